Context: an optimization exercise on an open-source flow, tuned for small area, a short achievable clock period and few clock cycles per item. The choices shown serve that exercise and are no tape-out recipe.
RTL that was checked went through simulation tests only; none was proved equivalent to the original.
Order is by start time. A run may have started before the one above it ended, and the first run may already hold edits.
Some runs may be left out. An edit can pass the tests and still lose a function that they never use.
For runs 1, 4 to 10, 17, 19, 21, 30 and 33, only the layout was checked, not whether the RTL still works.
No activity file was given, so power comes from the tool's default toggle rates.

==> flow/design.v <==
module netblk_rx (
    input  wire        clk,
    input  wire        rst,
    input  wire        in_valid,
    output wire        in_ready,
    input  wire [31:0] in_data,
    input  wire [2:0]  in_nbytes,    
    input  wire        in_last,
    output wire        res_valid,
    input  wire        res_ready,
    output reg  [2:0]  res_kind,
    output reg  [31:0] res_src,
    output reg  [7:0]  res_type,
    output reg  [15:0] res_id,
    output reg  [15:0] res_seq,
    output reg  [10:0] res_dlen,
    output reg  [1:0]  res_rstat,
    output reg  [15:0] res_ip_csum,
    output reg  [15:0] res_icmp_csum
);
    localparam KIND_SHORT   = 3'd0;   
    localparam KIND_PROTO   = 3'd1;   
    localparam KIND_ICMP_SH = 3'd2;   
    localparam KIND_REQ     = 3'd3;   
    localparam KIND_REP     = 3'd4;   
    localparam KIND_UNK     = 3'd5;   
    localparam ST_OK      = 2'd0;
    localparam ST_NOROUTE = 2'd1;
    localparam ST_INVALID = 2'd2;
    localparam S_RECV   = 2'd0;
    localparam S_FINISH = 2'd1;
    localparam S_RESULT = 2'd2;
    function [15:0] oc_add;
        input [15:0] a;
        input [15:0] b;
        reg   [16:0] s;
        begin
            s      = {1'b0, a} + {1'b0, b};
            oc_add = s[15:0] + {15'd0, s[16]};
        end
    endfunction
    reg [1:0]  state;
    reg [8:0]  widx;       
    reg [10:0] len;        
    reg [7:0]  proto;
    reg [31:0] src;
    reg [7:0]  icmp_type;
    reg [15:0] id;
    reg [15:0] seq;
    reg [15:0] acc;        
    assign in_ready  = (state == S_RECV);
    assign res_valid = (state == S_RESULT);
    wire accept = in_valid && in_ready;
    reg [31:0] word_masked;
    always @(*) begin
        case (in_nbytes)
            3'd0:    word_masked = 32'h0000_0000;
            3'd1:    word_masked = in_data & 32'hFF00_0000;
            3'd2:    word_masked = in_data & 32'hFFFF_0000;
            3'd3:    word_masked = in_data & 32'hFFFF_FF00;
            default: word_masked = in_data;
        endcase
    end
    wire        is_short  = (len < 11'd20);
    wire        is_icmp   = (proto == 8'd1);
    wire        icmp_sh   = (len < 11'd28);
    wire [10:0] dlen      = len - 11'd28;
    wire        src_lb    = (src[31:24] == 8'd127);
    reg  [2:0]  kind;
    always @(*) begin
        if (is_short)                 kind = KIND_SHORT;
        else if (!is_icmp)            kind = KIND_PROTO;
        else if (icmp_sh)             kind = KIND_ICMP_SH;
        else if (icmp_type == 8'd8)   kind = KIND_REQ;
        else if (icmp_type == 8'd0)   kind = KIND_REP;
        else                          kind = KIND_UNK;
    end
    reg  [1:0]  rstat;
    always @(*) begin
        if (len > 11'd1500)           rstat = ST_INVALID;
        else if (!src_lb)             rstat = ST_NOROUTE;
        else                          rstat = ST_OK;
    end
    wire [15:0] ip_sum   = oc_add(oc_add(16'h0403, {5'd0, len}),
                                  oc_add(src[31:16], src[15:0]));
    wire [15:0] icmp_sum = oc_add(acc, oc_add(id, seq));
    wire        send_ok  = (kind == KIND_REQ) && (rstat == ST_OK);
    always @(posedge clk) begin
        if (rst) begin
            state         <= S_RECV;
            widx          <= 9'd0;
            len           <= 11'd0;
            proto         <= 8'd0;
            src           <= 32'd0;
            icmp_type     <= 8'd0;
            id            <= 16'd0;
            seq           <= 16'd0;
            acc           <= 16'd0;
            res_kind      <= 3'd0;
            res_src       <= 32'd0;
            res_type      <= 8'd0;
            res_id        <= 16'd0;
            res_seq       <= 16'd0;
            res_dlen      <= 11'd0;
            res_rstat     <= 2'd0;
            res_ip_csum   <= 16'd0;
            res_icmp_csum <= 16'd0;
        end else begin
            case (state)
                S_RECV: begin
                    if (accept) begin
                        widx <= widx + 9'd1;
                        len  <= len + {8'd0, in_nbytes};
                        case (widx)
                            9'd2: proto <= word_masked[23:16];
                            9'd3: src   <= word_masked;
                            9'd5: icmp_type <= word_masked[31:24];
                            9'd6: begin
                                id  <= word_masked[31:16];
                                seq <= word_masked[15:0];
                            end
                            default: ;
                        endcase
                        if (widx >= 9'd7)
                            acc <= oc_add(acc, oc_add(word_masked[31:16],
                                                      word_masked[15:0]));
                        if (in_last)
                            state <= S_FINISH;
                    end
                end
                S_FINISH: begin
                    res_kind      <= kind;
                    res_src       <= is_short ? 32'd0 : src;
                    res_type      <= (kind >= KIND_REQ) ? icmp_type : 8'd0;
                    res_id        <= (kind >= KIND_REQ) ? id : 16'd0;
                    res_seq       <= (kind >= KIND_REQ) ? seq : 16'd0;
                    res_dlen      <= (kind >= KIND_REQ) ? dlen : 11'd0;
                    res_rstat     <= (kind == KIND_REQ) ? rstat : ST_OK;
                    res_ip_csum   <= send_ok ? ~ip_sum : 16'd0;
                    res_icmp_csum <= send_ok ? ~icmp_sum : 16'd0;
                    state         <= S_RESULT;
                end
                S_RESULT: begin
                    if (res_ready) begin
                        widx      <= 9'd0;
                        len       <= 11'd0;
                        proto     <= 8'd0;
                        src       <= 32'd0;
                        icmp_type <= 8'd0;
                        id        <= 16'd0;
                        seq       <= 16'd0;
                        acc       <= 16'd0;
                        state     <= S_RECV;
                    end
                end
                default: state <= S_RECV;
            endcase
        end
    end
endmodule
==> flow/run.sh <==
#!/bin/bash
# synth_recipe.tcl (not shown) runs the flow's synth.tcl, then flattens the netlist and writes it again
# the make line also repeats each setting of config.mk as NAME=value (left out here)
make -C /OpenROAD-flow-scripts/flow DESIGN_CONFIG=/design/flow/config.mk WORK_HOME=/design/flow/orfs CLKGATE_MAP_FILE= SYNTH_SCRIPT=/design/flow/synth_recipe.tcl finish
==> flow/config.mk <==
export PLATFORM = sky130hd
export DESIGN_NAME = netblk_rx
export DESIGN_NICKNAME = netblk_rx
export VERILOG_FILES = /design/flow/design.v
export SDC_FILE = /design/flow/constraint.sdc
export NUM_CORES = 4
export LEC_CHECK = 0
export CAP_MARGIN = 20
export CORE_AREA = 5 5 205 205
export DIE_AREA = 0 0 210 210
export SLEW_MARGIN = 20
==> flow/constraint.sdc <==
create_clock -name core_clock -period 12.0 [get_ports {clk}]
set_input_delay 2.4000 -clock core_clock [delete_from_list [all_inputs] [get_ports {clk}]]
set_output_delay 2.4000 -clock core_clock [all_outputs]
set_load 0.01 [all_outputs]
==> results.py, run 1 <==
metrics = {
    "run_status": {
        "status": "finished clean",
    },
    "timing": {
        "finClkSkew_ns": 0.03122,
        "finalMaxSlewViolations": 0,
        "setup_viol_count_final": 0,
        "report.final.hold_viol_count": 0,
        "fin_crit_ns": 10.56,
        "slew-limit-headroom_pct": 12.69,
        "grt_setup_unrepaired": "false",
        "fmax_mhz": 94.72,
        "setup-tns-final_ns": 0,
        "worst_slew_pin_slew_ns": 1.298,
        "fin_crit_sh_pct": 87.98,
    },
    "clock_tree": {
        "cts_sinks": 238,
        "numCtsBuffers": 28,
        "post_cts_resized": 0,
        "clk_latency_ns": 0.57,
        "ctsRootBufferMaster": "clkbuf_16",
        "cts_tree": "built",
        "clk_pin_slew_ns": 0.06,
        "hold_buffers": 0,
        "cts_max_level": 1,
        "cts_setup_buffers": 0,
        "clockBufferDepth": 3,
    },
    "synth": {
        "yosysSeqAreaShare_pct": 31.69,
        "yosys_most_used_dff": "dfxtp_1",
        "yosys_warnings": 1,
        "avgSynthCellArea_um2": 7.964,
        "synth_area_leaders": "dfxtp_1 (32%), ha_1 (10%), a21oi_1 (6.1%)",
        "synthSimpleGateAreaFrac_pct": 23.71,
        "ys_ff_latch": 238,
        "syn_inst": 1888,
        "synth_comb_area_leader": "simple AND/OR/NAND/NOR gates",
        "synth_fa_ha_area_share_pct": 11.08,
        "synth_compound_area_share_pct": 18.56,
        "yosysMostFrequentCell": "dfxtp_1",
        "synthMuxAreaShare_pct": 1.265,
        "yosysUniqueCellTypes": 74,
        "syn_nets": 2057,
        "netlist_top_cells_count": "dfxtp_1 (238), nand2_1 (223), nor2_1 (185)",
        "yosysTopAreaCellShare_pct": 31.69,
        "synth_xor_xnor_area_share_pct": 9.952,
        "synth_top_cell_by_area": "dfxtp_1",
        "synthArstFlopShare_pct": 0,
        "synth_area_mm2": 0.01504,
        "synth_edf_count": 0,
    },
    "power_and_ir_drop": {
        "switching_share_pct": 26.85,
        "power_leakage_nw": 7.113,
        "p_per_area_mw_per_mm2": 105.9,
        "power_frac_seq_pct": 42.2,
        "p_comb_share_pct": 13.1,
        "p_sw_mw": 0.5118,
        "p_clk_share_pct": 44.7,
        "p_int_mw": 1.394,
        "ir_drop_mv": 0.1326,
    },
    "critical_path": {
        "crit_type": "primary input to register",
        "crit_path_start": "in_nbytes[1]",
        "crit_family": "simple AND/OR/NAND/NOR gates",
        "critPathCaptureType": "register",
        "cp_slowest_cell": "nor4_1",
        "crit_top_cell": "ha_1",
        "critPathArrivalTime_ns": 10.97,
        "crit_path_max_fanout": 15,
        "required_ns": 12.41,
        "slowest_delay_ns": 0.77,
        "start_kind": "primary input",
        "r2r_start": "src[16]",
        "crit_buf_inv": 2,
    },
    "floorplan": {
        "row_count": 73,
        "dieHeight_um": 210,
        "ios": 162,
        "core-area_mm2": 0.03964,
        "die_w_um": 210,
        "die_area_mm2": 0.04410,
        "start_util_pct": 37.93,
    },
    "global_route": {
        "grt_usage_pct": 20.47,
        "grt_overflow": 0,
        "grt_first_pass_wirelength_um": 73100,
        "antenna_found_initial": 1,
        "grt_pass1_vias": 12770,
        "grt_max_degree": 93,
    },
    "job": {
        "drv_cap": 0,
    },
    "placed_design": {
        "io_buffers": 161,
        "place_area_mm2": 0.01708,
        "hpwlAfterDp_um": 36180,
        "place_congestion": 0.8762,
    },
    "final_layout": {
        "nNetsFinal": 2168,
        "area_growth_syn_to_layout_pct": 19.69,
        "drive_gt1_share_pct": 4.412,
        "fin_area_mm2": 0.01800,
    },
    "route": {
        "detail-route-antenna-nets": 0,
        "wire_per_inst_um": 18.56,
        "wirelength_um": 47190,
        "drc": 0,
        "drt_iter0_drc": 1006,
        "viasPerCell": 5.435,
        "vias": 13820,
        "drt_first_pass_iters": 8,
    },
    "hold_path": {
        "holdCritStartpoint": "res_seq[14]",
        "hp-class": "register to register",
    },
}
cells by family after synthesis:
family	count (synthesis)
AOI/OAI and AO/OA	436
DFF	238
xor gates and xnor gates	166
adders and majority gates	129
buffers and inverters	148
and+or+nand+nor	752
muxes	19
sequential cells by signal (all words and copies together), names as in the netlist, 9 cells and up:
register / cells
acc: 16
res_dlen: 11
widx: 9
src: 32
res_src: 32
seq: 16
res_icmp_csum: 16
len: 11
res_ip_csum: 16
res_id: 16
id: 16
res_seq: 16
final timing paths:
kind / endpoint / slack (ns) / depth (start not counted)
worst min-delay path: res_seq[14] / 0.45 / 2
worst max register to register: res_ip_csum[15] / 4.27 / 34
worst min register to register: res_seq[14] / 0.45 / 2
worst max-delay path: acc[15] / 1.44 / 38
per-stage QoR:
stage               power, mW  util, %  hold WS (ns)  cells  setup WS, ns
detailed placement      1.068    43.09        0.4448   2493         1.008
global placement        1.066    43.09        0.4396   2493         1.208
global route            1.983    45.39        0.4659   2542        0.6395
floorplan              0.9934        -        0.4518   1888         2.471
CTS                     1.925    45.38        0.4538   2541         1.587
finish                  1.906    45.40        0.4491   2543         1.442
per-layer routing:
metal	vias to the layer above	wire length [µm]	global-route usage, %
met5	-	0	0
met4	0	1162	5.131
met3	65	3249	3.557
met2	404	19490	30.32
met1	6495	23300	30.84
li1	6857	-	-
power groups by stage:
| stage | sequential (mW) | clock (mW) | combinational, mW |
|---|---|---|---|
| after floorplan | 0.817 | 0 | 0.176 |
| after global placement | 0.821 | 0 | 0.245 |
| after detailed placement | 0.821 | 0 | 0.246 |
| after CTS | 0.804 | 0.873 | 0.248 |
| after global routing | 0.804 | 0.904 | 0.274 |
| final | 0.804 | 0.852 | 0.250 |
tightest hold or removal path, delay by kind of cell, from the launching register on:
family / cells / cell delay, ns
compound gates: 1 / 0.05
flops: 1 / 0.30
simple gates: 1 / 0.05
layout by cell type, fill, tap and decap left out, types with 6 or more instances in the layout:
| cell | Yosys | layout |
|---|---|---|
| clkbuf_16 | 0 | 28 |
| a211oi_1 | 11 | 11 |
| nor2b_1 | 25 | 23 |
| o21bai_1 | 10 | 10 |
| nand3_1 | 127 | 127 |
| ha_1 | 122 | 122 |
| a21o_1 | 30 | 30 |
| mux2i_1 | 19 | 19 |
| nor3b_1 | 8 | 8 |
| clkinv_2 | 0 | 7 |
| nand4_1 | 12 | 12 |
| xnor2_1 | 89 | 89 |
| and3_1 | 36 | 36 |
| nor4_1 | 8 | 8 |
| a31oi_1 | 8 | 8 |
| a21oi_1 | 183 | 182 |
| nand2b_1 | 26 | 25 |
| o211ai_1 | 9 | 9 |
| xor2_1 | 74 | 74 |
| o21ai_0 | 40 | 39 |
| clkdlybuf4s50_1 | 0 | 160 |
| nor2_1 | 185 | 184 |
| or3_1 | 10 | 10 |
| fa_1 | 7 | 7 |
| dfxtp_1 | 238 | 238 |
| o21a_1 | 14 | 14 |
| and2_1 | 30 | 30 |
| or2_2 | 12 | 12 |
| nor3_1 | 24 | 23 |
| a22oi_1 | 74 | 74 |
| nand2_1 | 223 | 223 |
| inv_1 | 54 | 54 |
| buf_4 | 0 | 14 |
| o21ai_1 | 6 | 6 |
area by class of cell:
class,instances,area (µm²)
fillers,3925,21640
multi-input cells,1502,9747
flip-flops and latches,238,4765
repair buffers,175,1718
clock buffers,35,747.0
well taps,525,656.9
inverters,54,202.7
clock inverters,13,158.9
diodes,1,2.502
==> run 2: changes to the inputs <==
==> flow/design.v (replaced) <==
module netblk_rx (
    input  wire        clk,
    input  wire        rst,
    input  wire        in_valid,
    output wire        in_ready,
    input  wire [31:0] in_data,
    input  wire [2:0]  in_nbytes,    
    input  wire        in_last,
    output wire        res_valid,
    input  wire        res_ready,
    output wire [2:0]  res_kind,
    output wire [31:0] res_src,
    output wire [7:0]  res_type,
    output wire [15:0] res_id,
    output wire [15:0] res_seq,
    output wire [10:0] res_dlen,
    output wire [1:0]  res_rstat,
    output wire [15:0] res_ip_csum,
    output wire [15:0] res_icmp_csum
);
    localparam [10:0] CNT0 = 11'd2020;    
    reg        done;       
    reg [10:0] cnt;        
    reg        icmp;       
    reg [31:0] src;
    reg [7:0]  icmp_type;
    reg [15:0] id;
    reg [15:0] seq;
    reg [15:0] acc;        
    reg [1:0]  accc;       
    assign in_ready  = !done || res_ready;
    assign res_valid = done;
    wire accept = in_valid && in_ready;
    reg [31:0] word_masked;
    always @(*) begin
        case (in_nbytes)
            3'd0:    word_masked = 32'h0000_0000;
            3'd1:    word_masked = in_data & 32'hFF00_0000;
            3'd2:    word_masked = in_data & 32'hFFFF_0000;
            3'd3:    word_masked = in_data & 32'hFFFF_FF00;
            default: word_masked = in_data;
        endcase
    end
    wire       neg   = cnt[10] & cnt[9];            
    wire [8:0] kk    = cnt[10:2];
    wire       at2   = !done && (kk == 9'd507);
    wire       at3   = !done && (kk == 9'd508);
    wire       at5   = !done && (kk == 9'd510);
    wire       at6   = !done && (kk == 9'd511);
    wire       data  = !done && !neg;               
    wire [10:0] cnt_base = done ? CNT0 : cnt;
    wire [17:0] acc_sum  = (data ? {acc} + {16'd0, accc} : 17'd0)
                         + {2'd0, word_masked[31:16]} + {2'd0, word_masked[15:0]};
    always @(posedge clk) begin
        if (rst) begin
            done <= 1'b0;
            cnt  <= CNT0;
        end else begin
            if (accept && in_last)
                done <= 1'b1;
            else if (res_ready)
                done <= 1'b0;
            if (in_ready)
                cnt <= cnt_base + (in_valid ? {8'd0, in_nbytes} : 11'd0);
        end
    end
    always @(posedge clk) begin
        if (accept) begin
            if (at2) icmp      <= (in_data[23:16] == 8'd1);
            if (at3) src       <= in_data;
            if (at5) icmp_type <= in_data[31:24];
            if (at6) begin
                id  <= in_data[31:16];
                seq <= in_data[15:0];
            end
            acc  <= acc_sum[15:0];
            accc <= acc_sum[17:16];
        end
    end
    wire is_short = neg && (cnt[10:3] != 8'hFF);    
    wire ge3      = icmp && !neg;                   
    wire is_req   = ge3 && (icmp_type == 8'd8);
    wire too_long = !neg && (cnt > 11'd1472);       
    wire src_lb   = (src[31:24] == 8'd127);
    wire send_ok  = is_req && !too_long && src_lb;
    assign res_kind = is_short               ? 3'd0 :
                      !icmp                  ? 3'd1 :
                      neg                    ? 3'd2 :
                      (icmp_type == 8'd8)    ? 3'd3 :
                      (icmp_type == 8'd0)    ? 3'd4 : 3'd5;
    assign res_src   = is_short ? 32'd0 : src;
    assign res_type  = ge3 ? icmp_type : 8'd0;
    assign res_id    = ge3 ? id : 16'd0;
    assign res_seq   = ge3 ? seq : 16'd0;
    assign res_dlen  = ge3 ? cnt : 11'd0;
    assign res_rstat = !is_req  ? 2'd0 :
                       too_long ? 2'd2 :
                       !src_lb  ? 2'd1 : 2'd0;
    wire [17:0] ip_s  = 18'h0041F + {7'd0, cnt} + {2'd0, src[31:16]} + {2'd0, src[15:0]};
    wire [16:0] ip_t  = {1'b0, ip_s[15:0]} + {15'd0, ip_s[17:16]};
    wire [15:0] ip_f  = ip_t[15:0] + {15'd0, ip_t[16]};
    wire [16:0] ic_t  = {1'b0, acc} + {15'd0, accc};
    wire [15:0] ic_f  = ic_t[15:0] + {15'd0, ic_t[16]};
    assign res_ip_csum   = send_ok ? ~ip_f : 16'd0;
    assign res_icmp_csum = send_ok ? ~ic_f : 16'd0;
endmodule
==> results.py, run 2 <==
metrics = {
    "clock_tree": {
        "ctsRootBufferMaster": "clkbuf_16",
        "post_cts_resized": 0,
        "clk_latency_ns": 0.36,
        "cts_setup_buffers": 0,
        "cts_sinks": 103,
        "cts_tree": "built",
        "clk_pin_slew_ns": 0.07,
        "clockBufferDepth": 2,
        "cts_max_level": 3,
        "hold_buffers": 0,
        "numCtsBuffers": 9,
    },
    "critical_path": {
        "rrSetupSlack_ns": 7.05,
        "start_kind": "register",
        "worst-r2r-cell-count": 17,
        "critPathArrivalTime_ns": 7.62,
        "slowest_delay_ns": 0.54,
        "required_ns": 9.60,
        "r2r_start": "acc[0]",
        "cp_slowest_cell": "clkdlybuf4s50_1",
        "critPathCaptureType": "output port",
        "r2r-end": "accc[0]",
        "crit_path_max_fanout": 9,
        "crit_type": "register to output port",
    },
    "floorplan": {
        "die_area_mm2": 0.04410,
        "core-area_mm2": 0.03964,
        "row_count": 73,
        "die_w_um": 210,
        "dieHeight_um": 210,
        "ios": 162,
        "start_util_pct": 21.10,
    },
    "route": {
        "drt_iter0_drc": 571,
        "vias": 6930,
        "drc": 0,
        "wire_per_inst_um": 17.16,
        "drt_first_pass_iters": 5,
        "detail-route-antenna-nets": 0,
        "viasPerCell": 4.400,
        "wirelength_um": 27030,
    },
    "timing": {
        "finalMaxSlewViolations": 0,
        "worst_slew_pin_slew_ns": 0.9382,
        "setup_viol_count_final": 0,
        "fmax_mhz": 99.83,
        "fin_crit_sh_pct": 83.47,
        "grt_setup_unrepaired": "false",
        "finClkSkew_ns": 0.01186,
        "fin_crit_ns": 10.02,
        "setup-tns-final_ns": 0,
        "slew-limit-headroom_pct": 37.45,
        "report.final.hold_viol_count": 0,
    },
    "synth": {
        "avgSynthCellArea_um2": 9.377,
        "synth_area_leaders": "edfxtp_1 (33%), ha_1 (9.7%), fa_1 (7.7%)",
        "netlist_top_cells_count": "inv_1 (106), nor2_1 (106), edfxtp_1 (91)",
        "yosysSeqAreaShare_pct": 35.54,
        "syn_inst": 892,
        "yosys_most_used_dff": "edfxtp_1",
        "yosysUniqueCellTypes": 84,
        "synth_area_mm2": 0.008364,
        "yosys_warnings": 1,
        "synth_edf_count": 91,
        "synthArstFlopShare_pct": 0,
        "ys_ff_latch": 103,
        "syn_nets": 1029,
        "yosysTopAreaCellShare_pct": 32.67,
        "synth_top_cell_by_area": "edfxtp_1",
    },
    "placed_design": {
        "place_congestion": 0.8810,
        "place_area_mm2": 0.01057,
        "io_buffers": 161,
        "post-place-cells": 1558,
        "hpwlAfterDp_um": 22400,
    },
    "final_layout": {
        "largest_reg_flops": 32,
        "nNetsFinal": 1181,
        "area_growth_syn_to_layout_pct": 29.63,
        "mostFrequentLayoutCells": "clkdlybuf4s50_1 (161), inv_1 (106), nor2_1 (105)",
        "drive_gt1_share_pct": 5.624,
        "fin_area_mm2": 0.01084,
        "fin_cells": 1575,
        "layout_commonest_cell": "clkdlybuf4s50_1",
        "largest_register": "src",
    },
    "job": {
        "drv_cap": 0,
    },
    "hold_path": {
        "hold-path-cell-count": 2,
        "hold_end": "cnt[3]",
        "hp-class": "register to register",
        "holdCritStartpoint": "cnt[3]",
    },
    "power_and_ir_drop": {
        "power_leakage_nw": 4.499,
        "p_per_area_mw_per_mm2": 82.18,
        "ir_drop_mv": 0.07108,
        "total_power_mw": 0.8911,
    },
    "global_route": {
        "antenna_found_initial": 2,
        "grt_usage_pct": 11.92,
        "grt_overflow": 0,
        "grt_pass1_vias": 6713,
        "grt_first_pass_wirelength_um": 40450,
        "grt_max_degree": 47,
    },
    "run_status": {
        "status": "finished clean",
    },
}
-- run 2: cells by family (layout without fill, tap and decap cells) --
family	Yosys count	after routing	synth area share, %
multiplexers	3	3	0.3740
flip-flops	103	103	35.54
other	0	1	0
adder cells (fa/ha/maj)	97	97	17.38
AO/OA/AOI/OAI	102	102	9.095
buffers and inverters	133	290	6.208
XOR/XNOR	74	74	8.362
AND/OR/NAND/NOR	380	380	23.04
-- run 2: how the worst max path moves through the flow --
stage,from,endpoint,slack [ns],cells after the start
6_report,src[18],res_ip_csum[15],1.98,31
3_3_place_gp,src[2],res_ip_csum[15],2.55,31
4_1_cts,src[18],res_ip_csum[15],2.00,31
3_5_place_dp,src[18],res_ip_csum[15],2.41,31
5_1_grt,src[3],res_ip_csum[15],1.35,31
2_1_floorplan,src[2],res_ip_csum[15],3.57,30
-- run 2: area by class of cell --
class	instances	area (µm²)
timing repair buffer	168	1664
multi-input combinational	656	4875
inverter	106	397.9
tap	525	656.9
sequential	103	2973
clock buffer	11	232.7
antenna	1	2.502
fill	4240	28800
clock inverter	5	41.29
-- run 2: power by group --
group / total, mW / leakage (nW) / internal (mW) / switching, mW
clock network: 0.281 / 0.127 / 0.143 / 0.138
logic: 0.195 / 3.44 / 0.0800 / 0.115
registers: 0.416 / 0.931 / 0.404 / 0.0116
total: 0.891 / 4.50 / 0.627 / 0.264
-- run 2: routing by layer --
layer,share of wire (%),GRT usage (%)
met1,43,15.30
met2,49,20.66
met3,6.4,2.396
met4,1.8,2.948
met5,0.048,0
-- run 2: critical path, delay by kind of cell, from the launching register on --
| kind | cells | cell delay (ns) |
|---|---|---|
| buffers and inverters | 3 | 0.70 |
| AO/OA/AOI/OAI | 6 | 1.54 |
| flip-flops | 1 | 0.38 |
| AND/OR/NAND/NOR | 14 | 2.59 |
| XOR/XNOR | 2 | 0.28 |
| adder cells (fa/ha/maj) | 6 | 1.76 |
-- run 2: stage by stage --
stage               setup WS [ns]  util (%)  hold WS [ns]
floorplan                   3.568         -        0.4985
global placement            2.548     26.66        0.5220
detailed placement          2.415     26.66        0.5511
CTS                         1.996     27.35        0.5648
global route                1.349     27.35        0.5908
finish                      1.983     27.35        0.5560
Testbench counts for the RTL of run 2, summed over its fixed seeds: cycles 117,851, packets 3,200.
==> run 3: changes to the inputs <==
==> flow/flow/run.sh (new file) <==
#!/bin/bash
# Standard synthesis, then the standard layout with plain buf_1 port buffers
# instead of the delay buffers buffer_ports picks by default.
set -euo pipefail
bash standard.sh synth > synth.log 2>&1
bash standard.sh BUFFER_PORTS_ARGS="-buffer_cell sky130_fd_sc_hd__buf_1" finish > layout.log 2>&1
==> flow/standard.sh (new file) <==
#!/bin/bash
# synth_recipe.tcl (not shown) runs the flow's synth.tcl, then flattens the netlist and writes it again
# the make line also repeats each setting of config.mk as NAME=value (left out here)
make -C /OpenROAD-flow-scripts/flow DESIGN_CONFIG=/design/flow/config.mk WORK_HOME=/design/flow/orfs CLKGATE_MAP_FILE= SYNTH_SCRIPT=/design/flow/synth_recipe.tcl "${@:-finish}"
removed: flow/run.sh
==> results.py, run 3 <==
metrics = {
    "run_status": {
        "status": "finished clean",
    },
    "power_and_ir_drop": {
        "p_int_mw": 0.6217,
        "p_per_area_mw_per_mm2": 91.13,
        "ir_drop_mv": 0.07111,
        "switching_share_pct": 30.75,
        "p_comb_share_pct": 20.5,
        "p_sw_mw": 0.2761,
        "power_leakage_nw": 4.128,
        "power_frac_seq_pct": 46.4,
        "p_clk_share_pct": 33.1,
    },
    "synth": {
        "avgSynthCellArea_um2": 9.377,
        "yosysUniqueCellTypes": 84,
        "syn_nets": 1029,
        "syn_inst": 892,
        "synthArstFlopShare_pct": 0,
        "synth_edf_count": 91,
        "synth_top_cell_by_area": "edfxtp_1",
        "yosysTopAreaCellShare_pct": 32.67,
        "yosys_most_used_dff": "edfxtp_1",
        "netlist_top_cells_count": "inv_1 (106), nor2_1 (106), edfxtp_1 (91)",
        "synth_area_mm2": 0.008364,
        "yosys_warnings": 1,
        "synth_area_leaders": "edfxtp_1 (33%), ha_1 (9.7%), fa_1 (7.7%)",
        "ys_ff_latch": 103,
        "yosysSeqAreaShare_pct": 35.54,
    },
    "critical_path": {
        "crit_buf_inv": 3,
        "critPathArrivalTime_ns": 7.21,
        "critPathCaptureType": "output port",
        "start_kind": "register",
        "cp_slowest_cell": "fa_1",
        "required_ns": 9.60,
        "worst-r2r-cell-count": 17,
        "crit_family": "simple AND/OR/NAND/NOR gates",
        "crit_type": "register to output port",
        "slowest_delay_ns": 0.50,
        "cp.depth": 31,
        "crit_path_max_fanout": 9,
    },
    "clock_tree": {
        "numCtsBuffers": 9,
        "clockBufferDepth": 2,
        "clk_latency_ns": 0.36,
        "clk_pin_slew_ns": 0.07,
        "hold_buffers": 0,
        "cts_setup_buffers": 0,
        "post_cts_resized": 0,
        "ctsRootBufferMaster": "clkbuf_16",
        "cts_tree": "built",
        "cts_sinks": 103,
        "cts_max_level": 3,
    },
    "timing": {
        "setup-tns-final_ns": 0,
        "report.final.hold_viol_count": 0,
        "finalWorstSetupSlack_ns": 2.388,
        "slew-limit-headroom_pct": 29.70,
        "grt_setup_unrepaired": "false",
        "setup_viol_count_final": 0,
        "fin_crit_ns": 9.612,
        "fin_crit_sh_pct": 80.10,
        "finClkSkew_ns": 0.009435,
        "finalMaxSlewViolations": 0,
        "worst_slew_pin_slew_ns": 1.052,
        "fmax_mhz": 104.0,
    },
    "floorplan": {
        "start_util_pct": 21.10,
        "die_area_mm2": 0.04410,
        "row_count": 73,
        "ios": 162,
        "die_w_um": 210,
        "core-area_mm2": 0.03964,
        "dieHeight_um": 210,
    },
    "route": {
        "drt_first_pass_iters": 5,
        "detail-route-antenna-nets": 0,
        "vias": 6855,
        "wire_per_inst_um": 16.94,
        "wirelength_um": 26670,
        "drt_iter0_drc": 419,
        "viasPerCell": 4.355,
        "drc": 0,
    },
    "placed_design": {
        "io_buffers": 161,
        "place_congestion": 0.8690,
        "hpwlAfterDp_um": 22200,
        "place_ws_ns": 2.809,
    },
    "final_layout": {
        "largest_register": "src",
        "area_growth_syn_to_layout_pct": 17.79,
        "fillCellCount": 4335,
        "drive_gt1_share_pct": 5.635,
        "mostFrequentLayoutCells": "buf_1 (161), inv_1 (106), nor2_1 (105)",
        "nNetsFinal": 1179,
        "layout_commonest_cell": "buf_1",
        "largest_reg_flops": 32,
    },
    "job": {
        "drv_cap": 0,
    },
    "global_route": {
        "grt_first_pass_wirelength_um": 39740,
        "grt_pass1_vias": 6688,
        "grt_max_degree": 47,
        "grt_overflow": 0,
        "antenna_found_initial": 3,
        "grt_usage_pct": 11.72,
    },
    "hold_path": {
        "hp-class": "register to register",
        "hold-path-cell-count": 2,
    },
}
[run 3: cell types whose count changed in the layout (fill, tap and decap cells not counted), sizes merged]
| cell | before | now |
|---|---|---|
| diode | 1 | 2 |
| inv | 108 | 110 |
| clkbuf | 11 | 9 |
| buf | 7 | 166 |
| clkinv | 1 | 2 |
| clkinvlp | 2 | 1 |
| clkdlybuf4s50 | 161 | 0 |
[run 3: final cells by class]
| cell class | instances | area, µm² | area share [%] |
|---|---|---|---|
| antenna | 2 | 5.005 | 0.05080 |
| clock buffer | 9 | 225.2 | 2.286 |
| clock inverter | 7 | 72.57 | 0.7366 |
| inverter | 106 | 397.9 | 4.039 |
| multi-input combinational | 656 | 4880 | 49.53 |
| sequential | 103 | 2973 | 30.18 |
| tap | 525 | 656.9 | 6.668 |
| timing repair buffer | 166 | 641.9 | 6.515 |
[run 3: worst paths after layout]
| kind | startpoint | slack [ns] | end |
|---|---|---|---|
| hold reg to reg | cnt[3] | 0.56 | cnt[3] |
| setup / recovery | src[2] | 2.39 | res_ip_csum[15] |
| hold / removal | cnt[3] | 0.56 | cnt[3] |
| setup reg to reg | acc[0] | 7.08 | accc[0] |
[run 3: per-layer routing]
| metal | up-vias | global-route usage, % | wire, µm |
|---|---|---|---|
| met5 | - | 0 | 32 |
| met4 | 4 | 2.880 | 432 |
| met3 | 24 | 2.218 | 1367 |
| met2 | 161 | 20.03 | 12990 |
| met1 | 3310 | 15.37 | 11850 |
| li1 | 3356 | - | - |
[run 3: power by group through the flow]
stage               clock [mW]  combinational, mW  sequential, mW
global placement             0              0.179           0.424
floorplan                    0              0.134           0.419
global route             0.320              0.204           0.418
detailed placement           0              0.181           0.425
CTS                      0.307              0.183           0.416
finish                   0.298              0.184           0.417
[run 3: cell families (layout without fill, tap and decap cells)]
kind of cell	count (synthesis)	after routing	synth area share [%]
AOI/OAI and AO/OA	102	102	9.095
xor gates and xnor gates	74	74	8.362
adders and majority gates	97	97	17.38
buffers and inverters	133	288	6.208
DFF	103	103	35.54
muxes	3	3	0.3740
other	0	2	0
and+or+nand+nor	380	380	23.04
[run 3: worst register-to-register path: cells and delay by family, from the launching register on]
kind / cells / cell delay (ns)
buf+inv: 1 / 0.06
simple gates: 3 / 0.57
flops: 1 / 0.37
compound gates: 7 / 1.48
xor+xnor: 2 / 0.63
fa+ha+maj: 4 / 1.56
[run 3: per-stage QoR]
| stage | utilization, % | cell area (µm²) | power, mW | cells | hold slack, ns |
|---|---|---|---|---|---|
| 2_1_floorplan | - | 8364 | 0.5526 | 892 | 0.4985 |
| 3_3_place_gp | 24.09 | 9549 | 0.6035 | 1556 | 0.5247 |
| 3_5_place_dp | 24.09 | 9549 | 0.6060 | 1556 | 0.5465 |
| 4_1_cts | 24.84 | 9847 | 0.9067 | 1572 | 0.5560 |
| 5_1_grt | 24.84 | 9847 | 0.9422 | 1572 | 0.5782 |
| 6_report | 24.85 | 9852 | 0.8978 | 1574 | 0.5605 |
==> run 4: changes to the inputs <==
==> flow/design.v (replaced) <==
module netblk_rx (
    input  wire        clk,
    input  wire        rst,
    input  wire        in_valid,
    output wire        in_ready,
    input  wire [31:0] in_data,
    input  wire [2:0]  in_nbytes,    
    input  wire        in_last,
    output wire        res_valid,
    input  wire        res_ready,
    output reg  [2:0]  res_kind,
    output reg  [31:0] res_src,
    output reg  [7:0]  res_type,
    output reg  [15:0] res_id,
    output reg  [15:0] res_seq,
    output reg  [10:0] res_dlen,
    output reg  [1:0]  res_rstat,
    output reg  [15:0] res_ip_csum,
    output reg  [15:0] res_icmp_csum
);
    localparam [10:0] CNT0 = 11'd2020;    
    reg        rdy;        
    reg        v1;
    reg [31:0] d1;
    reg [2:0]  nb1;
    reg        l1;
    reg        done;       
    reg        np;         
    assign in_ready  = rdy;
    assign res_valid = done;
    wire accept = in_valid && rdy;
    wire take   = done && res_ready;
    wire c2     = v1 && (!done || res_ready);    
    wire v1_next   = (v1 && !c2) || accept;
    wire done_next = (c2 && l1) || (done && !res_ready);
    always @(posedge clk) begin
        if (rst) begin
            rdy  <= 1'b1;
            v1   <= 1'b0;
            done <= 1'b0;
            np   <= 1'b1;
        end else begin
            if (c2)
                np <= l1;
            rdy  <= !(done_next && v1_next);
            v1   <= v1_next;
            done <= done_next;
        end
    end
    always @(posedge clk) begin
        if (accept) begin
            d1  <= in_data;
            nb1 <= in_nbytes;
            l1  <= in_last;
        end
    end
    reg        icmp;       
    reg [31:0] w;
    always @(*) begin
        case (nb1)
            3'd0:    w = 32'h0000_0000;
            3'd1:    w = d1 & 32'hFF00_0000;
            3'd2:    w = d1 & 32'hFFFF_0000;
            3'd3:    w = d1 & 32'hFFFF_FF00;
            default: w = d1;
        endcase
    end
    wire [10:0] kb    = np ? CNT0 : res_dlen;
    wire [8:0]  kk    = kb[10:2];                   
    wire        at2   = (kk == 9'd507);
    wire        at3   = (kk == 9'd508);
    wire        at4   = (kk == 9'd509);
    wire        at5   = (kk == 9'd510);
    wire        at6   = (kk == 9'd511);
    wire        data  = !(kb[10] && kb[9]);         
    wire [10:0] cnt_n = kb + {8'd0, nb1};
    wire        neg   = cnt_n[10] & cnt_n[9];       
    wire        lt20  = neg && (cnt_n[10:3] != 8'hFF);
    wire        big   = !neg && (cnt_n > 11'd1472);  
    wire        ge3     = icmp && !neg;
    wire        is_req  = ge3 && (res_type == 8'd8);
    wire        src_lb  = (res_src[31:24] == 8'd127);
    wire        send_ok = is_req && !big && src_lb;
    wire        last    = l1;
    wire [15:0] abase = data ? res_icmp_csum : 16'd0;
    wire [17:0] as    = {2'd0, abase} + {2'd0, w[31:16]} + {2'd0, w[15:0]};
    wire [16:0] ax    = {1'b0, as[15:0]} + {15'd0, as[17:16]};
    wire [15:0] af    = ax[16] ? {ax[15:2], ax[1:0] + 2'd1} : ax[15:0];
    wire [17:0] is0   = 18'h00417 + {2'd0, res_src[31:16]} + {2'd0, res_src[15:0]};
    wire [16:0] ix0   = {1'b0, is0[15:0]} + {15'd0, is0[17:16]};
    wire [15:0] if0   = ix0[16] ? {ix0[15:2], ix0[1:0] + 2'd1} : ix0[15:0];
    wire [16:0] ix1   = {1'b0, res_ip_csum} + {14'd0, nb1};
    wire [15:0] if1   = ix1[16] ? {ix1[15:3], ix1[2:0] + 3'd1} : ix1[15:0];
    always @(posedge clk) begin
        if (c2) begin
            if (at2) icmp <= (d1[23:16] == 8'd1);
            if (last && lt20)      res_src <= 32'd0;
            else if (at3)          res_src <= d1;
            if (last && !ge3)      res_type <= 8'd0;
            else if (at5)          res_type <= d1[31:24];
            if (last && !ge3) begin
                res_id  <= 16'd0;
                res_seq <= 16'd0;
            end else if (at6) begin
                res_id  <= d1[31:16];
                res_seq <= d1[15:0];
            end
            res_dlen <= (last && !ge3) ? 11'd0 : cnt_n;
            if (last)              res_icmp_csum <= send_ok ? ~af : 16'd0;
            else                   res_icmp_csum <= af;
            if (last)              res_ip_csum <= send_ok ? ~if1 : 16'd0;
            else if (at4)          res_ip_csum <= if0;
            else                   res_ip_csum <= if1;
            if (last) begin
                res_kind  <= lt20                   ? 3'd0 :
                             !icmp                  ? 3'd1 :
                             neg                    ? 3'd2 :
                             (res_type == 8'd8)     ? 3'd3 :
                             (res_type == 8'd0)     ? 3'd4 : 3'd5;
                res_rstat <= !is_req ? 2'd0 :
                             big     ? 2'd2 :
                             !src_lb ? 2'd1 : 2'd0;
            end
        end
    end
endmodule
==> results.py, run 4 <==
metrics = {
    "critical_path": {
        "crit_family": "simple AND/OR/NAND/NOR gates",
        "required_ns": 12.17,
        "critPathCaptureType": "register",
        "cp_slowest_cell": "edfxtp_1",
        "cp_cell_sequence": "or2_2 -> nand2_1 -> fa_1 -> inv_1 -> ha_1 -> a211oi_1 -> o211a_1 -> o31ai_1 -> a21oi_1 -> o21ai_0 -> a21o_1 -> a21oi_1 -> xor2_1 -> ha_1 -> inv_1 -> fa_1 -> or3_1 -> nand4b_1 -> nor3_1 -> nand4_1 -> xnor2_1 -> mux2i_1",
        "slowest_delay_ns": 0.71,
        "start_kind": "register",
        "crit_buf_inv": 2,
        "crit_path_max_fanout": 13,
        "critPathArrivalTime_ns": 6.72,
        "crit_type": "register to register",
    },
    "global_route": {
        "grt_max_degree": 41,
        "use_met2_pct": 23.29,
        "antenna_found_initial": 0,
        "grt_overflow": 0,
        "use_met1_pct": 17.15,
        "top_usage_layer": "met2",
        "grt_usage_pct": 13.56,
        "grt_first_pass_wirelength_um": 45800,
        "grt_pass1_vias": 7692,
        "grt_use_met3_pct": 2.783,
    },
    "final_layout": {
        "fin_area_mm2": 0.01203,
        "drive_gt1_share_pct": 6.023,
        "mostFrequentLayoutCells": "buf_1 (161), edfxtp_1 (157), nand2_1 (101)",
        "largestRegisters": "d1 x32, res_src x32",
        "fillCellCount": 4161,
        "layout_commonest_cell": "buf_1",
        "area_growth_syn_to_layout_pct": 17.55,
        "nNetsFinal": 1235,
        "diodes": 0,
    },
    "power_and_ir_drop": {
        "p_per_area_mw_per_mm2": 130.6,
        "power_leakage_nw": 4.409,
        "total_power_mw": 1.570,
        "ir_drop_mv": 0.07280,
    },
    "timing": {
        "setup_viol_count_final": 0,
        "setup-tns-final_ns": 0,
        "report.final.hold_viol_count": 0,
        "finClkSkew_ns": 0.01383,
        "fin_crit_sh_pct": 54.57,
        "finalMaxSlewViolations": 0,
        "fin_crit_ns": 6.548,
        "slew-limit-headroom_pct": 32.08,
        "fmax_mhz": 152.7,
        "worst_slew_pin_slew_ns": 1.019,
        "grt_setup_unrepaired": "false",
    },
    "clock_tree": {
        "cts_max_level": 4,
        "hold_buffers": 0,
        "clk_pin_slew_ns": 0.08,
        "ctsRootBufferMaster": "clkbuf_16",
        "numCtsBuffers": 17,
        "clockBufferDepth": 2,
        "post_cts_resized": 0,
        "clk_latency_ns": 0.45,
        "cts_tree": "built",
        "cts_sinks": 161,
        "cts_setup_buffers": 0,
    },
    "placed_design": {
        "hpwlAfterDp_um": 23690,
        "place_area_mm2": 0.01143,
        "place_congestion": 0.8464,
        "io_buffers": 161,
    },
    "job": {
        "drv_cap": 0,
    },
    "synth": {
        "synthArstFlopShare_pct": 0,
        "yosys_warnings": 1,
        "synth_area_mm2": 0.01023,
        "avgSynthCellArea_um2": 10.64,
        "syn_nets": 1080,
        "ys_ff_latch": 161,
        "yosys_most_used_dff": "edfxtp_1",
        "synth_edf_count": 157,
        "syn_inst": 961,
        "synth_top_cell_by_area": "edfxtp_1",
        "netlist_top_cells_count": "edfxtp_1 (157), nand2_1 (101), and2_1 (78)",
        "yosysTopAreaCellShare_pct": 46.09,
        "yosysUniqueCellTypes": 75,
        "synth_area_leaders": "edfxtp_1 (46%), ha_1 (7.0%), and2_1 (4.8%)",
        "yosysMostFrequentCell": "edfxtp_1",
        "yosysSeqAreaShare_pct": 46.87,
    },
    "route": {
        "drc": 0,
        "vias": 7728,
        "wirelength_um": 30210,
        "wire_per_inst_um": 18.26,
        "drt_first_pass_iters": 5,
        "drt_iter0_drc": 593,
        "detail-route-antenna-nets": 0,
        "viasPerCell": 4.672,
    },
    "run_status": {
        "status": "finished clean",
    },
    "floorplan": {
        "start_util_pct": 25.81,
        "die_w_um": 210,
        "dieHeight_um": 210,
        "ios": 162,
        "row_count": 73,
        "die_area_mm2": 0.04410,
        "core-area_mm2": 0.03964,
    },
    "hold_path": {
        "hp-class": "register to register",
    },
}
-- run 4: changes by cell type in the layout (fill, tap and decap cells not counted), sizes merged, moves of 9 or more --
cell / before / now
fa: 32 / 22
and3: 53 / 7
edfxtp: 91 / 157
clkbuf: 9 / 19
nor2: 107 / 41
o21ai: 18 / 38
nand2: 87 / 101
o22ai: 1 / 10
or3: 5 / 14
a21oi: 26 / 48
inv: 110 / 72
mux2i: 2 / 13
and2: 21 / 78
-- run 4: worst min-delay path, delay by kind of cell, from the launching register on --
kind | cells | cell delay (ns)
flops | 1 | 0.31
compound gates | 1 | 0.08
simple gates | 1 | 0.06
buf+inv | 1 | 0.05
-- run 4: path summary, 6_finish.rpt --
check | startpoint | end | slack (ns) | depth (start not counted)
max | nb1[2] | res_icmp_csum[14] | 5.45 | 22
min | v1 | rdy | 0.52 | 3
max reg2reg | nb1[2] | res_icmp_csum[14] | 5.45 | 22
min reg2reg | v1 | rdy | 0.52 | 3
-- run 4: cell type report --
type | count | area, µm² | share of cell area [%]
clock buffer | 19 | 442.9 | 3.683
clock inverter | 13 | 153.9 | 1.280
inverter | 68 | 255.2 | 2.123
multi-input combinational | 701 | 5072 | 42.18
sequential | 161 | 4795 | 39.87
tap | 525 | 656.9 | 5.462
timing repair buffer | 167 | 649.4 | 5.400
-- run 4: per-layer routing --
layer	vias to the layer above	part of all wire, %
li1	3785	-
met1	3726	44
met2	188	50
met3	29	4.1
met4	0	2.1
met5	-	0
-- run 4: through the flow --
stage	utilization (%)	instances	hold slack, ns	setup slack (ns)
6_report	30.34	1654	0.5231	5.452
5_1_grt	30.34	1654	0.5643	4.961
4_1_cts	30.34	1654	0.5223	5.485
3_5_place_dp	28.83	1622	0.5036	5.524
3_3_place_gp	28.83	1622	0.5019	5.733
2_1_floorplan	-	961	0.4789	6.071
-- run 4: cells by family (layout without fill, tap and decap cells) --
logic type / after synthesis / count (layout) / share of synthesized area (%)
mux: 17 / 17 / 1.712
flops: 161 / 161 / 46.87
simple gates: 363 / 363 / 18.91
xor+xnor: 69 / 69 / 5.908
compound gates: 173 / 173 / 11.46
buf+inv: 99 / 267 / 3.865
fa+ha+maj: 79 / 79 / 11.28
-- run 4: where the power goes --
group	internal, mW	switching, mW
Combinational	0.127	0.199
Clock	0.316	0.245
Sequential	0.654	0.0283
Total	1.10	0.472
==> run 5: changes to the inputs <==
--- a/flow/design.v
+++ b/flow/design.v
@@ -49,6 +49,6 @@
     end
     always @(posedge clk) begin
+        d1 <= in_data;
         if (accept) begin
-            d1  <= in_data;
             nb1 <= in_nbytes;
             l1  <= in_last;
@@ -83,12 +83,11 @@
     wire        send_ok = is_req && !big && src_lb;
     wire        last    = l1;
-    wire [15:0] abase = data ? res_icmp_csum : 16'd0;
+    wire [15:0] abase = at3  ? 16'h0413 :
+                        data ? res_icmp_csum : 16'd0;
     wire [17:0] as    = {2'd0, abase} + {2'd0, w[31:16]} + {2'd0, w[15:0]};
     wire [16:0] ax    = {1'b0, as[15:0]} + {15'd0, as[17:16]};
     wire [15:0] af    = ax[16] ? {ax[15:2], ax[1:0] + 2'd1} : ax[15:0];
-    wire [17:0] is0   = 18'h00417 + {2'd0, res_src[31:16]} + {2'd0, res_src[15:0]};
-    wire [16:0] ix0   = {1'b0, is0[15:0]} + {15'd0, is0[17:16]};
-    wire [15:0] if0   = ix0[16] ? {ix0[15:2], ix0[1:0] + 2'd1} : ix0[15:0];
-    wire [16:0] ix1   = {1'b0, res_ip_csum} + {14'd0, nb1};
+    wire [15:0] ibase = at4 ? res_icmp_csum : res_ip_csum;
+    wire [16:0] ix1   = {1'b0, ibase} + {14'd0, nb1};
     wire [15:0] if1   = ix1[16] ? {ix1[15:3], ix1[2:0] + 3'd1} : ix1[15:0];
     always @(posedge clk) begin
@@ -110,5 +109,4 @@
             else                   res_icmp_csum <= af;
             if (last)              res_ip_csum <= send_ok ? ~if1 : 16'd0;
-            else if (at4)          res_ip_csum <= if0;
             else                   res_ip_csum <= if1;
             if (last) begin
==> results.py, run 5 <==
metrics = {
    "critical_path": {
        "start_kind": "register",
        "crit_family": "simple AND/OR/NAND/NOR gates",
        "crit_buf_inv": 2,
        "cp.depth": 24,
        "cp_slowest_cell": "nor3b_1",
        "cp_cell_sequence": "nand4_1 -> nor4_1 -> nor3b_1 -> a21oi_1 -> fa_1 -> inv_1 -> ha_1 -> inv_1 -> fa_1 -> nand2b_1 -> a21oi_1 -> o21ai_0 -> nand2_1 -> a21o_1 -> a21oi_1 -> o21ba_2 -> or2_2 -> fa_1 -> nor3_1 -> nand3_1 -> nor4_4 -> nand4_4 -> a2111oi_0 -> nor2_1",
        "rrSetupSlack_ns": 4.88,
        "crit_type": "register to register",
        "worst-r2r-cell-count": 24,
        "slowest_delay_ns": 0.67,
        "critPathArrivalTime_ns": 7.29,
        "critPathCaptureType": "register",
        "crit_path_start": "res_dlen[6]",
        "r2r-end": "res_icmp_csum[1]",
        "crit_path_max_fanout": 8,
        "required_ns": 12.16,
        "r2r_start": "res_dlen[6]",
    },
    "global_route": {
        "grt_overflow": 0,
        "grt_usage_pct": 11.27,
        "grt_first_pass_wirelength_um": 38270,
        "antenna_found_initial": 0,
        "grt_pass1_vias": 6389,
        "grt_max_degree": 42,
    },
    "power_and_ir_drop": {
        "power_leakage_nw": 3.957,
        "p_per_area_mw_per_mm2": 142.2,
        "power_frac_seq_pct": 44.3,
        "p_sw_mw": 0.4550,
        "p_comb_share_pct": 18.3,
        "p_clk_share_pct": 37.3,
        "p_int_mw": 1.050,
        "ir_drop_mv": 0.07851,
        "total_power_mw": 1.505,
        "switching_share_pct": 30.24,
    },
    "route": {
        "detail-route-antenna-nets": 0,
        "route.met3.wl_um": 1407,
        "viasPerCell": 4.292,
        "wirelength_um": 25250,
        "drt_iter0_drc": 304,
        "routed.top_layer": "met4",
        "wire_per_inst_um": 16.92,
        "wl_met1_um": 10590,
        "drc": 0,
        "vias": 6403,
        "drt_first_pass_iters": 4,
        "route.met2.wl_um": 12730,
    },
    "final_layout": {
        "diodes": 0,
        "layout_commonest_cell": "buf_1",
        "mostFrequentLayoutCells": "buf_1 (161), edfxtp_1 (125), nand2_1 (92)",
        "fin_cells": 1492,
        "area_growth_syn_to_layout_pct": 20.50,
        "multi_input_comb_area_mm2": 0.004009,
        "largestRegisters": "d1 x32, res_src x32",
        "nNetsFinal": 1038,
        "fillCellCount": 4171,
        "drive_gt1_share_pct": 8.170,
        "regArea_mm2": 0.004474,
    },
    "synth": {
        "yosysTopAreaCellShare_pct": 42.74,
        "yosysUniqueCellTypes": 74,
        "yosysMostFrequentCell": "edfxtp_1",
        "yosysSeqAreaShare_pct": 50.94,
        "syn_nets": 880,
        "synth_area_mm2": 0.008783,
        "netlist_top_cells_count": "edfxtp_1 (125), nand2_1 (92), and2_1 (71)",
        "synth_area_leaders": "edfxtp_1 (43%), dfxtp_1 (8.2%), and2_1 (5.1%)",
        "ys_ff_latch": 161,
        "synth_edf_count": 125,
        "syn_inst": 796,
        "synthArstFlopShare_pct": 0,
        "yosys_most_used_dff": "edfxtp_1",
        "yosys_warnings": 1,
        "synth_top_cell_by_area": "edfxtp_1",
        "avgSynthCellArea_um2": 11.03,
    },
    "timing": {
        "fin_crit_sh_pct": 59.37,
        "setup_viol_count_final": 0,
        "setup-tns-final_ns": 0,
        "grt_setup_unrepaired": "false",
        "finalMaxSlewViolations": 0,
        "fin_crit_ns": 7.125,
        "report.final.hold_viol_count": 0,
        "finalWorstSetupSlack_ns": 4.875,
        "slew-limit-headroom_pct": 32.55,
        "finClkSkew_ns": 0.01800,
        "worst_slew_pin_slew_ns": 1.009,
        "fmax_mhz": 140.4,
        "hold_slack_ns": 0.5326,
    },
    "hold_path": {
        "hold-path-cell-count": 3,
        "hp-class": "register to register",
        "hold_end": "rdy",
        "holdCritStartpoint": "v1",
    },
    "placed_design": {
        "post-place-cells": 1460,
        "hpwlAfterDp_um": 19680,
        "io_buffers": 161,
        "place_congestion": 0.8694,
        "place_ws_ns": 4.966,
    },
    "clock_tree": {
        "hold_buffers": 0,
        "post_cts_resized": 0,
        "clk_latency_ns": 0.44,
        "clk_pin_slew_ns": 0.07,
        "clockBufferDepth": 2,
        "cts_max_level": 4,
        "numCtsBuffers": 17,
        "cts_setup_buffers": 0,
        "cts_tree": "built",
        "ctsRootBufferMaster": "clkbuf_16",
        "cts_sinks": 161,
    },
    "job": {
        "drv_cap": 0,
    },
    "run_status": {
        "status": "finished clean",
    },
    "floorplan": {
        "core-area_mm2": 0.03964,
        "ios": 162,
        "die_w_um": 210,
        "start_util_pct": 22.16,
        "dieHeight_um": 210,
        "die_area_mm2": 0.04410,
        "row_count": 73,
    },
}
==> run 5: area by class of cell <==
cell class,count,area share [%]
Clock buffer,18,4.256
Clock inverter,14,1.549
Inverter,48,1.702
Multi-Input combinational cell,559,37.88
Sequential cell,161,42.27
Tap cell,525,6.206
Timing Repair Buffer,167,6.135
==> run 5: per-stage QoR <==
stage / util, % / area, µm²
after floorplan: - / 8783
after global placement: 25.15 / 9970
after detailed placement: 25.15 / 9970
after CTS: 26.70 / 10580
after global routing: 26.70 / 10580
final: 26.70 / 10580
==> run 5: power groups by stage <==
stage	clock network [mW]	registers, mW	logic [mW]
6_report	0.562	0.667	0.276
3_5_place_dp	0	0.681	0.276
5_1_grt	0.603	0.671	0.308
2_1_floorplan	0	0.674	0.199
3_3_place_gp	0	0.680	0.273
4_1_cts	0.580	0.669	0.278
==> run 5: routing by layer <==
metal | track usage, % | vias up
li1 | - | 3132
met1 | 13.49 | 3111
met2 | 19.61 | 137
met3 | 3.170 | 23
met4 | 3.690 | 0
met5 | 0 | -
==> run 5: kinds of logic after synthesis <==
kind of cell	synth area share [%]
and+or+nand+nor	20.26
DFF	50.94
AOI/OAI and AO/OA	8.932
buffers and inverters	3.632
xor gates and xnor gates	4.672
adders and majority gates	7.977
muxes	3.590
==> run 5: worst reg2reg max path, cell delays in order, from the launching register on <==
cell,delay (ns)
edfxtp_1,0.49
nand4_1,0.20
nor4_1,0.64
nor3b_1,0.67
a21oi_1,0.13
fa_1,0.46
inv_1,0.07
ha_1,0.17
inv_1,0.06
fa_1,0.41
nand2b_1,0.20
a21oi_1,0.29
o21ai_0,0.21
nand2_1,0.15
a21o_1,0.12
a21oi_1,0.07
o21ba_2,0.21
or2_2,0.29
fa_1,0.45
nor3_1,0.28
nand3_1,0.25
nor4_4,0.38
nand4_4,0.18
a2111oi_0,0.39
nor2_1,0.08
==> run 5: worst max-delay path by stage <==
stage	endpoint	slack [ns]
3_3_place_gp	res_icmp_csum[1]	5.22
3_5_place_dp	res_icmp_csum[1]	4.97
6_report	res_icmp_csum[1]	4.88
2_1_floorplan	res_icmp_csum[1]	5.92
5_1_grt	res_icmp_csum[1]	4.51
4_1_cts	res_icmp_csum[1]	4.94
==> run 6: changes to the inputs <==
--- a/flow/design.v
+++ b/flow/design.v
@@ -20,4 +20,41 @@
 );
     localparam [10:0] CNT0 = 11'd2020;    
+    function [15:0] oc_add;
+        input [15:0] a;
+        input [15:0] b;
+        reg   [15:0] g, p, g1, p1, g2, p2, g3, p3, g4;
+        integer i;
+        begin
+            g = a & b;
+            p = a ^ b;
+            for (i = 0; i < 16; i = i + 1) begin
+                g1[i] = g[i]  | (p[i]  & g[(i + 15) % 16]);
+                p1[i] = p[i]  & p[(i + 15) % 16];
+            end
+            for (i = 0; i < 16; i = i + 1) begin
+                g2[i] = g1[i] | (p1[i] & g1[(i + 14) % 16]);
+                p2[i] = p1[i] & p1[(i + 14) % 16];
+            end
+            for (i = 0; i < 16; i = i + 1) begin
+                g3[i] = g2[i] | (p2[i] & g2[(i + 12) % 16]);
+                p3[i] = p2[i] & p2[(i + 12) % 16];
+            end
+            for (i = 0; i < 16; i = i + 1)
+                g4[i] = g3[i] | (p3[i] & g3[(i + 8) % 16]);
+            for (i = 0; i < 16; i = i + 1)
+                oc_add[i] = p[i] ^ g4[(i + 15) % 16];
+        end
+    endfunction
+    function [15:0] oc_add3;
+        input [15:0] a;
+        input [15:0] b;
+        input [15:0] c;
+        reg   [15:0] s, y;
+        begin
+            s = a ^ b ^ c;
+            y = (a & b) | (a & c) | (b & c);
+            oc_add3 = oc_add(s, {y[14:0], y[15]});
+        end
+    endfunction
     reg        rdy;        
     reg        v1;
@@ -30,6 +67,5 @@
     assign res_valid = done;
     wire accept = in_valid && rdy;
-    wire take   = done && res_ready;
-    wire c2     = v1 && (!done || res_ready);    
+    wire c2     = v1 && !done;                
     wire v1_next   = (v1 && !c2) || accept;
     wire done_next = (c2 && l1) || (done && !res_ready);
@@ -41,9 +77,9 @@
             np   <= 1'b1;
         end else begin
-            if (c2)
-                np <= l1;
             rdy  <= !(done_next && v1_next);
             v1   <= v1_next;
             done <= done_next;
+            if (c2)
+                np <= l1;
         end
     end
@@ -74,8 +110,16 @@
     wire        at6   = (kk == 9'd511);
     wire        data  = !(kb[10] && kb[9]);         
-    wire [10:0] cnt_n = kb + {8'd0, nb1};
-    wire        neg   = cnt_n[10] & cnt_n[9];       
-    wire        lt20  = neg && (cnt_n[10:3] != 8'hFF);
-    wire        big   = !neg && (cnt_n > 11'd1472);  
+    wire        full  = nb1[2];                     
+    wire        lt20  = !data && (kk <= 9'd508 || (at4 && !full));
+    wire        neg   = !data && !(at6 && full);    
+    wire        big   = data && (kk > 9'd368 || (kk == 9'd368 && nb1 != 3'd0));
+    wire [3:0]  clo   = {1'b0, kb[2:0]} + {1'b0, nb1};
+    reg  [7:0]  chi;
+    integer j;
+    always @(*) begin
+        for (j = 0; j < 8; j = j + 1)
+            chi[j] = kb[3 + j] ^ (clo[3] & (&(kb[3 +: 8] | (8'hFF << j))));
+    end
+    wire [10:0] cnt_n = {chi, clo[2:0]};
     wire        ge3     = icmp && !neg;
     wire        is_req  = ge3 && (res_type == 8'd8);
@@ -85,10 +129,7 @@
     wire [15:0] abase = at3  ? 16'h0413 :
                         data ? res_icmp_csum : 16'd0;
-    wire [17:0] as    = {2'd0, abase} + {2'd0, w[31:16]} + {2'd0, w[15:0]};
-    wire [16:0] ax    = {1'b0, as[15:0]} + {15'd0, as[17:16]};
-    wire [15:0] af    = ax[16] ? {ax[15:2], ax[1:0] + 2'd1} : ax[15:0];
+    wire [15:0] af    = oc_add3(abase, w[31:16], w[15:0]);
     wire [15:0] ibase = at4 ? res_icmp_csum : res_ip_csum;
-    wire [16:0] ix1   = {1'b0, ibase} + {14'd0, nb1};
-    wire [15:0] if1   = ix1[16] ? {ix1[15:3], ix1[2:0] + 3'd1} : ix1[15:0];
+    wire [15:0] if1   = oc_add(ibase, {13'd0, nb1});
     always @(posedge clk) begin
         if (c2) begin
==> results.py, run 6 <==
metrics = {
    "global_route": {
        "grt_overflow": 0,
        "grt_first_pass_wirelength_um": 39320,
        "grt_pass1_vias": 6383,
        "grt_usage_pct": 11.67,
        "antenna_found_initial": 1,
        "grt_max_degree": 44,
    },
    "floorplan": {
        "ios": 162,
        "row_count": 73,
        "start_util_pct": 21.40,
        "core-area_mm2": 0.03964,
        "die_w_um": 210,
        "dieHeight_um": 210,
        "die_area_mm2": 0.04410,
    },
    "synth": {
        "yosysTopAreaCellShare_pct": 44.25,
        "synth_edf_count": 125,
        "synth_top_cell_by_area": "edfxtp_1",
        "yosys_warnings": 1,
        "syn_nets": 852,
        "synth_area_mm2": 0.008482,
        "avgSynthCellArea_um2": 10.99,
        "synthMuxAreaShare_pct": 5.414,
        "yosysMostFrequentCell": "edfxtp_1",
        "yosys_most_used_dff": "edfxtp_1",
        "synth_area_leaders": "edfxtp_1 (44%), dfxtp_1 (8.5%), and2_1 (5.4%)",
        "ys_ff_latch": 161,
        "synthArstFlopShare_pct": 0,
        "synth_xor_xnor_area_share_pct": 3.186,
        "yosysUniqueCellTypes": 64,
        "synthSimpleGateAreaFrac_pct": 19.06,
        "yosysSeqAreaShare_pct": 52.75,
        "synth_fa_ha_area_share_pct": 7.405,
        "synth_compound_area_share_pct": 8.762,
        "syn_inst": 772,
        "synth_comb_area_leader": "simple AND/OR/NAND/NOR gates",
        "netlist_top_cells_count": "edfxtp_1 (125), nand2_1 (93), and2_1 (73)",
    },
    "route": {
        "drt_first_pass_iters": 5,
        "wirelength_um": 26460,
        "drt_iter0_drc": 519,
        "viasPerCell": 4.402,
        "drc": 0,
        "wire_per_inst_um": 18.08,
        "detail-route-antenna-nets": 0,
        "vias": 6440,
    },
    "placed_design": {
        "io_buffers": 161,
        "place_area_mm2": 0.009671,
        "place_congestion": 0.9111,
        "hpwlAfterDp_um": 20600,
    },
    "power_and_ir_drop": {
        "switching_share_pct": 29.61,
        "p_comb_share_pct": 16.5,
        "power_frac_seq_pct": 45.0,
        "p_int_mw": 1.042,
        "p_clk_share_pct": 38.6,
        "p_sw_mw": 0.4384,
        "ir_drop_mv": 0.08162,
        "power_leakage_nw": 3.764,
        "p_per_area_mw_per_mm2": 143.9,
    },
    "critical_path": {
        "crit_buf_inv": 0,
        "required_ns": 12.16,
        "r2r-end": "res_ip_csum[11]",
        "critPathArrivalTime_ns": 4.75,
        "crit_path_max_fanout": 19,
        "rrSetupSlack_ns": 7.41,
        "cp_slowest_cell": "or3_1",
        "worst-r2r-cell-count": 10,
        "slowest_delay_ns": 0.70,
        "crit_type": "register to register",
        "r2r_start": "np",
        "cp_cell_sequence": "nand4b_4 -> or3_1 -> mux2_2 -> ha_1 -> a21oi_1 -> o21bai_1 -> o221ai_1 -> or4_4 -> xnor2_2 -> mux2i_1",
        "crit_family": "simple AND/OR/NAND/NOR gates",
        "start_kind": "register",
        "critPathCaptureType": "register",
    },
    "clock_tree": {
        "cts_sinks": 161,
        "ctsRootBufferMaster": "clkbuf_16",
        "cts_tree": "built",
        "cts_setup_buffers": 0,
        "clk_latency_ns": 0.43,
        "hold_buffers": 0,
        "numCtsBuffers": 17,
        "clk_pin_slew_ns": 0.07,
        "post_cts_resized": 0,
        "clockBufferDepth": 2,
        "cts_max_level": 4,
    },
    "final_layout": {
        "drive_gt1_share_pct": 6.403,
        "largestRegisters": "d1 x32, res_src x32",
        "fin_area_mm2": 0.01029,
        "layout_commonest_cell": "buf_1",
        "area_growth_syn_to_layout_pct": 21.29,
        "mostFrequentLayoutCells": "buf_1 (161), edfxtp_1 (125), nand2_1 (93)",
        "nNetsFinal": 1004,
    },
    "run_status": {
        "status": "finished clean",
    },
    "hold_path": {
        "hold-path-cell-count": 2,
        "holdCritStartpoint": "v1",
        "hp-class": "register to register",
        "hold_end": "v1",
    },
    "job": {
        "drv_cap": 0,
    },
    "timing": {
        "worst_slew_pin_slew_ns": 1.049,
        "fin_crit_sh_pct": 38.26,
        "report.final.hold_viol_count": 0,
        "slew-limit-headroom_pct": 29.90,
        "finalMaxSlewViolations": 0,
        "finClkSkew_ns": 0.01481,
        "grt_setup_unrepaired": "false",
        "fin_crit_ns": 4.591,
        "fmax_mhz": 217.8,
        "setup-tns-final_ns": 0,
        "setup_viol_count_final": 0,
    },
}
[run 6: cell types whose count changed in the layout (fill, tap and decap cells not counted), moves of 12 or more]
cell	before	now
nor3_1	9	21
a21oi_1	35	49
mux2i_1	27	41
xor2_1	24	9
[run 6: per-stage QoR]
stage	instances	setup WS [ns]	total power, mW	utilization (%)	hold WS, ns
after floorplan	772	7.987	0.8360	-	0.4687
after global placement	1430	7.613	0.9190	24.40	0.4870
after detailed placement	1430	7.381	0.9218	24.40	0.4996
after CTS	1462	7.416	1.494	25.95	0.5154
after global routing	1463	7.120	1.548	25.95	0.5730
final	1463	7.409	1.480	25.95	0.5143
[run 6: cells by family (layout without fill, tap and decap cells)]
kind of cell	Yosys count	count (layout)
multiplexers	45	45
adder cells (fa/ha/maj)	40	40
AO/OA/AOI/OAI	120	120
flip-flops	161	161
other	0	1
AND/OR/NAND/NOR	301	301
buffers and inverters	75	240
XOR/XNOR	30	30
[run 6: power groups by stage]
stage / logic, mW / clock network, mW / registers [mW]
after floorplan: 0.166 / 0 / 0.670
after global placement: 0.241 / 0 / 0.678
after detailed placement: 0.243 / 0 / 0.679
after CTS: 0.244 / 0.583 / 0.667
after global routing: 0.270 / 0.609 / 0.669
final: 0.244 / 0.571 / 0.666
[run 6: area by class of cell]
type	count	area, µm²
Timing Repair Buffer	167	649.4
Clock buffer	17	425.4
Inverter	41	153.9
Clock inverter	15	188.9
Antenna cell	1	2.502
Multi-Input combinational cell	536	3736
Fill cell	4210	29350
Tap cell	525	656.9
Sequential cell	161	4474
[run 6: worst register-to-register path, cell delays in order (launching register included)]
cell and delay, ns:
dfxtp_1 0.69, nand4b_4 0.33, or3_1 0.71, mux2_2 0.42, ha_1 0.37, a21oi_1 0.12, o21bai_1 0.39, o221ai_1 0.40
or4_4 0.64, xnor2_2 0.15, mux2i_1 0.12
[run 6: worst max-delay path by stage]
| stage | startpoint | to | slack, ns | cells after the start |
|---|---|---|---|---|
| CTS | np | res_ip_csum[11] | 7.42 | 10 |
| global placement | np | res_ip_csum[11] | 7.61 | 10 |
| finish | np | res_ip_csum[11] | 7.41 | 10 |
| floorplan | res_dlen[9] | res_ip_csum[11] | 7.99 | 13 |
| global route | np | res_ip_csum[11] | 7.12 | 10 |
| detailed placement | np | res_ip_csum[11] | 7.38 | 10 |
[run 6: per-layer routing]
| metal | up-vias | global-route usage, % | part of all wire, % |
|---|---|---|---|
| met5 | - | 0 | 0 |
| met4 | 0 | 4.140 | 2.0 |
| met3 | 29 | 3.378 | 7.3 |
| met2 | 209 | 19.05 | 48 |
| met1 | 3150 | 14.83 | 43 |
| li1 | 3052 | - | - |
==> run 7: changes to the inputs <==
--- a/flow/design.v
+++ b/flow/design.v
@@ -64,9 +64,13 @@
     reg        done;       
     reg        np;         
+    reg        qv;         
     assign in_ready  = rdy;
     assign res_valid = done;
     wire accept = in_valid && rdy;
     wire c2     = v1 && !done;                
-    wire v1_next   = (v1 && !c2) || accept;
+    wire absorb = v1 && done && !l1 && !qv;
+    wire v1_next   = (v1 && !c2 && !absorb) || accept;
+    wire l1_next   = accept ? in_last : l1;
+    wire qv_next   = absorb || (qv && !c2);
     wire done_next = (c2 && l1) || (done && !res_ready);
     always @(posedge clk) begin
@@ -76,8 +80,10 @@
             done <= 1'b0;
             np   <= 1'b1;
+            qv   <= 1'b0;
         end else begin
-            rdy  <= !(done_next && v1_next);
+            rdy  <= !(done_next && v1_next && (l1_next || qv_next));
             v1   <= v1_next;
             done <= done_next;
+            qv   <= qv_next;
             if (c2)
                 np <= l1;
@@ -102,5 +108,5 @@
         endcase
     end
-    wire [10:0] kb    = np ? CNT0 : res_dlen;
+    wire [10:0] kb    = np ? (qv ? CNT0 + 11'd4 : CNT0) : res_dlen;
     wire [8:0]  kk    = kb[10:2];                   
     wire        at2   = (kk == 9'd507);
==> flow/flow/run.sh (replaced) <==
#!/bin/bash
# Standard synthesis, then the standard layout with plain buf_1 port buffers
# instead of the delay buffers buffer_ports picks by default, and timing
# repair aiming at a setup slack of 8.0 ns.
set -euo pipefail
bash standard.sh synth > synth.log 2>&1
bash standard.sh BUFFER_PORTS_ARGS="-buffer_cell sky130_fd_sc_hd__buf_1" SETUP_SLACK_MARGIN=8.0 finish > layout.log 2>&1
==> results.py, run 7 <==
metrics = {
    "run_status": {
        "status": "finished clean",
    },
    "final_layout": {
        "layout_commonest_cell": "buf_1",
        "largestRegisters": "d1 x32, res_src x32",
        "mostFrequentLayoutCells": "buf_1 (161), edfxtp_1 (124), nand2_1 (109)",
        "regArea_mm2": 0.004484,
        "nNetsFinal": 1048,
        "area_growth_syn_to_layout_pct": 21.26,
        "multi_input_comb_area_mm2": 0.003886,
        "fin_cells": 1507,
        "fillCellCount": 4213,
        "drive_gt1_share_pct": 7.034,
    },
    "synth": {
        "synth_top_cell_by_area": "edfxtp_1",
        "synthArstFlopShare_pct": 0,
        "ys_ff_latch": 162,
        "avgSynthCellArea_um2": 10.75,
        "netlist_top_cells_count": "edfxtp_1 (124), nand2_1 (110), nor2b_1 (67)",
        "syn_nets": 887,
        "synth_area_mm2": 0.008675,
        "yosysUniqueCellTypes": 61,
        "yosysMostFrequentCell": "edfxtp_1",
        "syn_inst": 807,
        "yosysSeqAreaShare_pct": 51.69,
        "yosys_most_used_dff": "edfxtp_1",
        "yosysTopAreaCellShare_pct": 42.93,
        "synth_edf_count": 124,
        "synth_area_leaders": "edfxtp_1 (43%), dfxtp_1 (8.8%), mux2i_1 (4.8%)",
        "yosys_warnings": 1,
    },
    "floorplan": {
        "core-area_mm2": 0.03964,
        "die_area_mm2": 0.04410,
        "row_count": 73,
        "die_w_um": 210,
        "ios": 162,
        "start_util_pct": 21.88,
        "dieHeight_um": 210,
    },
    "power_and_ir_drop": {
        "total_power_mw": 1.511,
        "ir_drop_mv": 0.09348,
        "power_leakage_nw": 3.939,
        "p_per_area_mw_per_mm2": 143.6,
    },
    "critical_path": {
        "crit_type": "register to register",
        "crit_path_max_fanout": 22,
        "critPathArrivalTime_ns": 4.03,
        "required_ns": 12.17,
        "critPathCaptureType": "register",
        "start_kind": "register",
    },
    "timing": {
        "report.final.hold_viol_count": 0,
        "setup-tns-final_ns": 0,
        "slew-limit-headroom_pct": 42.71,
        "fmax_mhz": 259.0,
        "finalWorstSetupSlack_ns": 8.140,
        "finalMaxSlewViolations": 0,
        "worst_slew_pin_slew_ns": 0.8593,
        "fin_crit_ns": 3.860,
        "fin_crit_sh_pct": 32.17,
        "finClkSkew_ns": 0.01346,
        "grt_setup_unrepaired": "false",
        "setup_viol_count_final": 0,
    },
    "hold_path": {
        "hp-class": "register to register",
    },
    "placed_design": {
        "place_congestion": 0.9243,
        "place_ws_ns": 7.940,
        "post-place-cells": 1468,
        "hpwlAfterDp_um": 20860,
        "io_buffers": 161,
    },
    "clock_tree": {
        "clk_pin_slew_ns": 0.07,
        "cts_tree": "built",
        "cts_max_level": 4,
        "ctsRootBufferMaster": "clkbuf_16",
        "hold_buffers": 0,
        "numCtsBuffers": 17,
        "clk_latency_ns": 0.45,
        "cts_sinks": 162,
        "clockBufferDepth": 2,
    },
    "route": {
        "detail-route-antenna-nets": 0,
        "drt_iter0_drc": 450,
        "drc": 0,
        "viasPerCell": 4.451,
        "drt_first_pass_iters": 13,
        "vias": 6707,
        "wirelength_um": 27030,
        "wire_per_inst_um": 17.94,
    },
    "global_route": {
        "grt_usage_pct": 11.97,
        "grt_overflow": 0,
        "grt_pass1_vias": 6528,
        "grt_first_pass_wirelength_um": 40480,
        "grt_max_degree": 45,
        "antenna_found_initial": 1,
    },
    "job": {
        "drv_cap": 0,
    },
}
==> run 7: final timing paths <==
path,startpoint,to,slack [ns],cells past startpoint
setup / recovery,np,res_icmp_csum[2],8.14,14
hold reg to reg,done,v1,0.55,2
hold / removal,done,v1,0.55,2
setup reg to reg,np,res_icmp_csum[2],8.14,14
==> run 7: power breakdown <==
part	switching, mW	internal, mW	leakage (nW)
Combinational	0.182	0.106	2.17
Sequential	0.0354	0.646	1.48
Clock	0.263	0.278	0.287
Total	0.481	1.03	3.94
==> run 7: cells by family (layout without fill, tap and decap cells) <==
group                    Yosys count  after routing  synth area share, %
AND/OR/NAND/NOR                  304            304                18.26
XOR/XNOR                          33             33                3.332
buffers and inverters             83            257                4.139
other                              0              1                    0
flip-flops                       162            162                51.69
multiplexers                      44             44                5.106
adder cells (fa/ha/maj)           40             40                7.241
AO/OA/AOI/OAI                    141            141                10.23
==> run 7: metal layers <==
metal	vias up	global-route usage [%]	wire, µm
met5	-	0	0
met4	0	4.275	558
met3	35	2.366	1442
met2	195	20.70	13740
met1	3260	14.92	11290
li1	3217	-	-
==> run 7: critical path, stage by stage (launching register included) <==
cell      delay (ns)
dfxtp_1         0.31
buf_4           0.20
nand3b_1        0.24
nor2_2          0.17
and3_2          0.27
a21oi_1         0.11
fa_1            0.57
inv_1           0.04
ha_1            0.39
nand2_1         0.08
o21ai_1         0.35
a21oi_1         0.13
o41ai_1         0.42
xnor2_1         0.19
mux2i_1         0.09
==> run 7: metrics by stage <==
stage          hold slack (ns)  utilization [%]  area (µm²)
2_1_floorplan           0.5089                -        8675
3_3_place_gp            0.5299            24.87        9857
3_5_place_dp            0.5426            24.87        9857
4_1_cts                 0.5506            26.36       10450
5_1_grt                 0.5963            26.54       10520
6_report                0.5508            26.54       10520
==> run 7: layout make-up <==
cell class,instances,share of cell area [%]
Clock inverter,15,1.511
Timing Repair Buffer,177,6.887
Antenna cell,1,0.02379
Inverter,48,1.713
Clock buffer,17,4.044
Multi-Input combinational cell,562,36.95
Tap cell,525,6.245
Sequential cell,162,42.63
==> run 7: repair_timing <==
item / 4_1_cts / 5_1_grt
setup endpoints to repair: 5 / 16
resized for setup: 3 / 10
setup buffers: 1 / 5
pin swaps: 0 / 1
==> run 8: changes to the inputs <==
==> flow/flow/run.sh (replaced) <==
#!/bin/bash
# Standard synthesis, then the standard layout with plain buf_1 port buffers
# instead of the delay buffers buffer_ports picks by default, and timing
# repair aiming at a setup slack of 8.6 ns.
set -euo pipefail
bash standard.sh synth > synth.log 2>&1
bash standard.sh BUFFER_PORTS_ARGS="-buffer_cell sky130_fd_sc_hd__buf_1" SETUP_SLACK_MARGIN=8.6 finish > layout.log 2>&1
==> results.py, run 8 <==
metrics = {
    "timing": {
        "report.final.hold_viol_count": 0,
        "fin_crit_ns": 3.625,
        "worst_slew_pin_slew_ns": 0.9107,
        "slew-limit-headroom_pct": 39.28,
        "grt_setup_unrepaired": "true",
        "setup_viol_count_final": 0,
        "finalWorstSetupSlack_ns": 8.375,
        "finClkSkew_ns": 0.01826,
        "setup-tns-final_ns": 0,
        "finalMaxSlewViolations": 0,
        "fin_crit_sh_pct": 30.21,
        "fmax_mhz": 275.8,
    },
    "floorplan": {
        "ios": 162,
        "start_util_pct": 21.88,
        "die_w_um": 210,
        "dieHeight_um": 210,
        "die_area_mm2": 0.04410,
        "row_count": 73,
        "core-area_mm2": 0.03964,
    },
    "route": {
        "detail-route-antenna-nets": 0,
        "vias": 7422,
        "drt_iter0_drc": 543,
        "viasPerCell": 4.553,
        "drt_first_pass_iters": 8,
        "wirelength_um": 30930,
        "wire_per_inst_um": 18.97,
        "drc": 0,
    },
    "global_route": {
        "antenna_found_initial": 1,
        "grt_usage_pct": 12.91,
        "use_met2_pct": 22.20,
        "grt_overflow": 0,
        "grt_first_pass_wirelength_um": 43410,
        "top_usage_layer": "met2",
        "grt_use_met3_pct": 3.349,
        "grt_pass1_vias": 7021,
        "grt_max_degree": 39,
        "use_met1_pct": 15.16,
    },
    "clock_tree": {
        "clockBufferDepth": 2,
        "numCtsBuffers": 17,
        "ctsRootBufferMaster": "clkbuf_16",
        "clk_pin_slew_ns": 0.07,
        "cts_sinks": 162,
        "hold_buffers": 0,
        "cts_tree": "built",
        "clk_latency_ns": 0.45,
        "cts_max_level": 4,
    },
    "critical_path": {
        "start_kind": "register",
        "worst-r2r-cell-count": 16,
        "critPathArrivalTime_ns": 1.23,
        "critPathCaptureType": "output port",
        "crit_type": "register to output port",
        "crit_path_max_fanout": 6,
        "required_ns": 9.60,
    },
    "final_layout": {
        "largestRegisters": "d1 x32, res_src x32",
        "area_growth_syn_to_layout_pct": 44.09,
        "nNetsFinal": 1171,
        "fin_cells": 1630,
        "drive_gt1_share_pct": 33.88,
        "layout_commonest_cell": "edfxtp_1",
        "mostFrequentLayoutCells": "edfxtp_1 (124), buf_4 (120), buf_1 (97)",
        "fin_area_mm2": 0.01250,
    },
    "synth": {
        "syn_nets": 887,
        "yosysUniqueCellTypes": 61,
        "yosysMostFrequentCell": "edfxtp_1",
        "yosys_warnings": 1,
        "synth_area_leaders": "edfxtp_1 (43%), dfxtp_1 (8.8%), mux2i_1 (4.8%)",
        "yosysTopAreaCellShare_pct": 42.93,
        "avgSynthCellArea_um2": 10.75,
        "netlist_top_cells_count": "edfxtp_1 (124), nand2_1 (110), nor2b_1 (67)",
        "ys_ff_latch": 162,
        "yosysSeqAreaShare_pct": 51.69,
        "synthArstFlopShare_pct": 0,
        "synth_area_mm2": 0.008675,
        "synth_top_cell_by_area": "edfxtp_1",
        "yosys_most_used_dff": "edfxtp_1",
        "syn_inst": 807,
        "synth_edf_count": 124,
    },
    "placed_design": {
        "hpwlAfterDp_um": 20890,
        "place_area_mm2": 0.009889,
        "post-place-cells": 1466,
        "place_ws_ns": 7.724,
        "io_buffers": 161,
        "place_congestion": 0.9336,
    },
    "power_and_ir_drop": {
        "p_int_mw": 1.124,
        "p_per_area_mw_per_mm2": 133.4,
        "p_clk_share_pct": 32.0,
        "p_comb_share_pct": 27.7,
        "power_leakage_nw": 4.920,
        "ir_drop_mv": 0.1063,
        "total_power_mw": 1.667,
        "p_sw_mw": 0.5436,
        "power_frac_seq_pct": 40.3,
        "switching_share_pct": 32.60,
    },
    "job": {
        "drv_cap": 0,
    },
    "hold_path": {
        "hold-path-cell-count": 2,
        "hp-class": "register to register",
    },
    "run_status": {
        "status": "finished clean",
    },
}
[run 8: changes by cell type in the layout (fill, tap and decap cells not counted), sizes merged]
cell,before,now
buf,177,252
clkbuf,17,64
a21oi,53,54
clkinv,5,4
inv,57,58
[run 8: repair_timing]
| item | 4_1_cts | 5_1_grt |
|---|---|---|
| pin swaps | 11 | 43 |
| gates cloned | 1 | 0 |
| setup buffers | 67 | 63 |
| endpoints found under the setup margin | 83 | 101 |
| resized for setup | 104 | 186 |
[run 8: critical path, stage by stage, from the launching register on]
cell and delay (ns):
edfxtp_1 0.50, buf_6 0.17, buf_6 0.12
[run 8: per-stage QoR]
step | util, % | hold slack [ns]
6_report | 31.53 | 0.5298
5_1_grt | 31.53 | 0.5569
4_1_cts | 28.61 | 0.5313
3_5_place_dp | 24.95 | 0.5455
3_3_place_gp | 24.95 | 0.5284
2_1_floorplan | - | 0.5089
[run 8: layout make-up]
cell class | instances | area (µm²)
tap | 525 | 656.9
multi-input combinational | 563 | 4674
clock inverter | 15 | 142.6
timing repair buffer | 299 | 1927
fill | 4004 | 27140
inverter | 48 | 180.2
sequential | 162 | 4491
clock buffer | 17 | 425.4
antenna | 1 | 2.502
[run 8: metal layers]
layer | vias up | share of wire, %
li1 | 3461 | -
met1 | 3634 | 40
met2 | 257 | 50
met3 | 70 | 5.9
met4 | 0 | 4.7
met5 | - | 0
[run 8: path summary, 6_finish.rpt]
path                              startpoint                to  slack (ns)
worst min-delay path                    done                v1        0.53
worst max-delay path            res_dlen[10]      res_dlen[10]        8.37
worst min register to register          done                v1        0.53
worst max register to register  res_dlen[10]  res_icmp_csum[0]        8.51
[run 8: power groups by stage]
stage / combinational [mW] / sequential [mW] / clock, mW
6_report: 0.462 / 0.672 / 0.533
5_1_grt: 0.494 / 0.675 / 0.568
4_1_cts: 0.359 / 0.673 / 0.547
3_5_place_dp: 0.284 / 0.698 / 0
3_3_place_gp: 0.284 / 0.697 / 0
2_1_floorplan: 0.197 / 0.687 / 0
[run 8: cells by family (layout without fill, tap and decap cells)]
kind of cell               Yosys count  count (layout)  synth area share, %
muxes                               44              44                5.106
adders and majority gates           40              40                7.241
xor gates and xnor gates            33              33                3.332
buffers and inverters               83             379                4.139
AOI/OAI and AO/OA                  141             142                10.23
other                                0               1                    0
and+or+nand+nor                    304             304                18.26
DFF                                162             162                51.69
==> run 9: changes to the inputs <==
--- a/flow/design.v
+++ b/flow/design.v
@@ -63,10 +63,11 @@
     reg        l1;
     reg        done;       
-    reg        np;         
     reg        qv;         
+    reg [7:0]  at;         
     assign in_ready  = rdy;
     assign res_valid = done;
     wire accept = in_valid && rdy;
     wire c2     = v1 && !done;                
+    wire take   = done && res_ready;
     wire absorb = v1 && done && !l1 && !qv;
     wire v1_next   = (v1 && !c2 && !absorb) || accept;
@@ -79,6 +80,6 @@
             v1   <= 1'b0;
             done <= 1'b0;
-            np   <= 1'b1;
             qv   <= 1'b0;
+            at   <= 8'd1;
         end else begin
             rdy  <= !(done_next && v1_next && (l1_next || qv_next));
@@ -86,6 +87,8 @@
             done <= done_next;
             qv   <= qv_next;
-            if (c2)
-                np <= l1;
+            if ((c2 && l1))
+                at <= 8'd1;
+            else if (c2 || absorb)
+                at <= {at[7] | at[6], at[5:0], 1'b0};
         end
     end
@@ -108,14 +111,14 @@
         endcase
     end
-    wire [10:0] kb    = np ? (qv ? CNT0 + 11'd4 : CNT0) : res_dlen;
+    wire [10:0] kb    = res_dlen;
     wire [8:0]  kk    = kb[10:2];                   
-    wire        at2   = (kk == 9'd507);
-    wire        at3   = (kk == 9'd508);
-    wire        at4   = (kk == 9'd509);
-    wire        at5   = (kk == 9'd510);
-    wire        at6   = (kk == 9'd511);
-    wire        data  = !(kb[10] && kb[9]);         
+    wire        at2   = at[2];
+    wire        at3   = at[3];
+    wire        at4   = at[4];
+    wire        at5   = at[5];
+    wire        at6   = at[6];
+    wire        data  = at[7];
     wire        full  = nb1[2];                     
-    wire        lt20  = !data && (kk <= 9'd508 || (at4 && !full));
+    wire        lt20  = (|at[3:0]) || (at4 && !full);
     wire        neg   = !data && !(at6 && full);    
     wire        big   = data && (kk > 9'd368 || (kk == 9'd368 && nb1 != 3'd0));
@@ -153,4 +156,8 @@
             end
             res_dlen <= (last && !ge3) ? 11'd0 : cnt_n;
+        end
+        if (rst || take)
+            res_dlen <= (qv_next && !rst) ? CNT0 + 11'd4 : CNT0;
+        if (c2) begin
             if (last)              res_icmp_csum <= send_ok ? ~af : 16'd0;
             else                   res_icmp_csum <= af;
==> flow/flow/run.sh (replaced) <==
#!/bin/bash
# Standard synthesis, then the standard layout with plain buf_1 port buffers
# instead of the delay buffers buffer_ports picks by default, and timing
# repair aiming at a setup slack of 8.0 ns.
set -euo pipefail
bash standard.sh synth > synth.log 2>&1
bash standard.sh BUFFER_PORTS_ARGS="-buffer_cell sky130_fd_sc_hd__buf_1" SETUP_SLACK_MARGIN=8.0 finish > layout.log 2>&1
==> results.py, run 9 <==
metrics = {
    "floorplan": {
        "dieHeight_um": 210,
        "core-area_mm2": 0.03964,
        "row_count": 73,
        "die_w_um": 210,
        "start_util_pct": 21.69,
        "ios": 162,
        "die_area_mm2": 0.04410,
    },
    "power_and_ir_drop": {
        "power_leakage_nw": 3.702,
        "p_comb_share_pct": 15.7,
        "p_clk_share_pct": 37.6,
        "p_int_mw": 1.075,
        "switching_share_pct": 28.31,
        "p_per_area_mw_per_mm2": 144.7,
        "ir_drop_mv": 0.09111,
        "total_power_mw": 1.500,
        "p_sw_mw": 0.4246,
        "power_frac_seq_pct": 46.7,
    },
    "clock_tree": {
        "clockBufferDepth": 2,
        "cts_sinks": 169,
        "clk_latency_ns": 0.44,
        "cts_max_level": 4,
        "ctsRootBufferMaster": "clkbuf_16",
        "clk_pin_slew_ns": 0.06,
        "numCtsBuffers": 17,
        "cts_tree": "built",
        "hold_buffers": 0,
    },
    "final_layout": {
        "largestRegisters": "d1 x32, res_src x32",
        "fin_area_mm2": 0.01036,
        "mostFrequentLayoutCells": "buf_1 (161), edfxtp_1 (124), nand2_1 (66)",
        "regArea_mm2": 0.004624,
        "fin_cells": 1448,
        "layout_commonest_cell": "buf_1",
        "multi_input_comb_area_mm2": 0.003697,
        "fin_util_pct": 26.14,
        "fillCellCount": 4225,
        "nNetsFinal": 989,
        "drive_gt1_share_pct": 6.508,
        "area_growth_syn_to_layout_pct": 20.52,
    },
    "route": {
        "drc": 0,
        "drt_first_pass_iters": 6,
        "viasPerCell": 4.440,
        "detail-route-antenna-nets": 0,
        "vias": 6429,
        "drt_iter0_drc": 521,
        "wirelength_um": 26350,
        "wire_per_inst_um": 18.20,
    },
    "global_route": {
        "grt_overflow": 0,
        "grt_first_pass_wirelength_um": 39410,
        "antenna_found_initial": 1,
        "grt_max_degree": 39,
        "grt_pass1_vias": 6373,
        "grt_usage_pct": 11.74,
    },
    "synth": {
        "ys_ff_latch": 169,
        "yosysSeqAreaShare_pct": 53.78,
        "synthMuxAreaShare_pct": 4.467,
        "yosys_most_used_dff": "edfxtp_1",
        "synth_xor_xnor_area_share_pct": 3.870,
        "synthSimpleGateAreaFrac_pct": 16.59,
        "netlist_top_cells_count": "edfxtp_1 (124), nand2_1 (66), and2_1 (55)",
        "synth_fa_ha_area_share_pct": 7.304,
        "synth_edf_count": 124,
        "synth_top_cell_by_area": "edfxtp_1",
        "synth_area_mm2": 0.008599,
        "synth_area_leaders": "edfxtp_1 (43%), dfxtp_1 (10%), mux2i_1 (4.1%)",
        "yosysMostFrequentCell": "edfxtp_1",
        "yosysUniqueCellTypes": 60,
        "syn_inst": 759,
        "yosys_warnings": 1,
        "synth_compound_area_share_pct": 10.29,
        "syn_nets": 839,
        "synth_comb_area_leader": "simple AND/OR/NAND/NOR gates",
        "synthArstFlopShare_pct": 0,
        "avgSynthCellArea_um2": 11.33,
        "yosysTopAreaCellShare_pct": 43.30,
    },
    "hold_path": {
        "hold-path-cell-count": 2,
        "hp-class": "register to register",
        "holdCritStartpoint": "at[2]",
        "hold_end": "at[2]",
    },
    "critical_path": {
        "critPathCaptureType": "register",
        "crit_path_max_fanout": 12,
        "worst-r2r-cell-count": 10,
        "cp_slowest_cell": "ha_1",
        "crit_type": "register to register",
        "slowest_delay_ns": 0.51,
        "rrSetupSlack_ns": 8.12,
        "required_ns": 12.24,
        "r2r-end": "res_icmp_csum[2]",
        "critPathArrivalTime_ns": 4.12,
        "start_kind": "register",
        "r2r_start": "at[7]",
        "cp_cell_sequence": "nor2b_4 -> and2_1 -> fa_1 -> ha_1 -> nand2_1 -> o21ai_1 -> a31oi_1 -> o41ai_1 -> xnor2_1 -> mux2i_1",
        "crit_family": "compound AO/OA/AOI/OAI gates",
        "crit_buf_inv": 0,
        "cp.depth": 10,
    },
    "timing": {
        "fin_crit_sh_pct": 32.32,
        "grt_setup_unrepaired": "false",
        "fin_crit_ns": 3.879,
        "setup_viol_count_final": 0,
        "finalMaxSlewViolations": 0,
        "report.final.hold_viol_count": 0,
        "finClkSkew_ns": 0.01572,
        "worst_slew_pin_slew_ns": 1.046,
        "slew-limit-headroom_pct": 30.14,
        "fmax_mhz": 257.8,
        "setup-tns-final_ns": 0,
    },
    "run_status": {
        "status": "finished clean",
    },
    "placed_design": {
        "place_congestion": 0.8968,
        "place_area_mm2": 0.009698,
        "hpwlAfterDp_um": 20070,
        "post-place-cells": 1409,
        "io_buffers": 161,
    },
    "job": {
        "drv_cap": 0,
    },
}
[run 9: cell types whose count changed in the layout (fill, tap and decap cells not counted), sizes merged, moves of 10 or more]
cell / before / now
a21o: 5 / 15
nand3: 15 / 25
clkbuf: 64 / 19
nor3: 22 / 8
inv: 58 / 34
nand2: 110 / 66
nor2b: 67 / 46
buf: 252 / 172
and2: 7 / 57
[run 9: metal layers]
layer  vias up  GRT usage (%)  part of all wire, %
li1       3025              -                    -
met1      3127          15.13                   43
met2       248          18.38                   46
met3        29          4.242                  8.7
met4         0          3.938                  2.1
met5         -              0                    0
[run 9: worst max path at each step]
stage | startpoint | end | slack (ns)
after global placement | at[7] | res_icmp_csum[0] | 7.69
after CTS | at[7] | res_icmp_csum[2] | 7.98
after floorplan | done | res_src[0] | 8.47
after global routing | at[7] | res_icmp_csum[13] | 8.01
final | at[7] | res_icmp_csum[2] | 8.12
after detailed placement | at[7] | res_icmp_csum[2] | 7.69
[run 9: final cells by class]
| class | instances | area share (%) |
|---|---|---|
| diodes | 1 | 0.02415 |
| clock buffers | 19 | 4.274 |
| clock inverters | 13 | 1.497 |
| inverters | 26 | 0.9417 |
| multi-input cells | 523 | 35.68 |
| flip-flops and latches | 169 | 44.62 |
| well taps | 525 | 6.338 |
| repair buffers | 172 | 6.628 |
[run 9: stage by stage]
| step | setup WS [ns] | hold slack (ns) |
|---|---|---|
| 6_report | 8.121 | 0.5010 |
| 3_3_place_gp | 7.692 | 0.4610 |
| 4_1_cts | 7.978 | 0.5002 |
| 2_1_floorplan | 8.473 | 0.4491 |
| 3_5_place_dp | 7.686 | 0.4899 |
| 5_1_grt | 8.009 | 0.5196 |
[run 9: kinds of logic (layout without fill, tap and decap cells)]
group / after synthesis / count (layout)
AO/OA/AOI/OAI: 141 / 141
XOR/XNOR: 38 / 38
adder cells (fa/ha/maj): 40 / 40
buffers and inverters: 67 / 230
flip-flops: 169 / 169
multiplexers: 38 / 38
other: 0 / 1
AND/OR/NAND/NOR: 266 / 266
[run 9: power groups by stage]
stage | registers, mW | logic, mW | clock network, mW
final | 0.701 | 0.236 | 0.564
after global routing | 0.705 | 0.261 | 0.604
after CTS | 0.702 | 0.237 | 0.581
after detailed placement | 0.715 | 0.232 | 0
after global placement | 0.715 | 0.231 | 0
after floorplan | 0.709 | 0.157 | 0
[run 9: what timing repair did]
action | in CTS | in global routing
setup endpoints to repair | 14 | 7
setup buffers | 6 | 0
gates resized for setup | 1 | 4
[run 9: worst register-to-register path, stage by stage, from the launching register on]
cell	delay, ns
dfxtp_1	0.47
nor2b_4	0.42
and2_1	0.26
fa_1	0.44
ha_1	0.51
nand2_1	0.19
o21ai_1	0.28
a31oi_1	0.22
o41ai_1	0.46
xnor2_1	0.21
mux2i_1	0.22
==> run 10: changes to the inputs <==
--- a/flow/config.mk
+++ b/flow/config.mk
@@ -7,5 +7,5 @@
 export LEC_CHECK = 0
 export CAP_MARGIN = 20
-export CORE_AREA = 5 5 205 205
-export DIE_AREA = 0 0 210 210
+export CORE_MARGIN = 2
+export CORE_UTILIZATION = 55
 export SLEW_MARGIN = 20
==> results.py, run 10 <==
metrics = {
    "route": {
        "wire_per_inst_um": 19.43,
        "detail-route-antenna-nets": 0,
        "drc": 0,
        "wirelength_um": 22020,
        "viasPerCell": 5.752,
        "drt_first_pass_iters": 5,
        "vias": 6517,
        "drt_iter0_drc": 605,
    },
    "critical_path": {
        "crit_path_max_fanout": 9,
        "critPathCaptureType": "register",
        "worst-r2r-cell-count": 11,
        "crit_path_start": "nb1[1]",
        "rrSetupSlack_ns": 8.21,
        "r2r-end": "res_icmp_csum[0]",
        "critPathArrivalTime_ns": 3.95,
        "r2r_start": "nb1[1]",
        "crit_type": "register to register",
        "required_ns": 12.16,
        "start_kind": "register",
        "crit_end": "res_icmp_csum[0]",
    },
    "floorplan": {
        "dieHeight_um": 129.0,
        "ios": 162,
        "die_area_mm2": 0.01665,
        "core-area_mm2": 0.01526,
        "die_w_um": 129.0,
        "row_count": 45,
        "start_util_pct": 56.36,
    },
    "clock_tree": {
        "numCtsBuffers": 17,
        "ctsRootBufferMaster": "clkbuf_16",
        "clockBufferDepth": 2,
        "hold_buffers": 0,
        "cts_max_level": 4,
        "clk_latency_ns": 0.43,
        "cts_tree": "built",
        "clk_pin_slew_ns": 0.07,
        "cts_sinks": 169,
    },
    "final_layout": {
        "drive_gt1_share_pct": 6.725,
        "diodes": 0,
        "mostFrequentLayoutCells": "buf_1 (161), edfxtp_1 (124), nand2_1 (66)",
        "layout_commonest_cell": "buf_1",
        "area_growth_syn_to_layout_pct": 16.73,
        "fillCellCount": 1226,
        "nNetsFinal": 989,
        "largestRegisters": "d1 x32, res_src x32",
        "regArea_mm2": 0.004624,
        "multi_input_comb_area_mm2": 0.003692,
    },
    "synth": {
        "syn_nets": 839,
        "yosysTopAreaCellShare_pct": 43.30,
        "yosys_warnings": 1,
        "yosysMostFrequentCell": "edfxtp_1",
        "ys_ff_latch": 169,
        "yosysSeqAreaShare_pct": 53.78,
        "syn_inst": 759,
        "synthArstFlopShare_pct": 0,
        "avgSynthCellArea_um2": 11.33,
        "netlist_top_cells_count": "edfxtp_1 (124), nand2_1 (66), and2_1 (55)",
        "synth_top_cell_by_area": "edfxtp_1",
        "synth_area_mm2": 0.008599,
        "yosys_most_used_dff": "edfxtp_1",
        "synth_edf_count": 124,
        "yosysUniqueCellTypes": 60,
        "synth_area_leaders": "edfxtp_1 (43%), dfxtp_1 (10%), mux2i_1 (4.1%)",
    },
    "power_and_ir_drop": {
        "p_sw_mw": 0.4329,
        "p_per_area_mw_per_mm2": 152.6,
        "power_frac_seq_pct": 45.4,
        "power_leakage_nw": 3.720,
        "p_int_mw": 1.099,
        "p_clk_share_pct": 39.3,
        "switching_share_pct": 28.26,
        "p_comb_share_pct": 15.3,
        "ir_drop_mv": 0.1351,
        "total_power_mw": 1.532,
    },
    "timing": {
        "hold_slack_ns": 0.4855,
        "worst_slew_pin_slew_ns": 0.9103,
        "slew-limit-headroom_pct": 39.17,
        "finalMaxSlewViolations": 0,
        "setup_viol_count_final": 0,
        "fin_crit_sh_pct": 31.60,
        "grt_setup_unrepaired": "false",
        "setup-tns-final_ns": 0,
        "fmax_mhz": 263.7,
        "finalWorstSetupSlack_ns": 8.208,
        "report.final.hold_viol_count": 0,
        "finClkSkew_ns": 0.008032,
        "fin_crit_ns": 3.792,
    },
    "placed_design": {
        "hpwlAfterDp_um": 15840,
        "io_buffers": 161,
        "place_congestion": 0.9260,
        "place_ws_ns": 7.918,
    },
    "run_status": {
        "status": "finished clean",
    },
    "global_route": {
        "antenna_found_initial": 0,
        "grt_use_met3_pct": 6.152,
        "grt_first_pass_wirelength_um": 33950,
        "grt_max_degree": 42,
        "grt_usage_pct": 27.06,
        "use_met2_pct": 41.58,
        "use_met1_pct": 37.85,
        "grt_pass1_vias": 6269,
        "top_usage_layer": "met2",
        "grt_overflow": 0,
    },
    "job": {
        "drv_cap": 0,
    },
    "hold_path": {
        "hp-class": "register to register",
    },
}
run 10: cell types whose count changed in the layout (fill, tap and decap cells not counted), moves of 2 or more:
cell / previous run / this run
clkinv_4: 2 / 0
clkinvlp_4: 0 / 2
ha_2: 0 / 2
inv_6: 7 / 2
clkinv_8: 0 / 3
inv_8: 1 / 5
ha_1: 23 / 21
run 10: metal layers:
layer  part of all wire, %  vias up
li1                      -     3019
met4                   2.4        0
met3                   5.5       39
met5                     0        -
met1                    46     3202
met2                    46      257
run 10: worst min path at each step:
| stage | slack [ns] | start | endpoint | cells past startpoint |
|---|---|---|---|---|
| 4_1_cts | 0.48 | at[5] | at[5] | 2 |
| 2_1_floorplan | 0.45 | at[0] | at[0] | 1 |
| 3_5_place_dp | 0.47 | at[0] | at[0] | 1 |
| 5_1_grt | 0.51 | at[5] | at[6] | 2 |
| 3_3_place_gp | 0.46 | at[1] | at[1] | 2 |
| 6_report | 0.49 | at[5] | at[5] | 2 |
run 10: layout make-up:
class	instances	area share, %
clock buffer	17	4.238
clock inverter	15	2.268
inverter	26	0.9722
multi-input combinational	523	36.78
sequential	169	46.07
tap	211	2.630
timing repair buffer	172	7.042
run 10: worst max-delay path, cell delays in order (launching register included):
cell and delay [ns]:
edfxtp_1 0.40, buf_4 0.17, or3_4 0.45, and2_2 0.23, fa_1 0.46, ha_2 0.45, nand4_1 0.23, nor3_1 0.35
a221oi_1 0.17, o311ai_1 0.32, xnor2_1 0.19, mux2i_1 0.09
run 10: logic make-up after synthesis:
family | Yosys count | synth area share (%)
simple gates | 266 | 16.59
flops | 169 | 53.78
compound gates | 141 | 10.29
buf+inv | 67 | 3.710
fa+ha+maj | 40 | 7.304
xor+xnor | 38 | 3.870
mux | 38 | 4.467
run 10: repair_timing:
action                     CTS  global route
resized for setup            2             5
setup endpoints to repair    4             7
setup buffers                3             2
pin swaps                    0             0
cloned                       0             0
run 10: stage by stage:
step	std cells	util, %	area, µm²
6_report	1133	65.79	10040
5_1_grt	1133	65.79	10040
4_1_cts	1130	65.43	9983
3_5_place_dp	1095	60.95	9300
3_3_place_gp	1095	60.95	9300
2_1_floorplan	759	-	8600
run 10: power by group through the flow:
stage | clock [mW] | sequential, mW | combinational [mW]
final | 0.603 | 0.696 | 0.234
after CTS | 0.607 | 0.696 | 0.230
after detailed placement | 0 | 0.709 | 0.226
after global placement | 0 | 0.708 | 0.223
after floorplan | 0 | 0.709 | 0.157
after global routing | 0.627 | 0.699 | 0.261
==> run 11: changes to the inputs <==
--- a/flow/design.v
+++ b/flow/design.v
@@ -93,6 +93,16 @@
         end
     end
+    reg [31:0] in_masked;
+    always @(*) begin
+        case (in_nbytes)
+            3'd0:    in_masked = 32'h0000_0000;
+            3'd1:    in_masked = in_data & 32'hFF00_0000;
+            3'd2:    in_masked = in_data & 32'hFFFF_0000;
+            3'd3:    in_masked = in_data & 32'hFFFF_FF00;
+            default: in_masked = in_data;
+        endcase
+    end
     always @(posedge clk) begin
-        d1 <= in_data;
+        d1 <= in_masked;
         if (accept) begin
             nb1 <= in_nbytes;
@@ -101,14 +111,5 @@
     end
     reg        icmp;       
-    reg [31:0] w;
-    always @(*) begin
-        case (nb1)
-            3'd0:    w = 32'h0000_0000;
-            3'd1:    w = d1 & 32'hFF00_0000;
-            3'd2:    w = d1 & 32'hFFFF_0000;
-            3'd3:    w = d1 & 32'hFFFF_FF00;
-            default: w = d1;
-        endcase
-    end
+    wire [31:0] w = d1;
     wire [10:0] kb    = res_dlen;
     wire [8:0]  kk    = kb[10:2];                   
@@ -140,5 +141,13 @@
     wire [15:0] af    = oc_add3(abase, w[31:16], w[15:0]);
     wire [15:0] ibase = at4 ? res_icmp_csum : res_ip_csum;
-    wire [15:0] if1   = oc_add(ibase, {13'd0, nb1});
+    wire [3:0]  ilo   = {1'b0, ibase[2:0]} + {1'b0, nb1};
+    reg  [12:0] ihi;
+    integer m;
+    always @(*) begin
+        for (m = 0; m < 13; m = m + 1)
+            ihi[m] = ibase[3 + m] ^ (ilo[3] & (&(ibase[3 +: 13] | (13'h1FFF << m))));
+    end
+    wire        icy   = ilo[3] & (&ibase[15:3]);
+    wire [15:0] if1   = icy ? {13'd0, ilo[2:0] + 3'd1} : {ihi, ilo[2:0]};
     always @(posedge clk) begin
         if (c2) begin
==> results.py, run 11 <==
metrics = {
    "route": {
        "drc": 0,
        "viasPerCell": 5.638,
        "wire_per_inst_um": 19.12,
        "wirelength_um": 21700,
        "drt_first_pass_iters": 5,
        "detail-route-antenna-nets": 0,
        "vias": 6399,
        "drt_iter0_drc": 478,
    },
    "critical_path": {
        "required_ns": 12.05,
        "crit_path_max_fanout": 11,
        "crit_type": "primary input to register",
        "critPathArrivalTime_ns": 3.66,
        "critPathCaptureType": "register",
        "start_kind": "primary input",
    },
    "synth": {
        "netlist_top_cells_count": "edfxtp_1 (124), a21oi_1 (78), inv_1 (75)",
        "avgSynthCellArea_um2": 10.89,
        "synth_area_mm2": 0.008514,
        "yosysUniqueCellTypes": 47,
        "ys_ff_latch": 169,
        "synth_top_cell_by_area": "edfxtp_1",
        "yosys_most_used_dff": "edfxtp_1",
        "yosys_warnings": 1,
        "syn_inst": 782,
        "synth_area_leaders": "edfxtp_1 (44%), dfxtp_1 (11%), a21oi_1 (4.6%)",
        "yosysSeqAreaShare_pct": 54.31,
        "synth_edf_count": 124,
        "syn_nets": 865,
        "yosysMostFrequentCell": "edfxtp_1",
        "synthArstFlopShare_pct": 0,
        "yosysTopAreaCellShare_pct": 43.73,
    },
    "clock_tree": {
        "cts_setup_buffers": 0,
        "cts_tree": "built",
        "clk_pin_slew_ns": 0.07,
        "cts_sinks": 169,
        "numCtsBuffers": 17,
        "clockBufferDepth": 2,
        "clk_latency_ns": 0.43,
        "ctsRootBufferMaster": "clkbuf_16",
        "cts_max_level": 4,
    },
    "floorplan": {
        "die_area_mm2": 0.01649,
        "start_util_pct": 56.22,
        "die_w_um": 128.4,
        "core-area_mm2": 0.01515,
        "row_count": 45,
        "ios": 162,
        "dieHeight_um": 128.4,
    },
    "placed_design": {
        "place_congestion": 0.9370,
        "hpwlAfterDp_um": 15950,
        "io_buffers": 161,
        "post-place-cells": 1103,
        "place_area_mm2": 0.009278,
    },
    "final_layout": {
        "fin_cells": 1135,
        "mostFrequentLayoutCells": "buf_1 (161), edfxtp_1 (124), a21oi_1 (77)",
        "nNetsFinal": 1017,
        "largestRegisters": "d1 x32, res_src x32",
        "fin_area_mm2": 0.009884,
        "diodes": 0,
        "area_growth_syn_to_layout_pct": 16.09,
        "layout_commonest_cell": "buf_1",
        "drive_gt1_share_pct": 6.125,
    },
    "global_route": {
        "antenna_found_initial": 0,
        "grt_usage_pct": 26.60,
        "grt_overflow": 0,
        "grt_first_pass_wirelength_um": 33110,
        "grt_max_degree": 67,
        "grt_pass1_vias": 6178,
    },
    "power_and_ir_drop": {
        "total_power_mw": 1.462,
        "ir_drop_mv": 0.09423,
        "p_per_area_mw_per_mm2": 147.9,
        "power_leakage_nw": 3.803,
    },
    "timing": {
        "fin_crit_ns": 3.615,
        "finClkSkew_ns": 0.01290,
        "grt_setup_unrepaired": "false",
        "fin_crit_sh_pct": 30.13,
        "worst_slew_pin_slew_ns": 0.7983,
        "setup-tns-final_ns": 0,
        "setup_viol_count_final": 0,
        "report.final.hold_viol_count": 0,
        "slew-limit-headroom_pct": 46.78,
        "fmax_mhz": 276.6,
        "finalMaxSlewViolations": 0,
    },
    "hold_path": {
        "hp-class": "register to register",
    },
    "job": {
        "drv_cap": 0,
    },
    "run_status": {
        "status": "finished clean",
    },
}
## run 11: cell count changes in the layout (fill, tap and decap cells not counted), moves of 5 or more
cell     previous run  this run
inv_1              26        75
and2_1             55        12
a21oi_1            46        77
nor2_1             23        51
nor2b_1            43        24
a31oi_1             6         1
and3_1              8         3
## run 11: logic make-up after synthesis
| family | Yosys count | synth area share (%) |
|---|---|---|
| and+or+nand+nor | 220 | 12.77 |
| adders and majority gates | 43 | 7.906 |
| AOI/OAI and AO/OA | 151 | 10.18 |
| DFF | 169 | 54.31 |
| xor gates and xnor gates | 43 | 4.511 |
| buffers and inverters | 113 | 5.202 |
| muxes | 43 | 5.114 |
## run 11: power by group
part / switching [mW] / leakage (nW) / total [mW] / internal, mW
Sequential: 0.0240 / 1.55 / 0.692 / 0.668
Combinational: 0.143 / 1.97 / 0.223 / 0.0801
Clock: 0.265 / 0.291 / 0.546 / 0.282
## run 11: worst max-delay path: stages
cell and delay [ns]:
buf_1 0.13, a21oi_1 0.62, nand2b_1 0.51
## run 11: area by class of cell
| class | count | area [µm²] |
|---|---|---|
| timing repair buffer | 170 | 671.9 |
| multi-input combinational | 500 | 3467 |
| fill | 1239 | 5261 |
| inverter | 76 | 285.3 |
| clock buffer | 17 | 425.4 |
| sequential | 169 | 4626 |
| tap | 188 | 235.2 |
| clock inverter | 15 | 173.9 |
## run 11: repair_timing
item,CTS,global route
endpoints found under the hold margin,0,0
setup endpoints to repair,0,16
hold buffers,0,0
gates resized for setup,0,2
## run 11: worst paths after layout
kind,slack (ns),to,start,depth (start not counted)
min reg2reg,0.48,at[1],at[0],2
max reg2reg,8.40,res_icmp_csum[2],at[7],11
min,0.48,at[1],at[0],2
max,8.38,res_dlen[3],rst,3
## run 11: layer usage
metal / global-route usage (%) / vias to the layer above / share of wire [%]
met2: 41.55 / 257 / 46
met5: 0 / - / 0
met3: 5.530 / 31 / 6.2
met4: 9.179 / 0 / 2.5
li1: - / 3026 / -
met1: 37.31 / 3085 / 45
## run 11: per-stage QoR
stage,hold WS (ns),util (%),setup WS (ns)
6_report,0.4805,65.26,8.385
5_1_grt,0.5022,65.26,8.168
4_1_cts,0.4801,65.21,8.037
3_5_place_dp,0.4654,61.26,7.989
3_3_place_gp,0.4623,61.26,8.074
2_1_floorplan,0.4491,-,8.473
Testbench counts for the RTL of run 11, summed over its fixed seeds: cycles 117,999, packets 3,200.
==> run 12: changes to the inputs <==
==> flow/flow/run.sh (replaced) <==
#!/bin/bash
# Standard synthesis, then the standard layout with plain buf_1 port buffers
# instead of the delay buffers buffer_ports picks by default, and timing
# repair aiming at a setup slack of 8.6 ns.
set -euo pipefail
bash standard.sh synth > synth.log 2>&1
bash standard.sh BUFFER_PORTS_ARGS="-buffer_cell sky130_fd_sc_hd__buf_1" SETUP_SLACK_MARGIN=8.6 finish > layout.log 2>&1
==> results.py, run 12 <==
metrics = {
    "run_status": {
        "status": "finished clean",
    },
    "critical_path": {
        "start_kind": "register",
        "crit_path_start": "res_icmp_csum[8]",
        "critPathArrivalTime_ns": 1.10,
        "cp.depth": 1,
        "slowest_delay_ns": 0.49,
        "crit_buf_inv": 1,
        "r2r-end": "res_icmp_csum[0]",
        "rrSetupSlack_ns": 8.68,
        "crit_type": "register to output port",
        "crit_end": "res_icmp_csum[8]",
        "worst-r2r-cell-count": 12,
        "critPathCaptureType": "output port",
        "required_ns": 9.60,
        "crit_path_max_fanout": 2,
        "r2r_start": "at[7]",
        "crit_family": "flip-flops",
        "cp_slowest_cell": "edfxtp_1",
        "cp_cell_sequence": "buf_1",
    },
    "final_layout": {
        "layout_commonest_cell": "buf_1",
        "fillCellCount": 1178,
        "diodes": 0,
        "fin_area_mm2": 0.01037,
        "fin_cells": 1186,
        "largestRegisters": "d1 x32, res_src x32",
        "area_growth_syn_to_layout_pct": 21.81,
        "drive_gt1_share_pct": 16.13,
        "nNetsFinal": 1068,
        "fin_util_pct": 68.48,
        "mostFrequentLayoutCells": "buf_1 (128), edfxtp_1 (124), inv_1 (75)",
    },
    "synth": {
        "yosysUniqueCellTypes": 47,
        "synth_top_cell_by_area": "edfxtp_1",
        "yosysSeqAreaShare_pct": 54.31,
        "syn_nets": 865,
        "synth_area_mm2": 0.008514,
        "synth_edf_count": 124,
        "yosysMostFrequentCell": "edfxtp_1",
        "avgSynthCellArea_um2": 10.89,
        "syn_inst": 782,
        "netlist_top_cells_count": "edfxtp_1 (124), a21oi_1 (78), inv_1 (75)",
        "yosys_most_used_dff": "edfxtp_1",
        "synth_area_leaders": "edfxtp_1 (44%), dfxtp_1 (11%), a21oi_1 (4.6%)",
        "yosys_warnings": 1,
        "synthArstFlopShare_pct": 0,
        "yosysTopAreaCellShare_pct": 43.73,
        "ys_ff_latch": 169,
    },
    "job": {
        "drv_cap": 0,
    },
    "placed_design": {
        "place_congestion": 1.007,
        "post-place-cells": 1103,
        "place_ws_ns": 7.958,
        "hpwlAfterDp_um": 16060,
        "io_buffers": 161,
        "place_area_mm2": 0.009278,
    },
    "floorplan": {
        "die_area_mm2": 0.01649,
        "ios": 162,
        "core-area_mm2": 0.01515,
        "die_w_um": 128.4,
        "dieHeight_um": 128.4,
        "start_util_pct": 56.22,
        "row_count": 45,
    },
    "route": {
        "drc": 0,
        "viasPerCell": 5.691,
        "detail-route-antenna-nets": 0,
        "drt_iter0_drc": 630,
        "drt_first_pass_iters": 6,
        "vias": 6750,
        "wirelength_um": 23040,
        "wire_per_inst_um": 19.42,
    },
    "power_and_ir_drop": {
        "total_power_mw": 1.481,
        "p_per_area_mw_per_mm2": 142.8,
        "ir_drop_mv": 0.09530,
        "power_leakage_nw": 4.150,
    },
    "global_route": {
        "antenna_found_initial": 0,
        "grt_usage_pct": 27.95,
        "grt_pass1_vias": 6458,
        "grt_max_degree": 67,
        "grt_overflow": 0,
        "grt_first_pass_wirelength_um": 34420,
    },
    "timing": {
        "fmax_mhz": 286.0,
        "setup-tns-final_ns": 0,
        "fin_crit_ns": 3.497,
        "slew-limit-headroom_pct": 26.30,
        "finalMaxSlewViolations": 0,
        "setup_viol_count_final": 0,
        "finalWorstSetupSlack_ns": 8.503,
        "hold_slack_ns": 0.4889,
        "fin_crit_sh_pct": 29.14,
        "grt_setup_unrepaired": "true",
        "worst_slew_pin_slew_ns": 1.100,
        "report.final.hold_viol_count": 0,
        "finClkSkew_ns": 0.01172,
    },
    "clock_tree": {
        "clk_pin_slew_ns": 0.07,
        "numCtsBuffers": 17,
        "ctsRootBufferMaster": "clkbuf_16",
        "clk_latency_ns": 0.44,
        "cts_sinks": 169,
        "clockBufferDepth": 2,
        "cts_max_level": 4,
        "cts_tree": "built",
    },
    "hold_path": {
        "hp-class": "register to register",
    },
}
==> run 12: cell type report <==
type | count | area, µm² | area share [%]
clock buffers | 17 | 425.4 | 4.102
clock inverters | 15 | 136.4 | 1.315
inverters | 76 | 289.0 | 2.787
multi-input cells | 500 | 3542 | 34.15
flip-flops and latches | 169 | 4631 | 44.65
well taps | 188 | 235.2 | 2.268
repair buffers | 221 | 1112 | 10.73
==> run 12: how the worst min path moves through the flow <==
stage | cells after the start | start | endpoint
finish | 2 | at[5] | at[5]
floorplan | 1 | at[0] | at[0]
global route | 2 | at[1] | at[1]
global placement | 1 | at[0] | at[0]
CTS | 2 | at[5] | at[5]
detailed placement | 2 | at[5] | at[5]
==> run 12: layer usage <==
metal,vias to the layer above,track usage [%],share of wire [%]
li1,3129,-,-
met3,47,5.489,6.1
met4,0,9.244,2.7
met2,300,44.93,48
met5,-,0,0
met1,3274,38.46,43
==> run 12: where the power goes <==
part           switching [mW]  internal [mW]
logic                   0.162          0.100
registers              0.0171          0.668
clock network           0.244          0.290
total                   0.423           1.06
==> run 12: repair_timing <==
item,in CTS,in global routing
gates cloned,0,0
pin swaps,0,3
setup buffers,37,14
setup endpoints to repair,67,105
hold buffers,0,0
resized for setup,7,56
==> run 12: cells by family (layout without fill, tap and decap cells) <==
| family | Yosys count | after routing | share of synthesized area, % |
|---|---|---|---|
| xor+xnor | 43 | 43 | 4.511 |
| buf+inv | 113 | 329 | 5.202 |
| simple gates | 220 | 220 | 12.77 |
| mux | 43 | 43 | 5.114 |
| compound gates | 151 | 151 | 10.18 |
| flops | 169 | 169 | 54.31 |
| fa+ha+maj | 43 | 43 | 7.906 |
==> run 13: changes to the inputs <==
==> flow/flow/run.sh (replaced) <==
#!/bin/bash
# Standard synthesis, then the standard layout with plain buf_1 port buffers
# instead of the delay buffers buffer_ports picks by default, and timing
# repair aiming at a setup slack of 8.9 ns.
set -euo pipefail
bash standard.sh synth > synth.log 2>&1
bash standard.sh BUFFER_PORTS_ARGS="-buffer_cell sky130_fd_sc_hd__buf_1" SETUP_SLACK_MARGIN=8.9 finish > layout.log 2>&1
==> results.py, run 13 <==
metrics = {
    "global_route": {
        "grt_max_degree": 67,
        "antenna_found_initial": 0,
        "top_usage_layer": "met2",
        "grt_use_met3_pct": 5.946,
        "use_met1_pct": 37.40,
        "grt_usage_pct": 28.18,
        "grt_overflow": 0,
        "grt_pass1_vias": 6305,
        "use_met2_pct": 45.96,
        "grt_first_pass_wirelength_um": 34650,
    },
    "synth": {
        "synthMuxAreaShare_pct": 5.114,
        "syn_nets": 865,
        "syn_inst": 782,
        "netlist_top_cells_count": "edfxtp_1 (124), a21oi_1 (78), inv_1 (75)",
        "synth_comb_area_leader": "simple AND/OR/NAND/NOR gates",
        "synth_area_mm2": 0.008514,
        "synthSimpleGateAreaFrac_pct": 12.77,
        "yosys_most_used_dff": "edfxtp_1",
        "synth_edf_count": 124,
        "yosysUniqueCellTypes": 47,
        "yosysTopAreaCellShare_pct": 43.73,
        "avgSynthCellArea_um2": 10.89,
        "yosysMostFrequentCell": "edfxtp_1",
        "synthArstFlopShare_pct": 0,
        "yosysSeqAreaShare_pct": 54.31,
        "ys_ff_latch": 169,
        "synth_fa_ha_area_share_pct": 7.906,
        "synth_top_cell_by_area": "edfxtp_1",
        "synth_xor_xnor_area_share_pct": 4.511,
        "synth_area_leaders": "edfxtp_1 (44%), dfxtp_1 (11%), a21oi_1 (4.6%)",
        "synth_compound_area_share_pct": 10.18,
        "yosys_warnings": 1,
    },
    "route": {
        "drt_first_pass_iters": 5,
        "detail-route-antenna-nets": 0,
        "wirelength_um": 23700,
        "wire_per_inst_um": 19.64,
        "drc": 0,
        "viasPerCell": 5.663,
        "vias": 6835,
        "drt_iter0_drc": 764,
    },
    "timing": {
        "setup_viol_count_final": 0,
        "finalWorstSetupSlack_ns": 8.523,
        "report.final.hold_viol_count": 0,
        "fin_crit_sh_pct": 28.97,
        "grt_setup_unrepaired": "true",
        "slew-limit-headroom_pct": 46.24,
        "setup-tns-final_ns": 0,
        "finalMaxSlewViolations": 0,
        "fin_crit_ns": 3.477,
        "worst_slew_pin_slew_ns": 0.8065,
        "fmax_mhz": 287.6,
        "finClkSkew_ns": 0.01032,
    },
    "run_status": {
        "status": "finished clean",
    },
    "clock_tree": {
        "clk_latency_ns": 0.43,
        "numCtsBuffers": 17,
        "hold_buffers": 0,
        "clockBufferDepth": 2,
        "clk_pin_slew_ns": 0.07,
        "cts_sinks": 169,
        "cts_max_level": 4,
        "cts_tree": "built",
        "ctsRootBufferMaster": "clkbuf_16",
    },
    "critical_path": {
        "cp_slowest_cell": "edfxtp_1",
        "slowest_delay_ns": 0.48,
        "crit_family": "flip-flops",
        "critPathCaptureType": "output port",
        "crit_buf_inv": 1,
        "start_kind": "register",
        "critPathArrivalTime_ns": 1.08,
        "cp_cell_sequence": "clkbuf_2",
        "required_ns": 9.60,
        "crit_path_max_fanout": 2,
        "crit_type": "register to output port",
    },
    "floorplan": {
        "dieHeight_um": 128.4,
        "core-area_mm2": 0.01515,
        "die_w_um": 128.4,
        "row_count": 45,
        "start_util_pct": 56.22,
        "ios": 162,
        "die_area_mm2": 0.01649,
    },
    "final_layout": {
        "mostFrequentLayoutCells": "edfxtp_1 (124), clkbuf_2 (106), buf_4 (79)",
        "layout_commonest_cell": "edfxtp_1",
        "largestRegisters": "d1 x32, res_src x32",
        "area_growth_syn_to_layout_pct": 28.95,
        "nNetsFinal": 1089,
        "fin_area_mm2": 0.01098,
        "fin_cells": 1207,
        "drive_gt1_share_pct": 28.95,
        "fillCellCount": 1074,
        "diodes": 0,
    },
    "placed_design": {
        "hpwlAfterDp_um": 15820,
        "post-place-cells": 1102,
        "place_ws_ns": 8.107,
        "place_congestion": 0.8732,
        "io_buffers": 161,
        "place_area_mm2": 0.009300,
    },
    "power_and_ir_drop": {
        "total_power_mw": 1.558,
        "p_per_area_mw_per_mm2": 141.9,
        "power_leakage_nw": 4.541,
        "ir_drop_mv": 0.09284,
    },
    "job": {
        "drv_cap": 0,
    },
    "hold_path": {
        "hp-class": "register to register",
    },
}
## run 13: cell types whose count changed in the layout (fill, tap and decap cells not counted), moves of 4 or more
cell | previous run | this run
a21oi_4 | 0 | 6
o21ai_2 | 1 | 6
ha_4 | 0 | 8
a21oi_1 | 67 | 57
ha_2 | 2 | 6
ha_1 | 23 | 11
clkbuf_2 | 32 | 106
buf_4 | 58 | 79
buf_1 | 128 | 53
nand2_1 | 63 | 59
a21oi_2 | 11 | 15
o21ai_0 | 20 | 13
inv_6 | 7 | 3
## run 13: layout make-up
cell class	count	area (µm²)	area share [%]
timing repair buffer	242	1385	12.62
inverter	76	289.0	2.632
clock buffer	17	425.4	3.875
sequential	169	4638	42.24
multi-input combinational	500	3800	34.61
clock inverter	15	206.4	1.880
tap	188	235.2	2.142
## run 13: final timing paths
path               startpoint               end  slack [ns]  depth (start not counted)
max          res_icmp_csum[5]  res_icmp_csum[5]        8.52                          1
min                     at[1]             at[1]        0.49                          2
max reg2reg             at[7]  res_icmp_csum[9]        8.77                         12
min reg2reg             at[1]             at[1]        0.49                          2
## run 13: layer usage
metal	up-vias	part of all wire, %
met5	-	0
met4	0	2.8
met3	40	5.8
met2	291	49
met1	3326	42
li1	3178	-
## run 13: cell families (layout without fill, tap and decap cells)
| kind of cell | count (synthesis) | in the layout |
|---|---|---|
| AOI/OAI and AO/OA | 151 | 151 |
| xor gates and xnor gates | 43 | 43 |
| adders and majority gates | 43 | 43 |
| buffers and inverters | 113 | 350 |
| DFF | 169 | 169 |
| muxes | 43 | 43 |
| and+or+nand+nor | 220 | 220 |
## run 13: repair_timing
action,4_1_cts,5_1_grt
endpoints found under the setup margin,149,161
pin swaps,0,18
cloned,0,0
resized for setup,21,175
setup buffers,44,28
## run 13: power by group
group	total [mW]	internal, mW	switching (mW)
registers	0.685	0.667	0.0175
clock network	0.584	0.337	0.248
logic	0.289	0.117	0.172
## run 13: per-stage QoR
step / util, % / hold WS, ns
after detailed placement: 61.40 / 0.4683
after floorplan: - / 0.4491
after global placement: 61.40 / 0.4623
after CTS: 68.19 / 0.4838
final: 72.49 / 0.4889
after global routing: 72.49 / 0.5038
==> run 14: changes to the inputs <==
==> flow/flow/run.sh (replaced) <==
#!/bin/bash
# Standard synthesis, then the standard layout with plain buf_1 port buffers
# instead of the delay buffers buffer_ports picks by default, and timing
# repair aiming at a setup slack of 8.3 ns.
set -euo pipefail
bash standard.sh synth > synth.log 2>&1
bash standard.sh BUFFER_PORTS_ARGS="-buffer_cell sky130_fd_sc_hd__buf_1" SETUP_SLACK_MARGIN=8.3 finish > layout.log 2>&1
==> results.py, run 14 <==
metrics = {
    "final_layout": {
        "fin_util_pct": 65.39,
        "fin_cells": 1137,
        "multi_input_comb_area_mm2": 0.003471,
        "layout_commonest_cell": "buf_1",
        "diodes": 0,
        "largestRegisters": "d1 x32, res_src x32",
        "area_growth_syn_to_layout_pct": 16.31,
        "nNetsFinal": 1019,
        "fillCellCount": 1238,
        "regArea_mm2": 0.004626,
        "mostFrequentLayoutCells": "buf_1 (161), edfxtp_1 (124), a21oi_1 (76)",
        "drive_gt1_share_pct": 6.428,
    },
    "global_route": {
        "grt_max_degree": 67,
        "grt_first_pass_wirelength_um": 33110,
        "grt_overflow": 0,
        "grt_pass1_vias": 6178,
        "antenna_found_initial": 0,
        "grt_usage_pct": 26.60,
    },
    "clock_tree": {
        "hold_buffers": 0,
        "ctsRootBufferMaster": "clkbuf_16",
        "cts_tree": "built",
        "cts_sinks": 169,
        "cts_max_level": 4,
        "clk_pin_slew_ns": 0.07,
        "clk_latency_ns": 0.43,
        "clockBufferDepth": 2,
        "numCtsBuffers": 17,
    },
    "route": {
        "viasPerCell": 5.613,
        "drt_first_pass_iters": 5,
        "detail-route-antenna-nets": 0,
        "drc": 0,
        "drt_iter0_drc": 419,
        "wirelength_um": 21630,
        "vias": 6382,
        "wire_per_inst_um": 19.02,
    },
    "critical_path": {
        "crit_type": "register to output port",
        "crit_family": "flip-flops",
        "cp_cell_sequence": "buf_1",
        "slowest_delay_ns": 0.54,
        "rrSetupSlack_ns": 8.52,
        "required_ns": 9.60,
        "critPathCaptureType": "output port",
        "crit_buf_inv": 1,
        "crit_path_max_fanout": 4,
        "cp_slowest_cell": "edfxtp_1",
        "critPathArrivalTime_ns": 1.15,
        "start_kind": "register",
    },
    "timing": {
        "fin_crit_ns": 3.553,
        "report.final.hold_viol_count": 0,
        "setup-tns-final_ns": 0,
        "setup_viol_count_final": 0,
        "slew-limit-headroom_pct": 47.62,
        "finalMaxSlewViolations": 0,
        "finClkSkew_ns": 0.01282,
        "fin_crit_sh_pct": 29.61,
        "fmax_mhz": 281.4,
        "worst_slew_pin_slew_ns": 0.7798,
        "hold_slack_ns": 0.4772,
        "grt_setup_unrepaired": "false",
    },
    "floorplan": {
        "ios": 162,
        "start_util_pct": 56.22,
        "die_area_mm2": 0.01649,
        "row_count": 45,
        "core-area_mm2": 0.01515,
        "die_w_um": 128.4,
        "dieHeight_um": 128.4,
    },
    "synth": {
        "ys_ff_latch": 169,
        "synth_top_cell_by_area": "edfxtp_1",
        "netlist_top_cells_count": "edfxtp_1 (124), a21oi_1 (78), inv_1 (75)",
        "synth_area_leaders": "edfxtp_1 (44%), dfxtp_1 (11%), a21oi_1 (4.6%)",
        "yosys_most_used_dff": "edfxtp_1",
        "syn_inst": 782,
        "avgSynthCellArea_um2": 10.89,
        "synth_edf_count": 124,
        "yosysMostFrequentCell": "edfxtp_1",
        "yosysUniqueCellTypes": 47,
        "synthArstFlopShare_pct": 0,
        "synth_area_mm2": 0.008514,
        "yosysSeqAreaShare_pct": 54.31,
        "syn_nets": 865,
        "yosysTopAreaCellShare_pct": 43.73,
        "yosys_warnings": 1,
    },
    "placed_design": {
        "place_congestion": 0.9370,
        "post-place-cells": 1103,
        "io_buffers": 161,
        "hpwlAfterDp_um": 15950,
    },
    "job": {
        "drv_cap": 0,
    },
    "hold_path": {
        "hp-class": "register to register",
    },
    "power_and_ir_drop": {
        "total_power_mw": 1.461,
        "p_per_area_mw_per_mm2": 147.5,
        "ir_drop_mv": 0.09435,
        "power_leakage_nw": 3.814,
    },
    "run_status": {
        "status": "finished clean",
    },
}
## run 14: cell count changes in the layout (fill, tap and decap cells not counted), sizes merged
| cell | before | now |
|---|---|---|
| buf | 136 | 172 |
| bufinv | 3 | 0 |
| clkbuf | 123 | 17 |
| clkinv | 4 | 8 |
| clkinvlp | 2 | 0 |
| inv | 82 | 83 |
## run 14: final timing paths
kind,from,end,depth (start not counted)
max,res_icmp_csum[6],res_icmp_csum[6],1
min,at[1],at[1],2
max reg2reg,at[7],res_icmp_csum[7],12
min reg2reg,at[1],at[1],2
## run 14: kinds of logic (layout without fill, tap and decap cells)
group,count (synthesis),count (layout),share of synthesized area [%]
xor+xnor,43,43,4.511
mux,43,43,5.114
compound gates,151,151,10.18
fa+ha+maj,43,43,7.906
simple gates,220,220,12.77
flops,169,169,54.31
buf+inv,113,280,5.202
## run 14: layer usage
metal | up-vias | GRT usage [%] | wire, µm
li1 | 3027 | - | -
met1 | 3072 | 37.31 | 9722
met2 | 249 | 41.55 | 9959
met3 | 34 | 5.530 | 1374
met4 | 0 | 9.179 | 568
met5 | - | 0 | 0
## run 14: layout make-up
| cell class | instances | area share (%) |
|---|---|---|
| sequential | 169 | 46.71 |
| multi-input combinational | 500 | 35.05 |
| timing repair buffer | 172 | 6.936 |
| clock buffer | 17 | 4.296 |
| inverter | 76 | 2.881 |
| tap | 188 | 2.375 |
| clock inverter | 15 | 1.756 |
## run 14: per-stage QoR
stage	setup slack [ns]	area [µm²]
3_5_place_dp	7.989	9278
5_1_grt	8.345	9903
6_report	8.447	9903
2_1_floorplan	8.473	8514
3_3_place_gp	8.074	9278
4_1_cts	8.318	9879
## run 14: where the power goes
| group | total [mW] | switching (mW) | internal (mW) | leakage, nW |
|---|---|---|---|---|
| clock | 0.546 | 0.264 | 0.282 | 0.291 |
| sequential | 0.692 | 0.0240 | 0.668 | 1.55 |
| combinational | 0.223 | 0.143 | 0.0801 | 1.98 |
| total | 1.46 | 0.431 | 1.03 | 3.81 |
## run 14: worst reg2reg max path: stages, from the launching register on
cell and delay (ns):
dfxtp_1 0.49, nor2b_4 0.24, buf_4 0.14, nand2_1 0.09
fa_1 0.51, inv_1 0.05, ha_1 0.39, a21oi_1 0.28
o21ai_0 0.21, a221oi_1 0.35, o21bai_1 0.13, xnor2_1 0.23
mux2i_1 0.10
## run 14: what timing repair did
action | 4_1_cts | 5_1_grt
endpoints found under the setup margin | 15 | 27
resized for setup | 1 | 2
cloned | 0 | 0
setup buffers | 0 | 2
==> run 15: changes to the inputs <==
--- a/flow/config.mk
+++ b/flow/config.mk
@@ -9,3 +9,5 @@
 export CORE_MARGIN = 2
 export CORE_UTILIZATION = 55
+export CTS_CLUSTER_DIAMETER = 60
+export CTS_CLUSTER_SIZE = 40
 export SLEW_MARGIN = 20
==> results.py, run 15 <==
metrics = {
    "power_and_ir_drop": {
        "p_sw_mw": 0.4311,
        "p_comb_share_pct": 15.3,
        "power_frac_seq_pct": 47.4,
        "power_leakage_nw": 3.814,
        "ir_drop_mv": 0.09435,
        "p_clk_share_pct": 37.4,
        "switching_share_pct": 29.50,
        "p_per_area_mw_per_mm2": 147.5,
        "p_int_mw": 1.030,
    },
    "timing": {
        "slew-limit-headroom_pct": 47.62,
        "finalMaxSlewViolations": 0,
        "grt_setup_unrepaired": "false",
        "fin_crit_sh_pct": 29.61,
        "setup_viol_count_final": 0,
        "finClkSkew_ns": 0.01282,
        "setup-tns-final_ns": 0,
        "worst_slew_pin_slew_ns": 0.7798,
        "fin_crit_ns": 3.553,
        "report.final.hold_viol_count": 0,
        "fmax_mhz": 281.4,
    },
    "clock_tree": {
        "cts_max_level": 4,
        "ctsRootBufferMaster": "clkbuf_16",
        "clockBufferDepth": 2,
        "numCtsBuffers": 17,
        "clk_latency_ns": 0.43,
        "clk_pin_slew_ns": 0.07,
        "hold_buffers": 0,
        "cts_sinks": 169,
        "cts_tree": "built",
    },
    "synth": {
        "yosysSeqAreaShare_pct": 54.31,
        "yosysTopAreaCellShare_pct": 43.73,
        "synth_edf_count": 124,
        "synth_top_cell_by_area": "edfxtp_1",
        "yosysMostFrequentCell": "edfxtp_1",
        "yosys_most_used_dff": "edfxtp_1",
        "avgSynthCellArea_um2": 10.89,
        "synth_area_mm2": 0.008514,
        "netlist_top_cells_count": "edfxtp_1 (124), a21oi_1 (78), inv_1 (75)",
        "yosys_warnings": 1,
        "yosysUniqueCellTypes": 47,
        "syn_nets": 865,
        "syn_inst": 782,
        "ys_ff_latch": 169,
        "synthArstFlopShare_pct": 0,
        "synth_area_leaders": "edfxtp_1 (44%), dfxtp_1 (11%), a21oi_1 (4.6%)",
    },
    "global_route": {
        "grt_max_degree": 67,
        "grt_overflow": 0,
        "grt_first_pass_wirelength_um": 33110,
        "grt_pass1_vias": 6178,
        "antenna_found_initial": 0,
        "grt_usage_pct": 26.60,
    },
    "critical_path": {
        "required_ns": 9.60,
        "critPathArrivalTime_ns": 1.15,
        "start_kind": "register",
        "critPathCaptureType": "output port",
        "crit_buf_inv": 1,
        "crit_type": "register to output port",
        "cp_cell_sequence": "buf_1",
        "cp_slowest_cell": "edfxtp_1",
        "crit_family": "flip-flops",
        "slowest_delay_ns": 0.54,
        "crit_path_max_fanout": 4,
    },
    "final_layout": {
        "multi_input_comb_area_mm2": 0.003471,
        "diodes": 0,
        "regArea_mm2": 0.004626,
        "mostFrequentLayoutCells": "buf_1 (161), edfxtp_1 (124), a21oi_1 (76)",
        "fin_util_pct": 65.39,
        "area_growth_syn_to_layout_pct": 16.31,
        "fillCellCount": 1238,
        "drive_gt1_share_pct": 6.428,
        "largestRegisters": "d1 x32, res_src x32",
        "nNetsFinal": 1019,
        "layout_commonest_cell": "buf_1",
    },
    "route": {
        "drt_iter0_drc": 419,
        "drc": 0,
        "viasPerCell": 5.613,
        "detail-route-antenna-nets": 0,
        "drt_first_pass_iters": 5,
        "wire_per_inst_um": 19.02,
        "wirelength_um": 21630,
        "vias": 6382,
    },
    "floorplan": {
        "die_area_mm2": 0.01649,
        "dieHeight_um": 128.4,
        "die_w_um": 128.4,
        "row_count": 45,
        "start_util_pct": 56.22,
        "core-area_mm2": 0.01515,
        "ios": 162,
    },
    "placed_design": {
        "io_buffers": 161,
        "place_congestion": 0.9370,
        "hpwlAfterDp_um": 15950,
    },
    "run_status": {
        "status": "finished clean",
    },
    "hold_path": {
        "hp-class": "register to register",
    },
    "job": {
        "drv_cap": 0,
    },
}
-- run 15: cell counts after synthesis --
No cell type changed its count.
-- run 15: area by class of cell --
| class | count | area share (%) |
|---|---|---|
| tap | 188 | 2.375 |
| multi-input combinational | 500 | 35.05 |
| sequential | 169 | 46.71 |
| inverter | 76 | 2.881 |
| timing repair buffer | 172 | 6.936 |
| clock buffer | 17 | 4.296 |
| clock inverter | 15 | 1.756 |
-- run 15: per-layer routing --
metal	part of all wire, %	track usage [%]	up-vias	routed length, µm
li1	-	-	3027	-
met1	45	37.31	3072	9722
met2	46	41.55	249	9959
met3	6.4	5.530	34	1374
met4	2.6	9.179	0	568
met5	0	0	-	0
-- run 15: kinds of logic (layout without fill, tap and decap cells) --
| logic type | after synthesis | after routing | share of synthesized area, % |
|---|---|---|---|
| AO/OA/AOI/OAI | 151 | 151 | 10.18 |
| XOR/XNOR | 43 | 43 | 4.511 |
| adder cells (fa/ha/maj) | 43 | 43 | 7.906 |
| buffers and inverters | 113 | 280 | 5.202 |
| flip-flops | 169 | 169 | 54.31 |
| multiplexers | 43 | 43 | 5.114 |
| AND/OR/NAND/NOR | 220 | 220 | 12.77 |
-- run 15: path summary, 6_finish.rpt --
check	start	end	slack [ns]	cells past startpoint
setup reg to reg	at[7]	res_icmp_csum[7]	8.52	12
hold reg to reg	at[1]	at[1]	0.48	2
hold / removal	at[1]	at[1]	0.48	2
setup / recovery	res_icmp_csum[6]	res_icmp_csum[6]	8.45	1
-- run 15: per-stage QoR --
stage	std cells	setup WS (ns)	power, mW	hold WS (ns)	area (µm²)
3_3_place_gp	1103	8.074	0.9229	0.4623	9278
3_5_place_dp	1103	7.989	0.9275	0.4654	9278
2_1_floorplan	782	8.473	0.8535	0.4491	8514
6_report	1137	8.447	1.461	0.4772	9903
4_1_cts	1135	8.318	1.466	0.4801	9879
5_1_grt	1137	8.345	1.515	0.5022	9903
-- run 15: timing repair --
item,4_1_cts,5_1_grt
pin swaps,0,0
gates resized for setup,1,2
endpoints found under the hold margin,0,0
setup endpoints to repair,15,27
setup buffers,0,2
-- run 15: power by group through the flow --
stage / registers, mW / logic [mW] / clock network, mW
floorplan: 0.708 / 0.146 / 0
global placement: 0.704 / 0.219 / 0
detailed placement: 0.705 / 0.222 / 0
CTS: 0.692 / 0.224 / 0.550
global route: 0.695 / 0.249 / 0.571
finish: 0.692 / 0.223 / 0.546
==> run 16: changes to the inputs <==
--- a/flow/config.mk
+++ b/flow/config.mk
@@ -9,5 +9,4 @@
 export CORE_MARGIN = 2
 export CORE_UTILIZATION = 55
-export CTS_CLUSTER_DIAMETER = 60
-export CTS_CLUSTER_SIZE = 40
+export CTS_BUF_LIST = sky130_fd_sc_hd__clkbuf_8
 export SLEW_MARGIN = 20
==> results.py, run 16 <==
metrics = {
    "run_status": {
        "status": "finished clean",
    },
    "critical_path": {
        "start_kind": "register",
        "crit_path_max_fanout": 4,
        "slowest_delay_ns": 0.55,
        "worst-r2r-cell-count": 12,
        "cp_slowest_cell": "edfxtp_1",
        "crit_type": "register to output port",
        "crit_family": "flip-flops",
        "rrSetupSlack_ns": 8.52,
        "required_ns": 9.60,
        "r2r-end": "res_icmp_csum[7]",
        "r2r_start": "at[7]",
        "crit_buf_inv": 1,
        "crit_end": "res_icmp_csum[6]",
        "crit_path_start": "res_icmp_csum[6]",
        "cp.depth": 1,
        "critPathArrivalTime_ns": 1.21,
        "cp_cell_sequence": "buf_1",
        "critPathCaptureType": "output port",
    },
    "global_route": {
        "antenna_found_initial": 0,
        "grt_overflow": 0,
        "grt_pass1_vias": 6178,
        "grt_max_degree": 67,
        "grt_first_pass_wirelength_um": 32800,
        "grt_usage_pct": 26.31,
    },
    "timing": {
        "fin_crit_ns": 3.611,
        "setup-tns-final_ns": 0,
        "slew-limit-headroom_pct": 47.49,
        "report.final.hold_viol_count": 0,
        "finalWorstSetupSlack_ns": 8.389,
        "finalMaxSlewViolations": 0,
        "grt_setup_unrepaired": "false",
        "hold_slack_ns": 0.4835,
        "finClkSkew_ns": 0.01646,
        "worst_slew_pin_slew_ns": 0.7877,
        "fin_crit_sh_pct": 30.10,
        "fmax_mhz": 276.9,
        "setup_viol_count_final": 0,
    },
    "route": {
        "drt_iter0_drc": 439,
        "vias": 6428,
        "viasPerCell": 5.653,
        "detail-route-antenna-nets": 0,
        "wire_per_inst_um": 18.95,
        "drt_first_pass_iters": 5,
        "drc": 0,
        "wirelength_um": 21540,
    },
    "synth": {
        "synthSimpleGateAreaFrac_pct": 12.77,
        "yosysUniqueCellTypes": 47,
        "yosysSeqAreaShare_pct": 54.31,
        "synthArstFlopShare_pct": 0,
        "ys_ff_latch": 169,
        "synth_xor_xnor_area_share_pct": 4.511,
        "synth_top_cell_by_area": "edfxtp_1",
        "yosysTopAreaCellShare_pct": 43.73,
        "syn_nets": 865,
        "yosysMostFrequentCell": "edfxtp_1",
        "synth_area_leaders": "edfxtp_1 (44%), dfxtp_1 (11%), a21oi_1 (4.6%)",
        "synth_edf_count": 124,
        "syn_inst": 782,
        "avgSynthCellArea_um2": 10.89,
        "synth_area_mm2": 0.008514,
        "yosys_warnings": 1,
        "synth_compound_area_share_pct": 10.18,
        "synth_fa_ha_area_share_pct": 7.906,
        "synth_comb_area_leader": "simple AND/OR/NAND/NOR gates",
        "netlist_top_cells_count": "edfxtp_1 (124), a21oi_1 (78), inv_1 (75)",
        "synthMuxAreaShare_pct": 5.114,
        "yosys_most_used_dff": "edfxtp_1",
    },
    "floorplan": {
        "ios": 162,
        "die_area_mm2": 0.01649,
        "dieHeight_um": 128.4,
        "die_w_um": 128.4,
        "start_util_pct": 56.22,
        "row_count": 45,
        "core-area_mm2": 0.01515,
    },
    "final_layout": {
        "fin_area_mm2": 0.009712,
        "largestRegisters": "d1 x32, res_src x32",
        "mostFrequentLayoutCells": "buf_1 (161), edfxtp_1 (124), a21oi_1 (76)",
        "fillCellCount": 1254,
        "layout_commonest_cell": "buf_1",
        "area_growth_syn_to_layout_pct": 14.06,
        "diodes": 0,
        "nNetsFinal": 1019,
        "drive_gt1_share_pct": 6.428,
    },
    "placed_design": {
        "place_ws_ns": 7.989,
        "hpwlAfterDp_um": 15950,
        "place_congestion": 0.9370,
        "place_area_mm2": 0.009278,
        "io_buffers": 161,
    },
    "clock_tree": {
        "numCtsBuffers": 17,
        "cts_max_level": 4,
        "clk_latency_ns": 0.47,
        "clockBufferDepth": 2,
        "ctsRootBufferMaster": "clkbuf_8",
        "cts_tree": "built",
        "clk_pin_slew_ns": 0.10,
        "cts_sinks": 169,
    },
    "power_and_ir_drop": {
        "p_int_mw": 0.9072,
        "p_per_area_mw_per_mm2": 136.3,
        "power_frac_seq_pct": 52.3,
        "ir_drop_mv": 0.07259,
        "power_leakage_nw": 3.727,
        "p_comb_share_pct": 16.9,
        "total_power_mw": 1.323,
        "p_clk_share_pct": 30.9,
        "p_sw_mw": 0.4162,
        "switching_share_pct": 31.45,
    },
    "hold_path": {
        "hp-class": "register to register",
    },
    "job": {
        "drv_cap": 0,
    },
}
==> run 16: cell counts after synthesis <==
No cell type changed its count.
==> run 16: metrics by stage <==
stage,utilization [%],instances
after global placement,61.26,1103
after floorplan,-,782
after global routing,64.12,1137
after detailed placement,61.26,1103
after CTS,63.97,1135
final,64.12,1137
==> run 16: worst min path at each step <==
stage                from    end  slack [ns]  cells past startpoint
floorplan           at[0]  at[0]        0.45                      1
global route        at[1]  at[1]        0.51                      2
CTS                 at[1]  at[1]        0.48                      2
detailed placement  at[0]  at[0]        0.47                      1
finish              at[1]  at[1]        0.48                      2
global placement    at[0]  at[0]        0.46                      1
==> run 16: final cells by class <==
class | count | area, µm² | area share (%)
Multi-Input combinational cell | 500 | 3471 | 35.74
Timing Repair Buffer | 172 | 686.9 | 7.073
Inverter | 76 | 285.3 | 2.937
Tap cell | 188 | 235.2 | 2.422
Clock inverter | 15 | 173.9 | 1.791
Sequential cell | 169 | 4626 | 47.63
Clock buffer | 17 | 234.0 | 2.409
==> run 16: cell families after synthesis <==
group / after synthesis
and+or+nand+nor: 220
DFF: 169
AOI/OAI and AO/OA: 151
buffers and inverters: 113
xor gates and xnor gates: 43
muxes: 43
adders and majority gates: 43
==> run 16: worst register-to-register path, stage by stage (launching register included) <==
cell	delay [ns]
dfxtp_1	0.50
nor2b_4	0.24
buf_4	0.13
nand2_1	0.09
fa_1	0.51
inv_1	0.05
ha_1	0.38
a21oi_1	0.27
o21ai_0	0.21
a221oi_1	0.35
o21bai_1	0.13
xnor2_1	0.23
mux2i_1	0.10
==> run 16: repair_timing <==
item                                    in CTS  in global routing
hold buffers                                 0                  0
endpoints found under the setup margin      15                 16
resized for setup                            1                  2
setup buffers                                0                  2
==> run 16: per-layer routing <==
layer,wire length (µm),GRT usage [%]
met5,0,0
met4,607,10.47
met3,1431,5.405
met2,9927,40.83
met1,9574,36.60
==> run 16: power by group through the flow <==
| stage | registers, mW | logic, mW | clock network (mW) |
|---|---|---|---|
| after floorplan | 0.708 | 0.146 | 0 |
| after global placement | 0.704 | 0.219 | 0 |
| after detailed placement | 0.705 | 0.222 | 0 |
| after CTS | 0.692 | 0.223 | 0.412 |
| after global routing | 0.695 | 0.248 | 0.430 |
| final | 0.692 | 0.223 | 0.409 |
==> run 17: changes to the inputs <==
--- a/flow/design.v
+++ b/flow/design.v
@@ -137,7 +137,5 @@
     wire        send_ok = is_req && !big && src_lb;
     wire        last    = l1;
-    wire [15:0] abase = at3  ? 16'h0413 :
-                        data ? res_icmp_csum : 16'd0;
-    wire [15:0] af    = oc_add3(abase, w[31:16], w[15:0]);
+    wire [15:0] af    = oc_add3(res_icmp_csum, w[31:16], w[15:0]);
     wire [15:0] ibase = at4 ? res_icmp_csum : res_ip_csum;
     wire [3:0]  ilo   = {1'b0, ibase[2:0]} + {1'b0, nb1};
@@ -170,4 +168,6 @@
         if (c2) begin
             if (last)              res_icmp_csum <= send_ok ? ~af : 16'd0;
+            else if (at2)          res_icmp_csum <= 16'h0413;
+            else if (at5)          res_icmp_csum <= 16'd0;
             else                   res_icmp_csum <= af;
             if (last)              res_ip_csum <= send_ok ? ~if1 : 16'd0;
--- a/flow/config.mk
+++ b/flow/config.mk
@@ -9,4 +9,3 @@
 export CORE_MARGIN = 2
 export CORE_UTILIZATION = 55
-export CTS_BUF_LIST = sky130_fd_sc_hd__clkbuf_8
 export SLEW_MARGIN = 20
==> results.py, run 17 <==
metrics = {
    "synth": {
        "yosys_most_used_dff": "edfxtp_1",
        "avgSynthCellArea_um2": 11.64,
        "yosysSeqAreaShare_pct": 54.30,
        "synthArstFlopShare_pct": 0,
        "yosysTopAreaCellShare_pct": 43.72,
        "synth_area_mm2": 0.008517,
        "synth_edf_count": 124,
        "netlist_top_cells_count": "edfxtp_1 (124), nor2b_1 (62), a21oi_1 (50), nand2_1 (50), and2_1 (47)",
        "yosysMostFrequentCell": "edfxtp_1",
        "syn_nets": 815,
        "synth_top_cell_by_area": "edfxtp_1",
        "ys_ff_latch": 169,
        "syn_inst": 732,
        "yosysUniqueCellTypes": 55,
        "yosys_warnings": 1,
        "synth_area_leaders": "edfxtp_1 (44%), dfxtp_1 (11%), mux2i_1 (4.6%)",
    },
    "route": {
        "drt_iter0_drc": 462,
        "wire_per_inst_um": 20.19,
        "detail-route-antenna-nets": 0,
        "viasPerCell": 5.849,
        "routed.top_layer": "met4",
        "route.met3.wl_um": 1406,
        "vias": 6358,
        "wl_met1_um": 9609,
        "drt_first_pass_iters": 5,
        "drc": 0,
        "route.met2.wl_um": 10200,
        "wirelength_um": 21940,
    },
    "clock_tree": {
        "clk_latency_ns": 0.43,
        "cts_tree": "built",
        "post_cts_resized": 0,
        "clockBufferDepth": 2,
        "numCtsBuffers": 17,
        "hold_buffers": 0,
        "clk_pin_slew_ns": 0.07,
        "ctsRootBufferMaster": "clkbuf_16",
        "cts_setup_buffers": 0,
        "cts_sinks": 169,
        "cts_max_level": 4,
    },
    "critical_path": {
        "start_kind": "register",
        "critPathCaptureType": "output port",
        "cp_slowest_cell": "edfxtp_1",
        "crit_family": "flip-flops",
        "crit_type": "register to output port",
        "r2r_start": "res_icmp_csum[7]",
        "crit_buf_inv": 1,
        "worst-r2r-cell-count": 8,
        "rrSetupSlack_ns": 8.50,
        "crit_path_max_fanout": 4,
        "required_ns": 9.60,
        "cp.depth": 1,
        "r2r-end": "res_icmp_csum[10]",
        "cp_cell_sequence": "buf_1",
        "critPathArrivalTime_ns": 1.23,
        "slowest_delay_ns": 0.60,
    },
    "floorplan": {
        "row_count": 45,
        "dieHeight_um": 128.4,
        "start_util_pct": 56.23,
        "die_area_mm2": 0.01650,
        "ios": 162,
        "core-area_mm2": 0.01515,
        "die_w_um": 128.4,
    },
    "final_layout": {
        "nNetsFinal": 969,
        "fin_cells": 1087,
        "area_growth_syn_to_layout_pct": 15.87,
        "fillCellCount": 1220,
        "largestRegisters": "d1 x32, res_src x32",
        "mostFrequentLayoutCells": "buf_1 (161), edfxtp_1 (124), nor2b_1 (60)",
        "drive_gt1_share_pct": 6.118,
        "fin_util_pct": 65.15,
        "multi_input_comb_area_mm2": 0.003727,
        "layout_commonest_cell": "buf_1",
        "diodes": 0,
        "regArea_mm2": 0.004626,
        "fin_area_mm2": 0.009868,
    },
    "global_route": {
        "grt_first_pass_wirelength_um": 32690,
        "antenna_found_initial": 0,
        "grt_usage_pct": 26.90,
        "grt_pass1_vias": 5859,
        "grt_max_degree": 42,
        "grt_overflow": 0,
    },
    "power_and_ir_drop": {
        "power_frac_seq_pct": 42.0,
        "p_comb_share_pct": 27.0,
        "power_leakage_nw": 3.568,
        "p_per_area_mw_per_mm2": 174.5,
        "p_int_mw": 1.130,
        "p_clk_share_pct": 31.0,
        "ir_drop_mv": 0.1062,
        "p_sw_mw": 0.5919,
        "switching_share_pct": 34.37,
    },
    "hold_path": {
        "hold-path-cell-count": 2,
        "holdCritStartpoint": "at[1]",
        "hp-class": "register to register",
        "hold_end": "at[2]",
    },
    "timing": {
        "finClkSkew_ns": 0.008992,
        "finalWorstSetupSlack_ns": 8.374,
        "fin_crit_ns": 3.626,
        "worst_slew_pin_slew_ns": 0.8724,
        "setup_viol_count_final": 0,
        "slew-limit-headroom_pct": 41.70,
        "fin_crit_sh_pct": 30.21,
        "fmax_mhz": 275.8,
        "finalMaxSlewViolations": 0,
        "setup-tns-final_ns": 0,
        "grt_setup_unrepaired": "false",
        "report.final.hold_viol_count": 0,
    },
    "placed_design": {
        "hpwlAfterDp_um": 16420,
        "post-place-cells": 1054,
        "place_ws_ns": 8.077,
        "io_buffers": 161,
        "place_congestion": 0.9151,
        "place_area_mm2": 0.009270,
    },
    "run_status": {
        "status": "finished clean",
    },
    "job": {
        "drv_cap": 0,
    },
}
[run 17: cell types whose count changed after synthesis, sizes merged, moves of 5 or more]
cell	delta
o21bai	-7
nand2	-13
a221oi	-7
and2	+35
nor2	-15
clkbuf	-6
nor4	+5
nor2b	+35
inv	-64
a21oi	-28
nand3	-6
xnor2	-11
o31ai	+5
[run 17: metal layers]
metal | global-route usage (%) | vias to the layer above
met3 | 5.239 | 41
met2 | 41.99 | 271
met5 | 0 | -
li1 | - | 2964
met1 | 37.18 | 3082
met4 | 11.31 | 0
[run 17: final cells by class]
class                           count  share of cell area [%]
Clock buffer                       17                   4.311
Timing Repair Buffer              167                   6.707
Tap cell                          188                   2.384
Multi-Input combinational cell    520                   37.77
Clock inverter                     15                   1.534
Sequential cell                   169                   46.87
Inverter                           11                  0.4184
[run 17: worst max-delay path by stage]
stage	end	startpoint	slack, ns
floorplan	res_src[0]	done	8.47
global placement	res_dlen[5]	rst	8.17
detailed placement	res_dlen[9]	rst	8.08
CTS	res_icmp_csum[7]	res_icmp_csum[7]	8.37
global route	res_icmp_csum[1]	res_icmp_csum[8]	8.35
finish	res_icmp_csum[7]	res_icmp_csum[7]	8.37
[run 17: cells by family (layout without fill, tap and decap cells)]
logic type	count (synthesis)	count (layout)	share of synthesized area [%]
xor gates and xnor gates	34	34	3.496
and+or+nand+nor	276	276	18.08
DFF	169	169	54.30
muxes	46	46	5.538
buffers and inverters	43	210	2.101
adders and majority gates	43	43	7.904
AOI/OAI and AO/OA	121	121	8.580
[run 17: tightest hold or removal path: stages, from the launching register on]
cell	delay, ns
dfxtp_1	0.32
nand3_1	0.06
a21oi_1	0.05
[run 17: metrics by stage]
step / hold slack (ns) / power (mW)
finish: 0.4810 / 1.722
global route: 0.4893 / 1.798
CTS: 0.4802 / 1.722
detailed placement: 0.4720 / 1.192
global placement: 0.4602 / 1.182
floorplan: 0.4491 / 1.048
[run 17: power by group through the flow]
stage | Combinational [mW] | Sequential, mW | Clock [mW]
final | 0.464 | 0.724 | 0.534
after global routing | 0.509 | 0.728 | 0.561
after CTS | 0.458 | 0.724 | 0.540
after detailed placement | 0.455 | 0.736 | 0
after global placement | 0.446 | 0.736 | 0
after floorplan | 0.318 | 0.730 | 0
==> run 18: changes to the inputs <==
--- a/flow/design.v
+++ b/flow/design.v
@@ -137,5 +137,7 @@
     wire        send_ok = is_req && !big && src_lb;
     wire        last    = l1;
-    wire [15:0] af    = oc_add3(res_icmp_csum, w[31:16], w[15:0]);
+    wire [15:0] abase = at3  ? 16'h0413 :
+                        data ? res_icmp_csum : 16'd0;
+    wire [15:0] af    = oc_add3(abase, w[31:16], w[15:0]);
     wire [15:0] ibase = at4 ? res_icmp_csum : res_ip_csum;
     wire [3:0]  ilo   = {1'b0, ibase[2:0]} + {1'b0, nb1};
@@ -168,6 +170,4 @@
         if (c2) begin
             if (last)              res_icmp_csum <= send_ok ? ~af : 16'd0;
-            else if (at2)          res_icmp_csum <= 16'h0413;
-            else if (at5)          res_icmp_csum <= 16'd0;
             else                   res_icmp_csum <= af;
             if (last)              res_ip_csum <= send_ok ? ~if1 : 16'd0;
==> flow/flow/run.sh (replaced) <==
#!/bin/bash
# Standard synthesis, then the standard layout with plain buf_1 port buffers
# instead of the delay buffers buffer_ports picks by default, and timing
# repair aiming at a setup slack of 8.45 ns.
set -euo pipefail
bash standard.sh synth > synth.log 2>&1
bash standard.sh BUFFER_PORTS_ARGS="-buffer_cell sky130_fd_sc_hd__buf_1" SETUP_SLACK_MARGIN=8.45 finish > layout.log 2>&1
--- a/flow/config.mk
+++ b/flow/config.mk
@@ -9,3 +9,4 @@
 export CORE_MARGIN = 2
 export CORE_UTILIZATION = 55
+export CTS_BUF_LIST = sky130_fd_sc_hd__clkbuf_8
 export SLEW_MARGIN = 20
==> results.py, run 18 <==
metrics = {
    "placed_design": {
        "io_buffers": 161,
        "hpwlAfterDp_um": 15950,
        "place_area_mm2": 0.009278,
        "place_congestion": 0.9370,
    },
    "critical_path": {
        "critPathCaptureType": "output port",
        "slowest_delay_ns": 0.50,
        "cp_cell_sequence": "clkbuf_2",
        "required_ns": 9.60,
        "crit_path_max_fanout": 2,
        "r2r_start": "at[7]",
        "start_kind": "register",
        "critPathArrivalTime_ns": 1.15,
        "cp_slowest_cell": "edfxtp_1",
        "worst-r2r-cell-count": 12,
        "r2r-end": "res_icmp_csum[7]",
        "rrSetupSlack_ns": 8.61,
        "crit_buf_inv": 1,
        "crit_family": "flip-flops",
        "crit_type": "register to output port",
    },
    "synth": {
        "yosysUniqueCellTypes": 47,
        "yosys_most_used_dff": "edfxtp_1",
        "netlist_top_cells_count": "edfxtp_1 (124), a21oi_1 (78), inv_1 (75)",
        "syn_nets": 865,
        "syn_inst": 782,
        "synth_edf_count": 124,
        "yosysMostFrequentCell": "edfxtp_1",
        "synth_fa_ha_area_share_pct": 7.906,
        "synth_area_mm2": 0.008514,
        "synth_compound_area_share_pct": 10.18,
        "synth_xor_xnor_area_share_pct": 4.511,
        "ys_ff_latch": 169,
        "yosysTopAreaCellShare_pct": 43.73,
        "synthArstFlopShare_pct": 0,
        "synthSimpleGateAreaFrac_pct": 12.77,
        "yosysSeqAreaShare_pct": 54.31,
        "synth_comb_area_leader": "simple AND/OR/NAND/NOR gates",
        "synthMuxAreaShare_pct": 5.114,
        "avgSynthCellArea_um2": 10.89,
        "synth_area_leaders": "edfxtp_1 (44%), dfxtp_1 (11%), a21oi_1 (4.6%)",
        "yosys_warnings": 1,
        "synth_top_cell_by_area": "edfxtp_1",
    },
    "clock_tree": {
        "ctsRootBufferMaster": "clkbuf_8",
        "numCtsBuffers": 17,
        "clockBufferDepth": 2,
        "cts_sinks": 169,
        "clk_pin_slew_ns": 0.10,
        "cts_tree": "built",
        "cts_max_level": 4,
        "clk_latency_ns": 0.48,
    },
    "global_route": {
        "grt_overflow": 0,
        "grt_max_degree": 67,
        "grt_pass1_vias": 6225,
        "antenna_found_initial": 0,
        "grt_usage_pct": 26.73,
        "grt_first_pass_wirelength_um": 33190,
    },
    "timing": {
        "fin_crit_ns": 3.546,
        "worst_slew_pin_slew_ns": 0.7928,
        "report.final.hold_viol_count": 0,
        "setup-tns-final_ns": 0,
        "finClkSkew_ns": 0.01535,
        "fin_crit_sh_pct": 29.55,
        "finalMaxSlewViolations": 0,
        "fmax_mhz": 282.0,
        "slew-limit-headroom_pct": 47.15,
        "grt_setup_unrepaired": "true",
        "setup_viol_count_final": 0,
        "hold_slack_ns": 0.4835,
    },
    "power_and_ir_drop": {
        "p_int_mw": 0.9125,
        "p_comb_share_pct": 17.6,
        "p_sw_mw": 0.4176,
        "switching_share_pct": 31.39,
        "total_power_mw": 1.330,
        "p_per_area_mw_per_mm2": 135.2,
        "power_frac_seq_pct": 51.8,
        "ir_drop_mv": 0.07261,
        "power_leakage_nw": 3.806,
        "p_clk_share_pct": 30.7,
    },
    "floorplan": {
        "dieHeight_um": 128.4,
        "start_util_pct": 56.22,
        "die_area_mm2": 0.01649,
        "core-area_mm2": 0.01515,
        "row_count": 45,
        "ios": 162,
        "die_w_um": 128.4,
    },
    "final_layout": {
        "fillCellCount": 1247,
        "diodes": 0,
        "nNetsFinal": 1035,
        "largestRegisters": "d1 x32, res_src x32",
        "fin_area_mm2": 0.009839,
        "mostFrequentLayoutCells": "buf_1 (160), edfxtp_1 (124), a21oi_1 (76)",
        "layout_commonest_cell": "buf_1",
        "area_growth_syn_to_layout_pct": 15.56,
        "drive_gt1_share_pct": 8.394,
    },
    "route": {
        "drt_iter0_drc": 442,
        "viasPerCell": 5.616,
        "vias": 6475,
        "wirelength_um": 21910,
        "drc": 0,
        "wire_per_inst_um": 19.00,
        "drt_first_pass_iters": 5,
        "detail-route-antenna-nets": 0,
    },
    "hold_path": {
        "holdCritStartpoint": "at[1]",
        "hp-class": "register to register",
        "hold-path-cell-count": 2,
        "hold_end": "at[1]",
    },
    "run_status": {
        "status": "finished clean",
    },
    "job": {
        "drv_cap": 0,
    },
}
-- run 18: area by class of cell --
class | count | area, µm² | area share [%]
Multi-Input combinational cell | 500 | 3471 | 35.27
Timing Repair Buffer | 188 | 808.3 | 8.215
Inverter | 76 | 289.0 | 2.937
Clock buffer | 17 | 234.0 | 2.378
Tap cell | 188 | 235.2 | 2.391
Sequential cell | 169 | 4628 | 47.04
Clock inverter | 15 | 173.9 | 1.768
-- run 18: kinds of logic (layout without fill, tap and decap cells) --
kind of cell / after synthesis / after routing
compound gates: 151 / 151
xor+xnor: 43 / 43
fa+ha+maj: 43 / 43
buf+inv: 113 / 296
flops: 169 / 169
mux: 43 / 43
simple gates: 220 / 220
-- run 18: what timing repair did --
action                                  4_1_cts  5_1_grt
pin swaps                                     0        0
hold endpoints to repair                      0        0
setup buffers                                10        8
gates resized for setup                       3        4
endpoints found under the setup margin       27       61
hold buffers                                  0        0
-- run 18: stage by stage --
stage | std cells | setup slack (ns) | util [%]
4_1_cts | 1145 | 8.439 | 64.50
6_report | 1153 | 8.454 | 64.96
5_1_grt | 1153 | 8.423 | 64.96
3_3_place_gp | 1103 | 8.074 | 61.26
3_5_place_dp | 1103 | 7.989 | 61.26
2_1_floorplan | 782 | 8.473 | -
-- run 18: worst max path at each step --
stage | start | end | slack (ns) | cells past startpoint
2_1_floorplan | done | res_src[0] | 8.47 | 3
3_3_place_gp | rst | res_dlen[7] | 8.07 | 3
3_5_place_dp | rst | res_dlen[8] | 7.99 | 3
4_1_cts | res_icmp_csum[8] | res_icmp_csum[8] | 8.44 | 1
5_1_grt | res_icmp_csum[8] | res_icmp_csum[8] | 8.42 | 1
6_report | res_icmp_csum[8] | res_icmp_csum[8] | 8.45 | 1
-- run 18: power by group through the flow --
stage	Clock, mW	Combinational (mW)	Sequential [mW]
floorplan	0	0.146	0.708
global placement	0	0.219	0.704
detailed placement	0	0.222	0.705
CTS	0.412	0.231	0.689
global route	0.430	0.260	0.692
finish	0.408	0.234	0.688
-- run 18: routing by layer --
layer,up-vias,global-route usage (%),share of wire (%)
met3,43,5.322,6.8
met4,0,11.25,3.5
li1,3060,-,-
met5,-,0,0
met1,3099,37.19,44
met2,273,41.33,46
Testbench counts for the RTL of run 18, summed over its fixed seeds: cycles 117,999, packets 3,200.
==> run 19: changes to the inputs <==
--- a/flow/design.v
+++ b/flow/design.v
@@ -137,7 +137,5 @@
     wire        send_ok = is_req && !big && src_lb;
     wire        last    = l1;
-    wire [15:0] abase = at3  ? 16'h0413 :
-                        data ? res_icmp_csum : 16'd0;
-    wire [15:0] af    = oc_add3(abase, w[31:16], w[15:0]);
+    wire [15:0] af    = oc_add3(res_icmp_csum, w[31:16], w[15:0]);
     wire [15:0] ibase = at4 ? res_icmp_csum : res_ip_csum;
     wire [3:0]  ilo   = {1'b0, ibase[2:0]} + {1'b0, nb1};
@@ -170,4 +168,6 @@
         if (c2) begin
             if (last)              res_icmp_csum <= send_ok ? ~af : 16'd0;
+            else if (at2)          res_icmp_csum <= 16'h0413;
+            else if (at5)          res_icmp_csum <= 16'd0;
             else                   res_icmp_csum <= af;
             if (last)              res_ip_csum <= send_ok ? ~if1 : 16'd0;
==> results.py, run 19 <==
metrics = {
    "synth": {
        "synthArstFlopShare_pct": 0,
        "synth_top_cell_by_area": "edfxtp_1",
        "yosysSeqAreaShare_pct": 54.30,
        "synth_edf_count": 124,
        "yosysUniqueCellTypes": 55,
        "yosysMostFrequentCell": "edfxtp_1",
        "syn_nets": 815,
        "ys_ff_latch": 169,
        "synth_area_mm2": 0.008517,
        "netlist_top_cells_count": "edfxtp_1 (124), nor2b_1 (62), a21oi_1 (50), nand2_1 (50), and2_1 (47)",
        "avgSynthCellArea_um2": 11.64,
        "synth_area_leaders": "edfxtp_1 (44%), dfxtp_1 (11%), mux2i_1 (4.6%)",
        "yosysTopAreaCellShare_pct": 43.72,
        "syn_inst": 732,
        "yosys_most_used_dff": "edfxtp_1",
        "yosys_warnings": 1,
    },
    "placed_design": {
        "place_congestion": 0.9151,
        "hpwlAfterDp_um": 16420,
        "io_buffers": 161,
        "place_ws_ns": 8.077,
    },
    "timing": {
        "setup_viol_count_final": 0,
        "setup-tns-final_ns": 0,
        "fin_crit_ns": 3.554,
        "worst_slew_pin_slew_ns": 0.8594,
        "report.final.hold_viol_count": 0,
        "fmax_mhz": 281.4,
        "finalMaxSlewViolations": 0,
        "finClkSkew_ns": 0.01462,
        "grt_setup_unrepaired": "true",
        "finalWorstSetupSlack_ns": 8.446,
        "fin_crit_sh_pct": 29.61,
        "slew-limit-headroom_pct": 42.57,
    },
    "route": {
        "vias": 6417,
        "viasPerCell": 5.760,
        "drt_first_pass_iters": 7,
        "drt_iter0_drc": 450,
        "detail-route-antenna-nets": 0,
        "wirelength_um": 22290,
        "wire_per_inst_um": 20.01,
        "drc": 0,
    },
    "critical_path": {
        "cp_cell_sequence": "clkbuf_2",
        "required_ns": 9.60,
        "critPathCaptureType": "output port",
        "critPathArrivalTime_ns": 1.15,
        "cp.depth": 1,
        "worst-r2r-cell-count": 9,
        "crit_type": "register to output port",
        "crit_family": "flip-flops",
        "r2r_start": "res_icmp_csum[7]",
        "crit_path_start": "res_icmp_csum[4]",
        "slowest_delay_ns": 0.51,
        "crit_buf_inv": 1,
        "start_kind": "register",
        "cp_slowest_cell": "edfxtp_1",
        "crit_path_max_fanout": 3,
    },
    "clock_tree": {
        "cts_max_level": 4,
        "clk_latency_ns": 0.46,
        "cts_sinks": 169,
        "ctsRootBufferMaster": "clkbuf_8",
        "clk_pin_slew_ns": 0.10,
        "clockBufferDepth": 2,
        "numCtsBuffers": 17,
        "cts_tree": "built",
        "hold_buffers": 0,
    },
    "power_and_ir_drop": {
        "total_power_mw": 1.603,
        "p_per_area_mw_per_mm2": 162.0,
        "ir_drop_mv": 0.08893,
        "power_leakage_nw": 3.616,
    },
    "hold_path": {
        "hold-path-cell-count": 2,
        "holdCritStartpoint": "at[1]",
        "hp-class": "register to register",
    },
    "final_layout": {
        "largestRegisters": "d1 x32, res_src x32",
        "area_growth_syn_to_layout_pct": 16.16,
        "mostFrequentLayoutCells": "buf_1 (160), edfxtp_1 (124), nor2b_1 (60)",
        "drive_gt1_share_pct": 9.179,
        "diodes": 0,
        "nNetsFinal": 996,
        "layout_commonest_cell": "buf_1",
        "fin_util_pct": 65.32,
    },
    "floorplan": {
        "core-area_mm2": 0.01515,
        "dieHeight_um": 128.4,
        "start_util_pct": 56.23,
        "die_area_mm2": 0.01650,
        "ios": 162,
        "die_w_um": 128.4,
        "row_count": 45,
    },
    "run_status": {
        "status": "finished clean",
    },
    "global_route": {
        "grt_usage_pct": 27.37,
        "grt_overflow": 0,
        "grt_pass1_vias": 5966,
        "grt_first_pass_wirelength_um": 33210,
        "grt_max_degree": 42,
        "antenna_found_initial": 0,
    },
    "job": {
        "drv_cap": 0,
    },
}
run 19: cell count changes after synthesis, sizes merged, moves of 5 or more:
cell,previous run,this run
nor4,4,9
inv,75,11
a221oi,8,1
a21oi,78,50
nor2,52,37
xnor2,27,16
and2,12,47
nand2,63,50
o31ai,0,5
nand3,22,16
nor2b,27,62
clkbuf,34,28
o21bai,8,1
run 19: stage by stage:
| step | hold WS [ns] | instance area (µm²) | std cells |
|---|---|---|---|
| after global placement | 0.4602 | 9270 | 1054 |
| after floorplan | 0.4491 | 8517 | 732 |
| final | 0.4861 | 9893 | 1114 |
| after detailed placement | 0.4720 | 9270 | 1054 |
| after global routing | 0.4929 | 9893 | 1114 |
| after CTS | 0.4829 | 9799 | 1105 |
run 19: layout make-up:
cell class	instances	area (µm²)
clock buffer	17	234.0
multi-input combinational	520	3731
fill	1228	5253
timing repair buffer	194	873.3
tap	188	235.2
clock inverter	15	151.4
inverter	11	41.29
sequential	169	4627
run 19: report_power, final:
group          internal (mW)  leakage (nW)  switching [mW]
Sequential             0.678          1.55          0.0324
Combinational          0.190          1.88           0.309
Clock                  0.155         0.190           0.237
Total                   1.02          3.62           0.579
run 19: layer usage:
metal | track usage (%) | share of wire [%]
met5 | 0 | 0
met4 | 11.51 | 3.3
met3 | 5.572 | 7.2
met2 | 43.05 | 47
met1 | 37.38 | 42
run 19: timing repair:
action	in CTS	in global routing
resized for setup	1	7
setup endpoints to repair	17	27
gates cloned	0	0
setup buffers	19	8
run 19: logic make-up (layout without fill, tap and decap cells):
family,after synthesis,after routing,share of synthesized area [%]
buf+inv,43,237,2.101
flops,169,169,54.30
xor+xnor,34,34,3.496
fa+ha+maj,43,43,7.904
simple gates,276,276,18.08
mux,46,46,5.538
compound gates,121,121,8.580
run 19: worst paths after layout:
path                       endpoint  slack, ns
setup reg to reg  res_icmp_csum[10]       8.48
hold reg to reg               at[2]       0.49
setup / recovery   res_icmp_csum[4]       8.45
hold / removal                at[2]       0.49
==> run 20: changes to the inputs <==
--- a/flow/design.v
+++ b/flow/design.v
@@ -137,5 +137,7 @@
     wire        send_ok = is_req && !big && src_lb;
     wire        last    = l1;
-    wire [15:0] af    = oc_add3(res_icmp_csum, w[31:16], w[15:0]);
+    wire [15:0] abase = at3  ? 16'h0413 :
+                        data ? res_icmp_csum : 16'd0;
+    wire [15:0] af    = oc_add3(abase, w[31:16], w[15:0]);
     wire [15:0] ibase = at4 ? res_icmp_csum : res_ip_csum;
     wire [3:0]  ilo   = {1'b0, ibase[2:0]} + {1'b0, nb1};
@@ -168,6 +170,4 @@
         if (c2) begin
             if (last)              res_icmp_csum <= send_ok ? ~af : 16'd0;
-            else if (at2)          res_icmp_csum <= 16'h0413;
-            else if (at5)          res_icmp_csum <= 16'd0;
             else                   res_icmp_csum <= af;
             if (last)              res_ip_csum <= send_ok ? ~if1 : 16'd0;
--- a/flow/config.mk
+++ b/flow/config.mk
@@ -8,5 +8,5 @@
 export CAP_MARGIN = 20
 export CORE_MARGIN = 2
-export CORE_UTILIZATION = 55
+export CORE_UTILIZATION = 70
 export CTS_BUF_LIST = sky130_fd_sc_hd__clkbuf_8
 export SLEW_MARGIN = 20
==> results.py, run 20 <==
metrics = {
    "timing": {
        "slew-limit-headroom_pct": 30.66,
        "finalMaxSlewViolations": 0,
        "finClkSkew_ns": 0.008334,
        "report.final.hold_viol_count": 0,
        "setup-tns-final_ns": 0,
        "setup_viol_count_final": 0,
        "fin_crit_sh_pct": 29.37,
        "fmax_mhz": 283.7,
        "worst_slew_pin_slew_ns": 1.032,
        "grt_setup_unrepaired": "true",
        "fin_crit_ns": 3.525,
    },
    "hold_path": {
        "hold-path-cell-count": 2,
        "hold_end": "at[5]",
        "hp-class": "register to register",
        "holdCritStartpoint": "at[5]",
    },
    "global_route": {
        "grt_overflow": 0,
        "grt_max_degree": 67,
        "grt_usage_pct": 33.14,
        "antenna_found_initial": 0,
        "grt_first_pass_wirelength_um": 32210,
        "grt_pass1_vias": 6175,
    },
    "synth": {
        "yosysTopAreaCellShare_pct": 43.73,
        "yosysUniqueCellTypes": 47,
        "synth_area_mm2": 0.008514,
        "yosysSeqAreaShare_pct": 54.31,
        "synthSimpleGateAreaFrac_pct": 12.77,
        "synth_fa_ha_area_share_pct": 7.906,
        "synth_edf_count": 124,
        "syn_inst": 782,
        "ys_ff_latch": 169,
        "synth_top_cell_by_area": "edfxtp_1",
        "synthMuxAreaShare_pct": 5.114,
        "avgSynthCellArea_um2": 10.89,
        "synth_area_leaders": "edfxtp_1 (44%), dfxtp_1 (11%), a21oi_1 (4.6%)",
        "synth_comb_area_leader": "simple AND/OR/NAND/NOR gates",
        "synth_xor_xnor_area_share_pct": 4.511,
        "yosys_warnings": 1,
        "syn_nets": 865,
        "yosys_most_used_dff": "edfxtp_1",
        "synthArstFlopShare_pct": 0,
        "netlist_top_cells_count": "edfxtp_1 (124), a21oi_1 (78), inv_1 (75)",
        "synth_compound_area_share_pct": 10.18,
        "yosysMostFrequentCell": "edfxtp_1",
    },
    "power_and_ir_drop": {
        "ir_drop_mv": 0.07343,
        "p_clk_share_pct": 30.4,
        "p_int_mw": 0.9235,
        "total_power_mw": 1.324,
        "switching_share_pct": 30.26,
        "p_comb_share_pct": 17.6,
        "power_frac_seq_pct": 52.0,
        "power_leakage_nw": 3.766,
        "p_per_area_mw_per_mm2": 136.2,
        "p_sw_mw": 0.4006,
    },
    "floorplan": {
        "die_w_um": 114.3,
        "core-area_mm2": 0.01196,
        "start_util_pct": 71.18,
        "dieHeight_um": 114.3,
        "row_count": 40,
        "die_area_mm2": 0.01306,
        "ios": 162,
    },
    "clock_tree": {
        "clockBufferDepth": 2,
        "clk_pin_slew_ns": 0.09,
        "cts_tree": "built",
        "numCtsBuffers": 17,
        "hold_buffers": 0,
        "cts_max_level": 4,
        "ctsRootBufferMaster": "clkbuf_8",
        "cts_sinks": 169,
        "clk_latency_ns": 0.48,
    },
    "route": {
        "route.met3.wl_um": 1660,
        "viasPerCell": 6.026,
        "routed.top_layer": "met4",
        "vias": 6665,
        "wirelength_um": 21560,
        "route.met2.wl_um": 10590,
        "drt_first_pass_iters": 5,
        "drc": 0,
        "wire_per_inst_um": 19.50,
        "detail-route-antenna-nets": 0,
        "drt_iter0_drc": 812,
        "wl_met1_um": 8539,
    },
    "final_layout": {
        "drive_gt1_share_pct": 7.508,
        "largestRegisters": "d1 x32, res_src x32",
        "mostFrequentLayoutCells": "buf_1 (161), edfxtp_1 (124), a21oi_1 (76)",
        "fin_area_mm2": 0.009724,
        "area_growth_syn_to_layout_pct": 14.21,
        "diodes": 0,
        "layout_commonest_cell": "buf_1",
        "nNetsFinal": 1029,
    },
    "critical_path": {
        "cp_slowest_cell": "edfxtp_1",
        "critPathArrivalTime_ns": 1.12,
        "critPathCaptureType": "output port",
        "crit_family": "flip-flops",
        "crit_path_max_fanout": 2,
        "worst-r2r-cell-count": 12,
        "r2r_start": "at[7]",
        "required_ns": 9.60,
        "start_kind": "register",
        "r2r-end": "res_icmp_csum[8]",
        "rrSetupSlack_ns": 8.65,
        "crit_type": "register to output port",
        "crit_buf_inv": 1,
        "slowest_delay_ns": 0.48,
        "cp_cell_sequence": "buf_1",
    },
    "run_status": {
        "status": "finished clean",
    },
    "placed_design": {
        "place_congestion": 0.9454,
        "io_buffers": 161,
        "place_area_mm2": 0.009226,
        "hpwlAfterDp_um": 15310,
    },
    "job": {
        "drv_cap": 0,
    },
}
run 20: worst register-to-register path, stage by stage, from the launching register on:
cell and delay (ns):
dfxtp_2 0.43, nor2b_4 0.26, buf_4 0.19, nand2_1 0.08, fa_1 0.48, inv_1 0.05, ha_1 0.37, a21oi_1 0.23
o21ai_0 0.20, a221oi_1 0.31, o21bai_1 0.12, xnor2_1 0.24, mux2i_1 0.11
run 20: worst max-delay path by stage:
stage                           from          endpoint  slack (ns)  cells after the start
floorplan                       done        res_src[0]        8.47                      3
global placement               at[7]  res_icmp_csum[8]        8.04                     11
detailed placement             at[7]  res_icmp_csum[8]        8.00                     11
CTS                             done         res_valid        8.46                      1
global route                   at[7]  res_icmp_csum[8]        8.43                     12
finish              res_icmp_csum[9]  res_icmp_csum[9]        8.48                      1
run 20: logic make-up (layout without fill, tap and decap cells):
group / after synthesis / in the layout
simple gates: 220 / 220
flops: 169 / 169
compound gates: 151 / 151
buf+inv: 113 / 290
fa+ha+maj: 43 / 43
xor+xnor: 43 / 43
mux: 43 / 43
run 20: layout make-up:
cell class	instances	area, µm²
multi-input combinational	500	3471
tap	147	183.9
timing repair buffer	182	762.0
clock buffer	17	234.0
sequential	169	4628
fill	744	2237
inverter	76	285.3
clock inverter	15	160.2
run 20: metrics by stage:
step | std cells | worst slack, ns | utilization (%) | hold WS (ns)
floorplan | 782 | 8.473 | - | 0.4491
global placement | 1062 | 8.042 | 77.13 | 0.4600
detailed placement | 1062 | 8.003 | 77.13 | 0.4690
CTS | 1104 | 8.456 | 81.12 | 0.4837
global route | 1106 | 8.431 | 81.30 | 0.5043
finish | 1106 | 8.475 | 81.30 | 0.4840
run 20: power by group through the flow:
| stage | sequential, mW | combinational, mW | clock (mW) |
|---|---|---|---|
| floorplan | 0.708 | 0.146 | 0 |
| global placement | 0.703 | 0.214 | 0 |
| detailed placement | 0.705 | 0.220 | 0 |
| CTS | 0.688 | 0.230 | 0.402 |
| global route | 0.691 | 0.254 | 0.425 |
| finish | 0.689 | 0.233 | 0.402 |
run 20: repair_timing:
item	in CTS	in global routing
gates resized for setup	2	3
setup buffers	10	2
endpoints found under the setup margin	26	26
run 20: layer usage:
layer	GRT usage [%]	up-vias
met5	0	-
met4	14.63	0
met3	6.194	60
met2	53.45	365
met1	44.34	3188
li1	-	3052
Testbench counts for the RTL of run 20, summed over its fixed seeds: cycles 117,999, packets 3,200.
==> run 21: changes to the inputs <==
--- a/flow/design.v
+++ b/flow/design.v
@@ -23,25 +23,30 @@
         input [15:0] a;
         input [15:0] b;
-        reg   [15:0] g, p, g1, p1, g2, p2, g3, p3, g4;
-        integer i;
+        reg   [15:0] g, p, gg, pp, gn, pn, c;
+        integer i, l;
         begin
             g = a & b;
             p = a ^ b;
-            for (i = 0; i < 16; i = i + 1) begin
-                g1[i] = g[i]  | (p[i]  & g[(i + 15) % 16]);
-                p1[i] = p[i]  & p[(i + 15) % 16];
+            gg = g;
+            pp = p;
+            for (i = 1; i < 16; i = i + 2) begin
+                gg[i] = g[i] | (p[i] & g[i - 1]);
+                pp[i] = p[i] & p[i - 1];
             end
-            for (i = 0; i < 16; i = i + 1) begin
-                g2[i] = g1[i] | (p1[i] & g1[(i + 14) % 16]);
-                p2[i] = p1[i] & p1[(i + 14) % 16];
+            for (l = 2; l < 16; l = l * 2) begin
+                gn = gg;
+                pn = pp;
+                for (i = 1; i < 16; i = i + 2) begin
+                    gn[i] = gg[i] | (pp[i] & gg[(i + 16 - l) % 16]);
+                    pn[i] = pp[i] & pp[(i + 16 - l) % 16];
+                end
+                gg = gn;
+                pp = pn;
             end
-            for (i = 0; i < 16; i = i + 1) begin
-                g3[i] = g2[i] | (p2[i] & g2[(i + 12) % 16]);
-                p3[i] = p2[i] & p2[(i + 12) % 16];
-            end
-            for (i = 0; i < 16; i = i + 1)
-                g4[i] = g3[i] | (p3[i] & g3[(i + 8) % 16]);
-            for (i = 0; i < 16; i = i + 1)
-                oc_add[i] = p[i] ^ g4[(i + 15) % 16];
+            for (i = 0; i < 16; i = i + 2)
+                c[i] = gg[(i + 15) % 16];
+            for (i = 1; i < 16; i = i + 2)
+                c[i] = g[i - 1] | (p[i - 1] & c[i - 1]);
+            oc_add = p ^ c;
         end
     endfunction
@@ -137,7 +142,5 @@
     wire        send_ok = is_req && !big && src_lb;
     wire        last    = l1;
-    wire [15:0] abase = at3  ? 16'h0413 :
-                        data ? res_icmp_csum : 16'd0;
-    wire [15:0] af    = oc_add3(abase, w[31:16], w[15:0]);
+    wire [15:0] af    = oc_add3(res_icmp_csum, w[31:16], w[15:0]);
     wire [15:0] ibase = at4 ? res_icmp_csum : res_ip_csum;
     wire [3:0]  ilo   = {1'b0, ibase[2:0]} + {1'b0, nb1};
@@ -170,4 +173,6 @@
         if (c2) begin
             if (last)              res_icmp_csum <= send_ok ? ~af : 16'd0;
+            else if (at2)          res_icmp_csum <= 16'h0413;
+            else if (at5)          res_icmp_csum <= 16'd0;
             else                   res_icmp_csum <= af;
             if (last)              res_ip_csum <= send_ok ? ~if1 : 16'd0;
--- a/flow/config.mk
+++ b/flow/config.mk
@@ -8,5 +8,5 @@
 export CAP_MARGIN = 20
 export CORE_MARGIN = 2
-export CORE_UTILIZATION = 70
+export CORE_UTILIZATION = 55
 export CTS_BUF_LIST = sky130_fd_sc_hd__clkbuf_8
 export SLEW_MARGIN = 20
==> results.py, run 21 <==
metrics = {
    "final_layout": {
        "area_growth_syn_to_layout_pct": 16.60,
        "fin_cells": 1086,
        "largestRegisters": "d1 x32, res_src x32",
        "layout_commonest_cell": "buf_1",
        "multi_input_comb_area_mm2": 0.003507,
        "nNetsFinal": 974,
        "mostFrequentLayoutCells": "buf_1 (159), edfxtp_1 (124), inv_1 (68)",
        "regArea_mm2": 0.004626,
        "fillCellCount": 1205,
        "drive_gt1_share_pct": 11.38,
    },
    "power_and_ir_drop": {
        "ir_drop_mv": 0.07522,
        "p_clk_share_pct": 27.0,
        "power_leakage_nw": 3.732,
        "power_frac_seq_pct": 46.1,
        "p_per_area_mw_per_mm2": 156.0,
        "p_sw_mw": 0.5118,
        "switching_share_pct": 33.24,
        "p_comb_share_pct": 26.9,
        "total_power_mw": 1.539,
        "p_int_mw": 1.028,
    },
    "clock_tree": {
        "cts_max_level": 4,
        "clk_latency_ns": 0.47,
        "clk_pin_slew_ns": 0.10,
        "cts_sinks": 169,
        "cts_tree": "built",
        "numCtsBuffers": 17,
        "clockBufferDepth": 2,
        "ctsRootBufferMaster": "clkbuf_8",
    },
    "critical_path": {
        "critPathArrivalTime_ns": 1.13,
        "critPathCaptureType": "output port",
        "cp_cell_sequence": "buf_1",
        "slowest_delay_ns": 0.49,
        "start_kind": "register",
        "crit_buf_inv": 1,
        "crit_path_max_fanout": 4,
        "crit_type": "register to output port",
        "required_ns": 9.60,
        "crit_family": "flip-flops",
        "cp_slowest_cell": "edfxtp_1",
    },
    "route": {
        "viasPerCell": 5.570,
        "wirelength_um": 20830,
        "drt_iter0_drc": 442,
        "detail-route-antenna-nets": 0,
        "vias": 6049,
        "drc": 0,
        "drt_first_pass_iters": 5,
        "wire_per_inst_um": 19.18,
    },
    "synth": {
        "syn_nets": 793,
        "ys_ff_latch": 169,
        "synth_area_mm2": 0.008464,
        "yosys_warnings": 1,
        "yosys_most_used_dff": "edfxtp_1",
        "yosysSeqAreaShare_pct": 54.63,
        "yosysTopAreaCellShare_pct": 43.99,
        "yosysUniqueCellTypes": 55,
        "synth_area_leaders": "edfxtp_1 (44%), dfxtp_1 (11%), fa_1 (6.1%)",
        "synthArstFlopShare_pct": 0,
        "synth_edf_count": 124,
        "avgSynthCellArea_um2": 12.06,
        "yosysMostFrequentCell": "edfxtp_1",
        "netlist_top_cells_count": "edfxtp_1 (124), inv_1 (68), a21oi_1 (53)",
        "syn_inst": 702,
        "synth_top_cell_by_area": "edfxtp_1",
    },
    "timing": {
        "report.final.hold_viol_count": 0,
        "setup-tns-final_ns": 0,
        "finalMaxSlewViolations": 0,
        "grt_setup_unrepaired": "true",
        "fmax_mhz": 283.2,
        "setup_viol_count_final": 0,
        "fin_crit_ns": 3.531,
        "slew-limit-headroom_pct": 37.39,
        "finClkSkew_ns": 0.01182,
        "worst_slew_pin_slew_ns": 0.9392,
        "fin_crit_sh_pct": 29.43,
    },
    "placed_design": {
        "post-place-cells": 1032,
        "hpwlAfterDp_um": 15110,
        "io_buffers": 161,
        "place_congestion": 0.9227,
    },
    "job": {
        "drv_cap": 0,
    },
    "global_route": {
        "grt_usage_pct": 25.82,
        "grt_first_pass_wirelength_um": 31370,
        "grt_pass1_vias": 5687,
        "grt_overflow": 0,
        "antenna_found_initial": 0,
        "grt_max_degree": 43,
    },
    "floorplan": {
        "row_count": 45,
        "die_area_mm2": 0.01640,
        "ios": 162,
        "start_util_pct": 55.89,
        "dieHeight_um": 128.1,
        "core-area_mm2": 0.01515,
        "die_w_um": 128.1,
    },
    "hold_path": {
        "hp-class": "register to register",
    },
    "run_status": {
        "status": "finished clean",
    },
}
run 21: what timing repair did:
action / CTS / global route
hold buffers: 0 / 0
gates resized for setup: 1 / 15
setup buffers: 12 / 7
setup endpoints to repair: 12 / 28
run 21: power by group through the flow:
| stage | combinational [mW] | clock (mW) | sequential [mW] |
|---|---|---|---|
| floorplan | 0.270 | 0 | 0.729 |
| global placement | 0.369 | 0 | 0.729 |
| detailed placement | 0.376 | 0 | 0.732 |
| CTS | 0.398 | 0.422 | 0.710 |
| global route | 0.461 | 0.441 | 0.713 |
| finish | 0.414 | 0.416 | 0.709 |
run 21: kinds of logic after synthesis:
| kind of cell | Yosys count | share of synthesized area (%) |
|---|---|---|
| DFF | 169 | 54.63 |
| and+or+nand+nor | 201 | 13.59 |
| muxes | 44 | 5.351 |
| AOI/OAI and AO/OA | 112 | 8.588 |
| xor gates and xnor gates | 31 | 3.208 |
| buffers and inverters | 94 | 4.789 |
| adders and majority gates | 51 | 9.845 |
run 21: through the flow:
step	setup WS, ns	utilization, %	area (µm²)	hold WS, ns
6_report	8.469	65.16	9869	0.4882
5_1_grt	8.362	65.13	9864	0.5020
4_1_cts	8.438	64.25	9732	0.4936
3_5_place_dp	8.064	60.93	9228	0.4784
3_3_place_gp	8.187	60.93	9228	0.4608
2_1_floorplan	8.715	-	8468	0.4487
run 21: metal layers:
layer,routed length (µm),up-vias,track usage [%]
met5,0,-,0
met4,418,0,7.822
met3,1262,33,5.050
met2,10020,228,41.59
met1,9123,2962,35.85
li1,-,2826,-
run 21: area by class of cell:
class / count / area share, %
repair buffers: 187 / 8.329
clock inverters: 15 / 1.813
multi-input cells: 439 / 35.53
well taps: 188 / 2.383
inverters: 69 / 2.650
clock buffers: 17 / 2.371
diodes: 2 / 0.05071
flip-flops and latches: 169 / 46.87
run 21: final timing paths:
path | start | slack [ns] | end | cells after the start
setup / recovery | res_icmp_csum[10] | 8.47 | res_icmp_csum[10] | 1
hold / removal | at[0] | 0.49 | at[1] | 2
setup reg to reg | res_icmp_csum[15] | 8.54 | res_icmp_csum[15] | 11
hold reg to reg | at[0] | 0.49 | at[1] | 2
==> run 22: changes to the inputs <==
--- a/flow/design.v
+++ b/flow/design.v
@@ -69,5 +69,5 @@
     reg        done;       
     reg        qv;         
-    reg [7:0]  at;         
+    reg [2:0]  k2;         
     assign in_ready  = rdy;
     assign res_valid = done;
@@ -86,5 +86,5 @@
             done <= 1'b0;
             qv   <= 1'b0;
-            at   <= 8'd1;
+            k2   <= 3'd0;
         end else begin
             rdy  <= !(done_next && v1_next && (l1_next || qv_next));
@@ -93,7 +93,7 @@
             qv   <= qv_next;
             if ((c2 && l1))
-                at <= 8'd1;
-            else if (c2 || absorb)
-                at <= {at[7] | at[6], at[5:0], 1'b0};
+                k2 <= 3'd0;
+            else if ((c2 || absorb) && k2 != 3'd7)
+                k2 <= k2 + 3'd1;
         end
     end
@@ -119,12 +119,12 @@
     wire [10:0] kb    = res_dlen;
     wire [8:0]  kk    = kb[10:2];                   
-    wire        at2   = at[2];
-    wire        at3   = at[3];
-    wire        at4   = at[4];
-    wire        at5   = at[5];
-    wire        at6   = at[6];
-    wire        data  = at[7];
+    wire        at2   = (k2 == 3'd2);
+    wire        at3   = (k2 == 3'd3);
+    wire        at4   = (k2 == 3'd4);
+    wire        at5   = (k2 == 3'd5);
+    wire        at6   = (k2 == 3'd6);
+    wire        data  = (k2 == 3'd7);
     wire        full  = nb1[2];                     
-    wire        lt20  = (|at[3:0]) || (at4 && !full);
+    wire        lt20  = !k2[2] || (at4 && !full);
     wire        neg   = !data && !(at6 && full);    
     wire        big   = data && (kk > 9'd368 || (kk == 9'd368 && nb1 != 3'd0));
@@ -143,5 +143,5 @@
     wire        last    = l1;
     wire [15:0] af    = oc_add3(res_icmp_csum, w[31:16], w[15:0]);
-    wire [15:0] ibase = at4 ? res_icmp_csum : res_ip_csum;
+    wire [15:0] ibase = res_ip_csum;
     wire [3:0]  ilo   = {1'b0, ibase[2:0]} + {1'b0, nb1};
     reg  [12:0] ihi;
@@ -177,4 +177,5 @@
             else                   res_icmp_csum <= af;
             if (last)              res_ip_csum <= send_ok ? ~if1 : 16'd0;
+            else if (at3)          res_ip_csum <= af;
             else                   res_ip_csum <= if1;
             if (last) begin
==> results.py, run 22 <==
metrics = {
    "clock_tree": {
        "numCtsBuffers": 17,
        "clk_pin_slew_ns": 0.10,
        "clk_latency_ns": 0.46,
        "cts_tree": "built",
        "ctsRootBufferMaster": "clkbuf_8",
        "cts_sinks": 164,
        "clockBufferDepth": 2,
        "cts_max_level": 4,
    },
    "synth": {
        "yosysUniqueCellTypes": 52,
        "synth_area_mm2": 0.008147,
        "yosysTopAreaCellShare_pct": 45.71,
        "synthArstFlopShare_pct": 0,
        "yosysSeqAreaShare_pct": 55.54,
        "syn_inst": 705,
        "yosysMostFrequentCell": "edfxtp_1",
        "syn_nets": 802,
        "ys_ff_latch": 164,
        "synth_area_leaders": "edfxtp_1 (46%), dfxtp_1 (9.8%), fa_1 (6.4%)",
        "synth_top_cell_by_area": "edfxtp_1",
        "yosys_warnings": 1,
        "avgSynthCellArea_um2": 11.56,
        "netlist_top_cells_count": "edfxtp_1 (124), a21oi_1 (52), inv_1 (50)",
        "synth_edf_count": 124,
        "yosys_most_used_dff": "edfxtp_1",
    },
    "timing": {
        "report.final.hold_viol_count": 0,
        "fin_crit_ns": 3.605,
        "grt_setup_unrepaired": "true",
        "hold_slack_ns": 0.5705,
        "fin_crit_sh_pct": 30.04,
        "finClkSkew_ns": 0.01202,
        "setup-tns-final_ns": 0,
        "setup_viol_count_final": 0,
        "fmax_mhz": 277.4,
        "slew-limit-headroom_pct": 32.94,
        "finalWorstSetupSlack_ns": 8.395,
        "finalMaxSlewViolations": 0,
        "worst_slew_pin_slew_ns": 1.003,
    },
    "route": {
        "vias": 6048,
        "wirelength_um": 21180,
        "detail-route-antenna-nets": 0,
        "drc": 0,
        "drt_first_pass_iters": 5,
        "wire_per_inst_um": 19.61,
        "drt_iter0_drc": 469,
        "viasPerCell": 5.600,
    },
    "critical_path": {
        "slowest_delay_ns": 0.47,
        "cp_cell_sequence": "buf_6 -> buf_6",
        "required_ns": 9.60,
        "critPathArrivalTime_ns": 1.20,
        "critPathCaptureType": "output port",
        "start_kind": "register",
        "crit_type": "register to output port",
        "crit_top_cell": "buf_6",
        "crit_path_max_fanout": 2,
        "cp_slowest_cell": "edfxtp_1",
    },
    "final_layout": {
        "nNetsFinal": 980,
        "mostFrequentLayoutCells": "buf_1 (158), edfxtp_1 (124), inv_1 (50)",
        "drive_gt1_share_pct": 12.05,
        "diodes": 0,
        "area_growth_syn_to_layout_pct": 18.80,
        "layout_commonest_cell": "buf_1",
        "largestRegisters": "d1 x32, res_src x32",
    },
    "floorplan": {
        "dieHeight_um": 125.7,
        "start_util_pct": 56.27,
        "die_w_um": 125.7,
        "die_area_mm2": 0.01580,
        "core-area_mm2": 0.01448,
        "row_count": 44,
        "ios": 162,
    },
    "global_route": {
        "grt_pass1_vias": 5901,
        "grt_first_pass_wirelength_um": 32540,
        "grt_overflow": 0,
        "grt_usage_pct": 27.01,
        "grt_max_degree": 40,
        "antenna_found_initial": 0,
    },
    "placed_design": {
        "place_congestion": 0.9145,
        "hpwlAfterDp_um": 15550,
        "place_ws_ns": 8.062,
        "io_buffers": 161,
    },
    "job": {
        "drv_cap": 0,
    },
    "hold_path": {
        "hp-class": "register to register",
    },
    "power_and_ir_drop": {
        "ir_drop_mv": 0.09166,
        "p_per_area_mw_per_mm2": 160.6,
        "total_power_mw": 1.554,
        "power_leakage_nw": 3.580,
    },
    "run_status": {
        "status": "finished clean",
    },
}
[run 22: changes by cell type after synthesis, moves of 8 or more]
cell,before,now
xor2_1,6,16
nor2_1,33,45
nor3_1,6,14
o22ai_1,2,10
inv_1,68,50
o21ai_0,16,49
mux2i_1,37,5
xnor2_1,25,15
[run 22: power breakdown]
| part | internal [mW] | leakage, nW | switching (mW) | total (mW) |
|---|---|---|---|---|
| sequential | 0.661 | 1.50 | 0.0281 | 0.689 |
| combinational | 0.182 | 1.88 | 0.286 | 0.467 |
| clock | 0.156 | 0.199 | 0.241 | 0.397 |
[run 22: what timing repair did]
action / CTS / global route
pin swaps: 3 / 10
gates resized for setup: 12 / 48
endpoints found under the setup margin: 18 / 41
hold buffers: 0 / 0
setup buffers: 4 / 12
[run 22: area by class of cell]
class / instances / area (µm²)
inverter: 50 / 187.7
multi-input combinational: 466 / 3535
fill: 1180 / 4801
tap: 184 / 230.2
clock inverter: 15 / 156.4
clock buffer: 17 / 234.0
timing repair buffer: 184 / 810.8
sequential: 164 / 4524
[run 22: kinds of logic (layout without fill, tap and decap cells)]
logic type | after synthesis | count (layout) | share of synthesized area, %
AO/OA/AOI/OAI | 141 | 141 | 10.35
flip-flops | 164 | 164 | 55.54
AND/OR/NAND/NOR | 231 | 231 | 15.21
buffers and inverters | 75 | 266 | 3.671
XOR/XNOR | 31 | 31 | 3.333
adder cells (fa/ha/maj) | 57 | 57 | 11.15
multiplexers | 6 | 6 | 0.7526
[run 22: worst max-delay path: cells and delay by family (launching register included)]
family	cells	cell delay, ns
DFF	1	0.47
buffers and inverters	2	0.27
[run 22: stage by stage]
stage | cell area (µm²) | utilization (%) | std cells
6_report | 9678 | 66.84 | 1080
4_1_cts | 9417 | 65.04 | 1068
3_5_place_dp | 8960 | 61.88 | 1032
3_3_place_gp | 8932 | 61.69 | 1031
5_1_grt | 9678 | 66.84 | 1080
2_1_floorplan | 8147 | - | 705
[run 22: per-layer routing]
metal | global-route usage, % | routed length [µm]
met5 | 0 | 0
met4 | 9.216 | 455
met3 | 5.438 | 1257
met2 | 43.75 | 10400
met1 | 36.75 | 9059
[run 22: path summary, 6_finish.rpt]
path | start | to | slack, ns | cells after the start
max | res_icmp_csum[9] | res_icmp_csum[9] | 8.40 | 2
min | k2[1] | k2[1] | 0.57 | 2
max reg2reg | res_icmp_csum[8] | res_ip_csum[2] | 8.57 | 11
min reg2reg | k2[1] | k2[1] | 0.57 | 2
Testbench counts for the RTL of run 22, summed over its fixed seeds: cycles 117,999, packets 3,200.
==> run 23: changes to the inputs <==
==> flow/design.v: back to that of run 11 <==
==> flow/flow/run.sh (replaced) <==
#!/bin/bash
# Standard synthesis, then the standard layout with: plain buf_1 port
# buffers instead of the delay buffers buffer_ports picks by default; a
# clock tree of clkbuf_8 leaves under a clkbuf_16 root; and timing repair
# aiming at a setup slack of 8.45 ns.
set -euo pipefail
bash standard.sh synth > synth.log 2>&1
bash standard.sh \
  BUFFER_PORTS_ARGS="-buffer_cell sky130_fd_sc_hd__buf_1" \
  CTS_ARGS="-sink_clustering_enable -repair_clock_nets -buf_list sky130_fd_sc_hd__clkbuf_8 -root_buf sky130_fd_sc_hd__clkbuf_16" \
  SETUP_SLACK_MARGIN=8.45 \
  finish > layout.log 2>&1
--- a/flow/config.mk
+++ b/flow/config.mk
@@ -8,5 +8,4 @@
 export CAP_MARGIN = 20
 export CORE_MARGIN = 2
-export CORE_UTILIZATION = 55
-export CTS_BUF_LIST = sky130_fd_sc_hd__clkbuf_8
+export CORE_UTILIZATION = 70
 export SLEW_MARGIN = 20
==> results.py, run 23 <==
metrics = {
    "timing": {
        "fin_crit_ns": 3.517,
        "finClkSkew_ns": 0.01008,
        "finalMaxSlewViolations": 0,
        "fmax_mhz": 284.3,
        "setup_viol_count_final": 0,
        "setup-tns-final_ns": 0,
        "hold_slack_ns": 0.4847,
        "grt_setup_unrepaired": "true",
        "slew-limit-headroom_pct": 39.30,
        "worst_slew_pin_slew_ns": 0.9064,
        "fin_crit_sh_pct": 29.31,
        "finalWorstSetupSlack_ns": 8.483,
        "report.final.hold_viol_count": 0,
    },
    "route": {
        "drt_iter0_drc": 808,
        "drt_first_pass_iters": 6,
        "detail-route-antenna-nets": 0,
        "wire_per_inst_um": 19.47,
        "drc": 0,
        "vias": 6611,
        "viasPerCell": 6.037,
        "wirelength_um": 21320,
    },
    "clock_tree": {
        "clk_latency_ns": 0.40,
        "clk_pin_slew_ns": 0.09,
        "cts_sinks": 169,
        "numCtsBuffers": 17,
        "ctsRootBufferMaster": "clkbuf_16",
        "clockBufferDepth": 2,
        "cts_tree": "built",
        "cts_max_level": 4,
        "hold_buffers": 0,
    },
    "synth": {
        "yosysUniqueCellTypes": 47,
        "syn_nets": 865,
        "synthMuxAreaShare_pct": 5.114,
        "synth_edf_count": 124,
        "yosys_warnings": 1,
        "ys_ff_latch": 169,
        "synth_compound_area_share_pct": 10.18,
        "synth_area_mm2": 0.008514,
        "yosysTopAreaCellShare_pct": 43.73,
        "netlist_top_cells_count": "edfxtp_1 (124), a21oi_1 (78), inv_1 (75)",
        "yosysSeqAreaShare_pct": 54.31,
        "synthSimpleGateAreaFrac_pct": 12.77,
        "yosysMostFrequentCell": "edfxtp_1",
        "yosys_most_used_dff": "edfxtp_1",
        "synth_xor_xnor_area_share_pct": 4.511,
        "syn_inst": 782,
        "synthArstFlopShare_pct": 0,
        "synth_fa_ha_area_share_pct": 7.906,
        "synth_top_cell_by_area": "edfxtp_1",
        "synth_comb_area_leader": "simple AND/OR/NAND/NOR gates",
        "avgSynthCellArea_um2": 10.89,
        "synth_area_leaders": "edfxtp_1 (44%), dfxtp_1 (11%), a21oi_1 (4.6%)",
    },
    "final_layout": {
        "layout_commonest_cell": "buf_1",
        "fin_area_mm2": 0.009669,
        "diodes": 0,
        "nNetsFinal": 1018,
        "mostFrequentLayoutCells": "buf_1 (161), edfxtp_1 (124), a21oi_1 (76)",
        "largestRegisters": "d1 x32, res_src x32",
        "fillCellCount": 744,
        "area_growth_syn_to_layout_pct": 13.56,
        "drive_gt1_share_pct": 6.435,
    },
    "run_status": {
        "status": "finished clean",
    },
    "global_route": {
        "grt_usage_pct": 32.78,
        "antenna_found_initial": 0,
        "grt_overflow": 0,
        "grt_pass1_vias": 6130,
        "grt_first_pass_wirelength_um": 31920,
        "grt_max_degree": 67,
    },
    "critical_path": {
        "slowest_delay_ns": 0.54,
        "required_ns": 9.60,
        "critPathCaptureType": "output port",
        "worst-r2r-cell-count": 12,
        "crit_buf_inv": 1,
        "crit_path_max_fanout": 4,
        "crit_family": "flip-flops",
        "critPathArrivalTime_ns": 1.12,
        "crit_type": "register to output port",
        "crit_path_start": "res_icmp_csum[10]",
        "cp_cell_sequence": "buf_1",
        "cp_slowest_cell": "edfxtp_1",
        "rrSetupSlack_ns": 8.65,
        "start_kind": "register",
        "r2r_start": "at[7]",
        "r2r-end": "res_icmp_csum[8]",
    },
    "placed_design": {
        "place_area_mm2": 0.009226,
        "io_buffers": 161,
        "place_congestion": 0.9454,
        "hpwlAfterDp_um": 15310,
        "place_ws_ns": 8.003,
    },
    "floorplan": {
        "die_area_mm2": 0.01306,
        "ios": 162,
        "dieHeight_um": 114.3,
        "row_count": 40,
        "start_util_pct": 71.18,
        "core-area_mm2": 0.01196,
        "die_w_um": 114.3,
    },
    "power_and_ir_drop": {
        "power_leakage_nw": 3.720,
        "ir_drop_mv": 0.06930,
        "total_power_mw": 1.328,
        "p_per_area_mw_per_mm2": 137.4,
    },
    "hold_path": {
        "hold-path-cell-count": 2,
        "hp-class": "register to register",
        "holdCritStartpoint": "at[5]",
        "hold_end": "at[5]",
    },
    "job": {
        "drv_cap": 0,
    },
}
-- run 23: cell types whose count changed after synthesis, moves of 10 or more --
| cell | previous run | this run |
|---|---|---|
| nand2_1 | 36 | 63 |
| o21ai_1 | 0 | 10 |
| and2_1 | 33 | 12 |
| inv_1 | 50 | 75 |
| o21ai_0 | 49 | 25 |
| o22ai_1 | 10 | 0 |
| clkbuf_1 | 15 | 34 |
| nor2b_1 | 48 | 27 |
| xnor2_1 | 15 | 26 |
| a21oi_1 | 52 | 78 |
| mux2i_1 | 5 | 39 |
-- run 23: what timing repair did --
action | 4_1_cts | 5_1_grt
setup buffers | 0 | 1
gates resized for setup | 2 | 3
endpoints found under the setup margin | 16 | 27
-- run 23: worst max path at each step --
stage,end,depth (start not counted)
final,res_icmp_csum[10],1
after detailed placement,res_icmp_csum[8],11
after floorplan,res_src[0],3
after global placement,res_icmp_csum[8],11
after CTS,res_icmp_csum[8],11
after global routing,res_icmp_csum[8],11
-- run 23: worst register-to-register path, delay by kind of cell (launching register included) --
| family | cells | cell delay [ns] |
|---|---|---|
| adders and majority gates | 2 | 0.87 |
| and+or+nand+nor | 2 | 0.35 |
| DFF | 1 | 0.43 |
| AOI/OAI and AO/OA | 4 | 0.86 |
| muxes | 1 | 0.11 |
| xor gates and xnor gates | 1 | 0.25 |
| buffers and inverters | 2 | 0.20 |
-- run 23: layout make-up --
class / count / area (µm²) / share of cell area, %
Sequential cell: 169 / 4627 / 47.85
Multi-Input combinational cell: 500 / 3476 / 35.95
Timing Repair Buffer: 171 / 691.9 / 7.156
Inverter: 76 / 285.3 / 2.950
Clock buffer: 17 / 245.2 / 2.536
Tap cell: 147 / 183.9 / 1.902
Clock inverter: 15 / 160.2 / 1.656
-- run 23: power by group --
| part | switching [mW] | total [mW] | leakage, nW | internal, mW |
|---|---|---|---|---|
| registers | 0.0244 | 0.692 | 1.55 | 0.668 |
| logic | 0.145 | 0.225 | 1.98 | 0.0804 |
| clock network | 0.230 | 0.411 | 0.199 | 0.181 |
-- run 23: kinds of logic (layout without fill, tap and decap cells) --
group	count (synthesis)	count (layout)
AND/OR/NAND/NOR	220	220
multiplexers	43	43
XOR/XNOR	43	43
buffers and inverters	113	279
adder cells (fa/ha/maj)	43	43
flip-flops	169	169
AO/OA/AOI/OAI	151	151
-- run 23: metal layers --
metal  wire, µm  track usage [%]  part of all wire [%]
met1       8595            43.63                    40
met4        688            13.66                   3.2
met5          0                0                     0
met3       1492            6.511                   7.0
met2      10540            53.21                    49
-- run 23: through the flow --
step,utilization [%],std cells
final,80.84,1095
after global routing,80.84,1095
after CTS,80.59,1094
after detailed placement,77.13,1062
after global placement,77.13,1062
after floorplan,-,782
Testbench counts for the RTL of run 23, summed over its fixed seeds: cycles 117,999, packets 3,200.
==> run 24: changes to the inputs <==
==> flow/design.v: back to that of run 22 <==
==> results.py, run 24 <==
metrics = {
    "run_status": {
        "status": "finished clean",
    },
    "synth": {
        "syn_inst": 705,
        "netlist_top_cells_count": "edfxtp_1 (124), a21oi_1 (52), inv_1 (50)",
        "synth_area_mm2": 0.008147,
        "yosysSeqAreaShare_pct": 55.54,
        "synth_top_cell_by_area": "edfxtp_1",
        "yosysMostFrequentCell": "edfxtp_1",
        "yosys_warnings": 1,
        "yosys_most_used_dff": "edfxtp_1",
        "synthArstFlopShare_pct": 0,
        "ys_ff_latch": 164,
        "synth_area_leaders": "edfxtp_1 (46%), dfxtp_1 (9.8%), fa_1 (6.4%)",
        "yosysTopAreaCellShare_pct": 45.71,
        "avgSynthCellArea_um2": 11.56,
        "yosysUniqueCellTypes": 52,
        "syn_nets": 802,
        "synth_edf_count": 124,
    },
    "timing": {
        "finalMaxSlewViolations": 0,
        "worst_slew_pin_slew_ns": 0.9974,
        "setup-tns-final_ns": 0,
        "setup_viol_count_final": 0,
        "fin_crit_sh_pct": 29.44,
        "report.final.hold_viol_count": 0,
        "fin_crit_ns": 3.533,
        "finalWorstSetupSlack_ns": 8.467,
        "grt_setup_unrepaired": "true",
        "slew-limit-headroom_pct": 33.35,
        "finClkSkew_ns": 0.01148,
        "fmax_mhz": 283.1,
    },
    "route": {
        "wirelength_um": 22200,
        "drc": 0,
        "drt_first_pass_iters": 5,
        "detail-route-antenna-nets": 0,
        "drt_iter0_drc": 679,
        "wire_per_inst_um": 21.60,
        "vias": 6477,
        "viasPerCell": 6.301,
    },
    "critical_path": {
        "critPathArrivalTime_ns": 1.13,
        "start_kind": "register",
        "crit_path_max_fanout": 2,
        "required_ns": 9.60,
        "crit_type": "register to output port",
        "critPathCaptureType": "output port",
    },
    "hold_path": {
        "hp-class": "register to register",
    },
    "final_layout": {
        "nNetsFinal": 969,
        "fin_area_mm2": 0.009493,
        "diodes": 0,
        "drive_gt1_share_pct": 9.718,
        "largestRegisters": "d1 x32, res_src x32",
        "fillCellCount": 639,
        "mostFrequentLayoutCells": "buf_1 (161), edfxtp_1 (124), inv_1 (53)",
        "layout_commonest_cell": "buf_1",
        "area_growth_syn_to_layout_pct": 16.53,
    },
    "floorplan": {
        "start_util_pct": 71.65,
        "row_count": 39,
        "core-area_mm2": 0.01137,
        "die_w_um": 111.9,
        "ios": 162,
        "die_area_mm2": 0.01252,
        "dieHeight_um": 111.9,
    },
    "clock_tree": {
        "ctsRootBufferMaster": "clkbuf_16",
        "cts_sinks": 164,
        "clk_pin_slew_ns": 0.09,
        "cts_tree": "built",
        "numCtsBuffers": 17,
        "cts_max_level": 4,
        "hold_buffers": 0,
        "clockBufferDepth": 2,
        "clk_latency_ns": 0.40,
    },
    "power_and_ir_drop": {
        "p_comb_share_pct": 29.1,
        "p_sw_mw": 0.5264,
        "p_int_mw": 1.034,
        "p_clk_share_pct": 26.4,
        "power_frac_seq_pct": 44.5,
        "ir_drop_mv": 0.1431,
        "power_leakage_nw": 3.508,
        "switching_share_pct": 33.75,
        "p_per_area_mw_per_mm2": 164.3,
    },
    "placed_design": {
        "place_area_mm2": 0.008879,
        "place_ws_ns": 8.094,
        "place_congestion": 0.9443,
        "hpwlAfterDp_um": 15330,
        "io_buffers": 161,
    },
    "global_route": {
        "grt_overflow": 0,
        "antenna_found_initial": 0,
        "grt_max_degree": 40,
        "grt_first_pass_wirelength_um": 33290,
        "grt_usage_pct": 35.10,
        "grt_pass1_vias": 6238,
    },
    "job": {
        "drv_cap": 0,
    },
}
==> run 24: cell count changes after synthesis, moves of 10 or more <==
cell,delta
a21oi_1,-26
and2_1,+21
clkbuf_1,-19
inv_1,-25
mux2i_1,-34
nand2_1,-27
nor2b_1,+21
o21ai_0,+24
o21ai_1,-10
o22ai_1,+10
xnor2_1,-11
==> run 24: stage by stage <==
stage	utilization (%)	hold WS [ns]	std cells	power, mW
after global placement	78.09	0.5382	989	1.087
final	83.49	0.5768	1028	1.560
after global routing	83.49	0.6093	1028	1.617
after floorplan	-	0.5103	705	0.9711
after detailed placement	78.09	0.5584	989	1.101
after CTS	81.90	0.5707	1021	1.507
==> run 24: repair_timing <==
item | in CTS | in global routing
setup buffers | 0 | 6
pin swaps | 2 | 9
resized for setup | 8 | 36
gates cloned | 0 | 0
endpoints found under the setup margin | 12 | 41
==> run 24: cell families (layout without fill, tap and decap cells) <==
group	after synthesis	in the layout	share of synthesized area, %
xor gates and xnor gates	31	31	3.333
DFF	164	164	55.54
AOI/OAI and AO/OA	141	141	10.35
muxes	6	6	0.7526
adders and majority gates	57	57	11.15
buffers and inverters	75	255	3.671
and+or+nand+nor	231	231	15.21
==> run 24: worst paths after layout <==
path | start | end | slack (ns) | cells past startpoint
max | res_icmp_csum[1] | res_icmp_csum[1] | 8.47 | 2
min | k2[1] | k2[1] | 0.58 | 2
max reg2reg | res_icmp_csum[13] | res_ip_csum[7] | 8.52 | 13
min reg2reg | k2[1] | k2[1] | 0.58 | 2
==> run 24: layout make-up <==
type | count | area [µm²] | share of cell area [%]
tap | 143 | 178.9 | 1.885
multi-input combinational | 466 | 3485 | 36.71
clock buffer | 18 | 259.0 | 2.728
sequential | 164 | 4527 | 47.69
inverter | 50 | 187.7 | 1.977
clock inverter | 14 | 141.4 | 1.489
timing repair buffer | 173 | 714.4 | 7.526
==> run 24: critical path: stages, from the launching register on <==
cell and delay (ns):
edfxtp_1 0.44, buf_4 0.16, buf_1 0.14
==> run 24: power groups by stage <==
| stage | registers, mW | clock network [mW] | logic (mW) |
|---|---|---|---|
| 2_1_floorplan | 0.709 | 0 | 0.262 |
| 3_3_place_gp | 0.702 | 0 | 0.385 |
| 3_5_place_dp | 0.705 | 0 | 0.396 |
| 4_1_cts | 0.693 | 0.406 | 0.408 |
| 5_1_grt | 0.697 | 0.428 | 0.492 |
| 6_report | 0.694 | 0.412 | 0.454 |
==> run 24: layer usage <==
layer / vias to the layer above / track usage (%) / part of all wire, %
li1: 2832 / - / -
met2: 459 / 57.78 / 49
met1: 3117 / 44.83 / 37
met3: 69 / 8.982 / 10
met4: 0 / 14.49 / 3.4
met5: - / 0 / 0
Testbench counts for the RTL of run 24, summed over its fixed seeds: cycles 117,999, packets 3,200.
==> run 25: changes to the inputs <==
==> flow/flow/run.sh (replaced) <==
#!/bin/bash
# Standard synthesis, then the standard layout with: plain buf_1 port
# buffers instead of the delay buffers buffer_ports picks by default; a
# clock tree of clkbuf_8 leaves under a clkbuf_16 root; and timing repair
# aiming at a setup slack of 8.6 ns.
set -euo pipefail
bash standard.sh synth > synth.log 2>&1
bash standard.sh \
  BUFFER_PORTS_ARGS="-buffer_cell sky130_fd_sc_hd__buf_1" \
  CTS_ARGS="-sink_clustering_enable -repair_clock_nets -buf_list sky130_fd_sc_hd__clkbuf_8 -root_buf sky130_fd_sc_hd__clkbuf_16" \
  SETUP_SLACK_MARGIN=8.6 \
  finish > layout.log 2>&1
==> results.py, run 25 <==
metrics = {
    "hold_path": {
        "hp-class": "register to register",
        "hold_end": "v1",
        "hold-path-cell-count": 2,
        "holdCritStartpoint": "rdy",
    },
    "floorplan": {
        "dieHeight_um": 111.9,
        "ios": 162,
        "row_count": 39,
        "die_w_um": 111.9,
        "start_util_pct": 71.65,
        "die_area_mm2": 0.01252,
        "core-area_mm2": 0.01137,
    },
    "timing": {
        "finalWorstSetupSlack_ns": 8.480,
        "hold_slack_ns": 0.5754,
        "grt_setup_unrepaired": "true",
        "setup-tns-final_ns": 0,
        "report.final.hold_viol_count": 0,
        "finClkSkew_ns": 0.01604,
        "fmax_mhz": 284.1,
        "fin_crit_sh_pct": 29.33,
        "finalMaxSlewViolations": 0,
        "setup_viol_count_final": 0,
        "worst_slew_pin_slew_ns": 1.021,
        "slew-limit-headroom_pct": 31.75,
        "fin_crit_ns": 3.520,
    },
    "synth": {
        "yosysUniqueCellTypes": 52,
        "ys_ff_latch": 164,
        "yosys_warnings": 1,
        "yosysMostFrequentCell": "edfxtp_1",
        "synth_edf_count": 124,
        "syn_nets": 802,
        "synthArstFlopShare_pct": 0,
        "synth_area_leaders": "edfxtp_1 (46%), dfxtp_1 (9.8%), fa_1 (6.4%)",
        "avgSynthCellArea_um2": 11.56,
        "syn_inst": 705,
        "yosysSeqAreaShare_pct": 55.54,
        "synth_area_mm2": 0.008147,
        "netlist_top_cells_count": "edfxtp_1 (124), a21oi_1 (52), inv_1 (50)",
        "yosys_most_used_dff": "edfxtp_1",
        "synth_top_cell_by_area": "edfxtp_1",
        "yosysTopAreaCellShare_pct": 45.71,
    },
    "job": {
        "drv_cap": 0,
    },
    "final_layout": {
        "largestRegisters": "d1 x32, res_src x32",
        "fillCellCount": 556,
        "diodes": 0,
        "mostFrequentLayoutCells": "buf_1 (146), edfxtp_1 (124), inv_1 (52)",
        "multi_input_comb_area_mm2": 0.003682,
        "fin_area_mm2": 0.009948,
        "area_growth_syn_to_layout_pct": 22.12,
        "layout_commonest_cell": "buf_1",
        "regArea_mm2": 0.004528,
        "drive_gt1_share_pct": 16.58,
        "nNetsFinal": 995,
    },
    "power_and_ir_drop": {
        "power_frac_seq_pct": 41.8,
        "ir_drop_mv": 0.1437,
        "p_comb_share_pct": 33.1,
        "p_per_area_mw_per_mm2": 165.8,
        "switching_share_pct": 34.16,
        "p_clk_share_pct": 25.1,
        "power_leakage_nw": 3.714,
        "p_int_mw": 1.086,
        "p_sw_mw": 0.5635,
    },
    "critical_path": {
        "cp_slowest_cell": "edfxtp_1",
        "required_ns": 9.60,
        "start_kind": "register",
        "crit_path_max_fanout": 2,
        "r2r-end": "res_ip_csum[5]",
        "rrSetupSlack_ns": 8.57,
        "crit_top_cell": "buf_6",
        "worst-r2r-cell-count": 14,
        "critPathArrivalTime_ns": 1.12,
        "crit_type": "register to output port",
        "cp_cell_sequence": "buf_6 -> buf_6",
        "slowest_delay_ns": 0.46,
        "critPathCaptureType": "output port",
        "r2r_start": "res_icmp_csum[13]",
    },
    "route": {
        "viasPerCell": 6.289,
        "detail-route-antenna-nets": 0,
        "drt_iter0_drc": 856,
        "drt_first_pass_iters": 8,
        "wirelength_um": 23290,
        "vias": 6629,
        "drc": 0,
        "wire_per_inst_um": 22.10,
    },
    "run_status": {
        "status": "finished clean",
    },
    "placed_design": {
        "place_area_mm2": 0.008879,
        "io_buffers": 161,
        "place_congestion": 0.9443,
        "place_ws_ns": 8.094,
        "hpwlAfterDp_um": 15330,
    },
    "clock_tree": {
        "clk_pin_slew_ns": 0.09,
        "clk_latency_ns": 0.40,
        "cts_sinks": 164,
        "cts_max_level": 4,
        "clockBufferDepth": 2,
        "cts_tree": "built",
        "numCtsBuffers": 17,
        "ctsRootBufferMaster": "clkbuf_16",
    },
    "global_route": {
        "grt_first_pass_wirelength_um": 34280,
        "antenna_found_initial": 0,
        "grt_overflow": 0,
        "grt_pass1_vias": 6446,
        "grt_max_degree": 40,
        "grt_usage_pct": 36.07,
    },
}
run 25: what timing repair did:
| action | CTS | global route |
|---|---|---|
| resized for setup | 35 | 70 |
| endpoints found under the setup margin | 62 | 46 |
| pin swaps | 8 | 18 |
| gates cloned | 0 | 0 |
| hold buffers | 0 | 0 |
| setup buffers | 20 | 12 |
run 25: cell families (layout without fill, tap and decap cells):
logic type                 Yosys count  after routing  share of synthesized area (%)
AOI/OAI and AO/OA                  141            141                          10.35
xor gates and xnor gates            31             31                          3.333
adders and majority gates           57             57                          11.15
buffers and inverters               75            281                          3.671
DFF                                164            164                          55.54
muxes                                6              6                         0.7526
and+or+nand+nor                    231            231                          15.21
run 25: worst max-delay path, delay by kind of cell, from the launching register on:
| family | cells | cell delay (ns) |
|---|---|---|
| flops | 1 | 0.46 |
| buf+inv | 2 | 0.27 |
run 25: metal layers:
layer	up-vias	global-route usage, %	routed length (µm)
li1	2883	-	-
met3	73	9.962	2426
met5	-	0	0
met2	490	59.64	11550
met4	0	15.56	836
met1	3183	45.04	8478
run 25: worst max path at each step:
stage,startpoint,endpoint,cells after the start
floorplan,res_ready,res_dlen[0],3
global placement,rst,res_dlen[1],3
detailed placement,rst,res_dlen[1],3
CTS,res_icmp_csum[12],res_icmp_csum[12],2
global route,res_icmp_csum[4],res_icmp_csum[4],2
finish,res_icmp_csum[4],res_icmp_csum[4],2
run 25: stage by stage:
step	power [mW]	cells	util, %
global route	1.704	1054	87.50
CTS	1.541	1041	84.21
finish	1.650	1054	87.50
detailed placement	1.101	989	78.09
floorplan	0.9711	705	-
global placement	1.087	989	78.09
run 25: power by group through the flow:
stage               logic (mW)  clock network, mW  registers, mW
finish                   0.547              0.413          0.690
global route             0.582              0.429          0.693
CTS                      0.447              0.406          0.688
detailed placement       0.396                  0          0.705
global placement         0.385                  0          0.702
floorplan                0.262                  0          0.709
run 25: final cells by class:
cell class / instances / share of cell area, %
clock buffer: 18 / 2.603
clock inverter: 14 / 1.421
inverter: 50 / 1.887
multi-input combinational: 466 / 37.01
sequential: 164 / 45.52
tap: 143 / 1.799
timing repair buffer: 199 / 9.760
==> run 26: changes to the inputs <==
--- a/flow/design.v
+++ b/flow/design.v
@@ -69,4 +69,5 @@
     reg        done;       
     reg        qv;         
+    reg        icmp;       
     reg [2:0]  k2;         
     assign in_ready  = rdy;
@@ -98,13 +99,21 @@
         end
     end
+    wire [2:0] k2p1 = (k2 == 3'd7) ? 3'd7 : k2 + 3'd1;
+    wire       in_lt6 = v1 ? (l1 || k2 < 3'd5)     : (k2 < 3'd6);
+    wire       in_at6 = v1 ? (!l1 && k2p1 == 3'd6) : (k2 == 3'd6);
+    wire       in_zero = !rdy ||
+                         (in_last && (in_lt6 || (in_at6 && !in_nbytes[2]) || !icmp));
     reg [31:0] in_masked;
     always @(*) begin
-        case (in_nbytes)
-            3'd0:    in_masked = 32'h0000_0000;
-            3'd1:    in_masked = in_data & 32'hFF00_0000;
-            3'd2:    in_masked = in_data & 32'hFFFF_0000;
-            3'd3:    in_masked = in_data & 32'hFFFF_FF00;
-            default: in_masked = in_data;
-        endcase
+        if (in_zero)
+            in_masked = 32'h0000_0000;
+        else
+            case (in_nbytes)
+                3'd0:    in_masked = 32'h0000_0000;
+                3'd1:    in_masked = in_data & 32'hFF00_0000;
+                3'd2:    in_masked = in_data & 32'hFFFF_0000;
+                3'd3:    in_masked = in_data & 32'hFFFF_FF00;
+                default: in_masked = in_data;
+            endcase
     end
     always @(posedge clk) begin
@@ -115,5 +124,4 @@
         end
     end
-    reg        icmp;       
     wire [31:0] w = d1;
     wire [10:0] kb    = res_dlen;
@@ -156,12 +164,7 @@
         if (c2) begin
             if (at2) icmp <= (d1[23:16] == 8'd1);
-            if (last && lt20)      res_src <= 32'd0;
-            else if (at3)          res_src <= d1;
-            if (last && !ge3)      res_type <= 8'd0;
-            else if (at5)          res_type <= d1[31:24];
-            if (last && !ge3) begin
-                res_id  <= 16'd0;
-                res_seq <= 16'd0;
-            end else if (at6) begin
+            if (at3 || (last && lt20))     res_src  <= d1;
+            if (at5 || (last && !ge3))     res_type <= d1[31:24];
+            if (at6 || (last && !ge3)) begin
                 res_id  <= d1[31:16];
                 res_seq <= d1[15:0];
==> flow/flow/run.sh (replaced) <==
#!/bin/bash
# Standard synthesis, then the standard layout with: plain buf_1 port
# buffers instead of the delay buffers buffer_ports picks by default; a
# clock tree of clkbuf_8 leaves under a clkbuf_16 root; and timing repair
# aiming at a setup slack of 8.45 ns.
set -euo pipefail
bash standard.sh synth > synth.log 2>&1
bash standard.sh \
  BUFFER_PORTS_ARGS="-buffer_cell sky130_fd_sc_hd__buf_1" \
  CTS_ARGS="-sink_clustering_enable -repair_clock_nets -buf_list sky130_fd_sc_hd__clkbuf_8 -root_buf sky130_fd_sc_hd__clkbuf_16" \
  SETUP_SLACK_MARGIN=8.45 \
  finish > layout.log 2>&1
--- a/flow/config.mk
+++ b/flow/config.mk
@@ -8,4 +8,4 @@
 export CAP_MARGIN = 20
 export CORE_MARGIN = 2
-export CORE_UTILIZATION = 70
+export CORE_UTILIZATION = 80
 export SLEW_MARGIN = 20
==> results.py, run 26 <==
metrics = {
    "run_status": {
        "status": "stopped before the end",
        "haltStage": "global routing (5_1_grt)",
        "stop_error": "[ERROR DPL-0038] Utilization greater than 100%, impossible to legalize",
    },
    "placed_design": {
        "hpwlAfterDp_um": 15160,
        "io_buffers": 161,
        "place_congestion": 0.9696,
        "place_ws_ns": 7.687,
        "place_area_mm2": 0.008657,
    },
    "timing": {
        "crit_endpoint": "res_ip_csum[2]$_DFFE_PP_/D",
        "endpoint_type": "register data pin",
    },
    "synth": {
        "yosys_most_used_dff": "edfxtp_1",
        "synthArstFlopShare_pct": 0,
        "ys_ff_latch": 164,
        "synth_edf_count": 124,
        "yosys_warnings": 1,
        "synth_top_cell_by_area": "edfxtp_1",
        "syn_nets": 776,
        "yosysUniqueCellTypes": 58,
        "synth_area_leaders": "edfxtp_1 (47%), dfxtp_1 (10%), fa_1 (6.6%)",
        "synth_area_mm2": 0.007929,
        "yosysSeqAreaShare_pct": 57.06,
        "yosysMostFrequentCell": "edfxtp_1",
        "yosysTopAreaCellShare_pct": 46.96,
        "netlist_top_cells_count": "edfxtp_1 (124), inv_1 (58), nand2_1 (58)",
        "syn_inst": 678,
        "avgSynthCellArea_um2": 11.69,
    },
    "floorplan": {
        "die_w_um": 103.6,
        "row_count": 36,
        "ios": 162,
        "start_util_pct": 81.87,
        "dieHeight_um": 103.6,
    },
    "clock_tree": {
        "numCtsBuffers": 17,
        "hold_buffers": 0,
        "cts_max_level": 4,
        "cts_sinks": 164,
        "clockBufferDepth": 2,
        "ctsRootBufferMaster": "clkbuf_16",
    },
    "global_route": {
        "grt_max_degree": 35,
    },
}
run 26: kinds of logic after synthesis:
kind of cell               after synthesis  share of synthesized area [%]
buffers and inverters                   80                          3.882
muxes                                    8                          1.010
DFF                                    164                          57.06
adders and majority gates               58                          11.61
and+or+nand+nor                        214                          13.57
xor gates and xnor gates                26                          2.872
AOI/OAI and AO/OA                      128                          9.989
run 26: through the flow:
stage               cells  utilization (%)
floorplan             678                -
global placement      955            89.39
detailed placement    955            89.39
CTS                   992            94.86
run 26: repair_timing:
action                                  in CTS
setup buffers                                5
endpoints found under the setup margin      57
pin swaps                                    7
resized for setup                           28
run 26: worst max path at each step:
stage,start,to,slack (ns),cells past startpoint
CTS,res_icmp_csum[1],res_icmp_csum[10],8.38,11
detailed placement,in_nbytes[2],d1[16],7.69,4
global placement,in_nbytes[2],d1[12],7.91,4
floorplan,res_ready,res_dlen[0],8.63,3
run 26: power by group through the flow:
stage | combinational (mW) | clock (mW) | sequential (mW)
3_5_place_dp | 0.286 | 0 | 0.698
4_1_cts | 0.328 | 0.411 | 0.686
3_3_place_gp | 0.273 | 0 | 0.694
2_1_floorplan | 0.186 | 0 | 0.700
Testbench counts for the RTL of run 26, summed over its fixed seeds: cycles 117,999, packets 3,200.
==> run 27: changes to the inputs <==
==> flow/flow/run.sh (replaced) <==
#!/bin/bash
# Standard synthesis, then the standard layout with: plain buf_1 port
# buffers instead of the delay buffers buffer_ports picks by default; a
# clock tree of clkbuf_8 leaves under a clkbuf_16 root; and timing repair
# aiming at a setup slack of 8.3 ns.
set -euo pipefail
bash standard.sh synth > synth.log 2>&1
bash standard.sh \
  BUFFER_PORTS_ARGS="-buffer_cell sky130_fd_sc_hd__buf_1" \
  CTS_ARGS="-sink_clustering_enable -repair_clock_nets -buf_list sky130_fd_sc_hd__clkbuf_8 -root_buf sky130_fd_sc_hd__clkbuf_16" \
  SETUP_SLACK_MARGIN=8.3 \
  finish > layout.log 2>&1
--- a/flow/config.mk
+++ b/flow/config.mk
@@ -8,4 +8,4 @@
 export CAP_MARGIN = 20
 export CORE_MARGIN = 2
-export CORE_UTILIZATION = 80
+export CORE_UTILIZATION = 70
 export SLEW_MARGIN = 20
==> results.py, run 27 <==
metrics = {
    "run_status": {
        "status": "finished clean",
    },
    "placed_design": {
        "hpwlAfterDp_um": 14690,
        "post-place-cells": 962,
        "io_buffers": 161,
        "place_congestion": 0.8831,
        "place_area_mm2": 0.008666,
    },
    "final_layout": {
        "largestRegisters": "d1 x32, res_src x32",
        "mostFrequentLayoutCells": "buf_1 (160), edfxtp_1 (124), inv_1 (59)",
        "area_growth_syn_to_layout_pct": 15.62,
        "layout_commonest_cell": "buf_1",
        "drive_gt1_share_pct": 7.243,
        "fillCellCount": 604,
        "diodes": 0,
        "multi_input_comb_area_mm2": 0.003167,
        "regArea_mm2": 0.004524,
        "fin_cells": 996,
        "fin_area_mm2": 0.009168,
        "nNetsFinal": 941,
    },
    "synth": {
        "syn_nets": 776,
        "avgSynthCellArea_um2": 11.69,
        "yosysUniqueCellTypes": 58,
        "synth_edf_count": 124,
        "synthArstFlopShare_pct": 0,
        "yosysMostFrequentCell": "edfxtp_1",
        "yosysSeqAreaShare_pct": 57.06,
        "synth_compound_area_share_pct": 9.989,
        "yosys_most_used_dff": "edfxtp_1",
        "synth_comb_area_leader": "simple AND/OR/NAND/NOR gates",
        "synthMuxAreaShare_pct": 1.010,
        "yosysTopAreaCellShare_pct": 46.96,
        "synth_top_cell_by_area": "edfxtp_1",
        "yosys_warnings": 1,
        "synth_area_leaders": "edfxtp_1 (47%), dfxtp_1 (10%), fa_1 (6.6%)",
        "netlist_top_cells_count": "edfxtp_1 (124), inv_1 (58), nand2_1 (58)",
        "ys_ff_latch": 164,
        "synth_area_mm2": 0.007929,
        "synthSimpleGateAreaFrac_pct": 13.57,
        "synth_fa_ha_area_share_pct": 11.61,
        "synth_xor_xnor_area_share_pct": 2.872,
        "syn_inst": 678,
    },
    "timing": {
        "worst_slew_pin_slew_ns": 0.8738,
        "finClkSkew_ns": 0.01837,
        "setup_viol_count_final": 0,
        "fin_crit_sh_pct": 30.52,
        "grt_setup_unrepaired": "true",
        "slew-limit-headroom_pct": 41.67,
        "report.final.hold_viol_count": 0,
        "finalMaxSlewViolations": 0,
        "fmax_mhz": 273.1,
        "setup-tns-final_ns": 0,
        "fin_crit_ns": 3.662,
    },
    "critical_path": {
        "cp_slowest_cell": "buf_4",
        "slowest_delay_ns": 0.35,
        "start_kind": "register",
        "crit_path_max_fanout": 34,
        "cp_cell_sequence": "buf_4 -> buf_1",
        "critPathArrivalTime_ns": 1.26,
        "crit_buf_inv": 2,
        "crit_family": "buffers and inverters",
        "cp.depth": 2,
        "critPathCaptureType": "output port",
        "crit_type": "register to output port",
        "required_ns": 9.60,
        "worst-r2r-cell-count": 12,
    },
    "global_route": {
        "grt_usage_pct": 34.05,
        "antenna_found_initial": 0,
        "grt_overflow": 0,
        "grt_max_degree": 35,
        "grt_pass1_vias": 6210,
        "grt_first_pass_wirelength_um": 32470,
    },
    "clock_tree": {
        "clockBufferDepth": 2,
        "ctsRootBufferMaster": "clkbuf_16",
        "cts_tree": "built",
        "cts_max_level": 4,
        "clk_latency_ns": 0.39,
        "clk_pin_slew_ns": 0.10,
        "hold_buffers": 0,
        "numCtsBuffers": 17,
        "cts_sinks": 164,
    },
    "floorplan": {
        "start_util_pct": 72.51,
        "die_w_um": 110.4,
        "row_count": 38,
        "die_area_mm2": 0.01219,
        "dieHeight_um": 110.4,
        "ios": 162,
        "core-area_mm2": 0.01094,
    },
    "power_and_ir_drop": {
        "ir_drop_mv": 0.09662,
        "p_per_area_mw_per_mm2": 153.8,
        "power_leakage_nw": 3.431,
        "total_power_mw": 1.410,
    },
    "route": {
        "drt_first_pass_iters": 6,
        "wirelength_um": 21120,
        "drt_iter0_drc": 615,
        "detail-route-antenna-nets": 0,
        "drc": 0,
        "vias": 6297,
        "viasPerCell": 6.322,
        "wire_per_inst_um": 21.21,
    },
    "hold_path": {
        "hp-class": "register to register",
        "hold-path-cell-count": 0,
    },
    "job": {
        "drv_cap": 0,
    },
}
## run 27: cell counts after synthesis
Identical to the previous run, type by type.
## run 27: logic make-up after synthesis
logic type / after synthesis
AOI/OAI and AO/OA: 128
xor gates and xnor gates: 26
adders and majority gates: 58
buffers and inverters: 80
DFF: 164
muxes: 8
and+or+nand+nor: 214
## run 27: cell type report
cell class / instances / share of cell area (%)
clock inverter: 15 / 1.788
inverter: 59 / 2.416
sequential: 164 / 49.35
tap: 140 / 1.911
multi-input combinational: 434 / 34.54
clock buffer: 17 / 2.675
timing repair buffer: 167 / 7.315
## run 27: power breakdown
group	total, mW	leakage (nW)	internal, mW	switching (mW)
logic	0.305	1.72	0.116	0.188
clock network	0.417	0.207	0.182	0.235
registers	0.688	1.50	0.653	0.0349
total	1.41	3.43	0.952	0.458
## run 27: per-stage QoR
step | hold WS, ns | setup WS, ns | util (%)
after CTS | 0.4617 | 8.345 | 83.00
after global placement | 0.4387 | 7.957 | 79.24
after floorplan | 0.4256 | 8.633 | -
final | 0.4788 | 8.338 | 83.83
after detailed placement | 0.4437 | 7.816 | 79.24
after global routing | 0.4892 | 8.298 | 83.83
## run 27: timing repair
item	4_1_cts	5_1_grt
endpoints found under the hold margin	0	0
pin swaps	0	1
gates resized for setup	1	13
endpoints found under the setup margin	32	18
setup buffers	0	1
cloned	0	0
## run 27: worst paths after layout
| check | startpoint | to | slack, ns |
|---|---|---|---|
| max | rdy | in_ready | 8.34 |
| max reg2reg | res_icmp_csum[13] | res_icmp_csum[4] | 8.42 |
| min | d1[2] | res_src[2] | 0.48 |
| min reg2reg | d1[2] | res_src[2] | 0.48 |
## run 27: routing by layer
layer  GRT usage [%]  vias up  wire (µm)
met4           12.67        0        750
met2           55.95      507      10400
li1                -     2775          -
met5               0        -          0
met3           9.166       75       2378
met1           43.86     2940       7599
==> run 28: changes to the inputs <==
==> flow/flow/run.sh (replaced) <==
#!/bin/bash
# Standard synthesis, then the standard layout with: plain buf_1 port
# buffers instead of the delay buffers buffer_ports picks by default; a
# clock tree of clkbuf_8 leaves under a clkbuf_16 root; and timing repair
# aiming at a setup slack of 8.45 ns.
set -euo pipefail
bash standard.sh synth > synth.log 2>&1
bash standard.sh \
  BUFFER_PORTS_ARGS="-buffer_cell sky130_fd_sc_hd__buf_1" \
  CTS_ARGS="-sink_clustering_enable -repair_clock_nets -buf_list sky130_fd_sc_hd__clkbuf_8 -root_buf sky130_fd_sc_hd__clkbuf_16" \
  SETUP_SLACK_MARGIN=8.45 \
  finish > layout.log 2>&1
==> results.py, run 28 <==
metrics = {
    "run_status": {
        "status": "finished clean",
    },
    "power_and_ir_drop": {
        "switching_share_pct": 32.97,
        "power_leakage_nw": 3.458,
        "p_sw_mw": 0.4707,
        "p_comb_share_pct": 22.3,
        "p_per_area_mw_per_mm2": 154.3,
        "power_frac_seq_pct": 48.3,
        "p_clk_share_pct": 29.4,
        "ir_drop_mv": 0.09610,
        "p_int_mw": 0.9570,
    },
    "clock_tree": {
        "clockBufferDepth": 2,
        "cts_tree": "built",
        "clk_latency_ns": 0.39,
        "numCtsBuffers": 17,
        "cts_max_level": 4,
        "hold_buffers": 0,
        "ctsRootBufferMaster": "clkbuf_16",
        "cts_sinks": 164,
        "clk_pin_slew_ns": 0.10,
    },
    "final_layout": {
        "diodes": 0,
        "layout_commonest_cell": "buf_1",
        "mostFrequentLayoutCells": "buf_1 (160), edfxtp_1 (124), inv_1 (59)",
        "area_growth_syn_to_layout_pct": 16.66,
        "drive_gt1_share_pct": 9.091,
        "fin_cells": 998,
        "largestRegisters": "d1 x32, res_src x32",
        "fillCellCount": 594,
        "nNetsFinal": 943,
    },
    "synth": {
        "ys_ff_latch": 164,
        "synth_area_mm2": 0.007929,
        "yosys_warnings": 1,
        "synthArstFlopShare_pct": 0,
        "yosysTopAreaCellShare_pct": 46.96,
        "yosys_most_used_dff": "edfxtp_1",
        "synth_area_leaders": "edfxtp_1 (47%), dfxtp_1 (10%), fa_1 (6.6%)",
        "syn_nets": 776,
        "yosysSeqAreaShare_pct": 57.06,
        "syn_inst": 678,
        "netlist_top_cells_count": "edfxtp_1 (124), inv_1 (58), nand2_1 (58)",
        "avgSynthCellArea_um2": 11.69,
        "yosysUniqueCellTypes": 58,
        "synth_edf_count": 124,
        "yosysMostFrequentCell": "edfxtp_1",
        "synth_top_cell_by_area": "edfxtp_1",
    },
    "critical_path": {
        "crit_type": "register to register",
        "cp_slowest_cell": "fa_2",
        "slowest_delay_ns": 0.63,
        "cp_cell_sequence": "inv_1 -> fa_2 -> inv_1 -> ha_1 -> a21oi_2 -> o21bai_1 -> a221o_1 -> a21oi_1 -> o21ai_1 -> fa_2 -> nor2_1 -> nor2_1 -> a21oi_1 -> o22ai_1",
        "start_kind": "register",
        "critPathArrivalTime_ns": 3.65,
        "crit_family": "adder cells",
        "required_ns": 12.09,
        "crit_buf_inv": 2,
        "critPathCaptureType": "register",
        "crit_path_start": "res_icmp_csum[12]",
        "r2r_start": "res_icmp_csum[12]",
        "crit_path_max_fanout": 4,
    },
    "timing": {
        "finClkSkew_ns": 0.01657,
        "report.final.hold_viol_count": 0,
        "setup-tns-final_ns": 0,
        "fmax_mhz": 280.7,
        "fin_crit_sh_pct": 29.68,
        "setup_viol_count_final": 0,
        "slew-limit-headroom_pct": 40.21,
        "grt_setup_unrepaired": "true",
        "worst_slew_pin_slew_ns": 0.8957,
        "fin_crit_ns": 3.562,
        "finalMaxSlewViolations": 0,
    },
    "placed_design": {
        "hpwlAfterDp_um": 14690,
        "io_buffers": 161,
        "place_congestion": 0.8831,
        "post-place-cells": 962,
    },
    "floorplan": {
        "ios": 162,
        "core-area_mm2": 0.01094,
        "die_area_mm2": 0.01219,
        "die_w_um": 110.4,
        "row_count": 38,
        "start_util_pct": 72.51,
        "dieHeight_um": 110.4,
    },
    "route": {
        "wire_per_inst_um": 22.62,
        "viasPerCell": 6.480,
        "wirelength_um": 22580,
        "drt_iter0_drc": 701,
        "detail-route-antenna-nets": 0,
        "drc": 0,
        "drt_first_pass_iters": 8,
        "vias": 6467,
    },
    "job": {
        "drv_cap": 0,
    },
    "global_route": {
        "grt_usage_pct": 34.13,
        "grt_max_degree": 35,
        "grt_overflow": 0,
        "grt_first_pass_wirelength_um": 32540,
        "antenna_found_initial": 0,
        "grt_pass1_vias": 6255,
    },
    "hold_path": {
        "hp-class": "register to register",
        "holdCritStartpoint": "d1[2]",
    },
}
run 28: changes by cell type in the layout (fill, tap and decap cells not counted), moves of 3 or more:
cell / previous run / this run
fa_2: 1 / 5
o21ai_0: 34 / 30
dfxtp_1: 40 / 35
dfxtp_2: 0 / 4
fa_1: 25 / 21
o21ai_1: 1 / 4
run 28: repair_timing:
action,4_1_cts,5_1_grt
setup buffers,0,2
gates resized for setup,7,29
gates cloned,0,1
hold endpoints to repair,0,0
endpoints found under the setup margin,37,45
pin swaps,2,2
run 28: power by group through the flow:
stage	Combinational, mW	Clock (mW)	Sequential [mW]
detailed placement	0.279	0	0.699
CTS	0.288	0.412	0.687
global placement	0.271	0	0.696
finish	0.318	0.420	0.689
global route	0.344	0.440	0.693
floorplan	0.186	0	0.700
run 28: cells by family after synthesis:
logic type,Yosys count,synth area share [%]
compound gates,128,9.989
xor+xnor,26,2.872
fa+ha+maj,58,11.61
buf+inv,80,3.882
flops,164,57.06
mux,8,1.010
simple gates,214,13.57
run 28: area by class of cell:
| cell class | instances | area, µm² | area share, % |
|---|---|---|---|
| clock buffers | 17 | 245.2 | 2.651 |
| multi-input cells | 434 | 3196 | 34.55 |
| repair buffers | 169 | 715.7 | 7.737 |
| clock inverters | 15 | 163.9 | 1.772 |
| flip-flops and latches | 164 | 4533 | 49.01 |
| well taps | 140 | 175.2 | 1.894 |
| inverters | 59 | 221.5 | 2.394 |
run 28: metrics by stage:
step / instance area (µm²) / utilization [%] / setup WS [ns] / hold WS, ns / total power, mW
floorplan: 7929 / - / 8.633 / 0.4256 / 0.8851
global placement: 8666 / 79.24 / 7.957 / 0.4387 / 0.9672
detailed placement: 8666 / 79.24 / 7.816 / 0.4437 / 0.9781
CTS: 9112 / 83.33 / 8.461 / 0.4617 / 1.387
global route: 9250 / 84.59 / 8.323 / 0.4896 / 1.477
finish: 9250 / 84.59 / 8.438 / 0.4822 / 1.428
run 28: path summary, 6_finish.rpt:
kind                            cells past startpoint          endpoint  slack [ns]
worst max-delay path                               14  res_icmp_csum[4]        8.44
worst min-delay path                                0        res_src[2]        0.48
worst max register to register                     14  res_icmp_csum[4]        8.44
worst min register to register                      0        res_src[2]        0.48
run 28: routing by layer:
layer	global-route usage [%]	part of all wire, %
met5	0	0
met4	14.33	4.7
met3	8.782	12
met2	55.91	48
met1	43.63	35
==> run 29: changes to the inputs <==
--- a/flow/design.v
+++ b/flow/design.v
@@ -23,30 +23,25 @@
         input [15:0] a;
         input [15:0] b;
-        reg   [15:0] g, p, gg, pp, gn, pn, c;
-        integer i, l;
+        reg   [15:0] g, p, g1, p1, g2, p2, g3, p3, g4;
+        integer i;
         begin
             g = a & b;
             p = a ^ b;
-            gg = g;
-            pp = p;
-            for (i = 1; i < 16; i = i + 2) begin
-                gg[i] = g[i] | (p[i] & g[i - 1]);
-                pp[i] = p[i] & p[i - 1];
+            for (i = 0; i < 16; i = i + 1) begin
+                g1[i] = g[i]  | (p[i]  & g[(i + 15) % 16]);
+                p1[i] = p[i]  & p[(i + 15) % 16];
             end
-            for (l = 2; l < 16; l = l * 2) begin
-                gn = gg;
-                pn = pp;
-                for (i = 1; i < 16; i = i + 2) begin
-                    gn[i] = gg[i] | (pp[i] & gg[(i + 16 - l) % 16]);
-                    pn[i] = pp[i] & pp[(i + 16 - l) % 16];
-                end
-                gg = gn;
-                pp = pn;
+            for (i = 0; i < 16; i = i + 1) begin
+                g2[i] = g1[i] | (p1[i] & g1[(i + 14) % 16]);
+                p2[i] = p1[i] & p1[(i + 14) % 16];
             end
-            for (i = 0; i < 16; i = i + 2)
-                c[i] = gg[(i + 15) % 16];
-            for (i = 1; i < 16; i = i + 2)
-                c[i] = g[i - 1] | (p[i - 1] & c[i - 1]);
-            oc_add = p ^ c;
+            for (i = 0; i < 16; i = i + 1) begin
+                g3[i] = g2[i] | (p2[i] & g2[(i + 12) % 16]);
+                p3[i] = p2[i] & p2[(i + 12) % 16];
+            end
+            for (i = 0; i < 16; i = i + 1)
+                g4[i] = g3[i] | (p3[i] & g3[(i + 8) % 16]);
+            for (i = 0; i < 16; i = i + 1)
+                oc_add[i] = p[i] ^ g4[(i + 15) % 16];
         end
     endfunction
==> results.py, run 29 <==
metrics = {
    "final_layout": {
        "largestRegisters": "d1 x32, res_src x32",
        "fin_area_mm2": 0.009251,
        "drive_gt1_share_pct": 8.848,
        "mostFrequentLayoutCells": "buf_1 (161), edfxtp_1 (124), nand2_1 (47)",
        "diodes": 0,
        "layout_commonest_cell": "buf_1",
        "area_growth_syn_to_layout_pct": 13.75,
        "nNetsFinal": 902,
    },
    "clock_tree": {
        "clockBufferDepth": 2,
        "numCtsBuffers": 17,
        "clk_pin_slew_ns": 0.09,
        "hold_buffers": 0,
        "cts_setup_buffers": 0,
        "cts_tree": "built",
        "cts_max_level": 4,
        "cts_sinks": 164,
        "ctsRootBufferMaster": "clkbuf_16",
        "clk_latency_ns": 0.39,
    },
    "timing": {
        "setup-tns-final_ns": 0,
        "slew-limit-headroom_pct": 28.33,
        "finalMaxSlewViolations": 0,
        "fin_crit_ns": 3.502,
        "fmax_mhz": 285.5,
        "report.final.hold_viol_count": 0,
        "grt_setup_unrepaired": "false",
        "setup_viol_count_final": 0,
        "finClkSkew_ns": 0.01406,
        "worst_slew_pin_slew_ns": 1.072,
        "fin_crit_sh_pct": 29.19,
        "finalWorstSetupSlack_ns": 8.498,
    },
    "critical_path": {
        "crit_end": "d1[20]",
        "required_ns": 12.32,
        "critPathArrivalTime_ns": 3.82,
        "crit_type": "primary input to register",
        "critPathCaptureType": "register",
        "start_kind": "primary input",
        "worst-r2r-cell-count": 8,
        "r2r_start": "res_icmp_csum[0]",
        "crit_path_start": "in_nbytes[2]",
        "r2r-end": "res_icmp_csum[5]",
        "crit_path_max_fanout": 8,
        "rrSetupSlack_ns": 8.61,
    },
    "placed_design": {
        "place_ws_ns": 8.043,
        "place_congestion": 0.9201,
        "hpwlAfterDp_um": 15510,
        "place_area_mm2": 0.008785,
        "io_buffers": 161,
    },
    "floorplan": {
        "ios": 162,
        "die_area_mm2": 0.01250,
        "die_w_um": 111.8,
        "start_util_pct": 71.53,
        "core-area_mm2": 0.01137,
        "dieHeight_um": 111.8,
        "row_count": 39,
    },
    "job": {
        "drv_cap": 0,
    },
    "synth": {
        "syn_nets": 747,
        "netlist_top_cells_count": "edfxtp_1 (124), nand2_1 (48), dfxtp_1 (40)",
        "yosys_warnings": 1,
        "ys_ff_latch": 164,
        "avgSynthCellArea_um2": 12.38,
        "yosysUniqueCellTypes": 68,
        "yosys_most_used_dff": "edfxtp_1",
        "synthArstFlopShare_pct": 0,
        "yosysSeqAreaShare_pct": 55.63,
        "synth_top_cell_by_area": "edfxtp_1",
        "yosysTopAreaCellShare_pct": 45.78,
        "synth_edf_count": 124,
        "yosysMostFrequentCell": "edfxtp_1",
        "synth_area_leaders": "edfxtp_1 (46%), dfxtp_1 (9.8%), ha_1 (4.9%)",
        "synth_area_mm2": 0.008133,
        "syn_inst": 657,
    },
    "route": {
        "wirelength_um": 21510,
        "wire_per_inst_um": 22.22,
        "drc": 0,
        "route.met3.wl_um": 1952,
        "detail-route-antenna-nets": 0,
        "drt_first_pass_iters": 5,
        "routed.top_layer": "met4",
        "vias": 6167,
        "wl_met1_um": 8193,
        "viasPerCell": 6.371,
        "drt_iter0_drc": 597,
        "route.met2.wl_um": 10290,
    },
    "run_status": {
        "status": "finished clean",
    },
    "global_route": {
        "grt_pass1_vias": 6057,
        "grt_overflow": 0,
        "antenna_found_initial": 0,
        "grt_first_pass_wirelength_um": 33060,
        "grt_max_degree": 33,
        "grt_usage_pct": 35.05,
    },
    "hold_path": {
        "holdCritStartpoint": "d1[3]",
        "hp-class": "register to register",
    },
    "power_and_ir_drop": {
        "power_leakage_nw": 3.426,
        "p_per_area_mw_per_mm2": 154.4,
        "ir_drop_mv": 0.1073,
    },
}
[run 29: changes by cell type in the layout (fill, tap and decap cells not counted), sizes merged, moves of 6 or more]
cell,delta
inv,-48
and4,+6
a21o,+12
nor2,-14
fa,-8
xor2,+11
nor3,-21
mux2i,+20
nor4,-8
and2,+33
o22ai,-7
nand2,-6
[run 29: critical path, stage by stage]
cell and delay, ns:
buf_1 0.26, a21oi_1 0.13, o31ai_2 0.36, nand2_2 0.19, nor2_4 0.25, and2_1 0.22
[run 29: per-stage QoR]
stage,hold slack [ns],instances,utilization (%),total power [mW]
2_1_floorplan,0.4602,657,-,0.9287
3_3_place_gp,0.4729,935,77.26,1.011
3_5_place_dp,0.4850,935,77.26,1.023
4_1_cts,0.5087,967,80.90,1.423
5_1_grt,0.5268,968,81.37,1.481
6_report,0.5065,968,81.37,1.428
[run 29: what timing repair did]
item                                    in CTS  in global routing
endpoints found under the setup margin      19                 35
pin swaps                                    0                  1
resized for setup                            3                  6
[run 29: report_power, final]
part	internal, mW	switching (mW)	total [mW]
clock network	0.185	0.221	0.405
logic	0.124	0.215	0.338
registers	0.652	0.0322	0.685
[run 29: how the worst min path moves through the flow]
stage | to | slack (ns) | cells after the start
2_1_floorplan | res_seq[0] | 0.46 | 0
3_3_place_gp | res_seq[15] | 0.47 | 0
3_5_place_dp | res_src[3] | 0.49 | 0
4_1_cts | res_seq[3] | 0.51 | 0
5_1_grt | res_seq[13] | 0.53 | 0
6_report | res_src[3] | 0.51 | 0
[run 29: metal layers]
layer	global-route usage, %	up-vias
li1	-	2726
met1	44.47	2921
met2	57.41	430
met3	7.567	90
met4	17.78	0
met5	0	-
[run 29: final cells by class]
| cell class | count | area [µm²] |
|---|---|---|
| Inverter | 13 | 48.80 |
| Clock inverter | 14 | 146.4 |
| Timing Repair Buffer | 163 | 639.4 |
| Clock buffer | 18 | 259.0 |
| Fill cell | 651 | 2118 |
| Tap cell | 143 | 178.9 |
| Multi-Input combinational cell | 453 | 3455 |
| Sequential cell | 164 | 4524 |
[run 29: cell families after synthesis]
group,count (synthesis),share of synthesized area [%]
mux,31,3.908
xor+xnor,38,4.092
buf+inv,40,2.538
simple gates,213,14.77
flops,164,55.63
fa+ha+maj,50,9.354
compound gates,121,9.708
Testbench counts for the RTL of run 29, summed over its fixed seeds: cycles 117,999, packets 3,200.
==> run 30: changes to the inputs <==
--- a/flow/design.v
+++ b/flow/design.v
@@ -94,9 +94,11 @@
         end
     end
-    wire [2:0] k2p1 = (k2 == 3'd7) ? 3'd7 : k2 + 3'd1;
-    wire       in_lt6 = v1 ? (l1 || k2 < 3'd5)     : (k2 < 3'd6);
-    wire       in_at6 = v1 ? (!l1 && k2p1 == 3'd6) : (k2 == 3'd6);
-    wire       in_zero = !rdy ||
-                         (in_last && (in_lt6 || (in_at6 && !in_nbytes[2]) || !icmp));
+    wire [2:0] k2p1   = (k2 == 3'd7) ? 3'd7 : k2 + 3'd1;
+    wire [2:0] kin    = v1 ? (l1 ? 3'd0 : k2p1) : k2;
+    wire       in_any = !rdy || kin == 3'd0 || kin == 3'd1 || kin == 3'd4 ||
+                        (kin[2] && kin[1] && !icmp);
+    wire       in_at6 = (kin == 3'd6);
+    wire       in_hdr = (kin == 3'd2) || (kin == 3'd3) || (kin == 3'd5);
+    wire       in_zero = in_any || (in_at6 && !in_nbytes[2]) || (in_last && in_hdr);
     reg [31:0] in_masked;
     always @(*) begin
==> results.py, run 30 <==
metrics = {
    "power_and_ir_drop": {
        "p_per_area_mw_per_mm2": 126.4,
        "ir_drop_mv": 0.1478,
        "power_leakage_nw": 3.464,
    },
    "floorplan": {
        "start_util_pct": 71.63,
        "core-area_mm2": 0.01137,
        "die_w_um": 111.9,
        "ios": 162,
        "die_area_mm2": 0.01251,
        "dieHeight_um": 111.9,
        "row_count": 39,
    },
    "job": {
        "drv_cap": 0,
    },
    "critical_path": {
        "r2r_start": "res_icmp_csum[11]",
        "slowest_delay_ns": 0.52,
        "crit_type": "register to output port",
        "cp_slowest_cell": "edfxtp_1",
        "crit_family": "flip-flops",
        "required_ns": 9.60,
        "r2r-end": "res_icmp_csum[10]",
        "critPathCaptureType": "output port",
        "rrSetupSlack_ns": 8.55,
        "cp.depth": 1,
        "critPathArrivalTime_ns": 1.09,
        "worst-r2r-cell-count": 8,
        "crit_buf_inv": 1,
        "start_kind": "register",
        "crit_path_max_fanout": 2,
        "cp_cell_sequence": "buf_1",
    },
    "timing": {
        "fin_crit_sh_pct": 29.07,
        "fmax_mhz": 286.6,
        "report.final.hold_viol_count": 0,
        "setup-tns-final_ns": 0,
        "grt_setup_unrepaired": "false",
        "fin_crit_ns": 3.489,
        "finalMaxSlewViolations": 0,
        "worst_slew_pin_slew_ns": 1.032,
        "setup_viol_count_final": 0,
        "finClkSkew_ns": 0.01916,
        "slew-limit-headroom_pct": 31.05,
        "hold_slack_ns": 0.5092,
    },
    "placed_design": {
        "place_congestion": 0.9368,
        "hpwlAfterDp_um": 15800,
        "io_buffers": 161,
    },
    "route": {
        "routed.top_layer": "met5",
        "route.met3.wl_um": 1994,
        "vias": 6338,
        "viasPerCell": 6.408,
        "drt_first_pass_iters": 5,
        "route.met2.wl_um": 10760,
        "wirelength_um": 21720,
        "wl_met1_um": 8347,
        "drc": 0,
        "wire_per_inst_um": 21.96,
        "detail-route-antenna-nets": 0,
        "drt_iter0_drc": 665,
    },
    "clock_tree": {
        "ctsRootBufferMaster": "clkbuf_16",
        "clk_latency_ns": 0.40,
        "cts_setup_buffers": 0,
        "numCtsBuffers": 17,
        "hold_buffers": 0,
        "clockBufferDepth": 2,
        "post_cts_resized": 1,
        "cts_max_level": 4,
        "clk_pin_slew_ns": 0.10,
        "cts_tree": "built",
        "cts_sinks": 164,
    },
    "global_route": {
        "grt_first_pass_wirelength_um": 33690,
        "grt_max_degree": 33,
        "grt_pass1_vias": 6088,
        "antenna_found_initial": 1,
        "grt_overflow": 0,
        "grt_usage_pct": 35.66,
    },
    "synth": {
        "yosys_warnings": 1,
        "synth_top_cell_by_area": "edfxtp_1",
        "netlist_top_cells_count": "edfxtp_1 (124), nand2_1 (45), nor2_1 (45)",
        "yosysTopAreaCellShare_pct": 45.72,
        "yosysUniqueCellTypes": 60,
        "synth_area_mm2": 0.008144,
        "yosysSeqAreaShare_pct": 55.55,
        "synthArstFlopShare_pct": 0,
        "syn_nets": 765,
        "avgSynthCellArea_um2": 12.07,
        "syn_inst": 675,
        "yosys_most_used_dff": "edfxtp_1",
        "yosysMostFrequentCell": "edfxtp_1",
        "synth_edf_count": 124,
        "ys_ff_latch": 164,
        "synth_area_leaders": "edfxtp_1 (46%), dfxtp_1 (9.8%), ha_1 (4.9%)",
    },
    "final_layout": {
        "diodes": 0,
        "mostFrequentLayoutCells": "buf_1 (161), edfxtp_1 (124), nand2_1 (45)",
        "area_growth_syn_to_layout_pct": 13.26,
        "fillCellCount": 645,
        "drive_gt1_share_pct": 6.265,
        "layout_commonest_cell": "buf_1",
        "nNetsFinal": 923,
        "largestRegisters": "d1 x32, res_src x32",
    },
    "hold_path": {
        "hold_end": "res_src[8]",
        "hp-class": "register to register",
        "holdCritStartpoint": "d1[8]",
        "hold-path-cell-count": 0,
    },
    "run_status": {
        "status": "finished clean",
    },
}
run 30: changes by cell type after synthesis, moves of 5 or more:
| cell | change |
|---|---|
| a21oi_2 | -5 |
| buf_2 | +6 |
| buf_4 | -6 |
| nand4_1 | +6 |
| nor2_1 | +15 |
| nor3_1 | +5 |
| o21bai_1 | +6 |
run 30: stage by stage:
stage	power [mW]	utilization, %	cells	area, µm²	worst slack [ns]
global placement	0.7908	77.80	957	8846	8.217
CTS	1.161	81.06	989	9216	8.523
floorplan	0.7506	-	675	8144	8.653
finish	1.166	81.13	989	9224	8.511
global route	1.201	81.13	989	9224	8.472
detailed placement	0.7988	77.80	957	8846	8.049
run 30: cell type report:
type / instances / area, µm² / share of cell area, %
Sequential cell: 164 / 4524 / 49.05
Multi-Input combinational cell: 469 / 3463 / 37.55
Timing Repair Buffer: 164 / 626.9 / 6.796
Clock buffer: 18 / 259.0 / 2.808
Tap cell: 143 / 178.9 / 1.940
Clock inverter: 14 / 107.6 / 1.167
Inverter: 17 / 63.81 / 0.6918
run 30: worst register-to-register path, cell delays in order (launching register included):
cell,delay (ns)
edfxtp_1,0.46
fa_1,0.51
ha_1,0.46
a21oi_1,0.34
o21ai_0,0.29
a221oi_1,0.46
o21bai_1,0.12
xor2_1,0.18
o21ai_0,0.38
run 30: worst max path at each step:
| stage | endpoint | start | slack, ns |
|---|---|---|---|
| 2_1_floorplan | d1[0] | in_nbytes[2] | 8.65 |
| 3_3_place_gp | res_dlen[10] | rst | 8.22 |
| 3_5_place_dp | res_dlen[9] | rst | 8.05 |
| 4_1_cts | res_icmp_csum[8] | res_icmp_csum[8] | 8.52 |
| 5_1_grt | res_ip_csum[14] | res_icmp_csum[1] | 8.47 |
| 6_report | res_icmp_csum[8] | res_icmp_csum[8] | 8.51 |
run 30: report_power, final:
group / internal, mW / switching, mW
clock network: 0.159 / 0.216
registers: 0.633 / 0.0201
logic: 0.0483 / 0.0894
total: 0.840 / 0.325
run 30: logic make-up (layout without fill, tap and decap cells):
family	after synthesis	in the layout	synth area share, %
compound gates	136	136	10.74
fa+ha+maj	50	50	9.341
buf+inv	42	213	2.243
simple gates	213	213	14.06
xor+xnor	41	41	4.409
mux	29	29	3.656
flops	164	164	55.55
run 30: per-layer routing:
| layer | up-vias | global-route usage [%] |
|---|---|---|
| met3 | 47 | 8.492 |
| li1 | 2820 | - |
| met2 | 400 | 58.51 |
| met4 | 2 | 13.00 |
| met1 | 3069 | 46.96 |
| met5 | - | 0 |
==> run 31: changes to the inputs <==
--- a/flow/design.v
+++ b/flow/design.v
@@ -94,11 +94,9 @@
         end
     end
-    wire [2:0] k2p1   = (k2 == 3'd7) ? 3'd7 : k2 + 3'd1;
-    wire [2:0] kin    = v1 ? (l1 ? 3'd0 : k2p1) : k2;
-    wire       in_any = !rdy || kin == 3'd0 || kin == 3'd1 || kin == 3'd4 ||
-                        (kin[2] && kin[1] && !icmp);
-    wire       in_at6 = (kin == 3'd6);
-    wire       in_hdr = (kin == 3'd2) || (kin == 3'd3) || (kin == 3'd5);
-    wire       in_zero = in_any || (in_at6 && !in_nbytes[2]) || (in_last && in_hdr);
+    wire [2:0] k2p1 = (k2 == 3'd7) ? 3'd7 : k2 + 3'd1;
+    wire       in_lt6 = v1 ? (l1 || k2 < 3'd5)     : (k2 < 3'd6);
+    wire       in_at6 = v1 ? (!l1 && k2p1 == 3'd6) : (k2 == 3'd6);
+    wire       in_zero = !rdy ||
+                         (in_last && (in_lt6 || (in_at6 && !in_nbytes[2]) || !icmp));
     reg [31:0] in_masked;
     always @(*) begin
==> flow/flow/run.sh (replaced) <==
#!/bin/bash
# Standard synthesis, then the standard layout with: plain buf_1 port
# buffers instead of the delay buffers buffer_ports picks by default; a
# clock tree of clkbuf_8 leaves under a clkbuf_16 root; and timing repair
# aiming at a setup slack of 8.65 ns.
set -euo pipefail
bash standard.sh synth > synth.log 2>&1
bash standard.sh \
  BUFFER_PORTS_ARGS="-buffer_cell sky130_fd_sc_hd__buf_1" \
  CTS_ARGS="-sink_clustering_enable -repair_clock_nets -buf_list sky130_fd_sc_hd__clkbuf_8 -root_buf sky130_fd_sc_hd__clkbuf_16" \
  SETUP_SLACK_MARGIN=8.65 \
  finish > layout.log 2>&1
==> results.py, run 31 <==
metrics = {
    "synth": {
        "syn_inst": 657,
        "yosysTopAreaCellShare_pct": 45.78,
        "yosysUniqueCellTypes": 68,
        "synth_top_cell_by_area": "edfxtp_1",
        "synthArstFlopShare_pct": 0,
        "synth_edf_count": 124,
        "yosys_most_used_dff": "edfxtp_1",
        "yosysMostFrequentCell": "edfxtp_1",
        "yosysSeqAreaShare_pct": 55.63,
        "synth_area_mm2": 0.008133,
        "yosys_warnings": 1,
        "avgSynthCellArea_um2": 12.38,
        "netlist_top_cells_count": "edfxtp_1 (124), nand2_1 (48), dfxtp_1 (40)",
        "ys_ff_latch": 164,
        "syn_nets": 747,
        "synth_area_leaders": "edfxtp_1 (46%), dfxtp_1 (9.8%), ha_1 (4.9%)",
    },
    "timing": {
        "report.final.hold_viol_count": 0,
        "slew-limit-headroom_pct": 19.26,
        "worst_slew_pin_slew_ns": 1.211,
        "fin_crit_ns": 3.410,
        "finalMaxSlewViolations": 0,
        "grt_setup_unrepaired": "true",
        "setup-tns-final_ns": 0,
        "fmax_mhz": 293.3,
        "finClkSkew_ns": 0.01467,
        "fin_crit_sh_pct": 28.42,
        "setup_viol_count_final": 0,
    },
    "final_layout": {
        "area_growth_syn_to_layout_pct": 21.71,
        "fin_util_pct": 87.06,
        "fin_cells": 1039,
        "fillCellCount": 528,
        "layout_commonest_cell": "edfxtp_1",
        "drive_gt1_share_pct": 22.54,
        "nNetsFinal": 973,
        "mostFrequentLayoutCells": "edfxtp_1 (124), buf_1 (117), buf_4 (72)",
        "largestRegisters": "d1 x32, res_src x32",
        "diodes": 0,
    },
    "floorplan": {
        "die_area_mm2": 0.01250,
        "ios": 162,
        "row_count": 39,
        "dieHeight_um": 111.8,
        "die_w_um": 111.8,
        "core-area_mm2": 0.01137,
        "start_util_pct": 71.53,
    },
    "global_route": {
        "grt_usage_pct": 34.97,
        "top_usage_layer": "met2",
        "use_met2_pct": 56.97,
        "grt_first_pass_wirelength_um": 33400,
        "grt_overflow": 0,
        "antenna_found_initial": 0,
        "grt_use_met3_pct": 7.022,
        "grt_pass1_vias": 6292,
        "use_met1_pct": 46.41,
        "grt_max_degree": 33,
    },
    "clock_tree": {
        "cts_tree": "built",
        "numCtsBuffers": 17,
        "hold_buffers": 0,
        "clockBufferDepth": 2,
        "clk_pin_slew_ns": 0.09,
        "ctsRootBufferMaster": "clkbuf_16",
        "cts_max_level": 4,
        "clk_latency_ns": 0.39,
        "cts_sinks": 164,
    },
    "critical_path": {
        "critPathCaptureType": "register",
        "required_ns": 12.21,
        "start_kind": "register",
        "cp_slowest_cell": "ha_1",
        "slowest_delay_ns": 0.55,
        "r2r_start": "res_icmp_csum[7]",
        "cp_cell_sequence": "buf_4 -> fa_1 -> ha_1 -> nand2_1 -> o21ai_0 -> nand2_1 -> nor4b_4 -> a311oi_2 -> mux2i_1",
        "crit_top_cell": "nand2_1",
        "crit_path_start": "res_icmp_csum[7]",
        "crit_type": "register to register",
        "critPathArrivalTime_ns": 3.62,
        "crit_path_max_fanout": 8,
    },
    "placed_design": {
        "hpwlAfterDp_um": 14830,
        "post-place-cells": 935,
        "io_buffers": 161,
        "place_congestion": 0.9011,
    },
    "route": {
        "drc": 0,
        "wirelength_um": 23950,
        "vias": 6710,
        "drt_iter0_drc": 878,
        "drt_first_pass_iters": 6,
        "detail-route-antenna-nets": 0,
        "wire_per_inst_um": 23.05,
        "viasPerCell": 6.458,
    },
    "power_and_ir_drop": {
        "p_per_area_mw_per_mm2": 149.1,
        "ir_drop_mv": 0.1656,
        "power_leakage_nw": 3.916,
    },
    "job": {
        "drv_cap": 0,
    },
    "run_status": {
        "status": "finished clean",
    },
    "hold_path": {
        "hp-class": "register to register",
        "holdCritStartpoint": "d1[6]",
    },
}
==> run 31: cell count changes in the layout (fill, tap and decap cells not counted), sizes merged, moves of 4 or more <==
| cell | previous run | this run |
|---|---|---|
| nand3 | 21 | 26 |
| nand4 | 21 | 16 |
| and3 | 2 | 6 |
| clkinv | 9 | 4 |
| o21bai | 10 | 5 |
| and4 | 2 | 6 |
| nor3 | 14 | 10 |
| a21o | 12 | 16 |
| nand2 | 45 | 52 |
| clkbuf | 18 | 59 |
| buf | 164 | 193 |
| o21ai | 43 | 37 |
| nor2 | 45 | 31 |
==> run 31: kinds of logic (layout without fill, tap and decap cells) <==
family | after synthesis | count (layout) | share of synthesized area [%]
and+or+nand+nor | 213 | 213 | 14.77
xor gates and xnor gates | 38 | 38 | 4.092
buffers and inverters | 40 | 279 | 2.538
AOI/OAI and AO/OA | 121 | 121 | 9.708
muxes | 31 | 31 | 3.908
DFF | 164 | 164 | 55.63
adders and majority gates | 50 | 50 | 9.354
==> run 31: what timing repair did <==
item	in CTS	in global routing
gates resized for setup	7	64
endpoints found under the setup margin	90	108
pin swaps	0	2
setup buffers	49	22
endpoints found under the hold margin	0	0
==> run 31: final timing paths <==
kind	slack (ns)	end	depth (start not counted)
worst max register to register	8.59	res_icmp_csum[5]	9
worst max-delay path	8.59	res_icmp_csum[5]	9
worst min register to register	0.51	res_src[6]	0
worst min-delay path	0.51	res_src[6]	0
==> run 31: metal layers <==
layer / vias to the layer above / wire length (µm)
li1: 2877 / -
met1: 3280 / 8859
met2: 486 / 11930
met3: 67 / 2393
met4: 0 / 775
met5: - / 0
==> run 31: final cells by class <==
cell class	instances	area (µm²)	area share, %
clock buffers	18	259.0	2.617
clock inverters	14	130.1	1.315
inverters	13	48.80	0.4930
multi-input cells	453	3518	35.55
flip-flops and latches	164	4529	45.76
well taps	143	178.9	1.808
repair buffers	234	1234	12.46
==> run 31: worst max-delay path: cells and delay by family, from the launching register on <==
kind                       cells  cell delay (ns)
DFF                            1             0.43
AOI/OAI and AO/OA              2             0.89
adders and majority gates      2             1.06
muxes                          1             0.27
buffers and inverters          1             0.17
and+or+nand+nor                3             0.42
==> run 31: power breakdown <==
| part | switching (mW) | internal [mW] | total (mW) |
|---|---|---|---|
| clock | 0.217 | 0.181 | 0.398 |
| sequential | 0.0261 | 0.652 | 0.678 |
| combinational | 0.244 | 0.156 | 0.400 |
| total | 0.487 | 0.989 | 1.48 |
==> run 31: stage by stage <==
step | power [mW] | hold WS, ns | cell area [µm²] | setup WS [ns]
2_1_floorplan | 0.9288 | 0.4602 | 8135 | 8.727
6_report | 1.476 | 0.5064 | 9898 | 8.590
5_1_grt | 1.519 | 0.5218 | 9898 | 8.506
3_5_place_dp | 1.021 | 0.4769 | 8787 | 7.942
3_3_place_gp | 1.010 | 0.4753 | 8787 | 8.112
4_1_cts | 1.421 | 0.4972 | 9558 | 8.554
Testbench counts for the RTL of run 31, summed over its fixed seeds: cycles 117,999, packets 3,200.
==> run 32: changes to the inputs <==
==> flow/flow/run.sh (replaced) <==
#!/bin/bash
# Standard synthesis, then the standard layout with: plain buf_1 port
# buffers instead of the delay buffers buffer_ports picks by default; a
# clock tree of clkbuf_8 leaves under a clkbuf_16 root; and timing repair
# aiming at a setup slack of 8.55 ns.
set -euo pipefail
bash standard.sh synth > synth.log 2>&1
bash standard.sh \
  BUFFER_PORTS_ARGS="-buffer_cell sky130_fd_sc_hd__buf_1" \
  CTS_ARGS="-sink_clustering_enable -repair_clock_nets -buf_list sky130_fd_sc_hd__clkbuf_8 -root_buf sky130_fd_sc_hd__clkbuf_16" \
  SETUP_SLACK_MARGIN=8.55 \
  finish > layout.log 2>&1
==> results.py, run 32 <==
metrics = {
    "floorplan": {
        "row_count": 39,
        "dieHeight_um": 111.8,
        "die_area_mm2": 0.01250,
        "die_w_um": 111.8,
        "ios": 162,
        "core-area_mm2": 0.01137,
        "start_util_pct": 71.53,
    },
    "timing": {
        "slew-limit-headroom_pct": 28.15,
        "setup-tns-final_ns": 0,
        "worst_slew_pin_slew_ns": 1.075,
        "fin_crit_sh_pct": 28.57,
        "grt_setup_unrepaired": "true",
        "finalMaxSlewViolations": 0,
        "finClkSkew_ns": 0.01567,
        "report.final.hold_viol_count": 0,
        "fin_crit_ns": 3.429,
        "finalWorstSetupSlack_ns": 8.571,
        "fmax_mhz": 291.6,
        "setup_viol_count_final": 0,
        "hold_slack_ns": 0.5162,
    },
    "route": {
        "drc": 0,
        "wirelength_um": 21750,
        "drt_iter0_drc": 726,
        "detail-route-antenna-nets": 0,
        "viasPerCell": 6.392,
        "drt_first_pass_iters": 5,
        "wire_per_inst_um": 22.22,
        "vias": 6258,
    },
    "power_and_ir_drop": {
        "p_clk_share_pct": 28.3,
        "p_sw_mw": 0.4731,
        "power_leakage_nw": 3.488,
        "p_per_area_mw_per_mm2": 153.9,
        "switching_share_pct": 32.87,
        "ir_drop_mv": 0.1072,
        "p_comb_share_pct": 24.2,
        "p_int_mw": 0.9663,
        "power_frac_seq_pct": 47.4,
    },
    "global_route": {
        "grt_max_degree": 33,
        "grt_usage_pct": 35.57,
        "grt_first_pass_wirelength_um": 33510,
        "antenna_found_initial": 0,
        "grt_overflow": 0,
        "grt_pass1_vias": 6135,
    },
    "synth": {
        "synth_top_cell_by_area": "edfxtp_1",
        "synth_area_leaders": "edfxtp_1 (46%), dfxtp_1 (9.8%), ha_1 (4.9%)",
        "synth_area_mm2": 0.008133,
        "yosysUniqueCellTypes": 68,
        "syn_inst": 657,
        "synth_edf_count": 124,
        "yosys_most_used_dff": "edfxtp_1",
        "ys_ff_latch": 164,
        "syn_nets": 747,
        "yosysSeqAreaShare_pct": 55.63,
        "yosysMostFrequentCell": "edfxtp_1",
        "avgSynthCellArea_um2": 12.38,
        "yosys_warnings": 1,
        "yosysTopAreaCellShare_pct": 45.78,
        "netlist_top_cells_count": "edfxtp_1 (124), nand2_1 (48), dfxtp_1 (40)",
        "synthArstFlopShare_pct": 0,
    },
    "final_layout": {
        "nNetsFinal": 913,
        "layout_commonest_cell": "buf_1",
        "area_growth_syn_to_layout_pct": 14.98,
        "fin_util_pct": 82.25,
        "largestRegisters": "d1 x32, res_src x32",
        "diodes": 0,
        "mostFrequentLayoutCells": "buf_1 (159), edfxtp_1 (124), nand2_1 (47)",
        "drive_gt1_share_pct": 10.77,
    },
    "critical_path": {
        "crit_type": "register to output port",
        "slowest_delay_ns": 0.47,
        "crit_path_max_fanout": 2,
        "required_ns": 9.60,
        "crit_buf_inv": 1,
        "critPathCaptureType": "output port",
        "cp_cell_sequence": "buf_1",
        "cp.depth": 1,
        "worst-r2r-cell-count": 9,
        "start_kind": "register",
        "crit_family": "flip-flops",
        "critPathArrivalTime_ns": 1.03,
        "cp_slowest_cell": "edfxtp_1",
    },
    "placed_design": {
        "place_congestion": 0.9201,
        "io_buffers": 161,
        "hpwlAfterDp_um": 15510,
        "place_ws_ns": 8.043,
    },
    "clock_tree": {
        "ctsRootBufferMaster": "clkbuf_16",
        "clockBufferDepth": 2,
        "cts_sinks": 164,
        "cts_tree": "built",
        "clk_pin_slew_ns": 0.09,
        "clk_latency_ns": 0.40,
        "cts_max_level": 4,
        "numCtsBuffers": 17,
        "hold_buffers": 0,
    },
    "hold_path": {
        "hp-class": "register to register",
        "hold-path-cell-count": 0,
    },
    "job": {
        "drv_cap": 0,
    },
    "run_status": {
        "status": "finished clean",
    },
}
==> run 32: worst register-to-register path: stages (launching register included) <==
cell	delay [ns]
edfxtp_1	0.47
buf_4	0.18
fa_1	0.48
ha_1	0.51
a21oi_2	0.31
o21ai_0	0.18
a221oi_1	0.33
o21bai_1	0.12
xnor2_1	0.39
mux2i_1	0.13
==> run 32: path summary, 6_finish.rpt <==
path,from,end,slack (ns)
worst max-delay path,res_icmp_csum[1],res_icmp_csum[1],8.57
worst min register to register,d1[9],res_seq[9],0.52
worst max register to register,res_icmp_csum[1],res_icmp_csum[14],8.62
worst min-delay path,d1[9],res_seq[9],0.52
==> run 32: cells by family (layout without fill, tap and decap cells) <==
kind of cell	after synthesis	after routing	synth area share, %
AOI/OAI and AO/OA	121	121	9.708
and+or+nand+nor	213	213	14.77
adders and majority gates	50	50	9.354
buffers and inverters	40	219	2.538
xor gates and xnor gates	38	38	4.092
muxes	31	31	3.908
DFF	164	164	55.63
==> run 32: through the flow <==
| step | instance area (µm²) | power [mW] | std cells |
|---|---|---|---|
| global route | 9351 | 1.490 | 979 |
| floorplan | 8133 | 0.9287 | 657 |
| detailed placement | 8785 | 1.023 | 935 |
| global placement | 8785 | 1.011 | 935 |
| finish | 9351 | 1.439 | 979 |
| CTS | 9254 | 1.426 | 971 |
==> run 32: power groups by stage <==
| stage | combinational [mW] | sequential [mW] | clock [mW] |
|---|---|---|---|
| floorplan | 0.231 | 0.698 | 0 |
| CTS | 0.336 | 0.682 | 0.408 |
| global route | 0.377 | 0.686 | 0.426 |
| finish | 0.349 | 0.683 | 0.408 |
| global placement | 0.319 | 0.693 | 0 |
| detailed placement | 0.327 | 0.696 | 0 |
==> run 32: repair_timing <==
item | CTS | global route
endpoints found under the setup margin | 39 | 17
pin swaps | 1 | 0
setup buffers | 4 | 7
resized for setup | 9 | 7
==> run 32: routing by layer <==
layer	share of wire, %	wire (µm)	up-vias	track usage, %
met2	48	10490	423	58.06
met1	38	8347	2995	45.14
li1	-	-	2755	-
met4	4.9	1075	0	16.87
met3	8.4	1832	85	8.710
met5	0	0	-	0
==> run 32: cell type report <==
| class | instances | area, µm² |
|---|---|---|
| Inverter | 13 | 48.80 |
| Fill cell | 637 | 2018 |
| Clock buffer | 18 | 259.0 |
| Multi-Input combinational cell | 453 | 3468 |
| Sequential cell | 164 | 4526 |
| Timing Repair Buffer | 174 | 724.4 |
| Tap cell | 143 | 178.9 |
| Clock inverter | 14 | 146.4 |
==> run 33: changes to the inputs <==
--- a/flow/design.v
+++ b/flow/design.v
@@ -94,9 +94,11 @@
         end
     end
-    wire [2:0] k2p1 = (k2 == 3'd7) ? 3'd7 : k2 + 3'd1;
-    wire       in_lt6 = v1 ? (l1 || k2 < 3'd5)     : (k2 < 3'd6);
-    wire       in_at6 = v1 ? (!l1 && k2p1 == 3'd6) : (k2 == 3'd6);
-    wire       in_zero = !rdy ||
-                         (in_last && (in_lt6 || (in_at6 && !in_nbytes[2]) || !icmp));
+    wire [2:0] k2p1   = (k2 == 3'd7) ? 3'd7 : k2 + 3'd1;
+    wire [2:0] kin    = v1 ? (l1 ? 3'd0 : k2p1) : k2;
+    wire       in_any = !rdy || kin == 3'd0 || kin == 3'd1 || kin == 3'd4 ||
+                        (kin[2] && kin[1] && !icmp);
+    wire       in_at6 = (kin == 3'd6);
+    wire       in_hdr = (kin == 3'd2) || (kin == 3'd3) || (kin == 3'd5);
+    wire       in_zero = in_any || (in_at6 && !in_nbytes[2]) || (in_last && in_hdr);
     reg [31:0] in_masked;
     always @(*) begin
==> results.py, run 33 <==
metrics = {
    "synth": {
        "synthArstFlopShare_pct": 0,
        "ys_ff_latch": 164,
        "synth_top_cell_by_area": "edfxtp_1",
        "syn_nets": 765,
        "yosysUniqueCellTypes": 60,
        "yosysSeqAreaShare_pct": 55.55,
        "synth_area_mm2": 0.008144,
        "netlist_top_cells_count": "edfxtp_1 (124), nand2_1 (45), nor2_1 (45)",
        "yosysTopAreaCellShare_pct": 45.72,
        "syn_inst": 675,
        "yosys_most_used_dff": "edfxtp_1",
        "avgSynthCellArea_um2": 12.07,
        "synth_area_leaders": "edfxtp_1 (46%), dfxtp_1 (9.8%), ha_1 (4.9%)",
        "yosys_warnings": 1,
        "yosysMostFrequentCell": "edfxtp_1",
        "synth_edf_count": 124,
    },
    "global_route": {
        "grt_max_degree": 33,
        "grt_usage_pct": 35.79,
        "grt_pass1_vias": 6106,
        "antenna_found_initial": 2,
        "grt_first_pass_wirelength_um": 33820,
        "grt_overflow": 0,
    },
    "critical_path": {
        "critPathArrivalTime_ns": 1.05,
        "cp_slowest_cell": "edfxtp_1",
        "crit_path_max_fanout": 2,
        "crit_family": "flip-flops",
        "crit_buf_inv": 1,
        "required_ns": 9.60,
        "crit_type": "register to output port",
        "rrSetupSlack_ns": 8.58,
        "cp_cell_sequence": "buf_1",
        "slowest_delay_ns": 0.41,
        "start_kind": "register",
        "critPathCaptureType": "output port",
        "r2r-end": "res_icmp_csum[12]",
        "r2r_start": "res_icmp_csum[11]",
        "worst-r2r-cell-count": 8,
    },
    "route": {
        "drc": 0,
        "routed.top_layer": "met5",
        "wire_per_inst_um": 22.21,
        "detail-route-antenna-nets": 0,
        "drt_first_pass_iters": 5,
        "vias": 6488,
        "route.met2.wl_um": 10970,
        "viasPerCell": 6.437,
        "wirelength_um": 22380,
        "wl_met1_um": 8331,
        "route.met3.wl_um": 2334,
        "drt_iter0_drc": 765,
    },
    "clock_tree": {
        "clockBufferDepth": 2,
        "ctsRootBufferMaster": "clkbuf_16",
        "clk_latency_ns": 0.40,
        "cts_sinks": 164,
        "clk_pin_slew_ns": 0.10,
        "numCtsBuffers": 17,
        "cts_max_level": 4,
        "cts_tree": "built",
    },
    "final_layout": {
        "mostFrequentLayoutCells": "buf_1 (158), edfxtp_1 (124), nand2_1 (45)",
        "fin_util_pct": 82.62,
        "layout_commonest_cell": "buf_1",
        "nNetsFinal": 942,
        "largestRegisters": "d1 x32, res_src x32",
        "diodes": 0,
        "drive_gt1_share_pct": 9.017,
        "area_growth_syn_to_layout_pct": 15.35,
        "fin_cells": 1008,
        "fin_area_mm2": 0.009394,
        "fillCellCount": 618,
    },
    "placed_design": {
        "place_congestion": 0.9368,
        "post-place-cells": 957,
        "io_buffers": 161,
        "hpwlAfterDp_um": 15800,
        "place_area_mm2": 0.008846,
    },
    "timing": {
        "report.final.hold_viol_count": 0,
        "setup_viol_count_final": 0,
        "fin_crit_ns": 3.447,
        "finClkSkew_ns": 0.01632,
        "setup-tns-final_ns": 0,
        "fmax_mhz": 290.1,
        "slew-limit-headroom_pct": 31.54,
        "worst_slew_pin_slew_ns": 1.025,
        "finalMaxSlewViolations": 0,
        "fin_crit_sh_pct": 28.72,
        "grt_setup_unrepaired": "true",
        "hold_slack_ns": 0.5070,
    },
    "floorplan": {
        "core-area_mm2": 0.01137,
        "row_count": 39,
        "dieHeight_um": 111.9,
        "ios": 162,
        "die_w_um": 111.9,
        "start_util_pct": 71.63,
        "die_area_mm2": 0.01251,
    },
    "run_status": {
        "status": "finished clean",
    },
    "power_and_ir_drop": {
        "ir_drop_mv": 0.1468,
        "p_per_area_mw_per_mm2": 125.1,
        "power_leakage_nw": 3.572,
    },
    "hold_path": {
        "hp-class": "register to register",
        "hold_end": "res_src[8]",
        "holdCritStartpoint": "d1[8]",
        "hold-path-cell-count": 0,
    },
    "job": {
        "drv_cap": 0,
    },
}
[run 33: logic make-up after synthesis]
group           after synthesis  share of synthesized area (%)
buf+inv                      42                          2.243
xor+xnor                     41                          4.409
compound gates              136                          10.74
mux                          29                          3.656
flops                       164                          55.55
fa+ha+maj                    50                          9.341
simple gates                213                          14.06
[run 33: worst register-to-register path, cell delays in order (launching register included)]
cell and delay (ns):
edfxtp_1 0.46, fa_1 0.51, ha_1 0.46, a21oi_1 0.36
o21ai_2 0.21, or4_1 0.54, o311ai_0 0.11, nand4b_1 0.31
mux2i_1 0.27
[run 33: what timing repair did]
item | 4_1_cts | 5_1_grt
resized for setup | 1 | 10
gates cloned | 0 | 0
endpoints found under the setup margin | 15 | 22
hold buffers | 0 | 0
setup buffers | 4 | 15
[run 33: stage by stage]
stage,power (mW),setup WS (ns)
5_1_grt,1.211,8.508
3_3_place_gp,0.7908,8.217
2_1_floorplan,0.7506,8.653
3_5_place_dp,0.7988,8.049
4_1_cts,1.162,8.551
6_report,1.175,8.553
[run 33: layout make-up]
cell class / instances / area [µm²] / area share, %
Clock buffer: 18 / 259.0 / 2.757
Clock inverter: 14 / 107.6 / 1.145
Inverter: 17 / 63.81 / 0.6793
Multi-Input combinational cell: 469 / 3486 / 37.11
Sequential cell: 164 / 4526 / 48.18
Tap cell: 143 / 178.9 / 1.905
Timing Repair Buffer: 183 / 773.2 / 8.231
[run 33: layer usage]
metal  global-route usage, %  vias to the layer above
met4                   13.33                        4
met3                   8.547                       66
met5                       0                        -
met2                   58.67                      479
met1                   47.04                     3086
li1                        -                     2853
[run 33: power by group]
group | total, mW | internal, mW | switching, mW | leakage [nW]
clock | 0.374 | 0.159 | 0.215 | 0.188
sequential | 0.652 | 0.633 | 0.0183 | 1.52
combinational | 0.150 | 0.0544 | 0.0952 | 1.87
[run 33: worst max path at each step]
stage | start | end | slack (ns) | cells after the start
global placement | rst | res_dlen[10] | 8.22 | 3
CTS | res_dlen[9] | res_dlen[9] | 8.55 | 1
finish | res_dlen[5] | res_dlen[5] | 8.55 | 1
detailed placement | rst | res_dlen[9] | 8.05 | 3
global route | res_icmp_csum[8] | res_icmp_csum[0] | 8.51 | 9
floorplan | in_nbytes[2] | d1[0] | 8.65 | 4
==> run 34: changes to the inputs <==
--- a/flow/design.v
+++ b/flow/design.v
@@ -94,11 +94,9 @@
         end
     end
-    wire [2:0] k2p1   = (k2 == 3'd7) ? 3'd7 : k2 + 3'd1;
-    wire [2:0] kin    = v1 ? (l1 ? 3'd0 : k2p1) : k2;
-    wire       in_any = !rdy || kin == 3'd0 || kin == 3'd1 || kin == 3'd4 ||
-                        (kin[2] && kin[1] && !icmp);
-    wire       in_at6 = (kin == 3'd6);
-    wire       in_hdr = (kin == 3'd2) || (kin == 3'd3) || (kin == 3'd5);
-    wire       in_zero = in_any || (in_at6 && !in_nbytes[2]) || (in_last && in_hdr);
+    wire [2:0] k2p1 = (k2 == 3'd7) ? 3'd7 : k2 + 3'd1;
+    wire       in_lt6 = v1 ? (l1 || k2 < 3'd5)     : (k2 < 3'd6);
+    wire       in_at6 = v1 ? (!l1 && k2p1 == 3'd6) : (k2 == 3'd6);
+    wire       in_zero = !rdy ||
+                         (in_last && (in_lt6 || (in_at6 && !in_nbytes[2]) || !icmp));
     reg [31:0] in_masked;
     always @(*) begin
==> flow/flow/run.sh (replaced) <==
#!/bin/bash
# Standard synthesis, then the standard layout with: plain buf_1 port
# buffers instead of the delay buffers buffer_ports picks by default; a
# clock tree of clkbuf_8 leaves under a clkbuf_16 root; and timing repair
# aiming at a setup slack of 8.5 ns.
set -euo pipefail
bash standard.sh synth > synth.log 2>&1
bash standard.sh \
  BUFFER_PORTS_ARGS="-buffer_cell sky130_fd_sc_hd__buf_1" \
  CTS_ARGS="-sink_clustering_enable -repair_clock_nets -buf_list sky130_fd_sc_hd__clkbuf_8 -root_buf sky130_fd_sc_hd__clkbuf_16" \
  SETUP_SLACK_MARGIN=8.5 \
  finish > layout.log 2>&1
==> results.py, run 34 <==
metrics = {
    "run_status": {
        "status": "finished clean",
    },
    "route": {
        "viasPerCell": 6.376,
        "detail-route-antenna-nets": 0,
        "wirelength_um": 21690,
        "drc": 0,
        "drt_first_pass_iters": 4,
        "drt_iter0_drc": 630,
        "wire_per_inst_um": 22.36,
        "vias": 6185,
    },
    "synth": {
        "yosys_warnings": 1,
        "syn_inst": 657,
        "synth_top_cell_by_area": "edfxtp_1",
        "synth_area_leaders": "edfxtp_1 (46%), dfxtp_1 (9.8%), ha_1 (4.9%)",
        "yosysTopAreaCellShare_pct": 45.78,
        "synthArstFlopShare_pct": 0,
        "yosysMostFrequentCell": "edfxtp_1",
        "ys_ff_latch": 164,
        "yosys_most_used_dff": "edfxtp_1",
        "netlist_top_cells_count": "edfxtp_1 (124), nand2_1 (48), dfxtp_1 (40)",
        "yosysUniqueCellTypes": 68,
        "yosysSeqAreaShare_pct": 55.63,
        "syn_nets": 747,
        "avgSynthCellArea_um2": 12.38,
        "synth_area_mm2": 0.008133,
        "synth_edf_count": 124,
    },
    "power_and_ir_drop": {
        "power_leakage_nw": 3.435,
        "ir_drop_mv": 0.1078,
        "p_per_area_mw_per_mm2": 154.5,
    },
    "floorplan": {
        "dieHeight_um": 111.8,
        "die_w_um": 111.8,
        "die_area_mm2": 0.01250,
        "row_count": 39,
        "core-area_mm2": 0.01137,
        "ios": 162,
        "start_util_pct": 71.53,
    },
    "timing": {
        "worst_slew_pin_slew_ns": 1.073,
        "fin_crit_sh_pct": 29.14,
        "fmax_mhz": 286.0,
        "slew-limit-headroom_pct": 28.30,
        "fin_crit_ns": 3.497,
        "setup_viol_count_final": 0,
        "grt_setup_unrepaired": "false",
        "finalMaxSlewViolations": 0,
        "setup-tns-final_ns": 0,
        "finClkSkew_ns": 0.01771,
        "report.final.hold_viol_count": 0,
    },
    "critical_path": {
        "crit_end": "d1[20]",
        "worst-r2r-cell-count": 8,
        "crit_type": "primary input to register",
        "r2r_start": "res_icmp_csum[1]",
        "cp_cell_sequence": "buf_1 -> a21oi_1 -> o31ai_2 -> nand2_2 -> nor2_4 -> and2_1",
        "start_kind": "primary input",
        "crit_family": "simple AND/OR/NAND/NOR gates",
        "rrSetupSlack_ns": 8.61,
        "critPathCaptureType": "register",
        "slowest_delay_ns": 0.34,
        "r2r-end": "res_icmp_csum[14]",
        "required_ns": 12.31,
        "cp.depth": 6,
        "crit_path_start": "in_nbytes[2]",
        "cp_slowest_cell": "o31ai_2",
        "critPathArrivalTime_ns": 3.81,
        "crit_path_max_fanout": 8,
        "crit_buf_inv": 1,
    },
    "global_route": {
        "grt_pass1_vias": 6057,
        "grt_max_degree": 33,
        "antenna_found_initial": 0,
        "grt_usage_pct": 35.05,
        "grt_first_pass_wirelength_um": 33060,
        "grt_overflow": 0,
    },
    "clock_tree": {
        "cts_tree": "built",
        "hold_buffers": 0,
        "cts_max_level": 4,
        "numCtsBuffers": 17,
        "clockBufferDepth": 2,
        "cts_sinks": 164,
        "clk_latency_ns": 0.39,
        "clk_pin_slew_ns": 0.09,
        "ctsRootBufferMaster": "clkbuf_16",
    },
    "hold_path": {
        "hp-class": "register to register",
    },
    "placed_design": {
        "place_congestion": 0.9201,
        "io_buffers": 161,
        "hpwlAfterDp_um": 15510,
    },
    "final_layout": {
        "regArea_mm2": 0.004524,
        "fin_util_pct": 81.50,
        "mostFrequentLayoutCells": "buf_1 (161), edfxtp_1 (124), nand2_1 (47)",
        "nNetsFinal": 904,
        "drive_gt1_share_pct": 9.069,
        "fillCellCount": 649,
        "multi_input_comb_area_mm2": 0.003455,
        "largestRegisters": "d1 x32, res_src x32",
        "diodes": 0,
        "area_growth_syn_to_layout_pct": 13.94,
        "layout_commonest_cell": "buf_1",
    },
    "job": {
        "drv_cap": 0,
    },
}
run 34: worst register-to-register path, stage by stage, from the launching register on:
cell	delay, ns
edfxtp_1	0.50
fa_1	0.52
ha_1	0.49
a21oi_1	0.38
o21ai_0	0.22
a221oi_1	0.35
o21bai_1	0.12
xnor2_1	0.39
mux2i_1	0.13
run 34: kinds of logic (layout without fill, tap and decap cells):
family | Yosys count | count (layout) | share of synthesized area, %
flip-flops | 164 | 164 | 55.63
XOR/XNOR | 38 | 38 | 4.092
AND/OR/NAND/NOR | 213 | 213 | 14.77
multiplexers | 31 | 31 | 3.908
adder cells (fa/ha/maj) | 50 | 50 | 9.354
AO/OA/AOI/OAI | 121 | 121 | 9.708
buffers and inverters | 40 | 210 | 2.538
run 34: how the worst min path moves through the flow:
stage | start | end | slack (ns) | depth (start not counted)
global placement | d1[15] | res_seq[15] | 0.47 | 0
floorplan | d1[0] | res_seq[0] | 0.46 | 0
global route | d1[13] | res_seq[13] | 0.53 | 0
finish | d1[3] | res_src[3] | 0.50 | 0
CTS | d1[3] | res_seq[3] | 0.51 | 0
detailed placement | d1[3] | res_src[3] | 0.49 | 0
run 34: final cells by class:
| type | count | area share (%) |
|---|---|---|
| flip-flops and latches | 164 | 48.83 |
| multi-input cells | 453 | 37.28 |
| repair buffers | 165 | 7.062 |
| clock buffers | 18 | 2.795 |
| well taps | 143 | 1.931 |
| clock inverters | 14 | 1.580 |
| inverters | 13 | 0.5266 |
run 34: stage by stage:
stage	cells	total power, mW	setup slack (ns)	instance area [µm²]	hold WS [ns]
floorplan	657	0.9287	8.633	8133	0.4602
global placement	935	1.011	8.054	8785	0.4729
detailed placement	935	1.023	8.043	8785	0.4850
CTS	967	1.423	8.420	9198	0.5087
global route	970	1.482	8.510	9266	0.5268
finish	970	1.432	8.503	9266	0.5038
run 34: where the power goes:
part	switching, mW	leakage [nW]	internal [mW]
clock network	0.223	0.195	0.185
registers	0.0323	1.50	0.652
logic	0.216	1.74	0.124
total	0.471	3.44	0.961
run 34: routing by layer:
layer	share of wire (%)	wire length [µm]	vias up	global-route usage (%)
li1	-	-	2731	-
met1	38	8211	2950	44.47
met2	48	10430	422	57.41
met3	9.2	2005	82	7.567
met4	4.8	1042	0	17.78
met5	0	0	-	0
run 34: timing repair:
item	CTS	global route
gates resized for setup	3	6
endpoints found under the setup margin	24	36
endpoints found under the hold margin	0	0
pin swaps	0	1
setup buffers	0	2
cloned	0	0
Testbench counts for the RTL of run 34, summed over its fixed seeds: cycles 117,999, packets 3,200.
==> run 35: changes to the inputs <==
==> flow/flow/run.sh (replaced) <==
#!/bin/bash
# Standard synthesis, then the standard layout with: plain buf_1 port
# buffers instead of the delay buffers buffer_ports picks by default; a
# clock tree of clkbuf_8 leaves under a clkbuf_16 root; and timing repair
# aiming at a setup slack of 8.55 ns.
set -euo pipefail
bash standard.sh synth > synth.log 2>&1
bash standard.sh \
  BUFFER_PORTS_ARGS="-buffer_cell sky130_fd_sc_hd__buf_1" \
  CTS_ARGS="-sink_clustering_enable -repair_clock_nets -buf_list sky130_fd_sc_hd__clkbuf_8 -root_buf sky130_fd_sc_hd__clkbuf_16" \
  SETUP_SLACK_MARGIN=8.55 \
  finish > layout.log 2>&1
--- a/flow/config.mk
+++ b/flow/config.mk
@@ -8,4 +8,4 @@
 export CAP_MARGIN = 20
 export CORE_MARGIN = 2
-export CORE_UTILIZATION = 70
+export CORE_UTILIZATION = 62
 export SLEW_MARGIN = 20
==> results.py, run 35 <==
metrics = {
    "synth": {
        "syn_inst": 657,
        "syn_nets": 747,
        "synth_comb_area_leader": "simple AND/OR/NAND/NOR gates",
        "synth_area_mm2": 0.008133,
        "synthMuxAreaShare_pct": 3.908,
        "synth_edf_count": 124,
        "yosysSeqAreaShare_pct": 55.63,
        "ys_ff_latch": 164,
        "synthSimpleGateAreaFrac_pct": 14.77,
        "synth_fa_ha_area_share_pct": 9.354,
        "synth_xor_xnor_area_share_pct": 4.092,
        "yosysMostFrequentCell": "edfxtp_1",
        "synthArstFlopShare_pct": 0,
        "yosysUniqueCellTypes": 68,
        "yosys_most_used_dff": "edfxtp_1",
        "yosys_warnings": 1,
        "yosysTopAreaCellShare_pct": 45.78,
        "avgSynthCellArea_um2": 12.38,
        "synth_area_leaders": "edfxtp_1 (46%), dfxtp_1 (9.8%), ha_1 (4.9%)",
        "netlist_top_cells_count": "edfxtp_1 (124), nand2_1 (48), dfxtp_1 (40)",
        "synth_compound_area_share_pct": 9.708,
        "synth_top_cell_by_area": "edfxtp_1",
    },
    "floorplan": {
        "die_area_mm2": 0.01405,
        "dieHeight_um": 118.5,
        "start_util_pct": 63.93,
        "ios": 162,
        "row_count": 41,
        "die_w_um": 118.5,
        "core-area_mm2": 0.01272,
    },
    "power_and_ir_drop": {
        "total_power_mw": 1.418,
        "p_per_area_mw_per_mm2": 151.6,
        "power_leakage_nw": 3.474,
        "ir_drop_mv": 0.07665,
    },
    "global_route": {
        "grt_max_degree": 33,
        "antenna_found_initial": 0,
        "grt_overflow": 0,
        "grt_pass1_vias": 5679,
        "grt_usage_pct": 28.40,
        "grt_first_pass_wirelength_um": 30460,
    },
    "critical_path": {
        "crit_path_max_fanout": 4,
        "crit_family": "flip-flops",
        "critPathArrivalTime_ns": 1.02,
        "r2r-end": "res_icmp_csum[13]",
        "r2r_start": "res_icmp_csum[1]",
        "crit_type": "register to output port",
        "cp_slowest_cell": "edfxtp_1",
        "rrSetupSlack_ns": 8.72,
        "start_kind": "register",
        "worst-r2r-cell-count": 8,
        "cp_cell_sequence": "buf_1",
        "critPathCaptureType": "output port",
        "required_ns": 9.60,
        "slowest_delay_ns": 0.46,
        "crit_buf_inv": 1,
    },
    "clock_tree": {
        "cts_sinks": 164,
        "clk_latency_ns": 0.39,
        "hold_buffers": 0,
        "cts_tree": "built",
        "clockBufferDepth": 2,
        "cts_max_level": 4,
        "numCtsBuffers": 17,
        "ctsRootBufferMaster": "clkbuf_16",
        "clk_pin_slew_ns": 0.09,
    },
    "route": {
        "drt_iter0_drc": 468,
        "detail-route-antenna-nets": 0,
        "vias": 5898,
        "drt_first_pass_iters": 5,
        "viasPerCell": 5.845,
        "wire_per_inst_um": 19.51,
        "drc": 0,
        "wirelength_um": 19680,
    },
    "run_status": {
        "status": "finished clean",
    },
    "timing": {
        "grt_setup_unrepaired": "true",
        "setup-tns-final_ns": 0,
        "finalMaxSlewViolations": 0,
        "finClkSkew_ns": 0.01698,
        "fin_crit_ns": 3.418,
        "fmax_mhz": 292.6,
        "setup_viol_count_final": 0,
        "fin_crit_sh_pct": 28.48,
        "worst_slew_pin_slew_ns": 0.9960,
        "report.final.hold_viol_count": 0,
        "hold_slack_ns": 0.4977,
        "slew-limit-headroom_pct": 33.44,
    },
    "final_layout": {
        "fin_util_pct": 73.53,
        "nNetsFinal": 914,
        "regArea_mm2": 0.004526,
        "area_growth_syn_to_layout_pct": 15.03,
        "largestRegisters": "d1 x32, res_src x32",
        "drive_gt1_share_pct": 10.16,
        "layout_commonest_cell": "buf_1",
        "mostFrequentLayoutCells": "buf_1 (161), edfxtp_1 (124), nand2_1 (48)",
        "diodes": 0,
        "fin_area_mm2": 0.009355,
        "multi_input_comb_area_mm2": 0.003445,
        "fillCellCount": 924,
    },
    "placed_design": {
        "place_area_mm2": 0.008821,
        "hpwlAfterDp_um": 14610,
        "place_congestion": 0.9321,
        "io_buffers": 161,
    },
    "job": {
        "drv_cap": 0,
    },
    "hold_path": {
        "hold_end": "res_seq[14]",
        "hold-path-cell-count": 0,
        "hp-class": "register to register",
        "holdCritStartpoint": "d1[14]",
    },
}
run 35: area by class of cell:
cell class,count,area share (%)
multi-input combinational,453,36.82
sequential,164,48.38
tap,172,2.300
inverter,13,0.5216
timing repair buffer,175,7.797
clock inverter,15,1.565
clock buffer,17,2.621
run 35: report_power, final:
group          switching, mW  leakage, nW  total [mW]  internal, mW
clock network          0.219        0.194       0.397         0.178
registers             0.0279         1.50       0.680         0.652
logic                  0.214         1.78       0.341         0.127
total                  0.461         3.47        1.42         0.957
run 35: logic make-up after synthesis:
group | after synthesis
AND/OR/NAND/NOR | 213
flip-flops | 164
AO/OA/AOI/OAI | 121
adder cells (fa/ha/maj) | 50
buffers and inverters | 40
XOR/XNOR | 38
multiplexers | 31
run 35: worst max-delay path by stage:
stage | startpoint | to | slack, ns | cells past startpoint
2_1_floorplan | res_ready | res_dlen[0] | 8.63 | 3
3_3_place_gp | rst | res_dlen[5] | 8.14 | 3
3_5_place_dp | rst | res_dlen[8] | 8.01 | 3
4_1_cts | res_dlen[9] | res_dlen[9] | 8.56 | 1
5_1_grt | in_nbytes[2] | d1[9] | 8.54 | 6
6_report | res_ip_csum[9] | res_ip_csum[9] | 8.58 | 1
run 35: metrics by stage:
step,setup slack [ns],std cells
floorplan,8.633,657
global placement,8.135,964
detailed placement,8.013,964
CTS,8.563,1000
global route,8.543,1009
finish,8.582,1009
run 35: routing by layer:
layer / vias to the layer above / global-route usage [%] / wire (µm)
met5: - / 0 / 0
met4: 0 / 10.34 / 433
met3: 38 / 4.875 / 1163
met2: 227 / 45.98 / 9567
met1: 2872 / 38.80 / 8519
li1: 2761 / - / -
run 35: timing repair:
action / in CTS / in global routing
endpoints found under the hold margin: 0 / 0
endpoints found under the setup margin: 23 / 24
resized for setup: 2 / 6
setup buffers: 4 / 8
run 35: worst register-to-register path: stages (launching register included):
cell      delay [ns]
edfxtp_1        0.44
fa_1            0.50
ha_1            0.48
and4_1          0.34
and2_4          0.18
a221oi_1        0.29
o21ai_0         0.15
xnor2_1         0.46
mux2i_1         0.26
==> run 36: changes to the inputs <==
--- a/flow/config.mk
+++ b/flow/config.mk
@@ -8,4 +8,4 @@
 export CAP_MARGIN = 20
 export CORE_MARGIN = 2
-export CORE_UTILIZATION = 62
+export CORE_UTILIZATION = 55
 export SLEW_MARGIN = 20
==> results.py, run 36 <==
metrics = {
    "run_status": {
        "status": "finished clean",
    },
    "route": {
        "drt_iter0_drc": 395,
        "wire_per_inst_um": 19.86,
        "wl_met1_um": 9093,
        "route.met3.wl_um": 1136,
        "detail-route-antenna-nets": 0,
        "vias": 5878,
        "route.met2.wl_um": 9622,
        "drt_first_pass_iters": 5,
        "viasPerCell": 5.751,
        "drc": 0,
        "wirelength_um": 20300,
        "routed.top_layer": "met4",
    },
    "placed_design": {
        "io_buffers": 161,
        "place_congestion": 0.9071,
        "place_ws_ns": 7.877,
        "hpwlAfterDp_um": 15260,
        "post-place-cells": 978,
    },
    "timing": {
        "grt_setup_unrepaired": "true",
        "fin_crit_sh_pct": 28.54,
        "worst_slew_pin_slew_ns": 0.9970,
        "fin_crit_ns": 3.424,
        "slew-limit-headroom_pct": 33.37,
        "hold_slack_ns": 0.4974,
        "finalMaxSlewViolations": 0,
        "fmax_mhz": 292.0,
        "report.final.hold_viol_count": 0,
        "setup-tns-final_ns": 0,
        "finClkSkew_ns": 0.01452,
        "finalWorstSetupSlack_ns": 8.576,
        "setup_viol_count_final": 0,
    },
    "synth": {
        "synth_edf_count": 124,
        "syn_nets": 747,
        "avgSynthCellArea_um2": 12.38,
        "netlist_top_cells_count": "edfxtp_1 (124), nand2_1 (48), dfxtp_1 (40)",
        "ys_ff_latch": 164,
        "yosys_warnings": 1,
        "synth_top_cell_by_area": "edfxtp_1",
        "yosys_most_used_dff": "edfxtp_1",
        "yosysSeqAreaShare_pct": 55.63,
        "synth_area_leaders": "edfxtp_1 (46%), dfxtp_1 (9.8%), ha_1 (4.9%)",
        "syn_inst": 657,
        "synthArstFlopShare_pct": 0,
        "yosysMostFrequentCell": "edfxtp_1",
        "yosysUniqueCellTypes": 68,
        "yosysTopAreaCellShare_pct": 45.78,
        "synth_area_mm2": 0.008133,
    },
    "global_route": {
        "grt_max_degree": 33,
        "grt_overflow": 0,
        "grt_pass1_vias": 5707,
        "grt_usage_pct": 26.01,
        "grt_first_pass_wirelength_um": 31280,
        "antenna_found_initial": 0,
    },
    "final_layout": {
        "largestRegisters": "d1 x32, res_src x32",
        "area_growth_syn_to_layout_pct": 15.94,
        "diodes": 0,
        "fin_cells": 1022,
        "mostFrequentLayoutCells": "buf_1 (160), edfxtp_1 (124), nand2_1 (48)",
        "drive_gt1_share_pct": 10.50,
        "nNetsFinal": 915,
        "layout_commonest_cell": "buf_1",
    },
    "critical_path": {
        "start_kind": "register",
        "crit_family": "flip-flops",
        "cp_slowest_cell": "edfxtp_1",
        "crit_buf_inv": 1,
        "critPathCaptureType": "output port",
        "crit_type": "register to output port",
        "required_ns": 9.60,
        "cp_cell_sequence": "buf_1",
        "crit_path_max_fanout": 5,
        "slowest_delay_ns": 0.47,
        "critPathArrivalTime_ns": 1.02,
    },
    "power_and_ir_drop": {
        "power_leakage_nw": 3.504,
        "p_per_area_mw_per_mm2": 152.5,
        "ir_drop_mv": 0.08337,
        "total_power_mw": 1.438,
    },
    "clock_tree": {
        "clk_latency_ns": 0.39,
        "cts_max_level": 4,
        "cts_sinks": 164,
        "cts_tree": "built",
        "clockBufferDepth": 2,
        "ctsRootBufferMaster": "clkbuf_16",
        "hold_buffers": 0,
        "clk_pin_slew_ns": 0.10,
        "numCtsBuffers": 17,
    },
    "floorplan": {
        "ios": 162,
        "row_count": 44,
        "die_w_um": 125.6,
        "start_util_pct": 56.17,
        "die_area_mm2": 0.01578,
        "core-area_mm2": 0.01448,
        "dieHeight_um": 125.6,
    },
    "job": {
        "drv_cap": 0,
    },
    "hold_path": {
        "hp-class": "register to register",
    },
}
==> run 36: cell counts after synthesis <==
No cell type changed its count.
==> run 36: timing repair <==
item | CTS | global route
endpoints found under the setup margin | 29 | 22
gates resized for setup | 5 | 6
setup buffers | 2 | 9
pin swaps | 0 | 2
cloned | 0 | 0
==> run 36: cell type report <==
class / instances / area [µm²]
Tap cell: 184 / 230.2
Fill cell: 1138 / 5050
Timing Repair Buffer: 176 / 763.2
Inverter: 13 / 48.80
Sequential cell: 164 / 4526
Clock inverter: 13 / 141.4
Clock buffer: 19 / 272.8
Multi-Input combinational cell: 453 / 3447
==> run 36: kinds of logic (layout without fill, tap and decap cells) <==
family | Yosys count | after routing | share of synthesized area (%)
and+or+nand+nor | 213 | 213 | 14.77
DFF | 164 | 164 | 55.63
AOI/OAI and AO/OA | 121 | 121 | 9.708
adders and majority gates | 50 | 50 | 9.354
buffers and inverters | 40 | 221 | 2.538
xor gates and xnor gates | 38 | 38 | 4.092
muxes | 31 | 31 | 3.908
==> run 36: power breakdown <==
group / internal, mW / switching [mW]
registers: 0.652 / 0.0284
clock network: 0.191 / 0.220
logic: 0.129 / 0.217
==> run 36: final timing paths <==
kind                     from           endpoint  slack, ns  cells past startpoint
min reg2reg             d1[1]         res_src[1]       0.50                      0
max            res_ip_csum[8]     res_ip_csum[8]       8.58                      1
min                     d1[1]         res_src[1]       0.50                      0
max reg2reg  res_icmp_csum[1]  res_icmp_csum[14]       8.66                      8
==> run 36: through the flow <==
step | utilization [%] | area, µm²
detailed placement | 61.27 | 8871
global route | 65.12 | 9429
floorplan | - | 8133
CTS | 64.36 | 9319
global placement | 61.08 | 8843
finish | 65.12 | 9429
==> run 36: routing by layer <==
layer	global-route usage [%]	vias to the layer above
li1	-	2760
met1	36.26	2886
met2	40.83	198
met3	5.434	34
met4	9.150	0
met5	0	-

-- separate check: timing with driven ports --
Ports are ideal in the flow. The routed layouts listed here were re-timed in OpenROAD. Step 1 (the two cells are an assumption about what drives the block):
set clk [get_ports {clk}]
set_driving_cell -lib_cell sky130_fd_sc_hd__clkbuf_16 $clk
set_driving_cell -lib_cell sky130_fd_sc_hd__buf_2 [delete_from_list [all_inputs] $clk]
Step 2, shift: input delay + t, output delay - t, t = (earliest + latest rising clock arrival at the registers) / 2. This alone moves slack from input paths to output paths. Three values: ideal ports, drivers, drivers and shift; two values: the first two.
run | t, ns | setup WS [ns] | latest minus earliest clock arrival (ns) | worst slew at a driven data input, ns
run 1 | 0.612 | 1.442 / 1.469 / 0.857 | 0.032 / 0.032 | 0.06
run 2 | 0.393 | 1.983 / 1.943 / 2.335 | 0.013 / 0.013 | 0.09
run 3 | 0.401 | 2.388 / 2.345 / 2.745 | 0.011 / 0.011 | 0.09
run 4 | 0.497 | 5.452 / 5.452 / 5.452 | 0.014 / 0.014 | 0.06
run 5 | 0.472 | 4.875 / 4.875 / 4.875 | 0.018 / 0.018 | 0.06
run 6 | 0.469 | 7.409 / 7.409 / 7.409 | 0.016 / 0.016 | 0.07
run 7 | 0.483 | 8.140 / 8.140 / 8.140 | 0.013 / 0.014 | 0.07
run 8 | 0.480 | 8.375 / 8.334 / 8.513 | 0.020 / 0.019 | 0.08
run 9 | 0.483 | 8.121 / 8.121 / 7.969 | 0.017 / 0.017 | 0.07
run 10 | 0.474 | 8.208 / 8.208 / 8.036 | 0.008 / 0.009 | 0.05
run 11 | 0.471 | 8.385 / 8.399 / 7.941 | 0.013 / 0.013 | 0.06
run 12 | 0.473 | 8.503 / 8.459 / 8.296 | 0.012 / 0.013 | 0.06
run 13 | 0.473 | 8.523 / 8.478 / 8.594 | 0.011 / 0.011 | 0.06
run 14 | 0.469 | 8.447 / 8.402 / 8.273 | 0.013 / 0.012 | 0.06
run 15 | 0.469 | 8.447 / 8.402 / 8.273 | 0.013 / 0.012 | 0.06
run 16 | 0.504 | 8.389 / 8.350 / 8.284 | 0.017 / 0.017 | 0.07
run 17 | 0.475 | 8.374 / 8.329 / 8.084 | 0.009 / 0.009 | 0.07
run 18 | 0.506 | 8.454 / 8.416 / 8.275 | 0.016 / 0.016 | 0.06
run 19 | 0.495 | 8.446 / 8.406 / 8.322 | 0.019 / 0.018 | 0.06
run 20 | 0.510 | 8.475 / 8.439 / 8.083 | 0.011 / 0.010 | 0.04
run 21 | 0.502 | 8.469 / 8.429 / 8.203 | 0.013 / 0.012 | 0.07
run 22 | 0.495 | 8.395 / 8.356 / 8.260 | 0.012 / 0.012 | 0.06
run 23 | 0.434 | 8.483 / 8.440 / 8.341 | 0.010 / 0.010 | 0.04
run 24 | 0.432 | 8.467 / 8.424 / 8.161 | 0.012 / 0.011 | 0.06
run 25 | 0.434 | 8.480 / 8.435 / 8.199 | 0.017 / 0.016 | 0.06
run 27 | 0.419 | 8.338 / 8.297 / 8.241 | 0.019 / 0.018 | 0.04
run 28 | 0.421 | 8.438 / 8.433 / 8.173 | 0.017 / 0.016 | 0.04
run 29 | 0.425 | 8.498 / 8.486 / 8.089 | 0.014 / 0.015 | 0.05
run 30 | 0.433 | 8.511 / 8.470 / 8.212 | 0.019 / 0.020 | 0.06
run 31 | 0.432 | 8.590 / 8.546 / 8.278 | 0.015 / 0.015 | 0.05
run 32 | 0.427 | 8.571 / 8.531 / 8.167 | 0.016 / 0.017 | 0.04
run 33 | 0.434 | 8.553 / 8.511 / 8.180 | 0.016 / 0.016 | 0.06
run 34 | 0.422 | 8.503 / 8.495 / 8.097 | 0.019 / 0.018 | 0.04
run 35 | 0.427 | 8.582 / 8.541 / 8.203 | 0.017 / 0.017 | 0.04
run 36 | 0.426 | 8.576 / 8.533 / 8.259 | 0.015 / 0.015 | 0.04
After both steps setup and hold are still met in every run listed. The setup slack of run 1, which loses most, moves by +0.027 ns with the drivers and by -0.585 ns with both steps.
